This design comes from an exercise in tuning for small area, a short achievable clock period and few clock cycles on the open sky130 flow, not from production work.
RTL that was checked went through simulation tests only; none was proved equivalent to the original.
Runs are listed by start time; runs that overlapped did not see each other's results, and the first one shown may already differ from the original design.
The series may have gaps, and a smaller design here may also do less where the tests do not look.
For runs 4, 5, 9 to 14, 25 to 28, 31 and 32, only the layout was checked, not whether the RTL still works.
Power and IR drop assume default switching activity.

$ cat constraint.sdc
create_clock -name core_clock -period 11.0 [get_ports {clk}]
set_input_delay 2.2000 -clock core_clock [delete_from_list [all_inputs] [get_ports {clk}]]
set_output_delay 2.2000 -clock core_clock [all_outputs]
set_load 0.01 [all_outputs]
$ cat run.sh
#!/bin/bash
# synth_recipe.tcl (not shown) runs the flow's synth.tcl, then flattens the netlist and writes it again
# the make line also repeats each setting of config.mk as NAME=value (left out here)
make -C /OpenROAD-flow-scripts/flow DESIGN_CONFIG=/design/flow/config.mk WORK_HOME=/design/flow/orfs CLKGATE_MAP_FILE= SYNTH_SCRIPT=/design/flow/synth_recipe.tcl finish
$ cat config.mk
export PLATFORM = sky130hd
export DESIGN_NAME = gfig_rx
export DESIGN_NICKNAME = gfig_rx
export VERILOG_FILES = /design/flow/design.v
export SDC_FILE = /design/flow/constraint.sdc
export NUM_CORES = 4
export LEC_CHECK = 0
export CAP_MARGIN = 20
export CORE_MARGIN = 2
export CORE_UTILIZATION = 40
export SLEW_MARGIN = 20
$ cat design.v
module gfig_rx (
    input  wire         clk,
    input  wire         rst,         
    input  wire         in_valid,
    input  wire [7:0]   in_data,
    input  wire         in_last,
    output wire         in_ready,
    output reg          rep_valid,
    output reg  [2:0]   rep_code,
    output reg  [279:0] rep_data
);
    localparam [7:0] M0 = 8'hB2;
    localparam [7:0] M1 = 8'hA1;
    localparam [7:0] VERSION = 8'h01;
    localparam integer NOISE_KEEP = 256;
    localparam integer CHUNK_MAX  = 32;
    localparam integer CAP        = NOISE_KEEP + CHUNK_MAX;    
    localparam [2:0] R_DATA      = 3'd1;
    localparam [2:0] R_CONFIG    = 3'd2;
    localparam [2:0] R_STATUS    = 3'd3;
    localparam [2:0] R_UNKNOWN   = 3'd4;
    localparam [2:0] R_MALFORMED = 3'd5;
    localparam [2:0] R_STORM     = 3'd6;
    localparam [2:0] S_RECV  = 3'd0;
    localparam [2:0] S_GUARD = 3'd1;
    localparam [2:0] S_SCAN  = 3'd2;
    localparam [2:0] S_HDR   = 3'd3;
    localparam [2:0] S_FRAME = 3'd4;
    localparam [2:0] S_STORM = 3'd5;
    reg [7:0] mem [0:CAP-1];
    reg [8:0] head;
    reg [8:0] len;
    reg [3:0] inv;
    reg [2:0] state;
    reg [8:0] scan_i;        
    reg [7:0] prev;          
    reg [5:0] fk;            
    reg [6:0] fn;            
    reg [1:0] ftype;
    reg [15:0] crc;
    reg [7:0] crc_lo;
    reg       ver_ok;
    reg [279:0] payload;
    function [8:0] bidx;
        input [8:0] h;
        input [8:0] k;
        reg   [9:0] s;
        begin
            s = {1'b0, h} + {1'b0, k};
            if (s >= CAP)
                s = s - CAP;
            bidx = s[8:0];
        end
    endfunction
    function [15:0] crc_byte;
        input [15:0] c;
        input [7:0]  b;
        integer j;
        reg [15:0] r;
        begin
            r = c ^ {b, 8'h00};
            for (j = 0; j < 8; j = j + 1)
                r = r[15] ? ((r << 1) ^ 16'h1021) : (r << 1);
            crc_byte = r;
        end
    endfunction
    reg [8:0] rd_k;
    always @* begin
        case (state)
            S_SCAN:  rd_k = scan_i;
            S_HDR:   rd_k = 9'd3;
            default: rd_k = {3'b000, fk};
        endcase
    end
    wire [7:0] rd_byte = mem[bidx(head, rd_k)];
    reg [6:0] hdr_n;
    always @* begin
        case (rd_byte)
            8'h01:   hdr_n = 7'd16;
            8'h02:   hdr_n = 7'd64;
            8'h03:   hdr_n = 7'd14;
            default: hdr_n = 7'd0;
        endcase
    end
    reg [5:0] last_field;
    always @* begin
        case (ftype)
            2'd1:    last_field = 6'd12;
            2'd2:    last_field = 6'd38;
            default: last_field = 6'd11;
        endcase
    end
    assign in_ready = (state == S_RECV);
    always @(posedge clk) begin
        if (in_valid && in_ready)
            mem[bidx(head, len)] <= in_data;
    end
    always @(posedge clk) begin
        if (rst) begin
            state     <= S_RECV;
            head      <= 9'd0;
            len       <= 9'd0;
            inv       <= 4'd0;
            rep_valid <= 1'b0;
            rep_code  <= 3'd0;
            rep_data  <= 280'd0;
        end else begin
            rep_valid <= 1'b0;
            case (state)
                S_RECV: begin
                    if (in_valid) begin
                        len <= len + 9'd1;
                        if (in_last)
                            state <= S_GUARD;
                    end
                end
                S_GUARD: begin
                    if (len < 9'd8) begin
                        state <= S_RECV;
                    end else begin
                        scan_i <= 9'd0;
                        state  <= S_SCAN;
                    end
                end
                S_SCAN: begin
                    if (scan_i == len) begin
                        if (len > NOISE_KEEP) begin
                            head <= bidx(head, len - NOISE_KEEP);
                            len  <= NOISE_KEEP;
                        end
                        state <= S_RECV;
                    end else begin
                        prev   <= rd_byte;
                        scan_i <= scan_i + 9'd1;
                        if (scan_i != 9'd0 && prev == M0 && rd_byte == M1) begin
                            head  <= bidx(head, scan_i - 9'd1);
                            len   <= len - (scan_i - 9'd1);
                            state <= S_HDR;
                        end
                    end
                end
                S_HDR: begin
                    if (len < 9'd4) begin
                        state <= S_RECV;
                    end else if (hdr_n == 7'd0) begin
                        head      <= bidx(head, 9'd1);
                        len       <= len - 9'd1;
                        inv       <= inv + 4'd1;
                        rep_valid <= 1'b1;
                        rep_code  <= R_UNKNOWN;
                        rep_data  <= 280'd0;
                        state     <= S_STORM;
                    end else if (len < {2'b00, hdr_n}) begin
                        state <= S_RECV;
                    end else begin
                        fn      <= hdr_n;
                        ftype   <= rd_byte[1:0];
                        fk      <= 6'd0;
                        crc     <= 16'hFFFF;
                        ver_ok  <= 1'b0;
                        payload <= 280'd0;
                        state   <= S_FRAME;
                    end
                end
                S_FRAME: begin
                    fk <= fk + 6'd1;
                    if ({1'b0, fk} < fn - 7'd2) begin
                        crc <= crc_byte(crc, rd_byte);
                        if (fk == 6'd2)
                            ver_ok <= (rd_byte == VERSION);
                        if (fk >= 6'd4 && fk <= last_field)
                            payload[8*(fk-6'd4) +: 8] <= rd_byte;
                    end else if ({1'b0, fk} == fn - 7'd2) begin
                        crc_lo <= rd_byte;
                    end else begin
                        head <= bidx(head, {2'b00, fn});
                        len  <= len - {2'b00, fn};
                        rep_valid <= 1'b1;
                        if (ver_ok && {rd_byte, crc_lo} == crc) begin
                            inv      <= 4'd0;
                            rep_code <= {1'b0, ftype};
                            rep_data <= payload;
                        end else begin
                            inv      <= inv + 4'd1;
                            rep_code <= R_MALFORMED;
                            rep_data <= 280'd0;
                        end
                        state <= S_STORM;
                    end
                end
                S_STORM: begin
                    if (inv > 4'd10) begin
                        head      <= 9'd0;
                        len       <= 9'd0;
                        inv       <= 4'd0;
                        rep_valid <= 1'b1;
                        rep_code  <= R_STORM;
                        rep_data  <= 280'd0;
                    end
                    state <= S_GUARD;
                end
                default: state <= S_RECV;
            endcase
        end
    end
endmodule
==> metrics.csv, run 1 <==
stage;metric;value;unit
sta;relative slew slack;18.14;%
clock_tree;CTS root buf;clkbuf_16;
sta;Slew @ Worst Pin;1.225;ns
detailed_routing;vias per cell;5.617;
synthesis;ys flop type;edfxtp_1;
global_routing;first-pass GRT wire length;460900;um
die;core box area;300000;um2
power;power per cell area;180.9;nW/um2
clock_tree;H-tree level count;5;
critical_path;CP startpoint kind;register;
detailed_routing;DRC;0;
placed_design;area of placed instances;128600;um2
global_routing;total gr overflow;0;
detailed_routing;WL per Instance;26.49;um
clock_tree;Worst-Skew Late Latency;0.93;ns
global_routing;total track usage;20.13;%
detailed_routing;Routed WL;314800;um
layout;share of layout cells above drive strength 1;20.45;%
clock_tree;Num CTS Buffers;319;
synthesis;Post-synth EDFFs;2637;
synthesis;library cells used by synthesis;89;
detailed_routing;DRT Pass-1 Iters;6;
detailed_routing;Final ANT Viol Nets;0;
die;Initial Utilization;40.20;%
critical_path;most used cell, CP;inv_1;
clock_tree;Post-CTS Setup Inserts;0;
synthesis;Synth area leaders;edfxtp_1 66%, mux4_2 13%, dfxtp_1 5.1%;
critical_path;Data arrival, critical path;11.05;ns
clock_tree;Clock transition at path regs;0.06;ns
die;Die Y;553.2;um
min_path;Min-Delay Path Class;register to register;
run;maxcap violations;0;
clock_tree;Post-CTS Hold Buffers;0;
clock_tree;Sink Count;2946;
die;Die Wd;553.2;um
global_routing;vias in the first global route;66210;
detailed_routing;initial detailed-routing violation count;7290;
synthesis;top cells by count, synth;2,637 x edfxtp_1, 1,111 x nand2_1, 680 x mux4_2;
die;die area;306000;um2
global_routing;initial antenna violation count;6;
clock_tree;TritonCTS clock tree;done;
critical_path;worst setup path class;register to register;
status;run status;timing/DRC/antenna clean;
critical_path;Crit path largest cell delay;0.95;ns
placed_design;gpl congestion;0.8634;
placed_design;Post-DP HPWL;196600;um
power;Pleak;44.72;nW
layout;Finished Cell Area;139000;um2
layout;Final #Nets;7767;
synthesis;Avg Cell Area, Syn;16.56;um2
critical_path;CP max FO;92;
synthesis;fraction of registers with async set/reset;0;%
power;maximum vdd drop;136.6;uV
synthesis;synthesized flop and latch total;2946;
layout;Area Growth Syn to Fin;15.24;%
synthesis;Mapped Area;120600;um2
critical_path;critical path required time;11.53;ns
placed_design;number of port buffers;296;
synthesis;share of Yosys cell area claimed by the top area cell type;65.65;%
synthesis;most common cell in the synthesized netlist;edfxtp_1;
sta;Final Cycle Share;95.66;%
synthesis;Syn Nets;7391;
sta;clock period minus worst slack;10.52;ns
synthesis;register area share after synthesis;70.77;%
sta;final count of negative-setup-slack endpoints;0;
clock_tree;post_cts resized;0;
synthesis;Synth Warn #;1;
sta;Final Hold Viols;0;
sta;fmax;0.09504;GHz
global_routing;pin count of the biggest net entering global routing;209;
synthesis;largest area contributor in the netlist;edfxtp_1;
die;IO Pins;297;
sta;setup TNS;0;ns
critical_path;CP endpoint kind;register;
sta;RSZ-0062 raised after global routing;no;
detailed_routing;via count;66770;
critical_path;CP max-delay cell;o311ai_1;
synthesis;Post-Synthesis Cells;7282;
sta;Slew Limit Fails;0;
sta;final setup skew;0.07872;ns
clock_tree;clk buf depth;4;
die;Core Rows;201;
==> flip-flops by register name, indices dropped and copies added, names as in the netlist, 6 cells and up <==
name and count:
prev 8, payload 280, scan_i 9, fk 6
rep_data 280, len 9, mem 2304, crc_lo 8
crc 16, head 9
==> path summary, 6_finish.rpt <==
check               startpoint            to  slack (ns)  cells past startpoint
setup reg to reg      state[0]   payload[50]        0.48                     28
setup / recovery      state[0]   payload[50]        0.48                     28
hold reg to reg   rep_data[77]  rep_data[77]        0.46                      2
hold / removal    rep_data[77]  rep_data[77]        0.46                      2
==> stage by stage <==
step / total power [mW] / util [%] / hold slack, ns / instances / worst slack, ns
final: 25.15 / 46.33 / 0.4572 / 11890 / 0.4778
after global routing: 25.85 / 46.33 / 0.4645 / 11880 / 0.1053
after CTS: 25.32 / 46.32 / 0.4558 / 11880 / 0.7974
after detailed placement: 14.80 / 42.86 / 0.4471 / 11290 / 0.9106
after global placement: 14.77 / 42.84 / 0.4460 / 11290 / 0.9150
after floorplan: 13.79 / - / 0.4621 / 7282 / 0.001754
==> layout by cell type, fill, tap and decap left out, types with 12 or more instances in the layout <==
master,netlist,final
a21o_1,27,27
a21oi_1,294,294
a21oi_2,202,202
and3_1,24,24
buf_12,0,38
buf_4,38,142
bufinv_16,0,16
clkbuf_1,234,68
clkbuf_16,0,334
clkdlybuf4s50_1,0,288
clkinv_1,0,49
clkinv_2,0,52
clkinvlp_4,0,19
dfxtp_1,309,309
edfxtp_1,2637,2637
ha_1,91,90
inv_1,64,62
mux2i_1,193,192
mux4_2,680,680
nand2_1,1111,1095
nand2_2,0,14
nand3_1,100,100
nand4_1,35,35
nor2_1,631,627
nor2b_1,17,17
nor3_1,33,31
nor4_1,13,12
o211ai_1,23,23
o21ai_0,36,36
o21bai_1,14,14
o22ai_1,16,16
xnor2_1,76,74
xor2_1,43,42
==> critical path, delay by kind of cell, from the launching register on <==
family	cells	cell delay, ns
compound gates	11	3.60
flops	1	0.43
buf+inv	5	1.32
simple gates	9	3.49
fa+ha+maj	3	1.06
==> area by class of cell <==
cell class | instances | area [um2]
diodes | 5 | 12.51
clock buffers | 415 | 8771
clock inverters | 171 | 1610
fillers | 25500 | 161000
inverters | 66 | 255.2
multi-input cells | 3844 | 33130
flip-flops and latches | 2946 | 85370
well taps | 3958 | 4952
repair buffers | 481 | 4902
==> cells by family (layout without fill, tap and decap cells) <==
family / after synthesis / after routing / share of synthesized area, %
AO/OA/AOI/OAI: 723 / 723 / 4.144
flip-flops: 2946 / 2946 / 70.77
other: 0 / 5 / 0
AND/OR/NAND/NOR: 2023 / 2023 / 6.795
buffers and inverters: 492 / 1133 / 1.980
multiplexers: 879 / 879 / 14.35
XOR/XNOR: 122 / 122 / 0.9097
adder cells (fa/ha/maj): 97 / 97 / 1.043
==> power breakdown <==
part	internal (mW)	leakage (nW)	total (mW)	switching, mW
sequential	12.2	26.7	12.2	0.0269
clock	6.07	5.03	10.6	4.52
combinational	0.829	13.0	2.34	1.51
==> layer usage <==
layer | wire length (um) | up-vias | track usage (%)
li1 | - | 28810 | -
met1 | 136700 | 34550 | 29.20
met2 | 143400 | 2919 | 30.68
met3 | 24910 | 492 | 3.839
met4 | 9879 | 0 | 6.315
met5 | 0 | - | 0
==> inputs of run 2 (changes only) <==
==> design.v (replaced) <==
module gfig_rx (
    input  wire         clk,
    input  wire         rst,         
    input  wire         in_valid,
    input  wire [7:0]   in_data,
    input  wire         in_last,
    output wire         in_ready,
    output reg          rep_valid,
    output reg  [2:0]   rep_code,
    output reg  [279:0] rep_data
);
    localparam [7:0] M0 = 8'hB2;
    localparam [7:0] M1 = 8'hA1;
    localparam [7:0] VERSION = 8'h01;
    localparam [2:0] R_UNKNOWN   = 3'd4;
    localparam [2:0] R_MALFORMED = 3'd5;
    localparam [2:0] R_STORM     = 3'd6;
    localparam integer D  = 36;        
    localparam integer AW = 6;
    localparam [1:0] P_HUNT = 2'd0;    
    localparam [1:0] P_FRM  = 2'd1;    
    localparam [1:0] P_UNKW = 2'd2;    
    localparam [1:0] P_SKIP = 2'd3;    
    localparam [15:0] CRC_MAGIC = 16'hC0AB;
    reg [8:0]    fm [0:D-1];           
    reg [AW-1:0] wp, rp;
    reg [AW:0]   cnt;                  
    reg [AW:0]   avail;                
    reg          rdy;
    assign in_ready = rdy;
    wire take = in_valid & rdy;
    wire [8:0] head = fm[rp];
    wire [7:0] b    = head[7:0];
    wire       f    = head[8];
    always @(posedge clk) begin
        if (take)
            fm[wp] <= {in_last, in_data};
    end
    function [15:0] crc_byte;
        input [15:0] c;
        input [7:0]  d;
        integer j;
        reg [15:0] r;
        begin
            r = c ^ {d, 8'h00};
            for (j = 0; j < 8; j = j + 1)
                r = r[15] ? ((r << 1) ^ 16'h1021) : (r << 1);
            crc_byte = r;
        end
    endfunction
    reg [1:0]  st;
    reg        prev_b2;      
    reg [5:0]  k;            
    reg [1:0]  ty;           
    reg [15:0] crc;
    reg        ver_ok;
    reg        v_b2;         
    reg        t_b2, t_a1;   
    reg        lo_ok;        
    reg [3:0]  sl;           
    reg [3:0]  inv;
    reg        storm_pend;
    wire consume = (avail != 0) && (st != P_UNKW);
    wire [3:0] sl1 = (sl[3]) ? 4'd8 : sl + 4'd1;
    wire is_a1 = (b == M1);
    wire is_b2 = (b == M0);
    wire known = (b == 8'h01) || (b == 8'h02) || (b == 8'h03);
    reg [5:0] k_lo, k_end, k_lastf;
    always @* begin
        case (ty)
            2'd1:    begin k_lo = 6'd14; k_end = 6'd15; k_lastf = 6'd12; end
            2'd2:    begin k_lo = 6'd62; k_end = 6'd63; k_lastf = 6'd38; end
            default: begin k_lo = 6'd12; k_end = 6'd13; k_lastf = 6'd11; end
        endcase
    end
    wire [5:0] pk = k - 6'd4;
    wire [AW+1:0] gate_now  = {1'b0, avail} - 1'b1 + sl1;
    wire [AW+1:0] gate_wait = {1'b0, avail} + sl;
    integer q;
    reg fire, fire_now;
    reg storm_n;
    always @(posedge clk) begin
        if (rst) begin
            wp <= 0; rp <= 0; cnt <= 0; avail <= 0; rdy <= 1'b0;
            st <= P_HUNT; prev_b2 <= 1'b0; sl <= 4'd0; inv <= 4'd0;
            storm_pend <= 1'b0;
            rep_valid <= 1'b0;
            rep_code  <= 3'd0;
        end else begin
            if (take) wp <= (wp == D-1) ? 0 : wp + 1'b1;
            if (consume) rp <= (rp == D-1) ? 0 : rp + 1'b1;
            cnt <= cnt + take - consume;
            if (take && in_last)
                avail <= cnt + 1'b1 - consume;
            else
                avail <= avail - consume;
            rdy <= (cnt + take - consume) < D;
            rep_valid  <= 1'b0;
            storm_pend <= 1'b0;
            if (storm_pend) begin
                rep_valid <= 1'b1;
                rep_code  <= R_STORM;
            end
            fire = 1'b0;
            fire_now = 1'b0;
            if (st == P_UNKW) begin
                if (gate_wait >= 8) fire = 1'b1;
            end else if (consume) begin
                sl <= sl1;
                case (st)
                    P_HUNT: begin
                        if (prev_b2 && is_a1) begin
                            st  <= P_FRM;
                            k   <= 6'd2;
                            crc <= CRC_MAGIC;
                            if (f && sl1[3]) sl <= 4'd2;
                        end
                        prev_b2 <= is_b2;
                    end
                    P_FRM: begin
                        k <= k + 6'd1;
                        if (k == 6'd2) begin
                            ver_ok <= (b == VERSION);
                            v_b2   <= is_b2;
                            crc    <= crc_byte(crc, b);
                            if (f && sl1[3]) sl <= 4'd3;
                        end else if (k == 6'd3) begin
                            t_b2 <= is_b2;
                            t_a1 <= is_a1;
                            if (known) begin
                                ty  <= b[1:0];
                                crc <= crc_byte(crc, b);
                                rep_data <= 280'd0;
                            end else if (gate_now >= 8) begin
                                fire = 1'b1;
                                fire_now = 1'b1;
                            end else begin
                                st <= P_UNKW;
                            end
                        end else if (k == k_end) begin
                            rep_valid <= 1'b1;
                            sl <= 4'd0;
                            st <= P_HUNT;
                            prev_b2 <= 1'b0;
                            if (ver_ok && lo_ok && b == crc[15:8]) begin
                                inv <= 4'd0;
                                rep_code <= {1'b0, ty};
                            end else begin
                                rep_code <= R_MALFORMED;
                                rep_data <= 280'd0;
                                if (inv == 4'd10) begin
                                    inv <= 4'd0;
                                    storm_pend <= 1'b1;
                                    if (!f) begin
                                        st <= P_SKIP;
                                        sl <= 4'd8;
                                    end
                                end else begin
                                    inv <= inv + 4'd1;
                                end
                            end
                        end else if (k == k_lo) begin
                            lo_ok <= (b == crc[7:0]);
                        end else begin
                            crc <= crc_byte(crc, b);
                            if (k <= k_lastf)
                                for (q = 0; q < 35; q = q + 1)
                                    if (pk == q) rep_data[8*q +: 8] <= b;
                        end
                    end
                    P_SKIP: begin
                        if (f && sl1[3]) begin
                            st <= P_HUNT;
                            prev_b2 <= 1'b0;
                            sl <= 4'd0;
                        end
                    end
                    default: ;
                endcase
            end
            if (fire) begin
                rep_valid <= 1'b1;
                rep_code  <= R_UNKNOWN;
                rep_data  <= 280'd0;
                if (inv == 4'd10) begin
                    inv <= 4'd0;
                    storm_pend <= 1'b1;
                    prev_b2 <= 1'b0;
                    if (fire_now && f && sl1[3]) begin
                        st <= P_HUNT;
                        sl <= 4'd0;
                    end else begin
                        st <= P_SKIP;
                        sl <= fire_now ? sl1 : sl;
                    end
                end else begin
                    inv <= inv + 4'd1;
                    sl  <= 4'd3;
                    if ((fire_now ? v_b2 : v_b2) && (fire_now ? is_a1 : t_a1)) begin
                        st  <= P_FRM;
                        k   <= 6'd2;
                        crc <= CRC_MAGIC;
                    end else begin
                        st <= P_HUNT;
                        prev_b2 <= fire_now ? is_b2 : t_b2;
                    end
                end
            end
        end
    end
endmodule
==> metrics.csv, run 2 <==
stage;metric;value;unit;change
status;run status;timing/DRC/antenna clean;;
critical_path;crit-path leading delay family;compound AO/OA/AOI/OAI gates;;
critical_path;CP endpoint kind;register;;
global_routing;vias in the first global route;16070;;-76%
placed_design;number of port buffers;296;;unchanged
detailed_routing;initial detailed-routing violation count;1684;;-77%
placed_design;gpl congestion;0.8732;;+1.1%
critical_path;worst setup path class;register to register;;
detailed_routing;Final ANT Viol Nets;0;;unchanged
layout;ANT cells;0;;-5
placed_design;placed cell count;2863;;-75%
die;Initial Utilization;40.30;%;+0.093 points
critical_path;worst-case reg-to-reg path depth;11;;-61%
min_path;hold path start;inv[2];;
layout;Top reg by flops;fm;;
die;core box area;68350;um2;-77%
detailed_routing;via count;16260;;-76%
sta;clock period minus worst slack;6.044;ns;-4.478 ns
clock_tree;Post-CTS Hold Buffers;0;;unchanged
synthesis;Mapped Area;27540;um2;-77%
detailed_routing;DRT Pass-1 Iters;5;;-1
synthesis;fraction of registers with async set/reset;0;%;unchanged
synthesis;most common cell in the synthesized netlist;edfxtp_1;;
min_path;Worst Hold Path EP;inv[2];;
layout;Finished Cell Area;33870;um2;-76%
global_routing;pin count of the biggest net entering global routing;102;;-51%
synthesis;Post-synth EDFFs;633;;-76%
layout;non-filler cells, final;2998;;-75%
layout;Final #Nets;2122;;-73%
critical_path;Crit path largest cell delay;0.87;ns;-0.08 ns
die;IO Pins;297;;unchanged
sta;Slew Limit Fails;0;;unchanged
sta;final setup skew;0.02876;ns;-0.04996 ns
layout;FILL cells;5722;;-78%
clock_tree;TritonCTS clock tree;done;;
synthesis;largest area contributor in the netlist;edfxtp_1;;
clock_tree;clk buf depth;3;;-1
clock_tree;Post-CTS Setup Inserts;0;;unchanged
sta;Setup WS post-layout;4.956;ns;+4.478 ns
sta;relative slew slack;28.45;%;+10 points
die;Die Wd;266.4;um;-52%
layout;share of layout cells above drive strength 1;9.735;%;-11 points
detailed_routing;vias per cell;5.422;;-3.5%
clock_tree;CTS root buf;clkbuf_16;;
critical_path;R2R Path End;rep_data[221];;
clock_tree;Clock transition at path regs;0.06;ns;about the same
synthesis;register area share after synthesis;72.58;%;+1.8 points
critical_path;critical path, cell by cell;buf_12 > mux2i_1 > a22oi_1 > a21oi_1 > nor4_1 > mux2i_1 > nand4_1 > o21a_1 > nor2_2 > a211o_2 > a21oi_1;;
placed_design;pre-CTS setup slack;5.011;ns;+4.100 ns
min_path;Min-Delay Path Class;register to register;;
sta;Slew @ Worst Pin;1.062;ns;-0.1632 ns
power;Final Total Pwr;7.419;mW;-70%
critical_path;CP max FO;101;;+9.8%
synthesis;Post-Synthesis Cells;1741;;-76%
synthesis;Synth area leaders;edfxtp_1 69%, mux2i_1 5.5%, dfxtp_1 3.6%;;
synthesis;Syn Nets;1807;;-76%
synthesis;Synth Warn #;1;;unchanged
critical_path;Data arrival, critical path;6.28;ns;-4.77 ns
critical_path;CP max-delay cell;dfxtp_4;;
clock_tree;Num CTS Buffers;73;;-77%
power;power per cell area;219.1;nW/um2;+21%
layout;Area Growth Syn to Fin;22.96;%;
power;Pleak;11.18;nW;-75%
sta;final count of negative-setup-slack endpoints;0;;unchanged
layout;commonest non-fill, non-tap cell in the layout;edfxtp_1;;
clock_tree;H-tree level count;3;;-2
global_routing;total gr overflow;0;;unchanged
critical_path;critical path required time;11.24;ns;-0.29 ns
die;Die Y;266.4;um;-52%
power;maximum vdd drop;148.4;uV;+8.7%
sta;fmax;0.1654;GHz;+74%
sta;Final Hold Viols;0;;unchanged
detailed_routing;WL per Instance;24.09;um;-9.1%
min_path;hold depth;2;;unchanged
sta;Final Cycle Share;54.95;%;-41 points
clock_tree;post_cts resized;0;;unchanged
global_routing;first-pass GRT wire length;106200;um;-77%
global_routing;initial antenna violation count;0;;-6
layout;max reg flops;324;;-86%
die;die area;70970;um2;-77%
synthesis;synthesized flop and latch total;682;;-77%
detailed_routing;Routed WL;72220;um;-77%
critical_path;r2r setup slk;4.96;ns;+4.48 ns
layout;final core occ;49.55;%;+3.2 points
synthesis;Avg Cell Area, Syn;15.82;um2;-4.5%
placed_design;Post-DP HPWL;47510;um;-76%
sta;RSZ-0062 raised after global routing;no;;
sta;setup TNS;0;ns;unchanged
global_routing;total track usage;20.00;%;-0.14 points
synthesis;share of Yosys cell area claimed by the top area cell type;69.02;%;+3.4 points
layout;biggest regs;fm x324, rep_data x280, crc x16;;
run;maxcap violations;0;;unchanged
placed_design;area of placed instances;31380;um2;-76%
layout;most frequent cells in the layout;633 x edfxtp_1, 289 x clkdlybuf4s50_1, 152 x mux2i_1;;
clock_tree;Sink Count;682;;-77%
synthesis;library cells used by synthesis;83;;-6.7%
critical_path;CP startpoint kind;register;;
synthesis;top cells by count, synth;633 x edfxtp_1, 152 x mux2i_1, 123 x nor2_1;;
critical_path;Worst Path Buf+Inv;1;;-4
clock_tree;Worst-Skew Late Latency;0.62;ns;-0.31 ns
synthesis;ys flop type;edfxtp_1;;
sta;hold_ws;0.5283;ns;+0.07109 ns
die;Core Rows;96;;-52%
detailed_routing;DRC;0;;unchanged
## run 2: changes by cell type after synthesis, sizes merged, moves of 144 or more
cell	previous run	this run
clkbuf	234	33
edfxtp	2637	633
nor2	631	124
mux4	680	17
dfxtp	309	49
nand2	1111	67
buf	192	48
a21oi	496	101
## run 2: final cells by class
cell class / count / area (um2) / share of cell area (%)
Inverter: 50 / 187.7 / 0.5542
Sequential cell: 682 / 19990 / 59.03
Timing Repair Buffer: 321 / 3141 / 9.273
Clock buffer: 85 / 1914 / 5.653
Clock inverter: 50 / 571.8 / 1.688
Multi-Input combinational cell: 928 / 6955 / 20.54
Tap cell: 882 / 1104 / 3.259
## run 2: power by group
group	internal [mW]	leakage (nW)	switching (mW)
Combinational	0.612	3.86	1.09
Clock	1.52	1.21	1.02
Sequential	3.09	6.10	0.0822
## run 2: logic make-up (layout without fill, tap and decap cells)
group,Yosys count,in the layout,share of synthesized area [%]
DFF,682,682,72.58
xor gates and xnor gates,57,57,1.813
muxes,172,172,7.046
adders and majority gates,54,54,2.535
AOI/OAI and AO/OA,293,293,7.305
buffers and inverters,131,506,2.349
and+or+nand+nor,352,352,6.374
## run 2: worst max-delay path by stage
stage               endpoint  slack, ns  depth (start not counted)
6_report       rep_data[221]       4.96                         11
5_1_grt         rep_data[87]       4.49                         11
4_1_cts        rep_data[139]       5.00                         11
3_5_place_dp   rep_data[137]       5.01                         11
3_3_place_gp   rep_data[272]       4.75                         10
2_1_floorplan  rep_data[200]       6.76                         20
## run 2: worst register-to-register path, delay by kind of cell, from the launching register on
family	cells	cell delay [ns]
multiplexers	2	0.76
AND/OR/NAND/NOR	3	1.28
buffers and inverters	1	0.58
AO/OA/AOI/OAI	5	2.19
flip-flops	1	0.87
## run 2: routing by layer
metal / routed length [um] / vias to the layer above / global-route usage, %
met3: 3559 / 111 / 3.017
met2: 36830 / 527 / 34.80
met4: 1463 / 0 / 5.557
li1: - / 7350 / -
met1: 30370 / 8268 / 26.03
met5: 0 / - / 0
Testbench counts for the RTL of run 2, summed over its fixed seeds: cycles 186,686.
==> inputs of run 3 (changes only) <==
==> design.v (replaced) <==
module gfig_rx (
    input  wire         clk,
    input  wire         rst,         
    input  wire         in_valid,
    input  wire [7:0]   in_data,
    input  wire         in_last,
    output wire         in_ready,
    output reg          rep_valid,
    output reg  [2:0]   rep_code,
    output reg  [279:0] rep_data
);
    localparam [7:0] M0 = 8'hB2;
    localparam [7:0] M1 = 8'hA1;
    localparam [7:0] VERSION = 8'h01;
    localparam [2:0] R_UNKNOWN   = 3'd4;
    localparam [2:0] R_MALFORMED = 3'd5;
    localparam [2:0] R_STORM     = 3'd6;
    localparam integer D  = 35;        
    localparam integer AW = 6;
    localparam [1:0] P_HUNT = 2'd0;    
    localparam [1:0] P_FRM  = 2'd1;    
    localparam [1:0] P_UNKW = 2'd2;    
    localparam [1:0] P_SKIP = 2'd3;    
    localparam [15:0] CRC_MAGIC = 16'hC0AB;
    function [15:0] crc_byte;
        input [15:0] c;
        input [7:0]  d;
        integer j;
        reg [15:0] r;
        begin
            r = c ^ {d, 8'h00};
            for (j = 0; j < 8; j = j + 1)
                r = r[15] ? ((r << 1) ^ 16'h1021) : (r << 1);
            crc_byte = r;
        end
    endfunction
    reg       rdy;
    reg       iv, il;
    reg [7:0] id;
    assign in_ready = rdy;
    always @(posedge clk) begin
        id <= in_data;
        il <= in_last;
    end
    reg [8:0]    fm [0:D-1];           
    reg [AW-1:0] wp, rp;
    reg [AW:0]   mc;                   
    reg [AW:0]   tot;                  
    reg [AW:0]   avail;                
    reg          avail_nz;
    reg       hbv;                     
    reg [7:0] hb;
    reg       hf;                      
    reg       h_b2, h_a1, h_known, h_v01, h_him;
    wire [8:0] fo = fm[rp];
    always @(posedge clk) begin
        if (iv)
            fm[wp] <= {il, id};
    end
    reg [1:0]  st;
    reg        prev_b2;      
    reg [5:0]  k;            
    reg [1:0]  ty;           
    reg [15:0] crc;
    reg        ver_ok;
    reg        v_b2;         
    reg        t_b2, t_a1;   
    reg        lo_ok;        
    reg [3:0]  sl;           
    reg [3:0]  inv;
    reg        storm_pend;
    wire consume = hbv && avail_nz && (st != P_UNKW);
    wire ld      = (!hbv || consume) && (mc != 0);
    wire [3:0] sl1 = sl[3] ? 4'd8 : sl + 4'd1;
    reg [5:0] k_lo, k_end, k_lastf;
    always @* begin
        case (ty)
            2'd1:    begin k_lo = 6'd14; k_end = 6'd15; k_lastf = 6'd12; end
            2'd2:    begin k_lo = 6'd62; k_end = 6'd63; k_lastf = 6'd38; end
            default: begin k_lo = 6'd12; k_end = 6'd13; k_lastf = 6'd11; end
        endcase
    end
    wire [5:0] pk = k - 6'd4;
    wire gate_now  = ({1'b0, avail} + sl1) >= 9;    
    wire gate_wait = ({1'b0, avail} + sl)  >= 8;    
    wire [AW:0] tot_n = tot + iv - consume;
    integer q;
    reg fire, fire_now;
    always @(posedge clk) begin
        if (rst) begin
            rdy <= 1'b0; iv <= 1'b0;
            wp <= 0; rp <= 0; mc <= 0; tot <= 0; avail <= 0; avail_nz <= 1'b0;
            hbv <= 1'b0;
            st <= P_HUNT; prev_b2 <= 1'b0; sl <= 4'd0; inv <= 4'd0;
            storm_pend <= 1'b0;
            rep_valid <= 1'b0;
            rep_code  <= 3'd0;
        end else begin
            iv  <= in_valid & rdy;
            rdy <= (tot_n + rdy + 1'b1) <= D;
            if (iv) wp <= (wp == D-1) ? 0 : wp + 1'b1;
            if (ld) rp <= (rp == D-1) ? 0 : rp + 1'b1;
            mc  <= mc + iv - ld;
            tot <= tot_n;
            if (iv && il) begin
                avail    <= tot_n;
                avail_nz <= 1'b1;
            end else begin
                avail    <= avail - consume;
                avail_nz <= (avail - consume) != 0;
            end
            if (ld) begin
                hbv     <= 1'b1;
                hb      <= fo[7:0];
                hf      <= fo[8];
                h_b2    <= (fo[7:0] == M0);
                h_a1    <= (fo[7:0] == M1);
                h_known <= (fo[7:0] == 8'h01) || (fo[7:0] == 8'h02) || (fo[7:0] == 8'h03);
                h_v01   <= (fo[7:0] == VERSION);
                h_him   <= (fo[7:0] == crc[15:8]);
            end else if (consume) begin
                hbv <= 1'b0;
            end
            rep_valid  <= 1'b0;
            storm_pend <= 1'b0;
            if (storm_pend) begin
                rep_valid <= 1'b1;
                rep_code  <= R_STORM;
            end
            fire = 1'b0;
            fire_now = 1'b0;
            if (st == P_UNKW) begin
                if (gate_wait) fire = 1'b1;
            end else if (consume) begin
                sl <= sl1;
                case (st)
                    P_HUNT: begin
                        if (prev_b2 && h_a1) begin
                            st  <= P_FRM;
                            k   <= 6'd2;
                            crc <= CRC_MAGIC;
                            if (hf && sl1[3]) sl <= 4'd2;
                        end
                        prev_b2 <= h_b2;
                    end
                    P_FRM: begin
                        k <= k + 6'd1;
                        if (k == 6'd2) begin
                            ver_ok <= h_v01;
                            v_b2   <= h_b2;
                            crc    <= crc_byte(crc, hb);
                            if (hf && sl1[3]) sl <= 4'd3;
                        end else if (k == 6'd3) begin
                            t_b2 <= h_b2;
                            t_a1 <= h_a1;
                            if (h_known) begin
                                ty  <= hb[1:0];
                                crc <= crc_byte(crc, hb);
                                rep_data <= 280'd0;
                            end else if (gate_now) begin
                                fire = 1'b1;
                                fire_now = 1'b1;
                            end else begin
                                st <= P_UNKW;
                            end
                        end else if (k == k_end) begin
                            rep_valid <= 1'b1;
                            sl <= 4'd0;
                            st <= P_HUNT;
                            prev_b2 <= 1'b0;
                            if (ver_ok && lo_ok && h_him) begin
                                inv <= 4'd0;
                                rep_code <= {1'b0, ty};
                            end else begin
                                rep_code <= R_MALFORMED;
                                rep_data <= 280'd0;
                                if (inv == 4'd10) begin
                                    inv <= 4'd0;
                                    storm_pend <= 1'b1;
                                    if (!hf) begin
                                        st <= P_SKIP;
                                        sl <= 4'd8;
                                    end
                                end else begin
                                    inv <= inv + 4'd1;
                                end
                            end
                        end else if (k == k_lo) begin
                            lo_ok <= (hb == crc[7:0]);
                        end else begin
                            crc <= crc_byte(crc, hb);
                            if (k <= k_lastf)
                                for (q = 0; q < 35; q = q + 1)
                                    if (pk == q) rep_data[8*q +: 8] <= hb;
                        end
                    end
                    P_SKIP: begin
                        if (hf && sl1[3]) begin
                            st <= P_HUNT;
                            prev_b2 <= 1'b0;
                            sl <= 4'd0;
                        end
                    end
                    default: ;
                endcase
            end
            if (fire) begin
                rep_valid <= 1'b1;
                rep_code  <= R_UNKNOWN;
                rep_data  <= 280'd0;
                if (inv == 4'd10) begin
                    inv <= 4'd0;
                    storm_pend <= 1'b1;
                    prev_b2 <= 1'b0;
                    if (fire_now && hf && sl1[3]) begin
                        st <= P_HUNT;
                        sl <= 4'd0;
                    end else begin
                        st <= P_SKIP;
                        sl <= fire_now ? sl1 : sl;
                    end
                end else begin
                    inv <= inv + 4'd1;
                    sl  <= 4'd3;
                    if (v_b2 && (fire_now ? h_a1 : t_a1)) begin
                        st  <= P_FRM;
                        k   <= 6'd2;
                        crc <= CRC_MAGIC;
                    end else begin
                        st <= P_HUNT;
                        prev_b2 <= fire_now ? h_b2 : t_b2;
                    end
                end
            end
        end
    end
endmodule
==> metrics.csv, run 3 <==
stage;metric;value;unit;change
clock_tree;clk buf depth;3;;unchanged
power;Final Total Pwr;7.047;mW;-5.0%
min_path;hold path start;h_v01;;
global_routing;total gr overflow;0;;unchanged
synthesis;Syn Nets;1798;;-0.50%
power;power per cell area;203.8;nW/um2;-6.9%
sta;Setup WS post-layout;6.662;ns;+1.707 ns
layout;non-filler cells, final;3061;;+2.1%
die;core box area;68710;um2;+0.53%
critical_path;worst-case reg-to-reg path depth;12;;+1
clock_tree;Post-CTS Setup Inserts;0;;unchanged
layout;commonest non-fill, non-tap cell in the layout;edfxtp_1;;
run;maxcap violations;0;;unchanged
die;IO Pins;297;;unchanged
synthesis;share of Yosys cell area claimed by the top area cell type;68.81;%;-0.21 points
synthesis;largest area contributor in the netlist;edfxtp_1;;
layout;ANT cells;0;;unchanged
sta;clock period minus worst slack;4.338;ns;-1.707 ns
die;Die Wd;267.8;um;+0.54%
status;run status;timing/DRC/antenna clean;;
placed_design;gpl congestion;0.8571;;-1.8%
placed_design;area of placed instances;31980;um2;+1.9%
global_routing;first-pass GRT wire length;104000;um;-2.1%
placed_design;Post-DP HPWL;47300;um;-0.44%
sta;fmax;0.2305;GHz;+39%
critical_path;CP endpoint kind;register;;
synthesis;Post-synth EDFFs;638;;+0.79%
sta;Final Hold Viols;0;;unchanged
synthesis;synthesized flop and latch total;706;;+3.5%
layout;Area Growth Syn to Fin;24.16;%;
global_routing;total track usage;19.40;%;-0.60 points
min_path;Min-Delay Path Class;register to register;;
sta;final setup skew;0.03962;ns;+0.01086 ns
sta;setup TNS;0;ns;unchanged
layout;Final #Nets;2136;;+0.66%
die;Initial Utilization;40.53;%;+0.23 points
clock_tree;post_cts resized;0;;unchanged
layout;Finished Cell Area;34570;um2;+2.1%
synthesis;register area share after synthesis;73.69;%;+1.1 points
clock_tree;Sink Count;706;;+3.5%
global_routing;initial antenna violation count;0;;unchanged
synthesis;Synth area leaders;edfxtp_1 69%, dfxtp_1 4.9%, mux2i_1 3.5%;;
synthesis;Avg Cell Area, Syn;16.07;um2;+1.6%
critical_path;R2R Path Start;st[0];;
sta;relative slew slack;26.97;%;-1.5 points
critical_path;r2r setup slk;6.66;ns;+1.71 ns
global_routing;vias in the first global route;16250;;+1.1%
placed_design;pre-CTS setup slack;6.131;ns;+1.121 ns
sta;Final Cycle Share;39.43;%;-16 points
synthesis;ys flop type;edfxtp_1;;
layout;Top reg by flops;fm;;
detailed_routing;WL per Instance;23.10;um;-4.1%
clock_tree;Worst-Skew Late Latency;0.64;ns;+0.02 ns
power;Pleak;11.27;nW;+0.76%
detailed_routing;DRT Pass-1 Iters;5;;unchanged
min_path;Worst Hold Path EP;ver_ok;;
detailed_routing;vias per cell;5.229;;-3.6%
global_routing;pin count of the biggest net entering global routing;50;;-51%
layout;share of layout cells above drive strength 1;11.41;%;+1.7 points
synthesis;top cells by count, synth;638 x edfxtp_1, 125 x nor2_1, 96 x mux2i_1;;
critical_path;CP startpoint kind;register;;
placed_design;placed cell count;2926;;+2.2%
detailed_routing;initial detailed-routing violation count;1511;;-10%
detailed_routing;via count;16010;;-1.5%
synthesis;fraction of registers with async set/reset;0;%;unchanged
clock_tree;H-tree level count;3;;unchanged
clock_tree;CTS root buf;clkbuf_16;;
synthesis;Synth Warn #;1;;unchanged
layout;biggest regs;fm x315, rep_data x280, crc x16;;
clock_tree;Num CTS Buffers;74;;+1.4%
sta;RSZ-0062 raised after global routing;no;;
critical_path;worst setup path class;register to register;;
min_path;hold depth;0;;-2
detailed_routing;DRC;0;;unchanged
synthesis;Mapped Area;27840;um2;+1.1%
synthesis;Post-Synthesis Cells;1733;;-0.46%
power;maximum vdd drop;127.2;uV;-14%
detailed_routing;Routed WL;70690;um;-2.1%
placed_design;number of port buffers;296;;unchanged
layout;most frequent cells in the layout;638 x edfxtp_1, 296 x clkdlybuf4s50_1, 124 x nor2_1;;
sta;Slew Limit Fails;0;;unchanged
synthesis;library cells used by synthesis;74;;-11%
synthesis;most common cell in the synthesized netlist;edfxtp_1;;
die;die area;71740;um2;+1.1%
clock_tree;Post-CTS Hold Buffers;0;;unchanged
critical_path;Data arrival, critical path;4.59;ns;-1.69 ns
clock_tree;TritonCTS clock tree;done;;
layout;max reg flops;315;;-2.8%
die;Die Y;267.8;um;+0.54%
clock_tree;Clock transition at path regs;0.06;ns;about the same
critical_path;critical path required time;11.25;ns;about the same
critical_path;CP max FO;31;;-69%
detailed_routing;Final ANT Viol Nets;0;;unchanged
critical_path;R2R Path End;rep_data[153];;
sta;final count of negative-setup-slack endpoints;0;;unchanged
die;Core Rows;96;;unchanged
sta;Slew @ Worst Pin;1.091;ns;+0.02938 ns
[run 3: cell count changes in the layout (fill, tap and decap cells not counted), sizes merged, moves of 16 or more]
cell | before | now
mux4 | 17 | 34
dfxtp | 49 | 68
nand2 | 67 | 87
nand3 | 26 | 42
mux2i | 153 | 96
xnor2 | 25 | 44
[run 3: how the worst max path moves through the flow]
stage          start  depth (start not counted)             to  slack (ns)
6_report       st[0]                         12  rep_data[153]        6.66
4_1_cts        sl[1]                         12  rep_data[153]        6.65
3_3_place_gp     rst                          7  rep_data[157]        6.22
5_1_grt        st[0]                         12  rep_data[153]        6.36
3_5_place_dp     rst                          7  rep_data[153]        6.13
2_1_floorplan    rst                          3           h_a1        7.04
[run 3: kinds of logic (layout without fill, tap and decap cells)]
family                   Yosys count  after routing  synth area share, %
XOR/XNOR                          79             79                2.485
AND/OR/NAND/NOR                  389            389                6.781
adder cells (fa/ha/maj)           53             53                2.489
multiplexers                     137            137                6.498
AO/OA/AOI/OAI                    250            250                6.251
flip-flops                       706            706                73.69
buffers and inverters            119            516                1.802
[run 3: cell type report]
| type | instances | area [um2] |
|---|---|---|
| clock inverter | 43 | 608.1 |
| sequential | 706 | 20530 |
| timing repair buffer | 333 | 3241 |
| tap | 931 | 1165 |
| clock buffer | 92 | 1982 |
| fill | 5796 | 34130 |
| inverter | 48 | 180.2 |
| multi-input combinational | 908 | 6870 |
[run 3: power breakdown]
| part | total, mW | switching (mW) | internal [mW] |
|---|---|---|---|
| clock network | 2.62 | 1.05 | 1.58 |
| registers | 3.22 | 0.108 | 3.11 |
| logic | 1.21 | 0.735 | 0.474 |
[run 3: critical path, cell delays in order (launching register included)]
cell and delay, ns:
dfxtp_1 0.35, inv_1 0.09, ha_1 0.37, nand2b_1 0.25, or2_2 0.39, inv_1 0.32, nand2_1 0.35, nor2_1 0.27
o221a_2 0.24, o221ai_2 0.14, a21o_1 0.18, buf_4 0.29, a21oi_1 0.70
[run 3: stage by stage]
stage / hold WS, ns / utilization (%)
after floorplan: 0.4003 / -
after global placement: 0.4124 / 46.55
after detailed placement: 0.4109 / 46.55
after CTS: 0.4246 / 50.32
after global routing: 0.4465 / 50.32
final: 0.4276 / 50.32
[run 3: metal layers]
metal	GRT usage, %	up-vias	routed length (um)
li1	-	7300	-
met1	23.87	8129	28600
met2	35.32	471	37100
met3	3.317	106	3511
met4	4.907	0	1483
met5	0	-	0
Testbench counts for the RTL of run 3, summed over its fixed seeds: cycles 186,703.
==> inputs of run 4 (changes only) <==
--- a/design.v
+++ b/design.v
@@ -86,6 +86,19 @@
     wire [AW:0] tot_n = tot + iv - consume;
     integer q;
     reg fire, fire_now;
+    wire in_frm  = consume && (st == P_FRM);
+    wire pay_wr  = in_frm && (k >= 6'd4) && (k <= k_lastf);
+    wire unk_now = in_frm && (k == 6'd3) && !h_known;
+    wire clr     = (in_frm && (k == 6'd3) && h_known)
+                || (in_frm && (k == k_end) && !(ver_ok && lo_ok && h_him))
+                || (unk_now && gate_now)
+                || ((st == P_UNKW) && gate_wait);
+    wire [7:0] pd = hb & {8{~clr}};
+    always @(posedge clk) begin
+        for (q = 0; q < 35; q = q + 1)
+            if (clr || (pay_wr && pk == q))
+                rep_data[8*q +: 8] <= pd;
+    end
     always @(posedge clk) begin
         if (rst) begin
             rdy <= 1'b0; iv <= 1'b0;
@@ -156,7 +169,6 @@
                             if (h_known) begin
                                 ty  <= hb[1:0];
                                 crc <= crc_byte(crc, hb);
-                                rep_data <= 280'd0;
                             end else if (gate_now) begin
                                 fire = 1'b1;
                                 fire_now = 1'b1;
@@ -173,7 +185,6 @@
                                 rep_code <= {1'b0, ty};
                             end else begin
                                 rep_code <= R_MALFORMED;
-                                rep_data <= 280'd0;
                                 if (inv == 4'd10) begin
                                     inv <= 4'd0;
                                     storm_pend <= 1'b1;
@@ -189,9 +200,6 @@
                             lo_ok <= (hb == crc[7:0]);
                         end else begin
                             crc <= crc_byte(crc, hb);
-                            if (k <= k_lastf)
-                                for (q = 0; q < 35; q = q + 1)
-                                    if (pk == q) rep_data[8*q +: 8] <= hb;
                         end
                     end
                     P_SKIP: begin
@@ -207,7 +215,6 @@
             if (fire) begin
                 rep_valid <= 1'b1;
                 rep_code  <= R_UNKNOWN;
-                rep_data  <= 280'd0;
                 if (inv == 4'd10) begin
                     inv <= 4'd0;
                     storm_pend <= 1'b1;
--- a/config.mk
+++ b/config.mk
@@ -5,6 +5,7 @@
 export SDC_FILE = /design/flow/constraint.sdc
 export NUM_CORES = 4
 export LEC_CHECK = 0
+export ABC_CLOCK_PERIOD_IN_PS = 3000
 export CAP_MARGIN = 20
 export CORE_MARGIN = 2
 export CORE_UTILIZATION = 40
==> metrics.csv, run 4 <==
stage;metric;value;unit;change
status;run status;timing/DRC/antenna clean;;
die;IO Pins;297;;unchanged
clock_tree;Post-CTS Setup Inserts;0;;unchanged
global_routing;total track usage;18.78;%;-0.62 points
placed_design;gpl congestion;0.8839;;+3.1%
critical_path;crit path to;rep_data[116];;
layout;max reg flops;315;;unchanged
layout;ANT cells;0;;unchanged
clock_tree;H-tree level count;3;;unchanged
layout;non-filler cells, final;2960;;-3.3%
detailed_routing;vias per cell;5.281;;+1.0%
synthesis;share of Yosys cell area claimed by the top area cell type;69.57;%;+0.76 points
critical_path;CP endpoint kind;register;;
detailed_routing;met3 wire length;3718;um;+5.9%
sta;Slew Limit Fails;0;;unchanged
synthesis;Post-synth EDFFs;638;;unchanged
critical_path;R2R Path Start;sl[0];;
run;maxcap violations;0;;unchanged
sta;final setup skew;0.01926;ns;-0.02035 ns
layout;most frequent cells in the layout;638 x edfxtp_1, 296 x clkdlybuf4s50_1, 117 x nor2_1;;
die;Initial Utilization;40.30;%;-0.23 points
die;Die Y;266.4;um;-0.54%
global_routing;total gr overflow;0;;unchanged
sta;Setup WS post-layout;6.779;ns;+0.1167 ns
placed_design;area of placed instances;31600;um2;-1.2%
placed_design;Post-DP HPWL;44590;um;-5.7%
synthesis;most common cell in the synthesized netlist;edfxtp_1;;
placed_design;number of port buffers;296;;unchanged
detailed_routing;Post-Route M1 WL;27310;um;-4.5%
layout;Final #Nets;2082;;-2.5%
synthesis;library cells used by synthesis;73;;-1.4%
sta;setup TNS;0;ns;unchanged
layout;Area Growth Syn to Fin;23.69;%;
sta;Final Cycle Share;38.37;%;-1.1 points
die;core box area;68350;um2;-0.52%
synthesis;Synth Warn #;1;;unchanged
sta;Slew @ Worst Pin;1.107;ns;+0.01555 ns
min_path;Min-Delay Path Class;register to register;;
layout;biggest regs;fm x315, rep_data x280, crc x16;;
sta;fmax;0.2369;GHz;+2.8%
detailed_routing;WL per Instance;22.58;um;-2.2%
critical_path;R2R Path End;rep_data[116];;
layout;final core occ;49.84;%;-0.48 points
global_routing;vias in the first global route;15650;;-3.7%
sta;RSZ-0062 raised after global routing;no;;
synthesis;fraction of registers with async set/reset;0;%;unchanged
synthesis;ys flop type;edfxtp_1;;
detailed_routing;met2 wire length;33910;um;-8.6%
placed_design;pre-CTS setup slack;6.787;ns;+0.6562 ns
layout;Top reg by flops;fm;;
sta;Final Hold Viols;0;;unchanged
clock_tree;clk buf depth;3;;unchanged
clock_tree;Worst-Skew Late Latency;0.61;ns;-0.03 ns
global_routing;pin count of the biggest net entering global routing;47;;-6.0%
detailed_routing;max layer used;met4;;
layout;share of layout cells above drive strength 1;10.78;%;-0.63 points
detailed_routing;via count;15630;;-2.3%
die;Core Rows;96;;unchanged
sta;relative slew slack;25.93;%;-1.0 points
power;Final Total Pwr;7.230;mW;+2.6%
synthesis;Post-Synthesis Cells;1674;;-3.4%
synthesis;register area share after synthesis;74.51;%;+0.81 points
die;die area;70970;um2;-1.1%
clock_tree;Num CTS Buffers;75;;+1.4%
synthesis;Synth area leaders;edfxtp_1 70%, dfxtp_1 4.9%, mux4_2 4.3%;;
layout;Finished Cell Area;34070;um2;-1.5%
synthesis;Syn Nets;1739;;-3.3%
critical_path;CP startpoint kind;register;;
critical_path;worst setup path class;register to register;;
power;maximum vdd drop;129.9;uV;+2.2%
placed_design;placed cell count;2820;;-3.6%
detailed_routing;DRC;0;;unchanged
layout;commonest non-fill, non-tap cell in the layout;edfxtp_1;;
critical_path;worst-case reg-to-reg path depth;12;;unchanged
clock_tree;CTS root buf;clkbuf_16;;
critical_path;CP max FO;43;;+39%
synthesis;Mapped Area;27540;um2;-1.1%
sta;final count of negative-setup-slack endpoints;0;;unchanged
synthesis;Avg Cell Area, Syn;16.45;um2;+2.4%
global_routing;initial antenna violation count;0;;unchanged
synthesis;top cells by count, synth;638 x edfxtp_1, 119 x nor2_1, 110 x nand2_1;;
critical_path;critical path required time;11.43;ns;+0.18 ns
clock_tree;Clock transition at path regs;0.06;ns;about the same
die;Die Wd;266.4;um;-0.54%
detailed_routing;DRT Pass-1 Iters;5;;unchanged
clock_tree;Post-CTS Hold Buffers;0;;unchanged
synthesis;largest area contributor in the netlist;edfxtp_1;;
clock_tree;Sink Count;706;;unchanged
detailed_routing;initial detailed-routing violation count;1587;;+5.0%
global_routing;first-pass GRT wire length;99840;um;-4.0%
critical_path;Data arrival, critical path;4.65;ns;+0.06 ns
sta;hold_ws;0.4155;ns;-0.01219 ns
critical_path;r2r setup slk;6.78;ns;+0.12 ns
clock_tree;post_cts resized;0;;unchanged
synthesis;synthesized flop and latch total;706;;unchanged
detailed_routing;Routed WL;66840;um;-5.5%
power;Pleak;11.26;nW;about the same
critical_path;CP Launch Point;sl[0];;
clock_tree;TritonCTS clock tree;done;;
detailed_routing;Final ANT Viol Nets;0;;unchanged
sta;clock period minus worst slack;4.221;ns;-0.1167 ns
power;power per cell area;212.2;nW/um2;+4.1%
## run 4: worst min-delay path by stage
stage                from      to  depth (start not counted)
floorplan           h_v01  ver_ok                          0
global placement    h_v01  ver_ok                          0
detailed placement  h_v01  ver_ok                          0
CTS                 h_v01  ver_ok                          0
global route        h_v01  ver_ok                          0
finish              h_v01  ver_ok                          0
## run 4: final cells by class
cell class                 count  area (um2)
multi-input combinational    850        6579
sequential                   706       20530
clock inverter                33       387.9
inverter                      57       214.0
fill                        5684       34280
tap                          882        1104
clock buffer                 105        2052
timing repair buffer         327        3197
## run 4: kinds of logic (layout without fill, tap and decap cells)
group | after synthesis | after routing | share of synthesized area, %
buf+inv | 118 | 522 | 1.804
flops | 706 | 706 | 74.51
mux | 127 | 127 | 7.006
simple gates | 378 | 378 | 6.583
fa+ha+maj | 53 | 53 | 2.517
compound gates | 212 | 212 | 5.039
xor+xnor | 80 | 80 | 2.544
## run 4: routing by layer
metal	vias up	global-route usage, %
met2	542	32.85
met1	7867	23.85
met4	0	5.998
li1	7101	-
met5	-	0
met3	123	3.081
## run 4: critical path, cell delays in order, from the launching register on
cell	delay [ns]
dfxtp_1	0.36
ha_1	0.29
nor2b_1	0.35
inv_1	0.10
fa_1	0.43
and4b_1	0.27
a2bb2oi_1	0.07
o21ai_1	0.28
a311oi_1	0.22
a221oi_4	0.32
buf_4	0.43
and2_1	0.57
buf_4	0.34
## run 4: where the power goes
group	switching, mW	total, mW	internal [mW]
Clock	1.01	2.50	1.50
Sequential	0.152	3.33	3.17
Combinational	0.814	1.40	0.587
Total	1.97	7.23	5.26
==> inputs of run 5 (changes only) <==
--- a/design.v
+++ b/design.v
@@ -47,7 +47,7 @@
     reg [AW:0]   mc;                   
     reg [AW:0]   tot;                  
     reg [AW:0]   avail;                
-    reg          avail_nz;
+    reg [8:1]    a_ge;                 
     reg       hbv;                     
     reg [7:0] hb;
     reg       hf;                      
@@ -60,6 +60,9 @@
     reg [1:0]  st;
     reg        prev_b2;      
     reg [5:0]  k;            
+    reg        fk2, fk3;     
+    reg        fpay;         
+    reg        fklo, fkend;  
     reg [1:0]  ty;           
     reg [15:0] crc;
     reg        ver_ok;
@@ -69,40 +72,53 @@
     reg [3:0]  sl;           
     reg [3:0]  inv;
     reg        storm_pend;
-    wire consume = hbv && avail_nz && (st != P_UNKW);
+    wire consume = hbv && a_ge[1] && (st != P_UNKW);
     wire ld      = (!hbv || consume) && (mc != 0);
     wire [3:0] sl1 = sl[3] ? 4'd8 : sl + 4'd1;
-    reg [5:0] k_lo, k_end, k_lastf;
+    reg [5:0] k_lo1, k_lastf;
     always @* begin
         case (ty)
-            2'd1:    begin k_lo = 6'd14; k_end = 6'd15; k_lastf = 6'd12; end
-            2'd2:    begin k_lo = 6'd62; k_end = 6'd63; k_lastf = 6'd38; end
-            default: begin k_lo = 6'd12; k_end = 6'd13; k_lastf = 6'd11; end
+            2'd1:    begin k_lo1 = 6'd13; k_lastf = 6'd12; end
+            2'd2:    begin k_lo1 = 6'd61; k_lastf = 6'd38; end
+            default: begin k_lo1 = 6'd11; k_lastf = 6'd11; end
         endcase
     end
-    wire [5:0] pk = k - 6'd4;
-    wire gate_now  = ({1'b0, avail} + sl1) >= 9;    
-    wire gate_wait = ({1'b0, avail} + sl)  >= 8;    
-    wire [AW:0] tot_n = tot + iv - consume;
+    reg gate;
+    always @* begin
+        case (sl[2:0])
+            3'd0: gate = a_ge[8];
+            3'd1: gate = a_ge[7];
+            3'd2: gate = a_ge[6];
+            3'd3: gate = a_ge[5];
+            3'd4: gate = a_ge[4];
+            3'd5: gate = a_ge[3];
+            3'd6: gate = a_ge[2];
+            default: gate = a_ge[1];
+        endcase
+        if (sl[3]) gate = 1'b1;
+    end
+    wire [AW:0] tot_n   = tot + iv - consume;
+    wire [AW:0] avail_n = (iv && il) ? tot_n : avail - consume;
     integer q;
     reg fire, fire_now;
     wire in_frm  = consume && (st == P_FRM);
-    wire pay_wr  = in_frm && (k >= 6'd4) && (k <= k_lastf);
-    wire unk_now = in_frm && (k == 6'd3) && !h_known;
-    wire clr     = (in_frm && (k == 6'd3) && h_known)
-                || (in_frm && (k == k_end) && !(ver_ok && lo_ok && h_him))
-                || (unk_now && gate_now)
-                || ((st == P_UNKW) && gate_wait);
+    wire frm_mid = in_frm && !fk2 && !fk3 && !fkend && !fklo;
+    wire pay_wr  = frm_mid && fpay;
+    wire unk_now = in_frm && fk3 && !h_known;
+    wire clr     = (in_frm && fk3 && h_known)
+                || (in_frm && fkend && !(ver_ok && lo_ok && h_him))
+                || (unk_now && gate)
+                || ((st == P_UNKW) && gate);
     wire [7:0] pd = hb & {8{~clr}};
     always @(posedge clk) begin
         for (q = 0; q < 35; q = q + 1)
-            if (clr || (pay_wr && pk == q))
+            if (clr || (pay_wr && k == q + 4))
                 rep_data[8*q +: 8] <= pd;
     end
     always @(posedge clk) begin
         if (rst) begin
             rdy <= 1'b0; iv <= 1'b0;
-            wp <= 0; rp <= 0; mc <= 0; tot <= 0; avail <= 0; avail_nz <= 1'b0;
+            wp <= 0; rp <= 0; mc <= 0; tot <= 0; avail <= 0; a_ge <= 8'd0;
             hbv <= 1'b0;
             st <= P_HUNT; prev_b2 <= 1'b0; sl <= 4'd0; inv <= 4'd0;
             storm_pend <= 1'b0;
@@ -113,15 +129,11 @@
             rdy <= (tot_n + rdy + 1'b1) <= D;
             if (iv) wp <= (wp == D-1) ? 0 : wp + 1'b1;
             if (ld) rp <= (rp == D-1) ? 0 : rp + 1'b1;
-            mc  <= mc + iv - ld;
-            tot <= tot_n;
-            if (iv && il) begin
-                avail    <= tot_n;
-                avail_nz <= 1'b1;
-            end else begin
-                avail    <= avail - consume;
-                avail_nz <= (avail - consume) != 0;
-            end
+            mc    <= mc + iv - ld;
+            tot   <= tot_n;
+            avail <= avail_n;
+            for (q = 1; q <= 8; q = q + 1)
+                a_ge[q] <= avail_n >= q;
             if (ld) begin
                 hbv     <= 1'b1;
                 hb      <= fo[7:0];
@@ -143,39 +155,46 @@
             fire = 1'b0;
             fire_now = 1'b0;
             if (st == P_UNKW) begin
-                if (gate_wait) fire = 1'b1;
+                if (gate) fire = 1'b1;
             end else if (consume) begin
                 sl <= sl1;
                 case (st)
                     P_HUNT: begin
                         if (prev_b2 && h_a1) begin
-                            st  <= P_FRM;
-                            k   <= 6'd2;
-                            crc <= CRC_MAGIC;
+                            st   <= P_FRM;
+                            k    <= 6'd2;
+                            fk2  <= 1'b1; fk3 <= 1'b0; fpay <= 1'b0;
+                            fklo <= 1'b0; fkend <= 1'b0;
+                            crc  <= CRC_MAGIC;
                             if (hf && sl1[3]) sl <= 4'd2;
                         end
                         prev_b2 <= h_b2;
                     end
                     P_FRM: begin
-                        k <= k + 6'd1;
-                        if (k == 6'd2) begin
+                        k     <= k + 6'd1;
+                        fk2   <= 1'b0;
+                        fk3   <= fk2;
+                        fpay  <= fk3 || (fpay && (k != k_lastf));
+                        fklo  <= !fk2 && !fk3 && (k == k_lo1);
+                        fkend <= fklo;
+                        if (fk2) begin
                             ver_ok <= h_v01;
                             v_b2   <= h_b2;
                             crc    <= crc_byte(crc, hb);
                             if (hf && sl1[3]) sl <= 4'd3;
-                        end else if (k == 6'd3) begin
+                        end else if (fk3) begin
                             t_b2 <= h_b2;
                             t_a1 <= h_a1;
                             if (h_known) begin
                                 ty  <= hb[1:0];
                                 crc <= crc_byte(crc, hb);
-                            end else if (gate_now) begin
+                            end else if (gate) begin
                                 fire = 1'b1;
                                 fire_now = 1'b1;
                             end else begin
                                 st <= P_UNKW;
                             end
-                        end else if (k == k_end) begin
+                        end else if (fkend) begin
                             rep_valid <= 1'b1;
                             sl <= 4'd0;
                             st <= P_HUNT;
@@ -196,7 +215,7 @@
                                     inv <= inv + 4'd1;
                                 end
                             end
-                        end else if (k == k_lo) begin
+                        end else if (fklo) begin
                             lo_ok <= (hb == crc[7:0]);
                         end else begin
                             crc <= crc_byte(crc, hb);
@@ -230,9 +249,11 @@
                     inv <= inv + 4'd1;
                     sl  <= 4'd3;
                     if (v_b2 && (fire_now ? h_a1 : t_a1)) begin
-                        st  <= P_FRM;
-                        k   <= 6'd2;
-                        crc <= CRC_MAGIC;
+                        st   <= P_FRM;
+                        k    <= 6'd2;
+                        fk2  <= 1'b1; fk3 <= 1'b0; fpay <= 1'b0;
+                        fklo <= 1'b0; fkend <= 1'b0;
+                        crc  <= CRC_MAGIC;
                     end else begin
                         st <= P_HUNT;
                         prev_b2 <= fire_now ? h_b2 : t_b2;
==> metrics.csv, run 5 <==
stage;metric;value;unit;change
status;run status;timing/DRC/antenna clean;;
power;Pleak;11.40;nW;+1.2%
clock_tree;Num CTS Buffers;77;;+2.7%
sta;Final Hold Viols;0;;unchanged
layout;Final #Nets;2105;;+1.1%
synthesis;share of Yosys cell area claimed by the top area cell type;69.34;%;-0.22 points
clock_tree;Post-CTS Hold Buffers;0;;unchanged
detailed_routing;initial detailed-routing violation count;1688;;+6.4%
synthesis;fraction of registers with async set/reset;0;%;unchanged
synthesis;Avg Cell Area, Syn;16.25;um2;-1.3%
layout;most frequent cells in the layout;643 x edfxtp_1, 296 x clkdlybuf4s50_1, 114 x nand2_1, 114 x nor2_1, 77 x clkbuf_16;;
die;Die Wd;267.8;um;+0.54%
sta;Final Cycle Share;38.60;%;+0.23 points
critical_path;r2r setup slk;6.75;ns;-0.03 ns
synthesis;Syn Nets;1767;;+1.6%
critical_path;worst setup path class;register to register;;
power;maximum vdd drop;143.8;uV;+11%
global_routing;pin count of the biggest net entering global routing;47;;unchanged
sta;Slew @ Worst Pin;1.078;ns;-0.02845 ns
detailed_routing;Routed WL;67790;um;+1.4%
sta;setup TNS;0;ns;unchanged
detailed_routing;DRC;0;;unchanged
min_path;Min-Delay Path Class;register to register;;
run;maxcap violations;0;;unchanged
layout;non-filler cells, final;3045;;+2.9%
clock_tree;TritonCTS clock tree;done;;
sta;RSZ-0062 raised after global routing;no;;
critical_path;CP startpoint kind;register;;
sta;relative slew slack;27.83;%;+1.9 points
placed_design;gpl congestion;0.8564;;-3.1%
clock_tree;post_cts resized;0;;unchanged
detailed_routing;Final ANT Viol Nets;0;;unchanged
die;core box area;68710;um2;+0.53%
global_routing;vias in the first global route;15650;;-0.0064%
sta;Slew Limit Fails;0;;unchanged
layout;Top reg by flops;fm;;
die;Core Rows;96;;unchanged
synthesis;Synth area leaders;edfxtp_1 69%, dfxtp_1 5.4%, mux4_2 4.2%;;
layout;max reg flops;315;;unchanged
layout;Finished Cell Area;34380;um2;+0.93%
clock_tree;CTS root buf;clkbuf_16;;
synthesis;synthesized flop and latch total;718;;+1.7%
power;Final Total Pwr;8.150;mW;+13%
synthesis;Synth Warn #;1;;unchanged
layout;ANT cells;0;;unchanged
clock_tree;Worst-Skew Late Latency;0.63;ns;+0.02 ns
global_routing;initial antenna violation count;0;;unchanged
synthesis;most common cell in the synthesized netlist;edfxtp_1;;
placed_design;area of placed instances;31870;um2;+0.86%
sta;final setup skew;0.03165;ns;+0.01239 ns
die;Initial Utilization;40.53;%;+0.23 points
clock_tree;Post-CTS Setup Inserts;0;;unchanged
critical_path;CP max FO;13;;-70%
global_routing;total track usage;18.76;%;about the same
clock_tree;clk buf depth;3;;unchanged
global_routing;total gr overflow;0;;unchanged
synthesis;library cells used by synthesis;69;;-5.5%
clock_tree;Clock transition at path regs;0.06;ns;about the same
die;Die Y;267.8;um;+0.54%
die;die area;71740;um2;+1.1%
synthesis;Mapped Area;27840;um2;+1.1%
placed_design;number of port buffers;296;;unchanged
global_routing;first-pass GRT wire length;100600;um;+0.75%
layout;Area Growth Syn to Fin;23.47;%;
critical_path;critical path required time;11.47;ns;+0.04 ns
die;IO Pins;297;;unchanged
synthesis;top cells by count, synth;643 x edfxtp_1, 119 x nor2_1, 114 x nand2_1;;
detailed_routing;WL per Instance;22.26;um;-1.4%
detailed_routing;vias per cell;5.227;;-1.0%
detailed_routing;DRT Pass-1 Iters;6;;+1
power;power per cell area;237.0;nW/um2;+12%
critical_path;CP endpoint kind;register;;
synthesis;Post-Synthesis Cells;1714;;+2.4%
placed_design;Post-DP HPWL;45380;um;+1.8%
layout;share of layout cells above drive strength 1;10.74;%;-0.042 points
layout;final core occ;50.04;%;+0.20 points
sta;fmax;0.2355;GHz;-0.59%
detailed_routing;via count;15920;;+1.8%
layout;commonest non-fill, non-tap cell in the layout;edfxtp_1;;
sta;clock period minus worst slack;4.246;ns;+0.02505 ns
sta;final count of negative-setup-slack endpoints;0;;unchanged
synthesis;register area share after synthesis;74.74;%;+0.23 points
clock_tree;H-tree level count;3;;unchanged
layout;biggest regs;fm x315, rep_data x280, crc x16;;
synthesis;Post-synth EDFFs;643;;+0.78%
synthesis;largest area contributor in the netlist;edfxtp_1;;
synthesis;ys flop type;edfxtp_1;;
clock_tree;Sink Count;718;;+1.7%
critical_path;Data arrival, critical path;4.72;ns;+0.07 ns
placed_design;placed cell count;2903;;+2.9%
## run 5: cell count changes in the layout (fill, tap and decap cells not counted), sizes merged, moves of 8 or more
| cell | before | now |
|---|---|---|
| a21oi | 49 | 67 |
| clkinv | 19 | 32 |
| clkbuf | 106 | 94 |
| nand3 | 15 | 27 |
| a211oi | 15 | 5 |
| ha | 49 | 39 |
| xnor2 | 48 | 40 |
## run 5: final cells by class
| type | instances | area (um2) |
|---|---|---|
| clock buffers | 94 | 2011 |
| well taps | 931 | 1165 |
| flip-flops and latches | 718 | 20820 |
| inverters | 56 | 210.2 |
| multi-input cells | 876 | 6534 |
| fillers | 5731 | 34330 |
| clock inverters | 47 | 471.7 |
| repair buffers | 323 | 3166 |
## run 5: worst paths after layout
path / depth (start not counted) / startpoint / end
max: 16 / st[0] / a_ge[2]
min: 0 / h_v01 / ver_ok
max reg2reg: 16 / st[0] / a_ge[2]
min reg2reg: 0 / h_v01 / ver_ok
## run 5: cell families (layout without fill, tap and decap cells)
logic type	count (synthesis)	count (layout)	synth area share (%)
simple gates	400	400	6.916
fa+ha+maj	41	41	1.896
compound gates	239	239	5.428
mux	124	124	6.830
flops	718	718	74.74
xor+xnor	72	72	2.265
buf+inv	120	520	1.928
## run 5: worst max-delay path, stage by stage (launching register included)
cell	delay [ns]
dfxtp_1	0.38
inv_1	0.08
ha_1	0.36
nand3b_1	0.40
inv_2	0.32
ha_1	0.28
inv_1	0.05
ha_1	0.15
inv_1	0.06
fa_1	0.39
nor2b_1	0.12
o21a_1	0.13
o21ai_1	0.12
a21o_1	0.24
a211o_1	0.31
a31oi_1	0.53
nand3b_1	0.15
## run 5: where the power goes
part           switching, mW  total, mW  internal (mW)
combinational           1.22       2.04          0.819
sequential             0.171       3.60           3.43
clock                   1.08       2.51           1.42
## run 5: stage by stage
| stage | setup WS [ns] | hold slack (ns) |
|---|---|---|
| 2_1_floorplan | 6.708 | 0.4003 |
| 3_3_place_gp | 6.573 | 0.4077 |
| 3_5_place_dp | 6.567 | 0.4063 |
| 4_1_cts | 6.743 | 0.4208 |
| 5_1_grt | 6.357 | 0.4314 |
| 6_report | 6.754 | 0.4197 |
## run 5: per-layer routing
layer  share of wire, %  routed length [um]  global-route usage (%)  vias up
li1                   -                   -                       -     7235
met1                 40               27220                   23.58     7969
met2                 51               34630                   33.14      591
met3                6.0                4083                   3.143      120
met4                2.7                1855                   5.919        0
met5                  0                   0                       0        -
==> inputs of run 6 (changes only) <==
--- a/design.v
+++ b/design.v
@@ -101,20 +101,40 @@
     wire [AW:0] avail_n = (iv && il) ? tot_n : avail - consume;
     integer q;
     reg fire, fire_now;
-    wire in_frm  = consume && (st == P_FRM);
-    wire frm_mid = in_frm && !fk2 && !fk3 && !fkend && !fklo;
-    wire pay_wr  = frm_mid && fpay;
-    wire unk_now = in_frm && fk3 && !h_known;
-    wire clr     = (in_frm && fk3 && h_known)
-                || (in_frm && fkend && !(ver_ok && lo_ok && h_him))
-                || (unk_now && gate)
-                || ((st == P_UNKW) && gate);
-    wire [7:0] pd = hb & {8{~clr}};
+    reg  clr_r;
+    wire in_frm = consume && (st == P_FRM);
+    wire pay_wr = in_frm && fpay;
+    wire [7:0] pd = hb & {8{~clr_r}};
     always @(posedge clk) begin
         for (q = 0; q < 35; q = q + 1)
-            if (clr || (pay_wr && k == q + 4))
+            if (clr_r || (pay_wr && k == q + 4))
                 rep_data[8*q +: 8] <= pd;
     end
+    wire up = iv && !consume;
+    wire dn = !iv && consume;
+    reg  rdy_n;
+    always @* begin
+        case ({rdy, up, dn})
+            3'b010:  rdy_n = tot <= D - 2;
+            3'b001:  rdy_n = tot <= D;
+            3'b110:  rdy_n = tot <= D - 3;
+            3'b101:  rdy_n = tot <= D - 1;
+            3'b100:  rdy_n = tot <= D - 2;
+            default: rdy_n = tot <= D - 1;
+        endcase
+    end
+    reg [8:1] a_ge_n;
+    always @* begin
+        for (q = 1; q <= 8; q = q + 1) begin
+            if (iv && il)
+                a_ge_n[q] = up ? (tot >= q - 1) : dn ? (tot >= q + 1) : (tot >= q);
+            else if (consume)
+                a_ge_n[q] = (q == 8) ? (avail >= 9) : a_ge[q + 1];
+            else
+                a_ge_n[q] = a_ge[q];
+        end
+    end
+    reg fin, fin_ok, fin_storm;
     always @(posedge clk) begin
         if (rst) begin
             rdy <= 1'b0; iv <= 1'b0;
@@ -124,16 +144,17 @@
             storm_pend <= 1'b0;
             rep_valid <= 1'b0;
             rep_code  <= 3'd0;
+            clr_r <= 1'b0;
+            fin <= 1'b0; fin_storm <= 1'b0;
         end else begin
             iv  <= in_valid & rdy;
-            rdy <= (tot_n + rdy + 1'b1) <= D;
+            rdy <= rdy_n;
             if (iv) wp <= (wp == D-1) ? 0 : wp + 1'b1;
             if (ld) rp <= (rp == D-1) ? 0 : rp + 1'b1;
             mc    <= mc + iv - ld;
             tot   <= tot_n;
             avail <= avail_n;
-            for (q = 1; q <= 8; q = q + 1)
-                a_ge[q] <= avail_n >= q;
+            a_ge  <= a_ge_n;
             if (ld) begin
                 hbv     <= 1'b1;
                 hb      <= fo[7:0];
@@ -148,9 +169,17 @@
             end
             rep_valid  <= 1'b0;
             storm_pend <= 1'b0;
+            clr_r      <= 1'b0;
+            fin        <= 1'b0;
+            fin_storm  <= 1'b0;
             if (storm_pend) begin
                 rep_valid <= 1'b1;
                 rep_code  <= R_STORM;
+            end
+            if (fin) begin
+                rep_valid  <= 1'b1;
+                rep_code   <= fin_ok ? {1'b0, ty} : R_MALFORMED;
+                storm_pend <= fin_storm;
             end
             fire = 1'b0;
             fire_now = 1'b0;
@@ -166,6 +195,7 @@
                             fk2  <= 1'b1; fk3 <= 1'b0; fpay <= 1'b0;
                             fklo <= 1'b0; fkend <= 1'b0;
                             crc  <= CRC_MAGIC;
+                            clr_r <= 1'b1;
                             if (hf && sl1[3]) sl <= 4'd2;
                         end
                         prev_b2 <= h_b2;
@@ -195,18 +225,18 @@
                                 st <= P_UNKW;
                             end
                         end else if (fkend) begin
-                            rep_valid <= 1'b1;
+                            fin    <= 1'b1;
+                            fin_ok <= ver_ok && lo_ok && h_him;
                             sl <= 4'd0;
                             st <= P_HUNT;
                             prev_b2 <= 1'b0;
                             if (ver_ok && lo_ok && h_him) begin
                                 inv <= 4'd0;
-                                rep_code <= {1'b0, ty};
                             end else begin
-                                rep_code <= R_MALFORMED;
+                                clr_r <= 1'b1;
                                 if (inv == 4'd10) begin
                                     inv <= 4'd0;
-                                    storm_pend <= 1'b1;
+                                    fin_storm <= 1'b1;
                                     if (!hf) begin
                                         st <= P_SKIP;
                                         sl <= 4'd8;
@@ -254,6 +284,7 @@
                         fk2  <= 1'b1; fk3 <= 1'b0; fpay <= 1'b0;
                         fklo <= 1'b0; fkend <= 1'b0;
                         crc  <= CRC_MAGIC;
+                        clr_r <= 1'b1;
                     end else begin
                         st <= P_HUNT;
                         prev_b2 <= fire_now ? h_b2 : t_b2;
==> metrics.csv, run 6 <==
stage;metric;value;unit;change
power;sequential group share of total power;45.8;%;+1.6 points
sta;final setup skew;0.01898;ns;-0.01267 ns
power;internal power;5.203;mW;-8.3%
power;maximum vdd drop;134.9;uV;-6.2%
min_path;hold path start;h_v01;;
synthesis;largest area contributor in the netlist;edfxtp_1;;
die;IO Pins;297;;unchanged
synthesis;Post-Synthesis Cells;1768;;+3.2%
synthesis;synthesized flop and latch total;722;;+0.56%
synthesis;largest family of logic cells by synthesized area;multiplexers;;
die;Die Y;272.0;um;+1.5%
global_routing;initial antenna violation count;0;;unchanged
critical_path;CP Launch Point;st[0];;
critical_path;CP startpoint kind;register;;
sta;Final Cycle Share;37.61;%;-1.0 points
layout;biggest regs;fm x315, rep_data x280, crc x16;;
clock_tree;Clock transition at path regs;0.06;ns;about the same
layout;max reg flops;315;;unchanged
synthesis;register area share after synthesis;72.76;%;-2.0 points
detailed_routing;DRT Pass-1 Iters;5;;-1
clock_tree;Post-CTS Hold Buffers;0;;unchanged
placed_design;number of port buffers;296;;unchanged
critical_path;critical path required time;11.24;ns;-0.23 ns
sta;RSZ-0062 raised after global routing;no;;
detailed_routing;Routed WL;72080;um;+6.3%
clock_tree;Num CTS Buffers;76;;-1.3%
global_routing;first-pass GRT wire length;107500;um;+6.9%
synthesis;Synth Warn #;1;;unchanged
synthesis;Mapped Area;28730;um2;+3.2%
sta;setup TNS;0;ns;unchanged
layout;non-filler cells, final;3104;;+1.9%
critical_path;worst-case reg-to-reg path depth;7;;-9
power;Pleak;11.62;nW;+2.0%
clock_tree;post_cts resized;0;;unchanged
die;Die Wd;272.0;um;+1.5%
placed_design;placed cell count;2962;;+2.0%
clock_tree;TritonCTS clock tree;done;;
synthesis;Synth area leaders;edfxtp_1 67%, dfxtp_1 5.4%, mux4_1 2.6%;;
min_path;Min-Delay Path Class;register to register;;
synthesis;Compound-Gate Fraction of Synth Area;6.795;%;+1.4 points
synthesis;post-synthesis mux area share;7.226;%;+0.40 points
sta;relative slew slack;27.20;%;-0.63 points
detailed_routing;vias per cell;5.297;;+1.4%
global_routing;vias in the first global route;16570;;+5.9%
synthesis;share of Yosys cell area claimed by the top area cell type;67.32;%;-2.0 points
layout;Final #Nets;2159;;+2.6%
sta;clock period minus worst slack;4.137;ns;-0.1095 ns
global_routing;total track usage;19.31;%;+0.55 points
global_routing;total gr overflow;0;;unchanged
layout;share of layout cells above drive strength 1;9.656;%;-1.1 points
die;die area;73980;um2;+3.1%
global_routing;pin count of the biggest net entering global routing;47;;unchanged
die;Initial Utilization;40.32;%;-0.20 points
sta;Slew @ Worst Pin;1.088;ns;+0.009460 ns
critical_path;CP max-delay cell;o21bai_1;;
status;run status;timing/DRC/antenna clean;;
power;Psw;1.842;mW;-26%
critical_path;Data arrival, critical path;4.38;ns;-0.34 ns
critical_path;R2R Path End;rep_data[102];;
critical_path;r2r setup slk;6.86;ns;+0.11 ns
critical_path;critical path, cell by cell;inv_1 > ha_1 > nand3b_1 > buf_4 > nor2_1 > nand3_1 > o21bai_1;;
sta;final count of negative-setup-slack endpoints;0;;unchanged
layout;Area Growth Syn to Fin;22.67;%;
synthesis;fraction of registers with async set/reset;0;%;unchanged
detailed_routing;Final ANT Viol Nets;0;;unchanged
placed_design;gpl congestion;0.8537;;-0.32%
critical_path;R2R Path Start;st[0];;
sta;Slew Limit Fails;0;;unchanged
die;Core Rows;98;;+2.1%
critical_path;CP max FO;18;;+5
sta;fmax;0.2417;GHz;+2.6%
power;Net Sw Frac;26.15;%;-4.3 points
synthesis;top cells by count, synth;644 x edfxtp_1, 124 x nor2_1, 87 x nand2_1;;
die;core box area;71240;um2;+3.7%
synthesis;most common cell in the synthesized netlist;edfxtp_1;;
clock_tree;Worst-Skew Late Latency;0.62;ns;about the same
synthesis;library cells used by synthesis;86;;+25%
detailed_routing;DRC;0;;unchanged
synthesis;Post-synth EDFFs;644;;+0.16%
power;Comb power frac;16.5;%;-8.6 points
clock_tree;clk buf depth;3;;unchanged
min_path;Worst Hold Path EP;ver_ok;;
critical_path;Crit path largest cell delay;0.91;ns;+0.38 ns
synthesis;Simple-Gate Fraction of Synth Area;6.242;%;-0.67 points
power;Final Total Pwr;7.046;mW;-14%
clock_tree;Sink Count;722;;+0.56%
layout;commonest non-fill, non-tap cell in the layout;edfxtp_1;;
min_path;hold depth;0;;unchanged
detailed_routing;via count;16440;;+3.3%
clock_tree;CTS root buf;clkbuf_16;;
synthesis;Avg Cell Area, Syn;16.25;um2;about the same
clock_tree;H-tree level count;3;;unchanged
power;clock power share;37.7;%;+7.0 points
synthesis;post-synthesis adder-cell area fraction;2.404;%;+0.51 points
layout;most frequent cells in the layout;644 x edfxtp_1, 295 x clkdlybuf4s50_1, 121 x nor2_1;;
synthesis;ys flop type;edfxtp_1;;
synthesis;post-synthesis xor/xnor area fraction;2.134;%;-0.13 points
detailed_routing;initial detailed-routing violation count;1362;;-19%
layout;ANT cells;0;;unchanged
layout;Top reg by flops;fm;;
detailed_routing;WL per Instance;23.22;um;+4.3%
power;power per cell area;199.9;nW/um2;-16%
critical_path;worst setup path class;register to register;;
sta;Final Hold Viols;0;;unchanged
critical_path;CP endpoint kind;register;;
clock_tree;Post-CTS Setup Inserts;0;;unchanged
synthesis;Syn Nets;1834;;+3.8%
placed_design;Post-DP HPWL;48120;um;+6.0%
run;maxcap violations;0;;unchanged
-- run 6: cell types whose count changed after synthesis, sizes merged, moves of 9 or more --
cell,delta
ha,+13
a211oi,+14
o21bai,+38
nand2,-27
xor2,-9
clkbuf,+9
-- run 6: layout make-up --
| class | count | area (um2) |
|---|---|---|
| multi-input combinational | 913 | 7158 |
| inverter | 59 | 221.5 |
| sequential | 722 | 20910 |
| tap | 950 | 1189 |
| clock inverter | 42 | 561.8 |
| fill | 5923 | 36000 |
| timing repair buffer | 321 | 3146 |
| clock buffer | 97 | 2052 |
-- run 6: power by group through the flow --
stage	clock [mW]	sequential (mW)	combinational, mW
2_1_floorplan	0	3.24	0.923
3_3_place_gp	0	3.28	1.15
3_5_place_dp	0	3.29	1.17
4_1_cts	2.71	3.23	1.18
5_1_grt	2.82	3.24	1.28
6_report	2.66	3.23	1.16
-- run 6: critical path, delay by kind of cell (launching register included) --
| kind | cells | cell delay (ns) |
|---|---|---|
| simple gates | 3 | 1.63 |
| fa+ha+maj | 1 | 0.42 |
| buf+inv | 2 | 0.42 |
| flops | 1 | 0.36 |
| compound gates | 1 | 0.91 |
-- run 6: how the worst max path moves through the flow --
stage / endpoint / slack [ns] / cells past startpoint
2_1_floorplan: h_a1 / 6.66 / 4
3_3_place_gp: rep_data[160] / 7.13 / 7
3_5_place_dp: rep_data[101] / 6.96 / 7
4_1_cts: rep_data[97] / 6.92 / 7
5_1_grt: rep_data[97] / 6.62 / 7
6_report: rep_data[102] / 6.86 / 7
-- run 6: routing by layer --
metal	up-vias	wire, um	GRT usage, %
li1	7477	-	-
met1	8355	29100	24.20
met2	506	37350	34.32
met3	105	3866	3.465
met4	0	1756	5.422
met5	-	0	0
-- run 6: cell families after synthesis --
kind of cell | count (synthesis)
flip-flops | 722
AO/OA/AOI/OAI | 292
multiplexers | 130
buffers and inverters | 133
XOR/XNOR | 70
AND/OR/NAND/NOR | 367
adder cells (fa/ha/maj) | 54
-- run 6: per-stage QoR --
step                hold WS [ns]  instance area (um2)  setup WS, ns  util [%]
finish                    0.4332                35240         6.863     49.46
global route              0.4478                35240         6.619     49.46
CTS                       0.4377                35210         6.918     49.42
detailed placement        0.4246                32590         6.959     45.75
global placement          0.4028                32590         7.127     45.75
floorplan                 0.4003                28730         6.658         -
Testbench counts for the RTL of run 6, summed over its fixed seeds: cycles 186,711.
==> inputs of run 7 (changes only) <==
==> flow/run.sh (new file) <==
#!/bin/bash
# Layout flow: the standard ORFS flow, with repair_timing asked to keep
# a setup margin, so paths are sized and buffered past the clock period.
set -e -o pipefail
export SETUP_SLACK_MARGIN=7.0
bash standard.sh 2>&1 | tee standard_flow.log
==> standard.sh (new file) <==
#!/bin/bash
# synth_recipe.tcl (not shown) runs the flow's synth.tcl, then flattens the netlist and writes it again
# the make line also repeats each setting of config.mk as NAME=value (left out here)
make -C /OpenROAD-flow-scripts/flow DESIGN_CONFIG=/design/flow/config.mk WORK_HOME=/design/flow/orfs CLKGATE_MAP_FILE= SYNTH_SCRIPT=/design/flow/synth_recipe.tcl "${@:-finish}"
removed: run.sh
==> metrics.csv, run 7 <==
stage;metric;value;unit;change
die;Die Wd;272.0;um;unchanged
synthesis;ys flop type;edfxtp_1;;
synthesis;most common cell in the synthesized netlist;edfxtp_1;;
layout;Final #Nets;2166;;+0.32%
critical_path;R2R Path Start;st[0];;
critical_path;Data arrival, critical path;4.14;ns;-0.24 ns
critical_path;critical path required time;11.24;ns;about the same
synthesis;largest area contributor in the netlist;edfxtp_1;;
clock_tree;Post-CTS Hold Buffers;0;;unchanged
layout;most frequent cells in the layout;644 x edfxtp_1, 295 x clkdlybuf4s50_1, 119 x nor2_1;;
min_path;Worst Hold Path EP;ver_ok;;
status;run status;timing/DRC/antenna clean;;
detailed_routing;via count;16460;;+0.12%
detailed_routing;DRC;0;;unchanged
layout;commonest non-fill, non-tap cell in the layout;edfxtp_1;;
layout;final core occ;49.52;%;+0.058 points
placed_design;placed cell count;2964;;+0.068%
detailed_routing;met3 wire length;3728;um;-3.6%
critical_path;R2R Path End;rep_data[175];;
sta;Slew @ Worst Pin;1.114;ns;+0.02584 ns
placed_design;pre-CTS setup slack;6.634;ns;-0.3243 ns
sta;fmax;0.2566;GHz;+6.1%
synthesis;fraction of registers with async set/reset;0;%;unchanged
placed_design;Post-DP HPWL;46380;um;-3.6%
clock_tree;TritonCTS clock tree;done;;
sta;final count of negative-setup-slack endpoints;0;;unchanged
clock_tree;Worst-Skew Late Latency;0.62;ns;about the same
sta;final setup skew;0.02519;ns;+0.006211 ns
global_routing;first-pass GRT wire length;105700;um;-1.7%
die;Initial Utilization;40.32;%;unchanged
critical_path;crit-path leading delay family;simple AND/OR/NAND/NOR gates;;
synthesis;Mapped Area;28730;um2;unchanged
critical_path;Crit path largest cell delay;0.86;ns;-0.05 ns
clock_tree;Sink Count;722;;unchanged
synthesis;Synth Warn #;1;;unchanged
detailed_routing;max layer used;met4;;
min_path;Min-Delay Path Class;register to register;;
power;power per cell area;196.7;nW/um2;-1.6%
layout;max reg flops;315;;unchanged
synthesis;Post-synth EDFFs;644;;unchanged
sta;Final Cycle Share;35.43;%;-2.2 points
global_routing;total gr overflow;0;;unchanged
sta;relative slew slack;25.47;%;-1.7 points
synthesis;Compound-Gate Fraction of Synth Area;6.795;%;unchanged
die;IO Pins;297;;unchanged
sta;setup TNS;0;ns;unchanged
run;maxcap violations;0;;unchanged
detailed_routing;Final ANT Viol Nets;0;;unchanged
detailed_routing;initial detailed-routing violation count;1546;;+14%
sta;Setup WS post-layout;7.103;ns;+0.2395 ns
placed_design;number of port buffers;296;;unchanged
clock_tree;H-tree level count;3;;unchanged
synthesis;post-synthesis adder-cell area fraction;2.404;%;unchanged
synthesis;post-synthesis mux area share;7.226;%;unchanged
die;Core Rows;98;;unchanged
synthesis;register area share after synthesis;72.76;%;unchanged
global_routing;pin count of the biggest net entering global routing;52;;+11%
global_routing;initial antenna violation count;0;;unchanged
sta;clock period minus worst slack;3.897;ns;-0.2395 ns
layout;ANT cells;0;;unchanged
critical_path;r2r setup slk;7.10;ns;+0.24 ns
synthesis;share of Yosys cell area claimed by the top area cell type;67.32;%;unchanged
critical_path;CP endpoint kind;register;;
synthesis;post-synthesis xor/xnor area fraction;2.134;%;unchanged
min_path;hold depth;0;;unchanged
critical_path;CP max FO;18;;unchanged
layout;biggest regs;fm x315, rep_data x280, crc x16;;
layout;share of layout cells above drive strength 1;11.23;%;+1.6 points
detailed_routing;vias per cell;5.288;;-0.17%
clock_tree;Num CTS Buffers;76;;unchanged
min_path;hold path start;h_v01;;
synthesis;Simple-Gate Fraction of Synth Area;6.242;%;unchanged
placed_design;gpl congestion;0.8407;;-1.5%
power;Pleak;11.71;nW;+0.78%
layout;non-filler cells, final;3113;;+0.29%
detailed_routing;Post-Route M1 WL;29340;um;+0.82%
die;Die Y;272.0;um;unchanged
global_routing;total track usage;19.03;%;-0.29 points
clock_tree;CTS root buf;clkbuf_16;;
synthesis;Synth area leaders;edfxtp_1 67%, dfxtp_1 5.4%, mux4_1 2.6%;;
power;maximum vdd drop;112.3;uV;-17%
detailed_routing;Routed WL;71560;um;-0.72%
layout;FILL cells;5882;;-0.69%
critical_path;critical path, cell by cell;inv_1 > ha_2 > nand3b_1 > buf_4 > nor2_1 > nand3_1 > o21bai_1;;
critical_path;CP startpoint kind;register;;
critical_path;Worst Path Buf+Inv;2;;unchanged
critical_path;worst setup path class;register to register;;
die;core box area;71240;um2;unchanged
placed_design;area of placed instances;32610;um2;about the same
synthesis;Avg Cell Area, Syn;16.25;um2;unchanged
sta;Slew Limit Fails;0;;unchanged
critical_path;worst-case reg-to-reg path depth;7;;unchanged
detailed_routing;WL per Instance;22.99;um;-1.0%
layout;Area Growth Syn to Fin;22.81;%;
synthesis;largest family of logic cells by synthesized area;multiplexers;;
global_routing;vias in the first global route;16270;;-1.8%
sta;RSZ-0062 raised after global routing;yes;;
synthesis;library cells used by synthesis;86;;unchanged
die;die area;73980;um2;unchanged
layout;Top reg by flops;fm;;
synthesis;Syn Nets;1834;;unchanged
layout;Finished Cell Area;35280;um2;+0.12%
synthesis;synthesized flop and latch total;722;;unchanged
critical_path;CP max-delay cell;o21bai_1;;
clock_tree;clk buf depth;3;;unchanged
sta;Final Hold Viols;0;;unchanged
synthesis;top cells by count, synth;644 x edfxtp_1, 124 x nor2_1, 87 x nand2_1;;
detailed_routing;DRT Pass-1 Iters;5;;unchanged
detailed_routing;met2 wire length;36730;um;-1.7%
clock_tree;Clock transition at path regs;0.06;ns;about the same
synthesis;Post-Synthesis Cells;1768;;unchanged
-- run 7: cell count changes in the layout (fill, tap and decap cells not counted), moves of 2 or more --
| cell | change |
|---|---|
| buf_4 | +6 |
| bufinv_16 | -4 |
| clkbuf_1 | +3 |
| clkinv_2 | +4 |
| clkinvlp_4 | +3 |
| inv_6 | -2 |
| nor2_1 | -2 |
| nor2_2 | +2 |
| o21bai_1 | -27 |
| o21bai_2 | +27 |
-- run 7: cell families (layout without fill, tap and decap cells) --
logic type | after synthesis | in the layout
buffers and inverters | 133 | 528
XOR/XNOR | 70 | 70
multiplexers | 130 | 130
AO/OA/AOI/OAI | 292 | 292
AND/OR/NAND/NOR | 367 | 367
adder cells (fa/ha/maj) | 54 | 54
flip-flops | 722 | 722
-- run 7: how the worst max path moves through the flow --
| stage | from | endpoint | depth (start not counted) | slack, ns |
|---|---|---|---|---|
| after floorplan | rst | h_a1 | 4 | 7.14 |
| after global placement | rst | hb[3] | 5 | 6.69 |
| after detailed placement | rst | hb[3] | 5 | 6.63 |
| after CTS | st[0] | rep_data[50] | 7 | 7.00 |
| after global routing | st[0] | rep_data[41] | 7 | 6.81 |
| final | st[0] | rep_data[175] | 7 | 7.10 |
-- run 7: layer usage --
| layer | global-route usage (%) | vias up |
|---|---|---|
| met5 | 0 | - |
| met3 | 3.280 | 114 |
| met1 | 23.90 | 8331 |
| met4 | 5.523 | 0 |
| li1 | - | 7471 |
| met2 | 33.74 | 546 |
-- run 7: what timing repair did --
action                                  4_1_cts  5_1_grt
gates cloned                                  0        0
gates resized for setup                       5       26
endpoints found under the setup margin      129      282
pin swaps                                     0        0
setup buffers                                 0        5
-- run 7: cell type report --
class                           count  area [um2]  share of cell area, %
Timing Repair Buffer              328        3202                  9.075
Tap cell                          950        1189                  3.369
Clock inverter                     41       412.9                  1.170
Multi-Input combinational cell    913        7267                  20.60
Sequential cell                   722       20910                  59.27
Inverter                           59       225.2                 0.6384
Clock buffer                      100        2074                  5.880
-- run 7: where the power goes --
part / total [mW] / switching, mW / internal, mW / leakage, nW
logic: 1.13 / 0.658 / 0.475 / 4.04
clock network: 2.55 / 1.05 / 1.50 / 1.22
registers: 3.25 / 0.119 / 3.14 / 6.46
total: 6.94 / 1.83 / 5.11 / 11.7
-- run 7: through the flow --
| stage | total power [mW] | hold WS (ns) |
|---|---|---|
| floorplan | 4.163 | 0.4003 |
| global placement | 4.428 | 0.4114 |
| detailed placement | 4.444 | 0.4072 |
| CTS | 6.993 | 0.4205 |
| global route | 7.216 | 0.4284 |
| finish | 6.941 | 0.4191 |
==> inputs of run 8 (changes only) <==
==> flow/run.sh (replaced) <==
#!/bin/bash
# Layout flow: the standard ORFS flow with these changes:
#  - repair_timing keeps a setup margin, so paths are sized and buffered
#    past the clock period, and may resize cells to other footprints;
#  - ports are buffered with buf_2 cells.
set -e -o pipefail
export SETUP_SLACK_MARGIN=7.6
export BUFFER_PORTS_ARGS="-buffer_cell sky130_fd_sc_hd__buf_2"
bash standard.sh MATCH_CELL_FOOTPRINT=0 finish 2>&1 | tee standard_flow.log
==> metrics.csv, run 8 <==
stage;metric;value;unit;change
power;power per cell area;203.1;nW/um2;+3.2%
synthesis;synthesized flop and latch total;722;;unchanged
sta;RSZ-0062 raised after global routing;yes;;
synthesis;Synth Warn #;1;;unchanged
layout;ANT cells;0;;unchanged
detailed_routing;Routed WL;69910;um;-2.3%
global_routing;vias in the first global route;16270;;-0.018%
min_path;hold path start;h_v01;;
sta;Final Hold Viols;0;;unchanged
critical_path;Worst Path Buf+Inv;1;;-1
clock_tree;Clock transition at path regs;0.06;ns;about the same
die;Die Wd;272.0;um;unchanged
layout;commonest non-fill, non-tap cell in the layout;edfxtp_1;;
sta;setup TNS;0;ns;unchanged
detailed_routing;initial detailed-routing violation count;1692;;+9.4%
critical_path;R2R Path End;rep_data[226];;
detailed_routing;via count;16570;;+0.68%
layout;Area Growth Syn to Fin;18.17;%;
clock_tree;Post-CTS Hold Buffers;0;;unchanged
critical_path;Data arrival, critical path;1.22;ns;-2.92 ns
power;sequential group share of total power;46.9;%;about the same
detailed_routing;WL per Instance;22.51;um;-2.1%
power;clock power share;36.1;%;-0.7 points
sta;relative slew slack;25.79;%;+0.32 points
critical_path;CP endpoint kind;output port;;
critical_path;critical path required time;8.80;ns;-2.44 ns
synthesis;top cells by count, synth;644 x edfxtp_1, 124 x nor2_1, 87 x nand2_1;;
clock_tree;CTS root buf;clkbuf_16;;
synthesis;Post-Synthesis Cells;1768;;unchanged
critical_path;Crit path largest cell delay;0.44;ns;-0.42 ns
placed_design;Post-DP HPWL;45860;um;-1.1%
clock_tree;Sink Count;722;;unchanged
die;Die Y;272.0;um;unchanged
critical_path;crit-path leading delay family;flip-flops;;
synthesis;Post-synth EDFFs;644;;unchanged
sta;Setup WS post-layout;7.585;ns;+0.4818 ns
layout;Final #Nets;2161;;-0.23%
clock_tree;TritonCTS clock tree;done;;
clock_tree;H-tree level count;3;;unchanged
critical_path;CP max FO;1;;-17
clock_tree;Num CTS Buffers;75;;-1.3%
layout;most frequent cells in the layout;644 x edfxtp_1, 290 x buf_2, 119 x nor2_1;;
sta;final setup skew;0.03528;ns;+0.01009 ns
synthesis;Mapped Area;28730;um2;unchanged
die;die area;73980;um2;unchanged
sta;fmax;0.2928;GHz;+14%
sta;final count of negative-setup-slack endpoints;0;;unchanged
power;Net Sw Frac;26.71;%;+0.35 points
synthesis;fraction of registers with async set/reset;0;%;unchanged
power;Psw;1.841;mW;+0.64%
power;Pleak;11.72;nW;about the same
placed_design;number of port buffers;296;;unchanged
run;maxcap violations;0;;unchanged
critical_path;critical path, cell by cell;buf_6;;
power;Comb power frac;17.0;%;+0.7 points
min_path;Min-Delay Path Class;register to register;;
layout;biggest regs;fm x315, rep_data x280, crc x16;;
global_routing;total gr overflow;0;;unchanged
die;Initial Utilization;40.32;%;unchanged
synthesis;library cells used by synthesis;86;;unchanged
min_path;hold depth;0;;unchanged
layout;Top reg by flops;fm;;
detailed_routing;Final ANT Viol Nets;0;;unchanged
layout;share of layout cells above drive strength 1;25.42;%;+14 points
synthesis;most common cell in the synthesized netlist;edfxtp_1;;
critical_path;CP startpoint kind;register;;
placed_design;gpl congestion;0.8393;;-0.17%
global_routing;pin count of the biggest net entering global routing;58;;+12%
die;core box area;71240;um2;unchanged
synthesis;ys flop type;edfxtp_1;;
global_routing;initial antenna violation count;0;;unchanged
layout;max reg flops;315;;unchanged
detailed_routing;vias per cell;5.336;;+0.91%
critical_path;CP max-delay cell;edfxtp_1;;
synthesis;share of Yosys cell area claimed by the top area cell type;67.32;%;unchanged
sta;Final Cycle Share;31.05;%;-4.4 points
clock_tree;clk buf depth;3;;unchanged
critical_path;worst-case reg-to-reg path depth;6;;-1
sta;clock period minus worst slack;3.415;ns;-0.4818 ns
power;internal power;5.053;mW;-1.1%
global_routing;total track usage;18.53;%;-0.50 points
detailed_routing;DRC;0;;unchanged
critical_path;worst setup path class;register to output port;;
power;maximum vdd drop;156.2;uV;+39%
synthesis;register area share after synthesis;72.76;%;unchanged
synthesis;Synth area leaders;edfxtp_1 67%, dfxtp_1 5.4%, mux4_1 2.6%;;
die;IO Pins;297;;unchanged
clock_tree;Worst-Skew Late Latency;0.62;ns;about the same
die;Core Rows;98;;unchanged
placed_design;pre-CTS setup slack;6.825;ns;+0.1903 ns
sta;Slew Limit Fails;0;;unchanged
critical_path;R2R Path Start;st[1];;
global_routing;first-pass GRT wire length;103600;um;-2.0%
synthesis;Syn Nets;1834;;unchanged
synthesis;largest area contributor in the netlist;edfxtp_1;;
critical_path;r2r setup slk;7.78;ns;+0.68 ns
layout;FILL cells;6094;;+3.6%
min_path;Worst Hold Path EP;ver_ok;;
sta;Slew @ Worst Pin;1.109;ns;-0.004730 ns
status;run status;timing/DRC/antenna clean;;
synthesis;Avg Cell Area, Syn;16.25;um2;unchanged
detailed_routing;DRT Pass-1 Iters;5;;unchanged
## run 8: cell counts after synthesis
No cell type changed its count.
## run 8: what timing repair did
item | in CTS | in global routing
setup buffers | 4 | 0
resized for setup | 57 | 15
cloned | 0 | 0
pin swaps | 1 | 0
endpoints found under the setup margin | 352 | 241
## run 8: through the flow
stage	instance area [um2]	utilization, %	power, mW	instances	hold WS (ns)
after floorplan	28740	-	4.164	1768	0.4003
after global placement	31120	43.68	4.428	2962	0.4095
after detailed placement	31140	43.72	4.444	2964	0.4102
after CTS	33870	47.54	6.941	3106	0.4241
after global routing	33950	47.65	7.168	3106	0.4543
final	33950	47.65	6.894	3106	0.4211
## run 8: power groups by stage
stage / Combinational, mW / Clock, mW / Sequential [mW]
after global placement: 1.12 / 0 / 3.31
after global routing: 1.28 / 2.64 / 3.24
after floorplan: 0.925 / 0 / 3.24
final: 1.17 / 2.49 / 3.24
after CTS: 1.17 / 2.53 / 3.24
after detailed placement: 1.13 / 0 / 3.31
## run 8: worst max-delay path by stage
stage	endpoint	slack [ns]	cells past startpoint	start
after global routing	mc[6]	7.53	16	st[0]
after CTS	rep_data[79]	7.54	1	rep_data[79]
after detailed placement	rep_data[234]	6.82	7	st[0]
final	rep_data[79]	7.58	1	rep_data[79]
after global placement	hb[5]	6.96	5	rst
after floorplan	ty[0]	7.62	4	rst
## run 8: cell families (layout without fill, tap and decap cells)
family | after synthesis | in the layout | share of synthesized area [%]
buf+inv | 133 | 521 | 2.443
flops | 722 | 722 | 72.76
simple gates | 367 | 367 | 6.242
fa+ha+maj | 54 | 54 | 2.404
compound gates | 292 | 292 | 6.795
mux | 130 | 130 | 7.226
xor+xnor | 70 | 70 | 2.134
## run 8: cell type report
class                   count  area, um2  share of cell area, %
multi-input cells         913       7405                  21.81
flip-flops and latches    722      20920                  61.62
clock buffers              95       1983                  5.842
repair buffers            324       1769                  5.212
inverters                  59      225.2                 0.6635
clock inverters            43      457.9                  1.349
well taps                 950       1189                  3.502
## run 8: metal layers
| metal | track usage (%) | part of all wire, % |
|---|---|---|
| met5 | 0 | 0 |
| met4 | 5.711 | 2.7 |
| met3 | 2.883 | 6.0 |
| met2 | 31.88 | 50 |
| met1 | 24.22 | 41 |
==> inputs of run 9 (changes only) <==
==> design.v: back to that of run 5 <==
==> metrics.csv, run 9 <==
stage;metric;value;unit;change
synthesis;Mapped Area;27840;um2;-3.1%
critical_path;Data arrival, critical path;1.21;ns;about the same
run;maxcap violations;0;;unchanged
sta;final count of negative-setup-slack endpoints;0;;unchanged
die;Die Wd;267.8;um;-1.5%
power;internal power;5.646;mW;+12%
synthesis;Post-Synthesis Cells;1714;;-3.1%
die;Die Y;267.8;um;-1.5%
synthesis;top cells by count, synth;643 x edfxtp_1, 119 x nor2_1, 114 x nand2_1;;
critical_path;critical path required time;8.80;ns;about the same
die;Initial Utilization;40.53;%;+0.20 points
detailed_routing;Routed WL;67730;um;-3.1%
detailed_routing;DRT Pass-1 Iters;5;;unchanged
power;Pleak;11.55;nW;-1.4%
layout;biggest regs;fm x315, rep_data x280, crc x16;;
clock_tree;Num CTS Buffers;75;;unchanged
synthesis;Avg Cell Area, Syn;16.25;um2;about the same
synthesis;most common cell in the synthesized netlist;edfxtp_1;;
placed_design;gpl congestion;0.8500;;+1.3%
die;IO Pins;297;;unchanged
detailed_routing;initial detailed-routing violation count;1479;;-13%
critical_path;crit-path leading delay family;flip-flops;;
synthesis;share of Yosys cell area claimed by the top area cell type;69.34;%;+2.0 points
critical_path;CP startpoint kind;register;;
clock_tree;Worst-Skew Late Latency;0.62;ns;about the same
critical_path;CP max FO;1;;unchanged
power;maximum vdd drop;134.5;uV;-14%
layout;Finished Cell Area;33310;um2;-1.9%
synthesis;Syn Nets;1767;;-3.7%
status;run status;timing/DRC/antenna clean;;
sta;clock period minus worst slack;3.406;ns;-0.008810 ns
sta;setup TNS;0;ns;unchanged
layout;most frequent cells in the layout;643 x edfxtp_1, 292 x buf_2, 112 x nor2_1;;
global_routing;initial antenna violation count;0;;unchanged
layout;Top reg by flops;fm;;
detailed_routing;via count;16150;;-2.5%
detailed_routing;Final ANT Viol Nets;0;;unchanged
synthesis;synthesized flop and latch total;718;;-0.55%
layout;max reg flops;315;;unchanged
synthesis;fraction of registers with async set/reset;0;%;unchanged
power;Comb power frac;25.9;%;+8.9 points
layout;Area Growth Syn to Fin;19.63;%;
critical_path;critical path, cell by cell;buf_6;;
sta;Slew Limit Fails;0;;unchanged
critical_path;CP endpoint kind;output port;;
die;Core Rows;96;;-2.0%
critical_path;CP max-delay cell;edfxtp_1;;
global_routing;grt peak-use layer;met2;;
global_routing;met2 capacity usage during global routing;32.52;%;+0.64 points
global_routing;total gr overflow;0;;unchanged
power;power per cell area;244.3;nW/um2;+20%
synthesis;register area share after synthesis;74.74;%;+2.0 points
sta;fmax;0.2936;GHz;+0.26%
placed_design;area of placed instances;30410;um2;-2.4%
sta;RSZ-0062 raised after global routing;yes;;
critical_path;Worst Path Buf+Inv;1;;unchanged
detailed_routing;WL per Instance;22.13;um;-1.7%
power;clock power share;30.1;%;-6.0 points
sta;Slew @ Worst Pin;1.117;ns;+0.008364 ns
power;sequential group share of total power;44.0;%;-2.9 points
synthesis;Synth Warn #;1;;unchanged
global_routing;pin count of the biggest net entering global routing;57;;-1.7%
layout;register area;20830;um2;-0.42%
synthesis;ys flop type;edfxtp_1;;
synthesis;Post-synth EDFFs;643;;-0.16%
synthesis;library cells used by synthesis;69;;-20%
synthesis;largest area contributor in the netlist;edfxtp_1;;
min_path;Min-Delay Path Class;register to register;;
global_routing;met3 Use GR;2.923;%;+0.040 points
sta;Final Cycle Share;30.97;%;-0.080 points
clock_tree;TritonCTS clock tree;done;;
layout;Final #Nets;2127;;-1.6%
sta;Final Hold Viols;0;;unchanged
synthesis;Synth area leaders;edfxtp_1 69%, dfxtp_1 5.4%, mux4_2 4.2%;;
detailed_routing;DRC;0;;unchanged
layout;ANT cells;0;;unchanged
placed_design;number of port buffers;296;;unchanged
sta;relative slew slack;25.23;%;-0.56 points
detailed_routing;vias per cell;5.278;;-1.1%
clock_tree;CTS root buf;clkbuf_16;;
global_routing;total track usage;18.64;%;+0.11 points
layout;Multi-input gate area;6790;um2;-8.3%
clock_tree;Clock transition at path regs;0.06;ns;about the same
layout;commonest non-fill, non-tap cell in the layout;edfxtp_1;;
placed_design;Post-DP HPWL;43840;um;-4.4%
sta;final setup skew;0.01531;ns;-0.01997 ns
clock_tree;clk buf depth;3;;unchanged
clock_tree;Post-CTS Hold Buffers;0;;unchanged
critical_path;worst setup path class;register to output port;;
global_routing;first-pass GRT wire length;100700;um;-2.8%
global_routing;vias in the first global route;15950;;-2.0%
global_routing;GRT met1 Usage;24.26;%;+0.042 points
layout;share of layout cells above drive strength 1;26.91;%;+1.5 points
power;Psw;2.493;mW;+35%
critical_path;Crit path largest cell delay;0.44;ns;about the same
clock_tree;H-tree level count;3;;unchanged
clock_tree;Sink Count;718;;-0.55%
layout;FILL cells;5887;;-3.4%
die;die area;71740;um2;-3.0%
power;Net Sw Frac;30.63;%;+3.9 points
die;core box area;68710;um2;-3.6%
run 9: changes by cell type after synthesis, moves of 9 or more:
cell      before  now
a211oi_1      19    5
ha_1          52   39
mux4_1        28    0
mux4_2        24   52
nand2_1       87  114
o21ai_1        3   15
o21bai_1      39    1
xor2_1        23   32
run 9: stage by stage:
stage | util (%) | setup slack [ns] | total power [mW] | hold slack (ns) | instances
floorplan | - | 7.615 | 4.939 | 0.4003 | 1714
global placement | 44.26 | 7.057 | 5.550 | 0.4556 | 2903
detailed placement | 44.26 | 6.919 | 5.591 | 0.4713 | 2903
CTS | 48.06 | 7.548 | 8.121 | 0.4782 | 3049
global route | 48.48 | 7.439 | 8.531 | 0.4728 | 3060
finish | 48.48 | 7.594 | 8.139 | 0.4609 | 3060
run 9: path summary, 6_finish.rpt:
check / from / end / slack, ns / depth (start not counted)
worst max register to register: sl[0] / rep_data[171] / 7.62 / 10
worst min register to register: h_v01 / ver_ok / 0.46 / 0
worst max-delay path: rep_data[156] / rep_data[156] / 7.59 / 1
worst min-delay path: h_v01 / ver_ok / 0.46 / 0
run 9: layout make-up:
class,count,area share (%)
Sequential cell,718,62.53
Multi-Input combinational cell,879,20.39
Clock buffer,102,6.096
Timing Repair Buffer,344,5.777
Tap cell,931,3.497
Clock inverter,30,1.052
Inverter,56,0.6611
run 9: repair_timing:
action                                 CTS  global route
endpoints found under the hold margin    0             0
setup buffers                           11             9
pin swaps                                1            11
resized for setup                       33            50
gates cloned                             3             0
setup endpoints to repair              609           478
run 9: power groups by stage:
| stage | combinational (mW) | sequential (mW) | clock, mW |
|---|---|---|---|
| 6_report | 2.11 | 3.58 | 2.45 |
| 5_1_grt | 2.31 | 3.61 | 2.61 |
| 4_1_cts | 2.04 | 3.58 | 2.51 |
| 3_5_place_dp | 1.95 | 3.64 | 0 |
| 3_3_place_gp | 1.92 | 3.63 | 0 |
| 2_1_floorplan | 1.29 | 3.65 | 0 |
run 9: cell families (layout without fill, tap and decap cells):
| logic type | after synthesis | in the layout | share of synthesized area (%) |
|---|---|---|---|
| and+or+nand+nor | 400 | 400 | 6.916 |
| AOI/OAI and AO/OA | 239 | 242 | 5.428 |
| adders and majority gates | 41 | 41 | 1.896 |
| xor gates and xnor gates | 72 | 72 | 2.265 |
| buffers and inverters | 120 | 532 | 1.928 |
| muxes | 124 | 124 | 6.830 |
| DFF | 718 | 718 | 74.74 |
run 9: layer usage:
metal | up-vias | wire length, um | part of all wire [%]
met2 | 613 | 34250 | 51
li1 | 7291 | - | -
met4 | 0 | 1587 | 2.3
met3 | 109 | 4001 | 5.9
met5 | - | 0 | 0
met1 | 8139 | 27890 | 41
==> inputs of run 10 (changes only) <==
--- a/design.v
+++ b/design.v
@@ -44,7 +44,6 @@
     end
     reg [8:0]    fm [0:D-1];           
     reg [AW-1:0] wp, rp;
-    reg [AW:0]   mc;                   
     reg [AW:0]   tot;                  
     reg [AW:0]   avail;                
     reg [8:1]    a_ge;                 
@@ -73,7 +72,7 @@
     reg [3:0]  inv;
     reg        storm_pend;
     wire consume = hbv && a_ge[1] && (st != P_UNKW);
-    wire ld      = (!hbv || consume) && (mc != 0);
+    wire ld      = (!hbv || consume) && (hbv ? (tot >= 2) : (tot != 0));    
     wire [3:0] sl1 = sl[3] ? 4'd8 : sl + 4'd1;
     reg [5:0] k_lo1, k_lastf;
     always @* begin
@@ -101,39 +100,59 @@
     wire [AW:0] avail_n = (iv && il) ? tot_n : avail - consume;
     integer q;
     reg fire, fire_now;
-    wire in_frm  = consume && (st == P_FRM);
-    wire frm_mid = in_frm && !fk2 && !fk3 && !fkend && !fklo;
-    wire pay_wr  = frm_mid && fpay;
-    wire unk_now = in_frm && fk3 && !h_known;
-    wire clr     = (in_frm && fk3 && h_known)
-                || (in_frm && fkend && !(ver_ok && lo_ok && h_him))
-                || (unk_now && gate)
-                || ((st == P_UNKW) && gate);
-    wire [7:0] pd = hb & {8{~clr}};
+    reg  clr_r;
+    wire in_frm = consume && (st == P_FRM);
+    wire pay_wr = in_frm && fpay;
+    wire [7:0] pd = hb & {8{~clr_r}};
     always @(posedge clk) begin
         for (q = 0; q < 35; q = q + 1)
-            if (clr || (pay_wr && k == q + 4))
+            if (clr_r || (pay_wr && k == q + 4))
                 rep_data[8*q +: 8] <= pd;
     end
+    wire up = iv && !consume;
+    wire dn = !iv && consume;
+    reg  rdy_n;
+    always @* begin
+        case ({rdy, up, dn})
+            3'b010:  rdy_n = tot <= D - 2;
+            3'b001:  rdy_n = tot <= D;
+            3'b110:  rdy_n = tot <= D - 3;
+            3'b101:  rdy_n = tot <= D - 1;
+            3'b100:  rdy_n = tot <= D - 2;
+            default: rdy_n = tot <= D - 1;
+        endcase
+    end
+    reg [8:1] a_ge_n;
+    always @* begin
+        for (q = 1; q <= 8; q = q + 1) begin
+            if (iv && il)
+                a_ge_n[q] = up ? (tot >= q - 1) : dn ? (tot >= q + 1) : (tot >= q);
+            else if (consume)
+                a_ge_n[q] = (q == 8) ? (avail >= 9) : a_ge[q + 1];
+            else
+                a_ge_n[q] = a_ge[q];
+        end
+    end
+    reg fin, fin_ok, fin_storm;
     always @(posedge clk) begin
         if (rst) begin
             rdy <= 1'b0; iv <= 1'b0;
-            wp <= 0; rp <= 0; mc <= 0; tot <= 0; avail <= 0; a_ge <= 8'd0;
+            wp <= 0; rp <= 0; tot <= 0; avail <= 0; a_ge <= 8'd0;
             hbv <= 1'b0;
             st <= P_HUNT; prev_b2 <= 1'b0; sl <= 4'd0; inv <= 4'd0;
             storm_pend <= 1'b0;
             rep_valid <= 1'b0;
             rep_code  <= 3'd0;
+            clr_r <= 1'b0;
+            fin <= 1'b0; fin_storm <= 1'b0;
         end else begin
             iv  <= in_valid & rdy;
-            rdy <= (tot_n + rdy + 1'b1) <= D;
+            rdy <= rdy_n;
             if (iv) wp <= (wp == D-1) ? 0 : wp + 1'b1;
             if (ld) rp <= (rp == D-1) ? 0 : rp + 1'b1;
-            mc    <= mc + iv - ld;
             tot   <= tot_n;
             avail <= avail_n;
-            for (q = 1; q <= 8; q = q + 1)
-                a_ge[q] <= avail_n >= q;
+            a_ge  <= a_ge_n;
             if (ld) begin
                 hbv     <= 1'b1;
                 hb      <= fo[7:0];
@@ -148,9 +167,17 @@
             end
             rep_valid  <= 1'b0;
             storm_pend <= 1'b0;
+            clr_r      <= 1'b0;
+            fin        <= 1'b0;
+            fin_storm  <= 1'b0;
             if (storm_pend) begin
                 rep_valid <= 1'b1;
                 rep_code  <= R_STORM;
+            end
+            if (fin) begin
+                rep_valid  <= 1'b1;
+                rep_code   <= fin_ok ? {1'b0, ty} : R_MALFORMED;
+                storm_pend <= fin_storm;
             end
             fire = 1'b0;
             fire_now = 1'b0;
@@ -166,6 +193,7 @@
                             fk2  <= 1'b1; fk3 <= 1'b0; fpay <= 1'b0;
                             fklo <= 1'b0; fkend <= 1'b0;
                             crc  <= CRC_MAGIC;
+                            clr_r <= 1'b1;
                             if (hf && sl1[3]) sl <= 4'd2;
                         end
                         prev_b2 <= h_b2;
@@ -195,18 +223,18 @@
                                 st <= P_UNKW;
                             end
                         end else if (fkend) begin
-                            rep_valid <= 1'b1;
+                            fin    <= 1'b1;
+                            fin_ok <= ver_ok && lo_ok && h_him;
                             sl <= 4'd0;
                             st <= P_HUNT;
                             prev_b2 <= 1'b0;
                             if (ver_ok && lo_ok && h_him) begin
                                 inv <= 4'd0;
-                                rep_code <= {1'b0, ty};
                             end else begin
-                                rep_code <= R_MALFORMED;
+                                clr_r <= 1'b1;
                                 if (inv == 4'd10) begin
                                     inv <= 4'd0;
-                                    storm_pend <= 1'b1;
+                                    fin_storm <= 1'b1;
                                     if (!hf) begin
                                         st <= P_SKIP;
                                         sl <= 4'd8;
@@ -254,6 +282,7 @@
                         fk2  <= 1'b1; fk3 <= 1'b0; fpay <= 1'b0;
                         fklo <= 1'b0; fkend <= 1'b0;
                         crc  <= CRC_MAGIC;
+                        clr_r <= 1'b1;
                     end else begin
                         st <= P_HUNT;
                         prev_b2 <= fire_now ? h_b2 : t_b2;
==> metrics.csv, run 10 <==
stage;metric;value;unit;change
critical_path;critical path, cell by cell;buf_2;;
placed_design;number of port buffers;296;;unchanged
layout;Top reg by flops;fm;;
critical_path;Worst Path Buf+Inv;1;;unchanged
synthesis;Syn Nets;1794;;+1.5%
sta;setup TNS;0;ns;unchanged
die;Initial Utilization;40.34;%;-0.19 points
power;Pleak;11.30;nW;-2.2%
sta;RSZ-0062 raised after global routing;yes;;
global_routing;total gr overflow;0;;unchanged
detailed_routing;Routed WL;68600;um;+1.3%
power;Final Total Pwr;6.789;mW;-17%
synthesis;share of Yosys cell area claimed by the top area cell type;68.57;%;-0.77 points
global_routing;pin count of the biggest net entering global routing;52;;-8.8%
detailed_routing;vias per cell;5.296;;+0.33%
die;die area;72640;um2;+1.3%
synthesis;register area share after synthesis;73.61;%;-1.1 points
layout;non-filler cells, final;3074;;+0.46%
sta;clock period minus worst slack;3.446;ns;+0.03946 ns
global_routing;total track usage;18.43;%;-0.21 points
global_routing;vias in the first global route;16010;;+0.38%
synthesis;ys flop type;edfxtp_1;;
detailed_routing;DRT Pass-1 Iters;5;;unchanged
critical_path;Data arrival, critical path;1.25;ns;+0.04 ns
clock_tree;Sink Count;715;;-0.42%
synthesis;top cells by count, synth;644 x edfxtp_1, 113 x nor2_1, 88 x nand2_1;;
detailed_routing;DRC;0;;unchanged
clock_tree;CTS root buf;clkbuf_16;;
critical_path;crit-path leading delay family;flip-flops;;
clock_tree;Clock transition at path regs;0.06;ns;about the same
clock_tree;TritonCTS clock tree;done;;
die;Die Wd;269.5;um;+0.63%
critical_path;CP max-delay cell;edfxtp_1;;
min_path;Min-Delay Path Class;register to register;;
die;Die Y;269.5;um;+0.63%
synthesis;most common cell in the synthesized netlist;edfxtp_1;;
synthesis;fraction of registers with async set/reset;0;%;unchanged
synthesis;Post-Synthesis Cells;1737;;+1.3%
sta;Final Hold Viols;0;;unchanged
clock_tree;H-tree level count;3;;unchanged
placed_design;placed cell count;2926;;+0.79%
sta;final count of negative-setup-slack endpoints;0;;unchanged
synthesis;Post-synth EDFFs;644;;+0.16%
synthesis;Synth Warn #;1;;unchanged
placed_design;gpl congestion;0.8534;;+0.40%
clock_tree;Worst-Skew Late Latency;0.61;ns;about the same
global_routing;initial antenna violation count;0;;unchanged
critical_path;worst setup path class;register to output port;;
critical_path;Crit path largest cell delay;0.46;ns;+0.02 ns
sta;Slew Limit Fails;0;;unchanged
global_routing;first-pass GRT wire length;102800;um;+2.0%
status;run status;timing/DRC/antenna clean;;
sta;final setup skew;0.03246;ns;+0.01716 ns
clock_tree;Num CTS Buffers;75;;unchanged
layout;Final #Nets;2132;;+0.24%
layout;final core occ;47.67;%;-0.81 points
power;maximum vdd drop;146.4;uV;+8.8%
clock_tree;clk buf depth;3;;unchanged
detailed_routing;initial detailed-routing violation count;1658;;+12%
synthesis;Mapped Area;28200;um2;+1.3%
critical_path;CP max FO;1;;unchanged
detailed_routing;via count;16280;;+0.79%
layout;most frequent cells in the layout;644 x edfxtp_1, 294 x buf_2, 111 x nor2_1;;
synthesis;largest area contributor in the netlist;edfxtp_1;;
die;IO Pins;297;;unchanged
placed_design;Post-DP HPWL;44280;um;+1.0%
layout;Area Growth Syn to Fin;18.17;%;
sta;relative slew slack;25.61;%;+0.39 points
layout;ANT cells;0;;unchanged
synthesis;synthesized flop and latch total;715;;-0.42%
critical_path;CP startpoint kind;register;;
detailed_routing;WL per Instance;22.32;um;+0.83%
critical_path;critical path required time;8.80;ns;about the same
run;maxcap violations;0;;unchanged
layout;commonest non-fill, non-tap cell in the layout;edfxtp_1;;
synthesis;library cells used by synthesis;67;;-2.9%
placed_design;pre-CTS setup slack;6.105;ns;-0.8140 ns
layout;share of layout cells above drive strength 1;25.82;%;-1.1 points
sta;Final Cycle Share;31.33;%;+0.36 points
layout;max reg flops;315;;unchanged
die;Core Rows;97;;+1.0%
power;power per cell area;203.7;nW/um2;-17%
critical_path;CP endpoint kind;output port;;
detailed_routing;Final ANT Viol Nets;0;;unchanged
synthesis;Avg Cell Area, Syn;16.24;um2;about the same
layout;biggest regs;fm x315, rep_data x280, crc x16;;
sta;Slew @ Worst Pin;1.112;ns;-0.005764 ns
sta;fmax;0.2902;GHz;-1.1%
sta;Setup WS post-layout;7.554;ns;-0.03946 ns
die;core box area;69910;um2;+1.7%
synthesis;Synth area leaders;edfxtp_1 69%, dfxtp_1 5.0%, mux4_2 3.6%;;
## run 10: cell types whose count changed after synthesis, sizes merged, moves of 5 or more
cell,change
o21bai,+29
nand2,-26
a211oi,+15
inv,-15
a31o,+13
nor4,+9
a21oi,-8
and3,+8
nor2,-6
nor2b,+6
buf,+5
clkbuf,+5
ha,+5
## run 10: worst paths after layout
| kind | depth (start not counted) | start | slack [ns] | to |
|---|---|---|---|---|
| hold reg to reg | 2 | fin_storm | 0.47 | storm_pend |
| setup / recovery | 1 | rep_data[192] | 7.55 | rep_data[192] |
| hold / removal | 2 | fin_storm | 0.47 | storm_pend |
| setup reg to reg | 9 | st[1] | 7.78 | crc[0] |
## run 10: timing repair
action	CTS	global route
setup buffers	2	6
setup endpoints to repair	194	108
pin swaps	0	1
cloned	2	0
resized for setup	23	8
hold endpoints to repair	0	0
hold buffers	0	0
## run 10: cell families after synthesis
group / share of synthesized area (%)
DFF: 73.61
and+or+nand+nor: 6.655
AOI/OAI and AO/OA: 6.624
muxes: 7.054
buffers and inverters: 1.948
xor gates and xnor gates: 2.081
adders and majority gates: 2.023
## run 10: worst register-to-register path, cell delays in order, from the launching register on
cell	delay, ns
dfxtp_1	0.36
inv_1	0.16
ha_4	0.31
and4b_1	0.45
nand3_1	0.19
a31oi_4	0.26
mux2_2	0.39
and4_2	0.38
nor2_2	0.33
o21ai_0	0.14
## run 10: per-stage QoR
step,cell area [um2],hold slack (ns)
2_1_floorplan,28210,0.4003
3_3_place_gp,30710,0.4435
3_5_place_dp,30720,0.4535
4_1_cts,33190,0.4756
5_1_grt,33320,0.4979
6_report,33320,0.4750
## run 10: per-layer routing
metal / vias to the layer above / routed length, um / GRT usage (%)
met5: - / 0 / 0
li1: 7401 / - / -
met1: 8228 / 28850 / 24.06
met3: 113 / 3497 / 2.841
met4: 0 / 1832 / 5.395
met2: 538 / 34420 / 31.85
## run 10: report_power, final
part	internal, mW	switching (mW)	total, mW
registers	3.14	0.0887	3.23
clock network	1.40	1.03	2.43
logic	0.434	0.692	1.13
## run 10: cell type report
type                       instances  area (um2)
timing repair inverter             1       5.005
sequential                       715       20770
tap                              940        1176
multi-input combinational        907        7030
clock inverter                    33       311.5
timing repair buffer             333        1828
clock buffer                     103        2043
inverter                          42       161.4
fill                            6073       36580
==> inputs of run 11 (changes only) <==
--- a/config.mk
+++ b/config.mk
@@ -8,5 +8,8 @@
 export ABC_CLOCK_PERIOD_IN_PS = 3000
 export CAP_MARGIN = 20
 export CORE_MARGIN = 2
-export CORE_UTILIZATION = 40
+export CORE_UTILIZATION = 65
+export CTS_CLUSTER_DIAMETER = 100
+export CTS_CLUSTER_SIZE = 30
+export PLACE_DENSITY = 0.75
 export SLEW_MARGIN = 20
==> metrics.csv, run 11 <==
stage;metric;value;unit;change
placed_design;Post-DP HPWL;42330;um;-4.4%
clock_tree;Sink Count;715;;unchanged
global_routing;pin count of the biggest net entering global routing;47;;-9.6%
critical_path;Data arrival, critical path;1.22;ns;-0.03 ns
detailed_routing;DRT Pass-1 Iters;6;;+1
detailed_routing;Final ANT Viol Nets;0;;unchanged
synthesis;Post-Synthesis Cells;1737;;unchanged
clock_tree;clk buf depth;3;;unchanged
synthesis;fraction of registers with async set/reset;0;%;unchanged
detailed_routing;initial detailed-routing violation count;1715;;+3.4%
detailed_routing;met2 wire length;32040;um;-6.9%
sta;Setup WS post-layout;7.580;ns;+0.02615 ns
die;Die Y;212.3;um;-21%
clock_tree;TritonCTS clock tree;done;;
critical_path;CP startpoint kind;register;;
min_path;Worst Hold Path EP;ver_ok;;
clock_tree;Clock transition at path regs;0.12;ns;+0.06 ns
detailed_routing;DRC;0;;unchanged
critical_path;Worst Path Buf+Inv;1;;unchanged
global_routing;first-pass GRT wire length;93780;um;-8.7%
clock_tree;H-tree level count;1;;-2
global_routing;vias in the first global route;15450;;-3.5%
layout;non-filler cells, final;2629;;-14%
critical_path;R2R Path End;h_known;;
detailed_routing;Post-Route M1 WL;25220;um;-13%
layout;Finished Cell Area;31220;um2;-6.3%
sta;final count of negative-setup-slack endpoints;0;;unchanged
sta;Slew Limit Fails;0;;unchanged
critical_path;Crit path largest cell delay;0.45;ns;about the same
critical_path;r2r setup slk;7.77;ns;about the same
power;Pleak;10.48;nW;-7.3%
die;IO Pins;297;;unchanged
detailed_routing;max layer used;met4;;
detailed_routing;WL per Instance;24.17;um;+8.3%
detailed_routing;vias per cell;6.152;;+16%
synthesis;ys flop type;edfxtp_1;;
layout;Area Growth Syn to Fin;10.72;%;
synthesis;Mapped Area;28200;um2;unchanged
clock_tree;CTS root buf;clkbuf_16;;
status;run status;timing/DRC/antenna clean;;
placed_design;number of port buffers;296;;unchanged
sta;Final Cycle Share;31.09;%;-0.24 points
critical_path;critical path required time;8.80;ns;about the same
die;Die Wd;212.3;um;-21%
synthesis;top cells by count, synth;644 x edfxtp_1, 113 x nor2_1, 88 x nand2_1;;
synthesis;Avg Cell Area, Syn;16.24;um2;unchanged
global_routing;total track usage;28.01;%;+9.6 points
detailed_routing;met3 wire length;4248;um;+21%
critical_path;worst setup path class;register to output port;;
placed_design;pre-CTS setup slack;6.199;ns;+0.09393 ns
sta;final setup skew;0.01976;ns;-0.01270 ns
critical_path;CP max FO;1;;unchanged
sta;RSZ-0062 raised after global routing;yes;;
die;Initial Utilization;65.61;%;+25 points
critical_path;critical path, cell by cell;buf_2;;
critical_path;CP max-delay cell;edfxtp_1;;
synthesis;Synth area leaders;edfxtp_1 69%, dfxtp_1 5.0%, mux4_2 3.6%;;
layout;Top reg by flops;fm;;
die;Core Rows;76;;-22%
sta;Slew @ Worst Pin;1.105;ns;-0.006415 ns
layout;share of layout cells above drive strength 1;22.99;%;-2.8 points
power;power per cell area;177.7;nW/um2;-13%
sta;clock period minus worst slack;3.420;ns;-0.02615 ns
layout;Final #Nets;2080;;-2.4%
min_path;Min-Delay Path Class;register to register;;
run;maxcap violations;0;;unchanged
placed_design;gpl congestion;0.8485;;-0.57%
critical_path;CP endpoint kind;output port;;
sta;relative slew slack;26.04;%;+0.43 points
layout;biggest regs;fm x315, rep_data x280, crc x16;;
sta;setup TNS;0;ns;unchanged
die;core box area;42980;um2;-39%
synthesis;Syn Nets;1794;;unchanged
synthesis;Synth Warn #;1;;unchanged
global_routing;initial antenna violation count;0;;unchanged
die;die area;45070;um2;-38%
min_path;hold path start;h_v01;;
sta;hold_ws;0.4892;ns;+0.01418 ns
power;Final Total Pwr;5.547;mW;-18%
clock_tree;Num CTS Buffers;27;;-64%
layout;final core occ;72.65;%;+25 points
detailed_routing;Routed WL;63530;um;-7.4%
layout;commonest non-fill, non-tap cell in the layout;edfxtp_1;;
critical_path;crit-path leading delay family;flip-flops;;
synthesis;register area share after synthesis;73.61;%;unchanged
synthesis;Post-synth EDFFs;644;;unchanged
sta;Final Hold Viols;0;;unchanged
placed_design;area of placed instances;30250;um2;-1.5%
synthesis;library cells used by synthesis;67;;unchanged
layout;most frequent cells in the layout;644 x edfxtp_1, 289 x buf_2, 112 x nor2_1;;
synthesis;most common cell in the synthesized netlist;edfxtp_1;;
min_path;hold depth;0;;-2
clock_tree;Worst-Skew Late Latency;0.61;ns;about the same
sta;fmax;0.2924;GHz;+0.76%
synthesis;synthesized flop and latch total;715;;unchanged
detailed_routing;via count;16170;;-0.66%
layout;ANT cells;0;;unchanged
critical_path;worst-case reg-to-reg path depth;8;;-1
layout;max reg flops;315;;unchanged
power;maximum vdd drop;198.3;uV;+35%
synthesis;largest area contributor in the netlist;edfxtp_1;;
global_routing;total gr overflow;0;;unchanged
placed_design;placed cell count;2568;;-12%
synthesis;share of Yosys cell area claimed by the top area cell type;68.57;%;unchanged
-- run 11: where the power goes --
group          switching, mW  total, mW  internal [mW]  leakage (nW)
Combinational          0.668       1.09          0.425          3.72
Sequential            0.0956       3.23           3.14          6.39
Clock                  0.747       1.22          0.474         0.362
-- run 11: metal layers --
metal	track usage [%]	up-vias
met5	0	-
met3	3.678	107
met1	38.46	8111
li1	-	7248
met4	8.126	0
met2	47.74	707
-- run 11: repair_timing --
action / CTS / global route
gates cloned: 2 / 0
resized for setup: 20 / 16
pin swaps: 0 / 1
setup endpoints to repair: 215 / 138
setup buffers: 1 / 6
hold buffers: 0 / 0
-- run 11: final cells by class --
cell class	instances	area [um2]
clock buffers	48	754.5
multi-input cells	907	6997
repair buffers	329	1788
flip-flops and latches	715	20770
repair inverters	1	5.005
well taps	585	732.0
fillers	2752	11760
inverters	42	161.4
clock inverters	2	16.27
-- run 11: how the worst max path moves through the flow --
stage / end / cells after the start / start
floorplan: h_a1 / 4 / rst
global placement: avail[6] / 16 / st[0]
detailed placement: avail[6] / 16 / st[0]
CTS: avail[6] / 16 / st[0]
global route: avail[6] / 16 / st[0]
finish: rep_data[100] / 1 / rep_data[100]
-- run 11: cell families (layout without fill, tap and decap cells) --
family | count (synthesis) | in the layout | synth area share (%)
flops | 715 | 715 | 73.61
simple gates | 385 | 386 | 6.655
compound gates | 280 | 280 | 6.624
mux | 129 | 129 | 7.054
buf+inv | 116 | 422 | 1.948
xor+xnor | 67 | 67 | 2.081
fa+ha+maj | 45 | 45 | 2.023
==> inputs of run 12 (changes only) <==
--- a/config.mk
+++ b/config.mk
@@ -8,8 +8,7 @@
 export ABC_CLOCK_PERIOD_IN_PS = 3000
 export CAP_MARGIN = 20
 export CORE_MARGIN = 2
-export CORE_UTILIZATION = 65
-export CTS_CLUSTER_DIAMETER = 100
-export CTS_CLUSTER_SIZE = 30
-export PLACE_DENSITY = 0.75
+export CORE_UTILIZATION = 40
+export CTS_CLUSTER_DIAMETER = 70
+export CTS_CLUSTER_SIZE = 22
 export SLEW_MARGIN = 20
==> metrics.csv, run 12 <==
stage;metric;value;unit;change
status;run status;timing/DRC/antenna clean;;
critical_path;worst setup path class;register to output port;;
sta;final setup skew;0.03964;ns;+0.01988 ns
global_routing;total gr overflow;0;;unchanged
placed_design;area of placed instances;30720;um2;+1.6%
synthesis;synthesized flop and latch total;715;;unchanged
layout;most frequent cells in the layout;644 x edfxtp_1, 294 x buf_2, 111 x nor2_1;;
critical_path;critical path, cell by cell;buf_2;;
synthesis;Post-synth EDFFs;644;;unchanged
critical_path;CP Launch Point;rep_data[192];;
sta;Final Cycle Share;31.40;%;+0.31 points
sta;setup TNS;0;ns;unchanged
critical_path;R2R Path Start;st[0];;
layout;Top reg by flops;fm;;
synthesis;Avg Cell Area, Syn;16.24;um2;unchanged
layout;Finished Cell Area;32410;um2;+3.8%
critical_path;CP max-delay cell;edfxtp_1;;
global_routing;initial antenna violation count;0;;unchanged
synthesis;fraction of registers with async set/reset;0;%;unchanged
global_routing;total track usage;18.15;%;-9.9 points
layout;Multi-input gate area;7014;um2;+0.25%
critical_path;CP max FO;1;;unchanged
detailed_routing;DRT Pass-1 Iters;6;;unchanged
layout;Area Growth Syn to Fin;14.93;%;
global_routing;pin count of the biggest net entering global routing;52;;+11%
detailed_routing;WL per Instance;22.56;um;-6.6%
synthesis;Syn Nets;1794;;unchanged
clock_tree;CTS root buf;clkbuf_16;;
die;IO Pins;297;;unchanged
layout;FILL cells;6144;;+120%
layout;register area;20770;um2;about the same
die;core box area;69910;um2;+63%
clock_tree;Sink Count;715;;unchanged
layout;share of layout cells above drive strength 1;24.34;%;+1.3 points
detailed_routing;DRC;0;;unchanged
critical_path;critical path required time;8.80;ns;about the same
layout;max reg flops;315;;unchanged
layout;final core occ;46.36;%;-26 points
global_routing;vias in the first global route;15680;;+1.5%
detailed_routing;Post-Route M1 WL;28820;um;+14%
sta;Final Hold Viols;0;;unchanged
synthesis;share of Yosys cell area claimed by the top area cell type;68.57;%;unchanged
critical_path;worst-case reg-to-reg path depth;6;;-2
sta;Slew @ Worst Pin;1.094;ns;-0.01123 ns
critical_path;R2R Path End;rep_data[113];;
critical_path;crit path to;rep_data[192];;
power;Pleak;10.85;nW;+3.5%
synthesis;Post-Synthesis Cells;1737;;unchanged
placed_design;number of port buffers;296;;unchanged
synthesis;register area share after synthesis;73.61;%;unchanged
critical_path;r2r setup slk;7.64;ns;-0.13 ns
clock_tree;TritonCTS clock tree;done;;
synthesis;Synth area leaders;edfxtp_1 69%, dfxtp_1 5.0%, mux4_2 3.6%;;
die;Core Rows;97;;+28%
sta;final count of negative-setup-slack endpoints;0;;unchanged
detailed_routing;met3 wire length;3260;um;-23%
sta;RSZ-0062 raised after global routing;yes;;
sta;clock period minus worst slack;3.454;ns;+0.03465 ns
detailed_routing;vias per cell;5.324;;-13%
synthesis;most common cell in the synthesized netlist;edfxtp_1;;
clock_tree;Clock transition at path regs;0.08;ns;-0.04 ns
critical_path;CP startpoint kind;register;;
synthesis;ys flop type;edfxtp_1;;
layout;Final #Nets;2099;;+0.91%
layout;biggest regs;fm x315, rep_data x280, crc x16;;
layout;ANT cells;0;;unchanged
run;maxcap violations;0;;unchanged
min_path;Min-Delay Path Class;register to register;;
die;Initial Utilization;40.34;%;-25 points
sta;relative slew slack;26.80;%;+0.75 points
die;Die Y;269.5;um;+27%
detailed_routing;Final ANT Viol Nets;0;;unchanged
clock_tree;Worst-Skew Late Latency;0.61;ns;about the same
synthesis;largest area contributor in the netlist;edfxtp_1;;
die;die area;72640;um2;+61%
sta;Slew Limit Fails;0;;unchanged
detailed_routing;max layer used;met4;;
detailed_routing;met2 wire length;34190;um;+6.7%
critical_path;Data arrival, critical path;1.25;ns;+0.03 ns
placed_design;gpl congestion;0.8534;;+0.58%
synthesis;Mapped Area;28200;um2;unchanged
die;Die Wd;269.5;um;+27%
critical_path;Crit path largest cell delay;0.47;ns;+0.02 ns
min_path;hold path start;fin_storm;;
critical_path;crit-path leading delay family;flip-flops;;
critical_path;CP endpoint kind;output port;;
clock_tree;Num CTS Buffers;44;;+63%
detailed_routing;initial detailed-routing violation count;1686;;-1.7%
clock_tree;H-tree level count;2;;+1
synthesis;Synth Warn #;1;;unchanged
power;maximum vdd drop;142.7;uV;-28%
detailed_routing;Routed WL;67930;um;+6.9%
synthesis;library cells used by synthesis;67;;unchanged
critical_path;Worst Path Buf+Inv;1;;unchanged
global_routing;first-pass GRT wire length;101400;um;+8.1%
power;power per cell area;190.0;nW/um2;+7.0%
layout;commonest non-fill, non-tap cell in the layout;edfxtp_1;;
clock_tree;clk buf depth;3;;unchanged
synthesis;top cells by count, synth;644 x edfxtp_1, 113 x nor2_1, 88 x nand2_1;;
placed_design;Post-DP HPWL;44280;um;+4.6%
critical_path;WP depth;1;;unchanged
detailed_routing;via count;16030;;-0.87%
sta;fmax;0.2895;GHz;-1.0%
[run 12: cell counts after synthesis]
Identical to the previous run, type by type.
[run 12: power breakdown]
part           switching [mW]  total (mW)  internal, mW
registers              0.0888        3.23          3.14
clock network           0.922        1.80         0.881
logic                   0.694        1.13         0.434
total                    1.71        6.16          4.45
[run 12: repair_timing]
action,4_1_cts,5_1_grt
setup endpoints to repair,192,115
setup buffers,2,4
cloned,2,0
hold buffers,0,0
resized for setup,17,10
[run 12: how the worst min path moves through the flow]
stage / to / depth (start not counted)
3_3_place_gp: storm_pend / 2
5_1_grt: ver_ok / 0
2_1_floorplan: ver_ok / 0
4_1_cts: ver_ok / 0
3_5_place_dp: storm_pend / 2
6_report: storm_pend / 2
[run 12: cell type report]
type                            instances  area share [%]
Clock inverter                         17          0.7837
Inverter                               42          0.4980
Timing Repair Buffer                  331           5.594
Clock buffer                           58           3.756
Timing Repair inverter                  1         0.01544
Multi-Input combinational cell        907           21.64
Tap cell                              940           3.629
Sequential cell                       715           64.08
[run 12: stage by stage]
stage	total power [mW]	hold slack, ns	setup slack, ns	cells
floorplan	4.069	0.4003	7.651	1737
global placement	4.383	0.4435	6.271	2926
detailed placement	4.396	0.4535	6.105	2926
CTS	6.194	0.4682	7.525	3005
global route	6.408	0.4935	7.487	3011
finish	6.159	0.4727	7.546	3011
[run 12: kinds of logic after synthesis]
logic type,after synthesis,synth area share (%)
compound gates,280,6.624
fa+ha+maj,45,2.023
buf+inv,116,1.948
simple gates,385,6.655
mux,129,7.054
xor+xnor,67,2.081
flops,715,73.61
[run 12: worst min-delay path, stage by stage (launching register included)]
cell	delay (ns)
dfxtp_1	0.32
a21oi_1	0.06
nor2_1	0.07
[run 12: per-layer routing]
layer	track usage, %	up-vias
met5	0	-
met4	5.058	0
met3	2.458	92
met2	31.46	506
met1	23.97	8123
li1	-	7311
==> inputs of run 13 (changes only) <==
==> config.mk (replaced) <==
export PLATFORM = sky130hd
export DESIGN_NAME = gfig_rx
export DESIGN_NICKNAME = gfig_rx
export VERILOG_FILES = /design/flow/design.v
export SDC_FILE = /design/flow/constraint.sdc
export NUM_CORES = 4
export LEC_CHECK = 0
export ABC_AREA = 1
export CAP_MARGIN = 20
export CORE_MARGIN = 2
export CORE_UTILIZATION = 65
export CTS_CLUSTER_DIAMETER = 100
export CTS_CLUSTER_SIZE = 30
export PLACE_DENSITY = 0.75
export SLEW_MARGIN = 20
==> metrics.csv, run 13 <==
stage;metric;value;unit;change
synthesis;ys flop type;edfxtp_1;;
clock_tree;Worst-Skew Late Latency;0.61;ns;about the same
layout;most frequent cells in the layout;644 x edfxtp_1, 556 x nand2_1, 293 x buf_2;;
critical_path;crit-path leading delay family;flip-flops;;
clock_tree;clk buf depth;3;;unchanged
min_path;hold path start;h_v01;;
detailed_routing;via count;19370;;+21%
synthesis;Syn Nets;2448;;+36%
layout;biggest regs;fm x315, rep_data x280, crc x16;;
global_routing;vias in the first global route;18160;;+16%
power;internal power;4.024;mW;-9.6%
clock_tree;Num CTS Buffers;27;;-39%
layout;commonest non-fill, non-tap cell in the layout;edfxtp_1;;
critical_path;critical path, cell by cell;buf_6;;
synthesis;synthesized flop and latch total;715;;unchanged
layout;max reg flops;315;;unchanged
critical_path;CP startpoint kind;register;;
die;core box area;44030;um2;-37%
die;Initial Utilization;65.66;%;+25 points
placed_design;Post-DP HPWL;46310;um;+4.6%
global_routing;first-pass GRT wire length;106100;um;+4.6%
critical_path;CP Launch Point;rep_data[114];;
sta;relative slew slack;25.55;%;-1.2 points
layout;ANT cells;0;;unchanged
detailed_routing;Routed WL;69710;um;+2.6%
global_routing;initial antenna violation count;0;;unchanged
sta;setup TNS;0;ns;unchanged
synthesis;most common cell in the synthesized netlist;edfxtp_1;;
synthesis;Synth area leaders;edfxtp_1 67%, nand2_1 7.2%, dfxtp_1 4.9%;;
die;IO Pins;297;;unchanged
run;maxcap violations;0;;unchanged
power;maximum vdd drop;159.4;uV;+12%
die;Core Rows;77;;-21%
critical_path;Worst Path Buf+Inv;1;;unchanged
clock_tree;Sink Count;715;;unchanged
placed_design;gpl congestion;0.9136;;+7.1%
sta;fmax;0.2954;GHz;+2.0%
critical_path;worst setup path class;register to output port;;
detailed_routing;initial detailed-routing violation count;2048;;+21%
synthesis;register area share after synthesis;71.81;%;-1.8 points
power;Psw;1.860;mW;+9.1%
critical_path;Crit path largest cell delay;0.43;ns;-0.04 ns
clock_tree;TritonCTS clock tree;done;;
detailed_routing;WL per Instance;21.18;um;-6.1%
sta;Slew @ Worst Pin;1.113;ns;+0.01864 ns
synthesis;Post-synth EDFFs;644;;unchanged
min_path;Min-Delay Path Class;register to register;;
layout;share of layout cells above drive strength 1;16.48;%;-7.9 points
detailed_routing;Final ANT Viol Nets;0;;unchanged
critical_path;CP endpoint kind;output port;;
synthesis;Avg Cell Area, Syn;12.09;um2;-26%
synthesis;fraction of registers with async set/reset;0;%;unchanged
critical_path;Data arrival, critical path;1.19;ns;-0.06 ns
die;Die Y;214.9;um;-20%
sta;clock period minus worst slack;3.385;ns;-0.06910 ns
detailed_routing;DRC;0;;unchanged
global_routing;total gr overflow;0;;unchanged
detailed_routing;DRT Pass-1 Iters;6;;unchanged
layout;FILL cells;3061;;-50%
critical_path;critical path required time;8.80;ns;about the same
synthesis;Post-Synthesis Cells;2391;;+38%
synthesis;share of Yosys cell area claimed by the top area cell type;66.89;%;-1.7 points
placed_design;number of port buffers;296;;unchanged
die;Die Wd;214.9;um;-20%
critical_path;CP max FO;1;;unchanged
power;power per cell area;183.7;nW/um2;-3.3%
clock_tree;Post-CTS Hold Buffers;0;;unchanged
global_routing;total track usage;29.82;%;+12 points
power;Pleak;11.96;nW;+10%
layout;Multi-input gate area;7154;um2;+2.0%
sta;RSZ-0062 raised after global routing;yes;;
synthesis;top cells by count, synth;644 x edfxtp_1, 556 x nand2_1, 281 x nand3_1;;
layout;register area;20770;um2;about the same
clock_tree;CTS root buf;clkbuf_16;;
synthesis;Mapped Area;28910;um2;+2.5%
critical_path;CP max-delay cell;edfxtp_1;;
detailed_routing;vias per cell;5.884;;+11%
synthesis;Synth Warn #;1;;unchanged
sta;Final Cycle Share;30.78;%;-0.63 points
power;clock power share;21.0;%;-8.3 points
sta;final count of negative-setup-slack endpoints;0;;unchanged
layout;Area Growth Syn to Fin;10.78;%;
sta;final setup skew;0.02247;ns;-0.01717 ns
die;die area;46180;um2;-36%
synthesis;library cells used by synthesis;62;;-7.5%
power;Net Sw Frac;31.61;%;+3.9 points
sta;Slew Limit Fails;0;;unchanged
clock_tree;Clock transition at path regs;0.12;ns;+0.04 ns
power;Final Total Pwr;5.884;mW;-4.5%
layout;Final #Nets;2736;;+30%
layout;Top reg by flops;fm;;
power;sequential group share of total power;55.3;%;+2.9 points
power;Comb power frac;23.7;%;+5.4 points
clock_tree;H-tree level count;1;;-1
global_routing;pin count of the biggest net entering global routing;93;;+79%
synthesis;largest area contributor in the netlist;edfxtp_1;;
status;run status;timing/DRC/antenna clean;;
sta;Final Hold Viols;0;;unchanged
-- run 13: changes by cell type in the layout (fill, tap and decap cells not counted), sizes merged, moves of 67 or more --
cell	previous run	this run
nand2	88	560
mux2i	70	0
inv	50	151
nor2	113	180
o21ai	51	118
nand3	29	284
-- run 13: per-layer routing --
layer | track usage (%) | part of all wire (%) | up-vias | wire length, um
met3 | 3.255 | 7.8 | 136 | 5421
met4 | 10.39 | 3.6 | 0 | 2509
met2 | 50.37 | 49 | 1008 | 34500
met1 | 40.90 | 39 | 9292 | 27280
li1 | - | - | 8934 | -
met5 | 0 | 0 | - | 0
-- run 13: per-stage QoR --
stage               worst slack (ns)  area [um2]  std cells  hold slack, ns  util [%]
finish                         7.615       32020       3292          0.4305     72.74
global route                   7.579       32020       3292          0.4368     72.74
CTS                            7.545       31840       3282          0.4326     72.33
detailed placement             6.776       31030       3231          0.4147     70.48
global placement               6.824       31030       3231          0.4092     70.47
floorplan                      7.598       28920       2391          0.4003         -
-- run 13: worst reg2reg max path: stages, from the launching register on --
cell      delay (ns)
dfxtp_4         0.67
buf_4           0.81
nand2_1         0.26
nand3_1         0.14
nand3_1         0.10
nand2_1         0.14
nand2_1         0.07
nand2_1         0.13
nand2_1         0.07
nand2_1         0.09
nand2_1         0.08
nand2_1         0.15
a21oi_1         0.08
nand3b_1        0.09
nor2_1          0.05
-- run 13: layout make-up --
cell class                      instances  share of cell area (%)
Multi-Input combinational cell       1425                   22.34
Inverter                              155                   1.864
Timing Repair Buffer                  355                   6.232
Tap cell                              592                   2.313
Sequential cell                       715                   64.84
Clock inverter                          2                 0.05079
Clock buffer                           48                   2.356
-- run 13: path summary, 6_finish.rpt --
kind / endpoint / slack, ns / cells after the start
max: rep_data[114] / 7.61 / 1
min: ver_ok / 0.43 / 0
max reg2reg: h_a1 / 7.82 / 14
min reg2reg: ver_ok / 0.43 / 0
-- run 13: cells by family after synthesis --
group	share of synthesized area (%)
adders and majority gates	1.974
and+or+nand+nor	15.82
buffers and inverters	3.761
DFF	71.81
xor gates and xnor gates	1.091
AOI/OAI and AO/OA	5.544
-- run 13: timing repair --
action / CTS / global route
setup buffers: 1 / 9
setup endpoints to repair: 54 / 72
gates cloned: 0 / 0
resized for setup: 12 / 16
-- run 13: power groups by stage --
stage	Sequential [mW]	Clock [mW]	Combinational, mW
after floorplan	3.26	0	0.976
after global placement	3.32	0	1.31
after detailed placement	3.32	0	1.34
after CTS	3.26	1.24	1.36
after global routing	3.26	1.33	1.54
final	3.25	1.23	1.40
==> inputs of run 14 (changes only) <==
==> config.mk (replaced) <==
export PLATFORM = sky130hd
export DESIGN_NAME = gfig_rx
export DESIGN_NICKNAME = gfig_rx
export VERILOG_FILES = /design/flow/design.v
export SDC_FILE = /design/flow/constraint.sdc
export NUM_CORES = 4
export LEC_CHECK = 0
export ABC_CLOCK_PERIOD_IN_PS = 3000
export CAP_MARGIN = 20
export CORE_MARGIN = 2
export CORE_UTILIZATION = 65
export CTS_CLUSTER_DIAMETER = 80
export CTS_CLUSTER_SIZE = 26
export PLACE_DENSITY = 0.75
export SLEW_MARGIN = 20
==> metrics.csv, run 14 <==
stage;metric;value;unit;change
status;run status;timing/DRC/antenna clean;;
placed_design;gpl congestion;0.8485;;-7.1%
synthesis;register area share after synthesis;73.61;%;+1.8 points
clock_tree;Post-CTS Hold Buffers;0;;unchanged
critical_path;CP endpoint kind;output port;;
sta;clock period minus worst slack;3.392;ns;+0.007110 ns
global_routing;vias in the first global route;15610;;-14%
clock_tree;Sink Count;715;;unchanged
critical_path;WP depth;1;;unchanged
synthesis;Mapped Area;28200;um2;-2.4%
synthesis;Syn Nets;1794;;-27%
sta;hold_ws;0.4827;ns;+0.05224 ns
min_path;Worst Hold Path EP;ver_ok;;
layout;share of layout cells above drive strength 1;23.64;%;+7.2 points
synthesis;Synth Warn #;1;;unchanged
min_path;hold path start;h_v01;;
min_path;Min-Delay Path Class;register to register;;
synthesis;fraction of registers with async set/reset;0;%;unchanged
synthesis;Post-synth EDFFs;644;;unchanged
clock_tree;Num CTS Buffers;36;;+33%
critical_path;critical path, cell by cell;buf_2;;
power;Pleak;10.65;nW;-11%
synthesis;largest area contributor in the netlist;edfxtp_1;;
critical_path;R2R Path Start;st[1];;
clock_tree;TritonCTS clock tree;done;;
clock_tree;H-tree level count;2;;+1
layout;commonest non-fill, non-tap cell in the layout;edfxtp_1;;
layout;Area Growth Syn to Fin;11.97;%;
clock_tree;Clock transition at path regs;0.11;ns;about the same
sta;Final Hold Viols;0;;unchanged
sta;Slew @ Worst Pin;1.106;ns;-0.006577 ns
sta;relative slew slack;25.99;%;+0.44 points
placed_design;number of port buffers;296;;unchanged
sta;RSZ-0062 raised after global routing;yes;;
placed_design;Post-DP HPWL;42330;um;-8.6%
critical_path;CP max FO;1;;unchanged
synthesis;top cells by count, synth;644 x edfxtp_1, 113 x nor2_1, 88 x nand2_1;;
power;power per cell area;186.4;nW/um2;+1.5%
sta;final setup skew;0.02343;ns;+0.0009631 ns
detailed_routing;via count;16340;;-16%
critical_path;CP max-delay cell;edfxtp_1;;
synthesis;Synth area leaders;edfxtp_1 69%, dfxtp_1 5.0%, mux4_2 3.6%;;
layout;most frequent cells in the layout;644 x edfxtp_1, 295 x buf_2, 111 x nor2_1;;
die;die area;45070;um2;-2.4%
clock_tree;Worst-Skew Late Latency;0.59;ns;-0.02 ns
critical_path;crit-path leading delay family;flip-flops;;
sta;setup TNS;0;ns;unchanged
critical_path;R2R Path End;rep_data[243];;
critical_path;CP startpoint kind;register;;
die;Core Rows;76;;-1.3%
sta;fmax;0.2948;GHz;-0.21%
power;maximum vdd drop;155.3;uV;-2.6%
sta;final count of negative-setup-slack endpoints;0;;unchanged
global_routing;total track usage;28.55;%;-1.3 points
critical_path;r2r setup slk;7.75;ns;-0.07 ns
sta;Final Cycle Share;30.84;%;+0.065 points
synthesis;share of Yosys cell area claimed by the top area cell type;68.57;%;+1.7 points
die;IO Pins;297;;unchanged
detailed_routing;DRC;0;;unchanged
die;Initial Utilization;65.61;%;about the same
synthesis;library cells used by synthesis;67;;+8.1%
die;Die Wd;212.3;um;-1.2%
sta;Slew Limit Fails;0;;unchanged
detailed_routing;DRT Pass-1 Iters;6;;unchanged
layout;Top reg by flops;fm;;
layout;Final #Nets;2086;;-24%
critical_path;critical path required time;8.80;ns;about the same
layout;biggest regs;fm x315, rep_data x280, crc x16;;
critical_path;Worst Path Buf+Inv;1;;unchanged
min_path;hold depth;0;;unchanged
critical_path;worst setup path class;register to output port;;
die;core box area;42980;um2;-2.4%
synthesis;most common cell in the synthesized netlist;edfxtp_1;;
critical_path;Data arrival, critical path;1.19;ns;about the same
synthesis;Avg Cell Area, Syn;16.24;um2;+34%
detailed_routing;vias per cell;6.198;;+5.3%
global_routing;initial antenna violation count;0;;unchanged
global_routing;first-pass GRT wire length;95120;um;-10%
power;Final Total Pwr;5.887;mW;about the same
layout;max reg flops;315;;unchanged
clock_tree;clk buf depth;3;;unchanged
detailed_routing;WL per Instance;24.42;um;+15%
global_routing;pin count of the biggest net entering global routing;47;;-49%
detailed_routing;Routed WL;64390;um;-7.6%
critical_path;Crit path largest cell delay;0.44;ns;about the same
critical_path;worst-case reg-to-reg path depth;6;;-8
die;Die Y;212.3;um;-1.2%
clock_tree;CTS root buf;clkbuf_16;;
detailed_routing;Final ANT Viol Nets;0;;unchanged
global_routing;total gr overflow;0;;unchanged
synthesis;Post-Synthesis Cells;1737;;-27%
synthesis;ys flop type;edfxtp_1;;
layout;ANT cells;0;;unchanged
detailed_routing;initial detailed-routing violation count;1702;;-17%
synthesis;synthesized flop and latch total;715;;unchanged
run;maxcap violations;0;;unchanged
==> run 14: cell types whose count changed in the layout (fill, tap and decap cells not counted), sizes merged, moves of 21 or more <==
cell    change
a22oi      +30
buf        -30
inv       -106
mux2i      +70
mux4       +52
nand2     -472
nand3     -255
nor2       -67
o21ai      -67
o21bai     +27
xnor2      +21
==> run 14: cell type report <==
cell class	instances	area [um2]
multi-input combinational	907	6987
clock inverter	9	168.9
timing repair inverter	1	5.005
fill	2669	11400
inverter	42	161.4
tap	585	732.0
clock buffer	52	1025
sequential	715	20770
timing repair buffer	326	1728
==> run 14: power breakdown <==
group / leakage, nW / switching, mW / internal (mW) / total (mW)
sequential: 6.39 / 0.0954 / 3.14 / 3.23
clock: 0.575 / 0.838 / 0.725 / 1.56
combinational: 3.68 / 0.668 / 0.421 / 1.09
==> run 14: worst max-delay path by stage <==
| stage | start | to |
|---|---|---|
| finish | rep_data[100] | rep_data[100] |
| CTS | rep_data[220] | rep_data[220] |
| global route | st[0] | avail[6] |
| floorplan | rst | h_a1 |
| detailed placement | st[0] | avail[6] |
| global placement | st[0] | avail[6] |
==> run 14: layer usage <==
| metal | track usage, % | part of all wire [%] | vias to the layer above |
|---|---|---|---|
| met1 | 38.85 | 40 | 8229 |
| met3 | 3.826 | 6.9 | 121 |
| met4 | 10.03 | 3.3 | 0 |
| met5 | 0 | 0 | - |
| li1 | - | - | 7273 |
| met2 | 48.16 | 50 | 721 |
==> run 14: kinds of logic after synthesis <==
logic type | count (synthesis) | synth area share [%]
buf+inv | 116 | 1.948
compound gates | 280 | 6.624
simple gates | 385 | 6.655
flops | 715 | 73.61
xor+xnor | 67 | 2.081
mux | 129 | 7.054
fa+ha+maj | 45 | 2.023
==> run 14: stage by stage <==
stage	area (um2)	utilization (%)	worst slack (ns)	std cells
2_1_floorplan	28210	-	7.651	1737
3_3_place_gp	30250	70.37	6.327	2568
3_5_place_dp	30250	70.37	6.199	2568
4_1_cts	31520	73.33	7.574	2633
5_1_grt	31580	73.47	7.507	2637
6_report	31580	73.47	7.608	2637
==> run 14: what timing repair did <==
item                                    4_1_cts  5_1_grt
pin swaps                                     0        1
setup buffers                                 2        3
gates cloned                                  2        0
gates resized for setup                      16        9
endpoints found under the setup margin      214      127
==> inputs of run 15 (changes only) <==
--- a/design.v
+++ b/design.v
@@ -46,7 +46,7 @@
     reg [AW-1:0] wp, rp;
     reg [AW:0]   tot;                  
     reg [AW:0]   avail;                
-    reg [8:1]    a_ge;                 
+    reg [5:1]    a_ge;                 
     reg       hbv;                     
     reg [7:0] hb;
     reg       hf;                      
@@ -85,14 +85,11 @@
     reg gate;
     always @* begin
         case (sl[2:0])
-            3'd0: gate = a_ge[8];
-            3'd1: gate = a_ge[7];
-            3'd2: gate = a_ge[6];
-            3'd3: gate = a_ge[5];
             3'd4: gate = a_ge[4];
             3'd5: gate = a_ge[3];
             3'd6: gate = a_ge[2];
-            default: gate = a_ge[1];
+            3'd7: gate = a_ge[1];
+            default: gate = a_ge[5];
         endcase
         if (sl[3]) gate = 1'b1;
     end
@@ -122,13 +119,13 @@
             default: rdy_n = tot <= D - 1;
         endcase
     end
-    reg [8:1] a_ge_n;
-    always @* begin
-        for (q = 1; q <= 8; q = q + 1) begin
+    reg [5:1] a_ge_n;
+    always @* begin
+        for (q = 1; q <= 5; q = q + 1) begin
             if (iv && il)
                 a_ge_n[q] = up ? (tot >= q - 1) : dn ? (tot >= q + 1) : (tot >= q);
             else if (consume)
-                a_ge_n[q] = (q == 8) ? (avail >= 9) : a_ge[q + 1];
+                a_ge_n[q] = (q == 5) ? (avail >= 6) : a_ge[q + 1];
             else
                 a_ge_n[q] = a_ge[q];
         end
@@ -137,12 +134,11 @@
     always @(posedge clk) begin
         if (rst) begin
             rdy <= 1'b0; iv <= 1'b0;
-            wp <= 0; rp <= 0; tot <= 0; avail <= 0; a_ge <= 8'd0;
+            wp <= 0; rp <= 0; tot <= 0; avail <= 0; a_ge <= 5'd0;
             hbv <= 1'b0;
             st <= P_HUNT; prev_b2 <= 1'b0; sl <= 4'd0; inv <= 4'd0;
             storm_pend <= 1'b0;
             rep_valid <= 1'b0;
-            rep_code  <= 3'd0;
             clr_r <= 1'b0;
             fin <= 1'b0; fin_storm <= 1'b0;
         end else begin
==> metrics.csv, run 15 <==
stage;metric;value;unit;change
global_routing;total track usage;28.20;%;-0.35 points
detailed_routing;vias per cell;6.178;;-0.32%
sta;RSZ-0062 raised after global routing;no;;
synthesis;Mapped Area;27720;um2;-1.7%
critical_path;critical path required time;8.80;ns;about the same
die;Core Rows;75;;-1.3%
synthesis;Post-Synthesis Cells;1672;;-3.7%
power;power per cell area;184.9;nW/um2;-0.80%
detailed_routing;initial detailed-routing violation count;1473;;-13%
critical_path;Worst Path Buf+Inv;1;;unchanged
synthesis;Syn Nets;1727;;-3.7%
placed_design;gpl congestion;0.8576;;+1.1%
sta;Slew Limit Fails;0;;unchanged
synthesis;most common cell in the synthesized netlist;edfxtp_1;;
layout;share of layout cells above drive strength 1;22.95;%;-0.68 points
sta;Final Hold Viols;0;;unchanged
detailed_routing;DRC;0;;unchanged
die;Die Wd;210.5;um;-0.83%
die;IO Pins;297;;unchanged
critical_path;Data arrival, critical path;1.17;ns;-0.02 ns
global_routing;initial antenna violation count;0;;unchanged
detailed_routing;Routed WL;62620;um;-2.7%
clock_tree;Clock transition at path regs;0.10;ns;about the same
detailed_routing;WL per Instance;24.75;um;+1.4%
clock_tree;Post-CTS Hold Buffers;0;;unchanged
global_routing;total gr overflow;0;;unchanged
layout;Area Growth Syn to Fin;11.25;%;
detailed_routing;DRT Pass-1 Iters;5;;-1
layout;max reg flops;315;;unchanged
critical_path;CP endpoint kind;output port;;
run;maxcap violations;0;;unchanged
sta;Slew @ Worst Pin;1.081;ns;-0.02550 ns
sta;final count of negative-setup-slack endpoints;0;;unchanged
critical_path;critical path, cell by cell;buf_2;;
critical_path;CP max FO;1;;unchanged
layout;Final #Nets;2026;;-2.9%
detailed_routing;via count;15630;;-4.4%
power;Pleak;10.42;nW;-2.2%
synthesis;Post-synth EDFFs;647;;+0.47%
sta;setup TNS;0;ns;unchanged
sta;clock period minus worst slack;3.372;ns;-0.02062 ns
synthesis;Synth area leaders;edfxtp_1 70%, dfxtp_1 4.7%, mux4_2 4.2%;;
synthesis;synthesized flop and latch total;712;;-0.42%
global_routing;pin count of the biggest net entering global routing;57;;+21%
status;run status;timing/DRC/antenna clean;;
layout;commonest non-fill, non-tap cell in the layout;edfxtp_1;;
clock_tree;CTS root buf;clkbuf_16;;
clock_tree;clk buf depth;3;;unchanged
clock_tree;Worst-Skew Late Latency;0.58;ns;about the same
synthesis;largest area contributor in the netlist;edfxtp_1;;
synthesis;ys flop type;edfxtp_1;;
synthesis;fraction of registers with async set/reset;0;%;unchanged
clock_tree;Sink Count;712;;-0.42%
die;die area;44320;um2;-1.7%
synthesis;library cells used by synthesis;73;;+9.0%
global_routing;first-pass GRT wire length;93020;um;-2.2%
detailed_routing;Final ANT Viol Nets;0;;unchanged
critical_path;worst setup path class;register to output port;;
clock_tree;TritonCTS clock tree;done;;
placed_design;number of port buffers;296;;unchanged
synthesis;Avg Cell Area, Syn;16.58;um2;+2.1%
critical_path;crit-path leading delay family;flip-flops;;
power;Final Total Pwr;5.704;mW;-3.1%
sta;relative slew slack;27.69;%;+1.7 points
sta;Final Cycle Share;30.65;%;-0.19 points
layout;biggest regs;fm x315, rep_data x280, crc x16;;
synthesis;share of Yosys cell area claimed by the top area cell type;70.08;%;+1.5 points
synthesis;register area share after synthesis;74.77;%;+1.2 points
sta;final setup skew;0.01948;ns;-0.003954 ns
die;Initial Utilization;65.95;%;+0.33 points
synthesis;Synth Warn #;1;;unchanged
critical_path;CP max-delay cell;edfxtp_1;;
die;Die Y;210.5;um;-0.83%
clock_tree;Num CTS Buffers;34;;-5.6%
synthesis;top cells by count, synth;647 x edfxtp_1, 125 x nor2_1, 85 x nand2_1;;
layout;most frequent cells in the layout;647 x edfxtp_1, 296 x buf_2, 122 x nor2_1;;
sta;fmax;0.2966;GHz;+0.61%
critical_path;Crit path largest cell delay;0.41;ns;-0.03 ns
min_path;Min-Delay Path Class;register to register;;
layout;ANT cells;0;;unchanged
die;core box area;42040;um2;-2.2%
layout;Top reg by flops;fm;;
power;maximum vdd drop;206.0;uV;+33%
critical_path;CP startpoint kind;register;;
global_routing;vias in the first global route;15140;;-3.0%
placed_design;Post-DP HPWL;41840;um;-1.1%
clock_tree;H-tree level count;2;;unchanged
run 15: per-layer routing:
metal	wire length, um	vias to the layer above	share of wire (%)	global-route usage (%)
met3	4234	111	6.8	3.829
li1	-	7019	-	-
met2	32240	752	51	48.95
met5	0	-	0	0
met1	24280	7749	39	37.36
met4	1865	0	3.0	9.325
run 15: final cells by class:
cell class              instances  area [um2]
clock buffers                  50       932.1
repair buffers                322        1705
clock inverters                 6       61.31
fillers                      2602       11200
multi-input cells             853        6540
flip-flops and latches        712       20740
inverters                      47       180.2
well taps                     539       674.4
repair inverters                1       7.507
run 15: worst paths after layout:
| check | cells after the start | to | slack [ns] | from |
|---|---|---|---|---|
| worst min-delay path | 2 | storm_pend | 0.46 | fin_storm |
| worst min register to register | 2 | storm_pend | 0.46 | fin_storm |
| worst max register to register | 9 | h_b2 | 7.72 | register |
| worst max-delay path | 1 | rep_data[55] | 7.63 | rep_data[55] |
run 15: logic make-up (layout without fill, tap and decap cells):
logic type | after synthesis | count (layout) | synth area share [%]
flops | 712 | 712 | 74.77
mux | 121 | 121 | 6.761
compound gates | 263 | 263 | 6.255
buf+inv | 107 | 426 | 1.900
xor+xnor | 66 | 66 | 2.085
fa+ha+maj | 43 | 43 | 1.968
simple gates | 360 | 360 | 6.260
run 15: metrics by stage:
step                area [um2]  util, %  setup slack (ns)  hold slack, ns  instances
finish                   30840    73.37             7.628          0.4577       2530
global route             30840    73.37             7.602          0.4850       2530
CTS                      30770    73.20             7.599          0.4595       2524
detailed placement       29710    70.67             6.667          0.4279       2465
global placement         29710    70.66             6.715          0.4084       2465
floorplan                27740        -             7.757          0.4003       1672
run 15: report_power, final:
part,internal [mW],switching (mW)
clock,0.605,0.789
sequential,3.13,0.0954
combinational,0.418,0.666
run 15: repair_timing:
item | CTS | global route
hold endpoints to repair | 0 | 0
setup buffers | 2 | 6
cloned | 1 | 0
setup endpoints to repair | 148 | 21
gates resized for setup | 10 | 5
Testbench counts for the RTL of run 15, summed over its fixed seeds: cycles 186,711.
==> inputs of run 16 (changes only) <==
==> flow/run.sh (replaced) <==
#!/bin/bash
# Layout flow: the standard ORFS flow with these changes:
#  - repair_timing keeps a setup margin, so paths are sized and buffered
#    past the clock period, and may resize cells to other footprints;
#  - ports are buffered with buf_1 cells.
set -e -o pipefail
export SETUP_SLACK_MARGIN=7.6
export BUFFER_PORTS_ARGS="-buffer_cell sky130_fd_sc_hd__buf_1"
bash standard.sh MATCH_CELL_FOOTPRINT=0 finish 2>&1 | tee standard_flow.log
==> metrics.csv, run 16 <==
stage;metric;value;unit;change
status;run status;timing/DRC/antenna clean;;
power;maximum vdd drop;201.8;uV;-2.0%
global_routing;total track usage;28.96;%;+0.76 points
die;die area;44320;um2;unchanged
synthesis;Avg Cell Area, Syn;16.58;um2;unchanged
layout;share of layout cells above drive strength 1;8.676;%;-14 points
synthesis;post-synthesis adder-cell area fraction;1.968;%;unchanged
synthesis;ys flop type;edfxtp_1;;
critical_path;worst-case reg-to-reg path depth;10;;+1
synthesis;synthesized flop and latch total;712;;unchanged
die;Die Wd;210.5;um;unchanged
global_routing;total gr overflow;0;;unchanged
layout;Area Growth Syn to Fin;10.23;%;
placed_design;Post-DP HPWL;42450;um;+1.5%
critical_path;CP endpoint kind;output port;;
detailed_routing;initial detailed-routing violation count;1697;;+15%
synthesis;register area share after synthesis;74.77;%;unchanged
power;power per cell area;189.7;nW/um2;+2.6%
synthesis;largest family of logic cells by synthesized area;multiplexers;;
synthesis;library cells used by synthesis;73;;unchanged
synthesis;Mapped Area;27720;um2;unchanged
synthesis;share of Yosys cell area claimed by the top area cell type;70.08;%;unchanged
critical_path;Data arrival, critical path;1.17;ns;about the same
layout;ANT cells;0;;unchanged
min_path;hold path start;fin_storm;;
sta;Slew Limit Fails;0;;unchanged
global_routing;first-pass GRT wire length;95090;um;+2.2%
sta;Slew @ Worst Pin;1.114;ns;+0.03331 ns
critical_path;R2R Path End;h_b2;;
sta;setup TNS;0;ns;unchanged
global_routing;vias in the first global route;15370;;+1.6%
power;Pleak;9.663;nW;-7.3%
clock_tree;Clock transition at path regs;0.09;ns;about the same
global_routing;pin count of the biggest net entering global routing;56;;-1.8%
die;IO Pins;297;;unchanged
detailed_routing;DRT Pass-1 Iters;5;;unchanged
synthesis;Compound-Gate Fraction of Synth Area;6.255;%;unchanged
sta;Final Cycle Share;30.64;%;about the same
sta;clock period minus worst slack;3.370;ns;-0.001770 ns
min_path;Worst Hold Path EP;storm_pend;;
critical_path;CP Launch Point;rep_data[251];;
synthesis;Post-synth EDFFs;647;;unchanged
placed_design;gpl congestion;0.8490;;-1.0%
die;Initial Utilization;65.95;%;unchanged
synthesis;Simple-Gate Fraction of Synth Area;6.260;%;unchanged
critical_path;worst setup path class;register to output port;;
detailed_routing;Routed WL;64160;um;+2.4%
sta;RSZ-0062 raised after global routing;yes;;
layout;most frequent cells in the layout;647 x edfxtp_1, 289 x buf_1, 121 x nor2_1;;
critical_path;critical path, cell by cell;buf_1;;
layout;Finished Cell Area;30560;um2;-0.92%
synthesis;most common cell in the synthesized netlist;edfxtp_1;;
clock_tree;H-tree level count;2;;unchanged
clock_tree;TritonCTS clock tree;done;;
critical_path;critical path required time;8.80;ns;about the same
layout;max reg flops;315;;unchanged
layout;Top reg by flops;fm;;
layout;biggest regs;fm x315, rep_data x280, crc x16;;
synthesis;Synth area leaders;edfxtp_1 70%, dfxtp_1 4.7%, mux4_2 4.2%;;
sta;final setup skew;0.04548;ns;+0.02600 ns
detailed_routing;WL per Instance;25.33;um;+2.3%
global_routing;initial antenna violation count;0;;unchanged
detailed_routing;vias per cell;6.319;;+2.3%
critical_path;r2r setup slk;7.77;ns;+0.05 ns
die;core box area;42040;um2;unchanged
clock_tree;Sink Count;712;;unchanged
detailed_routing;via count;16010;;+2.4%
placed_design;number of port buffers;296;;unchanged
layout;Final #Nets;2027;;+0.049%
synthesis;Post-Synthesis Cells;1672;;unchanged
synthesis;post-synthesis xor/xnor area fraction;2.085;%;unchanged
clock_tree;Num CTS Buffers;35;;+2.9%
sta;final count of negative-setup-slack endpoints;0;;unchanged
sta;relative slew slack;25.47;%;-2.2 points
layout;final core occ;72.69;%;-0.67 points
critical_path;CP startpoint kind;register;;
clock_tree;Post-CTS Hold Buffers;0;;unchanged
synthesis;Syn Nets;1727;;unchanged
die;Die Y;210.5;um;unchanged
detailed_routing;Final ANT Viol Nets;0;;unchanged
critical_path;Worst Path Buf+Inv;1;;unchanged
clock_tree;clk buf depth;3;;unchanged
run;maxcap violations;0;;unchanged
critical_path;Crit path largest cell delay;0.34;ns;-0.07 ns
clock_tree;Worst-Skew Late Latency;0.61;ns;+0.03 ns
synthesis;Synth Warn #;1;;unchanged
critical_path;CP max-delay cell;edfxtp_1;;
critical_path;crit-path leading delay family;flip-flops;;
sta;fmax;0.2967;GHz;about the same
synthesis;top cells by count, synth;647 x edfxtp_1, 125 x nor2_1, 85 x nand2_1;;
detailed_routing;DRC;0;;unchanged
clock_tree;CTS root buf;clkbuf_16;;
layout;commonest non-fill, non-tap cell in the layout;edfxtp_1;;
synthesis;fraction of registers with async set/reset;0;%;unchanged
min_path;hold depth;2;;unchanged
synthesis;largest area contributor in the netlist;edfxtp_1;;
sta;Final Hold Viols;0;;unchanged
synthesis;post-synthesis mux area share;6.761;%;unchanged
placed_design;area of placed instances;29360;um2;-1.2%
die;Core Rows;75;;unchanged
min_path;Min-Delay Path Class;register to register;;
critical_path;CP max FO;1;;unchanged
## run 16: cell count changes in the layout (fill, tap and decap cells not counted), moves of 2 or more
cell | previous run | this run
clkbuf_16 | 35 | 37
buf_1 | 0 | 289
dfxtp_2 | 7 | 9
buf_2 | 296 | 0
clkbuf_1 | 15 | 13
clkbuf_2 | 0 | 7
dfxtp_1 | 57 | 55
## run 16: layout make-up
| class | count | area [um2] |
|---|---|---|
| fillers | 2603 | 11480 |
| clock buffers | 50 | 974.7 |
| flip-flops and latches | 712 | 20740 |
| repair buffers | 322 | 1348 |
| well taps | 539 | 674.4 |
| clock inverters | 9 | 102.6 |
| multi-input cells | 853 | 6529 |
| inverters | 47 | 180.2 |
| repair inverters | 1 | 7.507 |
## run 16: logic make-up after synthesis
group                      count (synthesis)
buffers and inverters                    107
xor gates and xnor gates                  66
AOI/OAI and AO/OA                        263
and+or+nand+nor                          360
adders and majority gates                 43
DFF                                      712
muxes                                    121
## run 16: worst max path at each step
stage | endpoint | cells past startpoint
6_report | rep_data[251] | 1
5_1_grt | avail[6] | 17
4_1_cts | h_b2 | 9
3_5_place_dp | wp[1] | 5
3_3_place_gp | wp[1] | 5
2_1_floorplan | h_a1 | 3
## run 16: where the power goes
part	switching, mW	total [mW]	internal (mW)
Combinational	0.679	1.10	0.418
Clock	0.824	1.47	0.642
Sequential	0.103	3.23	3.13
Total	1.61	5.80	4.19
## run 16: worst register-to-register path: cells and delay by family, from the launching register on
family | cells | cell delay, ns
AND/OR/NAND/NOR | 5 | 1.39
buffers and inverters | 2 | 0.69
AO/OA/AOI/OAI | 2 | 0.44
flip-flops | 1 | 0.33
multiplexers | 1 | 0.22
## run 16: stage by stage
stage | setup slack (ns) | total power [mW] | instances | hold WS (ns)
final | 7.630 | 5.797 | 2533 | 0.4492
after global routing | 7.521 | 5.987 | 2533 | 0.4822
after floorplan | 7.757 | 4.055 | 1672 | 0.4003
after detailed placement | 6.693 | 4.363 | 2467 | 0.4426
after global placement | 6.764 | 4.337 | 2467 | 0.4386
after CTS | 7.599 | 5.798 | 2528 | 0.4478
## run 16: layer usage
layer | global-route usage [%] | vias to the layer above | wire length, um
li1 | - | 7014 | -
met1 | 38.40 | 8050 | 24740
met2 | 50.13 | 825 | 32790
met3 | 3.591 | 116 | 4587
met4 | 10.34 | 0 | 2030
met5 | 0 | - | 0
## run 16: repair_timing
item / CTS / global route
pin swaps: 0 / 1
gates resized for setup: 9 / 11
cloned: 1 / 0
setup buffers: 1 / 5
setup endpoints to repair: 159 / 90
hold endpoints to repair: 0 / 0
==> inputs of run 17 (changes only) <==
--- a/flow/run.sh
+++ b/flow/run.sh
@@ -5,5 +5,6 @@
 #  - ports are buffered with buf_1 cells.
 set -e -o pipefail
 export SETUP_SLACK_MARGIN=7.6
+export CTS_BUF_DISTANCE=600
 export BUFFER_PORTS_ARGS="-buffer_cell sky130_fd_sc_hd__buf_1"
 bash standard.sh MATCH_CELL_FOOTPRINT=0 finish 2>&1 | tee standard_flow.log
==> metrics.csv, run 17 <==
stage;metric;value;unit;change
layout;final core occ;72.69;%;unchanged
global_routing;GRT met1 Usage;38.40;%;unchanged
global_routing;grt peak-use layer;met2;;
layout;ANT cells;0;;unchanged
critical_path;crit-path leading delay family;flip-flops;;
layout;register area;20740;um2;unchanged
layout;Area Growth Syn to Fin;10.23;%;unchanged
layout;share of layout cells above drive strength 1;8.676;%;unchanged
clock_tree;Clock transition at path regs;0.09;ns;about the same
min_path;Min-Delay Path Class;register to register;;
layout;max reg flops;315;;unchanged
die;Die Y;210.5;um;unchanged
synthesis;Mapped Area;27720;um2;unchanged
die;die area;44320;um2;unchanged
global_routing;vias in the first global route;15370;;unchanged
synthesis;largest area contributor in the netlist;edfxtp_1;;
synthesis;most common cell in the synthesized netlist;edfxtp_1;;
sta;hold_ws;0.4492;ns;unchanged
clock_tree;Worst-Skew Late Latency;0.61;ns;about the same
synthesis;Synth area leaders;edfxtp_1 70%, dfxtp_1 4.7%, mux4_2 4.2%;;
sta;fmax;0.2967;GHz;unchanged
detailed_routing;Routed WL;64160;um;unchanged
clock_tree;Num CTS Buffers;35;;unchanged
sta;final count of negative-setup-slack endpoints;0;;unchanged
power;maximum vdd drop;201.8;uV;unchanged
detailed_routing;WL per Instance;25.33;um;unchanged
placed_design;pre-CTS setup slack;6.693;ns;unchanged
synthesis;library cells used by synthesis;73;;unchanged
synthesis;register area share after synthesis;74.77;%;unchanged
layout;most frequent cells in the layout;647 x edfxtp_1, 289 x buf_1, 121 x nor2_1;;
sta;Final Cycle Share;30.64;%;unchanged
die;Die Wd;210.5;um;unchanged
sta;relative slew slack;25.47;%;unchanged
detailed_routing;initial detailed-routing violation count;1697;;unchanged
clock_tree;Sink Count;712;;unchanged
critical_path;critical path, cell by cell;buf_1;;
layout;FILL cells;2603;;unchanged
layout;biggest regs;fm x315, rep_data x280, crc x16;;
critical_path;Data arrival, critical path;1.17;ns;about the same
global_routing;met2 capacity usage during global routing;50.13;%;unchanged
layout;commonest non-fill, non-tap cell in the layout;edfxtp_1;;
placed_design;gpl congestion;0.8490;;unchanged
sta;Setup WS post-layout;7.630;ns;unchanged
die;Core Rows;75;;unchanged
sta;Slew Limit Fails;0;;unchanged
synthesis;ys flop type;edfxtp_1;;
sta;Final Hold Viols;0;;unchanged
clock_tree;TritonCTS clock tree;done;;
clock_tree;CTS root buf;clkbuf_16;;
synthesis;Post-Synthesis Cells;1672;;unchanged
detailed_routing;DRC;0;;unchanged
synthesis;share of Yosys cell area claimed by the top area cell type;70.08;%;unchanged
synthesis;synthesized flop and latch total;712;;unchanged
placed_design;number of port buffers;296;;unchanged
die;core box area;42040;um2;unchanged
clock_tree;Post-CTS Hold Buffers;0;;unchanged
sta;Slew @ Worst Pin;1.114;ns;unchanged
detailed_routing;DRT Pass-1 Iters;5;;unchanged
synthesis;Syn Nets;1727;;unchanged
sta;final setup skew;0.04548;ns;unchanged
run;maxcap violations;0;;unchanged
critical_path;CP max-delay cell;edfxtp_1;;
detailed_routing;vias per cell;6.319;;unchanged
detailed_routing;via count;16010;;unchanged
clock_tree;clk buf depth;3;;unchanged
global_routing;first-pass GRT wire length;95090;um;unchanged
sta;RSZ-0062 raised after global routing;yes;;
global_routing;total gr overflow;0;;unchanged
synthesis;top cells by count, synth;647 x edfxtp_1, 125 x nor2_1, 85 x nand2_1;;
synthesis;Avg Cell Area, Syn;16.58;um2;unchanged
sta;clock period minus worst slack;3.370;ns;unchanged
placed_design;area of placed instances;29360;um2;unchanged
global_routing;pin count of the biggest net entering global routing;56;;unchanged
critical_path;CP endpoint kind;output port;;
layout;Multi-input gate area;6529;um2;unchanged
critical_path;Crit path largest cell delay;0.34;ns;about the same
status;run status;timing/DRC/antenna clean;;
die;Initial Utilization;65.95;%;unchanged
synthesis;Post-synth EDFFs;647;;unchanged
layout;Finished Cell Area;30560;um2;unchanged
power;Pleak;9.663;nW;unchanged
global_routing;initial antenna violation count;0;;unchanged
clock_tree;H-tree level count;2;;unchanged
critical_path;CP startpoint kind;register;;
critical_path;Worst Path Buf+Inv;1;;unchanged
critical_path;CP max FO;1;;unchanged
detailed_routing;Final ANT Viol Nets;0;;unchanged
layout;Top reg by flops;fm;;
die;IO Pins;297;;unchanged
sta;setup TNS;0;ns;unchanged
critical_path;worst setup path class;register to output port;;
critical_path;critical path required time;8.80;ns;about the same
synthesis;fraction of registers with async set/reset;0;%;unchanged
layout;Final #Nets;2027;;unchanged
global_routing;total track usage;28.96;%;unchanged
global_routing;met3 Use GR;3.591;%;unchanged
synthesis;Synth Warn #;1;;unchanged
placed_design;Post-DP HPWL;42450;um;unchanged
power;power per cell area;189.7;nW/um2;unchanged
[run 17: final timing paths]
check / from / to / slack [ns] / cells past startpoint
max: rep_data[251] / rep_data[251] / 7.63 / 1
min: fin_storm / storm_pend / 0.45 / 2
max reg2reg: register / h_b2 / 7.77 / 10
min reg2reg: fin_storm / storm_pend / 0.45 / 2
[run 17: metrics by stage]
| stage | total power, mW | std cells |
|---|---|---|
| 6_report | 5.797 | 2533 |
| 5_1_grt | 5.987 | 2533 |
| 4_1_cts | 5.798 | 2528 |
| 3_5_place_dp | 4.363 | 2467 |
| 3_3_place_gp | 4.337 | 2467 |
| 2_1_floorplan | 4.055 | 1672 |
[run 17: cell type report]
| type | count | share of cell area [%] |
|---|---|---|
| well taps | 539 | 2.207 |
| clock inverters | 9 | 0.3357 |
| clock buffers | 50 | 3.189 |
| repair buffers | 322 | 4.409 |
| inverters | 47 | 0.5896 |
| repair inverters | 1 | 0.02456 |
| multi-input cells | 853 | 21.36 |
| flip-flops and latches | 712 | 67.88 |
[run 17: power by group]
| part | internal, mW | total (mW) | switching (mW) |
|---|---|---|---|
| logic | 0.418 | 1.10 | 0.679 |
| clock network | 0.642 | 1.47 | 0.824 |
| registers | 3.13 | 3.23 | 0.103 |
[run 17: timing repair]
action                                  in CTS  in global routing
resized for setup                            9                 11
pin swaps                                    0                  1
setup buffers                                1                  5
cloned                                       1                  0
endpoints found under the setup margin     159                 90
[run 17: cell families (layout without fill, tap and decap cells)]
logic type	count (synthesis)	count (layout)	share of synthesized area (%)
AOI/OAI and AO/OA	263	263	6.255
xor gates and xnor gates	66	66	2.085
adders and majority gates	43	43	1.968
buffers and inverters	107	429	1.900
DFF	712	712	74.77
muxes	121	121	6.761
and+or+nand+nor	360	360	6.260
[run 17: metal layers]
metal / wire length (um) / vias to the layer above
met2: 32790 / 825
met3: 4587 / 116
met5: 0 / -
li1: - / 7014
met4: 2030 / 0
met1: 24740 / 8050
==> inputs of run 18 (changes only) <==
--- a/flow/run.sh
+++ b/flow/run.sh
@@ -5,6 +5,5 @@
 #  - ports are buffered with buf_1 cells.
 set -e -o pipefail
 export SETUP_SLACK_MARGIN=7.6
-export CTS_BUF_DISTANCE=600
 export BUFFER_PORTS_ARGS="-buffer_cell sky130_fd_sc_hd__buf_1"
 bash standard.sh MATCH_CELL_FOOTPRINT=0 finish 2>&1 | tee standard_flow.log
--- a/config.mk
+++ b/config.mk
@@ -9,7 +9,7 @@
 export CAP_MARGIN = 20
 export CORE_MARGIN = 2
 export CORE_UTILIZATION = 65
-export CTS_CLUSTER_DIAMETER = 80
-export CTS_CLUSTER_SIZE = 26
+export CTS_CLUSTER_DIAMETER = 60
+export CTS_CLUSTER_SIZE = 48
 export PLACE_DENSITY = 0.75
 export SLEW_MARGIN = 20
==> metrics.csv, run 18 <==
stage;metric;value;unit;change
synthesis;share of Yosys cell area claimed by the top area cell type;70.08;%;unchanged
synthesis;largest area contributor in the netlist;edfxtp_1;;
min_path;hold path start;fin_storm;;
critical_path;r2r setup slk;7.74;ns;-0.03 ns
clock_tree;H-tree level count;2;;unchanged
layout;most frequent cells in the layout;647 x edfxtp_1, 271 x buf_1, 121 x nor2_1;;
die;Die Y;210.5;um;unchanged
min_path;hold depth;2;;unchanged
detailed_routing;Routed WL;64350;um;+0.30%
global_routing;first-pass GRT wire length;95900;um;+0.85%
clock_tree;Post-CTS Hold Buffers;0;;unchanged
min_path;Min-Delay Path Class;register to register;;
synthesis;Syn Nets;1727;;unchanged
synthesis;Compound-Gate Fraction of Synth Area;6.255;%;unchanged
layout;FILL cells;2579;;-0.92%
clock_tree;TritonCTS clock tree;done;;
sta;Slew Limit Fails;0;;unchanged
sta;final setup skew;0.03084;ns;-0.01465 ns
sta;setup TNS;0;ns;unchanged
critical_path;Crit path largest cell delay;0.44;ns;+0.10 ns
placed_design;gpl congestion;0.8490;;unchanged
synthesis;register area share after synthesis;74.77;%;unchanged
synthesis;ys flop type;edfxtp_1;;
critical_path;Data arrival, critical path;1.21;ns;+0.04 ns
sta;Final Hold Viols;0;;unchanged
die;Core Rows;75;;unchanged
die;Initial Utilization;65.95;%;unchanged
critical_path;critical path required time;8.80;ns;about the same
critical_path;CP max FO;1;;unchanged
layout;commonest non-fill, non-tap cell in the layout;edfxtp_1;;
layout;max reg flops;315;;unchanged
synthesis;most common cell in the synthesized netlist;edfxtp_1;;
sta;hold_ws;0.4418;ns;-0.007418 ns
synthesis;Mapped Area;27720;um2;unchanged
clock_tree;Worst-Skew Late Latency;0.61;ns;about the same
synthesis;Synth Warn #;1;;unchanged
synthesis;top cells by count, synth;647 x edfxtp_1, 125 x nor2_1, 85 x nand2_1;;
placed_design;number of port buffers;296;;unchanged
clock_tree;Clock transition at path regs;0.11;ns;+0.02 ns
die;core box area;42040;um2;unchanged
critical_path;CP max-delay cell;edfxtp_1;;
global_routing;initial antenna violation count;0;;unchanged
clock_tree;Num CTS Buffers;40;;+14%
detailed_routing;DRC;0;;unchanged
sta;RSZ-0062 raised after global routing;yes;;
sta;final count of negative-setup-slack endpoints;0;;unchanged
clock_tree;CTS root buf;clkbuf_16;;
die;IO Pins;297;;unchanged
critical_path;worst-case reg-to-reg path depth;10;;unchanged
global_routing;vias in the first global route;15570;;+1.3%
detailed_routing;vias per cell;6.300;;-0.30%
critical_path;crit-path leading delay family;flip-flops;;
layout;Final #Nets;2031;;+0.20%
power;Comb power frac;18.0;%;-0.9 points
global_routing;total track usage;29.19;%;+0.22 points
synthesis;Synth area leaders;edfxtp_1 70%, dfxtp_1 4.7%, mux4_2 4.2%;;
layout;share of layout cells above drive strength 1;10.68;%;+2.0 points
synthesis;Avg Cell Area, Syn;16.58;um2;unchanged
die;die area;44320;um2;unchanged
critical_path;critical path, cell by cell;clkbuf_2;;
power;maximum vdd drop;194.3;uV;-3.7%
layout;biggest regs;fm x315, rep_data x280, crc x16;;
detailed_routing;via count;16020;;+0.094%
power;clock power share;29.1;%;+3.8 points
critical_path;R2R Path End;h_him;;
power;Pleak;9.915;nW;+2.6%
critical_path;CP startpoint kind;register;;
critical_path;CP endpoint kind;output port;;
die;Die Wd;210.5;um;unchanged
sta;Slew @ Worst Pin;1.117;ns;+0.003025 ns
critical_path;Worst Path Buf+Inv;1;;unchanged
sta;Final Cycle Share;31.00;%;+0.36 points
synthesis;Simple-Gate Fraction of Synth Area;6.260;%;unchanged
layout;Top reg by flops;fm;;
layout;Area Growth Syn to Fin;11.74;%;
sta;clock period minus worst slack;3.410;ns;+0.03997 ns
synthesis;Post-Synthesis Cells;1672;;unchanged
critical_path;worst setup path class;register to output port;;
min_path;Worst Hold Path EP;storm_pend;;
power;sequential group share of total power;53.0;%;-2.8 points
detailed_routing;DRT Pass-1 Iters;5;;unchanged
synthesis;post-synthesis xor/xnor area fraction;2.085;%;unchanged
synthesis;synthesized flop and latch total;712;;unchanged
run;maxcap violations;0;;unchanged
clock_tree;clk buf depth;3;;unchanged
detailed_routing;Final ANT Viol Nets;0;;unchanged
placed_design;Post-DP HPWL;42450;um;unchanged
sta;relative slew slack;25.26;%;-0.20 points
clock_tree;Sink Count;712;;unchanged
detailed_routing;initial detailed-routing violation count;1687;;-0.59%
synthesis;post-synthesis mux area share;6.761;%;unchanged
global_routing;pin count of the biggest net entering global routing;56;;unchanged
power;power per cell area;197.0;nW/um2;+3.8%
synthesis;largest family of logic cells by synthesized area;multiplexers;;
detailed_routing;WL per Instance;25.30;um;about the same
power;Psw;1.746;mW;+8.7%
power;Net Sw Frac;28.62;%;+0.91 points
synthesis;post-synthesis adder-cell area fraction;1.968;%;unchanged
power;internal power;4.356;mW;+3.9%
sta;fmax;0.2933;GHz;-1.2%
layout;ANT cells;0;;unchanged
global_routing;total gr overflow;0;;unchanged
status;run status;timing/DRC/antenna clean;;
synthesis;Post-synth EDFFs;647;;unchanged
synthesis;library cells used by synthesis;73;;unchanged
synthesis;fraction of registers with async set/reset;0;%;unchanged
==> run 18: changes by cell type in the layout (fill, tap and decap cells not counted), moves of 2 or more <==
cell / change
buf_1: -18
clkbuf_2: +18
clkbuf_1: -13
inv_16: +6
clkbuf_16: +4
inv_8: +4
inv_12: +3
bufinv_16: +2
clkinv_16: +2
clkinv_4: +2
==> run 18: per-stage QoR <==
step                instance area [um2]  power, mW  setup WS, ns  cells  utilization (%)
global route                      30980      6.300         7.558   2543            73.69
finish                            30980      6.102         7.590   2543            73.69
global placement                  29350      4.337         6.764   2467            69.82
detailed placement                29360      4.363         6.693   2467            69.83
CTS                               30900      6.104         7.563   2540            73.49
floorplan                         27740      4.055         7.757   1672                -
==> run 18: logic make-up after synthesis <==
family,count (synthesis)
flops,712
xor+xnor,66
mux,121
simple gates,360
compound gates,263
fa+ha+maj,43
buf+inv,107
==> run 18: final cells by class <==
| cell class | count | area, um2 | area share (%) |
|---|---|---|---|
| flip-flops and latches | 712 | 20740 | 66.97 |
| multi-input cells | 853 | 6529 | 21.08 |
| repair buffers | 321 | 1373 | 4.431 |
| clock buffers | 42 | 1031 | 3.328 |
| well taps | 539 | 674.4 | 2.177 |
| clock inverters | 28 | 439.2 | 1.418 |
| inverters | 47 | 180.2 | 0.5816 |
| repair inverters | 1 | 7.507 | 0.02423 |
==> run 18: layer usage <==
layer  part of all wire, %  track usage [%]  wire length, um
met1                    38            38.57            24750
met5                     0                0                0
met2                    52            50.44            33170
met3                   6.8            3.531             4383
met4                   3.2            11.02             2042
==> run 18: worst max-delay path by stage <==
stage / cells after the start / slack (ns) / startpoint / end
2_1_floorplan: 3 / 7.76 / rst / h_a1
3_3_place_gp: 5 / 6.76 / rst / wp[1]
3_5_place_dp: 5 / 6.69 / rst / wp[1]
4_1_cts: 1 / 7.56 / rep_data[168] / rep_data[168]
5_1_grt: 10 / 7.56 / register / h_him
6_report: 1 / 7.59 / rep_data[168] / rep_data[168]
==> run 18: repair_timing <==
item | in CTS | in global routing
pin swaps | 0 | 1
setup buffers | 2 | 3
cloned | 1 | 0
endpoints found under the setup margin | 169 | 31
gates resized for setup | 16 | 27
==> run 18: power groups by stage <==
stage               logic [mW]  registers, mW  clock network [mW]
floorplan                0.816           3.24                   0
detailed placement        1.05           3.31                   0
global placement          1.03           3.31                   0
finish                    1.10           3.23                1.77
global route              1.18           3.25                1.87
CTS                       1.08           3.23                1.79
==> inputs of run 19 (changes only) <==
--- a/config.mk
+++ b/config.mk
@@ -8,8 +8,8 @@
 export ABC_CLOCK_PERIOD_IN_PS = 3000
 export CAP_MARGIN = 20
 export CORE_MARGIN = 2
-export CORE_UTILIZATION = 65
-export CTS_CLUSTER_DIAMETER = 60
-export CTS_CLUSTER_SIZE = 48
-export PLACE_DENSITY = 0.75
+export CORE_UTILIZATION = 70
+export CTS_CLUSTER_DIAMETER = 80
+export CTS_CLUSTER_SIZE = 26
+export PLACE_DENSITY = 0.8
 export SLEW_MARGIN = 20
==> metrics.csv, run 19 <==
stage;metric;value;unit;change
detailed_routing;initial detailed-routing violation count;1917;;+14%
clock_tree;TritonCTS clock tree;done;;
critical_path;Data arrival, critical path;1.18;ns;-0.03 ns
min_path;Worst Hold Path EP;inv[3];;
power;Pleak;9.696;nW;-2.2%
critical_path;CP max-delay cell;edfxtp_1;;
synthesis;top cells by count, synth;647 x edfxtp_1, 125 x nor2_1, 85 x nand2_1;;
layout;commonest non-fill, non-tap cell in the layout;edfxtp_1;;
sta;relative slew slack;21.75;%;-3.5 points
critical_path;CP endpoint kind;output port;;
placed_design;number of port buffers;296;;unchanged
synthesis;share of Yosys cell area claimed by the top area cell type;70.08;%;unchanged
synthesis;Compound-Gate Fraction of Synth Area;6.255;%;unchanged
synthesis;most common cell in the synthesized netlist;edfxtp_1;;
sta;Slew @ Worst Pin;1.169;ns;+0.05257 ns
placed_design;placed cell count;2448;;-0.77%
layout;share of layout cells above drive strength 1;8.872;%;-1.8 points
global_routing;met3 Use GR;3.708;%;+0.18 points
layout;biggest regs;fm x315, rep_data x280, crc x16;;
synthesis;post-synthesis adder-cell area fraction;1.968;%;unchanged
sta;final count of negative-setup-slack endpoints;0;;unchanged
critical_path;CP startpoint kind;register;;
detailed_routing;WL per Instance;25.85;um;+2.1%
clock_tree;Sink Count;712;;unchanged
synthesis;Simple-Gate Fraction of Synth Area;6.260;%;unchanged
die;Core Rows;72;;-4.0%
sta;RSZ-0062 raised after global routing;yes;;
layout;FILL cells;2164;;-16%
die;core box area;38830;um2;-7.6%
synthesis;ys flop type;edfxtp_1;;
layout;max reg flops;315;;unchanged
power;maximum vdd drop;170.7;uV;-12%
die;IO Pins;297;;unchanged
clock_tree;Num CTS Buffers;35;;-13%
critical_path;CP max FO;1;;unchanged
global_routing;pin count of the biggest net entering global routing;61;;+8.9%
sta;fmax;0.2961;GHz;+0.98%
synthesis;library cells used by synthesis;73;;unchanged
synthesis;register area share after synthesis;74.77;%;unchanged
synthesis;post-synthesis xor/xnor area fraction;2.085;%;unchanged
detailed_routing;vias per cell;6.443;;+2.3%
layout;most frequent cells in the layout;647 x edfxtp_1, 293 x buf_1, 123 x nor2_1;;
layout;Top reg by flops;fm;;
synthesis;Synth area leaders;edfxtp_1 70%, dfxtp_1 4.7%, mux4_2 4.2%;;
global_routing;grt peak-use layer;met2;;
clock_tree;Worst-Skew Late Latency;0.58;ns;-0.03 ns
layout;non-filler cells, final;2513;;-1.2%
detailed_routing;Routed WL;64960;um;+0.94%
critical_path;crit-path leading delay family;flip-flops;;
die;die area;41210;um2;-7.0%
synthesis;largest area contributor in the netlist;edfxtp_1;;
die;Initial Utilization;71.40;%;+5.5 points
min_path;Min-Delay Path Class;register to register;;
layout;ANT cells;0;;unchanged
critical_path;critical path required time;8.80;ns;about the same
global_routing;total track usage;32.15;%;+3.0 points
sta;Final Hold Viols;0;;unchanged
global_routing;vias in the first global route;15660;;+0.60%
status;run status;timing/DRC/antenna clean;;
critical_path;worst-case reg-to-reg path depth;9;;-1
layout;register area;20740;um2;about the same
synthesis;fraction of registers with async set/reset;0;%;unchanged
critical_path;r2r setup slk;7.67;ns;-0.07 ns
synthesis;Post-Synthesis Cells;1672;;unchanged
global_routing;met2 capacity usage during global routing;54.50;%;+4.1 points
sta;final setup skew;0.03021;ns;-0.0006294 ns
sta;clock period minus worst slack;3.377;ns;-0.03321 ns
global_routing;initial antenna violation count;0;;unchanged
sta;setup TNS;0;ns;unchanged
clock_tree;CTS root buf;clkbuf_16;;
detailed_routing;DRT Pass-1 Iters;6;;+1
synthesis;Mapped Area;27720;um2;unchanged
placed_design;gpl congestion;0.9387;;+11%
critical_path;R2R Path End;h_b2;;
detailed_routing;via count;16190;;+1.1%
layout;Area Growth Syn to Fin;10.24;%;
synthesis;synthesized flop and latch total;712;;unchanged
power;power per cell area;189.0;nW/um2;-4.0%
clock_tree;Clock transition at path regs;0.10;ns;about the same
detailed_routing;DRC;0;;unchanged
clock_tree;H-tree level count;2;;unchanged
synthesis;Synth Warn #;1;;unchanged
placed_design;Post-DP HPWL;42130;um;-0.75%
sta;Final Cycle Share;30.70;%;-0.30 points
synthesis;Post-synth EDFFs;647;;unchanged
layout;Final #Nets;2032;;+0.049%
die;Die Y;203.0;um;-3.6%
min_path;hold path start;inv[3];;
run;maxcap violations;0;;unchanged
sta;Slew Limit Fails;0;;unchanged
die;Die Wd;203.0;um;-3.6%
synthesis;Avg Cell Area, Syn;16.58;um2;unchanged
global_routing;total gr overflow;0;;unchanged
synthesis;post-synthesis mux area share;6.761;%;unchanged
synthesis;Syn Nets;1727;;unchanged
min_path;hold depth;1;;-1
layout;Multi-input gate area;6553;um2;+0.36%
synthesis;largest family of logic cells by synthesized area;multiplexers;;
critical_path;worst setup path class;register to output port;;
critical_path;Worst Path Buf+Inv;1;;unchanged
detailed_routing;Final ANT Viol Nets;0;;unchanged
critical_path;Crit path largest cell delay;0.37;ns;-0.07 ns
clock_tree;clk buf depth;3;;unchanged
global_routing;first-pass GRT wire length;97990;um;+2.2%
global_routing;GRT met1 Usage;43.25;%;+4.7 points
critical_path;critical path, cell by cell;buf_1;;
[run 19: cell counts after synthesis]
No cell type changed its count.
[run 19: worst max-delay path by stage]
stage,start,endpoint,depth (start not counted)
final,rep_data[59],rep_data[59],1
after global routing,st[0],rep_data[200],8
after CTS,st[0],rep_data[41],8
after detailed placement,rst,wp[1],5
after global placement,rst,wp[1],5
after floorplan,rst,h_a1,3
[run 19: kinds of logic after synthesis]
kind of cell	count (synthesis)
AOI/OAI and AO/OA	263
muxes	121
xor gates and xnor gates	66
buffers and inverters	107
DFF	712
adders and majority gates	43
and+or+nand+nor	360
[run 19: metal layers]
metal	wire, um	vias up	share of wire (%)
li1	-	7009	-
met1	24120	8039	37
met2	32900	984	51
met3	5222	160	8.0
met4	2707	0	4.2
met5	0	-	0
[run 19: through the flow]
stage	setup slack (ns)	area, um2	hold slack (ns)	util [%]	power (mW)
finish	7.623	30560	0.4684	78.72	5.777
floorplan	7.757	27740	0.4003	-	4.055
global placement	6.786	29340	0.4297	75.56	4.330
detailed placement	6.746	29340	0.4470	75.56	4.356
global route	7.594	30560	0.4753	78.72	5.974
CTS	7.511	30460	0.4681	78.45	5.774
[run 19: worst register-to-register path, stage by stage, from the launching register on]
cell and delay [ns]:
dfxtp_2 0.32, buf_4 0.55, nor2b_2 0.74, a22oi_1 0.21, a21oi_1 0.35, nor4_1 0.15, mux2i_1 0.22, nand3_1 0.13
or3_1 0.36, nor4_2 0.14
[run 19: area by class of cell]
class	count	share of cell area, %
Clock buffer	48	3.164
Multi-Input combinational cell	853	21.44
Inverter	47	0.5895
Clock inverter	7	0.2907
Timing Repair inverter	1	0.02456
Sequential cell	712	67.87
Tap cell	518	2.121
Timing Repair Buffer	327	4.503
[run 19: power by group]
part / internal, mW / switching, mW / leakage [nW] / total, mW
logic: 0.416 / 0.698 / 2.82 / 1.11
registers: 3.13 / 0.0769 / 6.37 / 3.21
clock network: 0.637 / 0.819 / 0.507 / 1.46
total: 4.18 / 1.59 / 9.70 / 5.78
[run 19: repair_timing]
action | 4_1_cts | 5_1_grt
endpoints found under the setup margin | 273 | 186
cloned | 1 | 0
setup buffers | 0 | 8
hold buffers | 0 | 0
resized for setup | 17 | 8
==> inputs of run 20 (changes only) <==
--- a/config.mk
+++ b/config.mk
@@ -8,8 +8,8 @@
 export ABC_CLOCK_PERIOD_IN_PS = 3000
 export CAP_MARGIN = 20
 export CORE_MARGIN = 2
-export CORE_UTILIZATION = 70
+export CORE_UTILIZATION = 75
 export CTS_CLUSTER_DIAMETER = 80
 export CTS_CLUSTER_SIZE = 26
-export PLACE_DENSITY = 0.8
+export PLACE_DENSITY = 0.85
 export SLEW_MARGIN = 20
==> metrics.csv, run 20 <==
stage;metric;value;unit;change
clock_tree;Num CTS Buffers;31;;-11%
die;die area;38520;um2;-6.5%
synthesis;Syn Nets;1727;;unchanged
placed_design;number of port buffers;296;;unchanged
global_routing;total gr overflow;0;;unchanged
detailed_routing;Routed WL;64870;um;-0.13%
global_routing;total track usage;33.76;%;+1.6 points
synthesis;share of Yosys cell area claimed by the top area cell type;70.08;%;unchanged
critical_path;crit-path leading delay family;flip-flops;;
run;maxcap violations;0;;unchanged
power;Psw;1.555;mW;-2.4%
power;Net Sw Frac;27.40;%;-0.18 points
global_routing;vias in the first global route;15590;;-0.43%
detailed_routing;WL per Instance;26.35;um;+1.9%
power;clock power share;23.2;%;-2.0 points
detailed_routing;vias per cell;6.622;;+2.8%
layout;Finished Cell Area;30390;um2;-0.57%
layout;Final #Nets;2025;;-0.34%
power;power per cell area;186.7;nW/um2;-1.2%
die;Die Y;196.3;um;-3.3%
synthesis;fraction of registers with async set/reset;0;%;unchanged
critical_path;Crit path largest cell delay;0.47;ns;+0.10 ns
power;sequential group share of total power;56.8;%;+1.3 points
layout;max reg flops;315;;unchanged
layout;biggest regs;fm x315, rep_data x280, crc x16;;
layout;Top reg by flops;fm;;
detailed_routing;Final ANT Viol Nets;0;;unchanged
sta;Final Cycle Share;31.48;%;+0.78 points
layout;most frequent cells in the layout;647 x edfxtp_1, 261 x buf_1, 123 x nor2_1;;
layout;Area Growth Syn to Fin;9.617;%;
synthesis;Post-synth EDFFs;647;;unchanged
global_routing;pin count of the biggest net entering global routing;51;;-16%
layout;ANT cells;0;;unchanged
power;maximum vdd drop;194.0;uV;+14%
die;Core Rows;70;;-2.8%
sta;Slew Limit Fails;0;;unchanged
clock_tree;CTS root buf;clkbuf_16;;
critical_path;worst setup path class;register to output port;;
synthesis;Synth area leaders;edfxtp_1 70%, dfxtp_1 4.7%, mux4_2 4.2%;;
layout;share of layout cells above drive strength 1;9.729;%;+0.86 points
placed_design;Post-DP HPWL;43200;um;+2.5%
clock_tree;clk buf depth;3;;unchanged
placed_design;area of placed instances;29260;um2;-0.28%
clock_tree;TritonCTS clock tree;done;;
sta;final count of negative-setup-slack endpoints;0;;unchanged
clock_tree;Sink Count;712;;unchanged
detailed_routing;via count;16300;;+0.69%
sta;final setup skew;0.01669;ns;-0.01352 ns
synthesis;register area share after synthesis;74.77;%;unchanged
sta;clock period minus worst slack;3.463;ns;+0.08584 ns
power;Comb power frac;20.0;%;+0.7 points
power;internal power;4.119;mW;-1.6%
synthesis;library cells used by synthesis;73;;unchanged
global_routing;initial antenna violation count;0;;unchanged
sta;Final Hold Viols;0;;unchanged
critical_path;critical path required time;8.80;ns;about the same
sta;RSZ-0062 raised after global routing;yes;;
sta;relative slew slack;25.04;%;+3.3 points
critical_path;CP endpoint kind;output port;;
sta;setup TNS;0;ns;unchanged
synthesis;ys flop type;edfxtp_1;;
power;Pleak;9.680;nW;-0.16%
critical_path;critical path, cell by cell;clkbuf_2;;
sta;fmax;0.2888;GHz;-2.5%
die;IO Pins;297;;unchanged
layout;commonest non-fill, non-tap cell in the layout;edfxtp_1;;
synthesis;top cells by count, synth;647 x edfxtp_1, 125 x nor2_1, 85 x nand2_1;;
detailed_routing;DRT Pass-1 Iters;6;;unchanged
min_path;Min-Delay Path Class;register to register;;
critical_path;CP max-delay cell;edfxtp_1;;
detailed_routing;initial detailed-routing violation count;2163;;+13%
critical_path;CP startpoint kind;register;;
die;Die Wd;196.3;um;-3.3%
placed_design;gpl congestion;0.8821;;-6.0%
global_routing;first-pass GRT wire length;96370;um;-1.7%
synthesis;largest area contributor in the netlist;edfxtp_1;;
status;run status;timing/DRC/antenna clean;;
synthesis;most common cell in the synthesized netlist;edfxtp_1;;
clock_tree;Worst-Skew Late Latency;0.62;ns;+0.04 ns
synthesis;synthesized flop and latch total;712;;unchanged
synthesis;Post-Synthesis Cells;1672;;unchanged
critical_path;CP max FO;1;;unchanged
die;Initial Utilization;75.91;%;+4.5 points
critical_path;Data arrival, critical path;1.26;ns;+0.08 ns
synthesis;Avg Cell Area, Syn;16.58;um2;unchanged
synthesis;Synth Warn #;1;;unchanged
sta;Slew @ Worst Pin;1.122;ns;-0.04735 ns
clock_tree;Clock transition at path regs;0.10;ns;about the same
critical_path;Worst Path Buf+Inv;1;;unchanged
clock_tree;H-tree level count;1;;-1
die;core box area;36520;um2;-5.9%
detailed_routing;DRC;0;;unchanged
synthesis;Mapped Area;27720;um2;unchanged
[run 20: changes by cell type in the layout (fill, tap and decap cells not counted), sizes merged]
cell	delta
buf	-35
clkbuf	+38
clkinvlp	+1
inv	-2
clkinv	-3
[run 20: timing repair]
action	4_1_cts	5_1_grt
hold buffers	0	0
setup buffers	1	7
endpoints found under the setup margin	216	136
gates resized for setup	26	31
gates cloned	2	0
[run 20: worst paths after layout]
path / startpoint / to / slack [ns] / cells past startpoint
setup / recovery: rep_data[109] / rep_data[109] / 7.54 / 1
hold / removal: h_v01 / ver_ok / 0.44 / 0
setup reg to reg: register / h_b2 / 7.82 / 9
hold reg to reg: h_v01 / ver_ok / 0.44 / 0
[run 20: kinds of logic (layout without fill, tap and decap cells)]
logic type	Yosys count	in the layout	share of synthesized area, %
DFF	712	712	74.77
and+or+nand+nor	360	360	6.260
xor gates and xnor gates	66	66	2.085
buffers and inverters	107	429	1.900
AOI/OAI and AO/OA	263	263	6.255
muxes	121	121	6.761
adders and majority gates	43	43	1.968
[run 20: metrics by stage]
step / hold slack [ns] / setup slack (ns) / utilization, % / total power, mW / instances
after global routing: 0.4540 / 7.534 / 83.21 / 5.850 / 2462
final: 0.4429 / 7.537 / 83.21 / 5.673 / 2462
after CTS: 0.4488 / 7.524 / 82.82 / 5.646 / 2455
after detailed placement: 0.4269 / 6.731 / 80.10 / 4.359 / 2395
after floorplan: 0.4003 / 7.757 / - / 4.055 / 1672
after global placement: 0.4039 / 6.803 / 80.07 / 4.323 / 2394
[run 20: area by class of cell]
| cell class | count | area (um2) |
|---|---|---|
| clock inverters | 2 | 13.76 |
| multi-input cells | 853 | 6530 |
| inverters | 47 | 183.9 |
| flip-flops and latches | 712 | 20750 |
| repair inverters | 2 | 12.51 |
| repair buffers | 323 | 1419 |
| fillers | 1703 | 6132 |
| clock buffers | 55 | 898.4 |
| well taps | 468 | 585.6 |
[run 20: power by group through the flow]
stage                     Combinational (mW)  Sequential, mW  Clock [mW]
after CTS                               1.09            3.23        1.33
after detailed placement                1.05            3.31           0
after global placement                  1.02            3.30           0
final                                   1.13            3.22        1.32
after global routing                    1.21            3.23        1.41
after floorplan                        0.816            3.24           0
[run 20: layer usage]
layer | up-vias | track usage, % | wire (um) | part of all wire [%]
li1 | 7012 | - | - | -
met1 | 7986 | 43.70 | 22790 | 35
met2 | 1114 | 58.92 | 33440 | 52
met3 | 191 | 4.573 | 5612 | 8.7
met4 | 0 | 13.44 | 3026 | 4.7
met5 | - | 0 | 0 | 0
==> inputs of run 21 (changes only) <==
==> config.mk (replaced) <==
export PLATFORM = sky130hd
export DESIGN_NAME = gfig_rx
export DESIGN_NICKNAME = gfig_rx
export VERILOG_FILES = /design/flow/design.v
export SDC_FILE = /design/flow/constraint.sdc
export NUM_CORES = 4
export LEC_CHECK = 0
export ABC_CLOCK_PERIOD_IN_PS = 2000
export CAP_MARGIN = 20
export CORE_MARGIN = 2
export CORE_UTILIZATION = 65
export CTS_CLUSTER_DIAMETER = 80
export CTS_CLUSTER_SIZE = 26
export PLACE_DENSITY = 0.75
export SLEW_MARGIN = 20
==> metrics.csv, run 21 <==
stage;metric;value;unit;change
placed_design;gpl congestion;0.8490;;-3.8%
global_routing;first-pass GRT wire length;95090;um;-1.3%
critical_path;CP endpoint kind;output port;;
min_path;Worst Hold Path EP;storm_pend;;
layout;commonest non-fill, non-tap cell in the layout;edfxtp_1;;
clock_tree;Worst-Skew Late Latency;0.61;ns;about the same
synthesis;library cells used by synthesis;73;;unchanged
synthesis;Synth Warn #;1;;unchanged
layout;max reg flops;315;;unchanged
power;sequential group share of total power;55.8;%;-1.0 points
min_path;Min-Delay Path Class;register to register;;
sta;final setup skew;0.04548;ns;+0.02879 ns
power;clock power share;25.3;%;+2.1 points
sta;final count of negative-setup-slack endpoints;0;;unchanged
sta;RSZ-0062 raised after global routing;yes;;
power;Psw;1.606;mW;+3.3%
detailed_routing;via count;16010;;-1.8%
sta;Final Cycle Share;30.64;%;-0.84 points
clock_tree;Num CTS Buffers;35;;+13%
layout;Final #Nets;2027;;+0.099%
clock_tree;clk buf depth;3;;unchanged
synthesis;Syn Nets;1727;;unchanged
clock_tree;Clock transition at path regs;0.09;ns;about the same
synthesis;share of Yosys cell area claimed by the top area cell type;70.08;%;unchanged
status;run status;timing/DRC/antenna clean;;
layout;Area Growth Syn to Fin;10.23;%;
layout;share of layout cells above drive strength 1;8.676;%;-1.1 points
critical_path;critical path, cell by cell;buf_1;;
die;IO Pins;297;;unchanged
critical_path;critical path required time;8.80;ns;about the same
critical_path;CP max-delay cell;edfxtp_1;;
sta;Slew @ Worst Pin;1.114;ns;-0.008250 ns
sta;Final Hold Viols;0;;unchanged
critical_path;Worst Path Buf+Inv;1;;unchanged
detailed_routing;Routed WL;64160;um;-1.1%
synthesis;synthesized flop and latch total;712;;unchanged
critical_path;worst-case reg-to-reg path depth;10;;+1
power;Net Sw Frac;27.70;%;+0.30 points
placed_design;area of placed instances;29360;um2;+0.35%
placed_design;Post-DP HPWL;42450;um;-1.7%
global_routing;initial antenna violation count;0;;unchanged
run;maxcap violations;0;;unchanged
sta;setup TNS;0;ns;unchanged
global_routing;vias in the first global route;15370;;-1.4%
clock_tree;Sink Count;712;;unchanged
sta;relative slew slack;25.47;%;+0.43 points
critical_path;R2R Path End;h_b2;;
synthesis;Post-Synthesis Cells;1672;;unchanged
synthesis;register area share after synthesis;74.77;%;unchanged
power;Pleak;9.663;nW;-0.18%
placed_design;number of port buffers;296;;unchanged
die;core box area;42040;um2;+15%
critical_path;r2r setup slk;7.77;ns;-0.05 ns
critical_path;Crit path largest cell delay;0.34;ns;-0.13 ns
global_routing;total gr overflow;0;;unchanged
layout;Top reg by flops;fm;;
layout;Finished Cell Area;30560;um2;+0.56%
sta;Slew Limit Fails;0;;unchanged
min_path;hold path start;fin_storm;;
critical_path;crit-path leading delay family;flip-flops;;
critical_path;worst setup path class;register to output port;;
global_routing;total track usage;28.96;%;-4.8 points
die;Die Wd;210.5;um;+7.3%
critical_path;CP startpoint kind;register;;
sta;fmax;0.2967;GHz;+2.7%
layout;biggest regs;fm x315, rep_data x280, crc x16;;
die;Die Y;210.5;um;+7.3%
synthesis;most common cell in the synthesized netlist;edfxtp_1;;
detailed_routing;Final ANT Viol Nets;0;;unchanged
clock_tree;Post-CTS Hold Buffers;0;;unchanged
clock_tree;TritonCTS clock tree;done;;
clock_tree;CTS root buf;clkbuf_16;;
layout;most frequent cells in the layout;647 x edfxtp_1, 289 x buf_1, 121 x nor2_1;;
synthesis;Synth area leaders;edfxtp_1 70%, dfxtp_1 4.7%, mux4_2 4.2%;;
critical_path;Data arrival, critical path;1.17;ns;-0.09 ns
power;internal power;4.191;mW;+1.8%
detailed_routing;DRT Pass-1 Iters;5;;-1
detailed_routing;WL per Instance;25.33;um;-3.9%
die;die area;44320;um2;+15%
detailed_routing;vias per cell;6.319;;-4.6%
synthesis;Post-synth EDFFs;647;;unchanged
die;Initial Utilization;65.95;%;-10 points
min_path;hold depth;2;;+2
power;Comb power frac;18.9;%;-1.1 points
global_routing;pin count of the biggest net entering global routing;56;;+9.8%
layout;ANT cells;0;;unchanged
layout;FILL cells;2603;;+53%
synthesis;Mapped Area;27720;um2;unchanged
critical_path;CP max FO;1;;unchanged
sta;clock period minus worst slack;3.370;ns;-0.09260 ns
detailed_routing;DRC;0;;unchanged
power;power per cell area;189.7;nW/um2;+1.6%
synthesis;ys flop type;edfxtp_1;;
synthesis;Avg Cell Area, Syn;16.58;um2;unchanged
synthesis;largest area contributor in the netlist;edfxtp_1;;
clock_tree;H-tree level count;2;;+1
power;maximum vdd drop;201.8;uV;+4.0%
synthesis;fraction of registers with async set/reset;0;%;unchanged
die;Core Rows;75;;+7.1%
synthesis;top cells by count, synth;647 x edfxtp_1, 125 x nor2_1, 85 x nand2_1;;
detailed_routing;initial detailed-routing violation count;1697;;-22%
==> run 21: cell counts after synthesis <==
No cell type changed its count.
==> run 21: layout make-up <==
type	count	area, um2	area share (%)
clock buffer	50	974.7	3.189
clock inverter	9	102.6	0.3357
inverter	47	180.2	0.5896
multi-input combinational	853	6529	21.36
sequential	712	20740	67.88
tap	539	674.4	2.207
timing repair buffer	322	1348	4.409
timing repair inverter	1	7.507	0.02456
==> run 21: through the flow <==
step | util, % | cells | total power [mW] | worst slack, ns | hold slack (ns)
detailed placement | 69.83 | 2467 | 4.363 | 6.693 | 0.4426
CTS | 72.52 | 2528 | 5.798 | 7.599 | 0.4478
global route | 72.69 | 2533 | 5.987 | 7.521 | 0.4822
floorplan | - | 1672 | 4.055 | 7.757 | 0.4003
finish | 72.69 | 2533 | 5.797 | 7.630 | 0.4492
global placement | 69.82 | 2467 | 4.337 | 6.764 | 0.4386
==> run 21: cell families after synthesis <==
logic type / share of synthesized area (%)
flip-flops: 74.77
AND/OR/NAND/NOR: 6.260
buffers and inverters: 1.900
multiplexers: 6.761
XOR/XNOR: 2.085
AO/OA/AOI/OAI: 6.255
adder cells (fa/ha/maj): 1.968
==> run 21: worst max-delay path by stage <==
stage                        startpoint       endpoint  depth (start not counted)  slack (ns)
after floorplan                     rst           h_a1                          3        7.76
after global placement              rst          wp[1]                          5        6.76
after detailed placement            rst          wp[1]                          5        6.69
after CTS                      register           h_b2                          9        7.60
after global routing              st[0]       avail[6]                         17        7.52
final                     rep_data[251]  rep_data[251]                          1        7.63
==> run 21: power by group through the flow <==
stage	clock network [mW]	logic [mW]	registers, mW
after detailed placement	0	1.05	3.31
after floorplan	0	0.816	3.24
final	1.47	1.10	3.23
after global routing	1.56	1.18	3.24
after CTS	1.48	1.08	3.23
after global placement	0	1.03	3.31
==> run 21: metal layers <==
metal,global-route usage (%),wire (um)
met1,38.40,24740
met2,50.13,32790
met3,3.591,4587
met4,10.34,2030
met5,0,0
==> run 21: repair_timing <==
action,CTS,global route
cloned,1,0
gates resized for setup,9,11
endpoints found under the setup margin,159,90
setup buffers,1,5
pin swaps,0,1
==> run 21: tightest hold or removal path, delay by kind of cell (launching register included) <==
family / cells / cell delay [ns]
DFF: 1 / 0.31
AOI/OAI and AO/OA: 1 / 0.06
and+or+nand+nor: 1 / 0.05
==> inputs of run 22 (changes only) <==
--- a/config.mk
+++ b/config.mk
@@ -5,7 +5,6 @@
 export SDC_FILE = /design/flow/constraint.sdc
 export NUM_CORES = 4
 export LEC_CHECK = 0
-export ABC_CLOCK_PERIOD_IN_PS = 2000
 export CAP_MARGIN = 20
 export CORE_MARGIN = 2
 export CORE_UTILIZATION = 65
==> metrics.csv, run 22 <==
stage;metric;value;unit;change
status;run status;timing/DRC/antenna clean;;
critical_path;CP max FO;1;;unchanged
global_routing;GRT met1 Usage;38.40;%;unchanged
critical_path;Worst Path Buf+Inv;1;;unchanged
layout;most frequent cells in the layout;647 x edfxtp_1, 289 x buf_1, 121 x nor2_1;;
power;Net Sw Frac;27.70;%;unchanged
power;maximum vdd drop;201.8;uV;unchanged
layout;Final #Nets;2027;;unchanged
layout;Area Growth Syn to Fin;10.23;%;unchanged
placed_design;number of port buffers;296;;unchanged
die;die area;44320;um2;unchanged
clock_tree;Clock transition at path regs;0.09;ns;about the same
power;Final Total Pwr;5.797;mW;unchanged
placed_design;Post-DP HPWL;42450;um;unchanged
min_path;Min-Delay Path Class;register to register;;
synthesis;Post-Synthesis Cells;1672;;unchanged
power;Comb power frac;18.9;%;about the same
synthesis;synthesized flop and latch total;712;;unchanged
global_routing;total track usage;28.96;%;unchanged
die;Die Y;210.5;um;unchanged
clock_tree;Worst-Skew Late Latency;0.61;ns;about the same
power;sequential group share of total power;55.8;%;about the same
detailed_routing;initial detailed-routing violation count;1697;;unchanged
layout;biggest regs;fm x315, rep_data x280, crc x16;;
power;Psw;1.606;mW;unchanged
synthesis;Post-synth EDFFs;647;;unchanged
synthesis;register area share after synthesis;74.77;%;unchanged
placed_design;gpl congestion;0.8490;;unchanged
synthesis;largest area contributor in the netlist;edfxtp_1;;
sta;Final Hold Viols;0;;unchanged
clock_tree;TritonCTS clock tree;done;;
synthesis;Syn Nets;1727;;unchanged
power;power per cell area;189.7;nW/um2;unchanged
die;IO Pins;297;;unchanged
run;maxcap violations;0;;unchanged
detailed_routing;DRT Pass-1 Iters;5;;unchanged
detailed_routing;Final ANT Viol Nets;0;;unchanged
detailed_routing;via count;16010;;unchanged
global_routing;first-pass GRT wire length;95090;um;unchanged
critical_path;crit-path leading delay family;flip-flops;;
synthesis;top cells by count, synth;647 x edfxtp_1, 125 x nor2_1, 85 x nand2_1;;
sta;RSZ-0062 raised after global routing;yes;;
sta;fmax;0.2967;GHz;unchanged
synthesis;Avg Cell Area, Syn;16.58;um2;unchanged
global_routing;vias in the first global route;15370;;unchanged
power;Pleak;9.663;nW;unchanged
synthesis;fraction of registers with async set/reset;0;%;unchanged
global_routing;met3 Use GR;3.591;%;unchanged
global_routing;pin count of the biggest net entering global routing;56;;unchanged
layout;Top reg by flops;fm;;
die;Die Wd;210.5;um;unchanged
layout;FILL cells;2603;;unchanged
clock_tree;H-tree level count;2;;unchanged
sta;Slew @ Worst Pin;1.114;ns;unchanged
sta;final count of negative-setup-slack endpoints;0;;unchanged
global_routing;grt peak-use layer;met2;;
global_routing;met2 capacity usage during global routing;50.13;%;unchanged
synthesis;share of Yosys cell area claimed by the top area cell type;70.08;%;unchanged
detailed_routing;Routed WL;64160;um;unchanged
clock_tree;CTS root buf;clkbuf_16;;
die;core box area;42040;um2;unchanged
clock_tree;clk buf depth;3;;unchanged
critical_path;CP startpoint kind;register;;
synthesis;most common cell in the synthesized netlist;edfxtp_1;;
layout;max reg flops;315;;unchanged
detailed_routing;vias per cell;6.319;;unchanged
sta;final setup skew;0.04548;ns;unchanged
critical_path;critical path, cell by cell;buf_1;;
sta;Slew Limit Fails;0;;unchanged
layout;ANT cells;0;;unchanged
detailed_routing;WL per Instance;25.33;um;unchanged
critical_path;CP max-delay cell;edfxtp_1;;
layout;Finished Cell Area;30560;um2;unchanged
die;Core Rows;75;;unchanged
die;Initial Utilization;65.95;%;unchanged
layout;commonest non-fill, non-tap cell in the layout;edfxtp_1;;
clock_tree;Num CTS Buffers;35;;unchanged
synthesis;Synth Warn #;1;;unchanged
power;internal power;4.191;mW;unchanged
global_routing;initial antenna violation count;0;;unchanged
layout;share of layout cells above drive strength 1;8.676;%;unchanged
critical_path;Data arrival, critical path;1.17;ns;about the same
critical_path;CP endpoint kind;output port;;
placed_design;area of placed instances;29360;um2;unchanged
synthesis;Mapped Area;27720;um2;unchanged
synthesis;ys flop type;edfxtp_1;;
clock_tree;Sink Count;712;;unchanged
detailed_routing;DRC;0;;unchanged
power;clock power share;25.3;%;about the same
sta;setup TNS;0;ns;unchanged
sta;Final Cycle Share;30.64;%;unchanged
critical_path;Crit path largest cell delay;0.34;ns;about the same
critical_path;worst setup path class;register to output port;;
global_routing;total gr overflow;0;;unchanged
synthesis;Synth area leaders;edfxtp_1 70%, dfxtp_1 4.7%, mux4_2 4.2%;;
critical_path;critical path required time;8.80;ns;about the same
sta;relative slew slack;25.47;%;unchanged
sta;clock period minus worst slack;3.370;ns;unchanged
synthesis;library cells used by synthesis;73;;unchanged
-- run 22: cell counts after synthesis --
Identical to the previous run, type by type.
-- run 22: what timing repair did --
item	in CTS	in global routing
pin swaps	0	1
hold buffers	0	0
setup buffers	1	5
setup endpoints to repair	159	90
gates resized for setup	9	11
gates cloned	1	0
-- run 22: final cells by class --
cell class              instances  area, um2  share of cell area [%]
repair inverters                1      7.507                 0.02456
inverters                      47      180.2                  0.5896
clock inverters                 9      102.6                  0.3357
repair buffers                322       1348                   4.409
flip-flops and latches        712      20740                   67.88
clock buffers                  50      974.7                   3.189
well taps                     539      674.4                   2.207
multi-input cells             853       6529                   21.36
-- run 22: metrics by stage --
step                      std cells  utilization, %  setup WS [ns]  hold WS [ns]
after floorplan                1672               -          7.757        0.4003
after global placement         2467           69.82          6.764        0.4386
after detailed placement       2467           69.83          6.693        0.4426
after CTS                      2528           72.52          7.599        0.4478
after global routing           2533           72.69          7.521        0.4822
final                          2533           72.69          7.630        0.4492
-- run 22: worst paths after layout --
kind | to | slack (ns) | cells past startpoint | start
worst max-delay path | rep_data[251] | 7.63 | 1 | rep_data[251]
worst min-delay path | storm_pend | 0.45 | 2 | fin_storm
worst max register to register | h_b2 | 7.77 | 10 | register
worst min register to register | storm_pend | 0.45 | 2 | fin_storm
-- run 22: kinds of logic after synthesis --
group                      share of synthesized area [%]
AOI/OAI and AO/OA                                  6.255
xor gates and xnor gates                           2.085
adders and majority gates                          1.968
buffers and inverters                              1.900
DFF                                                74.77
muxes                                              6.761
and+or+nand+nor                                    6.260
-- run 22: metal layers --
metal | vias up | part of all wire [%]
met5 | - | 0
li1 | 7014 | -
met2 | 825 | 51
met4 | 0 | 3.2
met1 | 8050 | 39
met3 | 116 | 7.1
-- run 22: worst reg2reg max path, delay by kind of cell (launching register included) --
family / cells / cell delay, ns
multiplexers: 1 / 0.22
AND/OR/NAND/NOR: 5 / 1.39
buffers and inverters: 2 / 0.69
AO/OA/AOI/OAI: 2 / 0.44
flip-flops: 1 / 0.33
-- run 22: power groups by stage --
| stage | sequential, mW | combinational, mW | clock [mW] |
|---|---|---|---|
| 4_1_cts | 3.23 | 1.08 | 1.48 |
| 3_5_place_dp | 3.31 | 1.05 | 0 |
| 5_1_grt | 3.24 | 1.18 | 1.56 |
| 2_1_floorplan | 3.24 | 0.816 | 0 |
| 6_report | 3.23 | 1.10 | 1.47 |
| 3_3_place_gp | 3.31 | 1.03 | 0 |
==> inputs of run 23 (changes only) <==
--- a/flow/run.sh
+++ b/flow/run.sh
@@ -5,5 +5,6 @@
 #  - ports are buffered with buf_1 cells.
 set -e -o pipefail
 export SETUP_SLACK_MARGIN=7.6
+export CTS_ARGS="-sink_clustering_enable -repair_clock_nets -sink_clustering_size 26 -sink_clustering_max_diameter 80 -wire_unit 60"
 export BUFFER_PORTS_ARGS="-buffer_cell sky130_fd_sc_hd__buf_1"
 bash standard.sh MATCH_CELL_FOOTPRINT=0 finish 2>&1 | tee standard_flow.log
--- a/config.mk
+++ b/config.mk
@@ -5,6 +5,7 @@
 export SDC_FILE = /design/flow/constraint.sdc
 export NUM_CORES = 4
 export LEC_CHECK = 0
+export ABC_CLOCK_PERIOD_IN_PS = 3000
 export CAP_MARGIN = 20
 export CORE_MARGIN = 2
 export CORE_UTILIZATION = 65
==> metrics.csv, run 23 <==
stage;metric;value;unit;change
clock_tree;Clock transition at path regs;0.09;ns;about the same
clock_tree;Worst-Skew Late Latency;0.56;ns;-0.05 ns
synthesis;Mapped Area;27720;um2;unchanged
critical_path;Worst Path Buf+Inv;1;;unchanged
layout;Final #Nets;2028;;+0.049%
detailed_routing;DRT Pass-1 Iters;5;;unchanged
sta;final setup skew;0.03606;ns;-0.009419 ns
synthesis;Avg Cell Area, Syn;16.58;um2;unchanged
detailed_routing;max layer used;met4;;
layout;final core occ;72.74;%;about the same
critical_path;crit-path leading delay family;flip-flops;;
synthesis;ys flop type;edfxtp_1;;
detailed_routing;Routed WL;64240;um;+0.12%
placed_design;gpl congestion;0.8490;;unchanged
global_routing;initial antenna violation count;0;;unchanged
synthesis;Syn Nets;1727;;unchanged
critical_path;r2r setup slk;7.76;ns;about the same
power;internal power;4.199;mW;+0.18%
power;Psw;1.603;mW;-0.21%
global_routing;first-pass GRT wire length;95080;um;about the same
layout;Area Growth Syn to Fin;10.29;%;about the same
global_routing;total track usage;28.69;%;-0.27 points
layout;commonest non-fill, non-tap cell in the layout;edfxtp_1;;
clock_tree;Sink Count;712;;unchanged
critical_path;critical path required time;8.80;ns;about the same
critical_path;CP endpoint kind;output port;;
synthesis;Post-Synthesis Cells;1672;;unchanged
layout;FILL cells;2601;;-0.077%
critical_path;Crit path largest cell delay;0.33;ns;about the same
synthesis;register area share after synthesis;74.77;%;unchanged
power;Comb power frac;19.3;%;+0.4 points
die;die area;44320;um2;unchanged
power;maximum vdd drop;202.0;uV;about the same
clock_tree;Num CTS Buffers;35;;unchanged
synthesis;synthesized flop and latch total;712;;unchanged
placed_design;Post-DP HPWL;42450;um;unchanged
die;Die Y;210.5;um;unchanged
detailed_routing;WL per Instance;25.35;um;about the same
sta;Final Cycle Share;30.48;%;-0.16 points
synthesis;fraction of registers with async set/reset;0;%;unchanged
critical_path;CP max-delay cell;edfxtp_1;;
detailed_routing;DRC;0;;unchanged
sta;clock period minus worst slack;3.352;ns;-0.01778 ns
sta;RSZ-0062 raised after global routing;yes;;
sta;fmax;0.2983;GHz;+0.53%
layout;share of layout cells above drive strength 1;8.421;%;-0.25 points
layout;Top reg by flops;fm;;
sta;setup TNS;0;ns;unchanged
die;core box area;42040;um2;unchanged
clock_tree;Post-CTS Hold Buffers;0;;unchanged
critical_path;worst-case reg-to-reg path depth;10;;unchanged
clock_tree;TritonCTS clock tree;done;;
critical_path;R2R Path End;h_b2;;
min_path;hold depth;2;;unchanged
power;Net Sw Frac;27.62;%;-0.077 points
critical_path;CP max FO;1;;unchanged
synthesis;library cells used by synthesis;73;;unchanged
synthesis;share of Yosys cell area claimed by the top area cell type;70.08;%;unchanged
die;IO Pins;297;;unchanged
layout;biggest regs;fm x315, rep_data x280, crc x16;;
detailed_routing;via count;15980;;-0.17%
global_routing;vias in the first global route;15410;;+0.25%
global_routing;total gr overflow;0;;unchanged
detailed_routing;Final ANT Viol Nets;0;;unchanged
min_path;hold path start;fin_storm;;
detailed_routing;Post-Route M1 WL;24440;um;-1.2%
clock_tree;H-tree level count;2;;unchanged
sta;Slew @ Worst Pin;1.122;ns;+0.008524 ns
critical_path;Data arrival, critical path;1.15;ns;-0.02 ns
synthesis;top cells by count, synth;647 x edfxtp_1, 125 x nor2_1, 85 x nand2_1;;
die;Initial Utilization;65.95;%;unchanged
clock_tree;CTS root buf;clkbuf_16;;
detailed_routing;met3 wire length;4798;um;+4.6%
layout;ANT cells;0;;unchanged
min_path;Min-Delay Path Class;register to register;;
power;sequential group share of total power;55.6;%;-0.2 points
sta;relative slew slack;24.90;%;-0.57 points
synthesis;Synth area leaders;edfxtp_1 70%, dfxtp_1 4.7%, mux4_2 4.2%;;
die;Die Wd;210.5;um;unchanged
critical_path;worst setup path class;register to output port;;
global_routing;pin count of the biggest net entering global routing;56;;unchanged
min_path;Worst Hold Path EP;storm_pend;;
layout;Multi-input gate area;6531;um2;about the same
layout;most frequent cells in the layout;647 x edfxtp_1, 295 x buf_1, 121 x nor2_1;;
die;Core Rows;75;;unchanged
power;power per cell area;189.7;nW/um2;about the same
critical_path;critical path, cell by cell;buf_1;;
placed_design;number of port buffers;296;;unchanged
layout;register area;20740;um2;about the same
power;clock power share;25.1;%;-0.2 points
sta;Final Hold Viols;0;;unchanged
layout;max reg flops;315;;unchanged
power;Pleak;9.656;nW;about the same
synthesis;largest area contributor in the netlist;edfxtp_1;;
synthesis;Synth Warn #;1;;unchanged
synthesis;most common cell in the synthesized netlist;edfxtp_1;;
run;maxcap violations;0;;unchanged
detailed_routing;met2 wire length;33010;um;+0.66%
sta;final count of negative-setup-slack endpoints;0;;unchanged
status;run status;timing/DRC/antenna clean;;
sta;Slew Limit Fails;0;;unchanged
sta;hold_ws;0.4488;ns;-0.0004360 ns
critical_path;CP startpoint kind;register;;
detailed_routing;initial detailed-routing violation count;1659;;-2.2%
detailed_routing;vias per cell;6.305;;-0.21%
synthesis;Post-synth EDFFs;647;;unchanged
clock_tree;clk buf depth;3;;unchanged
-- run 23: cell counts after synthesis --
Identical to the previous run, type by type.
-- run 23: metrics by stage --
stage / cells / setup slack, ns / power (mW) / cell area (um2)
after floorplan: 1672 / 7.757 / 4.055 / 27740
after global placement: 2467 / 6.764 / 4.337 / 29350
after detailed placement: 2467 / 6.693 / 4.363 / 29360
after CTS: 2528 / 7.605 / 5.792 / 30490
after global routing: 2534 / 7.524 / 5.993 / 30580
final: 2534 / 7.648 / 5.801 / 30580
-- run 23: logic make-up (layout without fill, tap and decap cells) --
family | Yosys count | after routing | share of synthesized area [%]
DFF | 712 | 712 | 74.77
AOI/OAI and AO/OA | 263 | 263 | 6.255
muxes | 121 | 121 | 6.761
xor gates and xnor gates | 66 | 66 | 2.085
adders and majority gates | 43 | 43 | 1.968
buffers and inverters | 107 | 430 | 1.900
and+or+nand+nor | 360 | 360 | 6.260
-- run 23: final cells by class --
type	instances	area share [%]
inverters	47	0.5892
well taps	539	2.205
clock buffers	50	3.188
flip-flops and latches	712	67.84
repair inverters	1	0.02455
multi-input cells	853	21.36
repair buffers	323	4.460
clock inverters	9	0.3355
-- run 23: how the worst max path moves through the flow --
stage                     to           from  depth (start not counted)
2_1_floorplan           h_a1            rst                          3
3_3_place_gp           wp[1]            rst                          5
3_5_place_dp           wp[1]            rst                          5
4_1_cts             avail[6]          st[0]                         17
5_1_grt             avail[6]          st[0]                         17
6_report       rep_data[220]  rep_data[220]                          1
-- run 23: power by group through the flow --
stage	registers, mW	clock network [mW]	logic [mW]
after floorplan	3.24	0	0.816
after global placement	3.31	0	1.03
after detailed placement	3.31	0	1.05
after CTS	3.23	1.47	1.09
after global routing	3.24	1.55	1.21
final	3.23	1.46	1.12
-- run 23: per-layer routing --
metal,vias to the layer above,track usage [%]
met5,-,0
met4,0,8.766
met3,123,3.665
met2,820,50.19
met1,8018,38.13
li1,7016,-
-- run 23: timing repair --
action / 4_1_cts / 5_1_grt
setup buffers: 1 / 6
resized for setup: 7 / 6
cloned: 1 / 0
pin swaps: 0 / 1
endpoints found under the setup margin: 170 / 92
==> inputs of run 24 (changes only) <==
--- a/flow/run.sh
+++ b/flow/run.sh
@@ -5,6 +5,6 @@
 #  - ports are buffered with buf_1 cells.
 set -e -o pipefail
 export SETUP_SLACK_MARGIN=7.6
-export CTS_ARGS="-sink_clustering_enable -repair_clock_nets -sink_clustering_size 26 -sink_clustering_max_diameter 80 -wire_unit 60"
+export CTS_ARGS="-sink_clustering_enable -repair_clock_nets -sink_clustering_size 26 -sink_clustering_max_diameter 80 -wire_unit 150"
 export BUFFER_PORTS_ARGS="-buffer_cell sky130_fd_sc_hd__buf_1"
 bash standard.sh MATCH_CELL_FOOTPRINT=0 finish 2>&1 | tee standard_flow.log
==> metrics.csv, run 24 <==
stage;metric;value;unit;change
sta;final count of negative-setup-slack endpoints;0;;unchanged
critical_path;critical path, cell by cell;clkbuf_2;;
sta;Slew @ Worst Pin;1.114;ns;-0.008582 ns
power;Pleak;10.19;nW;+5.6%
synthesis;largest area contributor in the netlist;edfxtp_1;;
synthesis;top cells by count, synth;647 x edfxtp_1, 125 x nor2_1, 85 x nand2_1;;
layout;Top reg by flops;fm;;
clock_tree;CTS root buf;clkbuf_16;;
die;IO Pins;297;;unchanged
sta;Final Cycle Share;31.62;%;+1.1 points
placed_design;number of port buffers;296;;unchanged
clock_tree;H-tree level count;2;;unchanged
status;run status;timing/DRC/antenna clean;;
detailed_routing;initial detailed-routing violation count;1689;;+1.8%
layout;biggest regs;fm x315, rep_data x280, crc x16;;
critical_path;R2R Path End;h_b2;;
global_routing;first-pass GRT wire length;95010;um;about the same
clock_tree;Sink Count;712;;unchanged
clock_tree;Clock transition at path regs;0.10;ns;about the same
layout;Area Growth Syn to Fin;11.22;%;
synthesis;share of Yosys cell area claimed by the top area cell type;70.08;%;unchanged
die;Core Rows;75;;unchanged
layout;most frequent cells in the layout;647 x edfxtp_1, 164 x clkbuf_2, 121 x nor2_1;;
detailed_routing;DRC;0;;unchanged
clock_tree;Post-CTS Hold Buffers;0;;unchanged
die;Initial Utilization;65.95;%;unchanged
detailed_routing;met3 wire length;4959;um;+3.4%
critical_path;crit-path leading delay family;flip-flops;;
synthesis;Post-Synthesis Cells;1672;;unchanged
detailed_routing;met2 wire length;33100;um;+0.28%
detailed_routing;via count;16000;;+0.16%
detailed_routing;Final ANT Viol Nets;0;;unchanged
synthesis;Synth area leaders;edfxtp_1 70%, dfxtp_1 4.7%, mux4_2 4.2%;;
die;Die Y;210.5;um;unchanged
global_routing;total track usage;28.62;%;-0.077 points
detailed_routing;DRT Pass-1 Iters;5;;unchanged
power;power per cell area;188.9;nW/um2;-0.44%
synthesis;register area share after synthesis;74.77;%;unchanged
critical_path;CP max FO;1;;unchanged
sta;clock period minus worst slack;3.479;ns;+0.1265 ns
synthesis;synthesized flop and latch total;712;;unchanged
critical_path;Worst Path Buf+Inv;1;;unchanged
critical_path;critical path required time;8.80;ns;about the same
global_routing;vias in the first global route;15450;;+0.27%
sta;fmax;0.2875;GHz;-3.6%
sta;Final Hold Viols;0;;unchanged
sta;Slew Limit Fails;0;;unchanged
placed_design;gpl congestion;0.8490;;unchanged
min_path;Min-Delay Path Class;register to register;;
critical_path;Data arrival, critical path;1.28;ns;+0.13 ns
critical_path;CP endpoint kind;output port;;
sta;setup TNS;0;ns;unchanged
layout;max reg flops;315;;unchanged
clock_tree;TritonCTS clock tree;done;;
clock_tree;Num CTS Buffers;37;;+5.7%
synthesis;fraction of registers with async set/reset;0;%;unchanged
detailed_routing;WL per Instance;25.52;um;+0.65%
synthesis;Syn Nets;1727;;unchanged
sta;hold_ws;0.4492;ns;+0.0003710 ns
power;maximum vdd drop;201.5;uV;-0.28%
synthesis;Post-synth EDFFs;647;;unchanged
critical_path;Crit path largest cell delay;0.45;ns;+0.12 ns
synthesis;ys flop type;edfxtp_1;;
layout;final core occ;73.35;%;+0.61 points
layout;share of layout cells above drive strength 1;17.33;%;+8.9 points
sta;relative slew slack;25.59;%;+0.70 points
critical_path;r2r setup slk;7.70;ns;-0.06 ns
min_path;Worst Hold Path EP;storm_pend;;
clock_tree;clk buf depth;4;;+1
synthesis;Mapped Area;27720;um2;unchanged
clock_tree;Worst-Skew Late Latency;0.67;ns;+0.11 ns
sta;final setup skew;0.03849;ns;+0.002423 ns
die;core box area;42040;um2;unchanged
layout;commonest non-fill, non-tap cell in the layout;edfxtp_1;;
detailed_routing;vias per cell;6.325;;+0.31%
detailed_routing;Routed WL;64550;um;+0.50%
placed_design;Post-DP HPWL;42450;um;unchanged
die;Die Wd;210.5;um;unchanged
run;maxcap violations;0;;unchanged
detailed_routing;max layer used;met4;;
global_routing;total gr overflow;0;;unchanged
detailed_routing;Post-Route M1 WL;24320;um;-0.50%
min_path;hold depth;2;;unchanged
critical_path;CP startpoint kind;register;;
layout;Final #Nets;2025;;-0.15%
sta;RSZ-0062 raised after global routing;yes;;
critical_path;worst-case reg-to-reg path depth;10;;unchanged
die;die area;44320;um2;unchanged
synthesis;library cells used by synthesis;73;;unchanged
global_routing;pin count of the biggest net entering global routing;56;;unchanged
critical_path;CP max-delay cell;edfxtp_1;;
layout;ANT cells;0;;unchanged
synthesis;most common cell in the synthesized netlist;edfxtp_1;;
synthesis;Avg Cell Area, Syn;16.58;um2;unchanged
critical_path;worst setup path class;register to output port;;
min_path;hold path start;fin_storm;;
synthesis;Synth Warn #;1;;unchanged
global_routing;initial antenna violation count;0;;unchanged
-- run 24: cell counts after synthesis --
No cell type changed its count.
-- run 24: metrics by stage --
step | cell area, um2 | worst slack [ns] | total power, mW | std cells
3_3_place_gp | 29350 | 6.764 | 4.337 | 2467
6_report | 30830 | 7.521 | 5.824 | 2530
3_5_place_dp | 29360 | 6.693 | 4.363 | 2467
5_1_grt | 30830 | 7.452 | 6.017 | 2530
4_1_cts | 30650 | 7.548 | 5.825 | 2529
2_1_floorplan | 27740 | 7.757 | 4.055 | 1672
-- run 24: metal layers --
| layer | vias to the layer above | GRT usage, % |
|---|---|---|
| li1 | 7013 | - |
| met1 | 7949 | 38.26 |
| met2 | 902 | 49.88 |
| met3 | 138 | 3.099 |
| met4 | 0 | 9.471 |
| met5 | - | 0 |
-- run 24: what timing repair did --
action	4_1_cts	5_1_grt
setup endpoints to repair	218	281
cloned	1	0
setup buffers	1	1
gates resized for setup	108	119
-- run 24: worst max-delay path by stage --
stage,startpoint,depth (start not counted),to,slack [ns]
floorplan,rst,3,h_a1,7.76
global placement,rst,5,wp[1],6.76
detailed placement,rst,5,wp[1],6.69
CTS,rep_code[0],1,rep_code[0],7.55
global route,st[0],17,avail[6],7.45
finish,rep_data[261],1,rep_data[261],7.52
-- run 24: where the power goes --
| group | switching (mW) | internal, mW | leakage [nW] |
|---|---|---|---|
| clock | 0.826 | 0.673 | 0.536 |
| sequential | 0.103 | 3.13 | 6.37 |
| combinational | 0.674 | 0.418 | 3.28 |
| total | 1.60 | 4.22 | 10.2 |
-- run 24: kinds of logic (layout without fill, tap and decap cells) --
family | count (synthesis) | count (layout) | synth area share (%)
flip-flops | 712 | 712 | 74.77
AND/OR/NAND/NOR | 360 | 360 | 6.260
AO/OA/AOI/OAI | 263 | 263 | 6.255
multiplexers | 121 | 121 | 6.761
buffers and inverters | 107 | 426 | 1.900
XOR/XNOR | 66 | 66 | 2.085
adder cells (fa/ha/maj) | 43 | 43 | 1.968
-- run 24: worst min-delay path, cell delays in order, from the launching register on --
cell,delay (ns)
dfxtp_1,0.31
nand2_1,0.05
a21oi_1,0.05
-- run 24: final cells by class --
class                      count  area [um2]
fill                        2608       11210
clock inverter                 8       93.84
multi-input combinational    853        6529
inverter                      47       180.2
timing repair inverter         1       7.507
clock buffer                  52        1025
timing repair buffer         318        1580
tap                          539       674.4
sequential                   712       20740
==> inputs of run 25 (changes only) <==
--- a/design.v
+++ b/design.v
@@ -15,7 +15,8 @@
     localparam [2:0] R_UNKNOWN   = 3'd4;
     localparam [2:0] R_MALFORMED = 3'd5;
     localparam [2:0] R_STORM     = 3'd6;
-    localparam integer D  = 35;        
+    localparam integer D  = 34;        
+    localparam integer TOTMAX = D + 1;   
     localparam integer AW = 6;
     localparam [1:0] P_HUNT = 2'd0;    
     localparam [1:0] P_FRM  = 2'd1;    
@@ -34,14 +35,11 @@
             crc_byte = r;
         end
     endfunction
-    reg       rdy;
-    reg       iv, il;
-    reg [7:0] id;
+    reg  rdy;
     assign in_ready = rdy;
-    always @(posedge clk) begin
-        id <= in_data;
-        il <= in_last;
-    end
+    wire iv = in_valid & rdy;      
+    wire il = in_last;
+    wire [7:0] id = in_data;
     reg [8:0]    fm [0:D-1];           
     reg [AW-1:0] wp, rp;
     reg [AW:0]   tot;                  
@@ -110,13 +108,10 @@
     wire dn = !iv && consume;
     reg  rdy_n;
     always @* begin
-        case ({rdy, up, dn})
-            3'b010:  rdy_n = tot <= D - 2;
-            3'b001:  rdy_n = tot <= D;
-            3'b110:  rdy_n = tot <= D - 3;
-            3'b101:  rdy_n = tot <= D - 1;
-            3'b100:  rdy_n = tot <= D - 2;
-            default: rdy_n = tot <= D - 1;
+        case ({up, dn})
+            2'b10:   rdy_n = tot <= TOTMAX - 2;
+            2'b01:   rdy_n = tot <= TOTMAX;
+            default: rdy_n = tot <= TOTMAX - 1;
         endcase
     end
     reg [5:1] a_ge_n;
@@ -133,7 +128,7 @@
     reg fin, fin_ok, fin_storm;
     always @(posedge clk) begin
         if (rst) begin
-            rdy <= 1'b0; iv <= 1'b0;
+            rdy <= 1'b0;
             wp <= 0; rp <= 0; tot <= 0; avail <= 0; a_ge <= 5'd0;
             hbv <= 1'b0;
             st <= P_HUNT; prev_b2 <= 1'b0; sl <= 4'd0; inv <= 4'd0;
@@ -142,7 +137,6 @@
             clr_r <= 1'b0;
             fin <= 1'b0; fin_storm <= 1'b0;
         end else begin
-            iv  <= in_valid & rdy;
             rdy <= rdy_n;
             if (iv) wp <= (wp == D-1) ? 0 : wp + 1'b1;
             if (ld) rp <= (rp == D-1) ? 0 : rp + 1'b1;
==> flow/run.sh (replaced) <==
#!/bin/bash
# Layout flow: the standard ORFS flow with these changes:
#  - repair_timing keeps a setup margin, so paths are sized and buffered
#    past the clock period, and may resize cells to other footprints;
#  - ports are buffered with buf_1 cells.
set -e -o pipefail
export SETUP_SLACK_MARGIN=7.45
export BUFFER_PORTS_ARGS="-buffer_cell sky130_fd_sc_hd__buf_1"
bash standard.sh MATCH_CELL_FOOTPRINT=0 finish 2>&1 | tee standard_flow.log
==> metrics.csv, run 25 <==
stage;metric;value;unit;change
die;die area;43430;um2;-2.0%
die;Die Y;208.4;um;-1.0%
placed_design;gpl congestion;0.9206;;+8.4%
critical_path;worst setup path class;register to register;;
clock_tree;CTS root buf;clkbuf_16;;
clock_tree;Sink Count;693;;-2.7%
critical_path;Data arrival, critical path;3.85;ns;+2.57 ns
clock_tree;Worst-Skew Late Latency;0.59;ns;-0.08 ns
critical_path;CP max FO;41;;+40
layout;commonest non-fill, non-tap cell in the layout;edfxtp_1;;
clock_tree;Num CTS Buffers;35;;-5.4%
synthesis;fraction of registers with async set/reset;0;%;unchanged
power;maximum vdd drop;134.5;uV;-33%
synthesis;library cells used by synthesis;70;;-4.1%
critical_path;crit-path leading delay family;simple AND/OR/NAND/NOR gates;;
global_routing;pin count of the biggest net entering global routing;47;;-16%
synthesis;synthesized flop and latch total;693;;-2.7%
sta;clock period minus worst slack;3.533;ns;+0.05456 ns
clock_tree;clk buf depth;3;;-1
synthesis;ys flop type;edfxtp_1;;
detailed_routing;initial detailed-routing violation count;1788;;+5.9%
die;Core Rows;74;;-1.3%
layout;Final #Nets;2000;;-1.2%
sta;Slew @ Worst Pin;1.050;ns;-0.06400 ns
critical_path;WP depth;10;;+9
synthesis;top cells by count, synth;638 x edfxtp_1, 118 x nor2_1, 77 x mux2i_1;;
synthesis;most common cell in the synthesized netlist;edfxtp_1;;
sta;setup TNS;0;ns;unchanged
global_routing;total gr overflow;0;;unchanged
sta;final setup skew;0.02326;ns;-0.01523 ns
synthesis;Synth area leaders;edfxtp_1 71%, dfxtp_1 4.1%, mux4_2 3.2%;;
power;power per cell area;188.9;nW/um2;about the same
global_routing;vias in the first global route;15010;;-2.8%
detailed_routing;Routed WL;64780;um;+0.35%
sta;Final Hold Viols;0;;unchanged
synthesis;Post-Synthesis Cells;1639;;-2.0%
placed_design;number of port buffers;296;;unchanged
synthesis;Mapped Area;27160;um2;-2.0%
critical_path;CP endpoint kind;register;;
critical_path;CP max-delay cell;nor4_1;;
die;core box area;41020;um2;-2.4%
layout;final core occ;73.70;%;+0.35 points
clock_tree;Post-CTS Hold Buffers;0;;unchanged
sta;RSZ-0062 raised after global routing;yes;;
detailed_routing;DRT Pass-1 Iters;7;;+2
critical_path;R2R Path End;h_b2;;
min_path;hold depth;0;;-2
layout;max reg flops;306;;-2.9%
clock_tree;TritonCTS clock tree;done;;
run;maxcap violations;0;;unchanged
status;run status;timing/DRC/antenna clean;;
sta;relative slew slack;29.93;%;+4.3 points
placed_design;Post-DP HPWL;43330;um;+2.1%
critical_path;critical path required time;11.32;ns;+2.52 ns
global_routing;first-pass GRT wire length;96410;um;+1.5%
critical_path;crit path to;h_b2;;
synthesis;share of Yosys cell area claimed by the top area cell type;70.55;%;+0.47 points
layout;Top reg by flops;fm;;
sta;Slew Limit Fails;0;;unchanged
critical_path;r2r setup slk;7.47;ns;-0.23 ns
detailed_routing;via count;15850;;-0.94%
die;Die Wd;208.4;um;-1.0%
detailed_routing;vias per cell;6.354;;+0.45%
critical_path;critical path, cell by cell;buf_4 > nor2b_1 > buf_4 > a22oi_1 > a21oi_1 > nor4_1 > mux2i_1 > and3_1 > nand3_1 > nor4_1;;
synthesis;Avg Cell Area, Syn;16.57;um2;about the same
critical_path;Worst Path Buf+Inv;2;;+1
sta;hold_ws;0.4356;ns;-0.01360 ns
min_path;hold path start;h_v01;;
min_path;Min-Delay Path Class;register to register;;
synthesis;largest area contributor in the netlist;edfxtp_1;;
sta;Final Cycle Share;32.12;%;+0.50 points
layout;ANT cells;0;;unchanged
detailed_routing;Final ANT Viol Nets;0;;unchanged
power;Final Total Pwr;5.709;mW;-2.0%
die;IO Pins;297;;unchanged
synthesis;Syn Nets;1692;;-2.0%
critical_path;worst-case reg-to-reg path depth;10;;unchanged
sta;fmax;0.2830;GHz;-1.5%
detailed_routing;DRC;0;;unchanged
global_routing;total track usage;30.04;%;+1.4 points
layout;Area Growth Syn to Fin;11.31;%;about the same
layout;biggest regs;fm x306, rep_data x280, crc x16;;
die;Initial Utilization;66.21;%;+0.26 points
clock_tree;H-tree level count;2;;unchanged
synthesis;register area share after synthesis;74.60;%;-0.17 points
power;Pleak;9.521;nW;-6.6%
synthesis;Synth Warn #;1;;unchanged
clock_tree;Clock transition at path regs;0.10;ns;about the same
sta;final count of negative-setup-slack endpoints;0;;unchanged
layout;most frequent cells in the layout;638 x edfxtp_1, 295 x buf_1, 107 x nor2_1;;
critical_path;Crit path largest cell delay;0.73;ns;+0.28 ns
detailed_routing;WL per Instance;25.96;um;+1.8%
global_routing;initial antenna violation count;0;;unchanged
critical_path;CP startpoint kind;register;;
synthesis;Post-synth EDFFs;638;;-1.4%
layout;share of layout cells above drive strength 1;9.934;%;-7.4 points
==> run 25: cell types whose count changed after synthesis, sizes merged, moves of 14 or more <==
cell and change:
nand2 -14, o22ai -19, o21ai +26, o21bai -36
==> run 25: layout make-up <==
class,count,area (um2)
Tap cell,532,665.6
Timing Repair Buffer,340,1463
Sequential cell,693,20270
Multi-Input combinational cell,839,6618
Fill cell,2466,10790
Clock inverter,8,102.6
Inverter,38,155.1
Clock buffer,45,955.9
==> run 25: worst min-delay path by stage <==
stage,end,slack [ns]
detailed placement,ver_ok,0.42
finish,ver_ok,0.44
global route,ver_ok,0.45
global placement,ver_ok,0.42
CTS,ver_ok,0.44
floorplan,ver_ok,0.40
==> run 25: stage by stage <==
stage               cells  setup WS, ns  area, um2
CTS                  2491         7.476      30140
floorplan            1639         7.162      27270
finish               2495         7.467      30230
detailed placement   2437         6.774      29030
global placement     2437         6.806      29030
global route         2495         7.383      30230
==> run 25: timing repair <==
item,in CTS,in global routing
resized for setup,25,15
setup buffers,1,4
pin swaps,0,1
endpoints found under the setup margin,187,227
==> run 25: metal layers <==
metal	global-route usage, %	vias to the layer above	wire, um
met5	0	-	0
met4	10.79	0	2206
met3	3.442	139	5133
met2	51.68	932	33070
met1	40.23	7853	24370
li1	-	6928	-
==> run 25: logic make-up (layout without fill, tap and decap cells) <==
| kind of cell | count (synthesis) | count (layout) | share of synthesized area (%) |
|---|---|---|---|
| AO/OA/AOI/OAI | 250 | 250 | 5.902 |
| adder cells (fa/ha/maj) | 41 | 41 | 1.917 |
| multiplexers | 134 | 134 | 7.413 |
| AND/OR/NAND/NOR | 346 | 346 | 6.224 |
| XOR/XNOR | 68 | 68 | 2.193 |
| flip-flops | 693 | 693 | 74.60 |
| buffers and inverters | 107 | 431 | 1.751 |
==> run 25: where the power goes <==
part | switching (mW) | internal (mW)
combinational | 0.677 | 0.430
sequential | 0.104 | 3.06
clock | 0.804 | 0.637
total | 1.59 | 4.12
==> inputs of run 26 (changes only) <==
--- a/flow/run.sh
+++ b/flow/run.sh
@@ -4,6 +4,6 @@
 #    past the clock period, and may resize cells to other footprints;
 #  - ports are buffered with buf_1 cells.
 set -e -o pipefail
-export SETUP_SLACK_MARGIN=7.45
+export SETUP_SLACK_MARGIN=7.6
 export BUFFER_PORTS_ARGS="-buffer_cell sky130_fd_sc_hd__buf_1"
 bash standard.sh MATCH_CELL_FOOTPRINT=0 finish 2>&1 | tee standard_flow.log
==> metrics.csv, run 26 <==
stage;metric;value;unit;change
layout;register area;20270;um2;about the same
synthesis;Syn Nets;1692;;unchanged
detailed_routing;Post-Route M1 WL;25910;um;+6.3%
sta;Setup WS post-layout;7.528;ns;+0.06097 ns
clock_tree;Worst-Skew Late Latency;0.64;ns;+0.05 ns
placed_design;area of placed instances;29130;um2;+0.35%
sta;fmax;0.2880;GHz;+1.8%
power;Final Total Pwr;5.610;mW;-1.7%
layout;share of layout cells above drive strength 1;19.02;%;+9.1 points
layout;non-filler cells, final;2504;;+0.36%
layout;biggest regs;fm x306, rep_data x280, crc x16;;
layout;most frequent cells in the layout;638 x edfxtp_1, 142 x clkbuf_2, 137 x buf_1;;
clock_tree;clk buf depth;3;;unchanged
clock_tree;Clock transition at path regs;0.10;ns;about the same
placed_design;number of port buffers;296;;unchanged
global_routing;initial antenna violation count;0;;unchanged
die;Core Rows;74;;unchanged
clock_tree;CTS root buf;clkbuf_16;;
synthesis;Post-synth EDFFs;638;;unchanged
die;die area;43430;um2;unchanged
power;Pleak;9.952;nW;+4.5%
sta;relative slew slack;28.31;%;-1.6 points
min_path;Min-Delay Path Class;register to register;;
detailed_routing;initial detailed-routing violation count;2002;;+12%
sta;clock period minus worst slack;3.472;ns;-0.06097 ns
critical_path;CP endpoint kind;output port;;
sta;final setup skew;0.03444;ns;+0.01118 ns
layout;max reg flops;306;;unchanged
detailed_routing;DRC;0;;unchanged
layout;Multi-input gate area;6759;um2;+2.1%
status;run status;timing/DRC/antenna clean;;
critical_path;worst setup path class;register to output port;;
detailed_routing;vias per cell;6.320;;-0.53%
detailed_routing;DRT Pass-1 Iters;6;;-1
sta;Final Hold Viols;0;;unchanged
sta;Final Cycle Share;31.57;%;-0.55 points
global_routing;total track usage;29.49;%;-0.55 points
placed_design;Post-DP HPWL;43130;um;-0.45%
global_routing;vias in the first global route;14870;;-0.95%
layout;Area Growth Syn to Fin;12.52;%;
power;power per cell area;183.6;nW/um2;-2.8%
synthesis;top cells by count, synth;638 x edfxtp_1, 118 x nor2_1, 77 x mux2i_1;;
synthesis;Synth Warn #;1;;unchanged
layout;Final #Nets;2000;;unchanged
critical_path;critical path required time;8.80;ns;-2.52 ns
placed_design;placed cell count;2433;;-0.16%
sta;final count of negative-setup-slack endpoints;0;;unchanged
die;Initial Utilization;66.21;%;unchanged
sta;Slew @ Worst Pin;1.064;ns;+0.01425 ns
clock_tree;Post-CTS Hold Buffers;0;;unchanged
run;maxcap violations;0;;unchanged
sta;RSZ-0062 raised after global routing;yes;;
die;IO Pins;297;;unchanged
die;Die Y;208.4;um;unchanged
detailed_routing;Final ANT Viol Nets;0;;unchanged
clock_tree;H-tree level count;1;;-1
die;core box area;41020;um2;unchanged
global_routing;first-pass GRT wire length;95500;um;-0.94%
synthesis;largest area contributor in the netlist;edfxtp_1;;
clock_tree;Num CTS Buffers;31;;-11%
synthesis;library cells used by synthesis;70;;unchanged
synthesis;Avg Cell Area, Syn;16.57;um2;unchanged
critical_path;r2r setup slk;7.76;ns;+0.29 ns
detailed_routing;WL per Instance;25.85;um;-0.43%
synthesis;most common cell in the synthesized netlist;edfxtp_1;;
critical_path;Crit path largest cell delay;0.47;ns;-0.26 ns
synthesis;share of Yosys cell area claimed by the top area cell type;70.55;%;unchanged
critical_path;crit-path leading delay family;flip-flops;;
layout;Top reg by flops;fm;;
synthesis;fraction of registers with async set/reset;0;%;unchanged
sta;Slew Limit Fails;0;;unchanged
placed_design;gpl congestion;0.8747;;-5.0%
synthesis;Post-Synthesis Cells;1639;;unchanged
critical_path;Worst Path Buf+Inv;1;;-1
layout;Finished Cell Area;30560;um2;+1.1%
layout;FILL cells;2501;;+1.4%
layout;commonest non-fill, non-tap cell in the layout;edfxtp_1;;
detailed_routing;max layer used;met4;;
synthesis;Synth area leaders;edfxtp_1 71%, dfxtp_1 4.1%, mux4_2 3.2%;;
synthesis;Mapped Area;27160;um2;unchanged
critical_path;critical path, cell by cell;clkbuf_2;;
clock_tree;TritonCTS clock tree;done;;
synthesis;ys flop type;edfxtp_1;;
critical_path;Data arrival, critical path;1.27;ns;-2.58 ns
critical_path;CP max-delay cell;edfxtp_1;;
detailed_routing;Routed WL;64730;um;about the same
global_routing;total gr overflow;0;;unchanged
sta;setup TNS;0;ns;unchanged
detailed_routing;met3 wire length;5498;um;+7.1%
power;maximum vdd drop;145.2;uV;+7.9%
global_routing;pin count of the biggest net entering global routing;58;;+23%
placed_design;pre-CTS setup slack;6.603;ns;-0.1707 ns
clock_tree;Sink Count;693;;unchanged
layout;ANT cells;0;;unchanged
detailed_routing;via count;15830;;-0.17%
critical_path;CP startpoint kind;register;;
detailed_routing;met2 wire length;31530;um;-4.7%
synthesis;register area share after synthesis;74.60;%;unchanged
die;Die Wd;208.4;um;unchanged
critical_path;CP max FO;1;;-98%
synthesis;synthesized flop and latch total;693;;unchanged
==> run 26: what timing repair did <==
action,4_1_cts,5_1_grt
gates resized for setup,142,82
pin swaps,2,4
setup endpoints to repair,428,218
gates cloned,1,0
setup buffers,7,5
==> run 26: final timing paths <==
path,start,to,cells after the start
worst min-delay path,h_v01,ver_ok,0
worst max register to register,register,h_b2,10
worst min register to register,h_v01,ver_ok,0
worst max-delay path,rep_data[0],rep_data[0],1
==> run 26: routing by layer <==
layer  up-vias  global-route usage, %
li1       6947                      -
met1      7868                  42.33
met2       890                  48.64
met3       120                  4.377
met4         0                  7.045
met5         -                      0
==> run 26: power by group <==
part           leakage [nW]  total [mW]  internal, mW  switching (mW)
sequential             6.21        3.17          3.06           0.110
combinational          3.29        1.11         0.438           0.668
clock                 0.450        1.34         0.567           0.770
total                  9.95        5.61          4.06            1.55
==> run 26: logic make-up after synthesis <==
group / synth area share [%]
adder cells (fa/ha/maj): 1.917
AO/OA/AOI/OAI: 5.902
AND/OR/NAND/NOR: 6.224
multiplexers: 7.413
flip-flops: 74.60
buffers and inverters: 1.751
XOR/XNOR: 2.193
==> run 26: layout make-up <==
cell class | instances | area share, %
repair buffers | 343 | 5.737
inverters | 38 | 0.5200
flip-flops and latches | 693 | 66.35
clock inverters | 7 | 0.2989
repair inverters | 1 | 0.01638
clock buffers | 51 | 2.784
multi-input cells | 839 | 22.12
well taps | 532 | 2.178
==> run 26: per-stage QoR <==
stage / hold slack, ns / util (%)
final: 0.4538 / 74.50
after global routing: 0.4642 / 74.50
after CTS: 0.4453 / 74.08
after detailed placement: 0.4380 / 71.03
after global placement: 0.4315 / 71.02
after floorplan: 0.4003 / -
==> inputs of run 27 (changes only) <==
--- a/config.mk
+++ b/config.mk
@@ -8,8 +8,8 @@
 export ABC_CLOCK_PERIOD_IN_PS = 3000
 export CAP_MARGIN = 20
 export CORE_MARGIN = 2
-export CORE_UTILIZATION = 65
+export CORE_UTILIZATION = 55
 export CTS_CLUSTER_DIAMETER = 80
 export CTS_CLUSTER_SIZE = 26
-export PLACE_DENSITY = 0.75
+export PLACE_DENSITY = 0.65
 export SLEW_MARGIN = 20
==> metrics.csv, run 27 <==
stage;metric;value;unit;change
clock_tree;Clock transition at path regs;0.10;ns;about the same
layout;final core occ;62.88;%;-12 points
critical_path;Crit path largest cell delay;0.46;ns;about the same
global_routing;vias in the first global route;14730;;-0.94%
clock_tree;H-tree level count;2;;+1
critical_path;crit-path leading delay family;flip-flops;;
layout;max reg flops;306;;unchanged
synthesis;fraction of registers with async set/reset;0;%;unchanged
sta;fmax;0.2925;GHz;+1.6%
synthesis;post-synthesis adder-cell area fraction;1.917;%;unchanged
clock_tree;Num CTS Buffers;36;;+16%
critical_path;Worst Path Buf+Inv;1;;unchanged
min_path;Min-Delay Path Class;register to register;;
clock_tree;Post-CTS Hold Buffers;0;;unchanged
global_routing;first-pass GRT wire length;94670;um;-0.87%
synthesis;Avg Cell Area, Syn;16.57;um2;unchanged
critical_path;CP endpoint kind;output port;;
status;run status;timing/DRC/antenna clean;;
die;core box area;48850;um2;+19%
synthesis;Simple-Gate Fraction of Synth Area;6.224;%;unchanged
placed_design;gpl congestion;0.8744;;about the same
synthesis;Synth area leaders;edfxtp_1 71%, dfxtp_1 4.1%, mux4_2 3.2%;;
detailed_routing;vias per cell;5.892;;-6.8%
sta;Slew Limit Fails;0;;unchanged
synthesis;Compound-Gate Fraction of Synth Area;5.902;%;unchanged
die;die area;51170;um2;+18%
critical_path;Data arrival, critical path;1.22;ns;-0.05 ns
sta;RSZ-0062 raised after global routing;yes;;
global_routing;GRT met1 Usage;34.03;%;-8.3 points
layout;Area Growth Syn to Fin;13.10;%;
critical_path;worst setup path class;register to output port;;
synthesis;post-synthesis xor/xnor area fraction;2.193;%;unchanged
layout;Final #Nets;2006;;+0.30%
layout;biggest regs;fm x306, rep_data x280, crc x16;;
critical_path;CP max FO;1;;unchanged
global_routing;met2 capacity usage during global routing;42.47;%;-6.2 points
layout;register area;20270;um2;about the same
synthesis;library cells used by synthesis;70;;unchanged
power;power per cell area;188.1;nW/um2;+2.4%
synthesis;ys flop type;edfxtp_1;;
global_routing;met3 Use GR;4.215;%;-0.16 points
critical_path;CP startpoint kind;register;;
sta;setup TNS;0;ns;unchanged
synthesis;Post-Synthesis Cells;1639;;unchanged
detailed_routing;DRT Pass-1 Iters;5;;-1
die;Die Wd;226.2;um;+8.5%
detailed_routing;via count;15540;;-1.8%
placed_design;number of port buffers;296;;unchanged
clock_tree;Sink Count;693;;unchanged
layout;most frequent cells in the layout;638 x edfxtp_1, 277 x buf_1, 86 x nor2_1;;
detailed_routing;initial detailed-routing violation count;1584;;-21%
synthesis;Post-synth EDFFs;638;;unchanged
detailed_routing;WL per Instance;24.52;um;-5.1%
clock_tree;Worst-Skew Late Latency;0.59;ns;-0.05 ns
synthesis;register area share after synthesis;74.60;%;unchanged
detailed_routing;DRC;0;;unchanged
sta;clock period minus worst slack;3.419;ns;-0.05315 ns
critical_path;critical path, cell by cell;clkbuf_2;;
global_routing;total gr overflow;0;;unchanged
die;Initial Utilization;55.59;%;-11 points
synthesis;most common cell in the synthesized netlist;edfxtp_1;;
detailed_routing;Final ANT Viol Nets;0;;unchanged
layout;Multi-input gate area;6743;um2;-0.24%
placed_design;Post-DP HPWL;42730;um;-0.93%
synthesis;Syn Nets;1692;;unchanged
die;IO Pins;297;;unchanged
synthesis;share of Yosys cell area claimed by the top area cell type;70.55;%;unchanged
global_routing;total track usage;25.15;%;-4.3 points
die;Die Y;226.2;um;+8.5%
run;maxcap violations;0;;unchanged
layout;FILL cells;3556;;+42%
global_routing;grt peak-use layer;met2;;
sta;Slew @ Worst Pin;0.9002;ns;-0.1639 ns
layout;ANT cells;0;;unchanged
synthesis;Synth Warn #;1;;unchanged
sta;Final Cycle Share;31.08;%;-0.48 points
synthesis;top cells by count, synth;638 x edfxtp_1, 118 x nor2_1, 77 x mux2i_1;;
critical_path;CP max-delay cell;edfxtp_1;;
sta;final count of negative-setup-slack endpoints;0;;unchanged
detailed_routing;Routed WL;64670;um;-0.10%
synthesis;largest area contributor in the netlist;edfxtp_1;;
critical_path;r2r setup slk;7.79;ns;+0.03 ns
sta;relative slew slack;39.90;%;+12 points
die;Core Rows;81;;+9.5%
synthesis;synthesized flop and latch total;693;;unchanged
synthesis;Mapped Area;27160;um2;unchanged
global_routing;pin count of the biggest net entering global routing;60;;+3.4%
clock_tree;TritonCTS clock tree;done;;
layout;commonest non-fill, non-tap cell in the layout;edfxtp_1;;
clock_tree;clk buf depth;3;;unchanged
clock_tree;CTS root buf;clkbuf_16;;
synthesis;largest family of logic cells by synthesized area;multiplexers;;
global_routing;initial antenna violation count;0;;unchanged
critical_path;critical path required time;8.80;ns;about the same
layout;share of layout cells above drive strength 1;12.67;%;-6.3 points
power;maximum vdd drop;163.4;uV;+13%
sta;Final Hold Viols;0;;unchanged
power;Pleak;9.642;nW;-3.1%
layout;Top reg by flops;fm;;
sta;final setup skew;0.02022;ns;-0.01421 ns
synthesis;post-synthesis mux area share;7.413;%;unchanged
[run 27: changes by cell type in the layout (fill, tap and decap cells not counted), sizes merged]
| cell | delta |
|---|---|
| clkbuf | -134 |
| buf | +128 |
| clkinvlp | -3 |
| clkinv | +6 |
| inv | +4 |
[run 27: through the flow]
stage	setup WS [ns]	hold WS (ns)	instance area (um2)	cells	total power, mW
after CTS	7.524	0.4234	30630	2633	5.802
after global routing	7.535	0.4281	30720	2637	5.992
final	7.581	0.4135	30720	2637	5.777
after floorplan	7.162	0.4003	27410	1639	3.963
after global placement	6.696	0.4075	29310	2566	4.297
after detailed placement	6.640	0.4118	29310	2566	4.306
[run 27: what timing repair did]
| item | 4_1_cts | 5_1_grt |
|---|---|---|
| setup buffers | 9 | 4 |
| pin swaps | 7 | 10 |
| resized for setup | 59 | 17 |
| gates cloned | 0 | 0 |
| setup endpoints to repair | 381 | 39 |
[run 27: cell type report]
class                      count  area share (%)
tap                          664           2.705
clock inverter                15          0.6232
inverter                      38          0.5051
sequential                   693           65.99
clock buffer                  43           3.088
multi-input combinational    839           21.95
timing repair buffer         345           5.141
[run 27: report_power, final]
part / internal (mW) / switching [mW] / total [mW]
sequential: 3.06 / 0.0825 / 3.14
combinational: 0.441 / 0.695 / 1.14
clock: 0.669 / 0.833 / 1.50
total: 4.17 / 1.61 / 5.78
[run 27: path summary, 6_finish.rpt]
kind                 startpoint            end  cells past startpoint
setup / recovery  rep_data[258]  rep_data[258]                      1
hold reg to reg           h_v01         ver_ok                      0
hold / removal            h_v01         ver_ok                      0
setup reg to reg          sl[0]           k[1]                     11
[run 27: cells by family after synthesis]
family	count (synthesis)
simple gates	346
compound gates	250
fa+ha+maj	41
buf+inv	107
flops	693
mux	134
xor+xnor	68
[run 27: routing by layer]
| layer | part of all wire (%) | routed length [um] |
|---|---|---|
| met4 | 2.3 | 1492 |
| met2 | 49 | 31770 |
| met1 | 41 | 26440 |
| met3 | 7.7 | 4969 |
| met5 | 0 | 0 |
==> inputs of run 28 (changes only) <==
--- a/config.mk
+++ b/config.mk
@@ -8,8 +8,8 @@
 export ABC_CLOCK_PERIOD_IN_PS = 3000
 export CAP_MARGIN = 20
 export CORE_MARGIN = 2
-export CORE_UTILIZATION = 55
-export CTS_CLUSTER_DIAMETER = 80
-export CTS_CLUSTER_SIZE = 26
-export PLACE_DENSITY = 0.65
+export CORE_UTILIZATION = 65
+export CTS_CLUSTER_DIAMETER = 60
+export CTS_CLUSTER_SIZE = 22
+export PLACE_DENSITY = 0.75
 export SLEW_MARGIN = 20
==> metrics.csv, run 28 <==
stage;metric;value;unit;change
status;run status;timing/DRC/antenna clean;;
placed_design;placed cell count;2433;;-5.2%
clock_tree;TritonCTS clock tree;done;;
critical_path;worst-case reg-to-reg path depth;9;;-2
detailed_routing;vias per cell;6.384;;+8.4%
critical_path;worst setup path class;register to output port;;
clock_tree;CTS root buf;clkbuf_16;;
layout;biggest regs;fm x306, rep_data x280, crc x16;;
min_path;hold depth;0;;unchanged
detailed_routing;DRT Pass-1 Iters;6;;+1
layout;most frequent cells in the layout;638 x edfxtp_1, 273 x buf_1, 87 x nor2_1;;
critical_path;CP startpoint kind;register;;
die;Die Wd;208.4;um;-7.9%
critical_path;crit-path leading delay family;flip-flops;;
global_routing;first-pass GRT wire length;97350;um;+2.8%
die;Core Rows;74;;-8.6%
critical_path;CP max FO;1;;unchanged
sta;final count of negative-setup-slack endpoints;0;;unchanged
placed_design;number of port buffers;296;;unchanged
die;core box area;41020;um2;-16%
detailed_routing;WL per Instance;26.18;um;+6.8%
synthesis;fraction of registers with async set/reset;0;%;unchanged
power;clock power share;27.9;%;+1.9 points
min_path;hold path start;h_v01;;
detailed_routing;Routed WL;65850;um;+1.8%
power;Comb power frac;18.7;%;-1.0 points
layout;Area Growth Syn to Fin;13.33;%;
layout;Top reg by flops;fm;;
global_routing;initial antenna violation count;0;;unchanged
layout;register area;20270;um2;about the same
clock_tree;Clock transition at path regs;0.08;ns;-0.02 ns
power;internal power;4.286;mW;+2.9%
critical_path;CP endpoint kind;output port;;
sta;setup TNS;0;ns;unchanged
die;Initial Utilization;66.21;%;+11 points
critical_path;Crit path largest cell delay;0.44;ns;-0.02 ns
layout;Final #Nets;2012;;+0.30%
sta;relative slew slack;29.76;%;-10 points
critical_path;R2R Path End;h_b2;;
sta;clock period minus worst slack;3.391;ns;-0.02818 ns
power;Pleak;9.756;nW;+1.2%
synthesis;Post-synth EDFFs;638;;unchanged
sta;final setup skew;0.02172;ns;+0.001497 ns
detailed_routing;DRC;0;;unchanged
power;Final Total Pwr;5.938;mW;+2.8%
power;sequential group share of total power;53.3;%;-1.0 points
sta;Slew Limit Fails;0;;unchanged
detailed_routing;Final ANT Viol Nets;0;;unchanged
critical_path;critical path, cell by cell;clkbuf_2;;
layout;share of layout cells above drive strength 1;13.36;%;+0.69 points
min_path;Min-Delay Path Class;register to register;;
critical_path;WP depth;1;;unchanged
layout;max reg flops;306;;unchanged
min_path;Worst Hold Path EP;ver_ok;;
synthesis;Syn Nets;1692;;unchanged
clock_tree;Sink Count;693;;unchanged
placed_design;Post-DP HPWL;43130;um;+0.94%
layout;non-filler cells, final;2515;;-4.6%
layout;ANT cells;0;;unchanged
placed_design;gpl congestion;0.8747;;about the same
layout;commonest non-fill, non-tap cell in the layout;edfxtp_1;;
critical_path;Data arrival, critical path;1.19;ns;-0.03 ns
synthesis;register area share after synthesis;74.60;%;unchanged
synthesis;share of Yosys cell area claimed by the top area cell type;70.55;%;unchanged
clock_tree;Worst-Skew Late Latency;0.59;ns;about the same
synthesis;Avg Cell Area, Syn;16.57;um2;unchanged
layout;FILL cells;2457;;-31%
critical_path;Worst Path Buf+Inv;1;;unchanged
die;die area;43430;um2;-15%
synthesis;Synth Warn #;1;;unchanged
critical_path;r2r setup slk;7.68;ns;-0.11 ns
synthesis;most common cell in the synthesized netlist;edfxtp_1;;
synthesis;top cells by count, synth;638 x edfxtp_1, 118 x nor2_1, 77 x mux2i_1;;
global_routing;pin count of the biggest net entering global routing;58;;-3.3%
critical_path;critical path required time;8.80;ns;about the same
power;maximum vdd drop;233.5;uV;+43%
critical_path;CP max-delay cell;edfxtp_1;;
sta;RSZ-0062 raised after global routing;yes;;
clock_tree;H-tree level count;2;;unchanged
detailed_routing;via count;16060;;+3.3%
clock_tree;Num CTS Buffers;43;;+19%
detailed_routing;initial detailed-routing violation count;1930;;+22%
global_routing;total gr overflow;0;;unchanged
clock_tree;clk buf depth;3;;unchanged
global_routing;vias in the first global route;15170;;+3.0%
die;IO Pins;297;;unchanged
run;maxcap violations;0;;unchanged
synthesis;Post-Synthesis Cells;1639;;unchanged
sta;Slew @ Worst Pin;1.050;ns;+0.1495 ns
synthesis;Mapped Area;27160;um2;unchanged
power;Net Sw Frac;27.83;%;-0.049 points
sta;fmax;0.2949;GHz;+0.83%
die;Die Y;208.4;um;-7.9%
layout;Multi-input gate area;6764;um2;+0.32%
synthesis;library cells used by synthesis;70;;unchanged
power;Psw;1.653;mW;+2.6%
sta;Final Cycle Share;30.83;%;-0.26 points
sta;Final Hold Viols;0;;unchanged
global_routing;total track usage;30.30;%;+5.1 points
synthesis;largest area contributor in the netlist;edfxtp_1;;
synthesis;synthesized flop and latch total;693;;unchanged
synthesis;ys flop type;edfxtp_1;;
synthesis;Synth area leaders;edfxtp_1 71%, dfxtp_1 4.1%, mux4_2 3.2%;;
power;power per cell area;192.9;nW/um2;+2.6%
## run 28: cell counts after synthesis
No cell type changed its count.
## run 28: routing by layer
metal / wire length [um] / global-route usage (%) / vias to the layer above
met5: 0 / 0 / -
met4: 1962 / 8.956 / 0
met3: 6397 / 6.189 / 134
met2: 31910 / 49.14 / 1024
met1: 25580 / 42.26 / 7936
li1: - / - / 6962
## run 28: power groups by stage
stage / sequential, mW / clock [mW] / combinational (mW)
finish: 3.17 / 1.66 / 1.11
detailed placement: 3.23 / 0 / 1.06
CTS: 3.16 / 1.68 / 1.09
global route: 3.18 / 1.76 / 1.21
global placement: 3.23 / 0 / 1.05
floorplan: 3.16 / 0 / 0.805
## run 28: metrics by stage
| stage | cell area [um2] | utilization, % | hold slack (ns) | setup WS (ns) |
|---|---|---|---|---|
| 6_report | 30780 | 75.04 | 0.4478 | 7.609 |
| 5_1_grt | 30780 | 75.04 | 0.4698 | 7.534 |
| 4_1_cts | 30650 | 74.72 | 0.4546 | 7.441 |
| 3_5_place_dp | 29130 | 71.03 | 0.4380 | 6.603 |
| 3_3_place_gp | 29130 | 71.02 | 0.4315 | 6.651 |
| 2_1_floorplan | 27410 | - | 0.4003 | 7.162 |
## run 28: how the worst max path moves through the flow
stage	startpoint	end	slack [ns]
detailed placement	in_valid	fm[16][4]	6.60
floorplan	in_valid	avail[6]	7.16
global placement	in_valid	fm[16][2]	6.65
finish	rep_data[0]	rep_data[0]	7.61
global route	register	h_b2	7.53
CTS	register	h_b2	7.44
## run 28: cell families after synthesis
group                      synth area share, %
DFF                                      74.60
buffers and inverters                    1.751
and+or+nand+nor                          6.224
AOI/OAI and AO/OA                        5.902
xor gates and xnor gates                 2.193
muxes                                    7.413
adders and majority gates                1.917
## run 28: area by class of cell
type / count / area share [%]
timing repair buffer: 343 / 5.094
multi-input combinational: 839 / 21.98
timing repair inverter: 1 / 0.01626
clock inverter: 19 / 0.7277
sequential: 693 / 65.86
tap: 532 / 2.163
clock buffer: 50 / 3.646
inverter: 38 / 0.5163
## run 28: repair_timing
item                                    4_1_cts  5_1_grt
pin swaps                                     2       10
cloned                                        1        0
resized for setup                            33       29
endpoints found under the setup margin      355       59
hold buffers                                  0        0
setup buffers                                 7        5
## run 28: worst reg2reg max path: cells and delay by family, from the launching register on
family          cells  cell delay (ns)
simple gates        5             1.70
compound gates      2             0.58
flops               1             0.32
buf+inv             1             0.31
mux                 1             0.19
==> inputs of run 29 (changes only) <==
--- a/design.v
+++ b/design.v
@@ -15,8 +15,7 @@
     localparam [2:0] R_UNKNOWN   = 3'd4;
     localparam [2:0] R_MALFORMED = 3'd5;
     localparam [2:0] R_STORM     = 3'd6;
-    localparam integer D  = 34;        
-    localparam integer TOTMAX = D + 1;   
+    localparam integer D  = 35;        
     localparam integer AW = 6;
     localparam [1:0] P_HUNT = 2'd0;    
     localparam [1:0] P_FRM  = 2'd1;    
@@ -35,11 +34,14 @@
             crc_byte = r;
         end
     endfunction
-    reg  rdy;
+    reg       rdy;
+    reg       iv, il;
+    reg [7:0] id;
     assign in_ready = rdy;
-    wire iv = in_valid & rdy;      
-    wire il = in_last;
-    wire [7:0] id = in_data;
+    always @(posedge clk) begin
+        id <= in_data;
+        il <= in_last;
+    end
     reg [8:0]    fm [0:D-1];           
     reg [AW-1:0] wp, rp;
     reg [AW:0]   tot;                  
@@ -108,10 +110,13 @@
     wire dn = !iv && consume;
     reg  rdy_n;
     always @* begin
-        case ({up, dn})
-            2'b10:   rdy_n = tot <= TOTMAX - 2;
-            2'b01:   rdy_n = tot <= TOTMAX;
-            default: rdy_n = tot <= TOTMAX - 1;
+        case ({rdy, up, dn})
+            3'b010:  rdy_n = tot <= D - 2;
+            3'b001:  rdy_n = tot <= D;
+            3'b110:  rdy_n = tot <= D - 3;
+            3'b101:  rdy_n = tot <= D - 1;
+            3'b100:  rdy_n = tot <= D - 2;
+            default: rdy_n = tot <= D - 1;
         endcase
     end
     reg [5:1] a_ge_n;
@@ -128,7 +133,7 @@
     reg fin, fin_ok, fin_storm;
     always @(posedge clk) begin
         if (rst) begin
-            rdy <= 1'b0;
+            rdy <= 1'b0; iv <= 1'b0;
             wp <= 0; rp <= 0; tot <= 0; avail <= 0; a_ge <= 5'd0;
             hbv <= 1'b0;
             st <= P_HUNT; prev_b2 <= 1'b0; sl <= 4'd0; inv <= 4'd0;
@@ -137,6 +142,7 @@
             clr_r <= 1'b0;
             fin <= 1'b0; fin_storm <= 1'b0;
         end else begin
+            iv  <= in_valid & rdy;
             rdy <= rdy_n;
             if (iv) wp <= (wp == D-1) ? 0 : wp + 1'b1;
             if (ld) rp <= (rp == D-1) ? 0 : rp + 1'b1;
--- a/flow/run.sh
+++ b/flow/run.sh
@@ -4,6 +4,6 @@
 #    past the clock period, and may resize cells to other footprints;
 #  - ports are buffered with buf_1 cells.
 set -e -o pipefail
-export SETUP_SLACK_MARGIN=7.6
+export SETUP_SLACK_MARGIN=7.8
 export BUFFER_PORTS_ARGS="-buffer_cell sky130_fd_sc_hd__buf_1"
 bash standard.sh MATCH_CELL_FOOTPRINT=0 finish 2>&1 | tee standard_flow.log
--- a/config.mk
+++ b/config.mk
@@ -9,7 +9,7 @@
 export CAP_MARGIN = 20
 export CORE_MARGIN = 2
 export CORE_UTILIZATION = 65
-export CTS_CLUSTER_DIAMETER = 60
-export CTS_CLUSTER_SIZE = 22
+export CTS_CLUSTER_DIAMETER = 80
+export CTS_CLUSTER_SIZE = 26
 export PLACE_DENSITY = 0.75
 export SLEW_MARGIN = 20
==> metrics.csv, run 29 <==
stage;metric;value;unit;change
clock_tree;Num CTS Buffers;34;;-21%
sta;final setup skew;0.03119;ns;+0.009470 ns
critical_path;WP depth;1;;unchanged
die;Core Rows;75;;+1.4%
critical_path;R2R Path Start;st[0];;
global_routing;first-pass GRT wire length;94240;um;-3.2%
placed_design;gpl congestion;0.8605;;-1.6%
critical_path;worst-case reg-to-reg path depth;8;;-1
power;Pleak;10.54;nW;+8.0%
critical_path;worst setup path class;register to output port;;
clock_tree;Sink Count;712;;+2.7%
synthesis;Avg Cell Area, Syn;16.58;um2;about the same
die;Die Wd;210.5;um;+1.0%
critical_path;CP max-delay cell;edfxtp_1;;
die;Die Y;210.5;um;+1.0%
synthesis;fraction of registers with async set/reset;0;%;unchanged
critical_path;CP Launch Point;rep_data[103];;
critical_path;Worst Path Buf+Inv;1;;unchanged
clock_tree;TritonCTS clock tree;done;;
sta;setup TNS;0;ns;unchanged
detailed_routing;Routed WL;65190;um;-1.0%
placed_design;placed cell count;2467;;+1.4%
layout;share of layout cells above drive strength 1;23.22;%;+9.9 points
die;die area;44320;um2;+2.0%
clock_tree;Post-CTS Hold Buffers;0;;unchanged
sta;fmax;0.2915;GHz;-1.1%
layout;ANT cells;0;;unchanged
layout;final core occ;73.80;%;-1.2 points
critical_path;R2R Path End;rep_data[12];;
critical_path;crit-path leading delay family;flip-flops;;
die;Initial Utilization;65.95;%;-0.26 points
synthesis;most common cell in the synthesized netlist;edfxtp_1;;
global_routing;initial antenna violation count;0;;unchanged
critical_path;CP max FO;1;;unchanged
min_path;hold path start;h_v01;;
layout;Top reg by flops;fm;;
sta;Slew @ Worst Pin;1.116;ns;+0.06602 ns
synthesis;register area share after synthesis;74.77;%;+0.17 points
synthesis;Synth area leaders;edfxtp_1 70%, dfxtp_1 4.7%, mux4_2 4.2%;;
sta;Final Cycle Share;31.19;%;+0.36 points
synthesis;top cells by count, synth;647 x edfxtp_1, 125 x nor2_1, 85 x nand2_1;;
critical_path;crit path to;rep_data[103];;
detailed_routing;vias per cell;6.304;;-1.3%
synthesis;Post-synth EDFFs;647;;+1.4%
sta;clock period minus worst slack;3.430;ns;+0.03940 ns
clock_tree;H-tree level count;2;;unchanged
critical_path;Crit path largest cell delay;0.46;ns;+0.02 ns
synthesis;synthesized flop and latch total;712;;+2.7%
layout;most frequent cells in the layout;647 x edfxtp_1, 234 x clkbuf_2, 123 x nor2_1;;
die;core box area;42040;um2;+2.5%
critical_path;r2r setup slk;7.93;ns;+0.25 ns
detailed_routing;Final ANT Viol Nets;0;;unchanged
sta;Slew Limit Fails;0;;unchanged
sta;final count of negative-setup-slack endpoints;0;;unchanged
min_path;Min-Delay Path Class;register to register;;
synthesis;Syn Nets;1727;;+2.1%
detailed_routing;DRC;0;;unchanged
clock_tree;Clock transition at path regs;0.10;ns;+0.02 ns
clock_tree;Worst-Skew Late Latency;0.59;ns;about the same
clock_tree;clk buf depth;3;;unchanged
layout;Final #Nets;2029;;+0.84%
synthesis;largest area contributor in the netlist;edfxtp_1;;
detailed_routing;via count;15940;;-0.71%
placed_design;number of port buffers;296;;unchanged
status;run status;timing/DRC/antenna clean;;
critical_path;critical path required time;8.80;ns;about the same
detailed_routing;initial detailed-routing violation count;1436;;-26%
synthesis;Post-Synthesis Cells;1672;;+2.0%
die;IO Pins;297;;unchanged
clock_tree;CTS root buf;clkbuf_16;;
critical_path;CP endpoint kind;output port;;
critical_path;critical path, cell by cell;clkbuf_2;;
power;power per cell area;186.0;nW/um2;-3.6%
power;maximum vdd drop;199.1;uV;-15%
critical_path;CP startpoint kind;register;;
placed_design;Post-DP HPWL;41840;um;-3.0%
layout;non-filler cells, final;2529;;+0.56%
synthesis;Synth Warn #;1;;unchanged
synthesis;share of Yosys cell area claimed by the top area cell type;70.08;%;-0.47 points
synthesis;Mapped Area;27720;um2;+2.1%
sta;RSZ-0062 raised after global routing;yes;;
detailed_routing;WL per Instance;25.78;um;-1.5%
layout;biggest regs;fm x315, rep_data x280, crc x16;;
sta;relative slew slack;25.34;%;-4.4 points
synthesis;ys flop type;edfxtp_1;;
sta;Final Hold Viols;0;;unchanged
global_routing;total gr overflow;0;;unchanged
layout;Area Growth Syn to Fin;11.91;%;
global_routing;total track usage;28.66;%;-1.6 points
detailed_routing;DRT Pass-1 Iters;5;;-1
critical_path;Data arrival, critical path;1.23;ns;+0.04 ns
layout;commonest non-fill, non-tap cell in the layout;edfxtp_1;;
global_routing;vias in the first global route;15120;;-0.34%
layout;max reg flops;315;;+2.9%
global_routing;pin count of the biggest net entering global routing;51;;-12%
synthesis;library cells used by synthesis;73;;+4.3%
run;maxcap violations;0;;unchanged
run 29: changes by cell type in the layout (fill, tap and decap cells not counted), sizes merged, moves of 14 or more:
cell / delta
clkbuf: +208
nand2: +14
o21bai: +36
o21ai: -26
buf: -231
o22ai: +19
run 29: per-layer routing:
| metal | wire (um) | part of all wire (%) | up-vias | GRT usage (%) |
|---|---|---|---|---|
| li1 | - | - | 7016 | - |
| met1 | 24600 | 38 | 7995 | 38.07 |
| met2 | 33300 | 51 | 810 | 48.80 |
| met3 | 5218 | 8.0 | 121 | 4.529 |
| met4 | 2079 | 3.2 | 0 | 10.20 |
| met5 | 0 | 0 | - | 0 |
run 29: what timing repair did:
action | CTS | global route
endpoints found under the setup margin | 624 | 449
pin swaps | 0 | 1
cloned | 1 | 0
setup buffers | 5 | 4
resized for setup | 246 | 131
run 29: area by class of cell:
type	instances	area, um2
tap	539	674.4
clock inverter	7	82.58
timing repair inverter	1	7.507
timing repair buffer	325	1783
multi-input combinational	853	6624
sequential	712	20750
clock buffer	45	923.4
inverter	47	180.2
fill	2611	11020
run 29: worst min-delay path by stage:
| stage | cells past startpoint | endpoint |
|---|---|---|
| after floorplan | 0 | ver_ok |
| after global placement | 2 | storm_pend |
| after CTS | 2 | storm_pend |
| after global routing | 0 | ver_ok |
| final | 0 | ver_ok |
| after detailed placement | 2 | storm_pend |
run 29: logic make-up (layout without fill, tap and decap cells):
group	after synthesis	after routing	share of synthesized area, %
DFF	712	712	74.77
adders and majority gates	43	43	1.968
AOI/OAI and AO/OA	263	263	6.255
muxes	121	121	6.761
buffers and inverters	107	425	1.900
and+or+nand+nor	360	360	6.260
xor gates and xnor gates	66	66	2.085
run 29: power by group:
part	total, mW	leakage, nW	switching (mW)	internal, mW
combinational	1.11	3.68	0.681	0.430
sequential	3.23	6.38	0.0947	3.13
clock	1.43	0.487	0.806	0.628
run 29: per-stage QoR:
step | instance area (um2) | hold slack (ns) | total power, mW | setup WS [ns]
2_1_floorplan | 27740 | 0.4003 | 4.056 | 7.811
3_3_place_gp | 29350 | 0.4391 | 4.328 | 6.793
3_5_place_dp | 29350 | 0.4456 | 4.348 | 6.763
4_1_cts | 30730 | 0.4603 | 5.761 | 7.611
5_1_grt | 31020 | 0.4891 | 5.960 | 7.560
6_report | 31020 | 0.4765 | 5.770 | 7.570
Testbench counts for the RTL of run 29, summed over its fixed seeds: cycles 186,711.
==> inputs of run 30 (changes only) <==
--- a/flow/run.sh
+++ b/flow/run.sh
@@ -4,6 +4,6 @@
 #    past the clock period, and may resize cells to other footprints;
 #  - ports are buffered with buf_1 cells.
 set -e -o pipefail
-export SETUP_SLACK_MARGIN=7.8
+export SETUP_SLACK_MARGIN=8.0
 export BUFFER_PORTS_ARGS="-buffer_cell sky130_fd_sc_hd__buf_1"
 bash standard.sh MATCH_CELL_FOOTPRINT=0 finish 2>&1 | tee standard_flow.log
==> metrics.csv, run 30 <==
stage;metric;value;unit;change
global_routing;total track usage;28.50;%;-0.16 points
layout;FILL cells;2544;;-2.6%
layout;share of layout cells above drive strength 1;24.29;%;+1.1 points
synthesis;fraction of registers with async set/reset;0;%;unchanged
sta;Slew @ Worst Pin;1.049;ns;-0.06714 ns
power;power per cell area;187.4;nW/um2;+0.78%
synthesis;register area share after synthesis;74.77;%;unchanged
critical_path;Data arrival, critical path;1.19;ns;-0.04 ns
critical_path;CP endpoint kind;output port;;
sta;final setup skew;0.02852;ns;-0.002670 ns
layout;Top reg by flops;fm;;
layout;max reg flops;315;;unchanged
synthesis;Mapped Area;27720;um2;unchanged
power;Pleak;10.66;nW;+1.1%
power;internal power;4.251;mW;+1.5%
synthesis;ys flop type;edfxtp_1;;
power;Final Total Pwr;5.869;mW;+1.7%
critical_path;CP max-delay cell;edfxtp_1;;
sta;RSZ-0062 raised after global routing;yes;;
power;sequential group share of total power;54.9;%;-1.0 points
layout;non-filler cells, final;2548;;+0.75%
global_routing;initial antenna violation count;0;;unchanged
layout;most frequent cells in the layout;647 x edfxtp_1, 235 x clkbuf_2, 122 x nor2_1;;
placed_design;pre-CTS setup slack;6.845;ns;+0.08200 ns
global_routing;total gr overflow;0;;unchanged
detailed_routing;Final ANT Viol Nets;0;;unchanged
detailed_routing;initial detailed-routing violation count;1502;;+4.6%
synthesis;Synth area leaders;edfxtp_1 70%, dfxtp_1 4.7%, mux4_2 4.2%;;
power;Comb power frac;19.4;%;+0.2 points
synthesis;share of Yosys cell area claimed by the top area cell type;70.08;%;unchanged
critical_path;worst setup path class;register to output port;;
clock_tree;TritonCTS clock tree;done;;
layout;Final #Nets;2042;;+0.64%
clock_tree;Clock transition at path regs;0.10;ns;about the same
critical_path;Worst Path Buf+Inv;1;;unchanged
min_path;Min-Delay Path Class;register to register;;
power;Net Sw Frac;27.57;%;+0.16 points
sta;Final Hold Viols;0;;unchanged
layout;Finished Cell Area;31310;um2;+0.93%
synthesis;largest area contributor in the netlist;edfxtp_1;;
global_routing;met3 Use GR;3.397;%;-1.1 points
sta;hold_ws;0.4408;ns;-0.03561 ns
detailed_routing;WL per Instance;25.24;um;-2.1%
global_routing;vias in the first global route;14970;;-1.0%
clock_tree;Worst-Skew Late Latency;0.59;ns;about the same
die;die area;44320;um2;unchanged
power;Psw;1.618;mW;+2.3%
die;Die Y;210.5;um;unchanged
global_routing;first-pass GRT wire length;93860;um;-0.40%
detailed_routing;vias per cell;6.234;;-1.1%
sta;final count of negative-setup-slack endpoints;0;;unchanged
layout;final core occ;74.49;%;+0.69 points
sta;fmax;0.2950;GHz;+1.2%
critical_path;CP Launch Point;rep_data[17];;
power;maximum vdd drop;172.1;uV;-14%
synthesis;most common cell in the synthesized netlist;edfxtp_1;;
placed_design;gpl congestion;0.8885;;+3.3%
placed_design;Post-DP HPWL;41530;um;-0.74%
global_routing;GRT met1 Usage;38.27;%;+0.20 points
critical_path;crit-path leading delay family;flip-flops;;
clock_tree;Post-CTS Hold Buffers;0;;unchanged
critical_path;CP max FO;1;;unchanged
run;maxcap violations;0;;unchanged
die;Initial Utilization;65.95;%;unchanged
critical_path;CP startpoint kind;register;;
layout;Area Growth Syn to Fin;12.95;%;
layout;biggest regs;fm x315, rep_data x280, crc x16;;
power;clock power share;25.7;%;+0.9 points
synthesis;synthesized flop and latch total;712;;unchanged
clock_tree;CTS root buf;clkbuf_16;;
synthesis;top cells by count, synth;647 x edfxtp_1, 125 x nor2_1, 85 x nand2_1;;
clock_tree;H-tree level count;2;;unchanged
synthesis;Post-synth EDFFs;647;;unchanged
placed_design;area of placed instances;29390;um2;+0.13%
detailed_routing;via count;15890;;-0.36%
die;Core Rows;75;;unchanged
die;IO Pins;297;;unchanged
synthesis;Avg Cell Area, Syn;16.58;um2;unchanged
synthesis;library cells used by synthesis;73;;unchanged
detailed_routing;Routed WL;64310;um;-1.4%
synthesis;Post-Synthesis Cells;1672;;unchanged
die;core box area;42040;um2;unchanged
detailed_routing;DRC;0;;unchanged
sta;Final Cycle Share;30.82;%;-0.37 points
status;run status;timing/DRC/antenna clean;;
layout;ANT cells;0;;unchanged
sta;setup TNS;0;ns;unchanged
clock_tree;clk buf depth;3;;unchanged
synthesis;Syn Nets;1727;;unchanged
sta;Slew Limit Fails;0;;unchanged
critical_path;critical path required time;8.80;ns;about the same
global_routing;met2 capacity usage during global routing;49.86;%;+1.1 points
sta;clock period minus worst slack;3.390;ns;-0.04059 ns
placed_design;placed cell count;2467;;unchanged
global_routing;grt peak-use layer;met2;;
sta;Setup WS post-layout;7.610;ns;+0.04059 ns
sta;relative slew slack;29.84;%;+4.5 points
min_path;hold path start;h_v01;;
layout;commonest non-fill, non-tap cell in the layout;edfxtp_1;;
die;Die Wd;210.5;um;unchanged
clock_tree;Sink Count;712;;unchanged
critical_path;critical path, cell by cell;buf_6;;
synthesis;Synth Warn #;1;;unchanged
clock_tree;Num CTS Buffers;36;;+5.9%
detailed_routing;DRT Pass-1 Iters;6;;+1
critical_path;Crit path largest cell delay;0.45;ns;about the same
global_routing;pin count of the biggest net entering global routing;55;;+7.8%
placed_design;number of port buffers;296;;unchanged
-- run 30: cell counts after synthesis --
Identical to the previous run, type by type.
-- run 30: final timing paths --
check / endpoint / slack [ns] / cells after the start
min: ver_ok / 0.44 / 0
min reg2reg: ver_ok / 0.44 / 0
max reg2reg: h_b2 / 8.12 / 9
max: rep_data[17] / 7.61 / 1
-- run 30: timing repair --
item                       in CTS  in global routing
setup endpoints to repair     674                401
setup buffers                  11                  7
resized for setup             250                125
pin swaps                       0                  3
cloned                          2                  1
-- run 30: kinds of logic after synthesis --
kind of cell | count (synthesis) | synth area share (%)
and+or+nand+nor | 360 | 6.260
xor gates and xnor gates | 66 | 2.085
adders and majority gates | 43 | 1.968
buffers and inverters | 107 | 1.900
muxes | 121 | 6.761
DFF | 712 | 74.77
AOI/OAI and AO/OA | 263 | 6.255
-- run 30: routing by layer --
layer,up-vias,routed length (um)
met5,-,0
met2,690,33810
met4,0,1493
met3,97,3893
met1,8051,25110
li1,7047,-
-- run 30: area by class of cell --
class	instances	area, um2	area share [%]
clock buffers	50	974.7	3.113
clock inverters	10	141.4	0.4515
inverters	47	186.4	0.5954
multi-input cells	853	6690	21.36
flip-flops and latches	712	20750	66.26
well taps	539	674.4	2.154
repair buffers	335	1884	6.018
repair inverters	2	12.51	0.03996
-- run 30: power groups by stage --
| stage | combinational (mW) | sequential (mW) | clock [mW] |
|---|---|---|---|
| 5_1_grt | 1.23 | 3.23 | 1.61 |
| 3_5_place_dp | 1.06 | 3.30 | 0 |
| 4_1_cts | 1.12 | 3.22 | 1.52 |
| 2_1_floorplan | 0.819 | 3.24 | 0 |
| 6_report | 1.14 | 3.22 | 1.51 |
| 3_3_place_gp | 1.04 | 3.30 | 0 |
==> inputs of run 31 (changes only) <==
--- a/design.v
+++ b/design.v
@@ -15,7 +15,8 @@
     localparam [2:0] R_UNKNOWN   = 3'd4;
     localparam [2:0] R_MALFORMED = 3'd5;
     localparam [2:0] R_STORM     = 3'd6;
-    localparam integer D  = 35;        
+    localparam integer D  = 34;        
+    localparam integer TOTMAX = D + 1;   
     localparam integer AW = 6;
     localparam [1:0] P_HUNT = 2'd0;    
     localparam [1:0] P_FRM  = 2'd1;    
@@ -111,12 +112,12 @@
     reg  rdy_n;
     always @* begin
         case ({rdy, up, dn})
-            3'b010:  rdy_n = tot <= D - 2;
-            3'b001:  rdy_n = tot <= D;
-            3'b110:  rdy_n = tot <= D - 3;
-            3'b101:  rdy_n = tot <= D - 1;
-            3'b100:  rdy_n = tot <= D - 2;
-            default: rdy_n = tot <= D - 1;
+            3'b010:  rdy_n = tot <= TOTMAX - 2;
+            3'b001:  rdy_n = tot <= TOTMAX;
+            3'b110:  rdy_n = tot <= TOTMAX - 3;
+            3'b101:  rdy_n = tot <= TOTMAX - 1;
+            3'b100:  rdy_n = tot <= TOTMAX - 2;
+            default: rdy_n = tot <= TOTMAX - 1;
         endcase
     end
     reg [5:1] a_ge_n;
--- a/flow/run.sh
+++ b/flow/run.sh
@@ -4,6 +4,6 @@
 #    past the clock period, and may resize cells to other footprints;
 #  - ports are buffered with buf_1 cells.
 set -e -o pipefail
-export SETUP_SLACK_MARGIN=8.0
+export SETUP_SLACK_MARGIN=7.6
 export BUFFER_PORTS_ARGS="-buffer_cell sky130_fd_sc_hd__buf_1"
 bash standard.sh MATCH_CELL_FOOTPRINT=0 finish 2>&1 | tee standard_flow.log
==> metrics.csv, run 31 <==
stage;metric;value;unit;change
status;run status;timing/DRC/antenna clean;;
clock_tree;Worst-Skew Late Latency;0.62;ns;+0.03 ns
clock_tree;CTS root buf;clkbuf_16;;
detailed_routing;via count;15810;;-0.47%
synthesis;Synth area leaders;edfxtp_1 70%, dfxtp_1 4.7%, mux4_2 4.1%;;
die;core box area;41760;um2;-0.67%
synthesis;synthesized flop and latch total;703;;-1.3%
synthesis;largest area contributor in the netlist;edfxtp_1;;
synthesis;Synth Warn #;1;;unchanged
detailed_routing;vias per cell;6.266;;+0.51%
synthesis;top cells by count, synth;638 x edfxtp_1, 116 x nor2_1, 89 x nand2_1;;
sta;Slew @ Worst Pin;1.160;ns;+0.1118 ns
sta;fmax;0.2894;GHz;-1.9%
synthesis;ys flop type;edfxtp_1;;
critical_path;Data arrival, critical path;1.26;ns;+0.07 ns
die;Die Wd;209.4;um;-0.54%
layout;Top reg by flops;fm;;
placed_design;pre-CTS setup slack;7.034;ns;+0.1895 ns
critical_path;CP max FO;1;;unchanged
detailed_routing;Routed WL;63960;um;-0.53%
power;maximum vdd drop;146.5;uV;-15%
sta;final count of negative-setup-slack endpoints;0;;unchanged
critical_path;worst setup path class;register to output port;;
power;Final Total Pwr;5.558;mW;-5.3%
critical_path;critical path, cell by cell;clkbuf_2;;
global_routing;pin count of the biggest net entering global routing;61;;+11%
layout;commonest non-fill, non-tap cell in the layout;edfxtp_1;;
critical_path;CP startpoint kind;register;;
detailed_routing;DRC;0;;unchanged
clock_tree;clk buf depth;3;;unchanged
synthesis;register area share after synthesis;74.62;%;-0.15 points
critical_path;CP endpoint kind;output port;;
synthesis;Mapped Area;27420;um2;-1.1%
clock_tree;H-tree level count;1;;-1
synthesis;library cells used by synthesis;64;;-12%
global_routing;total track usage;28.94;%;+0.44 points
critical_path;Crit path largest cell delay;0.46;ns;about the same
clock_tree;Num CTS Buffers;31;;-14%
global_routing;first-pass GRT wire length;94300;um;+0.46%
placed_design;Post-DP HPWL;42190;um;+1.6%
clock_tree;Post-CTS Hold Buffers;0;;unchanged
synthesis;fraction of registers with async set/reset;0;%;unchanged
sta;Final Hold Viols;0;;unchanged
detailed_routing;Final ANT Viol Nets;0;;unchanged
sta;relative slew slack;22.36;%;-7.5 points
synthesis;share of Yosys cell area claimed by the top area cell type;69.88;%;-0.20 points
global_routing;initial antenna violation count;1;;+1
placed_design;gpl congestion;0.8844;;-0.46%
layout;Final #Nets;2013;;-1.4%
sta;final setup skew;0.01593;ns;-0.01259 ns
detailed_routing;WL per Instance;25.35;um;+0.45%
synthesis;Post-synth EDFFs;638;;-1.4%
die;IO Pins;297;;unchanged
sta;Setup WS post-layout;7.545;ns;-0.06570 ns
power;power per cell area;183.3;nW/um2;-2.2%
die;Die Y;209.4;um;-0.54%
min_path;Min-Delay Path Class;register to register;;
layout;max reg flops;306;;-2.9%
power;Pleak;9.701;nW;-9.0%
detailed_routing;initial detailed-routing violation count;1621;;+7.9%
clock_tree;TritonCTS clock tree;done;;
critical_path;Worst Path Buf+Inv;1;;unchanged
sta;setup TNS;0;ns;unchanged
sta;clock period minus worst slack;3.455;ns;+0.06570 ns
die;die area;43840;um2;-1.1%
detailed_routing;DRT Pass-1 Iters;5;;-1
synthesis;Syn Nets;1723;;-0.23%
clock_tree;Sink Count;703;;-1.3%
synthesis;most common cell in the synthesized netlist;edfxtp_1;;
global_routing;total gr overflow;0;;unchanged
sta;Final Cycle Share;31.41;%;+0.60 points
clock_tree;Clock transition at path regs;0.11;ns;about the same
synthesis;Avg Cell Area, Syn;16.43;um2;-0.93%
placed_design;number of port buffers;296;;unchanged
critical_path;crit-path leading delay family;flip-flops;;
die;Initial Utilization;65.66;%;-0.29 points
critical_path;critical path required time;8.80;ns;about the same
global_routing;vias in the first global route;15280;;+2.1%
run;maxcap violations;0;;unchanged
layout;ANT cells;0;;unchanged
layout;biggest regs;fm x306, rep_data x280, crc x16;;
synthesis;Post-Synthesis Cells;1669;;-0.18%
die;Core Rows;75;;unchanged
critical_path;CP max-delay cell;edfxtp_1;;
sta;Slew Limit Fails;0;;unchanged
layout;Area Growth Syn to Fin;10.59;%;
layout;share of layout cells above drive strength 1;11.09;%;-13 points
sta;RSZ-0062 raised after global routing;yes;;
critical_path;r2r setup slk;7.70;ns;-0.42 ns
layout;most frequent cells in the layout;638 x edfxtp_1, 250 x buf_1, 109 x nor2_1;;
run 31: timing repair:
action	4_1_cts	5_1_grt
gates cloned	1	0
setup buffers	2	3
setup endpoints to repair	71	303
hold endpoints to repair	0	0
gates resized for setup	27	63
run 31: worst paths after layout:
kind / endpoint / cells past startpoint / startpoint
setup reg to reg: h_a1 / 8 / register
setup / recovery: rep_data[69] / 1 / rep_data[69]
hold / removal: ver_ok / 0 / h_v01
hold reg to reg: ver_ok / 0 / h_v01
run 31: cell type report:
class,instances,area (um2)
Timing Repair Buffer,328,1493
Inverter,41,161.4
Tap cell,539,674.4
Clock inverter,4,35.03
Multi-Input combinational cell,853,6584
Sequential cell,703,20480
Fill cell,2604,11440
Clock buffer,54,893.4
Timing Repair inverter,1,5.005
run 31: cells by family after synthesis:
kind of cell,after synthesis,share of synthesized area (%)
buf+inv,113,1.752
mux,128,6.982
fa+ha+maj,42,1.944
flops,703,74.62
compound gates,258,6.307
xor+xnor,69,2.204
simple gates,356,6.188
run 31: stage by stage:
stage	hold slack (ns)	util [%]	std cells	instance area (um2)
after floorplan	0.4003	-	1669	27420
after global placement	0.4117	69.75	2458	29130
after detailed placement	0.4152	69.78	2459	29140
after CTS	0.4397	72.20	2520	30150
after global routing	0.4529	72.61	2523	30320
final	0.4364	72.61	2523	30320
run 31: report_power, final:
group          leakage [nW]  internal (mW)  switching [mW]  total, mW
clock                 0.446          0.562           0.775       1.34
sequential             6.29           3.09          0.0860       3.17
combinational          2.97          0.401           0.647       1.05
total                  9.70           4.05            1.51       5.56
run 31: routing by layer:
metal / vias up / global-route usage [%] / part of all wire (%)
li1: 6959 / - / -
met5: - / 0 / 0.020
met1: 7943 / 38.47 / 38
met2: 756 / 50.00 / 51
met3: 150 / 3.726 / 6.9
met4: 2 / 10.17 / 3.9
==> inputs of run 32 (changes only) <==
--- a/config.mk
+++ b/config.mk
@@ -8,8 +8,8 @@
 export ABC_CLOCK_PERIOD_IN_PS = 3000
 export CAP_MARGIN = 20
 export CORE_MARGIN = 2
-export CORE_UTILIZATION = 65
+export CORE_UTILIZATION = 55
 export CTS_CLUSTER_DIAMETER = 80
 export CTS_CLUSTER_SIZE = 26
-export PLACE_DENSITY = 0.75
+export PLACE_DENSITY = 0.65
 export SLEW_MARGIN = 20
==> metrics.csv, run 32 <==
stage;metric;value;unit;change
status;run status;timing/DRC/antenna clean;;
layout;Final #Nets;2019;;+0.30%
critical_path;CP Launch Point;rep_data[120];;
placed_design;Post-DP HPWL;43850;um;+3.9%
layout;share of layout cells above drive strength 1;11.08;%;about the same
die;Initial Utilization;55.89;%;-9.8 points
detailed_routing;DRT Pass-1 Iters;5;;unchanged
power;Psw;1.562;mW;+3.6%
sta;Setup WS post-layout;7.597;ns;+0.05210 ns
critical_path;Worst Path Buf+Inv;1;;unchanged
global_routing;initial antenna violation count;0;;-1
placed_design;area of placed instances;29340;um2;+0.67%
clock_tree;TritonCTS clock tree;done;;
die;core box area;49050;um2;+17%
sta;Slew @ Worst Pin;1.164;ns;+0.003767 ns
synthesis;Mapped Area;27420;um2;unchanged
power;Net Sw Frac;27.46;%;+0.34 points
detailed_routing;via count;15520;;-1.8%
clock_tree;H-tree level count;2;;+1
critical_path;CP max FO;1;;unchanged
critical_path;worst setup path class;register to output port;;
synthesis;share of Yosys cell area claimed by the top area cell type;69.88;%;unchanged
power;Pleak;9.788;nW;+0.90%
sta;relative slew slack;22.10;%;-0.25 points
die;Die Wd;227.3;um;+8.5%
synthesis;top cells by count, synth;638 x edfxtp_1, 116 x nor2_1, 89 x nand2_1;;
synthesis;post-synthesis xor/xnor area fraction;2.204;%;unchanged
sta;Final Cycle Share;30.94;%;-0.47 points
sta;final setup skew;0.02069;ns;+0.004757 ns
critical_path;WP depth;1;;unchanged
synthesis;Synth area leaders;edfxtp_1 70%, dfxtp_1 4.7%, mux4_2 4.1%;;
run;maxcap violations;0;;unchanged
synthesis;largest area contributor in the netlist;edfxtp_1;;
critical_path;Data arrival, critical path;1.20;ns;-0.06 ns
detailed_routing;Final ANT Viol Nets;0;;unchanged
global_routing;vias in the first global route;14920;;-2.4%
global_routing;total track usage;25.11;%;-3.8 points
synthesis;ys flop type;edfxtp_1;;
critical_path;R2R Path Start;st[1];;
synthesis;most common cell in the synthesized netlist;edfxtp_1;;
min_path;Min-Delay Path Class;register to register;;
synthesis;synthesized flop and latch total;703;;unchanged
critical_path;critical path, cell by cell;buf_6;;
layout;most frequent cells in the layout;638 x edfxtp_1, 288 x buf_1, 102 x nor2_1;;
layout;Finished Cell Area;30660;um2;+1.1%
sta;setup TNS;0;ns;unchanged
critical_path;Crit path largest cell delay;0.45;ns;about the same
detailed_routing;vias per cell;5.858;;-6.5%
clock_tree;Clock transition at path regs;0.10;ns;about the same
synthesis;register area share after synthesis;74.62;%;unchanged
synthesis;post-synthesis adder-cell area fraction;1.944;%;unchanged
power;maximum vdd drop;183.4;uV;+25%
clock_tree;Num CTS Buffers;36;;+16%
clock_tree;clk buf depth;3;;unchanged
detailed_routing;DRC;0;;unchanged
layout;Top reg by flops;fm;;
power;clock power share;26.1;%;+2.1 points
placed_design;placed cell count;2587;;+5.2%
layout;commonest non-fill, non-tap cell in the layout;edfxtp_1;;
power;internal power;4.125;mW;+1.8%
layout;non-filler cells, final;2649;;+5.0%
placed_design;gpl congestion;0.8694;;-1.7%
synthesis;largest family of logic cells by synthesized area;multiplexers;;
critical_path;CP max-delay cell;edfxtp_1;;
synthesis;library cells used by synthesis;64;;unchanged
sta;RSZ-0062 raised after global routing;yes;;
sta;hold_ws;0.4566;ns;+0.02017 ns
placed_design;number of port buffers;296;;unchanged
sta;final count of negative-setup-slack endpoints;0;;unchanged
detailed_routing;Routed WL;65400;um;+2.3%
critical_path;crit path to;rep_data[120];;
critical_path;CP endpoint kind;output port;;
critical_path;crit-path leading delay family;flip-flops;;
synthesis;Syn Nets;1723;;unchanged
detailed_routing;initial detailed-routing violation count;1435;;-11%
clock_tree;CTS root buf;clkbuf_16;;
clock_tree;Sink Count;703;;unchanged
placed_design;pre-CTS setup slack;7.037;ns;+0.003190 ns
global_routing;pin count of the biggest net entering global routing;57;;-6.6%
critical_path;R2R Path End;rep_data[269];;
sta;Final Hold Viols;0;;unchanged
synthesis;Synth Warn #;1;;unchanged
critical_path;CP startpoint kind;register;;
layout;max reg flops;306;;unchanged
critical_path;critical path required time;8.80;ns;about the same
synthesis;Compound-Gate Fraction of Synth Area;6.307;%;unchanged
die;Core Rows;81;;+8.0%
synthesis;fraction of registers with async set/reset;0;%;unchanged
synthesis;Simple-Gate Fraction of Synth Area;6.188;%;unchanged
layout;ANT cells;0;;unchanged
sta;fmax;0.2938;GHz;+1.5%
die;die area;51650;um2;+18%
power;Comb power frac;17.9;%;-1.0 points
global_routing;first-pass GRT wire length;95050;um;+0.80%
sta;clock period minus worst slack;3.403;ns;-0.05210 ns
detailed_routing;WL per Instance;24.69;um;-2.6%
die;IO Pins;297;;unchanged
critical_path;r2r setup slk;7.62;ns;-0.08 ns
layout;biggest regs;fm x306, rep_data x280, crc x16;;
critical_path;worst-case reg-to-reg path depth;8;;unchanged
die;Die Y;227.3;um;+8.5%
synthesis;Avg Cell Area, Syn;16.43;um2;unchanged
layout;Area Growth Syn to Fin;11.81;%;
synthesis;Post-Synthesis Cells;1669;;unchanged
global_routing;total gr overflow;0;;unchanged
synthesis;post-synthesis mux area share;6.982;%;unchanged
power;sequential group share of total power;56.0;%;-1.1 points
sta;Slew Limit Fails;0;;unchanged
synthesis;Post-synth EDFFs;638;;unchanged
power;power per cell area;185.5;nW/um2;+1.2%
clock_tree;Worst-Skew Late Latency;0.59;ns;-0.03 ns
==> run 32: cell counts after synthesis <==
Identical to the previous run, type by type.
==> run 32: logic make-up after synthesis <==
kind of cell	after synthesis
adder cells (fa/ha/maj)	42
multiplexers	128
buffers and inverters	113
AND/OR/NAND/NOR	356
AO/OA/AOI/OAI	258
flip-flops	703
XOR/XNOR	69
==> run 32: layout make-up <==
type                       instances  area (um2)
sequential                       703       20470
clock inverter                    13       148.9
fill                            3625       18400
clock buffer                      45       944.7
timing repair inverter             1       5.005
tap                              664       830.8
multi-input combinational        853        6688
timing repair buffer             329        1410
inverter                          41       157.7
==> run 32: layer usage <==
metal | track usage (%) | part of all wire [%]
met5 | 0 | 0
met1 | 34.53 | 41
met3 | 3.149 | 6.1
met4 | 7.126 | 2.7
met2 | 42.58 | 50
==> run 32: power by group through the flow <==
stage / clock network (mW) / logic, mW / registers (mW)
6_report: 1.48 / 1.02 / 3.18
5_1_grt: 1.59 / 1.11 / 3.20
2_1_floorplan: 0 / 0.738 / 3.19
3_5_place_dp: 0 / 0.993 / 3.25
3_3_place_gp: 0 / 0.979 / 3.25
4_1_cts: 1.51 / 1.02 / 3.18
==> run 32: how the worst min path moves through the flow <==
stage                         start         end  slack (ns)  cells after the start
after global routing      fin_storm  storm_pend        0.48                      2
after global placement    fin_storm  storm_pend        0.44                      2
after CTS                 fin_storm  storm_pend        0.46                      2
after detailed placement  fin_storm  storm_pend        0.45                      2
final                     fin_storm  storm_pend        0.46                      2
after floorplan               h_v01      ver_ok        0.40                      0
==> run 32: through the flow <==
| stage | total power [mW] | utilization (%) |
|---|---|---|
| 2_1_floorplan | 3.932 | - |
| 6_report | 5.687 | 62.50 |
| 3_3_place_gp | 4.228 | 59.74 |
| 3_5_place_dp | 4.243 | 59.81 |
| 4_1_cts | 5.713 | 62.23 |
| 5_1_grt | 5.895 | 62.50 |
==> run 32: repair_timing <==
action                                  CTS  global route
resized for setup                        22            30
hold buffers                              0             0
gates cloned                              1             0
setup buffers                             2             0
endpoints found under the setup margin   69           287
==> inputs of run 33 (changes only) <==
--- a/design.v
+++ b/design.v
@@ -15,8 +15,7 @@
     localparam [2:0] R_UNKNOWN   = 3'd4;
     localparam [2:0] R_MALFORMED = 3'd5;
     localparam [2:0] R_STORM     = 3'd6;
-    localparam integer D  = 34;        
-    localparam integer TOTMAX = D + 1;   
+    localparam integer D  = 35;        
     localparam integer AW = 6;
     localparam [1:0] P_HUNT = 2'd0;    
     localparam [1:0] P_FRM  = 2'd1;    
@@ -112,12 +111,12 @@
     reg  rdy_n;
     always @* begin
         case ({rdy, up, dn})
-            3'b010:  rdy_n = tot <= TOTMAX - 2;
-            3'b001:  rdy_n = tot <= TOTMAX;
-            3'b110:  rdy_n = tot <= TOTMAX - 3;
-            3'b101:  rdy_n = tot <= TOTMAX - 1;
-            3'b100:  rdy_n = tot <= TOTMAX - 2;
-            default: rdy_n = tot <= TOTMAX - 1;
+            3'b010:  rdy_n = tot <= D - 2;
+            3'b001:  rdy_n = tot <= D;
+            3'b110:  rdy_n = tot <= D - 3;
+            3'b101:  rdy_n = tot <= D - 1;
+            3'b100:  rdy_n = tot <= D - 2;
+            default: rdy_n = tot <= D - 1;
         endcase
     end
     reg [5:1] a_ge_n;
--- a/config.mk
+++ b/config.mk
@@ -8,8 +8,9 @@
 export ABC_CLOCK_PERIOD_IN_PS = 3000
 export CAP_MARGIN = 20
 export CORE_MARGIN = 2
-export CORE_UTILIZATION = 55
-export CTS_CLUSTER_DIAMETER = 80
-export CTS_CLUSTER_SIZE = 26
-export PLACE_DENSITY = 0.65
+export CORE_UTILIZATION = 65
+export CTS_BUF_LIST = sky130_fd_sc_hd__clkbuf_4 sky130_fd_sc_hd__clkbuf_8
+export CTS_CLUSTER_DIAMETER = 60
+export CTS_CLUSTER_SIZE = 16
+export PLACE_DENSITY = 0.75
 export SLEW_MARGIN = 20
==> metrics.csv, run 33 <==
stage;metric;value;unit;change
detailed_routing;WL per Instance;25.78;um;+4.4%
placed_design;number of port buffers;296;;unchanged
sta;clock period minus worst slack;3.459;ns;+0.05523 ns
layout;Area Growth Syn to Fin;11.30;%;
sta;Slew @ Worst Pin;1.125;ns;-0.03931 ns
layout;Final #Nets;2043;;+1.2%
min_path;Min-Delay Path Class;register to register;;
detailed_routing;Routed WL;65910;um;+0.78%
clock_tree;Worst-Skew Late Latency;0.69;ns;+0.10 ns
detailed_routing;DRC;0;;unchanged
layout;biggest regs;fm x315, rep_data x280, crc x16;;
power;Final Total Pwr;5.706;mW;+0.33%
clock_tree;CTS root buf;clkbuf_8;;
layout;Multi-input gate area;6528;um2;-2.4%
layout;FILL cells;2642;;-27%
min_path;hold path start;fin_storm;;
synthesis;ys flop type;edfxtp_1;;
critical_path;Crit path largest cell delay;0.43;ns;-0.02 ns
global_routing;pin count of the biggest net entering global routing;56;;-1.8%
sta;fmax;0.2891;GHz;-1.6%
critical_path;crit-path leading delay family;flip-flops;;
global_routing;total track usage;29.26;%;+4.2 points
layout;register area;20750;um2;+1.4%
detailed_routing;via count;16130;;+3.9%
detailed_routing;DRT Pass-1 Iters;5;;unchanged
clock_tree;Clock transition at path regs;0.10;ns;about the same
global_routing;vias in the first global route;15630;;+4.8%
synthesis;fraction of registers with async set/reset;0;%;unchanged
layout;Top reg by flops;fm;;
critical_path;CP max-delay cell;edfxtp_1;;
die;Die Y;210.5;um;-7.4%
critical_path;CP max FO;1;;unchanged
critical_path;Worst Path Buf+Inv;1;;unchanged
die;Initial Utilization;65.95;%;+10 points
die;Die Wd;210.5;um;-7.4%
die;die area;44320;um2;-14%
critical_path;worst setup path class;register to output port;;
synthesis;Synth Warn #;1;;unchanged
detailed_routing;initial detailed-routing violation count;1589;;+11%
sta;setup TNS;0;ns;unchanged
detailed_routing;vias per cell;6.307;;+7.7%
synthesis;Mapped Area;27720;um2;+1.1%
clock_tree;TritonCTS clock tree;done;;
power;power per cell area;184.9;nW/um2;-0.32%
critical_path;CP startpoint kind;register;;
sta;final setup skew;0.04582;ns;+0.02513 ns
sta;Final Hold Viols;0;;unchanged
layout;commonest non-fill, non-tap cell in the layout;edfxtp_1;;
sta;relative slew slack;24.73;%;+2.6 points
layout;most frequent cells in the layout;647 x edfxtp_1, 243 x clkbuf_2, 121 x nor2_1;;
critical_path;Data arrival, critical path;1.26;ns;+0.06 ns
critical_path;CP endpoint kind;output port;;
synthesis;library cells used by synthesis;73;;+14%
power;maximum vdd drop;161.4;uV;-12%
global_routing;total gr overflow;0;;unchanged
clock_tree;Sink Count;712;;+1.3%
sta;Slew Limit Fails;0;;unchanged
die;IO Pins;297;;unchanged
clock_tree;Post-CTS Hold Buffers;0;;unchanged
synthesis;Syn Nets;1727;;+0.23%
synthesis;most common cell in the synthesized netlist;edfxtp_1;;
power;Net Sw Frac;27.85;%;+0.39 points
synthesis;synthesized flop and latch total;712;;+1.3%
power;Comb power frac;19.2;%;+1.3 points
placed_design;gpl congestion;0.8490;;-2.3%
critical_path;critical path, cell by cell;clkbuf_2;;
synthesis;Avg Cell Area, Syn;16.58;um2;+0.94%
synthesis;top cells by count, synth;647 x edfxtp_1, 125 x nor2_1, 85 x nand2_1;;
synthesis;Synth area leaders;edfxtp_1 70%, dfxtp_1 4.7%, mux4_2 4.2%;;
global_routing;initial antenna violation count;1;;+1
critical_path;CP Launch Point;rep_data[134];;
clock_tree;clk buf depth;3;;unchanged
run;maxcap violations;0;;unchanged
placed_design;Post-DP HPWL;42450;um;-3.2%
clock_tree;H-tree level count;2;;unchanged
critical_path;critical path required time;8.80;ns;about the same
global_routing;first-pass GRT wire length;96280;um;+1.3%
layout;share of layout cells above drive strength 1;23.41;%;+12 points
power;internal power;4.117;mW;-0.21%
detailed_routing;Final ANT Viol Nets;0;;unchanged
sta;RSZ-0062 raised after global routing;yes;;
sta;final count of negative-setup-slack endpoints;0;;unchanged
power;clock power share;24.1;%;-2.0 points
synthesis;Post-synth EDFFs;647;;+1.4%
layout;max reg flops;315;;+2.9%
die;core box area;42040;um2;-14%
status;run status;timing/DRC/antenna clean;;
power;sequential group share of total power;56.7;%;+0.7 points
synthesis;register area share after synthesis;74.77;%;+0.15 points
die;Core Rows;75;;-7.4%
sta;Final Cycle Share;31.44;%;+0.50 points
synthesis;Post-Synthesis Cells;1672;;+0.18%
synthesis;largest area contributor in the netlist;edfxtp_1;;
power;Psw;1.589;mW;+1.8%
synthesis;share of Yosys cell area claimed by the top area cell type;70.08;%;+0.20 points
power;Pleak;10.47;nW;+6.9%
clock_tree;Num CTS Buffers;52;;+44%
## run 33: cell types whose count changed in the layout (fill, tap and decap cells not counted), moves of 9 or more
cell,change
o22ai_1,+15
clkbuf_8,+53
buf_2,+23
clkbuf_4,+18
o21bai_2,-26
buf_1,-266
clkbuf_16,-36
nor2_1,+19
nor2_2,-11
and3_1,-9
edfxtp_1,+9
o21bai_1,+24
clkbuf_2,+236
## run 33: timing repair
action,in CTS,in global routing
setup endpoints to repair,391,385
setup buffers,2,3
pin swaps,0,1
gates cloned,1,0
gates resized for setup,207,126
endpoints found under the hold margin,0,0
## run 33: final cells by class
class	count	share of cell area [%]
repair inverters	1	0.02433
clock inverters	10	0.3609
well taps	539	2.186
inverters	47	0.5839
clock buffers	72	2.847
repair buffers	321	5.588
diodes	2	0.01622
flip-flops and latches	712	67.24
multi-input cells	853	21.15
## run 33: path summary, 6_finish.rpt
kind              endpoint  cells past startpoint  slack (ns)
min reg2reg     storm_pend                      2        0.44
max reg2reg          h_him                      9        7.78
min             storm_pend                      2        0.44
max          rep_data[134]                      1        7.54
## run 33: metal layers
layer  track usage (%)  up-vias  share of wire [%]
li1                  -     7039                  -
met1             38.42     8106                 38
met2             50.92      846                 52
met3             4.559      136                7.6
met4             9.228        0                3.2
met5                 0        -                  0
## run 33: power groups by stage
| stage | combinational [mW] | sequential (mW) | clock (mW) |
|---|---|---|---|
| final | 1.10 | 3.23 | 1.38 |
| after global routing | 1.19 | 3.24 | 1.48 |
| after CTS | 1.09 | 3.23 | 1.38 |
| after detailed placement | 1.05 | 3.31 | 0 |
| after global placement | 1.03 | 3.31 | 0 |
| after floorplan | 0.816 | 3.24 | 0 |
## run 33: cell families after synthesis
logic type	synth area share, %
AO/OA/AOI/OAI	6.255
XOR/XNOR	2.085
adder cells (fa/ha/maj)	1.968
buffers and inverters	1.900
flip-flops	74.77
multiplexers	6.761
AND/OR/NAND/NOR	6.260
## run 33: metrics by stage
stage          hold slack [ns]  worst slack [ns]  instances  area (um2)  utilization [%]
2_1_floorplan           0.4003             7.757       1672       27740                -
3_5_place_dp            0.4426             6.693       2467       29360            69.83
3_3_place_gp            0.4386             6.764       2467       29350            69.82
6_report                0.4433             7.541       2557       30860            73.40
5_1_grt                 0.4763             7.486       2556       30850            73.39
4_1_cts                 0.4464             7.495       2552       30640            72.89
## run 33: worst register-to-register path: stages (launching register included)
cell     delay, ns
dfxtp_4       0.73
buf_12        0.46
mux2i_1       0.18
a22oi_1       0.22
a21oi_1       0.15
nor4_1        0.65
xor2_1        0.16
nor4_1        0.33
nand3_1       0.12
o31ai_1       0.08
Testbench counts for the RTL of run 33, summed over its fixed seeds: cycles 186,711.

[afterwards: timing with drivers on the ports]
In the flow no input, the clock included, has a driving cell. The finished layouts below were timed again as built, in two steps. Step 1 assumes that a clkbuf_16 drives the clock port and a buf_2 every other input. Step 2 times the ports against the registers' clock, not the clock port: input delays grow and output delays shrink by t, the midpoint of the rising clock arrivals with the driver on. a / b / c = no drivers / after step 1 / after step 2; a / b = the first two.
| run | t, ns | setup slack, ns | worst data-port slew with drivers (ns) |
|---|---|---|---|
| run 1 | 0.984 | 0.478 / 0.478 / 0.478 | 0.12 |
| run 2 | 0.671 | 4.956 / 4.956 / 4.956 | 0.07 |
| run 3 | 0.674 | 6.662 / 6.662 / 6.149 | 0.05 |
| run 4 | 0.661 | 6.779 / 6.779 / 6.779 | 0.04 |
| run 5 | 0.670 | 6.754 / 6.754 / 6.600 | 0.03 |
| run 6 | 0.667 | 6.863 / 6.863 / 6.863 | 0.05 |
| run 7 | 0.667 | 7.103 / 7.103 / 6.648 | 0.07 |
| run 8 | 0.667 | 7.585 / 7.527 / 7.089 | 0.05 |
| run 9 | 0.665 | 7.594 / 7.536 / 7.124 | 0.03 |
| run 10 | 0.657 | 7.554 / 7.495 / 7.082 | 0.05 |
| run 11 | 0.661 | 7.580 / 7.524 / 7.174 | 0.03 |
| run 12 | 0.650 | 7.546 / 7.488 / 7.081 | 0.05 |
| run 13 | 0.659 | 7.615 / 7.560 / 7.059 | 0.03 |
| run 14 | 0.635 | 7.608 / 7.551 / 7.162 | 0.03 |
| run 15 | 0.621 | 7.628 / 7.575 / 7.333 | 0.03 |
| run 16 | 0.644 | 7.630 / 7.571 / 7.272 | 0.04 |
| run 17 | 0.644 | 7.630 / 7.571 / 7.272 | 0.04 |
| run 18 | 0.649 | 7.590 / 7.534 / 7.280 | 0.04 |
| run 19 | 0.625 | 7.623 / 7.566 / 7.271 | 0.03 |
| run 20 | 0.667 | 7.537 / 7.480 / 7.021 | 0.05 |
| run 21 | 0.644 | 7.630 / 7.571 / 7.272 | 0.04 |
| run 22 | 0.644 | 7.630 / 7.571 / 7.272 | 0.04 |
| run 23 | 0.603 | 7.648 / 7.592 / 7.307 | 0.04 |
| run 24 | 0.708 | 7.521 / 7.463 / 7.012 | 0.04 |
| run 25 | 0.636 | 7.467 / 7.467 / 6.954 | 0.03 |
| run 26 | 0.686 | 7.528 / 7.468 / 7.008 | 0.04 |
| run 27 | 0.639 | 7.581 / 7.521 / 7.051 | 0.04 |
| run 28 | 0.647 | 7.609 / 7.546 / 7.007 | 0.07 |
| run 29 | 0.633 | 7.570 / 7.513 / 7.282 | 0.03 |
| run 30 | 0.633 | 7.610 / 7.554 / 7.511 | 0.04 |
| run 31 | 0.669 | 7.545 / 7.490 / 7.437 | 0.05 |
| run 32 | 0.637 | 7.597 / 7.539 / 7.182 | 0.04 |
| run 33 | 0.724 | 7.541 / 7.487 / 7.300 | 0.04 |
After both steps every run listed still meets setup and hold. For run 28, which loses most, drivers alone change the setup slack by -0.063 ns; drivers and shift together by -0.602 ns.
